Source: an optimization exercise on an open RTL-to-GDS flow (aim: small area). Production flows keep margins and buffers that such runs may drop. Where RTL was checked, it was by simulation tests only, not by an equivalence proof against the original. The runs stand in the order in which they began. Some may have run side by side, so a run need not build on the results above it, and the first need not be the original design. Some runs may be left out. An edit can pass the tests and still lose a function that they never use. No functional check of the RTL was part of runs 3 to 5, 10 and 13 to 15. Power and IR drop assume default switching activity.

==> design.v <==
module ung_tx_engine (
    input  wire        clk,
    input  wire        rst,           
    output wire        req_ready,
    input  wire        tick,
    input  wire        cmd_valid,
    input  wire [31:0] cmd_word,
    input  wire [31:0] cmd_opa,
    input  wire [31:0] cmd_opb,
    output reg         res_valid,
    output reg  [7:0]  res_code,
    output wire        tx_valid,
    output reg  [7:0]  tx_byte,
    input  wire        tx_ready
);
    localparam [7:0] RES_OK       = 8'h00;
    localparam [7:0] RES_ILLEGAL  = 8'h01;
    localparam [7:0] RES_OVERFLOW = 8'h02;
    localparam [1:0] F_CD1 = 2'd0;    
    localparam [1:0] F_NOZ = 2'd1;    
    localparam [1:0] F_VOL = 2'd2;    
    localparam [1:0] F_AMT = 2'd3;    
    function [15:0] crc_step;
        input [15:0] c_in;
        input [7:0]  b;
        integer i;
        reg [15:0] c;
        begin
            c = c_in ^ {b, 8'h00};
            for (i = 0; i < 8; i = i + 1)
                c = c[15] ? ((c << 1) ^ 16'h1021) : (c << 1);
            crc_step = c;
        end
    endfunction
    function [31:0] bin_to_bcd8;
        input [26:0] v;
        integer i, d;
        reg [31:0] bcd;
        begin
            bcd = 32'd0;
            for (i = 26; i >= 0; i = i - 1) begin
                for (d = 0; d < 8; d = d + 1)
                    if (bcd[d*4 +: 4] >= 4'd5)
                        bcd[d*4 +: 4] = bcd[d*4 +: 4] + 4'd3;
                bcd = {bcd[30:0], v[i]};
            end
            bin_to_bcd8 = bcd;
        end
    endfunction
    wire [7:0] c_op   = cmd_word[7:0];
    wire       c_hv   = cmd_word[24];
    wire       c_ha   = cmd_word[25];
    wire       c_ill  = (cmd_word[31:26] != 6'd0) || (c_op == 8'd0) || (c_op > 8'd4);
    wire       c_ovf  = (c_op == 8'd2) &&
                        ((c_hv && cmd_opa > 32'd99999999) || (c_ha && cmd_opb > 32'd99999999));
    wire [7:0] c_code = c_ill ? RES_ILLEGAL : (c_ovf ? RES_OVERFLOW : RES_OK);
    reg        busy;
    reg        sweep;         
    reg        last_frame;    
    reg [1:0]  fkind;
    reg [7:0]  f_d;           
    reg [7:0]  addr;
    reg [7:0]  noz;
    reg        hv, ha;
    reg [31:0] vol_bcd, amt_bcd;
    reg [3:0]  pos;           
    reg [15:0] crc;
    assign req_ready = !busy;
    assign tx_valid  = busy;
    wire       is_long  = (fkind == F_VOL) || (fkind == F_AMT);
    wire [3:0] body_len = is_long ? 4'd8 : 4'd5;
    wire [3:0] last_pos = body_len + 4'd3;
    wire [31:0] preset  = (fkind == F_VOL) ? vol_bcd : amt_bcd;
    always @(*) begin
        if (pos == 4'd0)
            tx_byte = addr;
        else if (pos == 4'd1)
            tx_byte = 8'h11;
        else if (pos < body_len) begin
            case (fkind)
                F_CD1: tx_byte = (pos == 4'd2) ? 8'h01 : (pos == 4'd3) ? 8'h01 : f_d;
                F_NOZ: tx_byte = (pos == 4'd2) ? 8'h02 : (pos == 4'd3) ? 8'h01 : noz;
                default: begin
                    case (pos)
                        4'd2: tx_byte = (fkind == F_VOL) ? 8'h03 : 8'h04;
                        4'd3: tx_byte = 8'h04;
                        4'd4: tx_byte = preset[31:24];
                        4'd5: tx_byte = preset[23:16];
                        4'd6: tx_byte = preset[15:8];
                        default: tx_byte = preset[7:0];
                    endcase
                end
            endcase
        end else if (pos == body_len)
            tx_byte = crc[7:0];
        else if (pos == body_len + 4'd1)
            tx_byte = crc[15:8];
        else if (pos == body_len + 4'd2)
            tx_byte = 8'h03;
        else
            tx_byte = 8'hFA;
    end
    wire send = busy && tx_ready;
    always @(posedge clk) begin
        if (rst) begin
            busy      <= 1'b0;
            res_valid <= 1'b0;
            res_code  <= 8'h00;
        end else begin
            res_valid <= 1'b0;
            if (!busy) begin
                if (tick) begin
                    busy       <= 1'b1;
                    sweep      <= 1'b1;
                    last_frame <= 1'b0;
                    fkind      <= F_CD1;
                    f_d        <= 8'h00;
                    addr       <= 8'h50;
                    pos        <= 4'd0;
                    crc        <= 16'hFFFF;
                end else if (cmd_valid) begin
                    res_valid <= 1'b1;
                    res_code  <= c_code;
                    if (c_code == RES_OK) begin
                        busy    <= 1'b1;
                        sweep   <= 1'b0;
                        addr    <= cmd_word[15:8];
                        noz     <= cmd_word[23:16];
                        hv      <= c_hv;
                        ha      <= c_ha;
                        vol_bcd <= bin_to_bcd8(cmd_opa[26:0]);
                        amt_bcd <= bin_to_bcd8(cmd_opb[26:0]);
                        pos     <= 4'd0;
                        crc     <= 16'hFFFF;
                        case (c_op)
                            8'd1:    begin fkind <= F_CD1; f_d <= 8'h00; last_frame <= 1'b1; end
                            8'd2:    begin fkind <= F_NOZ; f_d <= 8'h06; last_frame <= 1'b0; end
                            8'd3:    begin fkind <= F_CD1; f_d <= 8'h08; last_frame <= 1'b1; end
                            default: begin fkind <= F_CD1; f_d <= 8'h05; last_frame <= 1'b1; end
                        endcase
                    end
                end
            end else if (send) begin
                if (pos < body_len)
                    crc <= crc_step(crc, tx_byte);
                if (pos != last_pos) begin
                    pos <= pos + 4'd1;
                end else begin
                    pos <= 4'd0;
                    crc <= 16'hFFFF;
                    if (sweep) begin
                        if (addr == 8'h6F)
                            busy <= 1'b0;
                        else
                            addr <= addr + 8'd1;
                    end else if (last_frame) begin
                        busy <= 1'b0;
                    end else begin
                        case (fkind)
                            F_NOZ: begin
                                if (hv)      fkind <= F_VOL;
                                else if (ha) fkind <= F_AMT;
                                else begin fkind <= F_CD1; last_frame <= 1'b1; end
                            end
                            F_VOL: begin
                                if (ha) fkind <= F_AMT;
                                else begin fkind <= F_CD1; last_frame <= 1'b1; end
                            end
                            default: begin fkind <= F_CD1; last_frame <= 1'b1; end
                        endcase
                    end
                end
            end
        end
    end
endmodule
==> run.sh <==
#!/bin/bash
# synth_recipe.tcl (not shown) runs the flow's synth.tcl, then flattens the netlist and writes it again
# the make line also repeats each setting of config.mk as NAME=value (left out here)
make -C /OpenROAD-flow-scripts/flow DESIGN_CONFIG=/design/flow/config.mk WORK_HOME=/design/flow/orfs CLKGATE_MAP_FILE= SYNTH_SCRIPT=/design/flow/synth_recipe.tcl finish
==> config.mk <==
export PLATFORM = sky130hd
export DESIGN_NAME = ung_tx_engine
export DESIGN_NICKNAME = ung_tx_engine
export VERILOG_FILES = /design/flow/design.v
export SDC_FILE = /design/flow/constraint.sdc
export NUM_CORES = 4
export LEC_CHECK = 0
export CAP_MARGIN = 20
export CORE_MARGIN = 2
export CORE_UTILIZATION = 40
export PLACE_DENSITY = 0.6
export SLEW_MARGIN = 20
==> constraint.sdc <==
create_clock -name core_clock -period 25.0 [get_ports {clk}]
set_input_delay 5.0000 -clock core_clock [delete_from_list [all_inputs] [get_ports {clk}]]
set_output_delay 5.0000 -clock core_clock [all_outputs]
set_load 0.01 [all_outputs]
==> Implementation_results.wiki, run 1 <==
{| class="wikitable"
! Metric !! Value
|-
| Remaining global-route overflow || 0
|-
| Antenna violations before repair || 8
|-
| Fraction of final layout cells with drive strength greater than 1 || 14.94%
|-
| Area growth from synthesis to layout || 13.17%
|-
| Most frequent cell on the critical path || ha_1
|-
| Minimum setup slack among reg-to-reg paths || 20.37 ns
|-
| Total number of placement rows || 112
|-
| Relative max-transition margin || 29.31%
|-
| Routed Antenna Nets || 0
|-
| First-pass DRT Iterations || 6
|-
| Depth of the worst hold-timing path || 2
|-
| Area enclosed by the die boundary || 96260 um^2
|-
| Area of the core || 93190 um^2
|-
| Initial core utilization || 40.26%
|-
| Final Skew || 0.01208 ns
|-
| Share of the core filled with cells in the final layout || 45.56%
|-
| Mapped cell area || 37520 um^2
|-
| Syn Area/Cell || 7.056 um^2
|-
| Delay of the slowest cell on the worst path || 0.57 ns
|-
| NumNets Final || 5698
|-
| Clock root cell || clkbuf_16
|-
| Global routing usage summed across all routing layers || 19.94%
|-
| Vertical die dimension || 310.3 um
|-
| Most common flop cell mapped by yosys || edfxtp_1
|-
| Async S/R FF share, synth || 0%
|-
| Top-count cell post-synth || nor2_1
|-
| Synthesis Warnings || 1
|-
| Share of synthesized area occupied by flip-flops and latches || 9.018%
|-
| Hold Crit Class || reg2reg
|-
| TritonCTS buffer count || 17
|-
| Unique masters post-synth || 158
|-
| Worst Hold Endpoint || res_code[1]$_SDFFE_PP0P_
|-
| Fmax || 41.96 MHz
|-
| Transition time at the pin with the least slew margin || 1.055 ns
|-
| Number of ports placed on the die boundary || 120
|-
| Maximum capacitance violations || 0
|-
| Start of the worst register-to-register path || pos[1]$_SDFFCE_PN0P_
|-
| Critical path data required time || 25.16 ns
|-
| CTS tree || done
|-
| Instance count of the mapped netlist || 5317
|-
| Fraction of the cycle the final worst path needs || 95.32%
|-
| Clock slew seen by the registers of the worst setup and hold paths || 0.06 ns
|-
| Startpoint type of the worst setup path || input port
|-
| H-tree levels || 4
|-
| Input/output buffers || 113
|-
| Category of the worst setup path capture point || register
|-
| DP HPWL || 77380 um
|-
| Horiz. Die Dim || 310.3 um
|-
| Area contributors post-synth || edfxtp_1 (8.8%), ha_1 (5.7%), nor2_1 (4.9%), a21oi_1 (4.7%), nand2_1 (4.6%)
|-
| Global placement routability congestion || 0.9146
|-
| Final Max Slew Viols || 0
|-
| Commonest cells post-synth || nor2_1 (491), nand2_1 (455), a21oi_1 (349)
|-
| Cts hold-fix bufs || 0
|-
| Start point of the worst min-delay path || res_code[1]$_SDFFE_PP0P_
|-
| Synth area leader || edfxtp_1
|-
| Fin crit period || 23.83 ns
|-
| Detailed-route wire length || 102700 um
|-
| WP data arrival || 23.99 ns
|-
| Worst setup path class || in2reg
|-
| EDFF count, synth || 110
|-
| Wire length of the first global-routing pass || 170400 um
|-
| Endpoint of the worst register-to-register path || crc[7]$_SDFFCE_PN1P_
|-
| DRC violations left || 0
|-
| TritonCTS sink count || 114
|-
| Final setup violation count || 0
|-
| Result of the run || no timing/DRC/antenna violations
|-
| Share of Yosys cell area claimed by the top area cell type || 8.804%
|-
| Buffers from clock root to sink, at most || 2
|-
| Number of global-route vias before repair || 36117
|-
| Drt first-iter violations || 3163
|-
| Number of storage elements in the synthesis netlist || 114
|-
| Number of vias in the routed layout || 41278
|-
| Mean number of vias per cell || 6.162
|-
| Worst reg-to-reg path cell count || 16
|-
| RSZ-0062 raised after global routing || true
|-
| Hold Vio Cnt, Final || 0
|-
| Largest net degree at the start of global routing || 75
|-
| Routed length per instance || 15.34 um
|-
| Cell with the largest stage delay on the worst path || or4_1
|-
| Crit Path Max Fanout || 9
|-
| Worst-skew pair later-pin latency || 0.42 ns
|}
==> through the flow <==
stage          setup WS (ns)  area (um^2)  setup TNS [ns]  hold slack, ns  cells
5_1_grt              -0.2437        42450          -1.711          0.4928   6695
3_3_place_gp         -0.5206        40300          -6.259          0.4486   6583
4_1_cts              0.02306        40950               0          0.4612   6617
6_report               1.170        42460               0          0.4609   6699
2_1_floorplan         0.1228        37540               0          0.4700   5322
3_5_place_dp          -1.162        40300          -15.31          0.4515   6583
==> state kept, by name, summed over array words and instances, names as in the netlist, 2 cells and up <==
name      cells
addr          8
amt_bcd      32
f_d           4
noz           8
crc          16
res_code      2
pos           4
fkind         2
vol_bcd      32
==> cell usage in the layout, fill, tap and decap left out, types with 112 or more instances in the layout <==
cell             netlist  routed
nor2_1               491     479
nand2_1              455     454
a21oi_1              349     328
o21ai_0              305     288
inv_1                247     246
buf_4                 20     244
nand3_1              216     212
nor3_1               200     190
ha_1                 170     156
mux2i_1              155     149
xnor2_1              138     123
o211ai_1             118     118
clkdlybuf4s50_1        0     112
==> how the worst max path moves through the flow <==
stage / from / end / slack, ns / cells after the start
2_1_floorplan: cmd_opb[25] / amt_bcd[24]$_DFFE_PP_ / 0.12 / 103
3_3_place_gp: cmd_opb[25] / amt_bcd[30]$_DFFE_PP_ / -0.52 / 99
3_5_place_dp: cmd_opa[24] / vol_bcd[30]$_DFFE_PP_ / -1.16 / 108
4_1_cts: cmd_opa[24] / vol_bcd[30]$_DFFE_PP_ / 0.02 / 108
5_1_grt: cmd_opa[25] / vol_bcd[30]$_DFFE_PP_ / -0.24 / 113
6_report: cmd_opb[25] / amt_bcd[29]$_DFFE_PP_ / 1.17 / 104
==> routing by layer <==
metal	wire length (um)	part of all wire (%)	GRT usage, %
met2	48580	47	34.12
met1	49370	48	28.04
met4	979	0.95	2.629
met3	3768	3.7	1.301
met5	32	0.031	0
==> logic make-up after synthesis <==
family,Yosys count,share of synthesized area [%]
buffers and inverters,559,6.053
AND/OR/NAND/NOR,1965,25.99
AO/OA/AOI/OAI,2037,40.08
XOR/XNOR,215,5.823
multiplexers,236,6.820
adder cells (fa/ha/maj),190,6.206
flip-flops,114,9.018
other,1,0.009995
==> worst max-delay path: cells and delay by family <==
| kind | cells | cell delay (ns) |
|---|---|---|
| muxes | 5 | 1.12 |
| AOI/OAI and AO/OA | 26 | 4.81 |
| and+or+nand+nor | 26 | 5.24 |
| adders and majority gates | 19 | 4.12 |
| xor gates and xnor gates | 9 | 1.41 |
| buffers and inverters | 19 | 2.27 |
==> timing repair <==
| action | in CTS | in global routing |
|---|---|---|
| setup buffers | 2 | 76 |
| setup endpoints to repair | 22 | 51 |
| gates resized for setup | 13 | 203 |
| pin swaps | 2 | 45 |
==> final cells by class <==
cell class                      count  area, um^2
Multi-Input combinational cell   4649       32870
Timing Repair Buffer              358        2970
Antenna cell                        5       12.51
Fill cell                        9404       50730
Tap cell                         1254        1569
Clock buffer                       17       425.4
Clock inverter                     15       147.6
Sequential cell                   114        3383
Inverter                          287        1080
Power of run 1 is left out: the tool's default activity adds up to more than one toggle a clock period on the data nets, which glitch-free logic cannot reach.
==> run 2: changes to the inputs <==
==> design.v (replaced) <==
module ung_tx_engine (
    input  wire        clk,
    input  wire        rst,           
    output wire        req_ready,
    input  wire        tick,
    input  wire        cmd_valid,
    input  wire [31:0] cmd_word,
    input  wire [31:0] cmd_opa,
    input  wire [31:0] cmd_opb,
    output reg         res_valid,
    output wire [7:0]  res_code,
    output wire        tx_valid,
    output reg  [7:0]  tx_byte,
    input  wire        tx_ready
);
    localparam [1:0] F_CD1 = 2'd0;    
    localparam [1:0] F_NOZ = 2'd1;    
    localparam [1:0] F_VOL = 2'd2;    
    localparam [1:0] F_AMT = 2'd3;    
    function [3:0] add3;
        input [3:0] n;
        begin
            add3[3] = n[3] | (n[2] & (n[1] | n[0]));
            add3[2] = (n[3] & n[0]) | (n[2] & ~n[1] & ~n[0]);
            add3[1] = (~n[2] & n[1]) | (n[1] & n[0]) | (n[3] & ~n[0]);
            add3[0] = (~n[3] & ~n[2] & n[0]) | (n[2] & n[1] & ~n[0]) | (n[3] & ~n[0]);
        end
    endfunction
    function [31:0] dd_step;
        input [31:0] b;
        input [4:0]  c;
        integer j;
        reg [7:0]  en;
        reg [31:0] t;
        begin
            en[0] = 1'b1;
            en[1] = c[4] | c[3];
            en[2] = c[4] | (c[3] & c[2]);
            en[3] = c[4];
            en[4] = c[4] & (c[3] | c[2]);
            en[5] = c[4] & c[3];
            en[6] = c[4] & c[3] & c[2];
            en[7] = 1'b0;
            t = b;
            for (j = 0; j < 8; j = j + 1)
                if (en[j])
                    t[j*4 +: 4] = add3(b[j*4 +: 4]);
            dd_step = {t[30:0], t[31]};
        end
    endfunction
    function [15:0] crc_step;
        input [15:0] c;
        input [7:0]  d;
        reg [7:0] x;
        begin
            x = c[15:8] ^ d;
            x = x ^ (x >> 4);
            crc_step = {c[7:0], 8'h00} ^ {x[3:0], 12'h000} ^ {3'b000, x, 5'b00000} ^ {8'h00, x};
        end
    endfunction
    wire [7:0] c_op   = cmd_word[7:0];
    wire       c_hv   = cmd_word[24];
    wire       c_ha   = cmd_word[25];
    wire       c_ill  = (cmd_word[31:26] != 6'd0) || (c_op == 8'd0) || (c_op > 8'd4);
    wire       c_ovf  = (c_op == 8'd2) &&
                        ((c_hv && cmd_opa > 32'd99999999) || (c_ha && cmd_opb > 32'd99999999));
    wire [7:0] c_d    = {4'd0, c_op[1] & c_op[0], c_op[2], 1'b0, c_op[2]};   
    reg        busy;          
    reg        conv;          
    reg        sweep;         
    reg [1:0]  fk;            
    reg        hv, ha;
    reg [4:0]  cnt;           
    reg [7:0]  addr;
    reg [7:0]  noz;           
    reg [31:0] vol, amt;
    reg [15:0] crc;
    reg        ill;           
    wire [3:0] pos   = cnt[3:0];
    wire       long  = fk[1];
    wire [31:0] pre  = fk[0] ? amt : vol;
    wire       send  = busy && !conv && tx_ready;
    wire       f_end = send && pos == 4'd11;
    wire       a_last = addr[5] && addr[3:0] == 4'hF;    
    assign req_ready = !busy;
    assign tx_valid  = busy && !conv;
    assign res_code  = {6'd0, !busy && !ill, !busy && ill};
    always @(*) begin
        case (pos)
            4'd0:    tx_byte = addr;
            4'd1:    tx_byte = 8'h11;
            4'd2:    tx_byte = {6'd0, fk} + 8'd1;
            4'd3:    tx_byte = long ? 8'h04 : 8'h01;
            4'd4:    tx_byte = pre[31:24];
            4'd5:    tx_byte = pre[23:16];
            4'd6:    tx_byte = pre[15:8];
            4'd7:    tx_byte = long ? pre[7:0] : noz;
            4'd8:    tx_byte = crc[7:0];
            4'd9:    tx_byte = crc[15:8];
            4'd10:   tx_byte = 8'h03;
            default: tx_byte = 8'hFA;
        endcase
    end
    always @(posedge clk) begin
        if (rst) begin
            busy      <= 1'b0;
            res_valid <= 1'b0;
        end else begin
            res_valid <= !busy && !tick && cmd_valid;
            if (!busy)
                busy <= tick || (cmd_valid && !c_ill && !c_ovf);
            else if (f_end && fk == F_CD1 && (!sweep || a_last))
                busy <= 1'b0;
        end
    end
    always @(posedge clk) begin
        ill <= c_ill;
        if (!busy) begin
            conv  <= 1'b1;
            cnt   <= 5'd5;
            sweep <= tick;
            fk    <= (!tick && c_op == 8'd2) ? F_NOZ : F_CD1;
            hv    <= c_hv;
            ha    <= c_ha;
            addr  <= tick ? 8'h50 : cmd_word[15:8];
            noz   <= tick ? 8'h00 : (c_op == 8'd2) ? cmd_word[23:16] : c_d;
            vol   <= {cmd_opa[26:0], 5'd0};
            amt   <= {cmd_opb[26:0], 5'd0};
        end else if (conv) begin
            cnt <= cnt + 5'd1;
            if (cnt == 5'd31)
                conv <= 1'b0;
            vol <= dd_step(vol, cnt);
            amt <= dd_step(amt, cnt);
        end else if (tx_ready) begin
            if (pos == 4'd11) begin
                cnt <= 5'd0;
                case (fk)
                    F_NOZ: begin
                        fk  <= hv ? F_VOL : ha ? F_AMT : F_CD1;
                        noz <= 8'h06;
                    end
                    F_VOL:   fk <= ha ? F_AMT : F_CD1;
                    F_AMT:   fk <= F_CD1;
                    default: addr[5:0] <= addr[5:0] + 6'd1;
                endcase
            end else if (pos == 4'd3 && !long)
                cnt <= 5'd7;
            else
                cnt <= cnt + 5'd1;
        end
        if (!busy || f_end)
            crc <= 16'hFFFF;
        else if (send && !pos[3])
            crc <= crc_step(crc, tx_byte);
    end
endmodule
==> run 2 against run 1 <==
Net effect: die area down 81%; sequential cell count shrank 4; via count decreased by 85%; critical path depth down 95.
==> Implementation_results.wiki, run 2 <==
{| class="wikitable"
! Metric !! Value
|-
| Result of the run || no timing/DRC/antenna violations (unchanged)
|-
| Total number of placement rows || 48 (was 112)
|-
| EDFF count, synth || 75 (was 110)
|-
| Largest net degree at the start of global routing || 72 (was 75)
|-
| Layout filler cell count || 1644 (was 9404)
|-
| Final Max Slew Viols || 0 (unchanged)
|-
| Transition time at the pin with the least slew margin || 0.9094 ns (was 1.055 ns)
|-
| Synth area leader || edfxtp_1 (unchanged)
|-
| Fin crit period || 8.282 ns (was 23.83 ns)
|-
| Number of global-route vias before repair || 6050 (was 36117)
|-
| Worst hold slack || 0.5115 ns (was 0.4609 ns)
|-
| Buffers from clock root to sink, at most || 2 (unchanged)
|-
| Global routing usage summed across all routing layers || 23.07% (was 19.94%)
|-
| Input/output buffers || 113 (unchanged)
|-
| Area enclosed by the die boundary || 18480 um^2 (was 96260 um^2)
|-
| Number of storage elements in the synthesis netlist || 110 (was 114)
|-
| Antenna violations before repair || 1 (was 8)
|-
| Relative max-transition margin || 39.29% (was 29.31%)
|-
| Worst setup path class || reg2out (was in2reg)
|-
| Critical path data required time || 20.00 ns (was 25.16 ns)
|-
| Number of diodes added for antenna fixing || 0 (was 5)
|-
| Fraction of the cycle the final worst path needs || 33.13% (was 95.32%)
|-
| Fraction of final layout cells with drive strength greater than 1 || 4.551% (was 14.94%)
|-
| Area of the core || 17180 um^2 (was 93190 um^2)
|-
| Leading cell types in the layout, fill and taps excluded || clkdlybuf4s50_1 (113), edfxtp_1 (75), nand2_1 (61), nor2_1 (60), a21oi_1 (57) (was nor2_1 (479), nand2_1 (454), a21oi_1 (328), o21ai_0 (288), inv_1 (246))
|-
| Largest registers in the final layout || amt x31, vol x31, crc x16 (was amt_bcd x32, vol_bcd x32, crc x16)
|-
| TritonCTS sink count || 110 (was 114)
|-
| First-pass DRT Iterations || 4 (was 6)
|-
| H-tree levels || 3 (was 4)
|-
| TritonCTS buffer count || 9 (was 17)
|-
| Fmax || 120.7 MHz (was 41.96 MHz)
|-
| Drt first-iter violations || 415 (was 3163)
|-
| Maximum capacitance violations || 0 (unchanged)
|-
| Global placement routability congestion || 0.9176 (was 0.9146)
|-
| Most common flop cell mapped by yosys || edfxtp_1 (unchanged)
|-
| Area growth from synthesis to layout || 20.97% (was 13.17%)
|-
| Syn Area/Cell || 9.323 um^2 (was 7.056 um^2)
|-
| NumNets Final || 941 (was 5698)
|-
| Wire length of the first global-routing pass || 33150 um (was 170400 um)
|-
| Static leakage power || 3.035 nW
|-
| Initial core utilization || 40.54% (was 40.26%)
|-
| Most common cell after layout, fill and taps aside || clkdlybuf4s50_1 (was nor2_1)
|-
| Unique masters post-synth || 62 (was 158)
|-
| Peak VDD IR || 0.04399 mV
|-
| Power Dens Cells || 58.02 nW/um^2
|-
| Clock root cell || clkbuf_16 (unchanged)
|-
| Design Power || 0.4888 mW
|-
| Horiz. Die Dim || 136.0 um (was 310.3 um)
|-
| Remaining global-route overflow || 0 (unchanged)
|-
| Instance count of the mapped netlist || 747 (was 5317)
|-
| Mean number of vias per cell || 5.825 (was 6.162)
|-
| Number of vias in the routed layout || 6175 (was 41278)
|-
| Routed Antenna Nets || 0 (unchanged)
|-
| Number of ports placed on the die boundary || 120 (unchanged)
|-
| Post-CTS Resized || 0 (was 13)
|-
| Post-CTS setup-driven buffer insertion count || 0 (was 2)
|-
| Total Neg Setup Slack || 0 ns (unchanged)
|-
| Crit Path Max Fanout || 36 (was 9)
|-
| Share of synthesized area occupied by flip-flops and latches || 42.40% (was 9.018%)
|-
| DRC violations left || 0 (unchanged)
|-
| Category of the worst setup path capture point || output pin (was register)
|-
| Hold Vio Cnt, Final || 0 (unchanged)
|-
| Area contributors post-synth || edfxtp_1 (32%), dfxtp_1 (10%), o2bb2ai_1 (5.9%), mux2i_1 (4.6%), a21oi_1 (4.1%) (was edfxtp_1 (8.8%), ha_1 (5.7%), nor2_1 (4.9%), a21oi_1 (4.7%), nand2_1 (4.6%))
|-
| Share of Yosys cell area claimed by the top area cell type || 32.34% (was 8.804%)
|-
| Summed area of non-filler cells in the final layout || 8424 um^2 (was 42460 um^2)
|-
| Cts hold-fix bufs || 0 (unchanged)
|-
| Async S/R FF share, synth || 0% (unchanged)
|-
| Synthesis Warnings || 1 (unchanged)
|-
| Commonest cells post-synth || edfxtp_1 (75), nand2_1 (62), nor2_1 (61) (was nor2_1 (491), nand2_1 (455), a21oi_1 (349))
|-
| Worst-skew pair later-pin latency || 0.36 ns (was 0.42 ns)
|-
| Startpoint type of the worst setup path || register (was input port)
|-
| Detailed-route wire length || 20800 um (was 102700 um)
|-
| Top-count cell post-synth || edfxtp_1 (was nor2_1)
|-
| RSZ-0062 raised after global routing || false (was true)
|-
| Total placed cells including tap cells || 1044 (was 6583)
|-
| Final setup violation count || 0 (unchanged)
|-
| Clock slew seen by the registers of the worst setup and hold paths || 0.07 ns (was 0.06 ns)
|-
| CTS tree || done (unchanged)
|-
| Mapped cell area || 6964 um^2 (was 37520 um^2)
|-
| Cell area after placement || 8162 um^2 (was 40300 um^2)
|-
| Routed length per instance || 19.62 um (was 15.34 um)
|-
| Hold Crit Class || reg2reg (unchanged)
|-
| WP data arrival || 3.28 ns (was 23.99 ns)
|-
| Final Skew || 0.01029 ns (was 0.01208 ns)
|-
| Final std cells w/o fill || 1060 (was 6699)
|-
| DP HPWL || 14920 um (was 77380 um)
|-
| Vertical die dimension || 136.0 um (was 310.3 um)
|}
## run 2: cell count changes in the layout (fill, tap and decap cells not counted), moves of 175 or more
cell,change
a21oi_1,-271
buf_4,-237
inv_1,-223
nand2_1,-393
nand3_1,-189
nor2_1,-419
nor3_1,-175
o21ai_0,-234
## run 2: kinds of logic after synthesis
family          count (synthesis)  synth area share, %
compound gates                254                24.61
xor+xnor                       31                4.312
fa+ha+maj                      10                1.797
buf+inv                        77                5.444
flops                         110                42.40
mux                            37                5.570
other cells                     1              0.05385
simple gates                  227                15.81
## run 2: final cells by class
type	count	area, um^2	area share [%]
Inverter	24	90.09	1.069
Timing Repair Buffer	120	1184	14.05
Clock buffer	12	236.5	2.807
Tap cell	225	281.5	3.342
Sequential cell	110	2953	35.05
Clock inverter	4	23.77	0.2822
Multi-Input combinational cell	565	3656	43.40
## run 2: routing by layer
metal | GRT usage [%] | vias up | share of wire, %
li1 | - | 2971 | -
met1 | 31.69 | 3029 | 46
met2 | 38.13 | 155 | 48
met3 | 3.803 | 18 | 4.2
met4 | 5.440 | 2 | 1.2
met5 | 0 | - | 0.063
## run 2: path summary, 6_finish.rpt
| kind | slack [ns] | startpoint | depth (start not counted) | to |
|---|---|---|---|---|
| max | 16.72 | fk[0]$_DFFE_PP_ | 9 | tx_byte[1] |
| min | 0.51 | register | 2 | register |
| max reg2reg | 21.67 | fk[0]$_DFFE_PP_ | 11 | crc[6]$_SDFFE_PP1P_ |
| min reg2reg | 0.51 | register | 2 | register |
## run 2: through the flow
| stage | worst slack (ns) | utilization, % |
|---|---|---|
| after detailed placement | 17.11 | 47.52 |
| after floorplan | 17.83 | - |
| after CTS | 16.72 | 49.03 |
| final | 16.72 | 49.05 |
| after global placement | 17.14 | 47.52 |
| after global routing | 16.55 | 49.05 |
## run 2: critical path: stages (launching register included)
cell and delay, ns:
edfxtp_1 0.33, buf_4 0.49, inv_1 0.14, ha_1 0.35
a22oi_1 0.19, o22a_1 0.16, o21ai_1 0.07, nor4_1 0.57
nand2_1 0.12, clkdlybuf4s50_1 0.51
## run 2: where the power goes
| group | total, mW | internal, mW | switching [mW] |
|---|---|---|---|
| Clock | 0.134 | 0.0674 | 0.0670 |
| Sequential | 0.229 | 0.210 | 0.0189 |
| Combinational | 0.125 | 0.0615 | 0.0639 |
==> run 3: changes to the inputs <==
--- a/design.v
+++ b/design.v
@@ -20,9 +20,12 @@
     function [3:0] add3;
         input [3:0] n;
+        input       e;
+        reg g;
         begin
-            add3[3] = n[3] | (n[2] & (n[1] | n[0]));
-            add3[2] = (n[3] & n[0]) | (n[2] & ~n[1] & ~n[0]);
-            add3[1] = (~n[2] & n[1]) | (n[1] & n[0]) | (n[3] & ~n[0]);
-            add3[0] = (~n[3] & ~n[2] & n[0]) | (n[2] & n[1] & ~n[0]) | (n[3] & ~n[0]);
+            g = e & (n[3] | (n[2] & (n[1] | n[0])));
+            add3[3] = n[3] | g;
+            add3[2] = g ? (n[3] & n[0]) : n[2];
+            add3[1] = g ? (n[0] ? n[1] : n[3]) : n[1];
+            add3[0] = n[0] ^ g;
         end
     endfunction
@@ -30,20 +33,14 @@
         input [31:0] b;
         input [4:0]  c;
-        integer j;
-        reg [7:0]  en;
         reg [31:0] t;
         begin
-            en[0] = 1'b1;
-            en[1] = c[4] | c[3];
-            en[2] = c[4] | (c[3] & c[2]);
-            en[3] = c[4];
-            en[4] = c[4] & (c[3] | c[2]);
-            en[5] = c[4] & c[3];
-            en[6] = c[4] & c[3] & c[2];
-            en[7] = 1'b0;
-            t = b;
-            for (j = 0; j < 8; j = j + 1)
-                if (en[j])
-                    t[j*4 +: 4] = add3(b[j*4 +: 4]);
+            t[3:0]   = add3(b[3:0],   1'b1);
+            t[7:4]   = add3(b[7:4],   c[4] | c[3]);
+            t[11:8]  = add3(b[11:8],  c[4] | (c[3] & c[2]));
+            t[15:12] = add3(b[15:12], c[4]);
+            t[19:16] = add3(b[19:16], c[4] & (c[3] | c[2]));
+            t[23:20] = add3(b[23:20], c[4] & c[3]);
+            t[27:24] = add3(b[27:24], c[4] & c[3] & c[2]);
+            t[31:28] = b[31:28];
             dd_step = {t[30:0], t[31]};
         end
==> flow/run.sh (new file) <==
#!/bin/bash
# Standard layout, with the smallest buffer on the ports.
set -euo pipefail
export BUFFER_PORTS_ARGS="-buffer_cell sky130_fd_sc_hd__buf_1"
bash standard.sh > flow_make.log 2>&1
==> standard.sh (new file) <==
#!/bin/bash
# synth_recipe.tcl (not shown) runs the flow's synth.tcl, then flattens the netlist and writes it again
# the make line also repeats each setting of config.mk as NAME=value (left out here)
make -C /OpenROAD-flow-scripts/flow DESIGN_CONFIG=/design/flow/config.mk WORK_HOME=/design/flow/orfs CLKGATE_MAP_FILE= SYNTH_SCRIPT=/design/flow/synth_recipe.tcl "${@:-finish}"
removed: run.sh
==> run 3 against run 2 <==
Net effect: fmax increased by 9.0%; final cell count decreased by 1.7%; register-to-register slack improved by 0.24 ns; first-iteration DRC count decreased by 9.4%; synthesized cell count decreased by 3.1%; combinational power decreased by 16%; power increased by 0.30%; global-route usage decreased by 1.5 points; clock power increased by 19%; via count decreased by 6.9%.
==> Implementation_results.wiki, run 3 <==
{| class="wikitable"
! Metric !! Value
|-
| Result of the run || no timing/DRC/antenna violations (unchanged)
|-
| Most common flop cell mapped by yosys || edfxtp_1 (unchanged)
|-
| Leading cell types in the layout, fill and taps excluded || buf_1 (113), edfxtp_1 (75), nand2_1 (58), o21ai_0 (55) (was clkdlybuf4s50_1 (113), edfxtp_1 (75), nand2_1 (61), nor2_1 (60), a21oi_1 (57))
|-
| Async S/R FF share, synth || 0% (unchanged)
|-
| Final Max Slew Viols || 0 (unchanged)
|-
| Post-CTS setup-driven buffer insertion count || 0 (unchanged)
|-
| Reg power frac || 46.2% (was 46.8%)
|-
| TritonCTS sink count || 110 (unchanged)
|-
| Cts hold-fix bufs || 0 (unchanged)
|-
| Critical path data required time || 20.00 ns (about the same)
|-
| Final Skew || 0.01116 ns (was 0.01029 ns)
|-
| Post-CTS Resized || 0 (unchanged)
|-
| Wire length of the first global-routing pass || 30170 um (was 33150 um)
|-
| Switching power summed over all nets || 0.1469 mW (was 0.1498 mW)
|-
| Final setup violation count || 0 (unchanged)
|-
| Total Neg Setup Slack || 0 ns (unchanged)
|-
| Number of ports placed on the die boundary || 120 (unchanged)
|-
| Area enclosed by the die boundary || 18380 um^2 (was 18480 um^2)
|-
| Fin crit period || 7.598 ns (was 8.282 ns)
|-
| Top-count cell post-synth || edfxtp_1 (unchanged)
|-
| Buffers from clock root to sink, at most || 2 (unchanged)
|-
| Clock root cell || clkbuf_16 (unchanged)
|-
| Largest registers in the final layout || amt x32, vol x32, crc x16 (was amt x31, vol x31, crc x16)
|-
| Total number of placement rows || 48 (unchanged)
|-
| Fmax || 131.6 MHz (was 120.7 MHz)
|-
| Share of Yosys cell area claimed by the top area cell type || 32.51% (was 32.34%)
|-
| First-pass DRT Iterations || 4 (unchanged)
|-
| Number of global-route vias before repair || 5515 (was 6050)
|-
| Number of diodes added for antenna fixing || 0 (unchanged)
|-
| Transition time at the pin with the least slew margin || 0.9313 ns (was 0.9094 ns)
|-
| Maximum capacitance violations || 0 (unchanged)
|-
| Mapped cell area || 6927 um^2 (was 6964 um^2)
|-
| Number of vias in the routed layout || 5748 (was 6175)
|-
| Clock slew seen by the registers of the worst setup and hold paths || 0.08 ns (was 0.07 ns)
|-
| Unique masters post-synth || 65 (was 62)
|-
| Cell with the largest stage delay on the worst path || dfxtp_1 (was nor4_1)
|-
| Horiz. Die Dim || 135.6 um (was 136.0 um)
|-
| Commonest cells post-synth || edfxtp_1 (75), nand2_1 (59), o21ai_0 (55) (was edfxtp_1 (75), nand2_1 (62), nor2_1 (61))
|-
| Largest net degree at the start of global routing || 70 (was 72)
|-
| Input/output buffers || 113 (unchanged)
|-
| NumNets Final || 923 (was 941)
|-
| Cell-by-cell listing of the critical path || nand3b_2 -> o22a_1 -> o21ai_1 -> nor4_2 -> inv_1 -> buf_1 (was buf_4 -> inv_1 -> ha_1 -> a22oi_1 -> o22a_1 -> o21ai_1 -> nor4_1 -> nand2_1 -> clkdlybuf4s50_1)
|-
| Portion of total power attributed to combinational logic || 21.4% (was 25.7%)
|-
| Hold Crit Class || reg2reg (unchanged)
|-
| Antenna violations before repair || 0 (was 1)
|-
| Static leakage power || 2.840 nW (was 3.035 nW)
|-
| Share of the core filled with cells in the final layout || 45.27% (was 49.05%)
|-
| CTS tree || done (unchanged)
|-
| Crit Path Max Fanout || 29 (was 36)
|-
| EDFF count, synth || 75 (unchanged)
|-
| Power Dens Cells || 63.27 nW/um^2 (was 58.02 nW/um^2)
|-
| Startpoint type of the worst setup path || register (unchanged)
|-
| Setup crit start || cnt[3]$_SDFFE_PN0P_ (was fk[0]$_DFFE_PP_)
|-
| RSZ-0062 raised after global routing || false (unchanged)
|-
| Share of total power in the clock network || 32.4% (was 27.5%)
|-
| Area contributors post-synth || edfxtp_1 (33%), dfxtp_1 (10%), mux2i_1 (6.8%), o21ai_0 (4.0%), o2bb2ai_1 (3.5%) (was edfxtp_1 (32%), dfxtp_1 (10%), o2bb2ai_1 (5.9%), mux2i_1 (4.6%), a21oi_1 (4.1%))
|-
| H-tree levels || 3 (unchanged)
|-
| Fraction of final layout cells with drive strength greater than 1 || 5.875% (was 4.551%)
|-
| Category of the worst setup path capture point || output pin (unchanged)
|-
| Relative max-transition margin || 37.76% (was 39.29%)
|-
| Internal || 0.3433 mW (was 0.3390 mW)
|-
| Vertical die dimension || 135.6 um (was 136.0 um)
|-
| Share of synthesized area occupied by flip-flops and latches || 42.63% (was 42.40%)
|-
| Net Sw Frac || 29.97% (was 30.64%)
|-
| DP HPWL || 13810 um (was 14920 um)
|-
| Syn Area/Cell || 9.567 um^2 (was 9.323 um^2)
|-
| Start of the worst register-to-register path || cnt[3]$_SDFFE_PN0P_ (was fk[0]$_DFFE_PP_)
|-
| Area growth from synthesis to layout || 11.87% (was 20.97%)
|-
| Area of the core || 17120 um^2 (was 17180 um^2)
|-
| Start point of the worst min-delay path || vol[31]$_DFFE_PN_
|-
| Synth area leader || edfxtp_1 (unchanged)
|-
| Delay of the slowest cell on the worst path || 0.89 ns (was 0.57 ns)
|-
| Instance count of the mapped netlist || 724 (was 747)
|-
| Mean number of vias per cell || 5.516 (was 5.825)
|-
| Hold Vio Cnt, Final || 0 (unchanged)
|-
| Global routing usage summed across all routing layers || 21.53% (was 23.07%)
|-
| Worst-skew pair later-pin latency || 0.36 ns (about the same)
|-
| Routed length per instance || 18.34 um (was 19.62 um)
|-
| WP data arrival || 2.60 ns (was 3.28 ns)
|-
| Drt first-iter violations || 376 (was 415)
|-
| Remaining global-route overflow || 0 (unchanged)
|-
| Number of storage elements in the synthesis netlist || 110 (unchanged)
|-
| Detailed-route wire length || 19110 um (was 20800 um)
|-
| Worst setup path class || reg2out (unchanged)
|-
| Initial core utilization || 40.47% (was 40.54%)
|-
| Synthesis Warnings || 1 (unchanged)
|-
| Fraction of the cycle the final worst path needs || 30.39% (was 33.13%)
|-
| Design Power || 0.4902 mW (was 0.4888 mW)
|-
| TritonCTS buffer count || 9 (unchanged)
|-
| Peak VDD IR || 0.03482 mV (was 0.04399 mV)
|-
| Most common cell after layout, fill and taps aside || buf_1 (was clkdlybuf4s50_1)
|-
| Global placement routability congestion || 0.8621 (was 0.9176)
|-
| Layout filler cell count || 1736 (was 1644)
|-
| Routed Antenna Nets || 0 (unchanged)
|-
| DRC violations left || 0 (unchanged)
|}
-- run 3: routing by layer --
layer | up-vias | global-route usage (%) | wire length, um
met5 | - | 0 | 0
met4 | 0 | 6.944 | 320
met3 | 20 | 2.768 | 831
met2 | 146 | 32.44 | 8611
met1 | 2737 | 32.00 | 9351
li1 | 2845 | - | -
-- run 3: path summary, 6_finish.rpt --
check,slack (ns),cells past startpoint,endpoint
max,17.40,6,tx_byte[4]
min,0.52,2,vol[0]$_SDFFE_PN0P_
max reg2reg,21.91,8,crc[12]$_SDFFE_PP1P_
min reg2reg,0.52,2,vol[0]$_SDFFE_PN0P_
-- run 3: final cells by class --
class,instances,area (um^2),area share (%)
Multi-Input combinational cell,535,3583,46.25
Sequential cell,110,2954,38.12
Timing Repair Buffer,119,469.2,6.055
Tap cell,225,281.5,3.633
Clock buffer,10,229.0,2.955
Inverter,37,138.9,1.792
Clock inverter,6,92.59,1.195
-- run 3: stage by stage --
step	std cells	area (um^2)	hold slack (ns)	setup slack, ns
after floorplan	729	6945	0.4696	18.02
after global placement	1026	7425	0.4934	17.82
after detailed placement	1026	7425	0.5007	17.79
after CTS	1042	7746	0.5179	17.40
after global routing	1042	7749	0.5527	17.21
final	1042	7749	0.5233	17.40
-- run 3: power by group through the flow --
| stage | clock (mW) | combinational (mW) | sequential, mW |
|---|---|---|---|
| floorplan | 0 | 0.0813 | 0.222 |
| global placement | 0 | 0.104 | 0.230 |
| detailed placement | 0 | 0.105 | 0.230 |
| CTS | 0.161 | 0.106 | 0.226 |
| global route | 0.168 | 0.116 | 0.228 |
| finish | 0.159 | 0.105 | 0.226 |
-- run 3: cell families (layout without fill, tap and decap cells) --
group                      after synthesis  in the layout  share of synthesized area (%)
DFF                                    110            110                          42.63
muxes                                   49             49                          7.117
xor gates and xnor gates                45             45                          6.629
AOI/OAI and AO/OA                      208            208                          19.92
other                                    1              6                        0.05414
buffers and inverters                   84            172                          5.979
adders and majority gates               10             10                          1.806
and+or+nand+nor                        217            217                          15.86
-- run 3: critical path, delay by kind of cell, from the launching register on --
family / cells / cell delay (ns)
AO/OA/AOI/OAI: 2 / 0.30
flip-flops: 1 / 0.89
AND/OR/NAND/NOR: 2 / 0.83
buffers and inverters: 2 / 0.21
==> run 4: changes to the inputs <==
--- a/design.v
+++ b/design.v
@@ -83,19 +83,38 @@
     assign tx_valid  = busy && !conv;
     assign res_code  = {6'd0, !busy && !ill, !busy && ill};
+    wire s0  = pos == 4'd0;
+    wire s1  = pos == 4'd1;
+    wire s2  = pos == 4'd2;
+    wire s3  = pos == 4'd3;
+    wire s4  = pos == 4'd4;
+    wire s5  = pos == 4'd5;
+    wire s6  = pos == 4'd6;
+    wire s7  = pos == 4'd7;
+    wire s8  = pos == 4'd8;
+    wire s9  = pos == 4'd9;
+    wire s10 = pos == 4'd10;
+    wire s11 = pos == 4'd11;
+    wire sv  = !fk[0];
+    wire sa  = fk[0];
+    wire [7:0] c_type = {5'd0, fk == F_AMT, fk[1] ^ fk[0], !fk[0]};    
     always @(*) begin
-        case (pos)
-            4'd0:    tx_byte = addr;
-            4'd1:    tx_byte = 8'h11;
-            4'd2:    tx_byte = {6'd0, fk} + 8'd1;
-            4'd3:    tx_byte = long ? 8'h04 : 8'h01;
-            4'd4:    tx_byte = pre[31:24];
-            4'd5:    tx_byte = pre[23:16];
-            4'd6:    tx_byte = pre[15:8];
-            4'd7:    tx_byte = long ? pre[7:0] : noz;
-            4'd8:    tx_byte = crc[7:0];
-            4'd9:    tx_byte = crc[15:8];
-            4'd10:   tx_byte = 8'h03;
-            default: tx_byte = 8'hFA;
-        endcase
+        tx_byte = ({8{s0}} & addr)
+                | ({8{s1}} & 8'h11)
+                | ({8{s2}} & c_type)
+                | ({8{s3 & long}} & 8'h04)
+                | ({8{s3 & !long}} & 8'h01)
+                | ({8{s4 & sv}} & vol[31:24])
+                | ({8{s5 & sv}} & vol[23:16])
+                | ({8{s6 & sv}} & vol[15:8])
+                | ({8{s7 & long & sv}} & vol[7:0])
+                | ({8{s4 & sa}} & amt[31:24])
+                | ({8{s5 & sa}} & amt[23:16])
+                | ({8{s6 & sa}} & amt[15:8])
+                | ({8{s7 & long & sa}} & amt[7:0])
+                | ({8{s7 & !long}} & noz)
+                | ({8{s8}} & crc[7:0])
+                | ({8{s9}} & crc[15:8])
+                | ({8{s10}} & 8'h03)
+                | ({8{s11}} & 8'hFA);
     end
     always @(posedge clk) begin
--- a/config.mk
+++ b/config.mk
@@ -6,7 +6,9 @@
 export NUM_CORES = 4
 export LEC_CHECK = 0
+export ABC_AREA = 1
 export CAP_MARGIN = 20
 export CORE_MARGIN = 2
 export CORE_UTILIZATION = 40
+export CTS_BUF_LIST = sky130_fd_sc_hd__clkbuf_8
 export PLACE_DENSITY = 0.6
 export SLEW_MARGIN = 20
==> run 4 against run 3 <==
Net effect: still clean on timing, DRC and antenna; core utilization down 0.078 points; final cell count up 32%; hold slack better by 0.0039 ns; count of clock-buffer cells in the layout unchanged; combinational power fell by 8%; power is 7.0% lower; synthesized cell count grew 44%; cell area up 4.1%; register-to-register slack better by 0.27 ns; sequential share of layout area is 1.5 points lower; sequential power hardly changed; largest cell class unchanged.
==> Implementation_results.wiki, run 4 <==
{| class="wikitable"
! Metric !! Value
|-
| Cell family with the largest share of critical-path delay || flip-flops (unchanged)
|-
| Total number of placement rows || 49 (was 48)
|-
| Number of storage elements in the synthesis netlist || 110 (unchanged)
|-
| Vertical die dimension || 138.2 um (was 135.6 um)
|-
| DP HPWL || 16710 um (was 13810 um)
|-
| Hold Crit Class || reg2reg (unchanged)
|-
| Worst path depth || 9 (was 6)
|-
| Cell-by-cell listing of the critical path || clkinv_1 -> ha_1 -> nand3_1 -> nand2_1 -> nor2_1 -> nand2_1 -> nor2_1 -> nand3_1 -> buf_1 (was nand3b_2 -> o22a_1 -> o21ai_1 -> nor4_2 -> inv_1 -> buf_1)
|-
| Share of total power in the clock network || 29.7% (was 32.4%)
|-
| Final Max Slew Viols || 0 (unchanged)
|-
| Startpoint type of the worst setup path || register (unchanged)
|-
| Hold Vio Cnt, Final || 0 (unchanged)
|-
| Routed length per instance || 15.80 um (was 18.34 um)
|-
| Routed Antenna Nets || 0 (unchanged)
|-
| Drt first-iter violations || 747 (was 376)
|-
| Number of global-route vias before repair || 6537 (was 5515)
|-
| Antenna violations before repair || 0 (unchanged)
|-
| Fraction of final layout cells with drive strength greater than 1 || 3.565% (was 5.875%)
|-
| Commonest cells post-synth || nand2_1 (266), nor2_1 (155), inv_1 (142) (was edfxtp_1 (75), nand2_1 (59), o21ai_0 (55))
|-
| Detailed-route wire length || 21790 um (was 19110 um)
|-
| H-tree levels || 3 (unchanged)
|-
| Share of synthesized area occupied by flip-flops and latches || 40.97% (was 42.63%)
|-
| Most common flop cell mapped by yosys || edfxtp_1 (unchanged)
|-
| First-pass DRT Iterations || 5 (was 4)
|-
| Wire length of the first global-routing pass || 34850 um (was 30170 um)
|-
| EDFF count, synth || 75 (unchanged)
|-
| Async S/R FF share, synth || 0% (unchanged)
|-
| Setup crit start || fk[0]$_DFFE_PP_ (was cnt[3]$_SDFFE_PN0P_)
|-
| Crit Path Max Fanout || 14 (was 29)
|-
| Relative max-transition margin || 37.50% (was 37.76%)
|-
| Largest net degree at the start of global routing || 47 (was 70)
|-
| Synth area leader || edfxtp_1 (unchanged)
|-
| Endpoint of the worst register-to-register path || crc[1]$_SDFFE_PP1P_ (was crc[12]$_SDFFE_PP1P_)
|-
| Minimum setup slack among reg-to-reg paths || 22.18 ns (was 21.91 ns)
|-
| Fraction of the cycle the final worst path needs || 30.91% (was 30.39%)
|-
| Global placement routability congestion || 0.9450 (was 0.8621)
|-
| Share of Yosys cell area claimed by the top area cell type || 31.25% (was 32.51%)
|-
| Cts hold-fix bufs || 0 (unchanged)
|-
| NumNets Final || 1256 (was 923)
|-
| Fin crit period || 7.728 ns (was 7.598 ns)
|-
| WP data arrival || 2.73 ns (was 2.60 ns)
|-
| Start of the worst register-to-register path || fk[0]$_DFFE_PP_ (was cnt[3]$_SDFFE_PN0P_)
|-
| Routed wire length on met3 || 1299 um (was 831 um)
|-
| TritonCTS sink count || 110 (unchanged)
|-
| Largest registers in the final layout || amt x32, vol x32, crc x16 (unchanged)
|-
| Critical path data required time || 20.00 ns (about the same)
|-
| Clock root cell || clkbuf_8 (was clkbuf_16)
|-
| Final Skew || 0.01246 ns (was 0.01116 ns)
|-
| CTS tree || done (unchanged)
|-
| Routed length on met1 || 10390 um (was 9351 um)
|-
| Portion of total power attributed to combinational logic || 21.1% (was 21.4%)
|-
| Worst setup path class || reg2out (unchanged)
|-
| Horiz. Die Dim || 138.2 um (was 135.6 um)
|-
| Unique masters post-synth || 42 (was 65)
|-
| Final setup violation count || 0 (unchanged)
|-
| Area contributors post-synth || edfxtp_1 (31%), nand2_1 (14%), dfxtp_1 (9.7%), nor2_1 (8.1%), inv_1 (7.4%) (was edfxtp_1 (33%), dfxtp_1 (10%), mux2i_1 (6.8%), o21ai_0 (4.0%), o2bb2ai_1 (3.5%))
|-
| Capturing element of the worst setup path || tx_byte[1] (was tx_byte[4])
|-
| Maximum capacitance violations || 0 (unchanged)
|-
| Number of diodes added for antenna fixing || 0 (unchanged)
|-
| Cell with the largest stage delay on the worst path || edfxtp_1 (was dfxtp_1)
|-
| Clock slew seen by the registers of the worst setup and hold paths || 0.11 ns (was 0.08 ns)
|-
| Result of the run || no timing/DRC/antenna violations (unchanged)
|-
| Worst reg-to-reg path cell count || 14 (was 8)
|-
| Mean number of vias per cell || 5.244 (was 5.516)
|-
| Length of routed met2 wiring || 9631 um (was 8611 um)
|-
| Transition time at the pin with the least slew margin || 0.9278 ns (was 0.9313 ns)
|-
| Delay of the slowest cell on the worst path || 0.71 ns (was 0.89 ns)
|-
| Top sig layer || met4 (unchanged)
|-
| Static leakage power || 3.569 nW (was 2.840 nW)
|-
| Synthesis Warnings || 1 (unchanged)
|-
| Top-count cell post-synth || nand2_1 (was edfxtp_1)
|-
| Area of the core || 17840 um^2 (was 17120 um^2)
|-
| Most common cell after layout, fill and taps aside || nand2_1 (was buf_1)
|-
| Number of buffer and inverter instances along the worst setup path || 2 (unchanged)
|-
| Leading cell types in the layout, fill and taps excluded || nand2_1 (266), nor2_1 (155), inv_1 (143), buf_1 (113), nand3_1 (92) (was buf_1 (113), edfxtp_1 (75), nand2_1 (58), o21ai_0 (55))
|-
| Input/output buffers || 113 (unchanged)
|-
| Buffers from clock root to sink, at most || 2 (unchanged)
|-
| Number of vias in the routed layout || 7232 (was 5748)
|-
| Area growth from synthesis to layout || 11.87% (about the same)
|-
| Category of the worst setup path capture point || output pin (unchanged)
|-
| Syn Area/Cell || 6.897 um^2 (was 9.567 um^2)
|-
| Final std cells w/o fill || 1379 (was 1042)
|-
| Switching power summed over all nets || 0.1460 mW (was 0.1469 mW)
|-
| TritonCTS buffer count || 9 (unchanged)
|-
| Fmax || 129.4 MHz (was 131.6 MHz)
|-
| Instance count of the mapped netlist || 1045 (was 724)
|-
| Remaining global-route overflow || 0 (unchanged)
|-
| Post-CTS setup-driven buffer insertion count || 0 (unchanged)
|-
| Global routing usage summed across all routing layers || 22.72% (was 21.53%)
|-
| Initial core utilization || 40.40% (was 40.47%)
|-
| Power Dens Cells || 56.56 nW/um^2 (was 63.27 nW/um^2)
|-
| Post-CTS Resized || 0 (unchanged)
|-
| Total placed cells including tap cells || 1363 (was 1026)
|-
| Area enclosed by the die boundary || 19110 um^2 (was 18380 um^2)
|-
| Reg power frac || 49.3% (was 46.2%)
|-
| Number of ports placed on the die boundary || 120 (unchanged)
|-
| Internal || 0.3100 mW (was 0.3433 mW)
|-
| Worst-skew pair later-pin latency || 0.40 ns (was 0.36 ns)
|-
| Total Neg Setup Slack || 0 ns (unchanged)
|-
| RSZ-0062 raised after global routing || false (unchanged)
|-
| Peak VDD IR || 0.02553 mV (was 0.03482 mV)
|-
| DRC violations left || 0 (unchanged)
|-
| Net Sw Frac || 32.01% (was 29.97%)
|-
| Mapped cell area || 7207 um^2 (was 6927 um^2)
|}
## run 4: cell types whose count changed after synthesis, moves of 11 or more
cell | before | now
and3_1 | 11 | 0
nand4_1 | 5 | 21
nand2_1 | 59 | 266
o21ai_0 | 55 | 71
nand3_1 | 31 | 92
inv_1 | 36 | 142
o2bb2ai_1 | 28 | 0
xnor2_1 | 27 | 0
mux2i_1 | 47 | 0
nor2_1 | 48 | 155
## run 4: area by class of cell
| type | instances | area [um^2] |
|---|---|---|
| clock buffers | 10 | 137.6 |
| clock inverters | 6 | 108.9 |
| fillers | 1883 | 9778 |
| inverters | 147 | 551.8 |
| multi-input cells | 758 | 3555 |
| flip-flops and latches | 110 | 2954 |
| well taps | 229 | 286.5 |
| repair buffers | 119 | 469.2 |
## run 4: worst min-delay path by stage
stage	from	cells after the start	to	slack, ns
after detailed placement	vol[31]$_DFFE_PN_	2	vol[0]$_SDFFE_PN0P_	0.50
after global routing	vol[2]$_SDFFE_PN0P_	2	vol[3]$_SDFFE_PN0P_	0.54
after CTS	vol[2]$_SDFFE_PN0P_	2	vol[3]$_SDFFE_PN0P_	0.52
after global placement	vol[2]$_SDFFE_PN0P_	2	vol[3]$_SDFFE_PN0P_	0.51
final	vol[2]$_SDFFE_PN0P_	2	vol[3]$_SDFFE_PN0P_	0.53
after floorplan	vol[31]$_DFFE_PN_	2	vol[0]$_SDFFE_PN0P_	0.46
## run 4: metal layers
| layer | vias up | track usage (%) |
|---|---|---|
| li1 | 3661 | - |
| met3 | 29 | 3.048 |
| met4 | 0 | 7.841 |
| met1 | 3290 | 32.75 |
| met5 | - | 0 |
| met2 | 252 | 35.25 |
## run 4: worst register-to-register path, stage by stage, from the launching register on
cell	delay [ns]
edfxtp_1	0.71
clkinv_1	0.44
ha_1	0.42
nand3_1	0.09
nand2_1	0.06
nor2_1	0.08
nand2_1	0.05
nor2_1	0.16
nand3_1	0.16
nand2_1	0.09
nand2_1	0.05
nand2_1	0.11
nand2_1	0.13
nand2_1	0.08
o211ai_1	0.08
## run 4: power groups by stage
| stage | combinational, mW | clock, mW | sequential [mW] |
|---|---|---|---|
| after CTS | 0.0959 | 0.137 | 0.224 |
| after detailed placement | 0.0955 | 0 | 0.228 |
| final | 0.0961 | 0.135 | 0.225 |
| after global placement | 0.0946 | 0 | 0.228 |
| after global routing | 0.110 | 0.142 | 0.226 |
| after floorplan | 0.0673 | 0 | 0.221 |
## run 4: through the flow
| stage | utilization (%) | area, um^2 | hold WS (ns) | power [mW] | setup slack (ns) |
|---|---|---|---|---|---|
| 5_1_grt | 45.19 | 8063 | 0.5444 | 0.4787 | 16.97 |
| 3_3_place_gp | 43.81 | 7816 | 0.5067 | 0.3231 | 17.81 |
| 4_1_cts | 45.19 | 8063 | 0.5223 | 0.4568 | 17.26 |
| 2_1_floorplan | - | 7226 | 0.4633 | 0.2884 | 18.48 |
| 3_5_place_dp | 43.81 | 7816 | 0.4998 | 0.3235 | 17.72 |
| 6_report | 45.19 | 8063 | 0.5272 | 0.4560 | 17.27 |
## run 4: cells by family after synthesis
group           after synthesis  share of synthesized area (%)
compound gates              173                          14.05
xor+xnor                      1                         0.1215
fa+ha+maj                    10                          1.736
buf+inv                     182                          9.965
flops                       110                          40.97
other cells                   1                        0.05203
simple gates                568                          33.11
==> run 5: changes to the inputs <==
--- a/config.mk
+++ b/config.mk
@@ -6,9 +6,7 @@
 export NUM_CORES = 4
 export LEC_CHECK = 0
-export ABC_AREA = 1
 export CAP_MARGIN = 20
 export CORE_MARGIN = 2
 export CORE_UTILIZATION = 40
-export CTS_BUF_LIST = sky130_fd_sc_hd__clkbuf_8
 export PLACE_DENSITY = 0.6
 export SLEW_MARGIN = 20
==> run 5 against run 4 <==
Net effect: still clean; sequential power rose by 2%; worst setup slack worse by 0.29 ns; register-to-register slack worse by 0.57 ns; non-clock buffer count decreased by 1; combinational power increased by 4.0%.
==> Implementation_results.wiki, run 5 <==
{| class="wikitable"
! Metric !! Value
|-
| Initial core utilization || 41.23% (was 40.40%)
|-
| Vertical die dimension || 135.2 um (was 138.2 um)
|-
| Largest registers in the final layout || amt x32, vol x32, crc x16 (unchanged)
|-
| Area growth from synthesis to layout || 11.78% (was 11.87%)
|-
| Peak VDD IR || 0.03550 mV (was 0.02553 mV)
|-
| Relative max-transition margin || 36.76% (was 37.50%)
|-
| Leading cell types in the layout, fill and taps excluded || buf_1 (113), edfxtp_1 (75), nand2_1 (56), o21ai_0 (47), nor2_1 (44) (was nand2_1 (266), nor2_1 (155), inv_1 (143), buf_1 (113), nand3_1 (92))
|-
| Antenna violations before repair || 0 (unchanged)
|-
| Share of Yosys cell area claimed by the top area cell type || 32.71% (was 31.25%)
|-
| TritonCTS buffer count || 9 (unchanged)
|-
| Clock root cell || clkbuf_16 (was clkbuf_8)
|-
| Input/output buffers || 113 (unchanged)
|-
| TritonCTS sink count || 110 (unchanged)
|-
| Result of the run || no timing/DRC/antenna violations (unchanged)
|-
| NumNets Final || 914 (was 1256)
|-
| Largest net degree at the start of global routing || 75 (was 47)
|-
| Worst setup path class || reg2out (unchanged)
|-
| Detailed-route wire length || 20790 um (was 21790 um)
|-
| Synth area leader || edfxtp_1 (unchanged)
|-
| Hold Vio Cnt, Final || 0 (unchanged)
|-
| Routed Antenna Nets || 0 (unchanged)
|-
| Remaining global-route overflow || 0 (unchanged)
|-
| RSZ-0062 raised after global routing || false (unchanged)
|-
| Worst Hold Endpoint || crc[1]$_SDFFE_PP1P_ (was vol[3]$_SDFFE_PN0P_)
|-
| Start point of the worst min-delay path || crc[1]$_SDFFE_PP1P_ (was vol[2]$_SDFFE_PN0P_)
|-
| Total number of placement rows || 47 (was 49)
|-
| Horiz. Die Dim || 135.2 um (was 138.2 um)
|-
| Most common flop cell mapped by yosys || edfxtp_1 (unchanged)
|-
| Fraction of final layout cells with drive strength greater than 1 || 5.693% (was 3.565%)
|-
| Routed length per instance || 20.23 um (was 15.80 um)
|-
| Share of synthesized area occupied by flip-flops and latches || 42.89% (was 40.97%)
|-
| Async S/R FF share, synth || 0% (unchanged)
|-
| Startpoint type of the worst setup path || register (unchanged)
|-
| Static leakage power || 2.841 nW (was 3.569 nW)
|-
| Number of vias in the routed layout || 5987 (was 7232)
|-
| Post-CTS setup-driven buffer insertion count || 0 (unchanged)
|-
| Fmax || 124.7 MHz (was 129.4 MHz)
|-
| Fraction of the cycle the final worst path needs || 32.07% (was 30.91%)
|-
| Most common cell after layout, fill and taps aside || buf_1 (was nand2_1)
|-
| Area contributors post-synth || edfxtp_1 (33%), dfxtp_1 (10%), xnor2_1 (4.1%), o21ai_0 (3.4%), mux2i_1 (3.3%) (was edfxtp_1 (31%), nand2_1 (14%), dfxtp_1 (9.7%), nor2_1 (8.1%), inv_1 (7.4%))
|-
| First-pass DRT Iterations || 5 (unchanged)
|-
| WP data arrival || 3.02 ns (was 2.73 ns)
|-
| Number of ports placed on the die boundary || 120 (unchanged)
|-
| DRC violations left || 0 (unchanged)
|-
| Worst reg-to-reg path cell count || 10 (was 14)
|-
| Number of diodes added for antenna fixing || 0 (unchanged)
|-
| Share of the core filled with cells in the final layout || 46.08% (was 45.19%)
|-
| Power Dens Cells || 61.57 nW/um^2 (was 56.56 nW/um^2)
|-
| Final Skew || 0.008736 ns (was 0.01246 ns)
|-
| Drt first-iter violations || 497 (was 747)
|-
| Endpoint of the worst register-to-register path || crc[6]$_SDFFE_PP1P_ (was crc[1]$_SDFFE_PP1P_)
|-
| Area of the core || 16700 um^2 (was 17840 um^2)
|-
| Critical path data required time || 20.00 ns (about the same)
|-
| Wire length of the first global-routing pass || 32560 um (was 34850 um)
|-
| Mapped cell area || 6885 um^2 (was 7207 um^2)
|-
| H-tree levels || 3 (unchanged)
|-
| Post-CTS Resized || 0 (unchanged)
|-
| Clock slew seen by the registers of the worst setup and hold paths || 0.07 ns (was 0.11 ns)
|-
| Area enclosed by the die boundary || 18280 um^2 (was 19110 um^2)
|-
| Minimum setup slack among reg-to-reg paths || 21.61 ns (was 22.18 ns)
|-
| Mean number of vias per cell || 5.824 (was 5.244)
|-
| CTS tree || done (unchanged)
|-
| Buffers from clock root to sink, at most || 2 (unchanged)
|-
| Syn Area/Cell || 9.616 um^2 (was 6.897 um^2)
|-
| Worst-skew pair later-pin latency || 0.36 ns (was 0.40 ns)
|-
| Global routing usage summed across all routing layers || 23.24% (was 22.72%)
|-
| Cts hold-fix bufs || 0 (unchanged)
|-
| EDFF count, synth || 75 (unchanged)
|-
| Transition time at the pin with the least slew margin || 0.9486 ns (was 0.9278 ns)
|-
| Number of global-route vias before repair || 5916 (was 6537)
|-
| Commonest cells post-synth || edfxtp_1 (75), nand2_1 (57), o21ai_0 (47) (was nand2_1 (266), nor2_1 (155), inv_1 (142))
|-
| Maximum capacitance violations || 0 (unchanged)
|-
| Global placement routability congestion || 0.9184 (was 0.9450)
|-
| Final Max Slew Viols || 0 (unchanged)
|-
| Hold Crit Class || reg2reg (unchanged)
|-
| Start of the worst register-to-register path || fk[0]$_DFFE_PP_ (unchanged)
|-
| Synthesis Warnings || 1 (unchanged)
|-
| Fin crit period || 8.018 ns (was 7.728 ns)
|-
| Number of storage elements in the synthesis netlist || 110 (unchanged)
|-
| Category of the worst setup path capture point || output pin (unchanged)
|-
| Final setup violation count || 0 (unchanged)
|-
| DP HPWL || 15280 um (was 16710 um)
|-
| Crit Path Max Fanout || 19 (was 14)
|-
| Top-count cell post-synth || edfxtp_1 (was nand2_1)
|-
| Total Neg Setup Slack || 0 ns (unchanged)
|-
| Instance count of the mapped netlist || 716 (was 1045)
|-
| Depth of the worst hold-timing path || 2 (unchanged)
|-
| Unique masters post-synth || 75 (was 42)
|}
[run 5: per-layer routing]
metal	global-route usage (%)	share of wire, %	wire, um	up-vias
met5	0	0	0	-
met4	6.771	1.9	400	0
met3	4.452	5.8	1212	31
met2	38.13	49	10140	203
met1	31.39	43	9038	2913
li1	-	-	-	2840
[run 5: critical path: stages, from the launching register on]
cell and delay (ns):
edfxtp_1 0.97, inv_1 0.28, ha_1 0.37, nand2_1 0.08
a21oi_1 0.08, nand4b_1 0.22, nor3_1 0.44, inv_1 0.08
buf_1 0.14
[run 5: area by class of cell]
class / instances / area, um^2
Clock buffer: 13 / 271.5
Clock inverter: 3 / 25.02
Fill cell: 1642 / 9005
Inverter: 37 / 138.9
Multi-Input combinational cell: 527 / 3570
Sequential cell: 110 / 2954
Tap cell: 220 / 275.3
Timing Repair Buffer: 118 / 461.7
[run 5: worst max-delay path by stage]
| stage | end | from | cells past startpoint | slack, ns |
|---|---|---|---|---|
| 6_report | tx_byte[1] | fk[0]$_DFFE_PP_ | 8 | 16.98 |
| 5_1_grt | tx_byte[1] | fk[0]$_DFFE_PP_ | 8 | 16.84 |
| 4_1_cts | tx_byte[1] | fk[0]$_DFFE_PP_ | 8 | 17.01 |
| 3_5_place_dp | tx_byte[1] | fk[0]$_DFFE_PP_ | 8 | 17.42 |
| 3_3_place_gp | tx_byte[1] | fk[0]$_DFFE_PP_ | 8 | 17.52 |
| 2_1_floorplan | tx_valid | conv$_SDFF_PN1_ | 3 | 18.03 |
[run 5: through the flow]
step                setup WS (ns)  cell area [um^2]  power (mW)  hold slack [ns]  instances
finish                      16.98              7696      0.4739           0.5297       1028
global route                16.84              7696      0.4952           0.5477       1028
CTS                         17.01              7692      0.4760           0.5177       1028
detailed placement          17.42              7396      0.3319           0.5083       1012
global placement            17.52              7396      0.3295           0.4994       1012
floorplan                   18.03              6904      0.2991           0.4734        721
[run 5: power breakdown]
group	internal (mW)	switching (mW)	total (mW)	leakage (nW)
clock network	0.0771	0.0677	0.145	0.142
logic	0.0437	0.0562	0.0999	1.61
registers	0.210	0.0192	0.229	1.09
[run 5: logic make-up after synthesis]
kind of cell | after synthesis | synth area share, %
AO/OA/AOI/OAI | 217 | 21.95
XOR/XNOR | 46 | 6.814
adder cells (fa/ha/maj) | 10 | 1.817
buffers and inverters | 84 | 5.615
flip-flops | 110 | 42.89
multiplexers | 27 | 3.998
other | 1 | 0.05446
AND/OR/NAND/NOR | 221 | 16.86
==> run 6: changes to the inputs <==
--- a/design.v
+++ b/design.v
@@ -82,5 +82,5 @@
     assign req_ready = !busy;
     assign tx_valid  = busy && !conv;
-    assign res_code  = {6'd0, !busy && !ill, !busy && ill};
+    assign res_code  = {{6{sweep}}, !busy && !ill, ill};
     wire s0  = pos == 4'd0;
     wire s1  = pos == 4'd1;
--- a/config.mk
+++ b/config.mk
@@ -9,4 +9,5 @@
 export CORE_MARGIN = 2
 export CORE_UTILIZATION = 40
+export CTS_BUF_LIST = sky130_fd_sc_hd__clkbuf_8
 export PLACE_DENSITY = 0.6
 export SLEW_MARGIN = 20
==> run 6 against run 5 <==
Net effect: sequential share of layout area rose by 0.49 points; worst setup slack better by 0.017 ns; clock power down 22%; die area fell by 1.0%; count of clock-buffer cells in the layout decreased by 3; area after synthesis decreased by 1.1%; critical path type unchanged; largest power group unchanged; highest routed layer unchanged.
==> Implementation_results.wiki, run 6 <==
{| class="wikitable"
! Metric !! Value
|-
| Post-synthesis share of cell area spent on and, or, nand and nor gates || 16.25% (was 16.86%)
|-
| Transition time at the pin with the least slew margin || 0.9666 ns (was 0.9486 ns)
|-
| Depth of the worst hold-timing path || 1 (was 2)
|-
| Number of vias in the routed layout || 5932 (was 5987)
|-
| Critical path data required time || 20.00 ns (about the same)
|-
| H-tree levels || 3 (unchanged)
|-
| Top sig layer || met4 (unchanged)
|-
| Async S/R FF share, synth || 0% (unchanged)
|-
| Input/output buffers || 119 (was 113)
|-
| Hold Vio Cnt, Final || 0 (unchanged)
|-
| Antenna violations before repair || 0 (unchanged)
|-
| Delay of the slowest cell on the worst path || 0.72 ns (was 0.97 ns)
|-
| Worst path depth || 8 (unchanged)
|-
| Most common flop cell mapped by yosys || edfxtp_1 (unchanged)
|-
| Static leakage power || 2.861 nW (was 2.841 nW)
|-
| Worst-skew pair later-pin latency || 0.39 ns (was 0.36 ns)
|-
| Number of buffer and inverter instances along the worst setup path || 3 (unchanged)
|-
| Most frequent cell on the critical path || inv_1 (unchanged)
|-
| Top-count cell post-synth || edfxtp_1 (unchanged)
|-
| Share of synthesized area occupied by flip-flops and latches || 43.34% (was 42.89%)
|-
| TritonCTS buffer count || 9 (unchanged)
|-
| Crit Path Max Fanout || 23 (was 19)
|-
| Maximum capacitance violations || 0 (unchanged)
|-
| Vertical die dimension || 134.5 um (was 135.2 um)
|-
| Instance count of the mapped netlist || 734 (was 716)
|-
| NumNets Final || 938 (was 914)
|-
| Final std cells w/o fill || 1052 (was 1028)
|-
| Cell with the largest stage delay on the worst path || nor4bb_1 (was edfxtp_1)
|-
| Worst setup path class || reg2out (unchanged)
|-
| Remaining global-route overflow || 0 (unchanged)
|-
| Total Neg Setup Slack || 0 ns (unchanged)
|-
| Share of the core filled with cells in the final layout || 45.66% (was 46.08%)
|-
| Final setup violation count || 0 (unchanged)
|-
| Mean number of vias per cell || 5.639 (was 5.824)
|-
| Cell-by-cell listing of the critical path || inv_1 -> ha_1 -> nor4bb_1 -> a222oi_1 -> o2111ai_1 -> a2111oi_4 -> inv_1 -> buf_1 (was inv_1 -> ha_1 -> nand2_1 -> a21oi_1 -> nand4b_1 -> nor3_1 -> inv_1 -> buf_1)
|-
| Total placed cells including tap cells || 1036 (was 1012)
|-
| Relative max-transition margin || 35.33% (was 36.76%)
|-
| Area of the core || 16640 um^2 (was 16700 um^2)
|-
| Synth area leader || edfxtp_1 (unchanged)
|-
| Area enclosed by the die boundary || 18090 um^2 (was 18280 um^2)
|-
| Cts hold-fix bufs || 0 (unchanged)
|-
| Cell family with the largest share of critical-path delay || simple AND/OR/NAND/NOR gates (was flip-flops)
|-
| CTS tree || done (unchanged)
|-
| Largest family of logic cells by synthesized area || compound AO/OA/AOI/OAI gates (unchanged)
|-
| Routed length on met1 || 9406 um (was 9038 um)
|-
| Synthesized-area fraction occupied by ao, oa, aoi and oai cells || 22.15% (was 21.95%)
|-
| Wire length of the first global-routing pass || 31170 um (was 32560 um)
|-
| Peak VDD IR || 0.03496 mV (was 0.03550 mV)
|-
| Post-CTS Resized || 0 (unchanged)
|-
| Number of diodes added for antenna fixing || 0 (unchanged)
|-
| Global placement routability congestion || 0.9395 (was 0.9184)
|-
| Number of storage elements in the synthesis netlist || 110 (unchanged)
|-
| Post-CTS setup-driven buffer insertion count || 0 (unchanged)
|-
| Most common cell after layout, fill and taps aside || buf_1 (unchanged)
|-
| Clock slew seen by the registers of the worst setup and hold paths || 0.10 ns (was 0.07 ns)
|-
| Post-synthesis adder-cell area fraction || 1.837% (was 1.817%)
|-
| Drt first-iter violations || 491 (was 497)
|-
| Category of the worst setup path capture point || output pin (unchanged)
|-
| Routed Antenna Nets || 0 (unchanged)
|-
| Worst reg-to-reg path cell count || 10 (unchanged)
|-
| RSZ-0062 raised after global routing || false (unchanged)
|-
| Commonest cells post-synth || edfxtp_1 (75), nand2_1 (65), inv_1 (54) (was edfxtp_1 (75), nand2_1 (57), o21ai_0 (47))
|-
| First-pass DRT Iterations || 5 (unchanged)
|-
| TritonCTS sink count || 110 (unchanged)
|-
| Largest registers in the final layout || amt x32, vol x32, crc x16 (unchanged)
|-
| Detailed-route wire length || 19770 um (was 20790 um)
|-
| Fraction of the cycle the final worst path needs || 32.00% (was 32.07%)
|-
| Number of ports placed on the die boundary || 120 (unchanged)
|-
| Routed wire length on met3 || 1097 um (was 1212 um)
|-
| DP HPWL || 14660 um (was 15280 um)
|-
| Fraction of final layout cells with drive strength greater than 1 || 5.409% (was 5.693%)
|-
| Mapped cell area || 6813 um^2 (was 6885 um^2)
|-
| Unique masters post-synth || 66 (was 75)
|-
| Fmax || 125.0 MHz (was 124.7 MHz)
|-
| Final Skew || 0.01507 ns (was 0.008736 ns)
|-
| Leading cell types in the layout, fill and taps excluded || buf_1 (119), edfxtp_1 (75), nand2_1 (64), inv_1 (54), o21ai_0 (52) (was buf_1 (113), edfxtp_1 (75), nand2_1 (56), o21ai_0 (47), nor2_1 (44))
|-
| WP data arrival || 3.00 ns (was 3.02 ns)
|-
| Power Dens Cells || 57.65 nW/um^2 (was 61.57 nW/um^2)
|-
| DRC violations left || 0 (unchanged)
|-
| Routed length per instance || 18.80 um (was 20.23 um)
|-
| Total number of placement rows || 47 (unchanged)
|-
| Result of the run || no timing/DRC/antenna violations (unchanged)
|-
| Length of routed met2 wiring || 8882 um (was 10140 um)
|-
| EDFF count, synth || 75 (unchanged)
|-
| Synthesis Warnings || 1 (unchanged)
|-
| Global routing usage summed across all routing layers || 22.49% (was 23.24%)
|-
| Horiz. Die Dim || 134.5 um (was 135.2 um)
|-
| Fin crit period || 8.001 ns (was 8.018 ns)
|-
| Clock root cell || clkbuf_8 (was clkbuf_16)
|-
| Final Max Slew Viols || 0 (unchanged)
|-
| Largest net degree at the start of global routing || 60 (was 75)
|-
| Xor and xnor area share after synthesis || 6.226% (was 6.814%)
|-
| Fraction of synthesized area in multiplexers || 4.151% (was 3.998%)
|-
| Buffers from clock root to sink, at most || 2 (unchanged)
|-
| Area growth from synthesis to layout || 11.53% (was 11.78%)
|-
| Hold Crit Class || reg2reg (unchanged)
|-
| Initial core utilization || 40.94% (was 41.23%)
|-
| Startpoint type of the worst setup path || register (unchanged)
|-
| Share of Yosys cell area claimed by the top area cell type || 33.06% (was 32.71%)
|-
| Syn Area/Cell || 9.282 um^2 (was 9.616 um^2)
|-
| Number of global-route vias before repair || 5464 (was 5916)
|-
| Area contributors post-synth || edfxtp_1 (33%), dfxtp_1 (10%), xnor2_1 (4.1%), o21ai_0 (3.8%), nand2_1 (3.6%) (was edfxtp_1 (33%), dfxtp_1 (10%), xnor2_1 (4.1%), o21ai_0 (3.4%), mux2i_1 (3.3%))
|}
[run 6: cell type report]
cell class                      count  area, um^2
Clock buffer                       10       137.6
Inverter                           55       206.4
Clock inverter                      6       67.56
Fill cell                        1652        9044
Sequential cell                   110        2954
Timing Repair Buffer              127       506.7
Tap cell                          220       275.3
Multi-Input combinational cell    524        3451
[run 6: worst paths after layout]
| kind | slack [ns] | startpoint | to |
|---|---|---|---|
| setup / recovery | 17.00 | cnt[0]$_SDFFE_PN1P_ | tx_byte[1] |
| hold / removal | 0.52 | crc[12]$_SDFFE_PP1P_ | crc[12]$_SDFFE_PP1P_ |
| setup reg to reg | 21.72 | cnt[0]$_SDFFE_PN1P_ | crc[6]$_SDFFE_PP1P_ |
| hold reg to reg | 0.52 | crc[12]$_SDFFE_PP1P_ | crc[12]$_SDFFE_PP1P_ |
[run 6: report_power, final]
group	total (mW)	leakage [nW]	internal (mW)	switching [mW]
combinational	0.0956	1.67	0.0422	0.0534
clock	0.113	0.0993	0.0496	0.0637
sequential	0.229	1.09	0.210	0.0192
[run 6: worst register-to-register path, stage by stage, from the launching register on]
cell,delay (ns)
dfxtp_1,0.36
inv_1,0.11
ha_1,0.70
nor4bb_1,0.73
a222oi_1,0.17
o2111ai_1,0.21
a2111oi_4,0.12
xor2_2,0.18
xnor2_1,0.30
xnor2_1,0.16
o211ai_1,0.09
[run 6: cells by family (layout without fill, tap and decap cells)]
logic type | after synthesis | after routing
adder cells (fa/ha/maj) | 10 | 10
XOR/XNOR | 46 | 46
AND/OR/NAND/NOR | 223 | 223
AO/OA/AOI/OAI | 218 | 218
buffers and inverters | 100 | 198
multiplexers | 27 | 27
flip-flops | 110 | 110
[run 6: layer usage]
layer  track usage (%)  vias to the layer above
li1                  -                     2896
met1             32.01                     2807
met2             35.20                      200
met3             4.129                       29
met4             6.257                        0
met5                 0                        -
[run 6: metrics by stage]
stage	hold slack [ns]	power, mW	instance area, um^2	worst slack (ns)
after global routing	0.5612	0.4606	7599	16.76
final	0.5203	0.4380	7599	17.00
after global placement	0.4848	0.3277	7393	17.48
after floorplan	0.4611	0.2947	6813	17.93
after CTS	0.5155	0.4405	7599	16.98
after detailed placement	0.4938	0.3280	7393	17.43
==> run 7: changes to the inputs <==
==> flow/run.sh (replaced) <==
#!/bin/bash
# Standard layout with two changes: the smallest buffer on the ports, and
# synthesized cells set to their smallest drive strength before placement
# (the placement and routing steps repair any slew or timing this breaks).
set -euo pipefail
export BUFFER_PORTS_ARGS="-buffer_cell sky130_fd_sc_hd__buf_1"
bash standard.sh floorplan > flow_floorplan.log 2>&1
R=orfs/results/sky130hd/ung_tx_engine/base
openroad -no_init -exit -threads 1 -log flow_downsize.log flow/downsize.tcl > /dev/null 2>&1
bash standard.sh finish > flow_finish.log 2>&1
==> flow/downsize.tcl (new file) <==
# Swap each synthesized cell for the smallest-drive cell of its family.
set r orfs/results/sky130hd/ung_tx_engine/base
read_db $r/2_floorplan.odb
set db [ord::get_db]
set block [ord::get_db_block]
set n 0
foreach inst [$block getInsts] {
  set m [$inst getMaster]
  set name [$m getName]
  if {![regexp {^(sky130_fd_sc_hd__[a-z0-9]+)_([0-9]+)$} $name -> fam drv]} { continue }
  if {[string match "*tap*" $fam] || [string match "*fill*" $fam] || [string match "*decap*" $fam]} { continue }
  set best $m
  foreach d {0 1} {
    if {$d >= $drv} { break }
    set nm [$db findMaster ${fam}_$d]
    if {$nm != "NULL" && $nm != "" && [$nm getWidth] < [$best getWidth]} { set best $nm }
  }
  if {$best != $m} {
    puts "swap [$inst getName] $name -> [$best getName]"
    $inst swapMaster $best
    incr n
  }
}
puts "swapped $n cells"
write_db $r/2_floorplan.odb
==> run 7 against run 6 <==
Net effect: still clean; die area unchanged; global-route usage decreased by 0.24 points; final cell count unchanged; power is 3.1% higher; synthesized cell count stayed put; combinational power grew 1%; largest cell class unchanged.
==> Implementation_results.wiki, run 7 <==
{| class="wikitable"
! Metric !! Value
|-
| Top-count cell post-synth || edfxtp_1 (unchanged)
|-
| Wire length of the first global-routing pass || 30960 um (was 31170 um)
|-
| Routed length on met1 || 9214 um (was 9406 um)
|-
| Fraction of final layout cells with drive strength greater than 1 || 4.688% (was 5.409%)
|-
| Total Neg Setup Slack || 0 ns (unchanged)
|-
| Total number of placement rows || 47 (unchanged)
|-
| Number of diodes added for antenna fixing || 0 (unchanged)
|-
| CTS tree || done (unchanged)
|-
| Number of vias in the routed layout || 5985 (was 5932)
|-
| Area growth from synthesis to layout || 11.29% (was 11.53%)
|-
| Antenna violations before repair || 0 (unchanged)
|-
| Vertical die dimension || 134.5 um (unchanged)
|-
| Leading cell types in the layout, fill and taps excluded || buf_1 (119), edfxtp_1 (75), nand2_1 (64), inv_1 (54), o21ai_0 (52) (unchanged)
|-
| Minimum setup slack among reg-to-reg paths || 21.38 ns (was 21.72 ns)
|-
| Cell with the largest stage delay on the worst path || a2111oi_0 (was nor4bb_1)
|-
| Fraction of the cycle the final worst path needs || 33.28% (was 32.00%)
|-
| Result of the run || no timing/DRC/antenna violations (unchanged)
|-
| Mean number of vias per cell || 5.689 (was 5.639)
|-
| Detailed-route wire length || 19890 um (was 19770 um)
|-
| Commonest cells post-synth || edfxtp_1 (75), nand2_1 (65), inv_1 (54) (unchanged)
|-
| Number of ports placed on the die boundary || 120 (unchanged)
|-
| Largest net degree at the start of global routing || 63 (was 60)
|-
| First-pass DRT Iterations || 5 (unchanged)
|-
| Area enclosed by the die boundary || 18090 um^2 (unchanged)
|-
| Layout filler cell count || 1668 (was 1652)
|-
| Maximum capacitance violations || 0 (unchanged)
|-
| Number of storage elements in the synthesis netlist || 110 (unchanged)
|-
| Input/output buffers || 119 (unchanged)
|-
| Instance count of the mapped netlist || 734 (unchanged)
|-
| Initial core utilization || 40.94% (unchanged)
|-
| Area contributors post-synth || edfxtp_1 (33%), dfxtp_1 (10%), xnor2_1 (4.1%), o21ai_0 (3.8%), nand2_1 (3.6%) (unchanged)
|-
| Syn Area/Cell || 9.282 um^2 (unchanged)
|-
| Drt first-iter violations || 457 (was 491)
|-
| Worst setup path class || reg2out (unchanged)
|-
| Transition time at the pin with the least slew margin || 0.9884 ns (was 0.9666 ns)
|-
| H-tree levels || 3 (unchanged)
|-
| Clock slew seen by the registers of the worst setup and hold paths || 0.11 ns (was 0.10 ns)
|-
| EDFF count, synth || 75 (unchanged)
|-
| Fmax || 120.2 MHz (was 125.0 MHz)
|-
| Final std cells w/o fill || 1052 (unchanged)
|-
| Delay of the slowest cell on the worst path || 0.81 ns (was 0.72 ns)
|-
| Post-CTS setup-driven buffer insertion count || 0 (unchanged)
|-
| Crit Path Max Fanout || 23 (unchanged)
|-
| Cts hold-fix bufs || 0 (unchanged)
|-
| Most frequent cell on the critical path || inv_1 (unchanged)
|-
| Synthesis Warnings || 1 (unchanged)
|-
| Final Max Slew Viols || 0 (unchanged)
|-
| NumNets Final || 938 (unchanged)
|-
| WP data arrival || 3.32 ns (was 3.00 ns)
|-
| Post-CTS Resized || 0 (unchanged)
|-
| Routed length per instance || 18.91 um (was 18.80 um)
|-
| Routed Antenna Nets || 0 (unchanged)
|-
| Final setup violation count || 0 (unchanged)
|-
| Final Skew || 0.01705 ns (was 0.01507 ns)
|-
| Area of the core || 16640 um^2 (unchanged)
|-
| Mapped cell area || 6813 um^2 (unchanged)
|-
| Critical path data required time || 20.00 ns (about the same)
|-
| RSZ-0062 raised after global routing || false (unchanged)
|-
| Length of routed met2 wiring || 9057 um (was 8882 um)
|-
| Largest registers in the final layout || amt x32, vol x32, crc x16 (unchanged)
|-
| Routed wire length on met3 || 1237 um (was 1097 um)
|-
| Power Dens Cells || 59.55 nW/um^2 (was 57.65 nW/um^2)
|-
| Most common flop cell mapped by yosys || edfxtp_1 (unchanged)
|-
| Most common cell after layout, fill and taps aside || buf_1 (unchanged)
|-
| Share of Yosys cell area claimed by the top area cell type || 33.06% (unchanged)
|-
| Synth area leader || edfxtp_1 (unchanged)
|-
| Register area || 2954 um^2 (unchanged)
|-
| Area used by multi-input combinational logic || 3402 um^2 (was 3451 um^2)
|-
| DRC violations left || 0 (unchanged)
|-
| Hold Vio Cnt, Final || 0 (unchanged)
|-
| Relative max-transition margin || 33.86% (was 35.33%)
|-
| Number of global-route vias before repair || 5551 (was 5464)
|-
| Static leakage power || 2.870 nW (was 2.861 nW)
|-
| DP HPWL || 14590 um (was 14660 um)
|-
| Startpoint type of the worst setup path || register (unchanged)
|-
| TritonCTS buffer count || 9 (unchanged)
|-
| Async S/R FF share, synth || 0% (unchanged)
|-
| Cell-by-cell listing of the critical path || inv_1 -> ha_1 -> nor4bb_1 -> a222oi_1 -> o2111ai_1 -> a2111oi_0 -> inv_1 -> buf_1 (was inv_1 -> ha_1 -> nor4bb_1 -> a222oi_1 -> o2111ai_1 -> a2111oi_4 -> inv_1 -> buf_1)
|-
| Buffers from clock root to sink, at most || 2 (unchanged)
|-
| Global routing usage summed across all routing layers || 22.25% (was 22.49%)
|-
| Top sig layer || met4 (unchanged)
|-
| Horiz. Die Dim || 134.5 um (unchanged)
|-
| Peak VDD IR || 0.03223 mV (was 0.03496 mV)
|-
| Worst-skew pair later-pin latency || 0.40 ns (was 0.39 ns)
|-
| Fin crit period || 8.320 ns (was 8.001 ns)
|-
| Unique masters post-synth || 66 (unchanged)
|-
| TritonCTS sink count || 110 (unchanged)
|-
| Hold Crit Class || reg2reg (unchanged)
|-
| Total placed cells including tap cells || 1036 (unchanged)
|-
| Global placement routability congestion || 0.9403 (was 0.9395)
|-
| Share of the core filled with cells in the final layout || 45.56% (was 45.66%)
|-
| Remaining global-route overflow || 0 (unchanged)
|-
| Share of synthesized area occupied by flip-flops and latches || 43.34% (unchanged)
|-
| Category of the worst setup path capture point || output pin (unchanged)
|-
| Clock root cell || clkbuf_8 (unchanged)
|}
## run 7: cell counts after synthesis
No cell type changed its count.
## run 7: worst max-delay path, delay by kind of cell (launching register included)
kind / cells / cell delay, ns
AO/OA/AOI/OAI: 3 / 1.32
adder cells (fa/ha/maj): 1 / 0.49
buffers and inverters: 3 / 0.38
AND/OR/NAND/NOR: 1 / 0.31
flip-flops: 1 / 0.42
## run 7: layout make-up
class                   count  share of cell area [%]
multi-input cells         524                   44.87
flip-flops and latches    110                   38.96
repair buffers            127                   6.683
well taps                 220                   3.630
inverters                  55                   2.723
clock buffers               9                   1.634
clock inverters             7                   1.502
## run 7: path summary, 6_finish.rpt
kind,startpoint,end,cells past startpoint
worst max-delay path,cnt[0]$_SDFFE_PN1P_,tx_byte[1],8
worst min-delay path,crc[1]$_SDFFE_PP1P_,crc[1]$_SDFFE_PP1P_,2
worst max register to register,cnt[0]$_SDFFE_PN1P_,crc[6]$_SDFFE_PP1P_,10
worst min register to register,crc[1]$_SDFFE_PP1P_,crc[1]$_SDFFE_PP1P_,2
## run 7: cell families (layout without fill, tap and decap cells)
kind of cell / after synthesis / count (layout) / share of synthesized area (%)
mux: 27 / 27 / 4.151
compound gates: 218 / 218 / 22.15
buf+inv: 100 / 198 / 6.042
xor+xnor: 46 / 46 / 6.226
fa+ha+maj: 10 / 10 / 1.837
flops: 110 / 110 / 43.34
simple gates: 223 / 223 / 16.25
## run 7: power breakdown
part	internal, mW	switching, mW	total, mW
logic	0.0415	0.0551	0.0966
registers	0.210	0.0172	0.227
clock network	0.0589	0.0689	0.128
total	0.310	0.141	0.451
## run 7: metrics by stage
step                      setup WS (ns)  hold slack [ns]  cell area (um^2)  power [mW]
final                             16.68           0.5154              7582      0.4515
after global routing              16.44           0.5545              7582      0.4715
after CTS                         16.76           0.5149              7582      0.4525
after detailed placement          17.22           0.4980              7345      0.3265
after global placement            17.21           0.4892              7345      0.3262
after floorplan                   17.93           0.4611              6813      0.2947
## run 7: layer usage
metal	track usage, %	up-vias
met2	35.40	200
met3	3.491	23
met4	6.374	0
met5	0	-
li1	-	2892
met1	31.47	2870
==> run 8: changes to the inputs <==
==> flow/run.sh (replaced) <==
#!/bin/bash
# Standard layout with three changes: the smallest buffer on the ports,
# synthesized cells set to their smallest drive strength before placement
# (placement and routing repair any slew or timing this breaks), and a clock
# tree of clkbuf_8 without dummy loads.
set -euo pipefail
export BUFFER_PORTS_ARGS="-buffer_cell sky130_fd_sc_hd__buf_1"
export CTS_ARGS="-sink_clustering_enable -repair_clock_nets -buf_list sky130_fd_sc_hd__clkbuf_8 -dont_use_dummy_load"
bash standard.sh floorplan > flow_floorplan.log 2>&1
openroad -no_init -exit -threads 1 -log flow_downsize.log flow/downsize.tcl > /dev/null 2>&1
bash standard.sh finish > flow_finish.log 2>&1
--- a/config.mk
+++ b/config.mk
@@ -9,5 +9,4 @@
 export CORE_MARGIN = 2
 export CORE_UTILIZATION = 40
-export CTS_BUF_LIST = sky130_fd_sc_hd__clkbuf_8
 export PLACE_DENSITY = 0.6
 export SLEW_MARGIN = 20
==> run 8 against run 7 <==
Net effect: non-clock buffer count unchanged; count of clock-buffer cells in the layout unchanged; first-iteration DRC count increased by 5.7%; sequential share of layout area increased by 0.59 points; core utilization decreased by 0.68 points; fmax increased by 0.44%; hold slack got worse by 0.0038 ns; synthesized cell count unchanged; die area unchanged; sequential power about the same; highest routed layer unchanged.
==> Implementation_results.wiki, run 8 <==
{| class="wikitable"
! Metric !! Value
|-
| Result of the run || no timing/DRC/antenna violations (unchanged)
|-
| Fmax || 120.7 MHz (was 120.2 MHz)
|-
| Unique masters post-synth || 66 (unchanged)
|-
| Share of synthesized area occupied by flip-flops and latches || 43.34% (unchanged)
|-
| Static leakage power || 2.815 nW (was 2.870 nW)
|-
| Clock slew seen by the registers of the worst setup and hold paths || 0.11 ns (about the same)
|-
| Area enclosed by the die boundary || 18090 um^2 (unchanged)
|-
| TritonCTS buffer count || 9 (unchanged)
|-
| First-pass DRT Iterations || 4 (was 5)
|-
| Post-CTS Resized || 0 (unchanged)
|-
| Total number of placement rows || 47 (unchanged)
|-
| Remaining global-route overflow || 0 (unchanged)
|-
| Startpoint type of the worst setup path || register (unchanged)
|-
| Leading cell types in the layout, fill and taps excluded || buf_1 (119), edfxtp_1 (75), nand2_1 (64), inv_1 (54), o21ai_0 (52) (unchanged)
|-
| Antenna violations before repair || 0 (unchanged)
|-
| Area contributors post-synth || edfxtp_1 (33%), dfxtp_1 (10%), xnor2_1 (4.1%), o21ai_0 (3.8%), nand2_1 (3.6%) (unchanged)
|-
| Number of vias in the routed layout || 5952 (was 5985)
|-
| Drt first-iter violations || 483 (was 457)
|-
| Most common cell after layout, fill and taps aside || buf_1 (unchanged)
|-
| Final std cells w/o fill || 1045 (was 1052)
|-
| Fin crit period || 8.284 ns (was 8.320 ns)
|-
| Relative max-transition margin || 32.47% (was 33.86%)
|-
| EDFF count, synth || 75 (unchanged)
|-
| NumNets Final || 938 (unchanged)
|-
| Number of global-route vias before repair || 5532 (was 5551)
|-
| Final Max Slew Viols || 0 (unchanged)
|-
| Worst setup path class || reg2out (unchanged)
|-
| Routed Antenna Nets || 0 (unchanged)
|-
| Detailed-route wire length || 19840 um (was 19890 um)
|-
| Initial core utilization || 40.94% (unchanged)
|-
| Horiz. Die Dim || 134.5 um (unchanged)
|-
| Number of ports placed on the die boundary || 120 (unchanged)
|-
| Cts hold-fix bufs || 0 (unchanged)
|-
| Commonest cells post-synth || edfxtp_1 (75), nand2_1 (65), inv_1 (54) (unchanged)
|-
| Worst-skew pair later-pin latency || 0.40 ns (about the same)
|-
| Area growth from synthesis to layout || 9.623% (was 11.29%)
|-
| Clock root cell || clkbuf_8 (unchanged)
|-
| Async S/R FF share, synth || 0% (unchanged)
|-
| Input/output buffers || 119 (unchanged)
|-
| Crit Path Max Fanout || 23 (unchanged)
|-
| Instance count of the mapped netlist || 734 (unchanged)
|-
| Maximum capacitance violations || 0 (unchanged)
|-
| Global routing usage summed across all routing layers || 22.19% (was 22.25%)
|-
| Global placement routability congestion || 0.9403 (unchanged)
|-
| WP data arrival || 3.28 ns (was 3.32 ns)
|-
| Most common flop cell mapped by yosys || edfxtp_1 (unchanged)
|-
| Synth area leader || edfxtp_1 (unchanged)
|-
| Final setup violation count || 0 (unchanged)
|-
| Largest registers in the final layout || amt x32, vol x32, crc x16 (unchanged)
|-
| Syn Area/Cell || 9.282 um^2 (unchanged)
|-
| Buffers from clock root to sink, at most || 2 (unchanged)
|-
| Fraction of final layout cells with drive strength greater than 1 || 3.879% (was 4.688%)
|-
| Wire length of the first global-routing pass || 30910 um (was 30960 um)
|-
| Mapped cell area || 6813 um^2 (unchanged)
|-
| Top-count cell post-synth || edfxtp_1 (unchanged)
|-
| Category of the worst setup path capture point || output pin (unchanged)
|-
| Final Skew || 0.04407 ns (was 0.01705 ns)
|-
| CTS tree || done (unchanged)
|-
| Hold Crit Class || reg2reg (unchanged)
|-
| Peak VDD IR || 0.03095 mV (was 0.03223 mV)
|-
| Transition time at the pin with the least slew margin || 1.009 ns (was 0.9884 ns)
|-
| Mean number of vias per cell || 5.696 (was 5.689)
|-
| DP HPWL || 14590 um (unchanged)
|-
| Area of the core || 16640 um^2 (unchanged)
|-
| Largest net degree at the start of global routing || 63 (unchanged)
|-
| Post-CTS setup-driven buffer insertion count || 0 (unchanged)
|-
| Hold Vio Cnt, Final || 0 (unchanged)
|-
| RSZ-0062 raised after global routing || false (unchanged)
|-
| Layout filler cell count || 1678 (was 1668)
|-
| Share of Yosys cell area claimed by the top area cell type || 33.06% (unchanged)
|-
| H-tree levels || 3 (unchanged)
|-
| Synthesis Warnings || 1 (unchanged)
|-
| TritonCTS sink count || 110 (unchanged)
|-
| Vertical die dimension || 134.5 um (unchanged)
|-
| DRC violations left || 0 (unchanged)
|-
| Number of storage elements in the synthesis netlist || 110 (unchanged)
|-
| Total Neg Setup Slack || 0 ns (unchanged)
|-
| Fraction of the cycle the final worst path needs || 33.14% (was 33.28%)
|-
| Power Dens Cells || 55.24 nW/um^2 (was 59.55 nW/um^2)
|-
| Routed length per instance || 18.99 um (was 18.91 um)
|-
| Critical path data required time || 20.00 ns (about the same)
|-
| Total placed cells including tap cells || 1036 (unchanged)
|-
| Number of diodes added for antenna fixing || 0 (unchanged)
|}
-- run 8: cell counts after synthesis --
No cell type changed its count.
-- run 8: critical path: stages (launching register included) --
cell and delay [ns]:
dfxtp_1 0.42, inv_1 0.10, ha_1 0.48, nor4bb_1 0.31, a222oi_1 0.32, o2111ai_1 0.17
a2111oi_0 0.81, inv_1 0.12, buf_1 0.16
-- run 8: kinds of logic (layout without fill, tap and decap cells) --
kind of cell	count (synthesis)	after routing	synth area share [%]
xor+xnor	46	46	6.226
simple gates	223	223	16.25
flops	110	110	43.34
compound gates	218	218	22.15
mux	27	27	4.151
buf+inv	100	191	6.042
fa+ha+maj	10	10	1.837
-- run 8: power by group --
group          internal, mW  switching, mW
registers             0.210         0.0172
clock network        0.0325         0.0563
logic                0.0415         0.0550
-- run 8: final timing paths --
check                                            to                 from  cells after the start  slack (ns)
worst max register to register  crc[6]$_SDFFE_PP1P_  cnt[0]$_SDFFE_PN1P_                     10       21.38
worst min register to register  crc[1]$_SDFFE_PP1P_  crc[1]$_SDFFE_PP1P_                      2        0.51
worst max-delay path                     tx_byte[1]  cnt[0]$_SDFFE_PN1P_                      8       16.72
worst min-delay path            crc[1]$_SDFFE_PP1P_  crc[1]$_SDFFE_PP1P_                      2        0.51
-- run 8: per-stage QoR --
stage	power, mW	utilization (%)	area, um^2	hold slack (ns)	worst slack, ns
final	0.4125	44.88	7468	0.5116	16.72
after global routing	0.4315	44.88	7468	0.5536	16.44
after CTS	0.4137	44.88	7468	0.5105	16.76
after detailed placement	0.3265	44.13	7345	0.4980	17.22
after global placement	0.3262	44.13	7345	0.4892	17.21
after floorplan	0.2947	-	6813	0.4611	17.93
-- run 8: cell type report --
cell class                 count  area, um^2  share of cell area (%)
multi-input combinational    524        3402                   45.55
sequential                   110        2954                   39.55
timing repair buffer         127       506.7                   6.785
tap                          220       275.3                   3.686
inverter                      55       206.4                   2.764
clock buffer                   9       123.9                   1.659
-- run 8: per-layer routing --
layer | GRT usage (%) | up-vias | share of wire (%)
met5 | 0 | - | 0
met4 | 5.906 | 0 | 1.8
met3 | 3.453 | 25 | 5.0
met2 | 35.80 | 189 | 47
met1 | 31.19 | 2854 | 47
li1 | - | 2884 | -
==> run 9: changes to the inputs <==
--- a/flow/run.sh
+++ b/flow/run.sh
@@ -6,5 +6,5 @@
 set -euo pipefail
 export BUFFER_PORTS_ARGS="-buffer_cell sky130_fd_sc_hd__buf_1"
-export CTS_ARGS="-sink_clustering_enable -repair_clock_nets -buf_list sky130_fd_sc_hd__clkbuf_8 -dont_use_dummy_load"
+export CTS_ARGS="-sink_clustering_enable -repair_clock_nets -buf_list sky130_fd_sc_hd__clkbuf_8 -dont_use_dummy_load -sink_clustering_size 20"
 bash standard.sh floorplan > flow_floorplan.log 2>&1
 openroad -no_init -exit -threads 1 -log flow_downsize.log flow/downsize.tcl > /dev/null 2>&1
==> run 9 against run 8 <==
Net effect: hold slack did not move; critical path depth did not move; sequential power barely moved; non-clock buffer count did not move; wire length did not move; via count did not move; sequential cell count did not move; worst setup slack did not move.
==> Implementation_results.wiki, run 9 <==
{| class="wikitable"
! Metric !! Value
|-
| Total Neg Setup Slack || 0 ns (unchanged)
|-
| Final Skew || 0.04407 ns (unchanged)
|-
| Worst setup path class || reg2out (unchanged)
|-
| Number of global-route vias before repair || 5532 (unchanged)
|-
| Global-route layer with the greatest usage || met2 (unchanged)
|-
| Design Power || 0.4125 mW (unchanged)
|-
| Static leakage power || 2.815 nW (unchanged)
|-
| Startpoint type of the worst setup path || register (unchanged)
|-
| Input/output buffers || 119 (unchanged)
|-
| Cell-by-cell listing of the critical path || inv_1 -> ha_1 -> nor4bb_1 -> a222oi_1 -> o2111ai_1 -> a2111oi_0 -> inv_1 -> buf_1 (unchanged)
|-
| Async S/R FF share, synth || 0% (unchanged)
|-
| Met2 global-route usage || 35.80% (unchanged)
|-
| Mapped cell area || 6813 um^2 (unchanged)
|-
| Area contributors post-synth || edfxtp_1 (33%), dfxtp_1 (10%), xnor2_1 (4.1%), o21ai_0 (3.8%), nand2_1 (3.6%) (unchanged)
|-
| DP HPWL || 14590 um (unchanged)
|-
| Number of storage elements in the synthesis netlist || 110 (unchanged)
|-
| Most common cell after layout, fill and taps aside || buf_1 (unchanged)
|-
| Clock root cell || clkbuf_8 (unchanged)
|-
| Mean number of vias per cell || 5.696 (unchanged)
|-
| Number of vias in the routed layout || 5952 (unchanged)
|-
| EDFF count, synth || 75 (unchanged)
|-
| Fin crit period || 8.284 ns (unchanged)
|-
| Synth area leader || edfxtp_1 (unchanged)
|-
| Area growth from synthesis to layout || 9.623% (unchanged)
|-
| Fraction of the cycle the final worst path needs || 33.14% (unchanged)
|-
| Remaining global-route overflow || 0 (unchanged)
|-
| Category of the worst setup path capture point || output pin (unchanged)
|-
| Share of synthesized area occupied by flip-flops and latches || 43.34% (unchanged)
|-
| Transition time at the pin with the least slew margin || 1.009 ns (unchanged)
|-
| Number of diodes added for antenna fixing || 0 (unchanged)
|-
| Global placement routability congestion || 0.9403 (unchanged)
|-
| Syn Area/Cell || 9.282 um^2 (unchanged)
|-
| Relative max-transition margin || 32.47% (unchanged)
|-
| Most frequent cell on the critical path || inv_1 (unchanged)
|-
| Post-CTS setup-driven buffer insertion count || 0 (unchanged)
|-
| Routed Antenna Nets || 0 (unchanged)
|-
| Cts hold-fix bufs || 0 (unchanged)
|-
| Result of the run || no timing/DRC/antenna violations (unchanged)
|-
| Delay of the slowest cell on the worst path || 0.81 ns (about the same)
|-
| Commonest cells post-synth || edfxtp_1 (75), nand2_1 (65), inv_1 (54) (unchanged)
|-
| Largest registers in the final layout || amt x32, vol x32, crc x16 (unchanged)
|-
| Instance count of the mapped netlist || 734 (unchanged)
|-
| Worst-skew pair later-pin latency || 0.40 ns (about the same)
|-
| Area enclosed by the die boundary || 18090 um^2 (unchanged)
|-
| Most common flop cell mapped by yosys || edfxtp_1 (unchanged)
|-
| Cell with the largest stage delay on the worst path || a2111oi_0 (unchanged)
|-
| Final setup violation count || 0 (unchanged)
|-
| TritonCTS sink count || 110 (unchanged)
|-
| Largest net degree at the start of global routing || 63 (unchanged)
|-
| Synthesis Warnings || 1 (unchanged)
|-
| Top-count cell post-synth || edfxtp_1 (unchanged)
|-
| Total number of placement rows || 47 (unchanged)
|-
| Clock slew seen by the registers of the worst setup and hold paths || 0.11 ns (about the same)
|-
| Critical path data required time || 20.00 ns (about the same)
|-
| Worst hold slack || 0.5116 ns (unchanged)
|-
| Final Max Slew Viols || 0 (unchanged)
|-
| Detailed-route wire length || 19840 um (unchanged)
|-
| DRC violations left || 0 (unchanged)
|-
| Global routing usage summed across all routing layers || 22.19% (unchanged)
|-
| Peak VDD IR || 0.03095 mV (unchanged)
|-
| TritonCTS buffer count || 9 (unchanged)
|-
| Share of Yosys cell area claimed by the top area cell type || 33.06% (unchanged)
|-
| Post-CTS Resized || 0 (unchanged)
|-
| Met1 Track Usage GR || 31.19% (unchanged)
|-
| Layout filler cell count || 1678 (unchanged)
|-
| Crit Path Max Fanout || 23 (unchanged)
|-
| Vertical die dimension || 134.5 um (unchanged)
|-
| Number of ports placed on the die boundary || 120 (unchanged)
|-
| Summed area of non-filler cells in the final layout || 7468 um^2 (unchanged)
|-
| Horiz. Die Dim || 134.5 um (unchanged)
|-
| Hold Crit Class || reg2reg (unchanged)
|-
| Drt first-iter violations || 483 (unchanged)
|-
| Unique masters post-synth || 66 (unchanged)
|-
| Cell area after placement || 7345 um^2 (unchanged)
|-
| Total placed cells including tap cells || 1036 (unchanged)
|-
| GR Layer Usage met3 || 3.453% (unchanged)
|-
| Antenna violations before repair || 0 (unchanged)
|-
| H-tree levels || 3 (unchanged)
|-
| Hold Vio Cnt, Final || 0 (unchanged)
|-
| Routed length per instance || 18.99 um (unchanged)
|-
| Buffers from clock root to sink, at most || 2 (unchanged)
|-
| First-pass DRT Iterations || 4 (unchanged)
|-
| Wire length of the first global-routing pass || 30910 um (unchanged)
|-
| Final std cells w/o fill || 1045 (unchanged)
|-
| CTS tree || done (unchanged)
|-
| WP data arrival || 3.28 ns (about the same)
|-
| Initial core utilization || 40.94% (unchanged)
|-
| Leading cell types in the layout, fill and taps excluded || buf_1 (119), edfxtp_1 (75), nand2_1 (64), inv_1 (54), o21ai_0 (52) (unchanged)
|-
| RSZ-0062 raised after global routing || false (unchanged)
|-
| Fmax || 120.7 MHz (unchanged)
|-
| Maximum capacitance violations || 0 (unchanged)
|-
| NumNets Final || 938 (unchanged)
|-
| Area of the core || 16640 um^2 (unchanged)
|-
| Fraction of final layout cells with drive strength greater than 1 || 3.879% (unchanged)
|-
| Power Dens Cells || 55.24 nW/um^2 (unchanged)
|}
[run 9: cell counts after synthesis]
No cell type changed its count.
[run 9: worst paths after layout]
check                           start                  end  slack, ns  depth (start not counted)
setup / recovery  cnt[0]$_SDFFE_PN1P_           tx_byte[1]      16.72                          8
hold / removal    crc[1]$_SDFFE_PP1P_  crc[1]$_SDFFE_PP1P_       0.51                          2
setup reg to reg  cnt[0]$_SDFFE_PN1P_  crc[6]$_SDFFE_PP1P_      21.38                         10
hold reg to reg   crc[1]$_SDFFE_PP1P_  crc[1]$_SDFFE_PP1P_       0.51                          2
[run 9: kinds of logic (layout without fill, tap and decap cells)]
kind of cell    count (synthesis)  count (layout)  share of synthesized area [%]
xor+xnor                       46              46                          6.226
compound gates                218             218                          22.15
flops                         110             110                          43.34
mux                            27              27                          4.151
buf+inv                       100             191                          6.042
fa+ha+maj                      10              10                          1.837
simple gates                  223             223                          16.25
[run 9: layout make-up]
| cell class | instances | area, um^2 | area share (%) |
|---|---|---|---|
| repair buffers | 127 | 506.7 | 6.785 |
| flip-flops and latches | 110 | 2954 | 39.55 |
| well taps | 220 | 275.3 | 3.686 |
| multi-input cells | 524 | 3402 | 45.55 |
| inverters | 55 | 206.4 | 2.764 |
| clock buffers | 9 | 123.9 | 1.659 |
[run 9: layer usage]
| metal | up-vias | part of all wire (%) |
|---|---|---|
| met4 | 0 | 1.8 |
| met3 | 25 | 5.0 |
| met1 | 2854 | 47 |
| li1 | 2884 | - |
| met5 | - | 0 |
| met2 | 189 | 47 |
[run 9: report_power, final]
group	internal, mW	switching, mW
Combinational	0.0415	0.0550
Clock	0.0325	0.0563
Sequential	0.210	0.0172
Total	0.284	0.129
[run 9: stage by stage]
| stage | util, % | worst slack, ns |
|---|---|---|
| after detailed placement | 44.13 | 17.22 |
| final | 44.88 | 16.72 |
| after global placement | 44.13 | 17.21 |
| after global routing | 44.88 | 16.44 |
| after floorplan | - | 17.93 |
| after CTS | 44.88 | 16.76 |
[run 9: critical path: cells and delay by family, from the launching register on]
family / cells / cell delay (ns)
buffers and inverters: 3 / 0.38
AOI/OAI and AO/OA: 3 / 1.30
DFF: 1 / 0.42
and+or+nand+nor: 1 / 0.31
adders and majority gates: 1 / 0.48
==> run 10: changes to the inputs <==
--- a/design.v
+++ b/design.v
@@ -66,6 +66,7 @@
     reg        conv;          
     reg        sweep;         
-    reg [1:0]  fk;            
-    reg        hv, ha;
+    reg        nz;            
+    reg        hv, ha;        
+    wire [1:0] fk = nz ? F_NOZ : hv ? F_VOL : ha ? F_AMT : F_CD1;    
     reg [4:0]  cnt;           
     reg [7:0]  addr;
@@ -83,39 +84,40 @@
     assign tx_valid  = busy && !conv;
     assign res_code  = {{6{sweep}}, !busy && !ill, ill};
-    wire s0  = pos == 4'd0;
-    wire s1  = pos == 4'd1;
-    wire s2  = pos == 4'd2;
-    wire s3  = pos == 4'd3;
-    wire s4  = pos == 4'd4;
-    wire s5  = pos == 4'd5;
-    wire s6  = pos == 4'd6;
-    wire s7  = pos == 4'd7;
-    wire s8  = pos == 4'd8;
-    wire s9  = pos == 4'd9;
-    wire s10 = pos == 4'd10;
-    wire s11 = pos == 4'd11;
-    wire sv  = !fk[0];
-    wire sa  = fk[0];
-    wire [7:0] c_type = {5'd0, fk == F_AMT, fk[1] ^ fk[0], !fk[0]};    
+    wire sv = !fk[0];
+    wire sa = fk[0];
+    wire p7 = pos == 4'd7;
+    wire [11:0] sel = {
+        pos == 4'd9,                  
+        pos == 4'd8,                  
+        p7 && !long,                  
+        p7 && long && sa,
+        pos == 4'd6 && sa,
+        pos == 4'd5 && sa,
+        pos == 4'd4 && sa,
+        p7 && long && sv,
+        pos == 4'd6 && sv,
+        pos == 4'd5 && sv,
+        pos == 4'd4 && sv,
+        pos == 4'd0                   
+    };
+    reg [7:0] cbyte;                  
     always @(*) begin
-        tx_byte = ({8{s0}} & addr)
-                | ({8{s1}} & 8'h11)
-                | ({8{s2}} & c_type)
-                | ({8{s3 & long}} & 8'h04)
-                | ({8{s3 & !long}} & 8'h01)
-                | ({8{s4 & sv}} & vol[31:24])
-                | ({8{s5 & sv}} & vol[23:16])
-                | ({8{s6 & sv}} & vol[15:8])
-                | ({8{s7 & long & sv}} & vol[7:0])
-                | ({8{s4 & sa}} & amt[31:24])
-                | ({8{s5 & sa}} & amt[23:16])
-                | ({8{s6 & sa}} & amt[15:8])
-                | ({8{s7 & long & sa}} & amt[7:0])
-                | ({8{s7 & !long}} & noz)
-                | ({8{s8}} & crc[7:0])
-                | ({8{s9}} & crc[15:8])
-                | ({8{s10}} & 8'h03)
-                | ({8{s11}} & 8'hFA);
+        case (pos)
+            4'd1:    cbyte = 8'h11;
+            4'd2:    cbyte = {6'd0, fk} + 8'd1;
+            4'd3:    cbyte = long ? 8'h04 : 8'h01;
+            4'd10:   cbyte = 8'h03;
+            4'd11:   cbyte = 8'hFA;
+            default: cbyte = 8'h00;
+        endcase
     end
+    wire [7:0] tx_b;
+    ung_tx_mux u_mux (
+        .sel(sel), .cbyte(cbyte),
+        .d0(addr), .d1(vol[31:24]), .d2(vol[23:16]), .d3(vol[15:8]), .d4(vol[7:0]),
+        .d5(amt[31:24]), .d6(amt[23:16]), .d7(amt[15:8]), .d8(amt[7:0]),
+        .d9(noz), .d10(crc[7:0]), .d11(crc[15:8]), .y(tx_b)
+    );
+    always @(*) tx_byte = tx_b;
     always @(posedge clk) begin
         if (rst) begin
@@ -136,7 +138,7 @@
             cnt   <= 5'd5;
             sweep <= tick;
-            fk    <= (!tick && c_op == 8'd2) ? F_NOZ : F_CD1;
-            hv    <= c_hv;
-            ha    <= c_ha;
+            nz    <= !tick && c_op == 8'd2;
+            hv    <= !tick && c_op == 8'd2 && c_hv;
+            ha    <= !tick && c_op == 8'd2 && c_ha;
             addr  <= tick ? 8'h50 : cmd_word[15:8];
             noz   <= tick ? 8'h00 : (c_op == 8'd2) ? cmd_word[23:16] : c_d;
@@ -152,13 +154,13 @@
             if (pos == 4'd11) begin
                 cnt <= 5'd0;
-                case (fk)
-                    F_NOZ: begin
-                        fk  <= hv ? F_VOL : ha ? F_AMT : F_CD1;
-                        noz <= 8'h06;
-                    end
-                    F_VOL:   fk <= ha ? F_AMT : F_CD1;
-                    F_AMT:   fk <= F_CD1;
-                    default: addr[5:0] <= addr[5:0] + 6'd1;
-                endcase
+                if (nz) begin
+                    nz  <= 1'b0;
+                    noz <= 8'h06;
+                end else if (hv)
+                    hv <= 1'b0;
+                else if (ha)
+                    ha <= 1'b0;
+                else
+                    addr[5:0] <= addr[5:0] + 6'd1;
             end else if (pos == 4'd3 && !long)
                 cnt <= 5'd7;
@@ -172,2 +174,14 @@
     end
 endmodule
+module ung_tx_mux (
+    input  wire [11:0] sel,
+    input  wire [7:0]  cbyte,
+    input  wire [7:0]  d0, d1, d2, d3, d4, d5, d6, d7, d8, d9, d10, d11,
+    output wire [7:0]  y
+);
+    assign y = cbyte
+             | ({8{sel[0]}} & d0) | ({8{sel[1]}} & d1) | ({8{sel[2]}} & d2)
+             | ({8{sel[3]}} & d3) | ({8{sel[4]}} & d4) | ({8{sel[5]}} & d5)
+             | ({8{sel[6]}} & d6) | ({8{sel[7]}} & d7) | ({8{sel[8]}} & d8)
+             | ({8{sel[9]}} & d9) | ({8{sel[10]}} & d10) | ({8{sel[11]}} & d11);
+endmodule
--- a/flow/run.sh
+++ b/flow/run.sh
@@ -6,5 +6,5 @@
 set -euo pipefail
 export BUFFER_PORTS_ARGS="-buffer_cell sky130_fd_sc_hd__buf_1"
-export CTS_ARGS="-sink_clustering_enable -repair_clock_nets -buf_list sky130_fd_sc_hd__clkbuf_8 -dont_use_dummy_load -sink_clustering_size 20"
+export CTS_ARGS="-sink_clustering_enable -repair_clock_nets -buf_list sky130_fd_sc_hd__clkbuf_8 -dont_use_dummy_load"
 bash standard.sh floorplan > flow_floorplan.log 2>&1
 openroad -no_init -exit -threads 1 -log flow_downsize.log flow/downsize.tcl > /dev/null 2>&1
--- a/config.mk
+++ b/config.mk
@@ -11,2 +11,4 @@
 export PLACE_DENSITY = 0.6
 export SLEW_MARGIN = 20
+export SYNTH_HIERARCHICAL = 1
+export SYNTH_MINIMUM_KEEP_SIZE = 0
==> run 10 against run 9 <==
Net effect: critical endpoint is now tx_byte[3]; worst setup slack improved by 0.41 ns; cell area decreased by 4.7%; largest cell class unchanged; wire length increased by 2.6%; via count decreased by 5.3%; still clean; fmax increased by 5.2%; register-to-register slack improved by 0.20 ns; global-route usage increased by 1.6 points.
==> Implementation_results.wiki, run 10 <==
{| class="wikitable"
! Metric !! Value
|-
| Result of the run || no timing/DRC/antenna violations (unchanged)
|-
| Clock root cell || clkbuf_8 (unchanged)
|-
| Number of diodes added for antenna fixing || 0 (unchanged)
|-
| Fraction of final layout cells with drive strength greater than 1 || 3.259% (was 3.879%)
|-
| Worst-skew pair later-pin latency || 0.40 ns (about the same)
|-
| Area growth from synthesis to layout || 10.04% (was 9.623%)
|-
| Number of vias in the routed layout || 5636 (was 5952)
|-
| Number of ports placed on the die boundary || 120 (unchanged)
|-
| Global placement routability congestion || 0.9544 (was 0.9403)
|-
| Share of Yosys cell area claimed by the top area cell type || 34.35% (was 33.06%)
|-
| First-pass DRT Iterations || 5 (was 4)
|-
| TritonCTS buffer count || 9 (unchanged)
|-
| Vertical die dimension || 131.2 um (was 134.5 um)
|-
| Drt first-iter violations || 590 (was 483)
|-
| Synthesis Warnings || 7 (was 1)
|-
| Largest net degree at the start of global routing || 69 (was 63)
|-
| Routed length per instance || 20.71 um (was 18.99 um)
|-
| Commonest cells post-synth || edfxtp_1 (74), nand2_1 (61), a21oi_1 (46) (was edfxtp_1 (75), nand2_1 (65), inv_1 (54))
|-
| Number of global-route vias before repair || 5547 (was 5532)
|-
| Share of total power in the clock network || 22.5% (was 21.5%)
|-
| Total number of placement rows || 46 (was 47)
|-
| DRC violations left || 0 (unchanged)
|-
| Transition time at the pin with the least slew margin || 1.012 ns (was 1.009 ns)
|-
| Most common cell after layout, fill and taps aside || buf_1 (unchanged)
|-
| Global routing usage summed across all routing layers || 23.79% (was 22.19%)
|-
| Horiz. Die Dim || 131.2 um (was 134.5 um)
|-
| Power Dens Cells || 55.63 nW/um^2 (was 55.24 nW/um^2)
|-
| Remaining global-route overflow || 0 (unchanged)
|-
| Most common flop cell mapped by yosys || edfxtp_1 (unchanged)
|-
| Net Sw Frac || 30.76% (was 31.16%)
|-
| Switching power summed over all nets || 0.1218 mW (was 0.1285 mW)
|-
| Largest registers in the final layout || amt x32, vol x32, crc x16 (unchanged)
|-
| H-tree levels || 3 (unchanged)
|-
| Area enclosed by the die boundary || 17210 um^2 (was 18090 um^2)
|-
| Final std cells w/o fill || 983 (was 1045)
|-
| WP data arrival || 2.87 ns (was 3.28 ns)
|-
| Fin crit period || 7.871 ns (was 8.284 ns)
|-
| Internal || 0.2742 mW (was 0.2840 mW)
|-
| Static leakage power || 2.603 nW (was 2.815 nW)
|-
| Antenna violations before repair || 0 (unchanged)
|-
| EDFF count, synth || 74 (was 75)
|-
| CTS tree || done (unchanged)
|-
| Category of the worst setup path capture point || output pin (unchanged)
|-
| Maximum capacitance violations || 0 (unchanged)
|-
| Fmax || 127.0 MHz (was 120.7 MHz)
|-
| Mapped cell area || 6470 um^2 (was 6813 um^2)
|-
| Area of the core || 15830 um^2 (was 16640 um^2)
|-
| Crit Path Max Fanout || 8 (was 23)
|-
| Total Neg Setup Slack || 0 ns (unchanged)
|-
| TritonCTS sink count || 109 (was 110)
|-
| Syn Area/Cell || 9.529 um^2 (was 9.282 um^2)
|-
| Leading cell types in the layout, fill and taps excluded || buf_1 (119), edfxtp_1 (74), nand2_1 (60), a21oi_1 (46) (was buf_1 (119), edfxtp_1 (75), nand2_1 (64), inv_1 (54), o21ai_0 (52))
|-
| Final Max Slew Viols || 0 (unchanged)
|-
| Share of synthesized area occupied by flip-flops and latches || 45.18% (was 43.34%)
|-
| Wire length of the first global-routing pass || 31730 um (was 30910 um)
|-
| DP HPWL || 15390 um (was 14590 um)
|-
| Worst hold slack || 0.5230 ns (was 0.5116 ns)
|-
| Hold Vio Cnt, Final || 0 (unchanged)
|-
| Mean number of vias per cell || 5.733 (was 5.696)
|-
| Routed Antenna Nets || 0 (unchanged)
|-
| Synth area leader || edfxtp_1 (unchanged)
|-
| Final Skew || 0.02898 ns (was 0.04407 ns)
|-
| Area contributors post-synth || edfxtp_1 (34%), dfxtp_1 (11%), a22oi_1 (3.9%), a21oi_1 (3.6%), nand2_1 (3.5%) (was edfxtp_1 (33%), dfxtp_1 (10%), xnor2_1 (4.1%), o21ai_0 (3.8%), nand2_1 (3.6%))
|-
| Startpoint type of the worst setup path || register (unchanged)
|-
| Cts hold-fix bufs || 0 (unchanged)
|-
| Post-CTS Resized || 0 (unchanged)
|-
| Detailed-route wire length || 20360 um (was 19840 um)
|-
| Hold Crit Class || reg2reg (unchanged)
|-
| Reg power frac || 57.0% (was 55.1%)
|-
| Total placed cells including tap cells || 974 (was 1036)
|-
| Input/output buffers || 119 (unchanged)
|-
| Critical path data required time || 20.00 ns (about the same)
|-
| Initial core utilization || 40.88% (was 40.94%)
|-
| Peak VDD IR || 0.02734 mV (was 0.03095 mV)
|-
| Relative max-transition margin || 32.03% (was 32.47%)
|-
| Async S/R FF share, synth || 0% (unchanged)
|-
| NumNets Final || 878 (was 938)
|-
| Top-count cell post-synth || edfxtp_1 (unchanged)
|-
| Number of storage elements in the synthesis netlist || 109 (was 110)
|-
| RSZ-0062 raised after global routing || false (unchanged)
|-
| Buffers from clock root to sink, at most || 2 (unchanged)
|-
| Worst setup path class || reg2out (unchanged)
|-
| Final setup violation count || 0 (unchanged)
|-
| Clock slew seen by the registers of the worst setup and hold paths || 0.09 ns (was 0.11 ns)
|-
| Portion of total power attributed to combinational logic || 20.6% (was 23.4%)
|-
| Unique masters post-synth || 55 (was 66)
|-
| Fraction of the cycle the final worst path needs || 31.48% (was 33.14%)
|-
| Post-CTS setup-driven buffer insertion count || 0 (unchanged)
|-
| Instance count of the mapped netlist || 679 (was 734)
|}
==> run 10: changes by cell type after synthesis, moves of 7 or more <==
cell / delta
o22ai_1: -9
mux2_2: -8
mux2i_1: -10
nor2_1: -15
o211ai_1: +8
clkbuf_1: -9
o21ai_0: -17
and3_1: +7
nand3_1: -19
inv_1: -20
a22oi_1: +27
and2_1: +7
==> run 10: layer usage <==
| layer | vias up | track usage [%] | part of all wire, % |
|---|---|---|---|
| met5 | - | 0.8772 | 0 |
| met4 | 0 | 8.756 | 2.5 |
| met2 | 148 | 39.44 | 50 |
| met3 | 23 | 3.974 | 4.4 |
| li1 | 2723 | - | - |
| met1 | 2742 | 31.26 | 43 |
==> run 10: cell type report <==
| type | count | area [um^2] |
|---|---|---|
| tap | 216 | 270.3 |
| timing repair buffer | 127 | 506.7 |
| sequential | 109 | 2923 |
| clock buffer | 9 | 123.9 |
| inverter | 35 | 131.4 |
| multi-input combinational | 487 | 3164 |
| fill | 1597 | 8708 |
==> run 10: path summary, 6_finish.rpt <==
kind | startpoint | cells after the start | end | slack, ns
worst max register to register | nz$_SDFFCE_PP0P_ | 12 | crc[6]$_SDFFE_PP1P_ | 21.58
worst min-delay path | crc[2]$_SDFFE_PP1P_ | 2 | crc[2]$_SDFFE_PP1P_ | 0.52
worst max-delay path | nz$_SDFFCE_PP0P_ | 8 | tx_byte[3] | 17.13
worst min register to register | crc[2]$_SDFFE_PP1P_ | 2 | crc[2]$_SDFFE_PP1P_ | 0.52
==> run 10: worst max-delay path, cell delays in order, from the launching register on <==
cell and delay [ns]:
edfxtp_1 0.46, o21bai_1 0.25, inv_1 0.12, nand2_1 0.10, nor3_1 0.83, a222oi_1 0.18, and3_1 0.24, nand4_1 0.14
buf_1 0.17
==> run 10: cells by family (layout without fill, tap and decap cells) <==
family          Yosys count  count (layout)  share of synthesized area [%]
simple gates            202             202                          16.36
xor+xnor                 43              43                          5.821
mux                       7               7                          1.083
compound gates          227             227                          24.25
fa+ha+maj                 8               8                          1.547
flops                   109             109                          45.17
buf+inv                  83             171                          5.763
==> run 10: power groups by stage <==
stage          clock [mW]  combinational [mW]  sequential [mW]
6_report           0.0890              0.0814            0.226
5_1_grt            0.0985              0.0900            0.227
4_1_cts            0.0913              0.0814            0.225
3_5_place_dp            0              0.0808            0.229
3_3_place_gp            0              0.0798            0.230
2_1_floorplan           0              0.0585            0.220
==> run 10: per-module statistics from Yosys, one instance, submodules excluded <==
module         area (um^2)  cells  flops+latches  copies in the design
ung_tx_engine         5948    603            109                     1
ung_tx_mux           521.8     76              0                     1
==> run 10: per-stage QoR <==
stage,power [mW],instance area (um^2),setup slack (ns),util [%]
final,0.3960,7119,17.13,44.98
after global routing,0.4156,7119,16.89,44.98
after CTS,0.3980,7113,17.17,44.94
after detailed placement,0.3101,6989,17.60,44.16
after global placement,0.3094,6989,17.61,44.16
after floorplan,0.2785,6470,17.87,-
==> run 11: changes to the inputs <==
--- a/design.v
+++ b/design.v
@@ -84,32 +84,39 @@
     assign tx_valid  = busy && !conv;
     assign res_code  = {{6{sweep}}, !busy && !ill, ill};
-    wire sv = !fk[0];
-    wire sa = fk[0];
-    wire p7 = pos == 4'd7;
+    wire [3:0] p = pos;
+    wire q0  = !p[3] && !p[2] && !p[1] && !p[0];
+    wire q1  = !p[3] && !p[2] && !p[1] &&  p[0];
+    wire q2  = !p[3] && !p[2] &&  p[1] && !p[0];
+    wire q3  = !p[3] && !p[2] &&  p[1] &&  p[0];
+    wire q4  =  p[2] && !p[1] && !p[0];
+    wire q5  =  p[2] && !p[1] &&  p[0];
+    wire q6  =  p[2] &&  p[1] && !p[0];
+    wire q7  =  p[2] &&  p[1] &&  p[0];
+    wire q8  =  p[3] && !p[1] && !p[0];
+    wire q9  =  p[3] && !p[1] &&  p[0];
+    wire q11 =  p[3] &&  p[1] &&  p[0];
+    wire f_vol = !nz && hv;
+    wire f_amt = !nz && !hv && ha;
     wire [11:0] sel = {
-        pos == 4'd9,                  
-        pos == 4'd8,                  
-        p7 && !long,                  
-        p7 && long && sa,
-        pos == 4'd6 && sa,
-        pos == 4'd5 && sa,
-        pos == 4'd4 && sa,
-        p7 && long && sv,
-        pos == 4'd6 && sv,
-        pos == 4'd5 && sv,
-        pos == 4'd4 && sv,
-        pos == 4'd0                   
+        q9,                           
+        q8,                           
+        q7 && !long,                  
+        q7 && f_amt,
+        q6 && !hv,
+        q5 && !hv,
+        q4 && !hv,
+        q7 && f_vol,
+        q6 && hv,
+        q5 && hv,
+        q4 && hv,
+        q0                            
     };
-    reg [7:0] cbyte;                  
-    always @(*) begin
-        case (pos)
-            4'd1:    cbyte = 8'h11;
-            4'd2:    cbyte = {6'd0, fk} + 8'd1;
-            4'd3:    cbyte = long ? 8'h04 : 8'h01;
-            4'd10:   cbyte = 8'h03;
-            4'd11:   cbyte = 8'hFA;
-            default: cbyte = 8'h00;
-        endcase
-    end
+    wire [7:0] cbyte;                 
+    assign cbyte[0] = q1 || (q2 && !nz && (hv || !ha)) || (q3 && !long) || (p[3] && p[1] && !p[0]);
+    assign cbyte[1] = (q2 && (nz || hv)) || (p[3] && p[1]);
+    assign cbyte[2] = (q2 && f_amt) || (q3 && long);
+    assign cbyte[3] = q11;
+    assign cbyte[4] = q1 || q11;
+    assign cbyte[7:5] = {3{q11}};
     wire [7:0] tx_b;
     ung_tx_mux u_mux (
==> run 11 against run 10 <==
Net effect: still clean; via count increased by 0.51%; worst setup slack got worse by 0.028 ns; first-iteration DRC count increased by 8.5%; core utilization decreased by 0.64 points; die area decreased by 1.3%; power about the same; sequential share of layout area increased by 0.74 points; synthesized cell count decreased by 1.5%; highest routed layer unchanged.
==> Implementation_results.wiki, run 11 <==
{| class="wikitable"
! Metric !! Value
|-
| TritonCTS sink count || 109 (unchanged)
|-
| Startpoint type of the worst setup path || register (unchanged)
|-
| WP data arrival || 2.90 ns (was 2.87 ns)
|-
| Leading cell types in the layout, fill and taps excluded || buf_1 (119), edfxtp_1 (74), nand2_1 (61), a21oi_1 (45) (was buf_1 (119), edfxtp_1 (74), nand2_1 (60), a21oi_1 (46))
|-
| Synthesis Warnings || 7 (unchanged)
|-
| Category of the worst setup path capture point || output pin (unchanged)
|-
| Power Dens Cells || 56.65 nW/um^2 (was 55.63 nW/um^2)
|-
| Clock slew seen by the registers of the worst setup and hold paths || 0.10 ns (was 0.09 ns)
|-
| Relative max-transition margin || 29.45% (was 32.03%)
|-
| H-tree levels || 3 (unchanged)
|-
| Largest family of logic cells by synthesized area || compound AO/OA/AOI/OAI gates (unchanged)
|-
| Peak VDD IR || 0.02975 mV (was 0.02734 mV)
|-
| Fin crit period || 7.899 ns (was 7.871 ns)
|-
| First-pass DRT Iterations || 7 (was 5)
|-
| Routed length per instance || 20.32 um (was 20.71 um)
|-
| Initial core utilization || 40.49% (was 40.88%)
|-
| Total Neg Setup Slack || 0 ns (unchanged)
|-
| Result of the run || no timing/DRC/antenna violations (unchanged)
|-
| Hold Crit Class || reg2reg (unchanged)
|-
| Post-CTS setup-driven buffer insertion count || 0 (unchanged)
|-
| Wire length of the first global-routing pass || 30420 um (was 31730 um)
|-
| Area growth from synthesis to layout || 9.524% (was 10.04%)
|-
| Final Skew || 0.01638 ns (was 0.02898 ns)
|-
| Area contributors post-synth || edfxtp_1 (35%), dfxtp_1 (11%), a22oi_1 (4.0%), nand2_1 (3.6%), a21oi_1 (3.5%) (was edfxtp_1 (34%), dfxtp_1 (11%), a22oi_1 (3.9%), a21oi_1 (3.6%), nand2_1 (3.5%))
|-
| Worst setup path class || reg2out (unchanged)
|-
| Area enclosed by the die boundary || 16990 um^2 (was 17210 um^2)
|-
| Number of vias in the routed layout || 5665 (was 5636)
|-
| Worst hold slack || 0.5227 ns (was 0.5230 ns)
|-
| Horiz. Die Dim || 130.3 um (was 131.2 um)
|-
| Fraction of synthesized area in multiplexers || 1.097% (was 1.083%)
|-
| Cts hold-fix bufs || 0 (unchanged)
|-
| Number of storage elements in the synthesis netlist || 109 (unchanged)
|-
| Largest net degree at the start of global routing || 73 (was 69)
|-
| Static leakage power || 2.542 nW (was 2.603 nW)
|-
| Worst reg-to-reg path cell count || 10 (was 12)
|-
| Critical path data required time || 20.00 ns (about the same)
|-
| Design Power || 0.3962 mW (was 0.3960 mW)
|-
| Share of Yosys cell area claimed by the top area cell type || 34.80% (was 34.35%)
|-
| Fraction of the cycle the final worst path needs || 31.59% (was 31.48%)
|-
| Largest registers in the final layout || amt x32, vol x32, crc x16 (unchanged)
|-
| Fmax || 126.6 MHz (was 127.0 MHz)
|-
| Summed area of non-filler cells in the final layout || 6993 um^2 (was 7119 um^2)
|-
| Share of synthesized area occupied by flip-flops and latches || 45.78% (was 45.18%)
|-
| Number of global-route vias before repair || 5306 (was 5547)
|-
| Fraction of final layout cells with drive strength greater than 1 || 3.183% (was 3.259%)
|-
| Drt first-iter violations || 640 (was 590)
|-
| Worst-skew pair later-pin latency || 0.40 ns (about the same)
|-
| Instance count of the mapped netlist || 669 (was 679)
|-
| Detailed-route wire length || 19710 um (was 20360 um)
|-
| Antenna violations before repair || 0 (unchanged)
|-
| Global routing usage summed across all routing layers || 23.89% (was 23.79%)
|-
| Xor and xnor area share after synthesis || 5.898% (was 5.821%)
|-
| Crit Path Max Fanout || 14 (was 8)
|-
| Routed Antenna Nets || 0 (unchanged)
|-
| Cell area after placement || 6869 um^2 (was 6989 um^2)
|-
| TritonCTS buffer count || 9 (unchanged)
|-
| Input/output buffers || 119 (unchanged)
|-
| Depth of the worst hold-timing path || 2 (unchanged)
|-
| Most common cell after layout, fill and taps aside || buf_1 (unchanged)
|-
| Commonest cells post-synth || edfxtp_1 (74), nand2_1 (62), a21oi_1 (45) (was edfxtp_1 (74), nand2_1 (61), a21oi_1 (46))
|-
| Post-synthesis adder-cell area fraction || 0.5879% (was 1.547%)
|-
| Buffers from clock root to sink, at most || 2 (unchanged)
|-
| Remaining global-route overflow || 0 (unchanged)
|-
| Mapped cell area || 6385 um^2 (was 6470 um^2)
|-
| Area of the core || 15770 um^2 (was 15830 um^2)
|-
| Post-CTS Resized || 0 (unchanged)
|-
| Number of diodes added for antenna fixing || 0 (unchanged)
|-
| Vertical die dimension || 130.3 um (was 131.2 um)
|-
| Most common flop cell mapped by yosys || edfxtp_1 (unchanged)
|-
| Maximum capacitance violations || 0 (unchanged)
|-
| Clock root cell || clkbuf_8 (unchanged)
|-
| RSZ-0062 raised after global routing || false (unchanged)
|-
| Number of ports placed on the die boundary || 120 (unchanged)
|-
| Global placement routability congestion || 0.9987 (was 0.9544)
|-
| Final Max Slew Viols || 0 (unchanged)
|-
| Hold Vio Cnt, Final || 0 (unchanged)
|-
| Synth area leader || edfxtp_1 (unchanged)
|-
| Unique masters post-synth || 64 (was 55)
|-
| Top-count cell post-synth || edfxtp_1 (unchanged)
|-
| Async S/R FF share, synth || 0% (unchanged)
|-
| NumNets Final || 860 (was 878)
|-
| EDFF count, synth || 74 (unchanged)
|-
| DP HPWL || 14770 um (was 15390 um)
|-
| Mean number of vias per cell || 5.840 (was 5.733)
|-
| Final setup violation count || 0 (unchanged)
|-
| Syn Area/Cell || 9.544 um^2 (was 9.529 um^2)
|-
| DRC violations left || 0 (unchanged)
|-
| Post-synthesis share of cell area spent on and, or, nand and nor gates || 16.50% (was 16.36%)
|-
| Transition time at the pin with the least slew margin || 1.050 ns (was 1.012 ns)
|-
| CTS tree || done (unchanged)
|-
| Synthesized-area fraction occupied by ao, oa, aoi and oai cells || 24.50% (was 24.25%)
|-
| Total number of placement rows || 46 (unchanged)
|}
==> run 11: cell count changes after synthesis, sizes merged, moves of 3 or more <==
cell / delta
nand4: -3
ha: -5
nand2b: -3
nor3: +6
nor2: +6
and2: -6
inv: -4
==> run 11: layout make-up <==
type | count | area, um^2
Fill cell | 1615 | 8777
Multi-Input combinational cell | 480 | 3064
Sequential cell | 109 | 2923
Timing Repair Buffer | 126 | 499.2
Tap cell | 216 | 270.3
Clock buffer | 9 | 123.9
Inverter | 30 | 112.6
==> run 11: metal layers <==
metal	share of wire (%)	track usage (%)	vias up
li1	-	-	2680
met1	41	31.59	2684
met2	48	39.54	271
met3	8.7	4.510	30
met4	2.3	8.135	0
met5	0	0	-
==> run 11: critical path, cell delays in order (launching register included) <==
cell and delay (ns):
dfxtp_1 0.62, nand3_1 0.23, nor3_1 0.89, a222oi_1 0.21, and3_1 0.25, nand4_1 0.13
buf_1 0.17
==> run 11: through the flow <==
| stage | util (%) | cells | setup WS (ns) |
|---|---|---|---|
| detailed placement | 43.56 | 961 | 17.72 |
| global placement | 43.56 | 961 | 17.80 |
| CTS | 44.34 | 970 | 17.27 |
| finish | 44.34 | 970 | 17.10 |
| floorplan | - | 669 | 18.00 |
| global route | 44.34 | 970 | 16.94 |
==> run 11: per-module statistics from Yosys (local to each module, per instance) <==
module         flip-flops and latches  copies in the design  area [um^2]
ung_tx_engine                     109                     1         5863
ung_tx_mux                          0                     1        521.8
==> run 11: kinds of logic (layout without fill, tap and decap cells) <==
family	Yosys count	count (layout)
compound gates	225	225
simple gates	202	202
flops	109	109
buf+inv	80	165
xor+xnor	43	43
mux	7	7
fa+ha+maj	3	3
==> run 11: final timing paths <==
kind	start	endpoint	slack [ns]
worst max-delay path	cnt[2]$_SDFFE_PN1P_	tx_byte[3]	17.10
worst min-delay path	crc[11]$_SDFFE_PP1P_	crc[11]$_SDFFE_PP1P_	0.52
worst max register to register	cnt[2]$_SDFFE_PN1P_	crc[6]$_SDFFE_PP1P_	21.62
worst min register to register	crc[11]$_SDFFE_PP1P_	crc[11]$_SDFFE_PP1P_	0.52
==> run 11: report_power, final <==
| group | internal [mW] | switching [mW] |
|---|---|---|
| combinational | 0.0339 | 0.0478 |
| sequential | 0.208 | 0.0182 |
| clock | 0.0325 | 0.0561 |
==> run 12: changes to the inputs <==
--- a/config.mk
+++ b/config.mk
@@ -6,9 +6,9 @@
 export NUM_CORES = 4
 export LEC_CHECK = 0
-export CAP_MARGIN = 20
+export CAP_MARGIN = 0
 export CORE_MARGIN = 2
 export CORE_UTILIZATION = 40
 export PLACE_DENSITY = 0.6
-export SLEW_MARGIN = 20
+export SLEW_MARGIN = 0
 export SYNTH_HIERARCHICAL = 1
 export SYNTH_MINIMUM_KEEP_SIZE = 0
==> run 12 against run 11 <==
Net effect: area after synthesis unchanged; worst setup slack unchanged; highest routed layer unchanged; count of clock-buffer cells in the layout did not move; sequential power barely moved; global-route usage unchanged; clock skew stayed put; power unchanged; non-clock buffer count did not move; wire length stayed put; register-to-register slack about the same; first-iteration DRC count unchanged.
==> Implementation_results.wiki, run 12 <==
{| class="wikitable"
! Metric !! Value
|-
| Result of the run || no timing/DRC/antenna violations (unchanged)
|-
| Cell family with the largest share of critical-path delay || simple AND/OR/NAND/NOR gates (unchanged)
|-
| Transition time at the pin with the least slew margin || 1.050 ns (unchanged)
|-
| Maximum capacitance violations || 0 (unchanged)
|-
| Detailed-route wire length || 19710 um (unchanged)
|-
| Power Dens Cells || 56.65 nW/um^2 (unchanged)
|-
| Synthesis Warnings || 7 (unchanged)
|-
| CTS tree || done (unchanged)
|-
| Horiz. Die Dim || 130.3 um (unchanged)
|-
| Share of synthesized area occupied by flip-flops and latches || 45.78% (unchanged)
|-
| Total Neg Setup Slack || 0 ns (unchanged)
|-
| TritonCTS sink count || 109 (unchanged)
|-
| Peak VDD IR || 0.02975 mV (unchanged)
|-
| Most common flop cell mapped by yosys || edfxtp_1 (unchanged)
|-
| Most common cell after layout, fill and taps aside || buf_1 (unchanged)
|-
| Number of global-route vias before repair || 5306 (unchanged)
|-
| Buffers from clock root to sink, at most || 2 (unchanged)
|-
| Post-CTS setup-driven buffer insertion count || 0 (unchanged)
|-
| Portion of total power attributed to combinational logic || 20.6% (about the same)
|-
| DRC violations left || 0 (unchanged)
|-
| Fin crit period || 7.899 ns (unchanged)
|-
| Instance count of the mapped netlist || 669 (unchanged)
|-
| Final Skew || 0.01638 ns (unchanged)
|-
| Largest registers in the final layout || amt x32, vol x32, crc x16 (unchanged)
|-
| Delay of the slowest cell on the worst path || 0.89 ns (about the same)
|-
| Wire length of the first global-routing pass || 30420 um (unchanged)
|-
| Vertical die dimension || 130.3 um (unchanged)
|-
| Static leakage power || 2.542 nW (unchanged)
|-
| Cell with the largest stage delay on the worst path || nor3_1 (unchanged)
|-
| Internal || 0.2741 mW (unchanged)
|-
| H-tree levels || 3 (unchanged)
|-
| Syn Area/Cell || 9.544 um^2 (unchanged)
|-
| Leading cell types in the layout, fill and taps excluded || buf_1 (119), edfxtp_1 (74), nand2_1 (61), a21oi_1 (45) (unchanged)
|-
| Startpoint type of the worst setup path || register (unchanged)
|-
| Category of the worst setup path capture point || output pin (unchanged)
|-
| Hold Crit Class || reg2reg (unchanged)
|-
| Worst-skew pair later-pin latency || 0.40 ns (about the same)
|-
| Remaining global-route overflow || 0 (unchanged)
|-
| Reg power frac || 57.0% (about the same)
|-
| Fmax || 126.6 MHz (unchanged)
|-
| Setup crit start || cnt[2]$_SDFFE_PN1P_ (unchanged)
|-
| Net Sw Frac || 30.81% (unchanged)
|-
| Commonest cells post-synth || edfxtp_1 (74), nand2_1 (62), a21oi_1 (45) (unchanged)
|-
| Final Max Slew Viols || 0 (unchanged)
|-
| DP HPWL || 14770 um (unchanged)
|-
| Share of the core filled with cells in the final layout || 44.34% (unchanged)
|-
| Async S/R FF share, synth || 0% (unchanged)
|-
| NumNets Final || 860 (unchanged)
|-
| Worst setup path class || reg2out (unchanged)
|-
| Number of diodes added for antenna fixing || 0 (unchanged)
|-
| Critical path data required time || 20.00 ns (about the same)
|-
| Final setup violation count || 0 (unchanged)
|-
| Area enclosed by the die boundary || 16990 um^2 (unchanged)
|-
| Synth area leader || edfxtp_1 (unchanged)
|-
| Number of storage elements in the synthesis netlist || 109 (unchanged)
|-
| RSZ-0062 raised after global routing || false (unchanged)
|-
| Routed length per instance || 20.32 um (unchanged)
|-
| Largest net degree at the start of global routing || 73 (unchanged)
|-
| Relative max-transition margin || 29.45% (unchanged)
|-
| Top-count cell post-synth || edfxtp_1 (unchanged)
|-
| Unique masters post-synth || 64 (unchanged)
|-
| Number of vias in the routed layout || 5665 (unchanged)
|-
| Mapped cell area || 6385 um^2 (unchanged)
|-
| Routed Antenna Nets || 0 (unchanged)
|-
| First-pass DRT Iterations || 7 (unchanged)
|-
| Switching power summed over all nets || 0.1220 mW (unchanged)
|-
| Cell-by-cell listing of the critical path || nand3_1 -> nor3_1 -> a222oi_1 -> and3_1 -> nand4_1 -> buf_1 (unchanged)
|-
| Input/output buffers || 119 (unchanged)
|-
| Mean number of vias per cell || 5.840 (unchanged)
|-
| Area contributors post-synth || edfxtp_1 (35%), dfxtp_1 (11%), a22oi_1 (4.0%), nand2_1 (3.6%), a21oi_1 (3.5%) (unchanged)
|-
| Share of Yosys cell area claimed by the top area cell type || 34.80% (unchanged)
|-
| Area of the core || 15770 um^2 (unchanged)
|-
| EDFF count, synth || 74 (unchanged)
|-
| Global routing usage summed across all routing layers || 23.89% (unchanged)
|-
| Fraction of final layout cells with drive strength greater than 1 || 3.183% (unchanged)
|-
| TritonCTS buffer count || 9 (unchanged)
|-
| WP data arrival || 2.90 ns (about the same)
|-
| Initial core utilization || 40.49% (unchanged)
|-
| Cts hold-fix bufs || 0 (unchanged)
|-
| Clock slew seen by the registers of the worst setup and hold paths || 0.10 ns (about the same)
|-
| Global placement routability congestion || 0.9987 (unchanged)
|-
| Area growth from synthesis to layout || 9.524% (unchanged)
|-
| Start of the worst register-to-register path || cnt[2]$_SDFFE_PN1P_ (unchanged)
|-
| Antenna violations before repair || 0 (unchanged)
|-
| Hold Vio Cnt, Final || 0 (unchanged)
|-
| Number of ports placed on the die boundary || 120 (unchanged)
|-
| Post-CTS Resized || 0 (unchanged)
|-
| Share of total power in the clock network || 22.3% (about the same)
|-
| Fraction of the cycle the final worst path needs || 31.59% (unchanged)
|-
| Number of buffer and inverter instances along the worst setup path || 1 (unchanged)
|-
| Total number of placement rows || 46 (unchanged)
|-
| Drt first-iter violations || 640 (unchanged)
|-
| Clock root cell || clkbuf_8 (unchanged)
|-
| Crit Path Max Fanout || 14 (unchanged)
|-
| Start point of the worst min-delay path || crc[11]$_SDFFE_PP1P_ (unchanged)
|}
run 12: kinds of logic (layout without fill, tap and decap cells):
family,Yosys count,count (layout),synth area share [%]
AO/OA/AOI/OAI,225,225,24.50
XOR/XNOR,43,43,5.898
adder cells (fa/ha/maj),3,3,0.5880
buffers and inverters,80,165,5.644
flip-flops,109,109,45.78
multiplexers,7,7,1.097
AND/OR/NAND/NOR,202,202,16.50
run 12: stage by stage:
stage | area, um^2 | setup WS [ns] | hold WS, ns | instances | total power [mW]
2_1_floorplan | 6385 | 18.00 | 0.4824 | 669 | 0.2793
3_3_place_gp | 6869 | 17.80 | 0.5078 | 961 | 0.3091
3_5_place_dp | 6869 | 17.72 | 0.5130 | 961 | 0.3101
4_1_cts | 6993 | 17.27 | 0.5237 | 970 | 0.3980
5_1_grt | 6993 | 16.94 | 0.5443 | 970 | 0.4146
6_report | 6993 | 17.10 | 0.5227 | 970 | 0.3962
run 12: path summary, 6_finish.rpt:
| path | cells past startpoint | slack (ns) | to |
|---|---|---|---|
| max | 6 | 17.10 | tx_byte[3] |
| min | 2 | 0.52 | crc[11]$_SDFFE_PP1P_ |
| max reg2reg | 10 | 21.62 | crc[6]$_SDFFE_PP1P_ |
| min reg2reg | 2 | 0.52 | crc[11]$_SDFFE_PP1P_ |
run 12: power groups by stage:
stage | sequential [mW] | combinational [mW] | clock, mW
5_1_grt | 0.228 | 0.0894 | 0.0977
3_3_place_gp | 0.230 | 0.0792 | 0
3_5_place_dp | 0.230 | 0.0805 | 0
4_1_cts | 0.226 | 0.0811 | 0.0914
2_1_floorplan | 0.220 | 0.0593 | 0
6_report | 0.226 | 0.0816 | 0.0885
run 12: per-module statistics from Yosys, one instance, submodules excluded:
module,cells,copies in the design,flops+latches
ung_tx_mux,76,1,0
ung_tx_engine,593,1,109
run 12: metal layers:
layer  GRT usage, %  share of wire, %
met2          39.54                48
met5              0                 0
met1          31.59                41
met3          4.510               8.7
met4          8.135               2.3
run 12: cell type report:
cell class | count | area [um^2]
Clock buffer | 9 | 123.9
Fill cell | 1615 | 8777
Inverter | 30 | 112.6
Multi-Input combinational cell | 480 | 3064
Sequential cell | 109 | 2923
Tap cell | 216 | 270.3
Timing Repair Buffer | 126 | 499.2
run 12: worst register-to-register path, cell delays in order (launching register included):
cell and delay [ns]:
dfxtp_1 0.62, nand3_1 0.23, nor3_1 0.89, a222oi_1 0.14, and3_1 0.25, nand4_1 0.14, xor2_1 0.37, xnor2_1 0.24
xnor2_1 0.18, mux2i_1 0.13, nand2_1 0.07
==> run 13: changes to the inputs <==
--- a/design.v
+++ b/design.v
@@ -73,4 +73,11 @@
     reg [7:0]  noz;           
     reg [31:0] vol, amt;
+    wire        m_ld = !busy;
+    wire        m_cv = busy && conv;
+    wire        m_hd = busy && !conv;
+    always @(posedge clk) begin
+        vol <= ({32{m_ld}} & {cmd_opa[26:0], 5'd0}) | ({32{m_cv}} & dd_step(vol, cnt)) | ({32{m_hd}} & vol);
+        amt <= ({32{m_ld}} & {cmd_opb[26:0], 5'd0}) | ({32{m_cv}} & dd_step(amt, cnt)) | ({32{m_hd}} & amt);
+    end
     reg [15:0] crc;
     reg        ill;           
@@ -150,12 +157,8 @@
             addr  <= tick ? 8'h50 : cmd_word[15:8];
             noz   <= tick ? 8'h00 : (c_op == 8'd2) ? cmd_word[23:16] : c_d;
-            vol   <= {cmd_opa[26:0], 5'd0};
-            amt   <= {cmd_opb[26:0], 5'd0};
         end else if (conv) begin
             cnt <= cnt + 5'd1;
             if (cnt == 5'd31)
                 conv <= 1'b0;
-            vol <= dd_step(vol, cnt);
-            amt <= dd_step(amt, cnt);
         end else if (tx_ready) begin
             if (pos == 4'd11) begin
==> run 13 against run 12 <==
Net effect: final cell count is 9.7% higher; first-iteration DRC count is 16% higher; die area is 0.74% lower; core utilization is 0.34 points lower; via count is 8.9% higher; register-to-register slack worse by 0.07 ns; worst setup slack worse by 0.056 ns.
==> Implementation_results.wiki, run 13 <==
{| class="wikitable"
! Metric !! Value
|-
| Result of the run || no timing/DRC/antenna violations (unchanged)
|-
| Final Max Slew Viols || 0 (unchanged)
|-
| Area of the core || 15660 um^2 (was 15770 um^2)
|-
| Largest registers in the final layout || amt x32, vol x32, crc x16 (unchanged)
|-
| Final std cells w/o fill || 1064 (was 970)
|-
| Remaining global-route overflow || 0 (unchanged)
|-
| Peak VDD IR || 0.02470 mV (was 0.02975 mV)
|-
| Number of global-route vias before repair || 5461 (was 5306)
|-
| Fraction of the cycle the final worst path needs || 31.82% (was 31.59%)
|-
| Endpoint of the worst register-to-register path || crc[7]$_SDFFE_PP1P_ (was crc[6]$_SDFFE_PP1P_)
|-
| Syn Area/Cell || 8.123 um^2 (was 9.544 um^2)
|-
| Portion of total power attributed to combinational logic || 21.5% (was 20.6%)
|-
| Commonest cells post-synth || dfxtp_1 (89), nand2_1 (85), nor2_1 (82) (was edfxtp_1 (74), nand2_1 (62), a21oi_1 (45))
|-
| TritonCTS sink count || 109 (unchanged)
|-
| Worst-skew pair later-pin latency || 0.40 ns (about the same)
|-
| Routed length per instance || 18.68 um (was 20.32 um)
|-
| NumNets Final || 954 (was 860)
|-
| Synth area leader || dfxtp_1 (was edfxtp_1)
|-
| CTS tree || done (unchanged)
|-
| Leading cell types in the layout, fill and taps excluded || buf_1 (119), dfxtp_1 (87), nand2_1 (85), nor2_1 (83), a21oi_1 (56) (was buf_1 (119), edfxtp_1 (74), nand2_1 (61), a21oi_1 (45))
|-
| TritonCTS buffer count || 9 (unchanged)
|-
| Mapped cell area || 6336 um^2 (was 6385 um^2)
|-
| Top-count cell post-synth || dfxtp_1 (was edfxtp_1)
|-
| Drt first-iter violations || 744 (was 640)
|-
| Routed Antenna Nets || 0 (unchanged)
|-
| Cts hold-fix bufs || 0 (unchanged)
|-
| Horiz. Die Dim || 129.9 um (was 130.3 um)
|-
| Buffers from clock root to sink, at most || 2 (unchanged)
|-
| DP HPWL || 14760 um (was 14770 um)
|-
| Number of vias in the routed layout || 6167 (was 5665)
|-
| Largest net degree at the start of global routing || 73 (unchanged)
|-
| EDFF count, synth || 20 (was 74)
|-
| Internal || 0.2620 mW (was 0.2741 mW)
|-
| Initial core utilization || 40.47% (was 40.49%)
|-
| Most common flop cell mapped by yosys || dfxtp_1 (was edfxtp_1)
|-
| Wire length of the first global-routing pass || 30630 um (was 30420 um)
|-
| Final setup violation count || 0 (unchanged)
|-
| Minimum setup slack among reg-to-reg paths || 21.55 ns (was 21.62 ns)
|-
| Vertical die dimension || 129.9 um (was 130.3 um)
|-
| Area enclosed by the die boundary || 16860 um^2 (was 16990 um^2)
|-
| Relative max-transition margin || 17.96% (was 29.45%)
|-
| Share of total power in the clock network || 22.9% (was 22.3%)
|-
| Start of the worst register-to-register path || cnt[2]$_SDFFE_PN1P_ (unchanged)
|-
| Hold Vio Cnt, Final || 0 (unchanged)
|-
| Setup crit start || cnt[2]$_SDFFE_PN1P_ (unchanged)
|-
| Clock root cell || clkbuf_8 (unchanged)
|-
| Clock slew seen by the registers of the worst setup and hold paths || 0.09 ns (was 0.10 ns)
|-
| First-pass DRT Iterations || 5 (was 7)
|-
| Area growth from synthesis to layout || 8.728% (was 9.524%)
|-
| Maximum capacitance violations || 0 (unchanged)
|-
| Hold Crit Class || reg2reg (unchanged)
|-
| Worst reg-to-reg path cell count || 9 (was 10)
|-
| Input/output buffers || 119 (unchanged)
|-
| WP data arrival || 2.95 ns (was 2.90 ns)
|-
| Fraction of final layout cells with drive strength greater than 1 || 2.594% (was 3.183%)
|-
| DRC violations left || 0 (unchanged)
|-
| Start point of the worst min-delay path || crc[11]$_SDFFE_PP1P_ (unchanged)
|-
| Worst hold slack || 0.5259 ns (was 0.5227 ns)
|-
| Post-CTS Resized || 0 (unchanged)
|-
| Net Sw Frac || 32.88% (was 30.81%)
|-
| H-tree levels || 3 (unchanged)
|-
| Reg power frac || 55.6% (was 57.0%)
|-
| Final Skew || 0.02188 ns (was 0.01638 ns)
|-
| Summed area of non-filler cells in the final layout || 6889 um^2 (was 6993 um^2)
|-
| Final worst-path setup slack || 17.05 ns (was 17.10 ns)
|-
| Share of synthesized area occupied by flip-flops and latches || 37.60% (was 45.78%)
|-
| Number of diodes added for antenna fixing || 0 (unchanged)
|-
| Instance count of the mapped netlist || 780 (was 669)
|-
| Number of ports placed on the die boundary || 120 (unchanged)
|-
| Post-Place Worst Slack || 17.52 ns (was 17.72 ns)
|-
| Worst setup path class || reg2out (unchanged)
|-
| Power Dens Cells || 56.66 nW/um^2 (was 56.65 nW/um^2)
|-
| Post-CTS setup-driven buffer insertion count || 0 (unchanged)
|-
| Switching power summed over all nets || 0.1283 mW (was 0.1220 mW)
|-
| Worst Hold Endpoint || crc[11]$_SDFFE_PP1P_ (unchanged)
|-
| Share of Yosys cell area claimed by the top area cell type || 28.12% (was 34.80%)
|-
| Synthesis Warnings || 7 (unchanged)
|-
| Cell area after placement || 6765 um^2 (was 6869 um^2)
|-
| Most common cell after layout, fill and taps aside || buf_1 (unchanged)
|-
| Global placement routability congestion || 0.9188 (was 0.9987)
|-
| Static leakage power || 2.602 nW (was 2.542 nW)
|-
| Mean number of vias per cell || 5.796 (was 5.840)
|-
| Crit Path Max Fanout || 20 (was 14)
|-
| Transition time at the pin with the least slew margin || 1.218 ns (was 1.050 ns)
|-
| Category of the worst setup path capture point || output pin (unchanged)
|-
| Number of storage elements in the synthesis netlist || 109 (unchanged)
|-
| Unique masters post-synth || 62 (was 64)
|-
| Depth of the worst hold-timing path || 2 (unchanged)
|-
| Area contributors post-synth || dfxtp_1 (28%), edfxtp_1 (9.5%), nand2_1 (5.0%), nor2_1 (4.9%), a21oi_1 (4.4%) (was edfxtp_1 (35%), dfxtp_1 (11%), a22oi_1 (4.0%), nand2_1 (3.6%), a21oi_1 (3.5%))
|-
| Total number of placement rows || 46 (unchanged)
|-
| Detailed-route wire length || 19870 um (was 19710 um)
|-
| Global routing usage summed across all routing layers || 23.77% (was 23.89%)
|-
| Critical path data required time || 20.00 ns (about the same)
|-
| Design Power || 0.3903 mW (was 0.3962 mW)
|-
| Async S/R FF share, synth || 0% (unchanged)
|-
| RSZ-0062 raised after global routing || false (unchanged)
|-
| Total placed cells including tap cells || 1055 (was 961)
|-
| Fmax || 125.7 MHz (was 126.6 MHz)
|-
| Total Neg Setup Slack || 0 ns (unchanged)
|-
| Share of the core filled with cells in the final layout || 44.01% (was 44.34%)
|-
| Fin crit period || 7.954 ns (was 7.899 ns)
|-
| Startpoint type of the worst setup path || register (unchanged)
|-
| Antenna violations before repair || 0 (unchanged)
|}
## run 13: cell count changes in the layout (fill, tap and decap cells not counted), moves of 15 or more
cell / before / now
dfxtp_1: 35 / 87
edfxtp_1: 74 / 20
inv_1: 28 / 13
nand2_1: 61 / 85
nor2_1: 35 / 83
o21ai_0: 32 / 50
## run 13: modules after synthesis, one instance, submodules excluded
module / times used / cells
ung_tx_engine: 1 / 704
ung_tx_mux: 1 / 76
## run 13: worst max path at each step
stage	to	slack [ns]	depth (start not counted)
floorplan	tx_byte[6]	18.24	8
global placement	tx_byte[3]	17.54	6
detailed placement	tx_byte[3]	17.52	6
CTS	tx_byte[3]	17.08	6
global route	tx_byte[3]	16.84	6
finish	tx_byte[0]	17.05	6
## run 13: kinds of logic after synthesis
group	after synthesis	share of synthesized area, %
flops	109	37.60
simple gates	258	19.59
mux	14	2.291
buf+inv	78	5.391
compound gates	277	28.87
xor+xnor	41	5.668
fa+ha+maj	3	0.5925
## run 13: layout make-up
type                            instances  area (um^2)
Clock buffer                            9        123.9
Fill cell                            1671         8766
Inverter                               14        52.55
Multi-Input combinational cell        593         3578
Sequential cell                       109         2387
Tap cell                              216        270.3
Timing Repair Buffer                  123        476.7
## run 13: worst max-delay path, stage by stage, from the launching register on
cell and delay (ns):
dfxtp_1 0.74, nand3_1 0.26, nor3b_1 0.80, a22oi_1 0.22, and3_1 0.24, nand4_1 0.14
buf_1 0.17
## run 13: power by group through the flow
stage               Sequential (mW)  Clock [mW]  Combinational, mW
global route                  0.219      0.0974             0.0938
global placement              0.221           0             0.0829
finish                        0.217      0.0894             0.0840
floorplan                     0.208           0             0.0644
CTS                           0.216      0.0917             0.0841
detailed placement            0.220           0             0.0835
## run 13: routing by layer
| layer | vias up | track usage (%) | part of all wire (%) | wire length (um) |
|---|---|---|---|---|
| met1 | 2892 | 33.92 | 47 | 9273 |
| met2 | 249 | 37.33 | 45 | 9026 |
| met5 | - | 0 | 0 | 0 |
| met3 | 26 | 3.936 | 6.2 | 1242 |
| li1 | 3000 | - | - | - |
| met4 | 0 | 6.452 | 1.7 | 331 |
==> run 14: changes to the inputs <==
--- a/design.v
+++ b/design.v
@@ -76,5 +76,12 @@
     wire        m_cv = busy && conv;
     wire        m_hd = busy && !conv;
+    wire        n_set = f_end && nz;
+    wire        a_inc = f_end && !nz && !hv && !ha;
+    wire [7:0]  a_in  = tick ? 8'h50 : cmd_word[15:8];
+    wire [7:0]  n_in  = tick ? 8'h00 : (c_op == 8'd2) ? cmd_word[23:16] : c_d;
+    wire [7:0]  a_nx  = {addr[7:6], addr[5:0] + 6'd1};
     always @(posedge clk) begin
+        addr <= ({8{m_ld}} & a_in) | ({8{busy && a_inc}} & a_nx) | ({8{busy && !a_inc}} & addr);
+        noz  <= ({8{m_ld}} & n_in) | ({8{busy && n_set}} & 8'h06) | ({8{busy && !n_set}} & noz);
         vol <= ({32{m_ld}} & {cmd_opa[26:0], 5'd0}) | ({32{m_cv}} & dd_step(vol, cnt)) | ({32{m_hd}} & vol);
         amt <= ({32{m_ld}} & {cmd_opb[26:0], 5'd0}) | ({32{m_cv}} & dd_step(amt, cnt)) | ({32{m_hd}} & amt);
@@ -155,6 +162,4 @@
             hv    <= !tick && c_op == 8'd2 && c_hv;
             ha    <= !tick && c_op == 8'd2 && c_ha;
-            addr  <= tick ? 8'h50 : cmd_word[15:8];
-            noz   <= tick ? 8'h00 : (c_op == 8'd2) ? cmd_word[23:16] : c_d;
         end else if (conv) begin
             cnt <= cnt + 5'd1;
@@ -164,13 +169,10 @@
             if (pos == 4'd11) begin
                 cnt <= 5'd0;
-                if (nz) begin
-                    nz  <= 1'b0;
-                    noz <= 8'h06;
-                end else if (hv)
+                if (nz)
+                    nz <= 1'b0;
+                else if (hv)
                     hv <= 1'b0;
                 else if (ha)
                     ha <= 1'b0;
-                else
-                    addr[5:0] <= addr[5:0] + 6'd1;
             end else if (pos == 4'd3 && !long)
                 cnt <= 5'd7;
==> run 14 against run 13 <==
Net effect: register-to-register slack worse by 0.08 ns; hold slack got worse by 0.046 ns; largest power group unchanged; worst setup slack worse by 0.044 ns; clock power is 1% lower; combinational power decreased by 3.1%; critical path depth unchanged; synthesized cell count up 2.1%; sequential share of layout area fell by 2.1 points; first-iteration DRC count is 31% lower; cell area decreased by 0.31%; count of clock-buffer cells in the layout unchanged; power down 2.4%.
==> Implementation_results.wiki, run 14 <==
{| class="wikitable"
! Metric !! Value
|-
| Result of the run || no timing/DRC/antenna violations (unchanged)
|-
| Global routing usage summed across all routing layers || 23.47% (was 23.77%)
|-
| Total Neg Setup Slack || 0 ns (unchanged)
|-
| Fraction of the cycle the final worst path needs || 32.00% (was 31.82%)
|-
| Antenna violations before repair || 0 (unchanged)
|-
| Peak VDD IR || 0.02790 mV (was 0.02470 mV)
|-
| Number of vias in the routed layout || 6195 (was 6167)
|-
| Commonest cells post-synth || dfxtp_1 (104), nand2_1 (88), nor2_1 (82) (was dfxtp_1 (89), nand2_1 (85), nor2_1 (82))
|-
| Start of the worst register-to-register path || cnt[3]$_SDFFE_PN0P_ (was cnt[2]$_SDFFE_PN1P_)
|-
| Top-count cell post-synth || dfxtp_1 (unchanged)
|-
| Largest registers in the final layout || amt x32, vol x32, crc x16 (unchanged)
|-
| Capturing element of the worst setup path || tx_byte[1] (was tx_byte[0])
|-
| Number of ports placed on the die boundary || 120 (unchanged)
|-
| Fmax || 125.0 MHz (was 125.7 MHz)
|-
| Horiz. Die Dim || 129.6 um (was 129.9 um)
|-
| Share of total power in the clock network || 23.2% (was 22.9%)
|-
| Vertical die dimension || 129.6 um (was 129.9 um)
|-
| Cts hold-fix bufs || 0 (unchanged)
|-
| Number of global-route vias before repair || 5549 (was 5461)
|-
| Final Max Slew Viols || 0 (unchanged)
|-
| Worst hold slack || 0.4797 ns (was 0.5259 ns)
|-
| Crit Path Max Fanout || 20 (unchanged)
|-
| Most common cell after layout, fill and taps aside || buf_1 (unchanged)
|-
| Final std cells w/o fill || 1070 (was 1064)
|-
| Fin crit period || 7.999 ns (was 7.954 ns)
|-
| Startpoint type of the worst setup path || register (unchanged)
|-
| CTS tree || done (unchanged)
|-
| Area enclosed by the die boundary || 16800 um^2 (was 16860 um^2)
|-
| Share of synthesized area occupied by flip-flops and latches || 35.36% (was 37.60%)
|-
| RSZ-0062 raised after global routing || false (unchanged)
|-
| Endpoint of the worst register-to-register path || crc[14]$_SDFFE_PP1P_ (was crc[7]$_SDFFE_PP1P_)
|-
| Instance count of the mapped netlist || 796 (was 780)
|-
| First-pass DRT Iterations || 5 (unchanged)
|-
| Syn Area/Cell || 7.930 um^2 (was 8.123 um^2)
|-
| Clock slew seen by the registers of the worst setup and hold paths || 0.09 ns (about the same)
|-
| Fraction of final layout cells with drive strength greater than 1 || 3.143% (was 2.594%)
|-
| Async S/R FF share, synth || 0% (unchanged)
|-
| Worst-skew pair later-pin latency || 0.39 ns (was 0.40 ns)
|-
| Hold Crit Class || reg2reg (unchanged)
|-
| DP HPWL || 14290 um (was 14760 um)
|-
| Mean number of vias per cell || 5.790 (was 5.796)
|-
| Area contributors post-synth || dfxtp_1 (33%), nand2_1 (5.2%), nor2_1 (4.9%), o21ai_0 (4.8%), a21oi_1 (4.5%) (was dfxtp_1 (28%), edfxtp_1 (9.5%), nand2_1 (5.0%), nor2_1 (4.9%), a21oi_1 (4.4%))
|-
| Minimum setup slack among reg-to-reg paths || 21.47 ns (was 21.55 ns)
|-
| Static leakage power || 2.621 nW (was 2.602 nW)
|-
| Start point of the worst min-delay path || noz[3]$_DFF_P_ (was crc[11]$_SDFFE_PP1P_)
|-
| Number of storage elements in the synthesis netlist || 109 (unchanged)
|-
| Final setup violation count || 0 (unchanged)
|-
| Final Skew || 0.02192 ns (was 0.02188 ns)
|-
| Unique masters post-synth || 63 (was 62)
|-
| Area growth from synthesis to layout || 8.801% (was 8.728%)
|-
| Input/output buffers || 119 (unchanged)
|-
| WP data arrival || 3.00 ns (was 2.95 ns)
|-
| Largest net degree at the start of global routing || 110 (was 73)
|-
| Number of diodes added for antenna fixing || 0 (unchanged)
|-
| Remaining global-route overflow || 0 (unchanged)
|-
| TritonCTS buffer count || 9 (unchanged)
|-
| Post-CTS Resized || 0 (unchanged)
|-
| Global placement routability congestion || 0.9119 (was 0.9188)
|-
| Relative max-transition margin || 21.25% (was 17.96%)
|-
| Maximum capacitance violations || 0 (unchanged)
|-
| Area of the core || 15310 um^2 (was 15660 um^2)
|-
| Total number of placement rows || 45 (was 46)
|-
| Internal || 0.2562 mW (was 0.2620 mW)
|-
| Total placed cells including tap cells || 1061 (was 1055)
|-
| H-tree levels || 3 (unchanged)
|-
| Most common flop cell mapped by yosys || dfxtp_1 (unchanged)
|-
| Drt first-iter violations || 516 (was 744)
|-
| Category of the worst setup path capture point || output pin (unchanged)
|-
| Leading cell types in the layout, fill and taps excluded || buf_1 (119), dfxtp_1 (102), nand2_1 (88), nor2_1 (82), o21ai_0 (61) (was buf_1 (119), dfxtp_1 (87), nand2_1 (85), nor2_1 (83), a21oi_1 (56))
|-
| DRC violations left || 0 (unchanged)
|-
| Reg power frac || 55.4% (was 55.6%)
|-
| Post-CTS setup-driven buffer insertion count || 0 (unchanged)
|-
| Hold Vio Cnt, Final || 0 (unchanged)
|-
| Buffers from clock root to sink, at most || 2 (unchanged)
|-
| Share of Yosys cell area claimed by the top area cell type || 32.98% (was 28.12%)
|-
| Wire length of the first global-routing pass || 30550 um (was 30630 um)
|-
| Transition time at the pin with the least slew margin || 1.170 ns (was 1.218 ns)
|-
| Detailed-route wire length || 19620 um (was 19870 um)
|-
| Routed Antenna Nets || 0 (unchanged)
|-
| Layout filler cell count || 1615 (was 1671)
|-
| Routed length per instance || 18.33 um (was 18.68 um)
|-
| Switching power summed over all nets || 0.1247 mW (was 0.1283 mW)
|-
| Synth area leader || dfxtp_1 (unchanged)
|-
| Initial core utilization || 41.22% (was 40.47%)
|-
| NumNets Final || 965 (was 954)
|-
| Mapped cell area || 6312 um^2 (was 6336 um^2)
|-
| Worst reg-to-reg path cell count || 9 (unchanged)
|-
| Clock root cell || clkbuf_8 (unchanged)
|-
| Synthesis Warnings || 7 (unchanged)
|-
| EDFF count, synth || 5 (was 20)
|-
| Net Sw Frac || 32.74% (was 32.88%)
|-
| Critical path data required time || 20.00 ns (about the same)
|-
| Setup crit start || cnt[2]$_SDFFE_PN1P_ (unchanged)
|-
| TritonCTS sink count || 109 (unchanged)
|-
| Worst setup path class || reg2out (unchanged)
|-
| Portion of total power attributed to combinational logic || 21.4% (was 21.5%)
|-
| Power Dens Cells || 55.46 nW/um^2 (was 56.66 nW/um^2)
|}
-- run 14: worst min-delay path by stage --
stage,endpoint,slack (ns),depth (start not counted)
after floorplan,noz[3]$_DFF_P_,0.42,2
after global placement,noz[3]$_DFF_P_,0.47,2
after detailed placement,noz[3]$_DFF_P_,0.46,2
after CTS,noz[3]$_DFF_P_,0.48,2
after global routing,noz[3]$_DFF_P_,0.51,2
final,noz[3]$_DFF_P_,0.48,2
-- run 14: logic make-up (layout without fill, tap and decap cells) --
kind of cell / Yosys count / count (layout) / synth area share, %
AO/OA/AOI/OAI: 279 / 279 / 29.59
AND/OR/NAND/NOR: 267 / 267 / 20.61
flip-flops: 109 / 109 / 35.36
buffers and inverters: 82 / 145 / 5.669
XOR/XNOR: 40 / 40 / 5.550
multiplexers: 16 / 16 / 2.616
adder cells (fa/ha/maj): 3 / 3 / 0.5947
-- run 14: worst max-delay path, stage by stage (launching register included) --
cell,delay (ns)
dfxtp_1,0.74
nand3_1,0.25
nor3b_1,0.84
a22oi_1,0.22
and3_1,0.26
nand4_1,0.14
buf_1,0.17
-- run 14: per-module statistics from Yosys (local to each module, per instance) --
module | copies in the design | cells inside | flip-flops and latches | cell area, um^2
ung_tx_mux | 1 | 76 | 0 | 521.8
ung_tx_engine | 1 | 720 | 109 | 5791
-- run 14: cell type report --
class	count	area [um^2]	share of cell area [%]
well taps	211	264.0	3.844
repair buffers	124	484.2	7.050
inverters	12	45.04	0.6559
clock buffers	9	123.9	1.804
multi-input cells	605	3714	54.07
flip-flops and latches	109	2237	32.57
-- run 14: power groups by stage --
stage	clock network, mW	logic [mW]	registers [mW]
floorplan	0	0.0630	0.203
CTS	0.0912	0.0816	0.210
finish	0.0885	0.0814	0.211
detailed placement	0	0.0810	0.214
global placement	0	0.0810	0.215
global route	0.0967	0.0912	0.213
-- run 14: metrics by stage --
stage	total power [mW]	util, %	area, um^2	worst slack [ns]
5_1_grt	0.4007	44.84	6868	16.73
4_1_cts	0.3831	44.84	6868	17.08
3_3_place_gp	0.2958	44.04	6744	17.55
6_report	0.3809	44.84	6868	17.00
2_1_floorplan	0.2657	-	6312	18.34
3_5_place_dp	0.2952	44.04	6744	17.52
-- run 14: layer usage --
layer  wire [um]  GRT usage (%)
met1        9216          32.48
met2        8761          36.31
met3        1123          4.377
met4         513          8.982
met5           0              0
==> run 15: changes to the inputs <==
--- a/design.v
+++ b/design.v
@@ -76,12 +76,5 @@
     wire        m_cv = busy && conv;
     wire        m_hd = busy && !conv;
-    wire        n_set = f_end && nz;
-    wire        a_inc = f_end && !nz && !hv && !ha;
-    wire [7:0]  a_in  = tick ? 8'h50 : cmd_word[15:8];
-    wire [7:0]  n_in  = tick ? 8'h00 : (c_op == 8'd2) ? cmd_word[23:16] : c_d;
-    wire [7:0]  a_nx  = {addr[7:6], addr[5:0] + 6'd1};
     always @(posedge clk) begin
-        addr <= ({8{m_ld}} & a_in) | ({8{busy && a_inc}} & a_nx) | ({8{busy && !a_inc}} & addr);
-        noz  <= ({8{m_ld}} & n_in) | ({8{busy && n_set}} & 8'h06) | ({8{busy && !n_set}} & noz);
         vol <= ({32{m_ld}} & {cmd_opa[26:0], 5'd0}) | ({32{m_cv}} & dd_step(vol, cnt)) | ({32{m_hd}} & vol);
         amt <= ({32{m_ld}} & {cmd_opb[26:0], 5'd0}) | ({32{m_cv}} & dd_step(amt, cnt)) | ({32{m_hd}} & amt);
@@ -162,4 +155,6 @@
             hv    <= !tick && c_op == 8'd2 && c_hv;
             ha    <= !tick && c_op == 8'd2 && c_ha;
+            addr  <= tick ? 8'h50 : cmd_word[15:8];
+            noz   <= tick ? 8'h00 : (c_op == 8'd2) ? cmd_word[23:16] : c_d;
         end else if (conv) begin
             cnt <= cnt + 5'd1;
@@ -169,10 +164,13 @@
             if (pos == 4'd11) begin
                 cnt <= 5'd0;
-                if (nz)
-                    nz <= 1'b0;
-                else if (hv)
+                if (nz) begin
+                    nz  <= 1'b0;
+                    noz <= 8'h06;
+                end else if (hv)
                     hv <= 1'b0;
                 else if (ha)
                     ha <= 1'b0;
+                else
+                    addr[5:0] <= addr[5:0] + 6'd1;
             end else if (pos == 4'd3 && !long)
                 cnt <= 5'd7;
--- a/flow/run.sh
+++ b/flow/run.sh
@@ -6,5 +6,5 @@
 set -euo pipefail
 export BUFFER_PORTS_ARGS="-buffer_cell sky130_fd_sc_hd__buf_1"
-export CTS_ARGS="-sink_clustering_enable -repair_clock_nets -buf_list sky130_fd_sc_hd__clkbuf_8 -dont_use_dummy_load"
+export CTS_ARGS="-sink_clustering_enable -repair_clock_nets -buf_list sky130_fd_sc_hd__clkbuf_16 -dont_use_dummy_load -sink_clustering_size 40 -sink_clustering_max_diameter 150"
 bash standard.sh floorplan > flow_floorplan.log 2>&1
 openroad -no_init -exit -threads 1 -log flow_downsize.log flow/downsize.tcl > /dev/null 2>&1
--- a/config.mk
+++ b/config.mk
@@ -6,9 +6,9 @@
 export NUM_CORES = 4
 export LEC_CHECK = 0
-export CAP_MARGIN = 0
+export CAP_MARGIN = 20
 export CORE_MARGIN = 2
 export CORE_UTILIZATION = 40
 export PLACE_DENSITY = 0.6
-export SLEW_MARGIN = 0
+export SLEW_MARGIN = 20
 export SYNTH_HIERARCHICAL = 1
 export SYNTH_MINIMUM_KEEP_SIZE = 0
==> run 15 against run 14 <==
Net effect: first-iteration DRC count up 34%; register-to-register slack better by 0.07 ns; fmax up 0.66%; area after synthesis up 0.38%; sequential cell count unchanged; critical path depth unchanged; highest routed layer unchanged; worst setup slack better by 0.052 ns; clock skew down 0.0031 ns.
==> Implementation_results.wiki, run 15 <==
{| class="wikitable"
! Metric !! Value
|-
| Result of the run || no timing/DRC/antenna violations (unchanged)
|-
| Power Dens Cells || 60.86 nW/um^2 (was 55.46 nW/um^2)
|-
| Wire length of the first global-routing pass || 30710 um (was 30550 um)
|-
| Number of vias in the routed layout || 6152 (was 6195)
|-
| Relative max-transition margin || 33.31% (was 21.25%)
|-
| Synthesis Warnings || 7 (unchanged)
|-
| Mapped cell area || 6336 um^2 (was 6312 um^2)
|-
| Fmax || 125.8 MHz (was 125.0 MHz)
|-
| Startpoint type of the worst setup path || register (unchanged)
|-
| Area contributors post-synth || dfxtp_1 (28%), edfxtp_1 (9.5%), nand2_1 (5.0%), nor2_1 (4.9%), a21oi_1 (4.4%) (was dfxtp_1 (33%), nand2_1 (5.2%), nor2_1 (4.9%), o21ai_0 (4.8%), a21oi_1 (4.5%))
|-
| Share of Yosys cell area claimed by the top area cell type || 28.12% (was 32.98%)
|-
| Worst hold slack || 0.5223 ns (was 0.4797 ns)
|-
| Commonest cells post-synth || dfxtp_1 (89), nand2_1 (85), nor2_1 (82) (was dfxtp_1 (104), nand2_1 (88), nor2_1 (82))
|-
| Number of ports placed on the die boundary || 120 (unchanged)
|-
| Cell area after placement || 6765 um^2 (was 6744 um^2)
|-
| Design Power || 0.4258 mW (was 0.3809 mW)
|-
| RSZ-0062 raised after global routing || false (unchanged)
|-
| Mean number of vias per cell || 5.782 (was 5.790)
|-
| Async S/R FF share, synth || 0% (unchanged)
|-
| Instance count of the mapped netlist || 780 (was 796)
|-
| Unique masters post-synth || 62 (was 63)
|-
| TritonCTS sink count || 109 (unchanged)
|-
| Global routing usage summed across all routing layers || 23.79% (was 23.47%)
|-
| Global placement routability congestion || 0.9188 (was 0.9119)
|-
| Largest registers in the final layout || amt x32, vol x32, crc x16 (unchanged)
|-
| Input/output buffers || 119 (unchanged)
|-
| Share of synthesized area occupied by flip-flops and latches || 37.60% (was 35.36%)
|-
| Antenna violations before repair || 0 (unchanged)
|-
| Start of the worst register-to-register path || cnt[2]$_SDFFE_PN1P_ (was cnt[3]$_SDFFE_PN0P_)
|-
| Transition time at the pin with the least slew margin || 0.9927 ns (was 1.170 ns)
|-
| Hold Crit Class || reg2reg (unchanged)
|-
| Buffers from clock root to sink, at most || 2 (unchanged)
|-
| Category of the worst setup path capture point || output pin (unchanged)
|-
| Post-CTS setup-driven buffer insertion count || 0 (unchanged)
|-
| Peak VDD IR || 0.03519 mV (was 0.02790 mV)
|-
| Cell with the largest stage delay on the worst path || nor3b_1 (unchanged)
|-
| Final Skew || 0.01882 ns (was 0.02192 ns)
|-
| Area growth from synthesis to layout || 10.43% (was 8.801%)
|-
| Most common flop cell mapped by yosys || dfxtp_1 (unchanged)
|-
| Crit Path Max Fanout || 20 (unchanged)
|-
| Start point of the worst min-delay path || crc[11]$_SDFFE_PP1P_ (was noz[3]$_DFF_P_)
|-
| Total number of placement rows || 46 (was 45)
|-
| Cell-by-cell listing of the critical path || nand3_1 -> nor3b_1 -> a22oi_1 -> and3_1 -> nand4_1 -> buf_1 (unchanged)
|-
| Hold Vio Cnt, Final || 0 (unchanged)
|-
| Maximum capacitance violations || 0 (unchanged)
|-
| Post-CTS Resized || 0 (unchanged)
|-
| Static leakage power || 2.648 nW (was 2.621 nW)
|-
| Clock root cell || clkbuf_16 (was clkbuf_8)
|-
| Fraction of final layout cells with drive strength greater than 1 || 2.712% (was 3.143%)
|-
| Number of storage elements in the synthesis netlist || 109 (unchanged)
|-
| DP HPWL || 14760 um (was 14290 um)
|-
| Final setup violation count || 0 (unchanged)
|-
| Cts hold-fix bufs || 0 (unchanged)
|-
| Initial core utilization || 40.47% (was 41.22%)
|-
| Routed Antenna Nets || 0 (unchanged)
|-
| Number of diodes added for antenna fixing || 0 (unchanged)
|-
| Most common cell after layout, fill and taps aside || buf_1 (unchanged)
|-
| TritonCTS buffer count || 9 (unchanged)
|-
| First-pass DRT Iterations || 5 (unchanged)
|-
| Fin crit period || 7.947 ns (was 7.999 ns)
|-
| Horiz. Die Dim || 129.9 um (was 129.6 um)
|-
| Syn Area/Cell || 8.123 um^2 (was 7.930 um^2)
|-
| Detailed-route wire length || 19870 um (was 19620 um)
|-
| Area enclosed by the die boundary || 16860 um^2 (was 16800 um^2)
|-
| Final Max Slew Viols || 0 (unchanged)
|-
| Total Neg Setup Slack || 0 ns (unchanged)
|-
| Area of the core || 15660 um^2 (was 15310 um^2)
|-
| Critical path data required time || 20.00 ns (about the same)
|-
| Remaining global-route overflow || 0 (unchanged)
|-
| Number of global-route vias before repair || 5486 (was 5549)
|-
| Top-count cell post-synth || dfxtp_1 (unchanged)
|-
| Layout filler cell count || 1663 (was 1615)
|-
| H-tree levels || 3 (unchanged)
|-
| Clock slew seen by the registers of the worst setup and hold paths || 0.07 ns (was 0.09 ns)
|-
| Largest net degree at the start of global routing || 73 (was 110)
|-
| Share of the core filled with cells in the final layout || 44.69% (was 44.84%)
|-
| Routed length per instance || 18.67 um (was 18.33 um)
|-
| Drt first-iter violations || 689 (was 516)
|-
| CTS tree || done (unchanged)
|-
| Delay of the slowest cell on the worst path || 0.79 ns (was 0.84 ns)
|-
| NumNets Final || 954 (was 965)
|-
| EDFF count, synth || 20 (was 5)
|-
| Fraction of the cycle the final worst path needs || 31.79% (was 32.00%)
|-
| WP data arrival || 2.95 ns (was 3.00 ns)
|-
| Synth area leader || dfxtp_1 (unchanged)
|-
| Leading cell types in the layout, fill and taps excluded || buf_1 (119), dfxtp_1 (87), nand2_1 (85), nor2_1 (83), a21oi_1 (56) (was buf_1 (119), dfxtp_1 (102), nand2_1 (88), nor2_1 (82), o21ai_0 (61))
|-
| Vertical die dimension || 129.9 um (was 129.6 um)
|-
| DRC violations left || 0 (unchanged)
|-
| Worst-skew pair later-pin latency || 0.36 ns (was 0.39 ns)
|-
| Worst setup path class || reg2out (unchanged)
|-
| Setup crit start || cnt[2]$_SDFFE_PN1P_ (unchanged)
|-
| Summed area of non-filler cells in the final layout || 6997 um^2 (was 6868 um^2)
|}
==> run 15: changes by cell type after synthesis, moves of 3 or more <==
cell / delta
and2_1: +4
buf_1: -5
dfxtp_1: -15
edfxtp_1: +15
nand2_1: -3
nand4_1: -4
o21ai_0: -11
o21ai_1: +16
o22ai_1: +5
o31ai_1: -6
==> run 15: worst max-delay path: cells and delay by family (launching register included) <==
kind / cells / cell delay [ns]
AND/OR/NAND/NOR: 4 / 1.46
flip-flops: 1 / 0.75
AO/OA/AOI/OAI: 1 / 0.22
buffers and inverters: 1 / 0.17
==> run 15: path summary, 6_finish.rpt <==
check | end | slack [ns] | cells after the start
max | tx_byte[2] | 17.05 | 6
min reg2reg | crc[11]$_SDFFE_PP1P_ | 0.52 | 2
min | crc[11]$_SDFFE_PP1P_ | 0.52 | 2
max reg2reg | crc[7]$_SDFFE_PP1P_ | 21.54 | 9
==> run 15: cell type report <==
type,count,area (um^2),share of cell area (%)
Sequential cell,109,2387,34.12
Multi-Input combinational cell,593,3585,51.23
Inverter,14,52.55,0.7511
Clock buffer,9,225.2,3.219
Tap cell,216,270.3,3.863
Timing Repair Buffer,123,476.7,6.813
==> run 15: modules after synthesis (local to each module, per instance) <==
module	flip-flops and latches	times used	cells	cell area (um^2)
ung_tx_engine	109	1	704	5814
ung_tx_mux	0	1	76	521.8
==> run 15: power breakdown <==
group | internal [mW] | switching, mW | leakage [nW]
logic | 0.0369 | 0.0472 | 1.59
clock network | 0.0637 | 0.0608 | 0.111
registers | 0.193 | 0.0244 | 0.949
total | 0.293 | 0.132 | 2.65
==> run 15: logic make-up (layout without fill, tap and decap cells) <==
group,after synthesis,in the layout,share of synthesized area [%]
adders and majority gates,3,3,0.5925
AOI/OAI and AO/OA,277,277,28.87
xor gates and xnor gates,41,41,5.668
buffers and inverters,78,146,5.391
DFF,109,109,37.60
muxes,14,14,2.291
and+or+nand+nor,258,258,19.59
==> run 15: per-stage QoR <==
stage	cells	worst slack (ns)
floorplan	780	18.24
global placement	1055	17.54
detailed placement	1055	17.52
CTS	1064	17.13
global route	1064	16.86
finish	1064	17.05
==> run 15: layer usage <==
layer  routed length (um)  GRT usage [%]
met1                 9317          33.78
met4                  325          7.843
met3                 1114          3.362
met2                 9108          37.33
met5                    0              0
==> run 16: changes to the inputs <==
--- a/design.v
+++ b/design.v
@@ -69,20 +69,10 @@
     reg        hv, ha;        
     wire [1:0] fk = nz ? F_NOZ : hv ? F_VOL : ha ? F_AMT : F_CD1;    
-    reg [4:0]  cnt;           
+    reg [5:0]  cnt;           
     reg [7:0]  addr;
     reg [7:0]  noz;           
     reg [31:0] vol, amt;
-    wire        m_ld = !busy;
-    wire        m_cv = busy && conv;
-    wire        m_hd = busy && !conv;
-    always @(posedge clk) begin
-        vol <= ({32{m_ld}} & {cmd_opa[26:0], 5'd0}) | ({32{m_cv}} & dd_step(vol, cnt)) | ({32{m_hd}} & vol);
-        amt <= ({32{m_ld}} & {cmd_opb[26:0], 5'd0}) | ({32{m_cv}} & dd_step(amt, cnt)) | ({32{m_hd}} & amt);
-    end
-    reg [15:0] crc;
-    reg        ill;           
     wire [3:0] pos   = cnt[3:0];
     wire       long  = fk[1];
-    wire [31:0] pre  = fk[0] ? amt : vol;
     wire       send  = busy && !conv && tx_ready;
     wire       f_end = send && pos == 4'd11;
@@ -105,16 +95,12 @@
     wire f_vol = !nz && hv;
     wire f_amt = !nz && !hv && ha;
-    wire [11:0] sel = {
+    wire [7:0] sel = {
         q9,                           
         q8,                           
         q7 && !long,                  
-        q7 && f_amt,
-        q6 && !hv,
-        q5 && !hv,
-        q4 && !hv,
-        q7 && f_vol,
-        q6 && hv,
-        q5 && hv,
-        q4 && hv,
+        q7 && long,                   
+        q6,
+        q5,
+        q4,
         q0                            
     };
@@ -130,8 +116,24 @@
         .sel(sel), .cbyte(cbyte),
         .d0(addr), .d1(vol[31:24]), .d2(vol[23:16]), .d3(vol[15:8]), .d4(vol[7:0]),
-        .d5(amt[31:24]), .d6(amt[23:16]), .d7(amt[15:8]), .d8(amt[7:0]),
-        .d9(noz), .d10(crc[7:0]), .d11(crc[15:8]), .y(tx_b)
+        .d5(noz), .d6(crc[7:0]), .d7(crc[15:8]), .y(tx_b)
     );
     always @(*) tx_byte = tx_b;
+    wire        m_ld = !busy;
+    wire        m_sw = f_end && (f_vol || (nz && !hv));
+    wire        m_cv = busy && (conv || m_sw);
+    wire        m_hd = busy && !conv && !m_sw;
+    wire        n_set = f_end && nz;
+    wire        a_inc = f_end && !nz && !hv && !ha;
+    wire [7:0]  a_in  = tick ? 8'h50 : cmd_word[15:8];
+    wire [7:0]  n_in  = tick ? 8'h00 : (c_op == 8'd2) ? cmd_word[23:16] : c_d;
+    wire [7:0]  a_nx  = {addr[7:6], addr[5:0] + 6'd1};
+    always @(posedge clk) begin
+        addr <= ({8{m_ld}} & a_in) | ({8{busy && a_inc}} & a_nx) | ({8{busy && !a_inc}} & addr);
+        noz  <= ({8{m_ld}} & n_in) | ({8{busy && n_set}} & 8'h06) | ({8{busy && !n_set}} & noz);
+        vol <= ({32{m_ld}} & {cmd_opa[26:0], 5'd0}) | ({32{m_cv}} & amt) | ({32{m_hd}} & vol);
+        amt <= ({32{m_ld}} & {cmd_opb[26:0], 5'd0}) | ({32{m_cv}} & dd_step(vol, cnt[5:1])) | ({32{m_hd}} & amt);
+    end
+    reg [15:0] crc;
+    reg        ill;           
     always @(posedge clk) begin
         if (rst) begin
@@ -150,31 +152,26 @@
         if (!busy) begin
             conv  <= 1'b1;
-            cnt   <= 5'd5;
+            cnt   <= 6'd10;
             sweep <= tick;
             nz    <= !tick && c_op == 8'd2;
             hv    <= !tick && c_op == 8'd2 && c_hv;
             ha    <= !tick && c_op == 8'd2 && c_ha;
-            addr  <= tick ? 8'h50 : cmd_word[15:8];
-            noz   <= tick ? 8'h00 : (c_op == 8'd2) ? cmd_word[23:16] : c_d;
         end else if (conv) begin
-            cnt <= cnt + 5'd1;
-            if (cnt == 5'd31)
+            cnt <= cnt + 6'd1;
+            if (cnt == 6'd63)
                 conv <= 1'b0;
         end else if (tx_ready) begin
             if (pos == 4'd11) begin
-                cnt <= 5'd0;
-                if (nz) begin
-                    nz  <= 1'b0;
-                    noz <= 8'h06;
-                end else if (hv)
+                cnt <= 6'd0;
+                if (nz)
+                    nz <= 1'b0;
+                else if (hv)
                     hv <= 1'b0;
                 else if (ha)
                     ha <= 1'b0;
-                else
-                    addr[5:0] <= addr[5:0] + 6'd1;
             end else if (pos == 4'd3 && !long)
-                cnt <= 5'd7;
+                cnt <= 6'd7;
             else
-                cnt <= cnt + 5'd1;
+                cnt <= cnt + 6'd1;
         end
         if (!busy || f_end)
@@ -185,13 +182,12 @@
 endmodule
 module ung_tx_mux (
-    input  wire [11:0] sel,
-    input  wire [7:0]  cbyte,
-    input  wire [7:0]  d0, d1, d2, d3, d4, d5, d6, d7, d8, d9, d10, d11,
-    output wire [7:0]  y
+    input  wire [7:0] sel,
+    input  wire [7:0] cbyte,
+    input  wire [7:0] d0, d1, d2, d3, d4, d5, d6, d7,
+    output wire [7:0] y
 );
     assign y = cbyte
              | ({8{sel[0]}} & d0) | ({8{sel[1]}} & d1) | ({8{sel[2]}} & d2)
              | ({8{sel[3]}} & d3) | ({8{sel[4]}} & d4) | ({8{sel[5]}} & d5)
-             | ({8{sel[6]}} & d6) | ({8{sel[7]}} & d7) | ({8{sel[8]}} & d8)
-             | ({8{sel[9]}} & d9) | ({8{sel[10]}} & d10) | ({8{sel[11]}} & d11);
+             | ({8{sel[6]}} & d6) | ({8{sel[7]}} & d7);
 endmodule
--- a/flow/run.sh
+++ b/flow/run.sh
@@ -6,5 +6,5 @@
 set -euo pipefail
 export BUFFER_PORTS_ARGS="-buffer_cell sky130_fd_sc_hd__buf_1"
-export CTS_ARGS="-sink_clustering_enable -repair_clock_nets -buf_list sky130_fd_sc_hd__clkbuf_16 -dont_use_dummy_load -sink_clustering_size 40 -sink_clustering_max_diameter 150"
+export CTS_ARGS="-sink_clustering_enable -repair_clock_nets -buf_list sky130_fd_sc_hd__clkbuf_8 -dont_use_dummy_load"
 bash standard.sh floorplan > flow_floorplan.log 2>&1
 openroad -no_init -exit -threads 1 -log flow_downsize.log flow/downsize.tcl > /dev/null 2>&1
==> run 16 against run 15 <==
Net effect: fmax grew 3.8%; cell area shrank 12%; sequential share of layout area increased by 2.4 points; register-to-register slack improved by 0.32 ns; largest cell class unchanged; sequential cell count rose by 1; highest routed layer unchanged; sequential power shrank 6%; critical path type unchanged.
==> Implementation_results.wiki, run 16 <==
{| class="wikitable"
! Metric !! Value
|-
| Largest family of logic cells by synthesized area || compound AO/OA/AOI/OAI gates (unchanged)
|-
| Syn Area/Cell || 9.000 um^2 (was 8.123 um^2)
|-
| Buffers from clock root to sink, at most || 2 (unchanged)
|-
| Post-synthesis share of cell area spent on and, or, nand and nor gates || 19.10% (was 19.59%)
|-
| Global placement routability congestion || 0.9102 (was 0.9188)
|-
| Remaining global-route overflow || 0 (unchanged)
|-
| RSZ-0062 raised after global routing || false (unchanged)
|-
| Total number of placement rows || 43 (was 46)
|-
| Critical path data required time || 20.00 ns (about the same)
|-
| Post-CTS Resized || 0 (unchanged)
|-
| Hold Vio Cnt, Final || 0 (unchanged)
|-
| CTS tree || done (unchanged)
|-
| TritonCTS buffer count || 9 (unchanged)
|-
| Routed Antenna Nets || 0 (unchanged)
|-
| Number of diodes added for antenna fixing || 0 (unchanged)
|-
| Depth of the worst hold-timing path || 2 (unchanged)
|-
| Unique masters post-synth || 62 (unchanged)
|-
| Largest net degree at the start of global routing || 49 (was 73)
|-
| Synthesis Warnings || 7 (unchanged)
|-
| WP data arrival || 2.66 ns (was 2.95 ns)
|-
| Post-CTS setup-driven buffer insertion count || 0 (unchanged)
|-
| Power Dens Cells || 57.56 nW/um^2 (was 60.86 nW/um^2)
|-
| Share of the core filled with cells in the final layout || 44.29% (was 44.69%)
|-
| Cell with the largest stage delay on the worst path || nor3b_1 (unchanged)
|-
| Synth area leader || dfxtp_1 (unchanged)
|-
| Instance count of the mapped netlist || 636 (was 780)
|-
| Initial core utilization || 41.08% (was 40.47%)
|-
| Input/output buffers || 119 (unchanged)
|-
| Vertical die dimension || 123.6 um (was 129.9 um)
|-
| Top-count cell post-synth || dfxtp_1 (unchanged)
|-
| Hold Crit Class || reg2reg (unchanged)
|-
| Commonest cells post-synth || dfxtp_1 (105), nand2_1 (50), o21ai_0 (45) (was dfxtp_1 (89), nand2_1 (85), nor2_1 (82))
|-
| Leading cell types in the layout, fill and taps excluded || buf_1 (119), dfxtp_1 (105), nand2_1 (50), o21ai_0 (45), a221o_1 (40) (was buf_1 (119), dfxtp_1 (87), nand2_1 (85), nor2_1 (83), a21oi_1 (56))
|-
| Async S/R FF share, synth || 0% (unchanged)
|-
| Number of ports placed on the die boundary || 120 (unchanged)
|-
| Startpoint type of the worst setup path || register (unchanged)
|-
| Cell family with the largest share of critical-path delay || simple AND/OR/NAND/NOR gates (unchanged)
|-
| Worst-skew pair later-pin latency || 0.39 ns (was 0.36 ns)
|-
| Global routing usage summed across all routing layers || 21.77% (was 23.79%)
|-
| Mean number of vias per cell || 5.888 (was 5.782)
|-
| NumNets Final || 821 (was 954)
|-
| Static leakage power || 2.207 nW (was 2.648 nW)
|-
| Worst reg-to-reg path cell count || 9 (unchanged)
|-
| Synthesized-area fraction occupied by ao, oa, aoi and oai cells || 29.36% (was 28.87%)
|-
| Delay of the slowest cell on the worst path || 0.79 ns (about the same)
|-
| Fin crit period || 7.659 ns (was 7.947 ns)
|-
| Final Skew || 0.03644 ns (was 0.01882 ns)
|-
| Clock slew seen by the registers of the worst setup and hold paths || 0.10 ns (was 0.07 ns)
|-
| Cts hold-fix bufs || 0 (unchanged)
|-
| TritonCTS sink count || 110 (was 109)
|-
| Worst setup path class || reg2out (unchanged)
|-
| Final Max Slew Viols || 0 (unchanged)
|-
| Worst hold slack || 0.4574 ns (was 0.5223 ns)
|-
| DP HPWL || 12290 um (was 14760 um)
|-
| Detailed-route wire length || 16490 um (was 19870 um)
|-
| Number of vias in the routed layout || 5270 (was 6152)
|-
| Number of storage elements in the synthesis netlist || 110 (was 109)
|-
| Fraction of final layout cells with drive strength greater than 1 || 3.636% (was 2.712%)
|-
| Area growth from synthesis to layout || 7.825% (was 10.43%)
|-
| Maximum capacitance violations || 0 (unchanged)
|-
| Cell-by-cell listing of the critical path || inv_1 -> nor3b_1 -> a22o_1 -> a221oi_1 -> nand3_1 -> buf_1 (was nand3_1 -> nor3b_1 -> a22oi_1 -> and3_1 -> nand4_1 -> buf_1)
|-
| Share of synthesized area occupied by flip-flops and latches || 39.34% (was 37.60%)
|-
| Wire length of the first global-routing pass || 25600 um (was 30710 um)
|-
| Drt first-iter violations || 426 (was 689)
|-
| Post-synthesis adder-cell area fraction || 0.6557% (was 0.5924%)
|-
| Transition time at the pin with the least slew margin || 0.9985 ns (was 0.9927 ns)
|-
| Number of global-route vias before repair || 4893 (was 5486)
|-
| Routed length per instance || 18.43 um (was 18.67 um)
|-
| Result of the run || no timing/DRC/antenna violations (unchanged)
|-
| Final setup violation count || 0 (unchanged)
|-
| Antenna violations before repair || 0 (unchanged)
|-
| Clock root cell || clkbuf_8 (was clkbuf_16)
|-
| Total Neg Setup Slack || 0 ns (unchanged)
|-
| Number of buffer and inverter instances along the worst setup path || 2 (was 1)
|-
| Category of the worst setup path capture point || output pin (unchanged)
|-
| Area enclosed by the die boundary || 15280 um^2 (was 16860 um^2)
|-
| Fraction of synthesized area in multiplexers || 0.8743% (was 2.291%)
|-
| Worst path depth || 6 (unchanged)
|-
| Area of the core || 13930 um^2 (was 15660 um^2)
|-
| Fraction of the cycle the final worst path needs || 30.64% (was 31.79%)
|-
| Peak VDD IR || 0.03110 mV (was 0.03519 mV)
|-
| Mapped cell area || 5724 um^2 (was 6336 um^2)
|-
| EDFF count, synth || 5 (was 20)
|-
| DRC violations left || 0 (unchanged)
|-
| H-tree levels || 3 (unchanged)
|-
| Share of Yosys cell area claimed by the top area cell type || 36.72% (was 28.12%)
|-
| Post-Place Worst Slack || 17.82 ns (was 17.52 ns)
|-
| Most common cell after layout, fill and taps aside || buf_1 (unchanged)
|-
| Fmax || 130.6 MHz (was 125.8 MHz)
|-
| Final worst-path setup slack || 17.34 ns (was 17.05 ns)
|-
| First-pass DRT Iterations || 8 (was 5)
|-
| Relative max-transition margin || 32.82% (was 33.31%)
|-
| Crit Path Max Fanout || 16 (was 20)
|-
| Area contributors post-synth || dfxtp_1 (37%), a221o_1 (7.0%), nor2b_1 (4.2%), o21ai_0 (3.9%), nand2_1 (3.3%) (was dfxtp_1 (28%), edfxtp_1 (9.5%), nand2_1 (5.0%), nor2_1 (4.9%), a21oi_1 (4.4%))
|-
| Most common flop cell mapped by yosys || dfxtp_1 (unchanged)
|-
| Xor and xnor area share after synthesis || 4.743% (was 5.667%)
|-
| Largest registers in the final layout || amt x32, vol x32, crc x16 (unchanged)
|-
| Horiz. Die Dim || 123.6 um (was 129.9 um)
|}
## run 16: stage by stage
step | instances | instance area, um^2 | power [mW]
detailed placement | 886 | 6040 | 0.2704
finish | 895 | 6172 | 0.3553
global route | 895 | 6172 | 0.3721
CTS | 895 | 6163 | 0.3579
floorplan | 636 | 5724 | 0.2485
global placement | 886 | 6040 | 0.2696
## run 16: worst paths after layout
kind | start | endpoint | slack [ns]
setup / recovery | cnt[0]$_SDFFE_PN0P_ | tx_byte[0] | 17.34
hold / removal | noz[3]$_DFF_P_ | noz[3]$_DFF_P_ | 0.46
setup reg to reg | cnt[0]$_SDFFE_PN0P_ | crc[13]$_SDFFE_PP1P_ | 21.86
hold reg to reg | noz[3]$_DFF_P_ | noz[3]$_DFF_P_ | 0.46
## run 16: cell families after synthesis
logic type | after synthesis
compound gates | 223
xor+xnor | 31
fa+ha+maj | 3
buf+inv | 65
flops | 110
mux | 5
simple gates | 199
## run 16: worst register-to-register path: stages (launching register included)
cell	delay, ns
dfxtp_1	0.64
inv_1	0.16
nor3b_1	0.79
a22o_1	0.25
a221oi_1	0.05
nand3_1	0.19
xor2_1	0.38
xnor2_1	0.25
xnor2_1	0.18
o211ai_1	0.09
## run 16: per-layer routing
metal	wire, um	vias up	part of all wire [%]	track usage, %
li1	-	2545	-	-
met1	7741	2537	47	30.23
met2	7419	171	45	34.03
met3	1095	17	6.6	4.487
met4	235	0	1.4	6.605
met5	0	-	0	0
## run 16: where the power goes
| part | internal [mW] | leakage (nW) | total (mW) | switching, mW |
|---|---|---|---|---|
| registers | 0.189 | 0.922 | 0.205 | 0.0166 |
| logic | 0.0284 | 1.22 | 0.0624 | 0.0341 |
| clock network | 0.0325 | 0.0647 | 0.0877 | 0.0552 |
## run 16: cell type report
| type | count | area [um^2] |
|---|---|---|
| Timing Repair Buffer | 125 | 491.7 |
| Multi-Input combinational cell | 461 | 3042 |
| Tap cell | 180 | 225.2 |
| Fill cell | 1395 | 7762 |
| Clock buffer | 9 | 123.9 |
| Sequential cell | 110 | 2252 |
| Inverter | 10 | 37.54 |
## run 16: modules after synthesis, one instance, submodules excluded
module	cell area (um^2)	copies in the design
ung_tx_engine	5330	1
ung_tx_mux	394.1	1
==> run 17: changes to the inputs <==
--- a/design.v
+++ b/design.v
@@ -123,12 +123,5 @@
     wire        m_cv = busy && (conv || m_sw);
     wire        m_hd = busy && !conv && !m_sw;
-    wire        n_set = f_end && nz;
-    wire        a_inc = f_end && !nz && !hv && !ha;
-    wire [7:0]  a_in  = tick ? 8'h50 : cmd_word[15:8];
-    wire [7:0]  n_in  = tick ? 8'h00 : (c_op == 8'd2) ? cmd_word[23:16] : c_d;
-    wire [7:0]  a_nx  = {addr[7:6], addr[5:0] + 6'd1};
     always @(posedge clk) begin
-        addr <= ({8{m_ld}} & a_in) | ({8{busy && a_inc}} & a_nx) | ({8{busy && !a_inc}} & addr);
-        noz  <= ({8{m_ld}} & n_in) | ({8{busy && n_set}} & 8'h06) | ({8{busy && !n_set}} & noz);
         vol <= ({32{m_ld}} & {cmd_opa[26:0], 5'd0}) | ({32{m_cv}} & amt) | ({32{m_hd}} & vol);
         amt <= ({32{m_ld}} & {cmd_opb[26:0], 5'd0}) | ({32{m_cv}} & dd_step(vol, cnt[5:1])) | ({32{m_hd}} & amt);
@@ -157,4 +150,6 @@
             hv    <= !tick && c_op == 8'd2 && c_hv;
             ha    <= !tick && c_op == 8'd2 && c_ha;
+            addr  <= tick ? 8'h50 : cmd_word[15:8];
+            noz   <= tick ? 8'h00 : (c_op == 8'd2) ? cmd_word[23:16] : c_d;
         end else if (conv) begin
             cnt <= cnt + 6'd1;
@@ -164,10 +159,13 @@
             if (pos == 4'd11) begin
                 cnt <= 6'd0;
-                if (nz)
-                    nz <= 1'b0;
-                else if (hv)
+                if (nz) begin
+                    nz  <= 1'b0;
+                    noz <= 8'h06;
+                end else if (hv)
                     hv <= 1'b0;
                 else if (ha)
                     ha <= 1'b0;
+                else
+                    addr[5:0] <= addr[5:0] + 6'd1;
             end else if (pos == 4'd3 && !long)
                 cnt <= 6'd7;
==> run 17 against run 16 <==
Net effect: highest routed layer unchanged; global-route usage decreased by 0.28 points; still clean; register-to-register slack got worse by 0.22 ns; critical path depth stayed put.
==> Implementation_results.wiki, run 17 <==
{| class="wikitable"
! Metric !! Value
|-
| Final setup violation count || 0 (unchanged)
|-
| Fraction of final layout cells with drive strength greater than 1 || 3.608% (was 3.636%)
|-
| Global routing usage summed across all routing layers || 21.49% (was 21.77%)
|-
| Power Dens Cells || 58.27 nW/um^2 (was 57.56 nW/um^2)
|-
| Buffers from clock root to sink, at most || 2 (unchanged)
|-
| Leading cell types in the layout, fill and taps excluded || buf_1 (119), dfxtp_1 (90), nand2_1 (50), o21ai_0 (48), a22o_1 (47) (was buf_1 (119), dfxtp_1 (105), nand2_1 (50), o21ai_0 (45), a221o_1 (40))
|-
| Mapped cell area || 5690 um^2 (was 5724 um^2)
|-
| Largest net degree at the start of global routing || 67 (was 49)
|-
| Instance count of the mapped netlist || 612 (was 636)
|-
| Initial core utilization || 41.00% (was 41.08%)
|-
| Startpoint type of the worst setup path || register (unchanged)
|-
| Category of the worst setup path capture point || output pin (unchanged)
|-
| H-tree levels || 3 (unchanged)
|-
| Number of storage elements in the synthesis netlist || 110 (unchanged)
|-
| Most common cell after layout, fill and taps aside || buf_1 (unchanged)
|-
| Number of diodes added for antenna fixing || 0 (unchanged)
|-
| Met1 Track Usage GR || 30.22% (was 30.23%)
|-
| Synthesis Warnings || 7 (unchanged)
|-
| Hold Vio Cnt, Final || 0 (unchanged)
|-
| Fraction of the cycle the final worst path needs || 31.03% (was 30.64%)
|-
| Async S/R FF share, synth || 0% (unchanged)
|-
| TritonCTS buffer count || 9 (unchanged)
|-
| Unique masters post-synth || 56 (was 62)
|-
| Largest registers in the final layout || amt x32, vol x32, crc x16 (unchanged)
|-
| Summed area of non-filler cells in the final layout || 6198 um^2 (was 6172 um^2)
|-
| Total placed cells including tap cells || 864 (was 886)
|-
| Detailed-route wire length || 16030 um (was 16490 um)
|-
| DRC violations left || 0 (unchanged)
|-
| Total number of placement rows || 43 (unchanged)
|-
| Maximum capacitance violations || 0 (unchanged)
|-
| Area contributors post-synth || dfxtp_1 (32%), edfxtp_1 (11%), a22o_1 (7.2%), o21ai_0 (4.3%), a21o_1 (4.1%) (was dfxtp_1 (37%), a221o_1 (7.0%), nor2b_1 (4.2%), o21ai_0 (3.9%), nand2_1 (3.3%))
|-
| Synth area leader || dfxtp_1 (unchanged)
|-
| EDFF count, synth || 20 (was 5)
|-
| Fmax || 128.9 MHz (was 130.6 MHz)
|-
| Xor and xnor area share after synthesis || 5.233% (was 4.743%)
|-
| Final Max Slew Viols || 0 (unchanged)
|-
| Fin crit period || 7.757 ns (was 7.659 ns)
|-
| Result of the run || no timing/DRC/antenna violations (unchanged)
|-
| Post-synthesis share of cell area spent on and, or, nand and nor gates || 13.52% (was 19.10%)
|-
| Cts hold-fix bufs || 0 (unchanged)
|-
| CTS tree || done (unchanged)
|-
| Synthesized-area fraction occupied by ao, oa, aoi and oai cells || 32.76% (was 29.36%)
|-
| Post-synthesis adder-cell area fraction || 0.6596% (was 0.6557%)
|-
| Hold Crit Class || reg2reg (unchanged)
|-
| Share of synthesized area occupied by flip-flops and latches || 42.22% (was 39.34%)
|-
| Top-count cell post-synth || dfxtp_1 (unchanged)
|-
| Number of global-route vias before repair || 4787 (was 4893)
|-
| Area growth from synthesis to layout || 8.927% (was 7.825%)
|-
| Remaining global-route overflow || 0 (unchanged)
|-
| First-pass DRT Iterations || 6 (was 8)
|-
| RSZ-0062 raised after global routing || false (unchanged)
|-
| Horiz. Die Dim || 123.3 um (was 123.6 um)
|-
| WP data arrival || 2.76 ns (was 2.66 ns)
|-
| Antenna violations before repair || 0 (unchanged)
|-
| Area enclosed by the die boundary || 15200 um^2 (was 15280 um^2)
|-
| Post-CTS setup-driven buffer insertion count || 0 (unchanged)
|-
| Routed length per instance || 18.36 um (was 18.43 um)
|-
| Most common flop cell mapped by yosys || dfxtp_1 (unchanged)
|-
| GR Layer Usage met3 || 4.105% (was 4.487%)
|-
| Global placement routability congestion || 0.9942 (was 0.9102)
|-
| Clock slew seen by the registers of the worst setup and hold paths || 0.10 ns (about the same)
|-
| NumNets Final || 799 (was 821)
|-
| Layout filler cell count || 1386 (was 1395)
|-
| Commonest cells post-synth || dfxtp_1 (90), nand2_1 (50), o21ai_0 (49) (was dfxtp_1 (105), nand2_1 (50), o21ai_0 (45))
|-
| Vertical die dimension || 123.3 um (was 123.6 um)
|-
| Crit Path Max Fanout || 16 (unchanged)
|-
| Routed Antenna Nets || 0 (unchanged)
|-
| Worst setup path class || reg2out (unchanged)
|-
| Design Power || 0.3612 mW (was 0.3553 mW)
|-
| Final Skew || 0.03142 ns (was 0.03644 ns)
|-
| Drt first-iter violations || 403 (was 426)
|-
| Worst-skew pair later-pin latency || 0.39 ns (about the same)
|-
| TritonCTS sink count || 110 (unchanged)
|-
| Peak VDD IR || 0.02518 mV (was 0.03110 mV)
|-
| Syn Area/Cell || 9.298 um^2 (was 9.000 um^2)
|-
| Cell area after placement || 6068 um^2 (was 6040 um^2)
|-
| Met2 global-route usage || 32.42% (was 34.03%)
|-
| DP HPWL || 11830 um (was 12290 um)
|-
| Largest family of logic cells by synthesized area || compound AO/OA/AOI/OAI gates (unchanged)
|-
| Final std cells w/o fill || 873 (was 895)
|-
| Post-CTS Resized || 0 (unchanged)
|-
| Total Neg Setup Slack || 0 ns (unchanged)
|-
| Input/output buffers || 119 (unchanged)
|-
| Relative max-transition margin || 32.59% (was 32.82%)
|-
| Area of the core || 13880 um^2 (was 13930 um^2)
|-
| Mean number of vias per cell || 5.918 (was 5.888)
|-
| Global-route layer with the greatest usage || met2 (unchanged)
|-
| Wire length of the first global-routing pass || 24920 um (was 25600 um)
|-
| Fraction of synthesized area in multiplexers || 0.5277% (was 0.8743%)
|-
| Number of vias in the routed layout || 5166 (was 5270)
|-
| Share of Yosys cell area claimed by the top area cell type || 31.66% (was 36.72%)
|-
| Number of ports placed on the die boundary || 120 (unchanged)
|-
| Static leakage power || 2.354 nW (was 2.207 nW)
|-
| Critical path data required time || 20.00 ns (about the same)
|-
| Clock root cell || clkbuf_8 (unchanged)
|-
| Transition time at the pin with the least slew margin || 1.011 ns (was 0.9985 ns)
|}
## run 17: cell types whose count changed after synthesis, moves of 8 or more
cell | before | now
a221o_1 | 40 | 5
nor2b_1 | 38 | 5
a21o_1 | 1 | 31
a22o_1 | 20 | 47
dfxtp_1 | 105 | 90
edfxtp_1 | 5 | 20
and2_1 | 3 | 11
## run 17: cell families after synthesis
logic type	after synthesis
AND/OR/NAND/NOR	153
adder cells (fa/ha/maj)	3
AO/OA/AOI/OAI	251
flip-flops	110
buffers and inverters	58
XOR/XNOR	34
multiplexers	3
## run 17: stage by stage
| step | hold WS (ns) | util [%] | setup slack (ns) |
|---|---|---|---|
| 3_5_place_dp | 0.4367 | 43.72 | 17.67 |
| 5_1_grt | 0.4835 | 44.65 | 16.99 |
| 6_report | 0.4587 | 44.65 | 17.24 |
| 2_1_floorplan | 0.4174 | - | 18.40 |
| 4_1_cts | 0.4613 | 44.61 | 17.22 |
| 3_3_place_gp | 0.4274 | 43.70 | 17.75 |
## run 17: final timing paths
kind	startpoint	cells after the start	end	slack (ns)
setup / recovery	cnt[0]$_SDFFE_PN0P_	6	tx_byte[5]	17.24
hold / removal	amt[31]$_DFF_P_	1	vol[31]$_DFF_P_	0.46
setup reg to reg	cnt[0]$_SDFFE_PN0P_	9	crc[13]$_SDFFE_PP1P_	21.64
hold reg to reg	amt[31]$_DFF_P_	1	vol[31]$_DFF_P_	0.46
## run 17: critical path: stages, from the launching register on
cell	delay [ns]
dfxtp_1	0.67
inv_1	0.19
nor3b_1	0.84
a22o_1	0.24
a221oi_1	0.05
nand3_1	0.21
buf_1	0.18
## run 17: per-module statistics from Yosys, one instance, submodules excluded
| module | times used | cell area [um^2] | cells inside |
|---|---|---|---|
| ung_tx_engine | 1 | 5296 | 564 |
| ung_tx_mux | 1 | 394.1 | 48 |
## run 17: cell type report
class	instances	area [um^2]	area share, %
clock buffer	9	123.9	1.998
inverter	8	30.03	0.4845
multi-input combinational	444	2948	47.56
sequential	110	2402	38.76
tap	180	225.2	3.633
timing repair buffer	122	469.2	7.570
## run 17: per-layer routing
metal	share of wire [%]	wire length, um
met1	45	7271
met2	44	7062
met5	0	0
met3	8.6	1376
met4	2.0	318
## run 17: power breakdown
| group | internal [mW] | total (mW) | switching, mW |
|---|---|---|---|
| sequential | 0.194 | 0.211 | 0.0170 |
| clock | 0.0325 | 0.0878 | 0.0553 |
| combinational | 0.0282 | 0.0625 | 0.0343 |
==> run 18: changes to the inputs <==
==> flow/run.sh (replaced) <==
#!/bin/bash
# Standard layout with these changes:
#  - after the standard synthesis, its combinational logic is mapped again by
#    ABC with an area-oriented script; the registers are kept as they are
#    (same cells and names), and the new netlist is checked equivalent to
#    the standard one (the standard netlist is kept if anything fails);
#  - the smallest buffer on the ports;
#  - synthesized cells set to their smallest drive strength before placement
#    (placement and routing repair any slew or timing this breaks);
#  - a clock tree of clkbuf_8 without dummy loads.
set -euo pipefail
export BUFFER_PORTS_ARGS="-buffer_cell sky130_fd_sc_hd__buf_1"
export CTS_ARGS="-sink_clustering_enable -repair_clock_nets -buf_list sky130_fd_sc_hd__clkbuf_8 -dont_use_dummy_load"
R=orfs/results/sky130hd/ung_tx_engine/base
LIB=$FLOW_HOME/platforms/sky130hd/lib/sky130_fd_sc_hd__tt_025C_1v80.lib
TOP=${FLOW_TOP:-ung_tx_engine}

bash standard.sh synth > flow_synth.log 2>&1
cp $R/1_2_yosys.v flow_std_netlist.v

cat > flow_reopt.ys <<EOY
read_liberty -ignore_miss_func $LIB
blackbox *__df* *__edf* *__sdf* *__sedf* *__dl*
read_verilog flow_std_netlist.v
hierarchy -top $TOP
flatten
opt -purge
abc -liberty $LIB -script flow/reopt.abc -dont_use *probe* -dont_use *lpflow* -dont_use *clkbuf* -dont_use *clkinv* -dont_use *dlygate* -dont_use *clkdly* -dont_use *dlymetal*
opt_clean -purge
hilomap -singleton -hicell sky130_fd_sc_hd__conb_1 HI -locell sky130_fd_sc_hd__conb_1 LO
insbuf -buf sky130_fd_sc_hd__buf_4 A X
splitnets
opt_clean -purge
stat -liberty $LIB
write_verilog -noattr -nohex -nodec flow_reopt_netlist.v
EOY
cat > flow_equiv.ys <<EOY
read_liberty -ignore_miss_func $LIB
read_verilog flow_std_netlist.v
rename $TOP gold
read_verilog flow_reopt_netlist.v
rename $TOP gate
flatten gold gate
rename -hide gold/w:_*
rename -hide gate/w:_*
opt_clean
equiv_make gold gate eq
hierarchy -top eq
equiv_simple -seq 2
equiv_induct
equiv_status -assert
EOY
if yosys -s flow_reopt.ys > flow_reopt.log 2>&1 && yosys -s flow_equiv.ys > flow_equiv.log 2>&1; then
  cp flow_reopt_netlist.v $R/1_2_yosys.v
  rm -f $R/1_synth.odb $R/1_synth.sdc
  echo "using the re-mapped netlist" > flow_reopt_status.txt
else
  echo "re-mapping failed; using the standard netlist" > flow_reopt_status.txt
fi

bash standard.sh floorplan > flow_floorplan.log 2>&1
openroad -no_init -exit -threads 1 -log flow_downsize.log flow/downsize.tcl > /dev/null 2>&1
bash standard.sh finish > flow_finish.log 2>&1
==> flow/reopt.abc (new file) <==
strash
&get -n
&fraig -x
&put
scorr
dc2
strash
&get -n
&dch -f
&nf -R 1000
&put
==> run 18 against run 17 <==
Net effect: still clean; global-route usage increased by 1.2 points; core utilization increased by 1.8 points; worst setup slack improved by 0.12 ns; critical endpoint is now tx_byte[4].
==> Implementation_results.wiki, run 18 <==
{| class="wikitable"
! Metric !! Value
|-
| Post-Place Worst Slack || 17.66 ns (was 17.67 ns)
|-
| Transition time at the pin with the least slew margin || 0.9355 ns (was 1.011 ns)
|-
| Register area || 2402 um^2 (unchanged)
|-
| Final Skew || 0.02530 ns (was 0.03142 ns)
|-
| First-pass DRT Iterations || 6 (unchanged)
|-
| Relative max-transition margin || 37.62% (was 32.59%)
|-
| Static leakage power || 2.139 nW (was 2.354 nW)
|-
| Area enclosed by the die boundary || 14160 um^2 (was 15200 um^2)
|-
| Largest net degree at the start of global routing || 65 (was 67)
|-
| Worst-skew pair later-pin latency || 0.39 ns (about the same)
|-
| Minimum setup slack among reg-to-reg paths || 21.74 ns (was 21.64 ns)
|-
| Peak VDD IR || 0.03430 mV (was 0.02518 mV)
|-
| Cts hold-fix bufs || 0 (unchanged)
|-
| Layout filler cell count || 1329 (was 1386)
|-
| Fmax || 130.9 MHz (was 128.9 MHz)
|-
| Crit Path Max Fanout || 16 (unchanged)
|-
| H-tree levels || 3 (unchanged)
|-
| Start of the worst register-to-register path || cnt[3]$_SDFFE_PN1P_ (was cnt[0]$_SDFFE_PN0P_)
|-
| Final worst-path setup slack || 17.36 ns (was 17.24 ns)
|-
| Area growth from synthesis to layout || 15.00% (was 8.927%)
|-
| Initial core utilization || 40.43% (was 41.00%)
|-
| Fraction of the cycle the final worst path needs || 30.57% (was 31.03%)
|-
| Detailed-route wire length || 15890 um (was 16030 um)
|-
| Worst setup path class || reg2out (unchanged)
|-
| Drt first-iter violations || 499 (was 403)
|-
| Maximum capacitance violations || 0 (unchanged)
|-
| Input/output buffers || 119 (unchanged)
|-
| Buffers from clock root to sink, at most || 2 (unchanged)
|-
| DP HPWL || 11690 um (was 11830 um)
|-
| Antenna violations before repair || 0 (unchanged)
|-
| Post-CTS setup-driven buffer insertion count || 0 (unchanged)
|-
| NumNets Final || 809 (was 799)
|-
| Setup crit start || cnt[3]$_SDFFE_PN1P_ (was cnt[0]$_SDFFE_PN0P_)
|-
| Wire length of the first global-routing pass || 25410 um (was 24920 um)
|-
| Clock root cell || clkbuf_8 (unchanged)
|-
| Worst hold slack || 0.4764 ns (was 0.4587 ns)
|-
| Top sig layer || met4 (unchanged)
|-
| CTS tree || done (unchanged)
|-
| Largest registers in the final layout || amt x32, vol x32, crc x16 (unchanged)
|-
| RSZ-0062 raised after global routing || false (unchanged)
|-
| Hold Crit Class || reg2reg (unchanged)
|-
| Fin crit period || 7.642 ns (was 7.757 ns)
|-
| Capturing element of the worst setup path || tx_byte[4] (was tx_byte[5])
|-
| Vertical die dimension || 119 um (was 123.3 um)
|-
| Horiz. Die Dim || 119 um (was 123.3 um)
|-
| Category of the worst setup path capture point || output pin (unchanged)
|-
| Length of routed met2 wiring || 7273 um (was 7062 um)
|-
| Area used by multi-input combinational logic || 2718 um^2 (was 2948 um^2)
|-
| Global placement routability congestion || 0.9109 (was 0.9942)
|-
| Startpoint type of the worst setup path || register (unchanged)
|-
| Critical path data required time || 20.00 ns (about the same)
|-
| Total number of placement rows || 42 (was 43)
|-
| Final setup violation count || 0 (unchanged)
|-
| Most common cell after layout, fill and taps aside || buf_1 (unchanged)
|-
| Instance count of the mapped netlist || 580 (was 612)
|-
| Result of the run || no timing/DRC/antenna violations (unchanged)
|-
| Remaining global-route overflow || 0 (unchanged)
|-
| Cell area after placement || 5953 um^2 (was 6068 um^2)
|-
| Mean number of vias per cell || 5.868 (was 5.918)
|-
| TritonCTS buffer count || 9 (unchanged)
|-
| Synthesis Warnings || 7 (unchanged)
|-
| Routed wire length on met3 || 1172 um (was 1376 um)
|-
| TritonCTS sink count || 110 (unchanged)
|-
| Number of diodes added for antenna fixing || 0 (unchanged)
|-
| Power Dens Cells || 58.14 nW/um^2 (was 58.27 nW/um^2)
|-
| Worst reg-to-reg path cell count || 9 (unchanged)
|-
| Fraction of final layout cells with drive strength greater than 1 || 2.550% (was 3.608%)
|-
| WP data arrival || 2.64 ns (was 2.76 ns)
|-
| Hold Vio Cnt, Final || 0 (unchanged)
|-
| Routed Antenna Nets || 0 (unchanged)
|-
| Final Max Slew Viols || 0 (unchanged)
|-
| Endpoint of the worst register-to-register path || crc[5]$_SDFFE_PP1P_ (was crc[13]$_SDFFE_PP1P_)
|-
| Total Neg Setup Slack || 0 ns (unchanged)
|-
| Routed length on met1 || 6997 um (was 7271 um)
|-
| Area of the core || 13090 um^2 (was 13880 um^2)
|-
| Share of the core filled with cells in the final layout || 46.49% (was 44.65%)
|-
| Number of ports placed on the die boundary || 120 (unchanged)
|-
| Summed area of non-filler cells in the final layout || 6083 um^2 (was 6198 um^2)
|-
| DRC violations left || 0 (unchanged)
|-
| Syn Area/Cell || 9.121 um^2 (was 9.298 um^2)
|-
| Mapped cell area || 5290 um^2 (was 5690 um^2)
|-
| Clock slew seen by the registers of the worst setup and hold paths || 0.09 ns (was 0.10 ns)
|-
| Routed length per instance || 18.02 um (was 18.36 um)
|-
| Global routing usage summed across all routing layers || 22.70% (was 21.49%)
|-
| Leading cell types in the layout, fill and taps excluded || buf_1 (119), dfxtp_1 (90), o21ai_0 (72), nand2_1 (42) (was buf_1 (119), dfxtp_1 (90), nand2_1 (50), o21ai_0 (48), a22o_1 (47))
|-
| Number of global-route vias before repair || 4859 (was 4787)
|-
| Post-CTS Resized || 0 (unchanged)
|-
| Number of vias in the routed layout || 5176 (was 5166)
|}
## run 18: area by class of cell
type	instances	share of cell area [%]
multi-input cells	427	44.67
clock buffers	9	2.036
flip-flops and latches	110	39.49
well taps	176	3.620
repair buffers	124	7.960
inverters	36	2.221
## run 18: through the flow
step / total power, mW / cells
final: 0.3537 / 882
after global routing: 0.3701 / 882
after CTS: 0.3560 / 882
after detailed placement: 0.2697 / 873
after global placement: 0.2684 / 873
after floorplan: 0.2451 / 580
## run 18: where the power goes
| part | total [mW] | switching, mW | internal [mW] |
|---|---|---|---|
| Clock | 0.0873 | 0.0548 | 0.0325 |
| Combinational | 0.0559 | 0.0315 | 0.0244 |
| Sequential | 0.210 | 0.0165 | 0.194 |
| Total | 0.354 | 0.103 | 0.251 |
## run 18: worst min-delay path by stage
stage / startpoint / endpoint / slack (ns) / cells after the start
global placement: amt[3]$_DFF_P_ / amt[3]$_DFF_P_ / 0.44 / 2
finish: amt[3]$_DFF_P_ / amt[3]$_DFF_P_ / 0.48 / 2
floorplan: amt[2]$_DFF_P_ / amt[2]$_DFF_P_ / 0.43 / 2
global route: amt[2]$_DFF_P_ / amt[2]$_DFF_P_ / 0.49 / 2
detailed placement: amt[1]$_DFF_P_ / amt[1]$_DFF_P_ / 0.46 / 1
CTS: amt[3]$_DFF_P_ / amt[3]$_DFF_P_ / 0.48 / 2
## run 18: metal layers
metal  vias to the layer above  global-route usage, %
met5                         -                      0
met4                         0                  8.780
met3                        31                  5.125
met2                       217                  36.10
met1                      2453                  30.03
li1                       2475                      -
## run 18: critical path, cell delays in order, from the launching register on
cell	delay, ns
dfxtp_1	0.64
nor3b_1	0.80
a221oi_1	0.21
nand2_1	0.10
a221oi_1	0.05
and2_0	0.24
inv_1	0.07
buf_1	0.15
==> run 19: changes to the inputs <==
--- a/design.v
+++ b/design.v
@@ -123,5 +123,12 @@
     wire        m_cv = busy && (conv || m_sw);
     wire        m_hd = busy && !conv && !m_sw;
+    wire        n_set = f_end && nz;
+    wire        a_inc = f_end && !nz && !hv && !ha;
+    wire [7:0]  a_in  = tick ? 8'h50 : cmd_word[15:8];
+    wire [7:0]  n_in  = tick ? 8'h00 : (c_op == 8'd2) ? cmd_word[23:16] : c_d;
+    wire [7:0]  a_nx  = {addr[7:6], addr[5:0] + 6'd1};
     always @(posedge clk) begin
+        addr <= ({8{m_ld}} & a_in) | ({8{busy && a_inc}} & a_nx) | ({8{busy && !a_inc}} & addr);
+        noz  <= ({8{m_ld}} & n_in) | ({8{busy && n_set}} & 8'h06) | ({8{busy && !n_set}} & noz);
         vol <= ({32{m_ld}} & {cmd_opa[26:0], 5'd0}) | ({32{m_cv}} & amt) | ({32{m_hd}} & vol);
         amt <= ({32{m_ld}} & {cmd_opb[26:0], 5'd0}) | ({32{m_cv}} & dd_step(vol, cnt[5:1])) | ({32{m_hd}} & amt);
@@ -150,6 +157,4 @@
             hv    <= !tick && c_op == 8'd2 && c_hv;
             ha    <= !tick && c_op == 8'd2 && c_ha;
-            addr  <= tick ? 8'h50 : cmd_word[15:8];
-            noz   <= tick ? 8'h00 : (c_op == 8'd2) ? cmd_word[23:16] : c_d;
         end else if (conv) begin
             cnt <= cnt + 6'd1;
@@ -159,13 +164,10 @@
             if (pos == 4'd11) begin
                 cnt <= 6'd0;
-                if (nz) begin
-                    nz  <= 1'b0;
-                    noz <= 8'h06;
-                end else if (hv)
+                if (nz)
+                    nz <= 1'b0;
+                else if (hv)
                     hv <= 1'b0;
                 else if (ha)
                     ha <= 1'b0;
-                else
-                    addr[5:0] <= addr[5:0] + 6'd1;
             end else if (pos == 4'd3 && !long)
                 cnt <= 6'd7;
--- a/flow/run.sh
+++ b/flow/run.sh
@@ -19,12 +19,14 @@
 cp $R/1_2_yosys.v flow_std_netlist.v
 
-cat > flow_reopt.ys <<EOY
+# reopt IN OUT SCRIPT LOG: map IN's combinational logic again with ABC
+reopt() {
+  cat > flow_$4.ys <<EOY
 read_liberty -ignore_miss_func $LIB
 blackbox *__df* *__edf* *__sdf* *__sedf* *__dl*
-read_verilog flow_std_netlist.v
+read_verilog $1
 hierarchy -top $TOP
 flatten
 opt -purge
-abc -liberty $LIB -script flow/reopt.abc -dont_use *probe* -dont_use *lpflow* -dont_use *clkbuf* -dont_use *clkinv* -dont_use *dlygate* -dont_use *clkdly* -dont_use *dlymetal*
+abc -liberty $LIB -script $3 -dont_use *probe* -dont_use *lpflow* -dont_use *clkbuf* -dont_use *clkinv* -dont_use *dlygate* -dont_use *clkdly* -dont_use *dlymetal*
 opt_clean -purge
 hilomap -singleton -hicell sky130_fd_sc_hd__conb_1 HI -locell sky130_fd_sc_hd__conb_1 LO
@@ -33,11 +35,15 @@
 opt_clean -purge
 stat -liberty $LIB
-write_verilog -noattr -nohex -nodec flow_reopt_netlist.v
+write_verilog -noattr -nohex -nodec $2
 EOY
-cat > flow_equiv.ys <<EOY
+  yosys -s flow_$4.ys > flow_$4.log 2>&1
+}
+# equiv NETLIST LOG: prove NETLIST equivalent to the standard netlist
+equiv() {
+  cat > flow_$2.ys <<EOY
 read_liberty -ignore_miss_func $LIB
 read_verilog flow_std_netlist.v
 rename $TOP gold
-read_verilog flow_reopt_netlist.v
+read_verilog $1
 rename $TOP gate
 flatten gold gate
@@ -51,8 +57,17 @@
 equiv_status -assert
 EOY
-if yosys -s flow_reopt.ys > flow_reopt.log 2>&1 && yosys -s flow_equiv.ys > flow_equiv.log 2>&1; then
-  cp flow_reopt_netlist.v $R/1_2_yosys.v
+  yosys -s flow_$2.ys > flow_$2.log 2>&1
+}
+USE=""
+if reopt flow_std_netlist.v flow_reopt1_netlist.v flow/reopt1.abc reopt1 && equiv flow_reopt1_netlist.v equiv1; then
+  USE=flow_reopt1_netlist.v
+  if reopt flow_reopt1_netlist.v flow_reopt2_netlist.v flow/reopt2.abc reopt2 && equiv flow_reopt2_netlist.v equiv2; then
+    USE=flow_reopt2_netlist.v
+  fi
+fi
+if [[ -n "$USE" ]]; then
+  cp $USE $R/1_2_yosys.v
   rm -f $R/1_synth.odb $R/1_synth.sdc
-  echo "using the re-mapped netlist" > flow_reopt_status.txt
+  echo "using $USE" > flow_reopt_status.txt
 else
   echo "re-mapping failed; using the standard netlist" > flow_reopt_status.txt
==> flow/reopt1.abc (new file) <==
strash
&get -n
&fraig -x
&put
scorr
dc2
strash
&get -n
&deepsyn -T 60
&dch -f
&nf -R 1000
&put
==> flow/reopt2.abc (new file) <==
strash
&get -n
&fraig -x
&put
scorr
dc2
strash
&get -n
&deepsyn -T 30
&dch -f
&nf -R 1000
&put
removed: flow/reopt.abc
==> run 19 against run 18 <==
Net effect: clock skew grew 0.011 ns; cell area increased by 1.5%; wire length is 3.8% higher; sequential share of layout area fell by 3.0 points; clock power is 0.5% higher; count of clock-buffer cells in the layout unchanged; die area rose by 7.9%; global-route usage shrank 0.93 points; critical path type unchanged; highest routed layer unchanged.
==> Implementation_results.wiki, run 19 <==
{| class="wikitable"
! Metric !! Value
|-
| Result of the run || no timing/DRC/antenna violations (unchanged)
|-
| Cts hold-fix bufs || 0 (unchanged)
|-
| Detailed-route wire length || 16490 um (was 15890 um)
|-
| Hold Vio Cnt, Final || 0 (unchanged)
|-
| Synth area leader || dfxtp_1
|-
| Transition time at the pin with the least slew margin || 0.9985 ns (was 0.9355 ns)
|-
| Post-Place Worst Slack || 17.82 ns (was 17.66 ns)
|-
| Hold Crit Class || reg2reg (unchanged)
|-
| Start of the worst register-to-register path || cnt[0]$_SDFFE_PN0P_ (was cnt[3]$_SDFFE_PN1P_)
|-
| Total placed cells including tap cells || 886 (was 873)
|-
| CTS tree || done (unchanged)
|-
| Fraction of final layout cells with drive strength greater than 1 || 3.636% (was 2.550%)
|-
| Design Power || 0.3553 mW (was 0.3537 mW)
|-
| Endpoint of the worst register-to-register path || crc[13]$_SDFFE_PP1P_ (was crc[5]$_SDFFE_PP1P_)
|-
| Number of storage elements in the synthesis netlist || 110
|-
| Cell area after placement || 6040 um^2 (was 5953 um^2)
|-
| Worst hold slack || 0.4574 ns (was 0.4764 ns)
|-
| Fraction of the cycle the final worst path needs || 30.64% (was 30.57%)
|-
| Worst reg-to-reg path cell count || 9 (unchanged)
|-
| Final Max Slew Viols || 0 (unchanged)
|-
| DP HPWL || 12290 um (was 11690 um)
|-
| Final Skew || 0.03644 ns (was 0.02530 ns)
|-
| Instance count of the mapped netlist || 636 (was 580)
|-
| Worst-skew pair later-pin latency || 0.39 ns (about the same)
|-
| Minimum setup slack among reg-to-reg paths || 21.86 ns (was 21.74 ns)
|-
| Largest registers in the final layout || amt x32, vol x32, crc x16 (unchanged)
|-
| Depth of the worst hold-timing path || 2 (unchanged)
|-
| Startpoint type of the worst setup path || register (unchanged)
|-
| Syn Area/Cell || 9.000 um^2 (was 9.121 um^2)
|-
| Peak VDD IR || 0.03110 mV (was 0.03430 mV)
|-
| Input/output buffers || 119 (unchanged)
|-
| Routed Antenna Nets || 0 (unchanged)
|-
| Total number of placement rows || 43 (was 42)
|-
| Synthesis Warnings || 7 (unchanged)
|-
| First-pass DRT Iterations || 8 (was 6)
|-
| Share of Yosys cell area claimed by the top area cell type || 36.72%
|-
| WP data arrival || 2.66 ns (was 2.64 ns)
|-
| Post-CTS Resized || 0 (unchanged)
|-
| Final setup violation count || 0 (unchanged)
|-
| Buffers from clock root to sink, at most || 2 (unchanged)
|-
| Largest net degree at the start of global routing || 49 (was 65)
|-
| Maximum capacitance violations || 0 (unchanged)
|-
| Crit Path Max Fanout || 16 (unchanged)
|-
| TritonCTS sink count || 110 (unchanged)
|-
| Number of global-route vias before repair || 4893 (was 4859)
|-
| Leading cell types in the layout, fill and taps excluded || buf_1 (119), dfxtp_1 (105), nand2_1 (50), o21ai_0 (45), a221o_1 (40) (was buf_1 (119), dfxtp_1 (90), o21ai_0 (72), nand2_1 (42))
|-
| Global placement routability congestion || 0.9102 (was 0.9109)
|-
| Total Neg Setup Slack || 0 ns (unchanged)
|-
| Mapped cell area || 5724 um^2 (was 5290 um^2)
|-
| Fin crit period || 7.659 ns (was 7.642 ns)
|-
| Category of the worst setup path capture point || output pin (unchanged)
|-
| Relative max-transition margin || 32.82% (was 37.62%)
|-
| Area enclosed by the die boundary || 15280 um^2 (was 14160 um^2)
|-
| Summed area of non-filler cells in the final layout || 6172 um^2 (was 6083 um^2)
|-
| Area of the core || 13930 um^2 (was 13090 um^2)
|-
| Most common cell after layout, fill and taps aside || buf_1 (unchanged)
|-
| Area growth from synthesis to layout || 7.825% (was 15.00%)
|-
| H-tree levels || 3 (unchanged)
|-
| Async S/R FF share, synth || 0%
|-
| Drt first-iter violations || 426 (was 499)
|-
| Wire length of the first global-routing pass || 25600 um (was 25410 um)
|-
| Vertical die dimension || 123.6 um (was 119 um)
|-
| Mean number of vias per cell || 5.888 (was 5.868)
|-
| Final worst-path setup slack || 17.34 ns (was 17.36 ns)
|-
| Number of vias in the routed layout || 5270 (was 5176)
|-
| NumNets Final || 821 (was 809)
|-
| Share of synthesized area occupied by flip-flops and latches || 39.34%
|-
| Initial core utilization || 41.08% (was 40.43%)
|-
| Share of the core filled with cells in the final layout || 44.29% (was 46.49%)
|-
| Global routing usage summed across all routing layers || 21.77% (was 22.70%)
|-
| Horiz. Die Dim || 123.6 um (was 119 um)
|-
| DRC violations left || 0 (unchanged)
|-
| Top-count cell post-synth || dfxtp_1
|-
| TritonCTS buffer count || 9 (unchanged)
|-
| Worst setup path class || reg2out (unchanged)
|-
| Area contributors post-synth || dfxtp_1 (37%), a221o_1 (7.0%), nor2b_1 (4.2%), o21ai_0 (3.9%), nand2_1 (3.3%)
|-
| Critical path data required time || 20.00 ns (about the same)
|-
| Capturing element of the worst setup path || tx_byte[0] (was tx_byte[4])
|-
| Setup crit start || cnt[0]$_SDFFE_PN0P_ (was cnt[3]$_SDFFE_PN1P_)
|-
| Final std cells w/o fill || 895 (was 882)
|-
| Post-CTS setup-driven buffer insertion count || 0 (unchanged)
|-
| Clock root cell || clkbuf_8 (unchanged)
|-
| Fmax || 130.6 MHz (was 130.9 MHz)
|-
| Remaining global-route overflow || 0 (unchanged)
|-
| Static leakage power || 2.207 nW (was 2.139 nW)
|-
| EDFF count, synth || 5
|-
| Unique masters post-synth || 62
|-
| Antenna violations before repair || 0 (unchanged)
|-
| Number of ports placed on the die boundary || 120 (unchanged)
|-
| Layout filler cell count || 1395 (was 1329)
|-
| Power Dens Cells || 57.56 nW/um^2 (was 58.14 nW/um^2)
|-
| Most common flop cell mapped by yosys || dfxtp_1
|-
| Clock slew seen by the registers of the worst setup and hold paths || 0.10 ns (was 0.09 ns)
|-
| RSZ-0062 raised after global routing || false (unchanged)
|-
| Number of diodes added for antenna fixing || 0 (unchanged)
|-
| Routed length per instance || 18.43 um (was 18.02 um)
|-
| Commonest cells post-synth || dfxtp_1 (105), nand2_1 (50), o21ai_0 (45)
|}
[run 19: routing by layer]
layer	routed length [um]	up-vias	track usage (%)
li1	-	2545	-
met1	7741	2537	30.23
met2	7419	171	34.03
met3	1095	17	4.487
met4	235	0	6.605
met5	0	-	0
[run 19: Yosys stat by module, one instance, submodules excluded]
module / cells / flops+latches / copies in the design
ung_tx_mux: 48 / 0 / 1
ung_tx_engine: 588 / 110 / 1
[run 19: layout make-up]
cell class	instances	area [um^2]	share of cell area (%)
clock buffers	9	123.9	2.007
inverters	10	37.54	0.6081
multi-input cells	461	3042	49.28
flip-flops and latches	110	2252	36.49
well taps	180	225.2	3.649
repair buffers	125	491.7	7.967
[run 19: worst min-delay path by stage]
stage / start / endpoint / slack (ns)
3_5_place_dp: noz[3]$_DFF_P_ / noz[3]$_DFF_P_ / 0.45
3_3_place_gp: amt[2]$_DFF_P_ / amt[2]$_DFF_P_ / 0.44
2_1_floorplan: noz[3]$_DFF_P_ / noz[3]$_DFF_P_ / 0.42
4_1_cts: noz[3]$_DFF_P_ / noz[3]$_DFF_P_ / 0.47
6_report: noz[3]$_DFF_P_ / noz[3]$_DFF_P_ / 0.46
5_1_grt: noz[3]$_DFF_P_ / noz[3]$_DFF_P_ / 0.48
[run 19: logic make-up (layout without fill, tap and decap cells)]
| kind of cell | after synthesis | after routing | share of synthesized area [%] |
|---|---|---|---|
| AO/OA/AOI/OAI | 223 | 223 | 29.36 |
| XOR/XNOR | 31 | 31 | 4.743 |
| adder cells (fa/ha/maj) | 3 | 3 | 0.6558 |
| buffers and inverters | 65 | 144 | 5.923 |
| flip-flops | 110 | 110 | 39.34 |
| multiplexers | 5 | 5 | 0.8744 |
| AND/OR/NAND/NOR | 199 | 199 | 19.10 |
[run 19: where the power goes]
part	internal (mW)	switching (mW)
Combinational	0.0284	0.0341
Clock	0.0325	0.0552
Sequential	0.189	0.0166
Total	0.249	0.106
[run 19: worst max-delay path, cell delays in order (launching register included)]
cell and delay [ns]:
dfxtp_1 0.64, inv_1 0.16, nor3b_1 0.79, a22o_1 0.25, a221oi_1 0.05, nand3_1 0.19
buf_1 0.18
==> run 20: changes to the inputs <==
--- a/design.v
+++ b/design.v
@@ -64,5 +64,4 @@
     wire [7:0] c_d    = {4'd0, c_op[1] & c_op[0], c_op[2], 1'b0, c_op[2]};   
     reg        busy;          
-    reg        conv;          
     reg        sweep;         
     reg        nz;            
@@ -70,4 +69,5 @@
     wire [1:0] fk = nz ? F_NOZ : hv ? F_VOL : ha ? F_AMT : F_CD1;    
     reg [5:0]  cnt;           
+    wire       conv  = cnt[5] || cnt[4] || (cnt[3] && cnt[2]);
     reg [7:0]  addr;
     reg [7:0]  noz;           
@@ -131,6 +131,6 @@
         addr <= ({8{m_ld}} & a_in) | ({8{busy && a_inc}} & a_nx) | ({8{busy && !a_inc}} & addr);
         noz  <= ({8{m_ld}} & n_in) | ({8{busy && n_set}} & 8'h06) | ({8{busy && !n_set}} & noz);
-        vol <= ({32{m_ld}} & {cmd_opa[26:0], 5'd0}) | ({32{m_cv}} & amt) | ({32{m_hd}} & vol);
-        amt <= ({32{m_ld}} & {cmd_opb[26:0], 5'd0}) | ({32{m_cv}} & dd_step(vol, cnt[5:1])) | ({32{m_hd}} & amt);
+        vol <= ({32{m_ld}} & {cmd_opa[25:0], 5'd0, cmd_opa[26]}) | ({32{m_cv}} & amt) | ({32{m_hd}} & vol);
+        amt <= ({32{m_ld}} & {cmd_opb[25:0], 5'd0, cmd_opb[26]}) | ({32{m_cv}} & dd_step(vol, cnt[5:1])) | ({32{m_hd}} & amt);
     end
     reg [15:0] crc;
@@ -151,6 +151,5 @@
         ill <= c_ill;
         if (!busy) begin
-            conv  <= 1'b1;
-            cnt   <= 6'd10;
+            cnt   <= 6'd12;
             sweep <= tick;
             nz    <= !tick && c_op == 8'd2;
@@ -159,6 +158,4 @@
         end else if (conv) begin
             cnt <= cnt + 6'd1;
-            if (cnt == 6'd63)
-                conv <= 1'b0;
         end else if (tx_ready) begin
             if (pos == 4'd11) begin
--- a/flow/run.sh
+++ b/flow/run.sh
@@ -39,21 +39,19 @@
   yosys -s flow_$4.ys > flow_$4.log 2>&1
 }
-# equiv NETLIST LOG: prove NETLIST equivalent to the standard netlist
+# equiv NETLIST LOG: prove NETLIST's logic equivalent to the standard
+# netlist's, with the flip-flops cut into ports (a complete SAT check)
 equiv() {
+  python3 flow/cut_flops.py flow_std_netlist.v flow_$2_gold.v &&
+  python3 flow/cut_flops.py $1 flow_$2_gate.v || return 1
   cat > flow_$2.ys <<EOY
 read_liberty -ignore_miss_func $LIB
-read_verilog flow_std_netlist.v
+read_verilog flow_$2_gold.v
 rename $TOP gold
-read_verilog $1
+read_verilog flow_$2_gate.v
 rename $TOP gate
 flatten gold gate
-rename -hide gold/w:_*
-rename -hide gate/w:_*
-opt_clean
-equiv_make gold gate eq
-hierarchy -top eq
-equiv_simple -seq 2
-equiv_induct
-equiv_status -assert
+miter -equiv -flatten -make_outputs -ignore_gold_x gold gate miter
+hierarchy -top miter
+sat -verify -prove trigger 0 miter
 EOY
   yosys -s flow_$2.ys > flow_$2.log 2>&1
==> flow/cut_flops.py (new file) <==
# Turn each flip-flop of a flat netlist into ports (Q as an input, D and
# the other data pins as outputs), so that two netlists with the same
# flip-flops can be compared as combinational logic.
import re,sys
src=open(sys.argv[1]).read()
m=re.search(r'module\s+(\w+)\s*\((.*?)\);',src,re.S)
ports=[p.strip() for p in m.group(2).split(',') if p.strip()]
newports=[]; decl=[]; assigns=[]
def repl(mm):
    typ,name,body=mm.group(1),mm.group(2),mm.group(3)
    if not re.search(r'__s?e?df',typ): return mm.group(0)
    pins=dict((k,(v.strip()+' ') if v.strip().startswith('\\') else v.strip()) for k,v in re.findall(r'\.(\w+)\(([^()]*)\)',body))
    key=re.sub(r'[^A-Za-z0-9_]','_',name)
    for k,v in pins.items():
        if k in ('CLK',): continue
        if k in ('Q',):
            p='q_'+key; newports.append(p); decl.append(f'  input {p};'); assigns.append(f'  assign {v} = {p};')
        elif k=='Q_N':
            p='qn_'+key; newports.append(p); decl.append(f'  input {p};'); assigns.append(f'  assign {v} = {p};')
        else:
            p=k.lower()+'_'+key; newports.append(p); decl.append(f'  output {p};'); assigns.append(f'  assign {p} = {v};')
    return ''
body=re.sub(r'^\s*(sky130_fd_sc_hd__\w+)\s+(\S+)\s*\((.*?)\);',repl,src,flags=re.M|re.S)
body=body.replace(m.group(0),'module %s(%s);'%(m.group(1),', '.join(ports+sorted(set(newports)))),1)
i=body.index(';',body.index('module'))+1
body=body[:i]+'\n'+'\n'.join(sorted(set(decl)))+'\n'+body[i:]
j=body.rindex('endmodule')
body=body[:j]+'\n'.join(assigns)+'\n'+body[j:]
open(sys.argv[2],'w').write(body)
==> run 20 against run 19 <==
Net effect: hold slack gained 0.0095 ns; non-clock buffer count is 1 lower; global-route usage rose by 1.1 points; critical path type unchanged; largest power group unchanged; highest routed layer unchanged.
==> Implementation_results.wiki, run 20 <==
{| class="wikitable"
! Metric !! Value
|-
| Worst setup path class || reg2out (unchanged)
|-
| Remaining global-route overflow || 0 (unchanged)
|-
| Final Skew || 0.02450 ns (was 0.03644 ns)
|-
| Clock slew seen by the registers of the worst setup and hold paths || 0.11 ns (was 0.10 ns)
|-
| Fraction of final layout cells with drive strength greater than 1 || 2.510% (was 3.636%)
|-
| Crit Path Max Fanout || 23 (was 16)
|-
| Maximum capacitance violations || 0 (unchanged)
|-
| Global-route layer with the greatest usage || met2 (unchanged)
|-
| DP HPWL || 11760 um (was 12290 um)
|-
| Cell with the largest stage delay on the worst path || dfxtp_1 (was nor3b_1)
|-
| Category of the worst setup path capture point || output pin (unchanged)
|-
| Number of diodes added for antenna fixing || 0 (unchanged)
|-
| Start of the worst register-to-register path || cnt[0]$_SDFFE_PN0P_ (unchanged)
|-
| Delay of the slowest cell on the worst path || 0.83 ns (was 0.79 ns)
|-
| Number of global-route vias before repair || 4726 (was 4893)
|-
| CTS tree || done (unchanged)
|-
| Final setup violation count || 0 (unchanged)
|-
| Largest net degree at the start of global routing || 61 (was 49)
|-
| Vertical die dimension || 117.6 um (was 123.6 um)
|-
| Hold Vio Cnt, Final || 0 (unchanged)
|-
| Instance count of the mapped netlist || 591 (was 636)
|-
| Start point of the worst min-delay path || amt[1]$_DFF_P_ (was noz[3]$_DFF_P_)
|-
| Critical path data required time || 20.00 ns (about the same)
|-
| Hold Crit Class || reg2reg (unchanged)
|-
| Synthesis Warnings || 7 (unchanged)
|-
| First-pass DRT Iterations || 8 (unchanged)
|-
| TritonCTS sink count || 109 (was 110)
|-
| Routed Antenna Nets || 0 (unchanged)
|-
| Result of the run || no timing/DRC/antenna violations (unchanged)
|-
| Transition time at the pin with the least slew margin || 0.9419 ns (was 0.9985 ns)
|-
| Buffers from clock root to sink, at most || 2 (unchanged)
|-
| Largest registers in the final layout || amt x32, vol x32, crc x16 (unchanged)
|-
| Post-CTS Resized || 0 (unchanged)
|-
| Met1 Track Usage GR || 30.48% (was 30.23%)
|-
| Relative max-transition margin || 36.72% (was 32.82%)
|-
| Peak VDD IR || 0.02748 mV (was 0.03110 mV)
|-
| Horiz. Die Dim || 117.6 um (was 123.6 um)
|-
| Worst Hold Endpoint || amt[1]$_DFF_P_ (was noz[3]$_DFF_P_)
|-
| Final Max Slew Viols || 0 (unchanged)
|-
| WP data arrival || 2.74 ns (was 2.66 ns)
|-
| NumNets Final || 820 (was 821)
|-
| Startpoint type of the worst setup path || register (unchanged)
|-
| Leading cell types in the layout, fill and taps excluded || buf_1 (119), dfxtp_1 (104), nor2_1 (64), nand2_1 (64), a221o_1 (45) (was buf_1 (119), dfxtp_1 (105), nand2_1 (50), o21ai_0 (45), a221o_1 (40))
|-
| Worst-skew pair later-pin latency || 0.39 ns (about the same)
|-
| Wire length of the first global-routing pass || 25120 um (was 25600 um)
|-
| Global placement routability congestion || 0.8741 (was 0.9102)
|-
| Mean number of vias per cell || 5.764 (was 5.888)
|-
| Depth of the worst hold-timing path || 2 (unchanged)
|-
| Mapped cell area || 5157 um^2 (was 5724 um^2)
|-
| RSZ-0062 raised after global routing || false (unchanged)
|-
| Input/output buffers || 119 (unchanged)
|-
| Layout filler cell count || 1318 (was 1395)
|-
| Fin crit period || 7.740 ns (was 7.659 ns)
|-
| DRC violations left || 0 (unchanged)
|-
| Initial core utilization || 40.87% (was 41.08%)
|-
| Power Dens Cells || 59.72 nW/um^2 (was 57.56 nW/um^2)
|-
| Area of the core || 12620 um^2 (was 13930 um^2)
|-
| Fraction of the cycle the final worst path needs || 30.96% (was 30.64%)
|-
| Total Neg Setup Slack || 0 ns (unchanged)
|-
| Antenna violations before repair || 0 (unchanged)
|-
| Post-CTS setup-driven buffer insertion count || 0 (unchanged)
|-
| Fmax || 129.2 MHz (was 130.6 MHz)
|-
| Drt first-iter violations || 417 (was 426)
|-
| Worst reg-to-reg path cell count || 8 (was 9)
|-
| Number of ports placed on the die boundary || 120 (unchanged)
|-
| Total number of placement rows || 41 (was 43)
|-
| TritonCTS buffer count || 9 (unchanged)
|-
| Area enclosed by the die boundary || 13820 um^2 (was 15280 um^2)
|-
| Endpoint of the worst register-to-register path || amt[21]$_DFF_P_ (was crc[13]$_SDFFE_PP1P_)
|-
| Static leakage power || 2.138 nW (was 2.207 nW)
|-
| Most common cell after layout, fill and taps aside || buf_1 (unchanged)
|-
| Syn Area/Cell || 8.727 um^2 (was 9.000 um^2)
|-
| Global routing usage summed across all routing layers || 22.82% (was 21.77%)
|-
| Met2 global-route usage || 36.88% (was 34.03%)
|-
| H-tree levels || 3 (unchanged)
|-
| Routed length per instance || 17.67 um (was 18.43 um)
|-
| Minimum setup slack among reg-to-reg paths || 21.52 ns (was 21.86 ns)
|-
| Detailed-route wire length || 15710 um (was 16490 um)
|-
| Cell-by-cell listing of the critical path || nor3b_1 -> nor2b_1 -> a22oi_1 -> nand3_1 -> buf_1 (was inv_1 -> nor3b_1 -> a22o_1 -> a221oi_1 -> nand3_1 -> buf_1)
|-
| Area growth from synthesis to layout || 15.89% (was 7.825%)
|-
| Cts hold-fix bufs || 0 (unchanged)
|-
| Clock root cell || clkbuf_8 (unchanged)
|-
| Share of the core filled with cells in the final layout || 47.36% (was 44.29%)
|-
| GR Layer Usage met3 || 6.250% (was 4.487%)
|-
| Number of vias in the routed layout || 5124 (was 5270)
|}
[run 20: metrics by stage]
| stage | setup slack [ns] | std cells | hold slack, ns | power, mW | cell area (um^2) |
|---|---|---|---|---|---|
| finish | 17.26 | 889 | 0.4669 | 0.3570 | 5977 |
| global route | 16.97 | 889 | 0.4957 | 0.3756 | 5977 |
| CTS | 17.31 | 888 | 0.4741 | 0.3592 | 5943 |
| detailed placement | 17.41 | 879 | 0.4508 | 0.2720 | 5819 |
| global placement | 17.46 | 879 | 0.4339 | 0.2708 | 5819 |
| floorplan | 15.99 | 591 | 0.4249 | 0.2462 | 5157 |
[run 20: where the power goes]
part           switching [mW]  total, mW  internal [mW]
Clock                  0.0550     0.0875         0.0325
Combinational          0.0345     0.0628         0.0283
Sequential             0.0174      0.207          0.189
Total                   0.107      0.357          0.250
[run 20: worst max path at each step]
stage                              startpoint               to  slack, ns  cells after the start
after CTS                 cnt[1]$_SDFFE_PN0P_       tx_byte[5]      17.31                      5
after global routing      cnt[1]$_SDFFE_PN0P_       tx_byte[5]      16.97                      5
after global placement               tx_ready  amt[11]$_DFF_P_      17.46                      9
after floorplan                      tx_ready   amt[0]$_DFF_P_      15.99                      5
after detailed placement             tx_ready  amt[11]$_DFF_P_      17.41                      9
final                     cnt[1]$_SDFFE_PN0P_       tx_byte[5]      17.26                      5
[run 20: worst max-delay path, delay by kind of cell (launching register included)]
| kind | cells | cell delay (ns) |
|---|---|---|
| compound gates | 1 | 0.24 |
| flops | 1 | 0.83 |
| simple gates | 3 | 1.11 |
| buf+inv | 1 | 0.17 |
[run 20: area by class of cell]
type / count / area [um^2] / area share [%]
multi-input combinational: 455 / 2826 / 47.29
sequential: 109 / 2232 / 37.35
inverter: 20 / 75.07 / 1.256
clock buffer: 9 / 123.9 / 2.072
timing repair buffer: 124 / 504.2 / 8.436
tap: 172 / 215.2 / 3.601
[run 20: layer usage]
layer	part of all wire [%]	vias to the layer above	routed length [um]
li1	-	2494	-
met1	45	2409	7098
met2	46	207	7300
met3	7.3	14	1154
met4	1.0	0	160
met5	0	-	0
==> run 21: changes to the inputs <==
--- a/design.v
+++ b/design.v
@@ -60,5 +60,6 @@
     wire       c_ha   = cmd_word[25];
     wire       c_ill  = (cmd_word[31:26] != 6'd0) || (c_op == 8'd0) || (c_op > 8'd4);
-    wire       c_ovf  = (c_op == 8'd2) &&
+    wire       c_op2  = c_op[1] && !c_op[0];
+    wire       c_ovf  = c_op2 &&
                         ((c_hv && cmd_opa > 32'd99999999) || (c_ha && cmd_opb > 32'd99999999));
     wire [7:0] c_d    = {4'd0, c_op[1] & c_op[0], c_op[2], 1'b0, c_op[2]};   
@@ -98,5 +99,5 @@
         q9,                           
         q8,                           
-        q7 && !long,                  
+        q7 && !long && !sweep,        
         q7 && long,                   
         q6,
@@ -126,5 +127,5 @@
     wire        a_inc = f_end && !nz && !hv && !ha;
     wire [7:0]  a_in  = tick ? 8'h50 : cmd_word[15:8];
-    wire [7:0]  n_in  = tick ? 8'h00 : (c_op == 8'd2) ? cmd_word[23:16] : c_d;
+    wire [7:0]  n_in  = c_op2 ? cmd_word[23:16] : c_d;      
     wire [7:0]  a_nx  = {addr[7:6], addr[5:0] + 6'd1};
     always @(posedge clk) begin
@@ -153,7 +154,7 @@
             cnt   <= 6'd12;
             sweep <= tick;
-            nz    <= !tick && c_op == 8'd2;
-            hv    <= !tick && c_op == 8'd2 && c_hv;
-            ha    <= !tick && c_op == 8'd2 && c_ha;
+            nz    <= !tick && c_op2;
+            hv    <= !tick && c_op2 && c_hv;
+            ha    <= !tick && c_op2 && c_ha;
         end else if (conv) begin
             cnt <= cnt + 6'd1;
==> run 21 against run 20 <==
Net effect: sequential cell count is the same; hold slack got worse by 0.0039 ns; clock skew shrank 0.0013 ns; power shrank 2.7%; area after synthesis shrank 2.2%; count of clock-buffer cells in the layout is the same; sequential power about the same; first-iteration DRC count up 21%; non-clock buffer count grew 1.
==> Implementation_results.wiki, run 21 <==
{| class="wikitable"
! Metric !! Value
|-
| Start of the worst register-to-register path || cnt[3]$_SDFFE_PN1P_ (was cnt[0]$_SDFFE_PN0P_)
|-
| Number of global-route vias before repair || 4737 (was 4726)
|-
| Routed length per instance || 18.37 um (was 17.67 um)
|-
| DP HPWL || 12050 um (was 11760 um)
|-
| Detailed-route wire length || 16490 um (was 15710 um)
|-
| NumNets Final || 829 (was 820)
|-
| Mean number of vias per cell || 5.847 (was 5.764)
|-
| Hold Crit Class || reg2reg (unchanged)
|-
| Syn Area/Cell || 8.424 um^2 (was 8.727 um^2)
|-
| Post-CTS Resized || 0 (unchanged)
|-
| Number of diodes added for antenna fixing || 0 (unchanged)
|-
| Power Dens Cells || 59.62 nW/um^2 (was 59.72 nW/um^2)
|-
| Most common cell after layout, fill and taps aside || buf_1 (unchanged)
|-
| Fin crit period || 7.852 ns (was 7.740 ns)
|-
| Number of ports placed on the die boundary || 120 (unchanged)
|-
| Mapped cell area || 5046 um^2 (was 5157 um^2)
|-
| Area enclosed by the die boundary || 13530 um^2 (was 13820 um^2)
|-
| Fraction of the cycle the final worst path needs || 31.41% (was 30.96%)
|-
| Post-CTS setup-driven buffer insertion count || 0 (unchanged)
|-
| Leading cell types in the layout, fill and taps excluded || buf_1 (119), dfxtp_1 (104), nor2_1 (77), nand2_1 (61), o21ai_0 (52) (was buf_1 (119), dfxtp_1 (104), nor2_1 (64), nand2_1 (64), a221o_1 (45))
|-
| Worst reg-to-reg path cell count || 10 (was 8)
|-
| Global routing usage summed across all routing layers || 24.82% (was 22.82%)
|-
| Horiz. Die Dim || 116.3 um (was 117.6 um)
|-
| Total number of placement rows || 41 (unchanged)
|-
| Drt first-iter violations || 505 (was 417)
|-
| Synthesis Warnings || 7 (unchanged)
|-
| Depth of the worst hold-timing path || 2 (unchanged)
|-
| Number of vias in the routed layout || 5251 (was 5124)
|-
| Global placement routability congestion || 0.8882 (was 0.8741)
|-
| Antenna violations before repair || 0 (unchanged)
|-
| WP data arrival || 2.85 ns (was 2.74 ns)
|-
| TritonCTS sink count || 109 (unchanged)
|-
| Clock slew seen by the registers of the worst setup and hold paths || 0.10 ns (was 0.11 ns)
|-
| Buffers from clock root to sink, at most || 2 (unchanged)
|-
| Worst setup path class || reg2out (unchanged)
|-
| Maximum capacitance violations || 0 (unchanged)
|-
| First-pass DRT Iterations || 7 (was 8)
|-
| Worst-skew pair later-pin latency || 0.39 ns (about the same)
|-
| Wire length of the first global-routing pass || 25530 um (was 25120 um)
|-
| Final setup violation count || 0 (unchanged)
|-
| CTS tree || done (unchanged)
|-
| Static leakage power || 2.057 nW (was 2.138 nW)
|-
| Critical path data required time || 20.00 ns (about the same)
|-
| Instance count of the mapped netlist || 599 (was 591)
|-
| Result of the run || no timing/DRC/antenna violations (unchanged)
|-
| Routed Antenna Nets || 0 (unchanged)
|-
| Total Neg Setup Slack || 0 ns (unchanged)
|-
| Area growth from synthesis to layout || 15.47% (was 15.89%)
|-
| Area of the core || 12470 um^2 (was 12620 um^2)
|-
| Final Skew || 0.02318 ns (was 0.02450 ns)
|-
| Final Max Slew Viols || 0 (unchanged)
|-
| H-tree levels || 3 (unchanged)
|-
| Endpoint of the worst register-to-register path || busy$_SDFF_PP0_ (was amt[21]$_DFF_P_)
|-
| Fraction of final layout cells with drive strength greater than 1 || 2.204% (was 2.510%)
|-
| Peak VDD IR || 0.02367 mV (was 0.02748 mV)
|-
| Layout filler cell count || 1270 (was 1318)
|-
| Vertical die dimension || 116.3 um (was 117.6 um)
|-
| Relative max-transition margin || 26.63% (was 36.72%)
|-
| Fmax || 127.4 MHz (was 129.2 MHz)
|-
| Remaining global-route overflow || 0 (unchanged)
|-
| Start point of the worst min-delay path || amt[4]$_DFF_P_ (was amt[1]$_DFF_P_)
|-
| Transition time at the pin with the least slew margin || 1.098 ns (was 0.9419 ns)
|-
| Share of the core filled with cells in the final layout || 46.74% (was 47.36%)
|-
| DRC violations left || 0 (unchanged)
|-
| Worst Hold Endpoint || amt[4]$_DFF_P_ (was amt[1]$_DFF_P_)
|-
| Minimum setup slack among reg-to-reg paths || 21.55 ns (was 21.52 ns)
|-
| Hold Vio Cnt, Final || 0 (unchanged)
|-
| Largest registers in the final layout || amt x32, vol x32, crc x16 (unchanged)
|-
| Largest net degree at the start of global routing || 51 (was 61)
|-
| RSZ-0062 raised after global routing || false (unchanged)
|-
| Clock root cell || clkbuf_8 (unchanged)
|-
| Category of the worst setup path capture point || output pin (unchanged)
|-
| Startpoint type of the worst setup path || register (unchanged)
|-
| Initial core utilization || 40.48% (was 40.87%)
|-
| TritonCTS buffer count || 9 (unchanged)
|-
| Crit Path Max Fanout || 18 (was 23)
|-
| Cts hold-fix bufs || 0 (unchanged)
|-
| Input/output buffers || 119 (unchanged)
|}
## run 21: cell count changes in the layout (fill, tap and decap cells not counted), sizes merged, moves of 4 or more
cell / change
a21o: +4
o22ai: +18
nor2: +13
and2: -17
a221o: -22
a32oi: -4
a21oi: +7
nand2b: -4
nand3: +8
nor3b: +4
o21ai: +11
## run 21: worst max path at each step
| stage | start | endpoint | slack [ns] | depth (start not counted) |
|---|---|---|---|---|
| 4_1_cts | cnt[1]$_SDFFE_PN0P_ | tx_byte[1] | 17.20 | 6 |
| 2_1_floorplan | tx_ready | amt[27]$_DFF_P_ | 17.65 | 5 |
| 5_1_grt | cnt[1]$_SDFFE_PN0P_ | tx_byte[1] | 16.97 | 6 |
| 6_report | cnt[1]$_SDFFE_PN0P_ | tx_byte[1] | 17.15 | 6 |
| 3_3_place_gp | cnt[1]$_SDFFE_PN0P_ | tx_byte[1] | 17.69 | 6 |
| 3_5_place_dp | tx_ready | busy$_SDFF_PP0_ | 17.48 | 10 |
## run 21: layout make-up
cell class / count / area (um^2) / area share [%]
Multi-Input combinational cell: 462 / 2685 / 46.08
Sequential cell: 109 / 2232 / 38.31
Timing Repair Buffer: 125 / 491.7 / 8.439
Tap cell: 172 / 215.2 / 3.693
Clock buffer: 9 / 123.9 / 2.126
Inverter: 21 / 78.83 / 1.353
## run 21: critical path, cell delays in order, from the launching register on
cell	delay, ns
dfxtp_1	0.71
nand3_1	0.23
nor3b_1	0.75
a21oi_1	0.17
a311o_1	0.35
nand3_1	0.11
buf_1	0.17
## run 21: stage by stage
stage | cell area (um^2) | hold WS, ns | total power [mW] | setup WS, ns | instances
after floorplan | 5046 | 0.4249 | 0.2389 | 17.65 | 599
after global placement | 5703 | 0.4370 | 0.2632 | 17.69 | 889
after detailed placement | 5703 | 0.4437 | 0.2646 | 17.48 | 889
after CTS | 5827 | 0.4666 | 0.3494 | 17.20 | 898
after global routing | 5827 | 0.4899 | 0.3653 | 16.97 | 898
final | 5827 | 0.4630 | 0.3474 | 17.15 | 898
## run 21: layer usage
metal  GRT usage, %  part of all wire (%)  wire length [um]  vias up
li1               -                     -                 -     2513
met1          33.45                    45              7427     2444
met2          38.88                    44              7297      262
met3          4.774                   7.8              1282       32
met4          10.87                   2.9               485        0
met5              0                     0                 0        -
## run 21: report_power, final
| group | leakage, nW | total [mW] | internal (mW) | switching [mW] |
|---|---|---|---|---|
| clock | 0.0647 | 0.0859 | 0.0325 | 0.0534 |
| sequential | 0.915 | 0.206 | 0.189 | 0.0166 |
| combinational | 1.08 | 0.0555 | 0.0232 | 0.0323 |
==> run 22: changes to the inputs <==
--- a/flow/run.sh
+++ b/flow/run.sh
@@ -57,8 +57,28 @@
   yosys -s flow_$2.ys > flow_$2.log 2>&1
 }
+# area of a netlist written by reopt, from its log
+area() { grep 'Chip area' flow_$1.log | head -1 | awk '{print $NF}'; }
 USE=""
-if reopt flow_std_netlist.v flow_reopt1_netlist.v flow/reopt1.abc reopt1 && equiv flow_reopt1_netlist.v equiv1; then
-  USE=flow_reopt1_netlist.v
-  if reopt flow_reopt1_netlist.v flow_reopt2_netlist.v flow/reopt2.abc reopt2 && equiv flow_reopt2_netlist.v equiv2; then
+# first pass: four ABC runs side by side; keep the smallest that is proven
+# equivalent
+# (seed 0: a script without the randomized step)
+cp flow/reopt0.abc flow_reopt1_s0.abc
+for s in 0 1 2 3; do
+  [[ $s == 0 ]] || sed "s/&deepsyn -T 60/\&deepsyn -T 60 -S $s/" flow/reopt1.abc > flow_reopt1_s${s}.abc
+  (reopt flow_std_netlist.v flow_reopt1_s${s}_netlist.v flow_reopt1_s${s}.abc reopt1_s$s || true) &
+done
+wait
+BEST=""; BESTA=""
+for s in 0 1 2 3; do
+  [[ -f flow_reopt1_s${s}_netlist.v ]] || continue
+  a=$(area reopt1_s$s)
+  if [[ -n "$a" ]] && { [[ -z "$BESTA" ]] || awk "BEGIN{exit !($a < $BESTA)}"; } && equiv flow_reopt1_s${s}_netlist.v equiv1_s$s; then
+    BEST=flow_reopt1_s${s}_netlist.v; BESTA=$a
+  fi
+done
+if [[ -n "$BEST" ]]; then
+  USE=$BEST
+  if reopt $BEST flow_reopt2_netlist.v flow/reopt2.abc reopt2 && equiv flow_reopt2_netlist.v equiv2 &&
+     awk "BEGIN{exit !($(area reopt2) <= $BESTA)}"; then
     USE=flow_reopt2_netlist.v
   fi
==> flow/reopt0.abc (new file) <==
strash
&get -n
&fraig -x
&put
scorr
dc2
strash
&get -n
&dch -f
&nf -R 1000
&put
==> run 22 against run 21 <==
Net effect: combinational power increased by 0.9%; first-iteration DRC count decreased by 8.1%; count of clock-buffer cells in the layout unchanged; cell area increased by 0.37%; core utilization about the same; sequential share of layout area decreased by 0.12 points; die area increased by 0.48%; largest cell class unchanged; largest power group unchanged; still clean; area after synthesis increased by 0.50%.
==> Implementation_results.wiki, run 22 <==
{| class="wikitable"
! Metric !! Value
|-
| Fraction of final layout cells with drive strength greater than 1 || 2.285% (was 2.204%)
|-
| NumNets Final || 847 (was 829)
|-
| Post-Place Worst Slack || 17.22 ns (was 17.48 ns)
|-
| Drt first-iter violations || 464 (was 505)
|-
| Fmax || 125.0 MHz (was 127.4 MHz)
|-
| Number of global-route vias before repair || 4719 (was 4737)
|-
| Number of ports placed on the die boundary || 120 (unchanged)
|-
| Routed Antenna Nets || 0 (unchanged)
|-
| Depth of the worst hold-timing path || 2 (unchanged)
|-
| Relative max-transition margin || 27.73% (was 26.63%)
|-
| First-pass DRT Iterations || 5 (was 7)
|-
| Number of diodes added for antenna fixing || 0 (unchanged)
|-
| Global placement routability congestion || 0.8648 (was 0.8882)
|-
| Area growth from synthesis to layout || 15.32% (was 15.47%)
|-
| Area of the core || 12520 um^2 (was 12470 um^2)
|-
| Peak VDD IR || 0.03325 mV (was 0.02367 mV)
|-
| Clock slew seen by the registers of the worst setup and hold paths || 0.12 ns (was 0.10 ns)
|-
| Crit Path Max Fanout || 21 (was 18)
|-
| Post-CTS Resized || 0 (unchanged)
|-
| Transition time at the pin with the least slew margin || 1.074 ns (was 1.098 ns)
|-
| Cell family with the largest share of critical-path delay || simple AND/OR/NAND/NOR gates (unchanged)
|-
| Power Dens Cells || 59.60 nW/um^2 (was 59.62 nW/um^2)
|-
| TritonCTS buffer count || 9 (unchanged)
|-
| Number of vias in the routed layout || 5172 (was 5251)
|-
| Wire length of the first global-routing pass || 24740 um (was 25530 um)
|-
| Category of the worst setup path capture point || output pin (unchanged)
|-
| Final Skew || 0.03586 ns (was 0.02318 ns)
|-
| Detailed-route wire length || 15920 um (was 16490 um)
|-
| Fraction of the cycle the final worst path needs || 32.00% (was 31.41%)
|-
| H-tree levels || 3 (unchanged)
|-
| Largest net degree at the start of global routing || 55 (was 51)
|-
| Vertical die dimension || 116.6 um (was 116.3 um)
|-
| Post-CTS setup-driven buffer insertion count || 0 (unchanged)
|-
| Most frequent cell on the critical path || nand3_1 (unchanged)
|-
| Routed length per instance || 17.38 um (was 18.37 um)
|-
| DRC violations left || 0 (unchanged)
|-
| Total number of placement rows || 41 (unchanged)
|-
| Worst setup path class || reg2out (unchanged)
|-
| Hold Vio Cnt, Final || 0 (unchanged)
|-
| Critical path data required time || 20.00 ns (about the same)
|-
| Mean number of vias per cell || 5.646 (was 5.847)
|-
| Remaining global-route overflow || 0 (unchanged)
|-
| Clock root cell || clkbuf_8 (unchanged)
|-
| Final setup violation count || 0 (unchanged)
|-
| Fin crit period || 8.000 ns (was 7.852 ns)
|-
| Static leakage power || 2.131 nW (was 2.057 nW)
|-
| Input/output buffers || 119 (unchanged)
|-
| Final Max Slew Viols || 0 (unchanged)
|-
| Synthesis Warnings || 7 (unchanged)
|-
| Cell with the largest stage delay on the worst path || dfxtp_1 (was nor3b_1)
|-
| Most common cell after layout, fill and taps aside || buf_1 (unchanged)
|-
| Initial core utilization || 40.51% (was 40.48%)
|-
| Area enclosed by the die boundary || 13590 um^2 (was 13530 um^2)
|-
| CTS tree || done (unchanged)
|-
| Hold Crit Class || reg2reg (unchanged)
|-
| Buffers from clock root to sink, at most || 2 (unchanged)
|-
| Final worst-path setup slack || 17.00 ns (was 17.15 ns)
|-
| Number of buffer and inverter instances along the worst setup path || 1 (unchanged)
|-
| Syn Area/Cell || 8.206 um^2 (was 8.424 um^2)
|-
| Largest registers in the final layout || amt x32, vol x32, crc x16 (unchanged)
|-
| RSZ-0062 raised after global routing || false (unchanged)
|-
| DP HPWL || 11790 um (was 12050 um)
|-
| Result of the run || no timing/DRC/antenna violations (unchanged)
|-
| Instance count of the mapped netlist || 618 (was 599)
|-
| Total Neg Setup Slack || 0 ns (unchanged)
|-
| Worst hold slack || 0.4580 ns (was 0.4630 ns)
|-
| Layout filler cell count || 1334 (was 1270)
|-
| Global routing usage summed across all routing layers || 23.65% (was 24.82%)
|-
| Mapped cell area || 5071 um^2 (was 5046 um^2)
|-
| Delay of the slowest cell on the worst path || 0.80 ns (was 0.75 ns)
|-
| Worst reg-to-reg path cell count || 13 (was 10)
|-
| Share of the core filled with cells in the final layout || 46.72% (was 46.74%)
|-
| Worst path depth || 6 (unchanged)
|-
| Worst-skew pair later-pin latency || 0.39 ns (about the same)
|-
| Startpoint type of the worst setup path || register (unchanged)
|-
| Maximum capacitance violations || 0 (unchanged)
|-
| Cts hold-fix bufs || 0 (unchanged)
|-
| WP data arrival || 3.00 ns (was 2.85 ns)
|-
| TritonCTS sink count || 109 (unchanged)
|-
| Leading cell types in the layout, fill and taps excluded || buf_1 (119), dfxtp_1 (103), nor2_1 (83), nand2_1 (64), o21ai_0 (58) (was buf_1 (119), dfxtp_1 (104), nor2_1 (77), nand2_1 (61), o21ai_0 (52))
|-
| Antenna violations before repair || 0 (unchanged)
|-
| Cell-by-cell listing of the critical path || nand3_1 -> nor3_1 -> a221oi_1 -> nand3_1 -> a21o_1 -> buf_1 (was nand3_1 -> nor3b_1 -> a21oi_1 -> a311o_1 -> nand3_1 -> buf_1)
|-
| Horiz. Die Dim || 116.6 um (was 116.3 um)
|}
-- run 22: cell types whose count changed in the layout (fill, tap and decap cells not counted), moves of 10 or more --
cell     delta
inv_1      +10
and2_0     -15
a22oi_1    +12
a221o_1    -13
-- run 22: layout make-up --
| cell class | count | area, um^2 | area share [%] |
|---|---|---|---|
| timing repair buffer | 124 | 484.2 | 8.280 |
| clock buffer | 9 | 123.9 | 2.118 |
| tap | 172 | 215.2 | 3.680 |
| sequential | 109 | 2233 | 38.19 |
| multi-input combinational | 471 | 2675 | 45.74 |
| inverter | 31 | 116.4 | 1.990 |
-- run 22: path summary, 6_finish.rpt --
path | start | end | slack (ns)
worst max-delay path | cnt[1]$_SDFFE_PN0P_ | tx_byte[0] | 17.00
worst min-delay path | amt[1]$_DFF_P_ | vol[1]$_DFF_P_ | 0.46
worst max register to register | cnt[5]$_SDFFE_PN0P_ | vol[0]$_DFF_P_ | 21.17
worst min register to register | amt[1]$_DFF_P_ | vol[1]$_DFF_P_ | 0.46
-- run 22: per-stage QoR --
step	instance area (um^2)	power, mW	instances
after detailed placement	5722	0.2651	907
final	5848	0.3486	916
after floorplan	5071	0.2399	618
after CTS	5846	0.3497	916
after global placement	5722	0.2638	907
after global routing	5848	0.3652	916
-- run 22: layer usage --
layer / vias up / routed length, um / GRT usage (%)
met5: - / 0 / 0
met2: 177 / 7407 / 39.07
li1: 2549 / - / -
met3: 14 / 1015 / 5.501
met1: 2432 / 7323 / 31.75
met4: 0 / 174 / 5.020
-- run 22: worst reg2reg max path: cells and delay by family, from the launching register on --
| kind | cells | cell delay [ns] |
|---|---|---|
| compound gates | 5 | 0.72 |
| buf+inv | 3 | 0.79 |
| flops | 1 | 0.61 |
| simple gates | 5 | 1.62 |
-- run 22: power by group --
group	total [mW]	switching, mW	internal [mW]
clock network	0.0868	0.0543	0.0325
logic	0.0560	0.0326	0.0234
registers	0.206	0.0166	0.189
==> run 23: changes to the inputs <==
--- a/config.mk
+++ b/config.mk
@@ -9,4 +9,5 @@
 export CORE_MARGIN = 2
 export CORE_UTILIZATION = 40
+export GPL_TIMING_DRIVEN = 0
 export PLACE_DENSITY = 0.6
 export SLEW_MARGIN = 20
==> run 23 against run 22 <==
Net effect: combinational power increased by 1%; wire length is 0.36% higher; non-clock buffer count rose by 5; critical path type unchanged; final cell count is 0.55% higher; clock skew down 0.0077 ns; largest power group unchanged; cell area increased by 1.1%; worst setup slack lost 0.20 ns.
==> Implementation_results.wiki, run 23 <==
{| class="wikitable"
! Metric !! Value
|-
| Hold Vio Cnt, Final || 0 (unchanged)
|-
| Clock root cell || clkbuf_8 (unchanged)
|-
| Static leakage power || 2.141 nW (was 2.131 nW)
|-
| Critical path data required time || 20.00 ns (about the same)
|-
| Number of diodes added for antenna fixing || 0 (unchanged)
|-
| Antenna violations before repair || 0 (unchanged)
|-
| Power Dens Cells || 58.95 nW/um^2 (was 59.60 nW/um^2)
|-
| Peak VDD IR || 0.04123 mV (was 0.03325 mV)
|-
| Remaining global-route overflow || 0 (unchanged)
|-
| TritonCTS sink count || 109 (unchanged)
|-
| Summed area of non-filler cells in the final layout || 5913 um^2 (was 5848 um^2)
|-
| Start point of the worst min-delay path || amt[3]$_DFF_P_ (was amt[1]$_DFF_P_)
|-
| Area growth from synthesis to layout || 16.60% (was 15.32%)
|-
| Syn Area/Cell || 8.206 um^2 (unchanged)
|-
| Fmax || 121.9 MHz (was 125.0 MHz)
|-
| Start of the worst register-to-register path || cnt[5]$_SDFFE_PN0P_ (unchanged)
|-
| Layout filler cell count || 1304 (was 1334)
|-
| Global routing usage summed across all routing layers || 24.09% (was 23.65%)
|-
| Crit Path Max Fanout || 21 (unchanged)
|-
| Most common cell after layout, fill and taps aside || buf_1 (unchanged)
|-
| Horiz. Die Dim || 116.6 um (unchanged)
|-
| Routed Antenna Nets || 0 (unchanged)
|-
| Synthesis Warnings || 7 (unchanged)
|-
| Final worst-path setup slack || 16.80 ns (was 17.00 ns)
|-
| Transition time at the pin with the least slew margin || 1.078 ns (was 1.074 ns)
|-
| Fraction of the cycle the final worst path needs || 32.81% (was 32.00%)
|-
| Mean number of vias per cell || 5.725 (was 5.646)
|-
| Worst hold slack || 0.4654 ns (was 0.4580 ns)
|-
| Routed length per instance || 17.35 um (was 17.38 um)
|-
| Detailed-route wire length || 15980 um (was 15920 um)
|-
| Relative max-transition margin || 27.60% (was 27.73%)
|-
| Cts hold-fix bufs || 0 (unchanged)
|-
| Total number of placement rows || 41 (unchanged)
|-
| Maximum capacitance violations || 0 (unchanged)
|-
| Result of the run || no timing/DRC/antenna violations (unchanged)
|-
| Input/output buffers || 119 (unchanged)
|-
| Global placement routability congestion || 0.8862 (was 0.8648)
|-
| Fin crit period || 8.202 ns (was 8.000 ns)
|-
| Instance count of the mapped netlist || 618 (unchanged)
|-
| Drt first-iter violations || 415 (was 464)
|-
| Setup crit start || cnt[1]$_SDFFE_PN0P_ (unchanged)
|-
| TritonCTS buffer count || 9 (unchanged)
|-
| DP HPWL || 11790 um (about the same)
|-
| RSZ-0062 raised after global routing || false (unchanged)
|-
| First-pass DRT Iterations || 5 (unchanged)
|-
| Share of the core filled with cells in the final layout || 47.24% (was 46.72%)
|-
| Clock slew seen by the registers of the worst setup and hold paths || 0.11 ns (was 0.12 ns)
|-
| Leading cell types in the layout, fill and taps excluded || buf_1 (126), dfxtp_1 (103), nor2_1 (83), nand2_1 (64), o21ai_0 (58) (was buf_1 (119), dfxtp_1 (103), nor2_1 (83), nand2_1 (64), o21ai_0 (58))
|-
| Post-Place Worst Slack || 17.23 ns (was 17.22 ns)
|-
| Category of the worst setup path capture point || output pin (unchanged)
|-
| Total Neg Setup Slack || 0 ns (unchanged)
|-
| Initial core utilization || 40.51% (unchanged)
|-
| Area enclosed by the die boundary || 13590 um^2 (unchanged)
|-
| Final setup violation count || 0 (unchanged)
|-
| CTS tree || done (unchanged)
|-
| Cell area after placement || 5784 um^2 (was 5722 um^2)
|-
| H-tree levels || 3 (unchanged)
|-
| Worst setup path class || reg2out (unchanged)
|-
| Wire length of the first global-routing pass || 25200 um (was 24740 um)
|-
| Largest registers in the final layout || amt x32, vol x32, crc x16 (unchanged)
|-
| Final Max Slew Viols || 0 (unchanged)
|-
| Fraction of final layout cells with drive strength greater than 1 || 2.670% (was 2.285%)
|-
| Vertical die dimension || 116.6 um (unchanged)
|-
| Hold Crit Class || reg2reg (unchanged)
|-
| Startpoint type of the worst setup path || register (unchanged)
|-
| Post-CTS setup-driven buffer insertion count || 0 (unchanged)
|-
| DRC violations left || 0 (unchanged)
|-
| Post-CTS Resized || 0 (unchanged)
|-
| Number of vias in the routed layout || 5273 (was 5172)
|-
| Buffers from clock root to sink, at most || 2 (unchanged)
|-
| Worst-skew pair later-pin latency || 0.38 ns (was 0.39 ns)
|-
| Mapped cell area || 5071 um^2 (unchanged)
|-
| Area of the core || 12520 um^2 (unchanged)
|-
| WP data arrival || 3.20 ns (was 3.00 ns)
|-
| NumNets Final || 852 (was 847)
|-
| Final Skew || 0.02818 ns (was 0.03586 ns)
|-
| Number of ports placed on the die boundary || 120 (unchanged)
|-
| Number of global-route vias before repair || 4917 (was 4719)
|-
| Largest net degree at the start of global routing || 41 (was 55)
|}
run 23: worst max-delay path: stages, from the launching register on:
cell and delay, ns:
dfxtp_1 0.81, nand3_1 0.35, nor3_1 0.91, a221oi_1 0.26, nand3_1 0.22, a21o_1 0.13
buf_1 0.16
run 23: cell type report:
class                   count  area [um^2]  share of cell area [%]
multi-input cells         471         2696                   45.60
flip-flops and latches    109         2233                   37.77
repair buffers            122        501.7                   8.485
well taps                 172        215.2                   3.639
clock buffers               9        123.9                   2.095
inverters                  31        116.4                   1.968
plain buffers               7        26.28                  0.4444
run 23: power breakdown:
group,leakage (nW),internal [mW],switching (mW)
clock,0.0647,0.0325,0.0534
sequential,0.916,0.189,0.0170
combinational,1.16,0.0238,0.0327
total,2.14,0.245,0.103
run 23: per-layer routing:
layer  part of all wire [%]  vias up  GRT usage, %
met4                    1.6        0         6.118
li1                       -     2557             -
met1                     46     2522         31.70
met2                     46      179         39.65
met3                    6.5       15         6.227
met5                      0        -             0
run 23: stage by stage:
step | cells | total power, mW
2_1_floorplan | 618 | 0.2399
3_3_place_gp | 909 | 0.2636
3_5_place_dp | 912 | 0.2659
4_1_cts | 921 | 0.3508
5_1_grt | 921 | 0.3663
6_report | 921 | 0.3486
run 23: final timing paths:
check / end / slack, ns / cells past startpoint
worst max-delay path: tx_byte[0] / 16.80 / 6
worst min-delay path: vol[3]$_DFF_P_ / 0.47 / 2
worst max register to register: amt[19]$_DFF_P_ / 21.04 / 12
worst min register to register: vol[3]$_DFF_P_ / 0.47 / 2
==> run 24: changes to the inputs <==
--- a/flow/run.sh
+++ b/flow/run.sh
@@ -11,5 +11,5 @@
 set -euo pipefail
 export BUFFER_PORTS_ARGS="-buffer_cell sky130_fd_sc_hd__buf_1"
-export CTS_ARGS="-sink_clustering_enable -repair_clock_nets -buf_list sky130_fd_sc_hd__clkbuf_8 -dont_use_dummy_load"
+export CTS_ARGS="-sink_clustering_enable -repair_clock_nets -buf_list sky130_fd_sc_hd__clkbuf_8 -dont_use_dummy_load -sink_clustering_size 25 -sink_clustering_max_diameter 200"
 R=orfs/results/sky130hd/ung_tx_engine/base
 LIB=$FLOW_HOME/platforms/sky130hd/lib/sky130_fd_sc_hd__tt_025C_1v80.lib
--- a/config.mk
+++ b/config.mk
@@ -9,5 +9,4 @@
 export CORE_MARGIN = 2
 export CORE_UTILIZATION = 40
-export GPL_TIMING_DRIVEN = 0
 export PLACE_DENSITY = 0.6
 export SLEW_MARGIN = 20
==> run 24 against run 23 <==
Net effect: clock power up 1%; global-route usage down 0.44 points; sequential share of layout area up 0.42 points; still clean.
==> Implementation_results.wiki, run 24 <==
{| class="wikitable"
! Metric !! Value
|-
| Result of the run || no timing/DRC/antenna violations (unchanged)
|-
| Drt first-iter violations || 464 (was 415)
|-
| Most frequent cell on the critical path || nand3_1 (unchanged)
|-
| Detailed-route wire length || 15920 um (was 15980 um)
|-
| TritonCTS buffer count || 9 (unchanged)
|-
| Power Dens Cells || 59.60 nW/um^2 (was 58.95 nW/um^2)
|-
| Mapped cell area || 5071 um^2 (unchanged)
|-
| Global routing usage summed across all routing layers || 23.65% (was 24.09%)
|-
| Cell with the largest stage delay on the worst path || dfxtp_1 (was nor3_1)
|-
| Reg power frac || 59.0% (was 59.1%)
|-
| Antenna violations before repair || 0 (unchanged)
|-
| Critical path data required time || 20.00 ns (about the same)
|-
| NumNets Final || 847 (was 852)
|-
| Hold Crit Class || reg2reg (unchanged)
|-
| Syn Area/Cell || 8.206 um^2 (unchanged)
|-
| Internal || 0.2450 mW (was 0.2455 mW)
|-
| Initial core utilization || 40.51% (unchanged)
|-
| Top sig layer || met4 (unchanged)
|-
| Post-CTS setup-driven buffer insertion count || 0 (unchanged)
|-
| Global placement routability congestion || 0.8648 (was 0.8862)
|-
| Net Sw Frac || 29.70% (was 29.57%)
|-
| Mean number of vias per cell || 5.646 (was 5.725)
|-
| Buffers from clock root to sink, at most || 2 (unchanged)
|-
| Maximum capacitance violations || 0 (unchanged)
|-
| Worst-skew pair later-pin latency || 0.39 ns (was 0.38 ns)
|-
| RSZ-0062 raised after global routing || false (unchanged)
|-
| Largest registers in the final layout || amt x32, vol x32, crc x16 (unchanged)
|-
| Most common cell after layout, fill and taps aside || buf_1 (unchanged)
|-
| TritonCTS sink count || 109 (unchanged)
|-
| Number of ports placed on the die boundary || 120 (unchanged)
|-
| Routed wire length on met3 || 1015 um (was 1034 um)
|-
| Largest net degree at the start of global routing || 55 (was 41)
|-
| Number of vias in the routed layout || 5172 (was 5273)
|-
| Worst setup path class || reg2out (unchanged)
|-
| Synthesis Warnings || 7 (unchanged)
|-
| Transition time at the pin with the least slew margin || 1.074 ns (was 1.078 ns)
|-
| Number of diodes added for antenna fixing || 0 (unchanged)
|-
| Hold Vio Cnt, Final || 0 (unchanged)
|-
| Worst hold slack || 0.4580 ns (was 0.4654 ns)
|-
| Routed length per instance || 17.38 um (was 17.35 um)
|-
| First-pass DRT Iterations || 5 (unchanged)
|-
| Crit Path Max Fanout || 21 (unchanged)
|-
| Area of the core || 12520 um^2 (unchanged)
|-
| Area growth from synthesis to layout || 15.32% (was 16.60%)
|-
| DP HPWL || 11790 um (about the same)
|-
| Clock root cell || clkbuf_8 (unchanged)
|-
| Final setup violation count || 0 (unchanged)
|-
| Number of global-route vias before repair || 4719 (was 4917)
|-
| Peak VDD IR || 0.03325 mV (was 0.04123 mV)
|-
| Length of routed met2 wiring || 7407 um (was 7402 um)
|-
| Final Skew || 0.03586 ns (was 0.02818 ns)
|-
| Wire length of the first global-routing pass || 24740 um (was 25200 um)
|-
| Fmax || 125.0 MHz (was 121.9 MHz)
|-
| WP data arrival || 3.00 ns (was 3.20 ns)
|-
| Fraction of final layout cells with drive strength greater than 1 || 2.285% (was 2.670%)
|-
| Static leakage power || 2.131 nW (was 2.141 nW)
|-
| Total number of placement rows || 41 (unchanged)
|-
| Fraction of the cycle the final worst path needs || 32.00% (was 32.81%)
|-
| Relative max-transition margin || 27.73% (was 27.60%)
|-
| Startpoint type of the worst setup path || register (unchanged)
|-
| Share of total power in the clock network || 24.9% (was 24.6%)
|-
| DRC violations left || 0 (unchanged)
|-
| Instance count of the mapped netlist || 618 (unchanged)
|-
| Total Neg Setup Slack || 0 ns (unchanged)
|-
| Fin crit period || 8.000 ns (was 8.202 ns)
|-
| Switching power summed over all nets || 0.1035 mW (was 0.1031 mW)
|-
| Delay of the slowest cell on the worst path || 0.80 ns (was 0.91 ns)
|-
| Area enclosed by the die boundary || 13590 um^2 (unchanged)
|-
| Routed length on met1 || 7323 um (was 7286 um)
|-
| Input/output buffers || 119 (unchanged)
|-
| CTS tree || done (unchanged)
|-
| Portion of total power attributed to combinational logic || 16.1% (was 16.2%)
|-
| Horiz. Die Dim || 116.6 um (unchanged)
|-
| Vertical die dimension || 116.6 um (unchanged)
|-
| Cell-by-cell listing of the critical path || nand3_1 -> nor3_1 -> a221oi_1 -> nand3_1 -> a21o_1 -> buf_1 (unchanged)
|-
| Leading cell types in the layout, fill and taps excluded || buf_1 (119), dfxtp_1 (103), nor2_1 (83), nand2_1 (64), o21ai_0 (58) (was buf_1 (126), dfxtp_1 (103), nor2_1 (83), nand2_1 (64), o21ai_0 (58))
|-
| Category of the worst setup path capture point || output pin (unchanged)
|-
| Routed Antenna Nets || 0 (unchanged)
|-
| Cts hold-fix bufs || 0 (unchanged)
|-
| H-tree levels || 3 (unchanged)
|-
| Post-CTS Resized || 0 (unchanged)
|-
| Clock slew seen by the registers of the worst setup and hold paths || 0.12 ns (was 0.11 ns)
|-
| Remaining global-route overflow || 0 (unchanged)
|-
| Final Max Slew Viols || 0 (unchanged)
|-
| Layout filler cell count || 1334 (was 1304)
|}
==> run 24: layout make-up <==
| cell class | count | area [um^2] | area share [%] |
|---|---|---|---|
| timing repair buffer | 124 | 484.2 | 8.280 |
| multi-input combinational | 471 | 2675 | 45.74 |
| tap | 172 | 215.2 | 3.680 |
| clock buffer | 9 | 123.9 | 2.118 |
| sequential | 109 | 2233 | 38.19 |
| inverter | 31 | 116.4 | 1.990 |
==> run 24: critical path: cells and delay by family, from the launching register on <==
kind                   cells  cell delay, ns
AO/OA/AOI/OAI              2            0.38
AND/OR/NAND/NOR            3            1.28
buffers and inverters      1            0.16
flip-flops                 1            0.80
==> run 24: metal layers <==
layer  vias up  GRT usage (%)
met4         0          5.020
li1       2549              -
met3        14          5.501
met1      2432          31.75
met2       177          39.07
met5         -              0
==> run 24: power by group through the flow <==
stage | clock network (mW) | logic (mW) | registers [mW]
after floorplan | 0 | 0.0362 | 0.204
after global placement | 0 | 0.0545 | 0.209
after detailed placement | 0 | 0.0556 | 0.209
after CTS | 0.0883 | 0.0559 | 0.206
after global routing | 0.0946 | 0.0630 | 0.208
final | 0.0868 | 0.0560 | 0.206
==> run 24: worst paths after layout <==
path | from | end | slack (ns) | depth (start not counted)
worst max-delay path | cnt[1]$_SDFFE_PN0P_ | tx_byte[0] | 17.00 | 6
worst min-delay path | amt[1]$_DFF_P_ | vol[1]$_DFF_P_ | 0.46 | 2
worst max register to register | cnt[5]$_SDFFE_PN0P_ | vol[0]$_DFF_P_ | 21.17 | 13
worst min register to register | amt[1]$_DFF_P_ | vol[1]$_DFF_P_ | 0.46 | 2
==> run 24: metrics by stage <==
stage	power, mW	utilization (%)	instances	area, um^2	setup slack (ns)
6_report	0.3486	46.72	916	5848	17.00
5_1_grt	0.3652	46.72	916	5848	16.77
4_1_cts	0.3497	46.70	916	5846	17.10
3_5_place_dp	0.2651	45.71	907	5722	17.22
3_3_place_gp	0.2638	45.71	907	5722	17.28
2_1_floorplan	0.2399	-	618	5071	16.85
==> run 25: changes to the inputs <==
--- a/design.v
+++ b/design.v
@@ -66,4 +66,5 @@
     reg        busy;          
     reg        sweep;         
+    reg [15:0] crc;
     reg        nz;            
     reg        hv, ha;        
@@ -81,5 +82,5 @@
     assign req_ready = !busy;
     assign tx_valid  = busy && !conv;
-    assign res_code  = {{6{sweep}}, !busy && !ill, ill};
+    assign res_code  = {{6{tx_valid}}, !busy && !sweep, !busy && sweep};
     wire [3:0] p = pos;
     wire q0  = !p[3] && !p[2] && !p[1] && !p[0];
@@ -135,6 +136,4 @@
         amt <= ({32{m_ld}} & {cmd_opb[25:0], 5'd0, cmd_opb[26]}) | ({32{m_cv}} & dd_step(vol, cnt[5:1])) | ({32{m_hd}} & amt);
     end
-    reg [15:0] crc;
-    reg        ill;           
     always @(posedge clk) begin
         if (rst) begin
@@ -150,8 +149,7 @@
     end
     always @(posedge clk) begin
-        ill <= c_ill;
         if (!busy) begin
             cnt   <= 6'd12;
-            sweep <= tick;
+            sweep <= tick || c_ill;
             nz    <= !tick && c_op2;
             hv    <= !tick && c_op2 && c_hv;
--- a/flow/run.sh
+++ b/flow/run.sh
@@ -11,5 +11,5 @@
 set -euo pipefail
 export BUFFER_PORTS_ARGS="-buffer_cell sky130_fd_sc_hd__buf_1"
-export CTS_ARGS="-sink_clustering_enable -repair_clock_nets -buf_list sky130_fd_sc_hd__clkbuf_8 -dont_use_dummy_load -sink_clustering_size 25 -sink_clustering_max_diameter 200"
+export CTS_ARGS="-sink_clustering_enable -repair_clock_nets -buf_list sky130_fd_sc_hd__clkbuf_8 -dont_use_dummy_load"
 R=orfs/results/sky130hd/ung_tx_engine/base
 LIB=$FLOW_HOME/platforms/sky130hd/lib/sky130_fd_sc_hd__tt_025C_1v80.lib
==> run 25 against run 24 <==
Net effect: still clean; global-route usage is 1.1 points higher; wire length is 3.6% higher; via count grew 0.19%; hold slack gained 0.0091 ns; fmax is 3.4% higher; first-iteration DRC count shrank 8.8%; non-clock buffer count rose by 1; clock power up 0.6%; largest cell class unchanged; highest routed layer unchanged.
==> Implementation_results.wiki, run 25 <==
{| class="wikitable"
! Metric !! Value
|-
| Buffers from clock root to sink, at most || 2 (unchanged)
|-
| Category of the worst setup path capture point || output pin (unchanged)
|-
| Global routing usage summed across all routing layers || 24.77% (was 23.65%)
|-
| Fraction of the cycle the final worst path needs || 30.95% (was 32.00%)
|-
| Cell-by-cell listing of the critical path || nor2b_1 -> o21ai_0 -> nor4bb_1 -> buf_4 -> a222oi_1 -> o21ai_0 -> nor2_1 -> nand2_1 -> buf_1 (was nand3_1 -> nor3_1 -> a221oi_1 -> nand3_1 -> a21o_1 -> buf_1)
|-
| Mean number of vias per cell || 5.688 (was 5.646)
|-
| Endpoint of the worst register-to-register path || amt[7]$_DFF_P_ (was vol[0]$_DFF_P_)
|-
| Global-route layer with the greatest usage || met2 (unchanged)
|-
| Design Power || 0.3464 mW (was 0.3486 mW)
|-
| Remaining global-route overflow || 0 (unchanged)
|-
| Leading cell types in the layout, fill and taps excluded || buf_1 (119), dfxtp_1 (103), o21ai_0 (68), nor2_1 (63), nand2_1 (62) (was buf_1 (119), dfxtp_1 (103), nor2_1 (83), nand2_1 (64), o21ai_0 (58))
|-
| Transition time at the pin with the least slew margin || 0.9821 ns (was 1.074 ns)
|-
| WP data arrival || 2.74 ns (was 3.00 ns)
|-
| Largest registers in the final layout || amt x32, vol x32, crc x16 (unchanged)
|-
| Fin crit period || 7.737 ns (was 8.000 ns)
|-
| Minimum setup slack among reg-to-reg paths || 21.77 ns (was 21.17 ns)
|-
| Vertical die dimension || 116.8 um (was 116.6 um)
|-
| Share of total power in the clock network || 25.2% (was 24.9%)
|-
| Horiz. Die Dim || 116.8 um (was 116.6 um)
|-
| Clock root cell || clkbuf_8 (unchanged)
|-
| Relative max-transition margin || 33.92% (was 27.73%)
|-
| Worst setup path class || reg2out (unchanged)
|-
| Cell family with the largest share of critical-path delay || flip-flops (was simple AND/OR/NAND/NOR gates)
|-
| Cts hold-fix bufs || 0 (unchanged)
|-
| Crit Path Max Fanout || 22 (was 21)
|-
| DP HPWL || 12440 um (was 11790 um)
|-
| Initial core utilization || 40.62% (was 40.51%)
|-
| Most common cell after layout, fill and taps aside || buf_1 (unchanged)
|-
| Met1 Track Usage GR || 35.18% (was 31.75%)
|-
| Number of buffer and inverter instances along the worst setup path || 2 (was 1)
|-
| TritonCTS buffer count || 9 (unchanged)
|-
| GR Layer Usage met3 || 5.034% (was 5.501%)
|-
| NumNets Final || 842 (was 847)
|-
| Input/output buffers || 119 (unchanged)
|-
| Worst-skew pair later-pin latency || 0.39 ns (about the same)
|-
| Routed length per instance || 18.10 um (was 17.38 um)
|-
| Peak VDD IR || 0.04155 mV (was 0.03325 mV)
|-
| Number of diodes added for antenna fixing || 0 (unchanged)
|-
| Mapped cell area || 5085 um^2 (was 5071 um^2)
|-
| Startpoint type of the worst setup path || register (unchanged)
|-
| Fraction of final layout cells with drive strength greater than 1 || 2.300% (was 2.285%)
|-
| Instance count of the mapped netlist || 611 (was 618)
|-
| Most frequent cell on the critical path || o21ai_0 (was nand3_1)
|-
| Total number of placement rows || 41 (unchanged)
|-
| Routed Antenna Nets || 0 (unchanged)
|-
| Final setup violation count || 0 (unchanged)
|-
| Static leakage power || 2.128 nW (was 2.131 nW)
|-
| Post-CTS Resized || 0 (unchanged)
|-
| TritonCTS sink count || 108 (was 109)
|-
| Internal || 0.2431 mW (was 0.2450 mW)
|-
| Delay of the slowest cell on the worst path || 0.76 ns (was 0.80 ns)
|-
| Largest net degree at the start of global routing || 59 (was 55)
|-
| Switching power summed over all nets || 0.1032 mW (was 0.1035 mW)
|-
| Detailed-route wire length || 16490 um (was 15920 um)
|-
| Power Dens Cells || 58.79 nW/um^2 (was 59.60 nW/um^2)
|-
| Start of the worst register-to-register path || cnt[5]$_SDFFE_PN0P_ (unchanged)
|-
| Hold Crit Class || reg2reg (unchanged)
|-
| First-pass DRT Iterations || 8 (was 5)
|-
| DRC violations left || 0 (unchanged)
|-
| Wire length of the first global-routing pass || 25610 um (was 24740 um)
|-
| Area growth from synthesis to layout || 15.87% (was 15.32%)
|-
| Syn Area/Cell || 8.322 um^2 (was 8.206 um^2)
|-
| Area of the core || 12520 um^2 (unchanged)
|-
| Total Neg Setup Slack || 0 ns (unchanged)
|-
| Met2 global-route usage || 37.96% (was 39.07%)
|-
| Reg power frac || 58.8% (was 59.0%)
|-
| Drt first-iter violations || 423 (was 464)
|-
| Final Max Slew Viols || 0 (unchanged)
|-
| Cell with the largest stage delay on the worst path || dfxtp_1 (unchanged)
|-
| Portion of total power attributed to combinational logic || 16.0% (was 16.1%)
|-
| Number of ports placed on the die boundary || 120 (unchanged)
|-
| Maximum capacitance violations || 0 (unchanged)
|-
| Share of the core filled with cells in the final layout || 47.07% (was 46.72%)
|-
| RSZ-0062 raised after global routing || false (unchanged)
|-
| Critical path data required time || 20.00 ns (about the same)
|-
| Clock slew seen by the registers of the worst setup and hold paths || 0.10 ns (was 0.12 ns)
|-
| Global placement routability congestion || 0.9217 (was 0.8648)
|-
| Fmax || 129.2 MHz (was 125.0 MHz)
|-
| Layout filler cell count || 1315 (was 1334)
|-
| Net Sw Frac || 29.80% (was 29.70%)
|-
| Post-CTS setup-driven buffer insertion count || 0 (unchanged)
|-
| H-tree levels || 3 (unchanged)
|-
| Depth of the worst hold-timing path || 2 (unchanged)
|-
| Worst reg-to-reg path cell count || 9 (was 13)
|-
| CTS tree || done (unchanged)
|-
| Area enclosed by the die boundary || 13630 um^2 (was 13590 um^2)
|-
| Hold Vio Cnt, Final || 0 (unchanged)
|-
| Synthesis Warnings || 7 (unchanged)
|-
| Start point of the worst min-delay path || amt[3]$_DFF_P_ (was amt[1]$_DFF_P_)
|-
| Worst path depth || 9 (was 6)
|-
| Worst Hold Endpoint || amt[3]$_DFF_P_ (was vol[1]$_DFF_P_)
|-
| Result of the run || no timing/DRC/antenna violations (unchanged)
|-
| Final Skew || 0.02826 ns (was 0.03586 ns)
|-
| Number of vias in the routed layout || 5182 (was 5172)
|-
| Antenna violations before repair || 0 (unchanged)
|-
| Number of global-route vias before repair || 4807 (was 4719)
|}
## run 25: how the worst max path moves through the flow
stage | from | endpoint | slack (ns)
after floorplan | tx_ready | amt[7]$_DFF_P_ | 15.82
after global placement | cnt[1]$_SDFFE_PN0P_ | tx_byte[1] | 17.75
after detailed placement | cnt[1]$_SDFFE_PN0P_ | tx_byte[1] | 17.72
after CTS | cnt[1]$_SDFFE_PN0P_ | tx_byte[1] | 17.28
after global routing | cnt[1]$_SDFFE_PN0P_ | tx_byte[1] | 17.05
final | cnt[1]$_SDFFE_PN0P_ | tx_byte[1] | 17.26
## run 25: tightest hold or removal path: cells and delay by family (launching register included)
kind,cells,cell delay [ns]
AOI/OAI and AO/OA,1,0.05
DFF,1,0.34
and+or+nand+nor,1,0.05
## run 25: routing by layer
| layer | vias up | share of wire (%) |
|---|---|---|
| met5 | - | 0 |
| met4 | 0 | 1.9 |
| met3 | 22 | 6.6 |
| met2 | 192 | 44 |
| met1 | 2430 | 47 |
| li1 | 2538 | - |
## run 25: power by group through the flow
stage / combinational (mW) / clock [mW] / sequential, mW
after floorplan: 0.0348 / 0 / 0.201
after global placement: 0.0542 / 0 / 0.207
after detailed placement: 0.0552 / 0 / 0.207
after CTS: 0.0553 / 0.0902 / 0.203
after global routing: 0.0621 / 0.0950 / 0.205
final: 0.0553 / 0.0873 / 0.204
## run 25: cell type report
cell class	instances	area (um^2)	area share (%)
timing repair buffer	125	491.7	8.346
inverter	39	146.4	2.485
tap	172	215.2	3.653
multi-input combinational	458	2703	45.87
clock buffer	9	123.9	2.102
sequential	108	2212	37.55
## run 25: stage by stage
stage / hold slack, ns / instance area (um^2) / setup slack (ns) / cells
finish: 0.4671 / 5892 / 17.26 / 911
global route: 0.4911 / 5892 / 17.05 / 911
CTS: 0.4676 / 5892 / 17.28 / 911
detailed placement: 0.4440 / 5768 / 17.72 / 902
global placement: 0.4371 / 5768 / 17.75 / 902
floorplan: 0.4244 / 5085 / 15.82 / 611
==> run 26: changes to the inputs <==
--- a/flow/run.sh
+++ b/flow/run.sh
@@ -94,3 +94,5 @@
 bash standard.sh floorplan > flow_floorplan.log 2>&1
 openroad -no_init -exit -threads 1 -log flow_downsize.log flow/downsize.tcl > /dev/null 2>&1
+bash standard.sh place > flow_place.log 2>&1
+DOWNSIZE_ODB=3_place.odb openroad -no_init -exit -threads 1 -log flow_downsize_place.log flow/downsize.tcl > /dev/null 2>&1
 bash standard.sh finish > flow_finish.log 2>&1
--- a/flow/downsize.tcl
+++ b/flow/downsize.tcl
@@ -1,5 +1,6 @@
 # Swap each synthesized cell for the smallest-drive cell of its family.
 set r orfs/results/sky130hd/ung_tx_engine/base
-read_db $r/2_floorplan.odb
+set f [expr {[info exists ::env(DOWNSIZE_ODB)] ? $::env(DOWNSIZE_ODB) : "2_floorplan.odb"}]
+read_db $r/$f
 set db [ord::get_db]
 set block [ord::get_db_block]
@@ -23,3 +24,3 @@
 }
 puts "swapped $n cells"
-write_db $r/2_floorplan.odb
+write_db $r/$f
==> run 26 against run 25 <==
Net effect: die area unchanged; largest cell class unchanged; register-to-register slack worse by 0.43 ns; sequential cell count unchanged; largest power group unchanged; core utilization up 0.23 points; first-iteration DRC count up 0.95%; sequential share of layout area down 0.18 points; wire length down 0.10%; cell area up 0.49%; highest routed layer unchanged; sequential power about the same; worst setup slack worse by 0.078 ns.
==> Implementation_results.wiki, run 26 <==
{| class="wikitable"
! Metric !! Value
|-
| DRC violations left || 0 (unchanged)
|-
| Wire length of the first global-routing pass || 25600 um (was 25610 um)
|-
| Delay of the slowest cell on the worst path || 0.77 ns (was 0.76 ns)
|-
| DP HPWL || 12440 um (unchanged)
|-
| Area growth from synthesis to layout || 16.44% (was 15.87%)
|-
| Most common cell after layout, fill and taps aside || buf_1 (unchanged)
|-
| Power Dens Cells || 58.64 nW/um^2 (was 58.79 nW/um^2)
|-
| Internal || 0.2440 mW (was 0.2431 mW)
|-
| Fin crit period || 7.815 ns (was 7.737 ns)
|-
| Switching power summed over all nets || 0.1033 mW (was 0.1032 mW)
|-
| Buffers from clock root to sink, at most || 2 (unchanged)
|-
| Worst reg-to-reg path cell count || 10 (was 9)
|-
| Mapped cell area || 5085 um^2 (unchanged)
|-
| Final setup violation count || 0 (unchanged)
|-
| Largest registers in the final layout || amt x32, vol x32, crc x16 (unchanged)
|-
| Worst setup path class || reg2out (unchanged)
|-
| Hold Vio Cnt, Final || 0 (unchanged)
|-
| Number of diodes added for antenna fixing || 0 (unchanged)
|-
| Syn Area/Cell || 8.322 um^2 (unchanged)
|-
| Routed length per instance || 18.02 um (was 18.10 um)
|-
| Largest net degree at the start of global routing || 59 (unchanged)
|-
| H-tree levels || 3 (unchanged)
|-
| Total Neg Setup Slack || 0 ns (unchanged)
|-
| Mean number of vias per cell || 5.720 (was 5.688)
|-
| Worst-skew pair later-pin latency || 0.39 ns (about the same)
|-
| WP data arrival || 2.81 ns (was 2.74 ns)
|-
| Final Skew || 0.03074 ns (was 0.02826 ns)
|-
| Net Sw Frac || 29.74% (was 29.80%)
|-
| Startpoint type of the worst setup path || register (unchanged)
|-
| Category of the worst setup path capture point || output pin (unchanged)
|-
| Synthesis Warnings || 7 (unchanged)
|-
| Relative max-transition margin || 35.09% (was 33.92%)
|-
| NumNets Final || 845 (was 842)
|-
| Number of global-route vias before repair || 4805 (was 4807)
|-
| Worst path depth || 9 (unchanged)
|-
| Layout filler cell count || 1323 (was 1315)
|-
| TritonCTS sink count || 108 (unchanged)
|-
| Capturing element of the worst setup path || tx_byte[1] (unchanged)
|-
| Result of the run || no timing/DRC/antenna violations (unchanged)
|-
| Global placement routability congestion || 0.9217 (unchanged)
|-
| Maximum capacitance violations || 0 (unchanged)
|-
| Routed Antenna Nets || 0 (unchanged)
|-
| Fmax || 128.0 MHz (was 129.2 MHz)
|-
| Cell with the largest stage delay on the worst path || dfxtp_1 (unchanged)
|-
| Antenna violations before repair || 0 (unchanged)
|-
| TritonCTS buffer count || 9 (unchanged)
|-
| Start of the worst register-to-register path || busy$_SDFF_PP0_ (was cnt[5]$_SDFFE_PN0P_)
|-
| Critical path data required time || 20.00 ns (about the same)
|-
| Share of total power in the clock network || 25.2% (about the same)
|-
| Peak VDD IR || 0.04242 mV (was 0.04155 mV)
|-
| Total number of placement rows || 41 (unchanged)
|-
| Post-CTS Resized || 0 (unchanged)
|-
| Number of buffer and inverter instances along the worst setup path || 2 (unchanged)
|-
| Clock slew seen by the registers of the worst setup and hold paths || 0.10 ns (about the same)
|-
| Cell-by-cell listing of the critical path || nor2b_1 -> o21ai_0 -> nor4bb_1 -> buf_1 -> a222oi_1 -> o21ai_0 -> nor2_1 -> nand2_1 -> buf_1 (was nor2b_1 -> o21ai_0 -> nor4bb_1 -> buf_4 -> a222oi_1 -> o21ai_0 -> nor2_1 -> nand2_1 -> buf_1)
|-
| Area enclosed by the die boundary || 13630 um^2 (unchanged)
|-
| Vertical die dimension || 116.8 um (unchanged)
|-
| Transition time at the pin with the least slew margin || 0.9647 ns (was 0.9821 ns)
|-
| Reg power frac || 58.7% (was 58.8%)
|-
| Clock root cell || clkbuf_8 (unchanged)
|-
| Cts hold-fix bufs || 0 (unchanged)
|-
| Detailed-route wire length || 16470 um (was 16490 um)
|-
| Fraction of the cycle the final worst path needs || 31.26% (was 30.95%)
|-
| Leading cell types in the layout, fill and taps excluded || buf_1 (121), dfxtp_1 (103), o21ai_0 (68), nor2_1 (64), nand2_1 (62) (was buf_1 (119), dfxtp_1 (103), o21ai_0 (68), nor2_1 (63), nand2_1 (62))
|-
| RSZ-0062 raised after global routing || false (unchanged)
|-
| Static leakage power || 2.147 nW (was 2.128 nW)
|-
| Instance count of the mapped netlist || 611 (unchanged)
|-
| Horiz. Die Dim || 116.8 um (unchanged)
|-
| Initial core utilization || 40.62% (unchanged)
|-
| Remaining global-route overflow || 0 (unchanged)
|-
| CTS tree || done (unchanged)
|-
| Global routing usage summed across all routing layers || 24.76% (was 24.77%)
|-
| Drt first-iter violations || 427 (was 423)
|-
| First-pass DRT Iterations || 7 (was 8)
|-
| Design Power || 0.3472 mW (was 0.3464 mW)
|-
| Portion of total power attributed to combinational logic || 16.1% (was 16.0%)
|-
| Area of the core || 12520 um^2 (unchanged)
|-
| Start point of the worst min-delay path || amt[3]$_DFF_P_ (unchanged)
|-
| Final Max Slew Viols || 0 (unchanged)
|-
| Input/output buffers || 119 (unchanged)
|-
| Fraction of final layout cells with drive strength greater than 1 || 2.156% (was 2.300%)
|-
| Minimum setup slack among reg-to-reg paths || 21.34 ns (was 21.77 ns)
|-
| Post-CTS setup-driven buffer insertion count || 0 (unchanged)
|-
| Setup crit start || cnt[1]$_SDFFE_PN0P_ (unchanged)
|-
| Cell family with the largest share of critical-path delay || flip-flops (unchanged)
|-
| Number of ports placed on the die boundary || 120 (unchanged)
|-
| Crit Path Max Fanout || 22 (unchanged)
|-
| Hold Crit Class || reg2reg (unchanged)
|-
| Number of vias in the routed layout || 5228 (was 5182)
|-
| Endpoint of the worst register-to-register path || amt[7]$_DFF_P_ (unchanged)
|}
[run 26: area by class of cell]
type                            count  area [um^2]  share of cell area (%)
Multi-Input combinational cell    458         2681                   45.29
Sequential cell                   108         2212                   37.36
Timing Repair Buffer              128        541.8                   9.150
Tap cell                          172        215.2                   3.635
Inverter                           39        146.4                   2.473
Clock buffer                        9        123.9                   2.092
[run 26: worst reg2reg max path, cell delays in order, from the launching register on]
cell and delay (ns):
dfxtp_1 0.40, buf_1 0.62, clkbuf_2 0.69, inv_1 0.14
clkbuf_2 0.35, nor2_1 0.43, clkbuf_2 0.23, buf_12 0.20
o21ai_0 0.19, a21oi_1 0.20, a221o_1 0.14
[run 26: power by group through the flow]
| stage | Sequential [mW] | Combinational [mW] | Clock (mW) |
|---|---|---|---|
| after floorplan | 0.201 | 0.0348 | 0 |
| after global placement | 0.207 | 0.0542 | 0 |
| after detailed placement | 0.207 | 0.0552 | 0 |
| after CTS | 0.204 | 0.0549 | 0.0902 |
| after global routing | 0.205 | 0.0631 | 0.0948 |
| final | 0.204 | 0.0560 | 0.0874 |
[run 26: metal layers]
layer	wire (um)	track usage [%]	vias to the layer above
met5	0	0	-
met4	316	7.529	0
met3	1240	5.034	19
met2	7284	37.96	213
met1	7630	35.15	2450
li1	-	-	2546
[run 26: worst min-delay path by stage]
stage                     endpoint  cells after the start  slack, ns
finish              amt[3]$_DFF_P_                      2       0.47
global placement    vol[3]$_DFF_P_                      2       0.44
detailed placement  amt[3]$_DFF_P_                      2       0.44
floorplan           noz[1]$_DFF_P_                      2       0.42
global route        amt[3]$_DFF_P_                      2       0.49
CTS                 amt[3]$_DFF_P_                      2       0.47
[run 26: through the flow]
step	instances	area [um^2]	hold slack, ns	util, %	worst slack (ns)
after floorplan	611	5085	0.4244	-	15.82
after CTS	911	5848	0.4676	46.72	16.10
after global placement	902	5768	0.4371	46.08	17.75
after global routing	914	5921	0.4911	47.30	16.98
final	914	5921	0.4659	47.30	17.19
after detailed placement	902	5768	0.4440	46.08	17.72

re-timing with driven ports:
No port has a modelled driver above. Below, the same layouts with a new extraction and two added sets of constraints.
Step 1 assumes that a clkbuf_16 drives the clock port and a buf_2 every other input.
Step 2, shift: input delay + t, output delay - t, t = (earliest + latest rising clock arrival at the registers) / 2. This alone moves slack from input paths to output paths.
Slacks: ideal ports / drivers / drivers and shift; pairs: ideal ports / drivers.
run	shift t [ns]	slack for setup (ns)	clock arrival spread, ns	worst register clock-pin slew, ns	pins driven straight from the clock port
run 1	0.446	1.170 / 1.184 / 0.738	0.012 / 0.012	0.06 / 0.06	1
run 2	0.395	16.718 / 16.676 / 17.071	0.011 / 0.012	0.08 / 0.08	1
run 3	0.403	17.402 / 17.356 / 17.760	0.011 / 0.011	0.08 / 0.08	1
run 4	0.432	17.272 / 17.235 / 17.667	0.013 / 0.012	0.11 / 0.11	1
run 5	0.403	16.982 / 16.938 / 17.342	0.009 / 0.009	0.07 / 0.07	1
run 6	0.426	16.999 / 16.959 / 17.386	0.015 / 0.015	0.11 / 0.11	1
run 7	0.435	16.680 / 16.638 / 17.073	0.018 / 0.018	0.12 / 0.12	1
run 8	0.417	16.716 / 16.675 / 17.092	0.044 / 0.044	0.11 / 0.11	1
run 9	0.417	16.716 / 16.675 / 17.092	0.044 / 0.044	0.11 / 0.11	1
run 10	0.423	17.129 / 17.087 / 17.511	0.028 / 0.029	0.10 / 0.10	1
run 11	0.426	17.101 / 17.064 / 17.491	0.016 / 0.017	0.10 / 0.10	1
run 12	0.426	17.101 / 17.064 / 17.491	0.016 / 0.017	0.10 / 0.10	1
run 13	0.424	17.045 / 17.008 / 17.432	0.022 / 0.022	0.10 / 0.10	1
run 14	0.422	17.001 / 16.961 / 17.383	0.022 / 0.023	0.10 / 0.10	1
run 15	0.395	17.053 / 17.011 / 17.406	0.020 / 0.019	0.07 / 0.07	1
run 16	0.408	17.341 / 17.304 / 17.712	0.037 / 0.036	0.11 / 0.11	1
run 17	0.412	17.243 / 17.202 / 17.614	0.032 / 0.032	0.11 / 0.11	1
run 18	0.412	17.358 / 17.322 / 17.734	0.026 / 0.027	0.10 / 0.10	1
run 19	0.408	17.341 / 17.304 / 17.712	0.037 / 0.036	0.11 / 0.11	1
run 20	0.411	17.260 / 17.225 / 17.372	0.025 / 0.024	0.11 / 0.11	1
run 21	0.409	17.148 / 17.113 / 17.467	0.023 / 0.023	0.10 / 0.10	1
run 22	0.413	17.000 / 16.962 / 17.342	0.036 / 0.036	0.12 / 0.12	1
run 23	0.406	16.798 / 16.760 / 17.152	0.029 / 0.028	0.11 / 0.11	1
run 24	0.413	17.000 / 16.962 / 17.342	0.036 / 0.036	0.12 / 0.12	1
run 25	0.413	17.263 / 17.229 / 17.642	0.029 / 0.028	0.10 / 0.10	1
run 26	0.412	17.185 / 17.151 / 17.564	0.030 / 0.031	0.10 / 0.10	1
After both steps every run listed still meets setup and hold. For run 1, which loses most, drivers alone change the setup slack by +0.014 ns; drivers and shift together by -0.432 ns.
